Background: an optimization exercise with open tools, aiming at small area, a short achievable clock period and few clock cycles. Do not read the settings as production practice.
RTL that was checked went through simulation tests only; none was proved equivalent to the original.
Runs are listed by start time; runs that overlapped did not see each other's results, and the first one shown may already differ from the original design.
Not every run is shown, and edits may drop behaviour that the tests do not exercise.
The RTL of runs 2 to 7, 15, 16, 22 to 25, 29, 30, 38 and 39 was laid out without a check of its function.
The flow treats the clock pin as an ideal source, which a real chip does not have.

`flow/design.v`:
```
module blabel2_enc (
    input  wire        clk,
    input  wire        rst,
    input  wire        reg_wr,
    input  wire [7:0]  reg_addr,
    input  wire [31:0] reg_wdata,
    output reg  [31:0] reg_rdata,
    output wire        busy,
    output wire        done,
    output wire        error,
    output wire        pix_req,
    output wire [15:0] pix_x,
    output wire [15:0] pix_y,
    input  wire        pix_ack,
    input  wire [7:0]  pix_r,
    input  wire [7:0]  pix_g,
    input  wire [7:0]  pix_b,
    output reg         out_valid,
    output reg  [7:0]  out_data,
    output wire        out_last,
    input  wire        out_ready
);
    localparam [7:0] A_CTRL    = 8'h00;
    localparam [7:0] A_CFG     = 8'h04;
    localparam [7:0] A_WIDTH   = 8'h08;
    localparam [7:0] A_HEIGHT  = 8'h0C;
    localparam [7:0] A_STATUS  = 8'h10;
    localparam [7:0] A_ERRINFO = 8'h14;
    localparam [3:0] P_IDLE     = 4'd0;
    localparam [3:0] P_PRE      = 4'd1;
    localparam [3:0] P_HDR_G    = 4'd2;
    localparam [3:0] P_HDR_LEN  = 4'd3;
    localparam [3:0] P_LEADF    = 4'd4;
    localparam [3:0] P_FETCH    = 4'd5;
    localparam [3:0] P_IMGB     = 4'd6;
    localparam [3:0] P_TRAILF   = 4'd7;
    localparam [3:0] P_TERM_Z   = 4'd8;
    localparam [3:0] P_TERM_SUB = 4'd9;
    localparam [15:0] CAL_H_MAX = 16'd2008;
    reg  [3:0]  cfg_tape;
    reg         cfg_autocut;
    reg         cfg_inverse;
    reg  [15:0] width_r;
    reg  [15:0] height_r;
    reg         st_busy;
    reg         st_done;
    reg         st_err;
    reg  [1:0]  st_errcode;
    reg  [3:0]  err_tape;
    reg  [15:0] err_height;
    reg         j_autocut;
    reg  [15:0] j_width;
    reg  [2:0]  p_lead;
    reg  [7:0]  p_img;
    reg  [2:0]  p_trail;
    reg  [7:0]  p_len;
    reg  [7:0]  p_fill;
    reg  [3:0]  phase;
    reg  [8:0]  pre_idx;
    reg  [15:0] col;
    reg  [7:0]  cnt;
    reg  [15:0] row;
    reg  [2:0]  bitcnt;
    reg  [7:0]  shreg;
    reg         rom_hit;
    reg  [2:0]  rom_lead;
    always @(*) begin
        rom_hit  = 1'b0;
        rom_lead = 3'd0;
        case (cfg_tape)
            4'd0: if (height_r == 16'd32) begin
                      rom_hit = 1'b1; rom_lead = 3'd7;
                  end
            4'd1, 4'd2:
                  if (height_r == 16'd48 || height_r == 16'd56) begin
                      rom_hit = 1'b1; rom_lead = 3'd6;
                  end
            4'd3, 4'd4:
                  if (height_r == 16'd64) begin
                      rom_hit = 1'b1; rom_lead = 3'd5;
                  end else if (height_r == 16'd80) begin
                      rom_hit = 1'b1; rom_lead = 3'd4;
                  end
            4'd5, 4'd6:
                  if (height_r == 16'd96) begin
                      rom_hit = 1'b1; rom_lead = 3'd3;
                  end else if (height_r == 16'd112) begin
                      rom_hit = 1'b1; rom_lead = 3'd2;
                  end
            4'd7: if (height_r == 16'd128) begin
                      rom_hit = 1'b1; rom_lead = 3'd0;
                  end
            default: ;
        endcase
    end
    wire [12:0] h_div8   = height_r[15:3];
    wire        h_mult8  = (height_r[2:0] == 3'd0);
    wire        is_cal   = (cfg_tape == 4'd8);
    wire        bad_tape = (cfg_tape > 4'd8);
    wire [4:0]  rom_trail = 5'd16 - {2'd0, rom_lead} - h_div8[4:0];
    reg         bad_dim;
    reg  [2:0]  res_lead;
    reg  [7:0]  res_img;
    reg  [2:0]  res_trail;
    reg  [7:0]  res_len;
    always @(*) begin
        bad_dim   = 1'b0;
        res_lead  = 3'd0;
        res_img   = h_div8[7:0];
        res_trail = 3'd0;
        res_len   = 8'd0;
        if (is_cal) begin
            if (height_r == 16'd0 || !h_mult8 || height_r > CAL_H_MAX)
                bad_dim = 1'b1;
            res_lead  = 3'd5;
            res_trail = 3'd0;
            res_len   = h_div8[7:0] + 8'd4;
        end else begin
            if (!rom_hit || !h_mult8 || ({10'd0, rom_lead} + h_div8) > 13'd16)
                bad_dim = 1'b1;
            res_lead  = rom_lead;
            res_trail = rom_trail[2:0];
            res_len   = 8'd15;
        end
    end
    reg [7:0] pre_byte;
    always @(*) begin
        case (pre_idx)
            9'd400:  pre_byte = 8'h1B;
            9'd401:  pre_byte = 8'h40;
            9'd402:  pre_byte = 8'h1B;
            9'd403:  pre_byte = 8'h69;
            9'd404:  pre_byte = 8'h53;
            9'd405:  pre_byte = 8'h1B;
            9'd406:  pre_byte = 8'h69;
            9'd407:  pre_byte = 8'h4D;
            9'd408:  pre_byte = j_autocut ? 8'h40 : 8'h00;
            9'd409:  pre_byte = 8'h1B;
            9'd410:  pre_byte = 8'h69;
            9'd411:  pre_byte = 8'h64;
            9'd412:  pre_byte = 8'h14;
            default: pre_byte = 8'h00;
        endcase
    end
    assign busy  = st_busy;
    assign done  = st_done;
    assign error = st_err;
    assign pix_req = (phase == P_FETCH);
    assign pix_x   = col;
    assign pix_y   = row;
    always @(*) begin
        out_valid = 1'b1;
        case (phase)
            P_PRE:      out_data = pre_byte;
            P_HDR_G:    out_data = 8'h47;
            P_HDR_LEN:  out_data = p_len;
            P_LEADF:    out_data = p_fill;
            P_IMGB:     out_data = shreg;
            P_TRAILF:   out_data = p_fill;
            P_TERM_Z:   out_data = 8'h5A;
            P_TERM_SUB: out_data = 8'h1A;
            default: begin
                out_valid = 1'b0;
                out_data  = 8'h00;
            end
        endcase
    end
    assign out_last = (phase == P_TERM_SUB);
    wire emit  = out_valid && out_ready;
    wire fetch = pix_req && pix_ack;
    wire ink   = (pix_r < 8'd150);
    always @(*) begin
        case (reg_addr)
            A_CFG:     reg_rdata = {26'd0, cfg_inverse, cfg_autocut, cfg_tape};
            A_WIDTH:   reg_rdata = {16'd0, width_r};
            A_HEIGHT:  reg_rdata = {16'd0, height_r};
            A_STATUS:  reg_rdata = {26'd0, st_errcode, 1'b0, st_err, st_done, st_busy};
            A_ERRINFO: reg_rdata = {err_height, 12'd0, err_tape};
            default:   reg_rdata = 32'd0;
        endcase
    end
    wire start = reg_wr && (reg_addr == A_CTRL) && reg_wdata[0] && !st_busy;
    always @(posedge clk) begin
        if (rst) begin
            cfg_tape    <= 4'd0;
            cfg_autocut <= 1'b0;
            cfg_inverse <= 1'b0;
            width_r     <= 16'd0;
            height_r    <= 16'd0;
            st_busy     <= 1'b0;
            st_done     <= 1'b0;
            st_err      <= 1'b0;
            st_errcode  <= 2'd0;
            err_tape    <= 4'd0;
            err_height  <= 16'd0;
            j_autocut   <= 1'b0;
            j_width     <= 16'd0;
            p_lead      <= 3'd0;
            p_img       <= 8'd0;
            p_trail     <= 3'd0;
            p_len       <= 8'd0;
            p_fill      <= 8'd0;
            phase       <= P_IDLE;
            pre_idx     <= 9'd0;
            col         <= 16'd0;
            cnt         <= 8'd0;
            row         <= 16'd0;
            bitcnt      <= 3'd0;
            shreg       <= 8'd0;
        end else begin
            if (reg_wr) begin
                case (reg_addr)
                    A_CFG: begin
                        cfg_tape    <= reg_wdata[3:0];
                        cfg_autocut <= reg_wdata[4];
                        cfg_inverse <= reg_wdata[5];
                    end
                    A_WIDTH:  width_r  <= reg_wdata[15:0];
                    A_HEIGHT: height_r <= reg_wdata[15:0];
                    default: ;
                endcase
            end
            if (start) begin
                st_done    <= 1'b0;
                j_autocut  <= cfg_autocut;
                j_width    <= width_r;
                if (bad_tape || bad_dim) begin
                    st_err     <= 1'b1;
                    st_errcode <= bad_tape ? 2'd1 : 2'd2;
                    err_tape   <= cfg_tape;
                    err_height <= height_r;
                end else begin
                    st_err     <= 1'b0;
                    st_errcode <= 2'd0;
                    err_tape   <= 4'd0;
                    err_height <= 16'd0;
                    p_lead     <= res_lead;
                    p_img      <= res_img;
                    p_trail    <= res_trail;
                    p_len      <= res_len;
                    p_fill     <= cfg_inverse ? 8'hFF : 8'h00;
                    pre_idx    <= 9'd0;
                    col        <= 16'd0;
                    st_busy    <= 1'b1;
                    phase      <= P_PRE;
                end
            end else begin
                case (phase)
                    P_PRE: if (emit) begin
                        if (pre_idx == 9'd413)
                            phase <= (j_width == 16'd0) ? P_TERM_Z : P_HDR_G;
                        else
                            pre_idx <= pre_idx + 9'd1;
                    end
                    P_HDR_G: if (emit) begin
                        phase <= P_HDR_LEN;
                    end
                    P_HDR_LEN: if (emit) begin
                        cnt    <= 8'd0;
                        row    <= 16'd0;
                        bitcnt <= 3'd0;
                        phase  <= (p_lead != 3'd0) ? P_LEADF : P_FETCH;
                    end
                    P_LEADF: if (emit) begin
                        if (cnt + 8'd1 == {5'd0, p_lead}) begin
                            cnt   <= 8'd0;
                            phase <= P_FETCH;
                        end else
                            cnt <= cnt + 8'd1;
                    end
                    P_FETCH: if (fetch) begin
                        shreg <= {shreg[6:0], ink};
                        row   <= row + 16'd1;
                        if (bitcnt == 3'd7) begin
                            bitcnt <= 3'd0;
                            phase  <= P_IMGB;
                        end else
                            bitcnt <= bitcnt + 3'd1;
                    end
                    P_IMGB: if (emit) begin
                        if (cnt + 8'd1 == p_img) begin
                            cnt <= 8'd0;
                            if (p_trail != 3'd0)
                                phase <= P_TRAILF;
                            else if (col + 16'd1 == j_width)
                                phase <= P_TERM_Z;
                            else begin
                                col   <= col + 16'd1;
                                phase <= P_HDR_G;
                            end
                        end else begin
                            cnt   <= cnt + 8'd1;
                            phase <= P_FETCH;
                        end
                    end
                    P_TRAILF: if (emit) begin
                        if (cnt + 8'd1 == {5'd0, p_trail}) begin
                            if (col + 16'd1 == j_width)
                                phase <= P_TERM_Z;
                            else begin
                                col   <= col + 16'd1;
                                phase <= P_HDR_G;
                            end
                        end else
                            cnt <= cnt + 8'd1;
                    end
                    P_TERM_Z: if (emit) begin
                        phase <= P_TERM_SUB;
                    end
                    P_TERM_SUB: if (emit) begin
                        st_busy <= 1'b0;
                        st_done <= 1'b1;
                        phase   <= P_IDLE;
                    end
                    default: ;
                endcase
            end
        end
    end
endmodule
```
`flow/run.sh`:
```
#!/bin/bash
# synth_recipe.tcl (not shown) runs the flow's synth.tcl, then flattens the netlist and writes it again
# the make line also repeats each setting of config.mk as NAME=value (left out here)
make -C /OpenROAD-flow-scripts/flow DESIGN_CONFIG=/design/flow/config.mk WORK_HOME=/design/flow/orfs CLKGATE_MAP_FILE= SYNTH_SCRIPT=/design/flow/synth_recipe.tcl finish
```
`flow/config.mk`:
```
export PLATFORM = sky130hd
export DESIGN_NAME = blabel2_enc
export DESIGN_NICKNAME = blabel2_enc
export VERILOG_FILES = /design/flow/design.v
export SDC_FILE = /design/flow/constraint.sdc
export NUM_CORES = 4
export LEC_CHECK = 0
export CAP_MARGIN = 20
export CORE_MARGIN = 2
export CORE_UTILIZATION = 40
export SLEW_MARGIN = 20
```
`flow/constraint.sdc`:
```
create_clock -name core_clock -period 10.0 [get_ports {clk}]
set_input_delay 2.0000 -clock core_clock [delete_from_list [all_inputs] [get_ports {clk}]]
set_output_delay 2.0000 -clock core_clock [all_outputs]
set_load 0.01 [all_outputs]
```
==> implementation parameters, run 1 <==
Parameter                              Value

Run status
  Result of the run  timing/DRC/antenna clean

Clock tree
  Hold-fix buffer count after cts    0
  Clock insertion delay at the later pin of the skew report    0.44 ns
  Root buffer cell    sky130_fd_sc_hd__clkbuf_16
  Number of buffers added for setup after CTS    0
  Clk sink count    167
  Number of buffers inserted during clock tree synthesis    17
  Max Root-Sink Buffers    2
  TritonCTS clock tree    done
  Clock transition at the registers of the reported paths    0.07 ns
  Count of instances resized after the clock tree is built    0
  H-tree levels    4

Synth
  Count of flip-flops with a built-in enable after synthesis    0
  Post-synth top area share    35.51%
  Cells taking the most area after synthesis    sky130_fd_sc_hd__dfxtp_1 (36%), sky130_fd_sc_hd__mux2i_1 (6.6%), sky130_fd_sc_hd__nor2_1 (5.4%), sky130_fd_sc_hd__nand2_1 (5.2%), sky130_fd_sc_hd__a21oi_1 (5.0%)
  Yosys warns    1
  Compound-cell area share of the yosys netlist    17.79%
  Cell Area, Synth    0.009415 sq mm
  Top cells by instance count after synthesis    sky130_fd_sc_hd__dfxtp_1 (167), sky130_fd_sc_hd__nor2_1 (136), sky130_fd_sc_hd__nand2_1 (131), sky130_fd_sc_hd__a21oi_1 (94), sky130_fd_sc_hd__nand3_1 (74)
  Fraction of synthesized cell area in xor and xnor cells    6.698%
  Post-synthesis async set-or-reset flop share    0%
  Post-synthesis sequential area ratio    35.51%
  Simple-gate area share of the yosys netlist    26.15%
  Flip-flop cell with the highest count after synthesis    sky130_fd_sc_hd__dfxtp_1
  Number of unique standard cell types used by synthesis    81
  Adder and majority gate portion of the synthesized area    2.100%
  Mapped Avg Cell Area    7.966 sq um
  Library cell with the highest instance count after synthesis    sky130_fd_sc_hd__dfxtp_1
  Syn Inst Count    1182
  Post-synthesis mux area share    6.591%
  Combinational family with the most area after synthesis    simple AND/OR/NAND/NOR gates
  Cell accounting for the most synthesized area    sky130_fd_sc_hd__dfxtp_1
  FF+latch count, synth    167

Detailed routing
  Average routed wire per standard cell    16.87 um
  Number of remaining DRC errors    0
  Number of design-rule violations left by the first detailed-router iteration    519
  Detailed Route WL    26.55 mm
  DRT antenna net count    0
  Routed vias    8587
  Routed vias/inst    5.456
  Number of iterations in the first detailed-routing pass    5

STA
  Pin slew with the least headroom to its limit    1.056 ns
  Top achievable clock speed    149.6 MHz
  Total count of max-transition violations in the final report    0
  Setup-failing EPs final    0
  Maximum clock skew at final layout    0.02376 ns
  Unrepaired setup endpoints after global routing    no
  Worst-case headroom to the max-slew limit    28.58%
  Accumulated negative setup slack    0 ns
  Minimum period implied by the final worst setup slack    6.685 ns
  Fraction of the cycle the final worst path needs    66.85%
  Final hold violation count    0

GRT
  Overflow left after global routing    0
  Largest net degree at the start of global routing    93
  Via count of the first global-routing pass    7996
  Global-route wire length before repair    42.65 mm
  Global routing usage summed across all routing layers    21.61%
  Antenna violations before repair    0

Critical path
  Type of element capturing the critical path    primary output
  Startpoint-to-endpoint class of the critical path    input pin to primary output
  Req. time, crit path    8.00 ns
  Reg-to-reg setup timing slack    5.48 ns
  Largest fanout of any net on the critical path    17
  Category of the worst setup path launch point    input pin
  Worst endpoint data arrival time    4.69 ns

Layout
  Final net count    1326
  Fill count    2322
  Share of cells above drive strength 1    5.498%
  Layout area overhead    19.71%
  Ant. Diodes    0

Job
  Count of maximum capacitance violations    0

Floorplan
  Effective utilization at floorplan    40.47%
  Floorplan Core Area    0.02326 sq mm
  Number of top-level pins    147
  Die height    157.4 um
  Horizontal die dimension    157.4 um
  # rows    56
  Die area    0.02478 sq mm

Hold path
  Worst hold path class    register to register

Place
  I/O Buffers    113
  Half-perimeter wire length of the detailed placement result    18.93 mm
  Final weighted congestion in routability-driven placement    0.8795
cells in the final DEF, fill, tap and decap left out, drive strengths merged, types with 4 or more instances in the layout:
cell / instances
clkbuf: 18
inv: 30
nor3: 35
and4: 5
clkdlybuf4s50: 112
a21oi: 95
a22oi: 10
o21ai: 45
a21o: 6
nand3b: 7
nor4: 15
o211ai: 7
ha: 15
a31o: 4
nor2: 138
nor3b: 4
o31ai: 5
buf: 11
xor2: 32
and2: 22
nand2b: 12
o21bai: 5
nand4: 18
dfxtp: 167
nand2: 131
mux2i: 62
a211oi: 7
and3: 22
a22o: 20
or3: 10
clkinv: 10
nand3: 74
a31oi: 12
a221o: 5
xnor2: 40
critical path, stage by stage:
cell and delay (ns):
sky130_fd_sc_hd__clkdlybuf4s50_1 0.48, sky130_fd_sc_hd__nor4_1 0.50, sky130_fd_sc_hd__nand3_1 0.64, sky130_fd_sc_hd__o21ai_0 0.37
sky130_fd_sc_hd__a221o_1 0.16, sky130_fd_sc_hd__clkdlybuf4s50_1 0.54
path summary, 6_finish.rpt:
check,start,to,cells after the start
max,reg_addr[7],reg_rdata[0],6
min,p_len[4],p_len[4],2
max reg2reg,height_r[15],pre_idx[0],14
min reg2reg,p_len[4],p_len[4],2
layout make-up:
cell class / count / area, sq um / area share, %
Timing Repair Buffer: 124 / 1219 / 10.81
Clock inverter: 15 / 196.4 / 1.743
Sequential cell: 167 / 3343 / 29.66
Clock buffer: 17 / 425.4 / 3.774
Inverter: 25 / 93.84 / 0.8326
Multi-Input combinational cell: 907 / 5594 / 49.63
Tap cell: 319 / 399.1 / 3.541
metrics by stage:
step / setup WS (ns) / hold WS (ns) / util, % / area [sq um] / instances
2_1_floorplan: 4.810 / 0.4316 / - / 9415 / 1182
3_5_place_dp: 3.392 / 0.4517 / 45.72 / 10640 / 1541
3_3_place_gp: 3.366 / 0.4446 / 45.66 / 10620 / 1540
4_1_cts: 3.350 / 0.4615 / 48.40 / 11260 / 1573
5_1_grt: 3.073 / 0.4772 / 48.45 / 11270 / 1574
6_report: 3.315 / 0.4597 / 48.45 / 11270 / 1574
cells by family after synthesis:
group | count (synthesis)
flip-flops | 167
buffers and inverters | 108
adder cells (fa/ha/maj) | 16
AO/OA/AOI/OAI | 251
multiplexers | 62
XOR/XNOR | 72
AND/OR/NAND/NOR | 506
registers in the layout, indices dropped and copies added (netlist names), 2 cells and up:
register / count
shreg: 8
st_errcode: 2
phase: 4
row: 16
bitcnt: 3
cfg_tape: 4
err_tape: 4
p_lead: 3
j_width: 16
p_trail: 3
col: 16
width_r: 16
p_img: 8
err_height: 16
height_r: 16
cnt: 8
p_len: 8
pre_idx: 9
layer usage:
metal | routed length, um | vias up | track usage, % | part of all wire (%)
met5 | 0 | - | 0 | 0
met4 | 484 | 0 | 6.104 | 1.8
met3 | 1240 | 34 | 3.855 | 4.7
met2 | 12230 | 190 | 34.33 | 46
met1 | 12590 | 4043 | 30.04 | 47
li1 | - | 4320 | - | -
Testbench counts, summed over its fixed seeds: cycles 281,502.
Power of run 1 is not shown: the default activity estimate is doubtful for this run.
==> run 2: changes to the inputs <==
==> flow/design.v (replaced) <==
module blabel2_enc (
    input  wire        clk,
    input  wire        rst,
    input  wire        reg_wr,
    input  wire [7:0]  reg_addr,
    input  wire [31:0] reg_wdata,
    output reg  [31:0] reg_rdata,
    output wire        busy,
    output wire        done,
    output wire        error,
    output wire        pix_req,
    output wire [15:0] pix_x,
    output wire [15:0] pix_y,
    input  wire        pix_ack,
    input  wire [7:0]  pix_r,
    input  wire [7:0]  pix_g,
    input  wire [7:0]  pix_b,
    output wire        out_valid,
    output reg  [7:0]  out_data,
    output wire        out_last,
    input  wire        out_ready
);
    localparam [7:0] A_CTRL    = 8'h00;
    localparam [7:0] A_CFG     = 8'h04;
    localparam [7:0] A_WIDTH   = 8'h08;
    localparam [7:0] A_HEIGHT  = 8'h0C;
    localparam [7:0] A_STATUS  = 8'h10;
    localparam [7:0] A_ERRINFO = 8'h14;
    localparam [2:0] P_IDLE  = 3'd0;
    localparam [2:0] P_PRE   = 3'd1;
    localparam [2:0] P_G     = 3'd2;
    localparam [2:0] P_LEN   = 3'd3;
    localparam [2:0] P_LEAD  = 3'd4;
    localparam [2:0] P_IMG   = 3'd5;
    localparam [2:0] P_TRAIL = 3'd6;
    localparam [2:0] P_TERM  = 3'd7;    
    reg  [3:0]  cfg_tape;
    reg         cfg_autocut;
    reg         cfg_inverse;
    reg  [15:0] width_r;
    reg  [15:0] height_r;
    reg         st_done;
    reg  [1:0]  st_errcode;
    reg  [15:0] info_h;
    reg  [3:0]  info_t;
    reg         j_autocut;
    reg         j_inverse;
    reg  [7:0]  j_img;
    wire [15:0] j_width = info_h;
    wire        j_cal   = info_t[3];
    reg  [2:0]  phase;
    reg  [3:0]  pos;
    reg         fbusy;
    reg         shfull;
    reg  [15:0] col;
    reg  [10:0] cnt;         
    reg  [8:0]  sh;
    wire [4:0] h_img5 = height_r[7:3];
    reg        tape_hit;
    always @(*) begin
        case (cfg_tape[2:0])
            3'd0:       tape_hit = (h_img5 == 5'd4);
            3'd1, 3'd2: tape_hit = (h_img5 == 5'd6)  || (h_img5 == 5'd7);
            3'd3, 3'd4: tape_hit = (h_img5 == 5'd8)  || (h_img5 == 5'd10);
            3'd5, 3'd6: tape_hit = (h_img5 == 5'd12) || (h_img5 == 5'd14);
            default:    tape_hit = (h_img5 == 5'd16);
        endcase
    end
    wire h_mult8  = (height_r[2:0] == 3'd0);
    wire is_cal   = (cfg_tape == 4'd8);
    wire bad_tape = cfg_tape[3] && (cfg_tape[2:0] != 3'd0);
    wire cal_ok   = (height_r[15:11] == 5'd0) &&
                    (height_r[10:3] != 8'd0) && (height_r[10:3] <= 8'd251);
    wire tape_ok  = (height_r[15:8] == 8'd0) && tape_hit;
    wire job_ok   = h_mult8 && !cfg_tape[3] ? tape_ok : (is_cal && h_mult8 && cal_ok);
    wire active = (phase != P_IDLE);
    assign busy  = active;
    assign done  = st_done;
    assign error = (st_errcode != 2'd0);
    assign pix_req = fbusy && !(shfull && cnt[0]);
    assign pix_x   = col;
    assign pix_y   = {5'd0, cnt};
    wire [7:0] img_byte = cnt[0] ? sh[8:1] : sh[7:0];
    wire [7:0] fill     = {8{j_inverse}};
    wire [7:0] len_byte = j_cal ? (j_img + 8'd4) : 8'h0F;
    reg [7:0] pre_byte;
    always @(*) begin
        pre_byte = 8'h00;
        if (cnt[8] && cnt[7] && cnt[4]) begin
            case (cnt[3:0])
                4'd0:  pre_byte = 8'h1B;
                4'd1:  pre_byte = 8'h40;
                4'd2:  pre_byte = 8'h1B;
                4'd3:  pre_byte = 8'h69;
                4'd4:  pre_byte = 8'h53;
                4'd5:  pre_byte = 8'h1B;
                4'd6:  pre_byte = 8'h69;
                4'd7:  pre_byte = 8'h4D;
                4'd8:  pre_byte = j_autocut ? 8'h40 : 8'h00;
                4'd9:  pre_byte = 8'h1B;
                4'd10: pre_byte = 8'h69;
                4'd11: pre_byte = 8'h64;
                4'd12: pre_byte = 8'h14;
                default: pre_byte = 8'h00;
            endcase
        end
    end
    wire pre_end = cnt[8] && cnt[7] && cnt[4] && cnt[3] && cnt[2] && cnt[0];    
    always @(*) begin
        case (phase)
            P_PRE:   out_data = pre_byte;
            P_G:     out_data = 8'h47;
            P_LEN:   out_data = len_byte;
            P_IMG:   out_data = img_byte;
            P_TERM:  out_data = pos[0] ? 8'h1A : 8'h5A;
            default: out_data = fill;
        endcase
    end
    assign out_valid = active && (phase != P_IMG || shfull);
    assign out_last  = (phase == P_TERM) && pos[0];
    wire emit  = out_valid && out_ready;
    wire fetch = pix_req && pix_ack;
    wire ink   = (pix_r < 8'd150);
    always @(*) begin
        case (reg_addr)
            A_CFG:     reg_rdata = {26'd0, cfg_inverse, cfg_autocut, cfg_tape};
            A_WIDTH:   reg_rdata = {16'd0, width_r};
            A_HEIGHT:  reg_rdata = {16'd0, height_r};
            A_STATUS:  reg_rdata = {26'd0, st_errcode, 1'b0, error, st_done, active};
            A_ERRINFO: reg_rdata = error ? {info_h, 12'd0, info_t} : 32'd0;
            default:   reg_rdata = 32'd0;
        endcase
    end
    wire start = reg_wr && (reg_addr == A_CTRL) && reg_wdata[0] && !active;
    wire        lead_zero = !j_cal && j_img[4];
    wire [2:0]  lead_sum  = pos[2:0] + j_img[3:1];
    wire        lead_end  = j_cal ? (pos[2:0] == 3'd4) : (lead_sum == 3'd0);
    wire [10:0] cnt_inc  = cnt + 11'd1;
    wire [15:0] col_inc  = col + 16'd1;
    wire        col_end  = (cnt[2:0] == 3'd7) && (cnt_inc[10:3] == j_img);
    wire        last_col = (col_inc == j_width);
    wire        img_last = (cnt[10:3] == 8'd0);
    wire        rec_end  = (phase == P_IMG) ? (img_last && (j_cal || pos == 4'd15))
                                            : (pos == 4'd15);
    wire [2:0]  next_rec = fbusy ? P_G : P_TERM;
    always @(posedge clk) begin
        if (rst) begin
            cfg_tape    <= 4'd0;
            cfg_autocut <= 1'b0;
            cfg_inverse <= 1'b0;
            width_r     <= 16'd0;
            height_r    <= 16'd0;
            st_done     <= 1'b0;
            st_errcode  <= 2'd0;
            phase       <= P_IDLE;
            fbusy       <= 1'b0;
        end else begin
            if (reg_wr) begin
                case (reg_addr)
                    A_CFG: begin
                        cfg_tape    <= reg_wdata[3:0];
                        cfg_autocut <= reg_wdata[4];
                        cfg_inverse <= reg_wdata[5];
                    end
                    A_WIDTH:  width_r  <= reg_wdata[15:0];
                    A_HEIGHT: height_r <= reg_wdata[15:0];
                    default: ;
                endcase
            end
            if (start) begin
                st_done <= 1'b0;
                if (job_ok) begin
                    st_errcode <= 2'd0;
                    phase      <= P_PRE;
                end else
                    st_errcode <= bad_tape ? 2'd1 : 2'd2;
            end else if (emit) begin
                case (phase)
                    P_PRE:   if (pre_end) begin
                                 phase <= (j_width != 16'd0) ? P_G : P_TERM;
                                 fbusy <= (j_width != 16'd0);
                             end
                    P_G:     phase <= P_LEN;
                    P_LEN:   phase <= lead_zero ? P_IMG : P_LEAD;
                    P_LEAD:  if (lead_end) phase <= P_IMG;
                    P_IMG:   if (img_last)
                                 phase <= rec_end ? next_rec : P_TRAIL;
                    P_TRAIL: if (rec_end) phase <= next_rec;
                    P_TERM:  if (pos[0]) begin
                                 phase   <= P_IDLE;
                                 st_done <= 1'b1;
                             end
                    default: ;
                endcase
            end
            if (fetch && col_end && last_col)
                fbusy <= 1'b0;
        end
    end
    always @(posedge clk) begin
        if (start) begin
            info_t    <= cfg_tape;
            info_h    <= job_ok ? width_r : height_r;
            j_autocut <= cfg_autocut;
            j_inverse <= cfg_inverse;
            j_img     <= height_r[10:3];
            cnt       <= 11'd0;
            col       <= 16'd0;
            shfull    <= 1'b0;
        end else begin
            if (emit) begin
                if (phase == P_LEN || phase == P_PRE || rec_end)
                    pos <= 4'd0;
                else
                    pos <= pos + 4'd1;
            end
            if (emit && phase == P_IMG)
                shfull <= 1'b0;
            else if (fetch && cnt[2:0] == 3'd7)
                shfull <= 1'b1;
            if (emit && phase == P_PRE) begin
                cnt <= pre_end ? 11'd0 : cnt_inc;
            end else if (fetch) begin
                sh <= {sh[7:0], ink};
                if (col_end) begin
                    cnt <= 11'd0;
                    if (!last_col)
                        col <= col_inc;
                end else
                    cnt <= cnt_inc;
            end
        end
    end
endmodule
==> run 2 against run 1 <==
  * Critical path depth is 1 higher
  * Largest cell class unchanged
  * Still clean on timing, DRC and antenna
  * Routed wire length is 25% lower
  * Highest routed layer unchanged
  * Clock-buffer cell count is 7 higher
  * Sequential cell count is 51 lower
==> implementation parameters, run 2 <==
Parameter                              Value

STA
  Accumulated negative setup slack    0 ns (unchanged)
  Final hold violation count    0 (unchanged)
  Minimum period implied by the final worst setup slack    6.717 ns (+0.03188 ns)
  Setup-failing EPs final    0 (unchanged)
  Worst-case headroom to the max-slew limit    28.77% (+0.19 points)
  Top achievable clock speed    148.9 MHz (-0.47%)
  Maximum clock skew at final layout    0.008059 ns (-0.01570 ns)
  Fraction of the cycle the final worst path needs    67.17% (+0.32 points)
  Pin slew with the least headroom to its limit    1.068 ns (+0.01199 ns)
  Total count of max-transition violations in the final report    0 (unchanged)
  Unrepaired setup endpoints after global routing    no

Hold path
  Hold Startpoint    sh[0]
  Number of cells on the worst hold path    0 (-2)
  Worst hold path class    register to register

Synth
  Cell accounting for the most synthesized area    sky130_fd_sc_hd__dfxtp_1
  Library cell with the highest instance count after synthesis    sky130_fd_sc_hd__nand2_1
  Post-synth top area share    20.47% (-15 points)
  Top cells by instance count after synthesis    sky130_fd_sc_hd__nand2_1 (99), sky130_fd_sc_hd__dfxtp_1 (73), sky130_fd_sc_hd__a21oi_1 (68), sky130_fd_sc_hd__nor2_1 (65), sky130_fd_sc_hd__mux2i_1 (58)
  Post-synthesis async set-or-reset flop share    0% (unchanged)
  Syn Inst Count    826 (-30%)
  Count of flip-flops with a built-in enable after synthesis    43 (+43)
  Cells taking the most area after synthesis    sky130_fd_sc_hd__dfxtp_1 (20%), sky130_fd_sc_hd__edfxtp_1 (18%), sky130_fd_sc_hd__mux2i_1 (8.1%), sky130_fd_sc_hd__nand2_1 (5.2%), sky130_fd_sc_hd__a21oi_1 (4.8%)
  Number of unique standard cell types used by synthesis    67 (-17%)
  Cell Area, Synth    0.007138 sq mm (-24%)
  FF+latch count, synth    116 (-31%)
  Post-synthesis sequential area ratio    38.56% (+3.1 points)
  Mapped Avg Cell Area    8.642 sq um (+8.5%)
  Flip-flop cell with the highest count after synthesis    sky130_fd_sc_hd__dfxtp_1
  Yosys warns    1 (unchanged)

Detailed routing
  Average routed wire per standard cell    17.46 um (+3.5%)
  Routed vias/inst    5.580 (+2.3%)
  DRT antenna net count    0 (unchanged)
  Number of remaining DRC errors    0 (unchanged)
  Routed vias    6345 (-26%)
  Detailed Route WL    19.85 mm (-25%)
  Number of iterations in the first detailed-routing pass    5 (unchanged)
  Number of design-rule violations left by the first detailed-router iteration    522 (+0.58%)

GRT
  Overflow left after global routing    0 (unchanged)
  GRT met3 Usage    4.268% (+0.41 points)
  Largest net degree at the start of global routing    46 (-51%)
  Via count of the first global-routing pass    5890 (-26%)
  Met2 Resource Use GR    33.61% (-0.72 points)
  Global routing usage summed across all routing layers    21.74% (+0.13 points)
  Global-route wire length before repair    31.74 mm (-26%)
  Met1 global-route usage    30.56% (+0.53 points)
  Layer carrying the most global-route usage    met2
  Antenna violations before repair    0 (unchanged)

Layout
  Commonest non-fill, non-tap cell in the layout    sky130_fd_sc_hd__clkdlybuf4s50_1
  Share of cells above drive strength 1    6.469% (+0.97 points)
  Ant. Diodes    0 (unchanged)
  Final net count    979 (-26%)
  Layout area overhead    24.17%
  Total area of multi-input combinational cells    0.004053 sq mm (-28%)
  Highest-count cells in the layout ignoring fill and taps    sky130_fd_sc_hd__clkdlybuf4s50_1 (108), sky130_fd_sc_hd__nand2_1 (99), sky130_fd_sc_hd__dfxtp_1 (73)
  Fill count    1685 (-27%)
  Combined flip-flop and latch cell area    0.002753 sq mm (-18%)

Floorplan
  Number of top-level pins    147 (unchanged)
  Die height    137.6 um (-13%)
  Effective utilization at floorplan    41.13% (+0.65 points)
  # rows    48 (-14%)
  Die area    0.01893 sq mm (-24%)
  Horizontal die dimension    137.6 um (-13%)
  Floorplan Core Area    0.01736 sq mm (-25%)

Clock tree
  Clock transition at the registers of the reported paths    0.05 ns (-0.02 ns)
  Number of buffers added for setup after CTS    0 (unchanged)
  Count of instances resized after the clock tree is built    0 (unchanged)
  Root buffer cell    sky130_fd_sc_hd__clkbuf_16
  Hold-fix buffer count after cts    0 (unchanged)
  TritonCTS clock tree    done
  H-tree levels    4 (unchanged)
  Clock insertion delay at the later pin of the skew report    0.42 ns (-0.02 ns)
  Max Root-Sink Buffers    2 (unchanged)
  Number of buffers inserted during clock tree synthesis    17 (unchanged)
  Clk sink count    116 (-31%)

Place
  Final weighted congestion in routability-driven placement    0.8723 (-0.82%)
  Half-perimeter wire length of the detailed placement result    14.06 mm (-26%)
  I/O Buffers    108 (-4.4%)

Critical path
  Start of the worst register-to-register path    cnt[0]
  Startpoint-to-endpoint class of the critical path    input pin to primary output
  Crit path max-delay cell type    sky130_fd_sc_hd__nor3b_1
  List of cells traversed by the critical path    clkdlybuf4s50_1 > nor3_1 > nand2_1 > nor3b_1 > and3_1 > a22o_1 > clkdlybuf4s50_1
  Worst endpoint data arrival time    4.72 ns (+0.03 ns)
  Category of the worst setup path launch point    input pin
  Category of cells accounting for the largest share of critical-path delay    simple AND/OR/NAND/NOR gates
  Largest fanout of any net on the critical path    18 (+1)
  Delay of the slowest cell on the worst path    0.60 ns (-0.04 ns)
  Stages on worst setup path    7 (+1)
  Buffers plus inverters on the worst setup path    2 (unchanged)
  Req. time, crit path    8.00 ns (about the same)
  Cell with the most instances on the worst path    sky130_fd_sc_hd__clkdlybuf4s50_1
  Type of element capturing the critical path    primary output
  Cell depth of the worst flop-to-flop path    8 (-6)
  Timing startpoint of the critical path    reg_addr[1]

Run status
  Result of the run  timing/DRC/antenna clean

Job
  Count of maximum capacitance violations    0 (unchanged)
run 2: final timing paths:
| path | end | slack, ns |
|---|---|---|
| max | reg_rdata[0] | 3.28 |
| min | sh[1] | 0.46 |
| max reg2reg | col[14] | 6.38 |
| min reg2reg | sh[1] | 0.46 |
run 2: cell type report:
| class | count | area share (%) |
|---|---|---|
| timing repair buffer | 115 | 12.83 |
| multi-input combinational | 636 | 45.72 |
| tap | 225 | 3.176 |
| inverter | 13 | 0.5505 |
| sequential | 116 | 31.06 |
| clock inverter | 8 | 1.101 |
| clock buffer | 24 | 5.562 |
run 2: through the flow:
stage | setup slack (ns) | utilization [%] | hold slack, ns | instances | cell area [sq um]
after floorplan | 4.479 | - | 0.4064 | 830 | 7153
after global placement | 3.252 | 47.60 | 0.4392 | 1104 | 8262
after CTS | 3.274 | 51.00 | 0.4586 | 1136 | 8852
final | 3.283 | 51.07 | 0.4596 | 1137 | 8864
after global routing | 3.021 | 51.07 | 0.4782 | 1137 | 8864
after detailed placement | 3.302 | 47.60 | 0.4391 | 1104 | 8262
run 2: routing by layer:
metal | up-vias | part of all wire [%]
met5 | - | 0
met4 | 0 | 1.5
met3 | 25 | 5.2
met2 | 196 | 45
met1 | 2987 | 48
li1 | 3137 | -
run 2: cells by family (layout without fill, tap and decap cells):
group                      Yosys count  count (layout)  synth area share, %
AOI/OAI and AO/OA                  173             173                15.53
xor gates and xnor gates            35              35                4.294
adders and majority gates           11              11                2.033
buffers and inverters               78             160                4.873
DFF                                116             116                38.56
muxes                               70              70                10.03
other                                1               5              0.05254
and+or+nand+nor                    342             342                24.63
Power of run 2 is not shown: the default activity estimate is doubtful for this run.
==> run 3: changes to the inputs <==
==> flow/flow/run.sh (new file) <==
#!/bin/bash
# Own layout flow: the standard ORFS flow (standard.sh) with
#  - synthesis through flow/synth.tcl (area-oriented ABC mapping),
#  - port buffers of a given cell (BUFFER_PORTS_ARGS) instead of the default.
set -euo pipefail
here=$(pwd)
export OWN_ABC_SCRIPT=$here/flow/abc_area.script
bash standard.sh SYNTH_SCRIPT=$here/flow/synth.tcl \
  "BUFFER_PORTS_ARGS=-buffer_cell sky130_fd_sc_hd__buf_2" finish > $here/flow_make.log 2>&1
==> flow/flow/abc_area.script (new file) <==
strash
ifraig
scorr
dc2
strash
dch -f
amap
topo
==> flow/flow/synth.tcl (new file) <==
# The standard flow's synthesis (synth_recipe.tcl) with one change: ABC maps the logic with
# the area-oriented script beside this file instead of ORFS's speed script.
# Registers are mapped before ABC runs, so they are the same as the standard flow's.
proc synth {args} { yosys synth -nofsm -noshare {*}$args }
proc abc {args} {
  set i [lsearch -exact $args -script]
  if {$i >= 0} { set args [lreplace $args [expr {$i+1}] [expr {$i+1}] $::env(OWN_ABC_SCRIPT)] }
  yosys abc {*}$args
}
source $::env(SCRIPTS_DIR)/synth.tcl
# left out here: clear keep_hierarchy, flatten, clean up, hide names made inside functions, write 1_2_yosys.v
==> flow/standard.sh (new file) <==
#!/bin/bash
# synth_recipe.tcl (not shown) runs the flow's synth.tcl, then flattens the netlist and writes it again
# the make line also repeats each setting of config.mk as NAME=value (left out here)
make -C /OpenROAD-flow-scripts/flow DESIGN_CONFIG=/design/flow/config.mk WORK_HOME=/design/flow/orfs CLKGATE_MAP_FILE= SYNTH_SCRIPT=/design/flow/synth_recipe.tcl "${@:-finish}"
removed: flow/run.sh
==> run 3 against run 2 <==
  * Synthesized cell count decreased by 9.3%
  * Maximum frequency increased by 1.1%
  * Clock-buffer cell count decreased by 2
  * Critical path depth unchanged
  * Sequential cell count unchanged
  * Global-route usage increased by 0.11 points
  * Die area decreased by 15%
  * Largest cell class unchanged
  * Cell area decreased by 16%
  * Still clean
  * Worst setup slack improved by 0.074 ns
  * Sequential share of layout area increased by 6.0 points
==> implementation parameters, run 3 <==
Parameter                              Value

Detailed routing
  Average routed wire per standard cell    16.34 um (-6.4%)
  Routed vias/inst    5.601 (+0.37%)
  Number of remaining DRC errors    0 (unchanged)
  Detailed Route WL    17.57 mm (-12%)
  Routed vias    6021 (-5.1%)
  Number of iterations in the first detailed-routing pass    5 (unchanged)
  Number of design-rule violations left by the first detailed-router iteration    576 (+10%)
  DRT antenna net count    0 (unchanged)

Critical path
  Worst endpoint data arrival time    4.64 ns (-0.08 ns)
  Req. time, crit path    8.00 ns (about the same)
  Largest fanout of any net on the critical path    11 (-7)
  Start of the worst register-to-register path    col[0]
  Type of element capturing the critical path    primary output
  Timing startpoint of the critical path    reg_addr[7]
  Reg-to-reg setup timing slack    4.26 ns (-2.12 ns)
  Category of the worst setup path launch point    input pin
  Startpoint-to-endpoint class of the critical path    input pin to primary output

Clock tree
  Hold-fix buffer count after cts    0 (unchanged)
  Clock insertion delay at the later pin of the skew report    0.42 ns (about the same)
  TritonCTS clock tree    done
  Max Root-Sink Buffers    2 (unchanged)
  H-tree levels    4 (unchanged)
  Root buffer cell    sky130_fd_sc_hd__clkbuf_16
  Clk sink count    116 (unchanged)
  Number of buffers added for setup after CTS    0 (unchanged)
  Clock transition at the registers of the reported paths    0.05 ns (about the same)
  Number of buffers inserted during clock tree synthesis    17 (unchanged)
  Count of instances resized after the clock tree is built    0 (unchanged)

Run status
  Result of the run  timing/DRC/antenna clean

STA
  Top achievable clock speed    150.5 MHz (+1.1%)
  Total count of max-transition violations in the final report    0 (unchanged)
  Unrepaired setup endpoints after global routing    no
  Pin slew with the least headroom to its limit    0.9745 ns (-0.09394 ns)
  Setup-failing EPs final    0 (unchanged)
  Accumulated negative setup slack    0 ns (unchanged)
  Final hold violation count    0 (unchanged)
  Maximum clock skew at final layout    0.008522 ns (+0.0004628 ns)
  Fraction of the cycle the final worst path needs    66.43% (-0.74 points)
  Worst-case headroom to the max-slew limit    34.87% (+6.1 points)
  Minimum period implied by the final worst setup slack    6.643 ns (-0.07447 ns)

GRT
  Via count of the first global-routing pass    5698 (-3.3%)
  Overflow left after global routing    0 (unchanged)
  Global-route wire length before repair    28.16 mm (-11%)
  Global routing usage summed across all routing layers    21.85% (+0.11 points)
  Largest net degree at the start of global routing    34 (-26%)
  Antenna violations before repair    0 (unchanged)

Layout
  Fill count    1431 (-15%)
  Layout area overhead    23.10%
  Commonest non-fill, non-tap cell in the layout    sky130_fd_sc_hd__clkinv_1
  Share of cells above drive strength 1    16.05% (+9.6 points)
  Ant. Diodes    0 (unchanged)
  Final net count    958 (-2.1%)
  Highest-count cells in the layout ignoring fill and taps    sky130_fd_sc_hd__clkinv_1 (130), sky130_fd_sc_hd__nor2_1 (121), sky130_fd_sc_hd__buf_2 (108)
  Final instance area    0.007433 sq mm (-16%)

Floorplan
  Number of top-level pins    147 (unchanged)
  Effective utilization at floorplan    41.23% (+0.11 points)
  Horizontal die dimension    126.9 um (-7.8%)
  Floorplan Core Area    0.01464 sq mm (-16%)
  # rows    44 (-8.3%)
  Die area    0.01609 sq mm (-15%)
  Die height    126.9 um (-7.8%)

Synth
  Syn Inst Count    749 (-9.3%)
  Post-synthesis async set-or-reset flop share    0% (unchanged)
  Top cells by instance count after synthesis    sky130_fd_sc_hd__clkinv_1 (130), sky130_fd_sc_hd__nor2_1 (121), sky130_fd_sc_hd__dfxtp_1 (73), sky130_fd_sc_hd__a21oi_1 (70), sky130_fd_sc_hd__o21ai_0 (58)
  Mapped Avg Cell Area    8.062 sq um (-6.7%)
  Library cell with the highest instance count after synthesis    sky130_fd_sc_hd__clkinv_1
  Cells taking the most area after synthesis    sky130_fd_sc_hd__dfxtp_1 (24%), sky130_fd_sc_hd__edfxtp_1 (21%), sky130_fd_sc_hd__clkinv_1 (8.1%), sky130_fd_sc_hd__nor2_1 (7.5%), sky130_fd_sc_hd__a21oi_1 (5.8%)
  Count of flip-flops with a built-in enable after synthesis    43 (unchanged)
  Post-synth top area share    24.20% (+3.7 points)
  Cell Area, Synth    0.006038 sq mm (-15%)
  Number of unique standard cell types used by synthesis    42 (-37%)
  FF+latch count, synth    116 (unchanged)
  Post-synthesis sequential area ratio    45.59% (+7.0 points)
  Cell accounting for the most synthesized area    sky130_fd_sc_hd__dfxtp_1
  Yosys warns    1 (unchanged)
  Flip-flop cell with the highest count after synthesis    sky130_fd_sc_hd__dfxtp_1

Job
  Count of maximum capacitance violations    0 (unchanged)

Hold path
  Worst hold path class    register to register
  Hold Startpoint    height_r[4]

Place
  Cell area reported after detailed placement    0.006827 sq mm (-17%)
  I/O Buffers    108 (unchanged)
  Final weighted congestion in routability-driven placement    0.9314 (+6.8%)
  Half-perimeter wire length of the detailed placement result    13.00 mm (-7.5%)
[run 3: changes by cell type after synthesis, sizes merged, moves of 14 or more]
cell	before	now
nand2	100	42
xnor2	17	0
a21o	16	0
o21ai	25	58
mux2i	58	0
xor2	18	1
and2	20	0
clkbuf	49	0
nand3	25	11
o22ai	2	35
clkinv	1	130
nand2b	16	1
nor2	66	121
[run 3: path summary, 6_finish.rpt]
| path | cells after the start | to |
|---|---|---|
| setup / recovery | 7 | reg_rdata[7] |
| hold reg to reg | 0 | j_img[1] |
| setup reg to reg | 20 | col[9] |
| hold / removal | 0 | j_img[1] |
[run 3: cell families after synthesis]
group / share of synthesized area (%)
and+or+nand+nor: 17.82
other: 0.06210
buffers and inverters: 8.703
DFF: 45.59
AOI/OAI and AO/OA: 25.28
xor gates and xnor gates: 0.1451
adders and majority gates: 2.404
[run 3: final cells by class]
cell class / count / area [sq um] / area share (%)
clock inverters: 10 / 120.1 / 1.616
clock buffers: 22 / 486.7 / 6.548
repair buffers: 111 / 563.0 / 7.574
inverters: 130 / 488.0 / 6.565
flip-flops and latches: 116 / 2753 / 37.03
multi-input cells: 502 / 2793 / 37.57
well taps: 184 / 230.2 / 3.097
[run 3: per-layer routing]
layer,GRT usage [%],wire length [um]
met1,29.56,8125
met2,35.23,8045
met3,4.091,1072
met4,7.563,326
met5,0,0
[run 3: worst max-delay path: stages]
cell and delay, ns:
sky130_fd_sc_hd__buf_2 0.09, sky130_fd_sc_hd__or2_0 0.21, sky130_fd_sc_hd__or3_1 0.44, sky130_fd_sc_hd__nor3_1 0.76, sky130_fd_sc_hd__clkinv_1 0.59, sky130_fd_sc_hd__o22ai_1 0.36
sky130_fd_sc_hd__buf_2 0.18
[run 3: through the flow]
step	setup WS, ns	hold slack (ns)	util (%)	std cells
finish	3.357	0.4349	50.76	1075
global route	3.262	0.4571	50.76	1075
CTS	3.429	0.4336	50.76	1075
detailed placement	3.396	0.4211	46.62	1043
global placement	3.426	0.4238	46.58	1043
floorplan	3.441	0.4161	-	753
Power of run 3 is not shown: the default activity estimate is doubtful for this run.
==> run 4: changes to the inputs <==
--- a/flow/config.mk
+++ b/flow/config.mk
@@ -8,4 +8,5 @@
 export CAP_MARGIN = 20
 export CORE_MARGIN = 2
 export CORE_UTILIZATION = 40
+export SETUP_SLACK_MARGIN = 4
 export SLEW_MARGIN = 20
==> run 4 against run 3 <==
  * Area after synthesis stayed put
  * Global-route usage is 0.83 points higher
  * Cell count is 0.47% higher
  * Maximum frequency is 12% higher
  * Via count is 1.8% higher
  * Sequential share of layout area is 0.43 points lower
  * Clock-buffer cell count is 4 lower
  * Utilization is 0.59 points higher
  * Clock skew hardly changed
  * Worst setup slack better by 0.74 ns
  * Sequential cell count stayed put
  * Critical endpoint is now reg_rdata[4]
==> implementation parameters, run 4 <==
Parameter                              Value

Floorplan
  Die height    126.9 um (unchanged)
  Horizontal die dimension    126.9 um (unchanged)
  # rows    44 (unchanged)
  Floorplan Core Area    0.01464 sq mm (unchanged)
  Number of top-level pins    147 (unchanged)
  Die area    0.01609 sq mm (unchanged)
  Effective utilization at floorplan    41.23% (unchanged)

STA
  Total count of max-transition violations in the final report    0 (unchanged)
  Worst-case headroom to the max-slew limit    33.25% (-1.6 points)
  Fraction of the cycle the final worst path needs    59.07% (-7.4 points)
  Minimum period implied by the final worst setup slack    5.907 ns (-0.7354 ns)
  Final hold violation count    0 (unchanged)
  Maximum clock skew at final layout    0.008473 ns (-0.00004916 ns)
  Unrepaired setup endpoints after global routing    yes
  Setup-failing EPs final    0 (unchanged)
  Top achievable clock speed    169.3 MHz (+12%)
  Pin slew with the least headroom to its limit    0.9988 ns (+0.02426 ns)
  Accumulated negative setup slack    0 ns (unchanged)

Synth
  Post-synthesis async set-or-reset flop share    0% (unchanged)
  Combinational family with the most area after synthesis    compound AO/OA/AOI/OAI gates
  Syn Inst Count    749 (unchanged)
  Mapped Avg Cell Area    8.062 sq um (unchanged)
  Fraction of synthesized cell area in xor and xnor cells    0.1450% (unchanged)
  Adder and majority gate portion of the synthesized area    2.404% (unchanged)
  Post-synthesis sequential area ratio    45.59% (unchanged)
  Count of flip-flops with a built-in enable after synthesis    43 (unchanged)
  Cells taking the most area after synthesis    sky130_fd_sc_hd__dfxtp_1 (24%), sky130_fd_sc_hd__edfxtp_1 (21%), sky130_fd_sc_hd__clkinv_1 (8.1%), sky130_fd_sc_hd__nor2_1 (7.5%), sky130_fd_sc_hd__a21oi_1 (5.8%)
  Library cell with the highest instance count after synthesis    sky130_fd_sc_hd__clkinv_1
  FF+latch count, synth    116 (unchanged)
  Cell Area, Synth    0.006038 sq mm (unchanged)
  Top cells by instance count after synthesis    sky130_fd_sc_hd__clkinv_1 (130), sky130_fd_sc_hd__nor2_1 (121), sky130_fd_sc_hd__dfxtp_1 (73), sky130_fd_sc_hd__a21oi_1 (70), sky130_fd_sc_hd__o21ai_0 (58)
  Post-synthesis mux area share    0% (unchanged)
  Compound-cell area share of the yosys netlist    25.28% (unchanged)
  Cell accounting for the most synthesized area    sky130_fd_sc_hd__dfxtp_1
  Post-synth top area share    24.20% (unchanged)
  Simple-gate area share of the yosys netlist    17.82% (unchanged)
  Flip-flop cell with the highest count after synthesis    sky130_fd_sc_hd__dfxtp_1
  Yosys warns    1 (unchanged)
  Number of unique standard cell types used by synthesis    42 (unchanged)

Critical path
  Category of the worst setup path launch point    input pin
  Crit path max-delay cell type    sky130_fd_sc_hd__or3_1
  Reg-to-reg setup timing slack    4.87 ns (+0.61 ns)
  Startpoint-to-endpoint class of the critical path    input pin to primary output
  Cell with the most instances on the worst path    sky130_fd_sc_hd__buf_2
  Type of element capturing the critical path    primary output
  Worst endpoint data arrival time    3.91 ns (-0.73 ns)
  List of cells traversed by the critical path    buf_2 > or2_0 > or3_1 > nor2_1 > clkinv_1 > o221ai_1 > buf_2
  Buffers plus inverters on the worst setup path    3 (unchanged)
  Largest fanout of any net on the critical path    5 (-6)
  Delay of the slowest cell on the worst path    0.51 ns (-0.25 ns)
  Req. time, crit path    8.00 ns (about the same)
  Category of cells accounting for the largest share of critical-path delay    simple AND/OR/NAND/NOR gates

Layout
  Fill count    1405 (-1.8%)
  Total area of multi-input combinational cells    0.002831 sq mm (+1.4%)
  Commonest non-fill, non-tap cell in the layout    sky130_fd_sc_hd__clkinv_1
  Ant. Diodes    0 (unchanged)
  Highest-count cells in the layout ignoring fill and taps    sky130_fd_sc_hd__clkinv_1 (126), sky130_fd_sc_hd__nor2_1 (121), sky130_fd_sc_hd__buf_2 (108)
  Share of cells above drive strength 1    17.52% (+1.5 points)
  Layout area overhead    24.53%
  Combined flip-flop and latch cell area    0.002753 sq mm (unchanged)
  Final net count    963 (+0.52%)

GRT
  Largest net degree at the start of global routing    34 (unchanged)
  Met2 Resource Use GR    36.31% (+1.1 points)
  Antenna violations before repair    0 (unchanged)
  GRT met3 Usage    6.158% (+2.1 points)
  Global-route wire length before repair    28.93 mm (+2.7%)
  Met1 global-route usage    30.22% (+0.66 points)
  Overflow left after global routing    0 (unchanged)
  Layer carrying the most global-route usage    met2
  Global routing usage summed across all routing layers    22.68% (+0.83 points)
  Via count of the first global-routing pass    5781 (+1.5%)

Run status
  Result of the run  timing/DRC/antenna clean

Place
  I/O Buffers    108 (unchanged)
  Half-perimeter wire length of the detailed placement result    13.16 mm (+1.2%)
  Final weighted congestion in routability-driven placement    0.9222 (-0.99%)

Detailed routing
  Number of iterations in the first detailed-routing pass    5 (unchanged)
  Detailed Route WL    18.04 mm (+2.7%)
  Routed vias    6130 (+1.8%)
  Average routed wire per standard cell    16.70 um (+2.2%)
  Routed vias/inst    5.676 (+1.3%)
  Number of remaining DRC errors    0 (unchanged)
  Number of design-rule violations left by the first detailed-router iteration    542 (-5.9%)
  DRT antenna net count    0 (unchanged)

Clock tree
  H-tree levels    4 (unchanged)
  Number of buffers inserted during clock tree synthesis    17 (unchanged)
  Clock transition at the registers of the reported paths    0.06 ns (about the same)
  TritonCTS clock tree    done
  Max Root-Sink Buffers    2 (unchanged)
  Root buffer cell    sky130_fd_sc_hd__clkbuf_16
  Clk sink count    116 (unchanged)
  Clock insertion delay at the later pin of the skew report    0.43 ns (about the same)

Hold path
  Worst hold path class    register to register

Job
  Count of maximum capacitance violations    0 (unchanged)
[run 4: cell counts after synthesis]
Identical to the previous run, type by type.
[run 4: final cells by class]
class,count,area share [%]
clock buffer,18,5.707
clock inverter,14,2.363
inverter,130,6.622
multi-input combinational,502,37.65
sequential,116,36.61
tap,184,3.062
timing repair buffer,116,7.987
[run 4: path summary, 6_finish.rpt]
| path | startpoint | end | cells after the start |
|---|---|---|---|
| min | height_r[4] | j_img[1] | 0 |
| max reg2reg | col[0] | col[9] | 20 |
| min reg2reg | height_r[4] | j_img[1] | 0 |
| max | reg_addr[7] | reg_rdata[4] | 7 |
[run 4: kinds of logic after synthesis]
logic type      after synthesis
xor+xnor                      1
fa+ha+maj                    11
compound gates              242
simple gates                243
other cells                   1
flops                       116
buf+inv                     135
[run 4: routing by layer]
layer,up-vias,wire length (um)
li1,3002,-
met1,2833,8181
met2,264,8362
met3,31,1217
met4,0,275
met5,-,0
[run 4: stage by stage]
| step | cell area [sq um] | utilization [%] | cells | setup WS, ns | hold WS [ns] |
|---|---|---|---|---|---|
| 6_report | 7520 | 51.35 | 1080 | 4.093 | 0.4410 |
| 5_1_grt | 7520 | 51.35 | 1080 | 4.005 | 0.4573 |
| 4_1_cts | 7476 | 51.05 | 1075 | 4.087 | 0.4457 |
| 3_5_place_dp | 6844 | 46.74 | 1043 | 3.380 | 0.4295 |
| 3_3_place_gp | 6839 | 46.70 | 1043 | 3.371 | 0.4244 |
| 2_1_floorplan | 6066 | - | 753 | 4.197 | 0.4161 |
[run 4: repair_timing]
action	CTS	global route
gates resized for setup	7	3
setup buffers	0	5
pin swaps	0	2
setup endpoints to repair	32	24
endpoints found under the hold margin	0	0
hold buffers	0	0
Power of run 4 is not shown: the default activity estimate is doubtful for this run.
==> run 5: changes to the inputs <==
--- a/flow/config.mk
+++ b/flow/config.mk
@@ -8,5 +8,5 @@
 export CAP_MARGIN = 20
 export CORE_MARGIN = 2
 export CORE_UTILIZATION = 40
-export SETUP_SLACK_MARGIN = 4
+export SETUP_SLACK_MARGIN = 5
 export SLEW_MARGIN = 20
==> run 5 against run 4 <==
  * Via count rose by 1.6%
  * Non-clock buffer count increased by 10
  * Hold slack lost 0.0062 ns
  * Maximum frequency up 6.2%
  * Area after synthesis stayed put
  * Die area is the same
  * Sequential cell count unchanged
  * Utilization grew 5.7 points
  * Global-route usage is 0.53 points higher
  * Routed wire length is 5.3% higher
  * Register-to-register slack gained 0.49 ns
  * Critical path type unchanged
  * Largest cell class unchanged
==> implementation parameters, run 5 <==
Parameter                              Value

Critical path
  Largest fanout of any net on the critical path    8 (+3)
  Req. time, crit path    8.00 ns (about the same)
  Worst endpoint data arrival time    3.56 ns (-0.35 ns)
  Type of element capturing the critical path    primary output
  Startpoint-to-endpoint class of the critical path    input pin to primary output
  Category of the worst setup path launch point    input pin

Floorplan
  Number of top-level pins    147 (unchanged)
  Horizontal die dimension    126.9 um (unchanged)
  # rows    44 (unchanged)
  Die height    126.9 um (unchanged)
  Die area    0.01609 sq mm (unchanged)
  Floorplan Core Area    0.01464 sq mm (unchanged)
  Effective utilization at floorplan    41.23% (unchanged)

Detailed routing
  Routed vias    6229 (+1.6%)
  Number of remaining DRC errors    0 (unchanged)
  Average routed wire per standard cell    17.38 um (+4.1%)
  DRT antenna net count    0 (unchanged)
  Number of iterations in the first detailed-routing pass    7 (+2)
  Number of design-rule violations left by the first detailed-router iteration    584 (+7.7%)
  Detailed Route WL    19.00 mm (+5.3%)
  Routed vias/inst    5.699 (+0.41%)

Clock tree
  H-tree levels    4 (unchanged)
  Clk sink count    116 (unchanged)
  Hold-fix buffer count after cts    0 (unchanged)
  Number of buffers inserted during clock tree synthesis    17 (unchanged)
  Clock transition at the registers of the reported paths    0.05 ns (about the same)
  Max Root-Sink Buffers    2 (unchanged)
  Root buffer cell    sky130_fd_sc_hd__clkbuf_16
  Clock insertion delay at the later pin of the skew report    0.42 ns (about the same)
  TritonCTS clock tree    done

STA
  Final hold violation count    0 (unchanged)
  Worst-case headroom to the max-slew limit    32.04% (-1.2 points)
  Total count of max-transition violations in the final report    0 (unchanged)
  Maximum clock skew at final layout    0.006382 ns (-0.002091 ns)
  Smallest setup slack after layout    4.435 ns (+0.3427 ns)
  Unrepaired setup endpoints after global routing    yes
  Setup-failing EPs final    0 (unchanged)
  Final worst hold slack    0.4348 ns (-0.006215 ns)
  Fraction of the cycle the final worst path needs    55.65% (-3.4 points)
  Top achievable clock speed    179.7 MHz (+6.2%)
  Accumulated negative setup slack    0 ns (unchanged)
  Pin slew with the least headroom to its limit    1.017 ns (+0.01820 ns)
  Minimum period implied by the final worst setup slack    5.565 ns (-0.3427 ns)

GRT
  Antenna violations before repair    0 (unchanged)
  Global routing usage summed across all routing layers    23.22% (+0.53 points)
  Global-route wire length before repair    29.73 mm (+2.7%)
  Overflow left after global routing    0 (unchanged)
  Via count of the first global-routing pass    5813 (+0.55%)
  Largest net degree at the start of global routing    34 (unchanged)

Place
  Final weighted congestion in routability-driven placement    0.9017 (-2.2%)
  I/O Buffers    108 (unchanged)
  Cell area reported after detailed placement    0.007113 sq mm (+3.9%)
  Setup slack at placement    4.194 ns (+0.8135 ns)
  Half-perimeter wire length of the detailed placement result    13.16 mm (about the same)

Synth
  Cell Area, Synth    0.006038 sq mm (unchanged)
  Flip-flop cell with the highest count after synthesis    sky130_fd_sc_hd__dfxtp_1
  Library cell with the highest instance count after synthesis    sky130_fd_sc_hd__clkinv_1
  Count of flip-flops with a built-in enable after synthesis    43 (unchanged)
  Post-synthesis sequential area ratio    45.59% (unchanged)
  Top cells by instance count after synthesis    sky130_fd_sc_hd__clkinv_1 (130), sky130_fd_sc_hd__nor2_1 (121), sky130_fd_sc_hd__dfxtp_1 (73), sky130_fd_sc_hd__a21oi_1 (70), sky130_fd_sc_hd__o21ai_0 (58)
  Post-synthesis async set-or-reset flop share    0% (unchanged)
  Syn Inst Count    749 (unchanged)
  Yosys warns    1 (unchanged)
  Post-synth top area share    24.20% (unchanged)
  FF+latch count, synth    116 (unchanged)
  Cell accounting for the most synthesized area    sky130_fd_sc_hd__dfxtp_1
  Number of unique standard cell types used by synthesis    42 (unchanged)
  Mapped Avg Cell Area    8.062 sq um (unchanged)
  Cells taking the most area after synthesis    sky130_fd_sc_hd__dfxtp_1 (24%), sky130_fd_sc_hd__edfxtp_1 (21%), sky130_fd_sc_hd__clkinv_1 (8.1%), sky130_fd_sc_hd__nor2_1 (7.5%), sky130_fd_sc_hd__a21oi_1 (5.8%)

Layout
  Total area of multi-input combinational cells    0.003239 sq mm (+14%)
  Share of cells above drive strength 1    24.20% (+6.7 points)
  Final net count    976 (+1.3%)
  Fill count    1284 (-8.6%)
  Highest-count cells in the layout ignoring fill and taps    sky130_fd_sc_hd__clkinv_1 (124), sky130_fd_sc_hd__nor2_1 (102), sky130_fd_sc_hd__buf_2 (82)
  Ant. Diodes    0 (unchanged)
  Final instance area    0.008356 sq mm (+11%)
  Combined flip-flop and latch cell area    0.002754 sq mm (about the same)
  Commonest non-fill, non-tap cell in the layout    sky130_fd_sc_hd__clkinv_1
  Layout area overhead    38.38%

Job
  Count of maximum capacitance violations    0 (unchanged)

Run status
  Result of the run  timing/DRC/antenna clean

Hold path
  Worst hold path class    register to register
==> run 5: cell types whose count changed in the layout (fill, tap and decap cells not counted), sizes merged <==
cell / before / now
inv: 5 / 3
buf: 116 / 125
clkinv: 131 / 137
bufinv: 3 / 4
clkinvlp: 5 / 4
==> run 5: worst max-delay path: stages <==
cell and delay, ns:
sky130_fd_sc_hd__buf_6 0.09, sky130_fd_sc_hd__or2_1 0.23, sky130_fd_sc_hd__or3b_4 0.40, sky130_fd_sc_hd__nor3_4 0.25, sky130_fd_sc_hd__clkinv_4 0.16, sky130_fd_sc_hd__buf_16 0.19
sky130_fd_sc_hd__nor2_2 0.10, sky130_fd_sc_hd__buf_2 0.14
==> run 5: path summary, 6_finish.rpt <==
| path | from | end | slack, ns | depth (start not counted) |
|---|---|---|---|---|
| worst min register to register | cfg_inverse | j_inverse | 0.43 | 0 |
| worst min-delay path | cfg_inverse | j_inverse | 0.43 | 0 |
| worst max-delay path | reg_addr[6] | reg_rdata[31] | 4.44 | 8 |
| worst max register to register | col[0] | col[10] | 5.36 | 21 |
==> run 5: timing repair <==
item,CTS,global route
setup buffers,10,3
gates cloned,2,2
hold endpoints to repair,0,0
pin swaps,8,9
gates resized for setup,25,58
endpoints found under the setup margin,50,67
==> run 5: area by class of cell <==
type / count / share of cell area (%)
multi-input combinational: 502 / 38.77
inverter: 130 / 6.484
timing repair inverter: 3 / 0.4792
clock inverter: 15 / 2.441
tap: 184 / 2.755
sequential: 116 / 32.96
clock buffer: 17 / 5.091
timing repair buffer: 126 / 11.02
==> run 5: per-stage QoR <==
step | std cells | util, %
after floorplan | 753 | -
after global placement | 1044 | 48.57
after detailed placement | 1044 | 48.57
after CTS | 1088 | 54.66
after global routing | 1093 | 57.06
final | 1093 | 57.06
==> run 5: logic make-up (layout without fill, tap and decap cells) <==
group	after synthesis	in the layout	synth area share [%]
AND/OR/NAND/NOR	243	243	17.82
XOR/XNOR	1	1	0.1451
flip-flops	116	116	45.59
other	1	5	0.06210
adder cells (fa/ha/maj)	11	11	2.404
AO/OA/AOI/OAI	242	242	25.28
buffers and inverters	135	291	8.703
==> run 5: metal layers <==
layer	part of all wire [%]	track usage, %
met5	0	0
met2	46	36.56
met4	2.4	8.145
met3	7.3	5.272
met1	44	31.50
Power of run 5 is not shown: the default activity estimate is doubtful for this run.
==> run 6: changes to the inputs <==
--- a/flow/design.v
+++ b/flow/design.v
@@ -4,7 +4,7 @@
     input  wire        reg_wr,
     input  wire [7:0]  reg_addr,
     input  wire [31:0] reg_wdata,
-    output reg  [31:0] reg_rdata,
+    output wire [31:0] reg_rdata,
     output wire        busy,
     output wire        done,
     output wire        error,
@@ -50,7 +50,6 @@
     wire        j_cal   = info_t[3];
     reg  [2:0]  phase;
     reg  [3:0]  pos;
-    reg         fbusy;
     reg         shfull;
     reg  [15:0] col;
     reg  [10:0] cnt;         
@@ -77,6 +76,8 @@
     assign busy  = active;
     assign done  = st_done;
     assign error = (st_errcode != 2'd0);
+    wire   more    = (col != j_width);
+    wire   fbusy   = (phase[2:1] != 2'b00) && more;
     assign pix_req = fbusy && !(shfull && cnt[0]);
     assign pix_x   = col;
     assign pix_y   = {5'd0, cnt};
@@ -121,16 +122,17 @@
     wire emit  = out_valid && out_ready;
     wire fetch = pix_req && pix_ack;
     wire ink   = (pix_r < 8'd150);
-    always @(*) begin
-        case (reg_addr)
-            A_CFG:     reg_rdata = {26'd0, cfg_inverse, cfg_autocut, cfg_tape};
-            A_WIDTH:   reg_rdata = {16'd0, width_r};
-            A_HEIGHT:  reg_rdata = {16'd0, height_r};
-            A_STATUS:  reg_rdata = {26'd0, st_errcode, 1'b0, error, st_done, active};
-            A_ERRINFO: reg_rdata = error ? {info_h, 12'd0, info_t} : 32'd0;
-            default:   reg_rdata = 32'd0;
-        endcase
-    end
+    blabel2_rd u_rd (
+        .addr   (reg_addr),
+        .cfg    ({cfg_inverse, cfg_autocut, cfg_tape}),
+        .width  (width_r),
+        .height (height_r),
+        .status ({st_errcode, 1'b0, error, st_done, active}),
+        .err    (error),
+        .info_h (info_h),
+        .info_t (info_t),
+        .rdata  (reg_rdata)
+    );
     wire start = reg_wr && (reg_addr == A_CTRL) && reg_wdata[0] && !active;
     wire        lead_zero = !j_cal && j_img[4];
     wire [2:0]  lead_sum  = pos[2:0] + j_img[3:1];
@@ -138,11 +140,10 @@
     wire [10:0] cnt_inc  = cnt + 11'd1;
     wire [15:0] col_inc  = col + 16'd1;
     wire        col_end  = (cnt[2:0] == 3'd7) && (cnt_inc[10:3] == j_img);
-    wire        last_col = (col_inc == j_width);
     wire        img_last = (cnt[10:3] == 8'd0);
     wire        rec_end  = (phase == P_IMG) ? (img_last && (j_cal || pos == 4'd15))
                                             : (pos == 4'd15);
-    wire [2:0]  next_rec = fbusy ? P_G : P_TERM;
+    wire [2:0]  next_rec = more ? P_G : P_TERM;
     always @(posedge clk) begin
         if (rst) begin
             cfg_tape    <= 4'd0;
@@ -153,7 +154,6 @@
             st_done     <= 1'b0;
             st_errcode  <= 2'd0;
             phase       <= P_IDLE;
-            fbusy       <= 1'b0;
         end else begin
             if (reg_wr) begin
                 case (reg_addr)
@@ -176,10 +176,7 @@
                     st_errcode <= bad_tape ? 2'd1 : 2'd2;
             end else if (emit) begin
                 case (phase)
-                    P_PRE:   if (pre_end) begin
-                                 phase <= (j_width != 16'd0) ? P_G : P_TERM;
-                                 fbusy <= (j_width != 16'd0);
-                             end
+                    P_PRE:   if (pre_end) phase <= next_rec;
                     P_G:     phase <= P_LEN;
                     P_LEN:   phase <= lead_zero ? P_IMG : P_LEAD;
                     P_LEAD:  if (lead_end) phase <= P_IMG;
@@ -193,8 +190,6 @@
                     default: ;
                 endcase
             end
-            if (fetch && col_end && last_col)
-                fbusy <= 1'b0;
         end
     end
     always @(posedge clk) begin
@@ -224,11 +219,32 @@
                 sh <= {sh[7:0], ink};
                 if (col_end) begin
                     cnt <= 11'd0;
-                    if (!last_col)
-                        col <= col_inc;
+                    col <= col_inc;
                 end else
                     cnt <= cnt_inc;
             end
         end
     end
 endmodule
+module blabel2_rd (
+    input  wire [7:0]  addr,
+    input  wire [5:0]  cfg,
+    input  wire [15:0] width,
+    input  wire [15:0] height,
+    input  wire [5:0]  status,
+    input  wire        err,
+    input  wire [15:0] info_h,
+    input  wire [3:0]  info_t,
+    output reg  [31:0] rdata
+);
+    always @(*) begin
+        case (addr)
+            8'h04:   rdata = {26'd0, cfg};
+            8'h08:   rdata = {16'd0, width};
+            8'h0C:   rdata = {16'd0, height};
+            8'h10:   rdata = {26'd0, status};
+            8'h14:   rdata = err ? {info_h, 12'd0, info_t} : 32'd0;
+            default: rdata = 32'd0;
+        endcase
+    end
+endmodule
==> flow/flow/run.sh (replaced) <==
#!/bin/bash
# Own layout flow: the standard ORFS flow (standard.sh) with
#  - synthesis through flow/synth.tcl (per-module ABC scripts, hierarchy kept
#    through ABC and flattened after, as synth_recipe.tcl does),
#  - port buffers of a given cell (BUFFER_PORTS_ARGS) instead of the default.
# The make output goes to flow_make.log; ORFS keeps each step's log under orfs/logs.
set -euo pipefail
here=$(pwd)
export OWN_ABC_SCRIPT=$here/flow/abc_area.script
bash standard.sh SYNTH_SCRIPT=$here/flow/synth.tcl SYNTH_HIERARCHICAL=1 \
  "BUFFER_PORTS_ARGS=-buffer_cell sky130_fd_sc_hd__buf_2" finish > $here/flow_make.log 2>&1
==> flow/flow/synth.tcl (replaced) <==
# The standard flow's synthesis (synth_recipe.tcl) with one change: ABC maps the top
# module with the area-oriented script beside this file, and the register
# read port (module blabel2_rd, logic only) with ORFS's own speed script.
# Registers are mapped before ABC runs, so they are the same as the standard flow's.
proc synth {args} { yosys synth -nofsm -noshare {*}$args }
proc abc {args} {
  set i [lsearch -exact $args -script]
  set area [lreplace $args [expr {$i+1}] [expr {$i+1}] $::env(OWN_ABC_SCRIPT)]
  yosys abc {*}$area blabel2_enc
  yosys abc {*}$args blabel2_rd
}
source $::env(SCRIPTS_DIR)/synth.tcl
# left out here: clear keep_hierarchy, flatten, clean up, hide names made inside functions, write 1_2_yosys.v
--- a/flow/config.mk
+++ b/flow/config.mk
@@ -8,5 +8,5 @@
 export CAP_MARGIN = 20
 export CORE_MARGIN = 2
 export CORE_UTILIZATION = 40
-export SETUP_SLACK_MARGIN = 5
+export SETUP_SLACK_MARGIN = 4.5
 export SLEW_MARGIN = 20
==> run 6 against run 5 <==
  * Critical path depth decreased by 2
  * Worst setup slack improved by 0.18 ns
  * Largest cell class unchanged
  * Synthesized cell count decreased by 6.5%
  * Still clean
  * Clock skew increased by 0.0012 ns
==> implementation parameters, run 6 <==
Parameter                              Value

Critical path
  Buffers plus inverters on the worst setup path    2 (-2)
  List of cells traversed by the critical path    buf_2 > nor4b_4 > nand2_2 > nor2_4 > a221o_1 > buf_2
  Startpoint-to-endpoint class of the critical path    input pin to primary output
  Delay of the slowest cell on the worst path    0.43 ns (+0.03 ns)
  Worst endpoint data arrival time    3.39 ns (-0.17 ns)
  Category of cells accounting for the largest share of critical-path delay    simple AND/OR/NAND/NOR gates
  Cell with the most instances on the worst path    sky130_fd_sc_hd__buf_2
  Req. time, crit path    8.00 ns (about the same)
  Type of element capturing the critical path    primary output
  Category of the worst setup path launch point    input pin
  Crit path max-delay cell type    sky130_fd_sc_hd__nor4b_4
  Largest fanout of any net on the critical path    12 (+4)

Layout
  Combined flip-flop and latch cell area    0.002738 sq mm (-0.59%)
  Share of cells above drive strength 1    19.55% (-4.7 points)
  Fill count    1468 (+14%)
  Commonest non-fill, non-tap cell in the layout    sky130_fd_sc_hd__nor2_1
  Total area of multi-input combinational cells    0.002972 sq mm (-8.3%)
  Final design utilization    50.42% (-6.6 points)
  Ant. Diodes    0 (unchanged)
  Final instance area    0.007328 sq mm (-12%)
  Highest-count cells in the layout ignoring fill and taps    sky130_fd_sc_hd__nor2_1 (127), sky130_fd_sc_hd__buf_2 (108), sky130_fd_sc_hd__dfxtp_1 (70)
  Final net count    906 (-7.2%)
  Layout area overhead    23.15%

Floorplan
  Effective utilization at floorplan    40.94% (-0.29 points)
  Die area    0.01587 sq mm (-1.4%)
  Number of top-level pins    147 (unchanged)
  # rows    44 (unchanged)
  Die height    126.0 um (-0.71%)
  Floorplan Core Area    0.01453 sq mm (-0.75%)
  Horizontal die dimension    126.0 um (-0.71%)

Clock tree
  Number of buffers inserted during clock tree synthesis    17 (unchanged)
  Clock transition at the registers of the reported paths    0.05 ns (about the same)
  Root buffer cell    sky130_fd_sc_hd__clkbuf_16
  TritonCTS clock tree    done
  Clock insertion delay at the later pin of the skew report    0.42 ns (about the same)
  Clk sink count    115 (-0.86%)
  H-tree levels    4 (unchanged)
  Max Root-Sink Buffers    2 (unchanged)

Place
  Final weighted congestion in routability-driven placement    0.8939 (-0.87%)
  Cell area reported after detailed placement    0.006711 sq mm (-5.6%)
  I/O Buffers    108 (unchanged)
  Half-perimeter wire length of the detailed placement result    12.55 mm (-4.7%)

Synth
  Number of unique standard cell types used by synthesis    57 (+36%)
  Syn Inst Count    700 (-6.5%)
  Adder and majority gate portion of the synthesized area    2.439% (+0.035 points)
  Yosys warns    8 (+7)
  Count of flip-flops with a built-in enable after synthesis    43 (unchanged)
  Mapped Avg Cell Area    8.501 sq um (+5.4%)
  Cells taking the most area after synthesis    sky130_fd_sc_hd__dfxtp_1 (24%), sky130_fd_sc_hd__edfxtp_1 (22%), sky130_fd_sc_hd__nor2_1 (8.1%), sky130_fd_sc_hd__a21oi_1 (4.5%), sky130_fd_sc_hd__a22oi_1 (4.3%)
  Simple-gate area share of the yosys netlist    22.04% (+4.2 points)
  Fraction of synthesized cell area in xor and xnor cells    0.2944% (+0.15 points)
  Post-synth top area share    24.22% (about the same)
  Cell accounting for the most synthesized area    sky130_fd_sc_hd__dfxtp_1
  FF+latch count, synth    115 (-0.86%)
  Cell Area, Synth    0.005951 sq mm (-1.5%)
  Combinational family with the most area after synthesis    compound AO/OA/AOI/OAI gates
  Post-synthesis mux area share    0.7569% (+0.76 points)
  Top cells by instance count after synthesis    sky130_fd_sc_hd__nor2_1 (128), sky130_fd_sc_hd__dfxtp_1 (72), sky130_fd_sc_hd__clkinv_1 (67), sky130_fd_sc_hd__a21oi_1 (53), sky130_fd_sc_hd__nand2_1 (51)
  Post-synthesis async set-or-reset flop share    0% (unchanged)
  Flip-flop cell with the highest count after synthesis    sky130_fd_sc_hd__dfxtp_1
  Compound-cell area share of the yosys netlist    23.00% (-2.3 points)
  Library cell with the highest instance count after synthesis    sky130_fd_sc_hd__nor2_1
  Post-synthesis sequential area ratio    45.92% (+0.33 points)

Detailed routing
  Number of remaining DRC errors    0 (unchanged)
  Number of iterations in the first detailed-routing pass    5 (-2)
  Average routed wire per standard cell    16.69 um (-4.0%)
  Number of design-rule violations left by the first detailed-router iteration    522 (-11%)
  Routed vias/inst    5.529 (-3.0%)
  Detailed Route WL    17.08 mm (-10%)
  Routed vias    5656 (-9.2%)
  DRT antenna net count    0 (unchanged)

STA
  Setup-failing EPs final    0 (unchanged)
  Fraction of the cycle the final worst path needs    53.86% (-1.8 points)
  Worst-case headroom to the max-slew limit    49.83% (+18 points)
  Minimum period implied by the final worst setup slack    5.386 ns (-0.1793 ns)
  Top achievable clock speed    185.7 MHz (+3.3%)
  Final hold violation count    0 (unchanged)
  Total count of max-transition violations in the final report    0 (unchanged)
  Accumulated negative setup slack    0 ns (unchanged)
  Unrepaired setup endpoints after global routing    yes
  Maximum clock skew at final layout    0.007567 ns (+0.001185 ns)
  Pin slew with the least headroom to its limit    0.7479 ns (-0.2691 ns)
  Final worst hold slack    0.4485 ns (+0.01376 ns)

GRT
  Overflow left after global routing    0 (unchanged)
  Via count of the first global-routing pass    5257 (-9.6%)
  Largest net degree at the start of global routing    64 (+88%)
  Global routing usage summed across all routing layers    21.47% (-1.8 points)
  Antenna violations before repair    0 (unchanged)
  Global-route wire length before repair    26.89 mm (-9.5%)

Job
  Count of maximum capacitance violations    0 (unchanged)

Run status
  Result of the run  timing/DRC/antenna clean

Hold path
  Worst hold path class    register to register
==> run 6: changes by cell type in the layout (fill, tap and decap cells not counted), sizes merged, moves of 11 or more <==
| cell | previous run | this run |
|---|---|---|
| o22ai | 35 | 8 |
| a21oi | 70 | 53 |
| a221oi | 14 | 3 |
| and2 | 0 | 16 |
| a22oi | 11 | 34 |
| clkinv | 137 | 69 |
| buf | 125 | 112 |
==> run 6: metal layers <==
metal | vias up | GRT usage [%] | share of wire [%] | wire [um]
met1 | 2610 | 29.08 | 46 | 7876
met3 | 29 | 4.460 | 5.3 | 910
met5 | - | 0 | 0 | 0
met2 | 211 | 33.52 | 47 | 7955
li1 | 2806 | - | - | -
met4 | 0 | 8.920 | 2.0 | 335
==> run 6: cell families (layout without fill, tap and decap cells) <==
kind of cell	Yosys count	after routing
xor+xnor	2	2
fa+ha+maj	11	11
simple gates	280	280
compound gates	210	210
other cells	1	6
buf+inv	77	211
flops	115	115
mux	4	4
==> run 6: path summary, 6_finish.rpt <==
check / from / endpoint / slack [ns] / cells after the start
min reg2reg: sh[0] / sh[1] / 0.45 / 0
max reg2reg: cnt[0] / col[15] / 4.94 / 24
max: reg_addr[1] / reg_rdata[4] / 4.61 / 6
min: sh[0] / sh[1] / 0.45 / 0
==> run 6: worst register-to-register path, cell delays in order, from the launching register on <==
cell and delay (ns):
sky130_fd_sc_hd__dfxtp_4 0.44, sky130_fd_sc_hd__ha_1 0.23, sky130_fd_sc_hd__clkinv_1 0.15, sky130_fd_sc_hd__nor2_1 0.19, sky130_fd_sc_hd__clkinv_1 0.10, sky130_fd_sc_hd__nor3_1 0.23, sky130_fd_sc_hd__nand2_1 0.12, sky130_fd_sc_hd__o21ai_0 0.16
sky130_fd_sc_hd__o21ai_0 0.14, sky130_fd_sc_hd__a2111oi_1 0.28, sky130_fd_sc_hd__o2111ai_1 0.21, sky130_fd_sc_hd__a2111oi_2 0.23, sky130_fd_sc_hd__o211ai_1 0.22, sky130_fd_sc_hd__nor2_2 0.25, sky130_fd_sc_hd__clkinv_1 0.11, sky130_fd_sc_hd__nor2b_1 0.19
sky130_fd_sc_hd__nand3_1 0.16, sky130_fd_sc_hd__nor3_2 0.24, sky130_fd_sc_hd__and3_1 0.21, sky130_fd_sc_hd__nand2_1 0.07, sky130_fd_sc_hd__nor3_1 0.23, sky130_fd_sc_hd__nand2_1 0.16, sky130_fd_sc_hd__nor4_4 0.33, sky130_fd_sc_hd__a21oi_1 0.10
sky130_fd_sc_hd__a311oi_1 0.20
==> run 6: per-stage QoR <==
| stage | setup slack [ns] | instances |
|---|---|---|
| 2_1_floorplan | 4.142 | 705 |
| 3_3_place_gp | 4.424 | 990 |
| 3_5_place_dp | 4.376 | 990 |
| 4_1_cts | 4.483 | 1022 |
| 5_1_grt | 4.434 | 1023 |
| 6_report | 4.614 | 1023 |
==> run 6: modules after synthesis, one instance, submodules excluded <==
module,copies in the design,area (sq um),cells,flip-flops and latches
blabel2_enc,1,5436,633,115
blabel2_rd,1,514.2,67,0
==> run 6: what timing repair did <==
item | in CTS | in global routing
hold buffers | 0 | 0
gates resized for setup | 3 | 10
pin swaps | 0 | 2
setup endpoints to repair | 28 | 8
setup buffers | 0 | 1
==> run 6: area by class of cell <==
cell class	instances	share of cell area, %
sequential	115	37.36
inverter	67	3.432
clock buffer	17	5.805
multi-input combinational	513	40.55
tap	184	3.142
timing repair buffer	112	7.786
clock inverter	15	1.929
Power of run 6 is not shown: the default activity estimate is doubtful for this run.
==> run 7: changes to the inputs <==
--- a/flow/config.mk
+++ b/flow/config.mk
@@ -8,5 +8,7 @@
 export CAP_MARGIN = 20
 export CORE_MARGIN = 2
 export CORE_UTILIZATION = 40
+export CTS_BUF_LIST = sky130_fd_sc_hd__clkbuf_4
+export CTS_CLUSTER_SIZE = 20
 export SETUP_SLACK_MARGIN = 4.5
 export SLEW_MARGIN = 20
==> run 7 against run 6 <==
  * Still clean
  * Sequential share of layout area up 1.6 points
  * Routed wire length about the same
  * Utilization is 2.0 points lower
  * Largest cell class unchanged
  * First-iteration DRC count rose by 8.2%
  * Cell count did not move
  * Non-clock buffer count did not move
  * Synthesized cell count unchanged
  * Cell area decreased by 4.1%
  * Area after synthesis did not move
  * Worst setup slack got worse by 0.0062 ns
  * Clock-buffer cell count did not move
==> implementation parameters, run 7 <==
Parameter                              Value

Synth
  Compound-cell area share of the yosys netlist    23.00% (unchanged)
  Yosys warns    8 (unchanged)
  Cells taking the most area after synthesis    sky130_fd_sc_hd__dfxtp_1 (24%), sky130_fd_sc_hd__edfxtp_1 (22%), sky130_fd_sc_hd__nor2_1 (8.1%), sky130_fd_sc_hd__a21oi_1 (4.5%), sky130_fd_sc_hd__a22oi_1 (4.3%)
  Top cells by instance count after synthesis    sky130_fd_sc_hd__nor2_1 (128), sky130_fd_sc_hd__dfxtp_1 (72), sky130_fd_sc_hd__clkinv_1 (67), sky130_fd_sc_hd__a21oi_1 (53), sky130_fd_sc_hd__nand2_1 (51)
  Adder and majority gate portion of the synthesized area    2.439% (unchanged)
  Cell Area, Synth    0.005951 sq mm (unchanged)
  Post-synth top area share    24.22% (unchanged)
  Number of unique standard cell types used by synthesis    57 (unchanged)
  Flip-flop cell with the highest count after synthesis    sky130_fd_sc_hd__dfxtp_1
  Mapped Avg Cell Area    8.501 sq um (unchanged)
  Cell accounting for the most synthesized area    sky130_fd_sc_hd__dfxtp_1
  FF+latch count, synth    115 (unchanged)
  Count of flip-flops with a built-in enable after synthesis    43 (unchanged)
  Fraction of synthesized cell area in xor and xnor cells    0.2944% (unchanged)
  Syn Inst Count    700 (unchanged)
  Combinational family with the most area after synthesis    compound AO/OA/AOI/OAI gates
  Post-synthesis async set-or-reset flop share    0% (unchanged)
  Post-synthesis mux area share    0.7569% (unchanged)
  Simple-gate area share of the yosys netlist    22.04% (unchanged)
  Library cell with the highest instance count after synthesis    sky130_fd_sc_hd__nor2_1
  Post-synthesis sequential area ratio    45.92% (unchanged)

Run status
  Result of the run  timing/DRC/antenna clean

Critical path
  List of cells traversed by the critical path    buf_2 > nor4b_4 > nand2_2 > nor2_4 > a221o_1 > buf_2
  Cell depth of the worst flop-to-flop path    24 (unchanged)
  Reg-to-reg critical path endpoint    col[15]
  Cell with the most instances on the worst path    sky130_fd_sc_hd__buf_2
  Delay of the slowest cell on the worst path    0.43 ns (about the same)
  Worst endpoint data arrival time    3.39 ns (about the same)
  Req. time, crit path    8.00 ns (about the same)
  Start of the worst register-to-register path    cnt[0]
  Category of the worst setup path launch point    input pin
  Crit path max-delay cell type    sky130_fd_sc_hd__nor4b_4
  Startpoint-to-endpoint class of the critical path    input pin to primary output
  Type of element capturing the critical path    primary output
  Reg-to-reg setup timing slack    4.92 ns (-0.02 ns)
  Largest fanout of any net on the critical path    12 (unchanged)

Layout
  Fill count    1510 (+2.9%)
  Highest-count cells in the layout ignoring fill and taps    sky130_fd_sc_hd__nor2_1 (127), sky130_fd_sc_hd__buf_2 (108), sky130_fd_sc_hd__dfxtp_1 (70)
  Commonest non-fill, non-tap cell in the layout    sky130_fd_sc_hd__nor2_1
  Final net count    906 (unchanged)
  Share of cells above drive strength 1    19.55% (unchanged)
  Ant. Diodes    0 (unchanged)
  Layout area overhead    18.15%

Detailed routing
  Number of design-rule violations left by the first detailed-router iteration    565 (+8.2%)
  Number of remaining DRC errors    0 (unchanged)
  DRT antenna net count    0 (unchanged)
  Routed vias/inst    5.509 (-0.35%)
  Detailed Route WL    17.06 mm (about the same)
  Number of iterations in the first detailed-routing pass    5 (unchanged)
  Routed vias    5636 (-0.35%)
  Average routed wire per standard cell    16.68 um (about the same)

Clock tree
  Max Root-Sink Buffers    2 (unchanged)
  Clk sink count    115 (unchanged)
  Root buffer cell    sky130_fd_sc_hd__clkbuf_4
  Clock transition at the registers of the reported paths    0.10 ns (+0.05 ns)
  Clock insertion delay at the later pin of the skew report    0.55 ns (+0.13 ns)
  TritonCTS clock tree    done
  Number of buffers inserted during clock tree synthesis    17 (unchanged)
  H-tree levels    4 (unchanged)

STA
  Final hold violation count    0 (unchanged)
  Minimum period implied by the final worst setup slack    5.392 ns (+0.006240 ns)
  Fraction of the cycle the final worst path needs    53.92% (+0.062 points)
  Unrepaired setup endpoints after global routing    yes
  Accumulated negative setup slack    0 ns (unchanged)
  Worst-case headroom to the max-slew limit    49.44% (-0.39 points)
  Maximum clock skew at final layout    0.01862 ns (+0.01106 ns)
  Total count of max-transition violations in the final report    0 (unchanged)
  Setup-failing EPs final    0 (unchanged)
  Pin slew with the least headroom to its limit    0.7537 ns (+0.005851 ns)
  Top achievable clock speed    185.5 MHz (-0.12%)

Hold path
  Endpoint, Worst Hold    sh[1]
  Number of cells on the worst hold path    0 (unchanged)
  Hold Startpoint    sh[0]
  Worst hold path class    register to register

GRT
  Global routing usage summed across all routing layers    21.26% (-0.21 points)
  Overflow left after global routing    0 (unchanged)
  Via count of the first global-routing pass    5244 (-0.25%)
  Global-route wire length before repair    26.72 mm (-0.62%)
  Largest net degree at the start of global routing    64 (unchanged)
  Antenna violations before repair    0 (unchanged)

Floorplan
  Die area    0.01587 sq mm (unchanged)
  # rows    44 (unchanged)
  Die height    126.0 um (unchanged)
  Number of top-level pins    147 (unchanged)
  Horizontal die dimension    126.0 um (unchanged)
  Effective utilization at floorplan    40.94% (unchanged)
  Floorplan Core Area    0.01453 sq mm (unchanged)

Place
  Half-perimeter wire length of the detailed placement result    12.55 mm (unchanged)
  Final weighted congestion in routability-driven placement    0.8939 (unchanged)
  I/O Buffers    108 (unchanged)

Job
  Count of maximum capacitance violations    0 (unchanged)
==> run 7: what timing repair did <==
action | 4_1_cts | 5_1_grt
endpoints found under the hold margin | 0 | 0
pin swaps | 0 | 2
resized for setup | 3 | 10
endpoints found under the setup margin | 28 | 8
gates cloned | 0 | 0
hold buffers | 0 | 0
setup buffers | 0 | 1
==> run 7: kinds of logic after synthesis <==
| kind of cell | count (synthesis) |
|---|---|
| fa+ha+maj | 11 |
| compound gates | 210 |
| other cells | 1 |
| flops | 115 |
| buf+inv | 77 |
| simple gates | 280 |
| xor+xnor | 2 |
| mux | 4 |
==> run 7: metal layers <==
layer  GRT usage (%)  routed length (um)  vias up
met2           33.65                7990      186
met4           8.468                 370        0
li1                -                   -     2803
met5               0                   0        -
met3           4.078                 840       32
met1           28.77                7860     2615
==> run 7: layout make-up <==
type	instances	area, sq um	area share (%)
Timing Repair Buffer	112	570.5	8.115
Sequential cell	115	2738	38.94
Inverter	67	251.5	3.577
Multi-Input combinational cell	513	2972	42.27
Tap cell	184	230.2	3.275
Clock inverter	15	141.4	2.011
Clock buffer	17	127.6	1.815
==> run 7: worst max-delay path by stage <==
stage	slack, ns	startpoint	to
global route	4.42	cnt[0]	col[15]
CTS	4.47	cnt[0]	col[15]
finish	4.61	reg_addr[1]	reg_rdata[4]
detailed placement	4.38	cnt[0]	col[15]
global placement	4.42	reg_addr[2]	reg_rdata[1]
floorplan	4.14	reg_addr[4]	phase[0]
==> run 7: per-stage QoR <==
stage / hold slack, ns / area, sq um / utilization, % / setup WS, ns / std cells
floorplan: 0.4275 / 5993 / - / 4.142 / 705
global placement: 0.4393 / 6711 / 46.18 / 4.424 / 990
detailed placement: 0.4372 / 6711 / 46.18 / 4.376 / 990
CTS: 0.4626 / 6988 / 48.08 / 4.470 / 1022
global route: 0.4826 / 7030 / 48.37 / 4.420 / 1023
finish: 0.4622 / 7030 / 48.37 / 4.608 / 1023
==> run 7: modules after synthesis (local to each module, per instance) <==
| module | cells inside | flops+latches | area, sq um | copies in the design |
|---|---|---|---|---|
| blabel2_enc | 633 | 115 | 5436 | 1 |
| blabel2_rd | 67 | 0 | 514.2 | 1 |
==> run 7: worst max-delay path, delay by kind of cell <==
kind / cells / cell delay, ns
AND/OR/NAND/NOR: 3 / 0.86
AO/OA/AOI/OAI: 1 / 0.26
buffers and inverters: 2 / 0.27
Power of run 7 is not shown: the default activity estimate is doubtful for this run.
==> run 8: changes to the inputs <==
--- a/flow/design.v
+++ b/flow/design.v
@@ -43,7 +43,7 @@
     reg  [1:0]  st_errcode;
     reg  [15:0] info_h;
     reg  [3:0]  info_t;
-    reg         j_autocut;
+    wire        j_autocut = sh[0];    
     reg         j_inverse;
     reg  [7:0]  j_img;
     wire [15:0] j_width = info_h;
@@ -87,7 +87,7 @@
     reg [7:0] pre_byte;
     always @(*) begin
         pre_byte = 8'h00;
-        if (cnt[8] && cnt[7] && cnt[4]) begin
+        if (cnt[9]) begin
             case (cnt[3:0])
                 4'd0:  pre_byte = 8'h1B;
                 4'd1:  pre_byte = 8'h40;
@@ -97,7 +97,7 @@
                 4'd5:  pre_byte = 8'h1B;
                 4'd6:  pre_byte = 8'h69;
                 4'd7:  pre_byte = 8'h4D;
-                4'd8:  pre_byte = j_autocut ? 8'h40 : 8'h00;
+                4'd8:  pre_byte = j_autocut ? 8'h40 : 8'h00;    
                 4'd9:  pre_byte = 8'h1B;
                 4'd10: pre_byte = 8'h69;
                 4'd11: pre_byte = 8'h64;
@@ -106,7 +106,7 @@
             endcase
         end
     end
-    wire pre_end = cnt[8] && cnt[7] && cnt[4] && cnt[3] && cnt[2] && cnt[0];    
+    wire pre_end = cnt[9] && cnt[3] && cnt[2] && cnt[0];    
     always @(*) begin
         case (phase)
             P_PRE:   out_data = pre_byte;
@@ -196,10 +196,10 @@
         if (start) begin
             info_t    <= cfg_tape;
             info_h    <= job_ok ? width_r : height_r;
-            j_autocut <= cfg_autocut;
+            sh[0]     <= cfg_autocut;
             j_inverse <= cfg_inverse;
             j_img     <= height_r[10:3];
-            cnt       <= 11'd0;
+            cnt       <= 11'd112;
             col       <= 16'd0;
             shfull    <= 1'b0;
         end else begin
--- a/flow/config.mk
+++ b/flow/config.mk
@@ -8,7 +8,7 @@
 export CAP_MARGIN = 20
 export CORE_MARGIN = 2
 export CORE_UTILIZATION = 40
-export CTS_BUF_LIST = sky130_fd_sc_hd__clkbuf_4
+export CTS_BUF_LIST = sky130_fd_sc_hd__clkbuf_8
 export CTS_CLUSTER_SIZE = 20
 export SETUP_SLACK_MARGIN = 4.5
 export SLEW_MARGIN = 20
==> run 8 against run 7 <==
  * Non-clock buffer count fell by 1
  * Hold slack improved by 0.016 ns
  * Maximum frequency rose by 0.44%
  * Synthesized cell count shrank 2.1%
  * Cell area up 1.6%
  * Sequential cell count is 1 lower
  * Largest cell class unchanged
==> implementation parameters, run 8 <==
Parameter                              Value

Place
  Half-perimeter wire length of the detailed placement result    12.75 mm (+1.6%)
  Final weighted congestion in routability-driven placement    0.9184 (+2.7%)
  Cell total after placement    975 (-1.5%)
  I/O Buffers    108 (unchanged)

Clock tree
  Max Root-Sink Buffers    2 (unchanged)
  Number of buffers inserted during clock tree synthesis    17 (unchanged)
  TritonCTS clock tree    done
  Root buffer cell    sky130_fd_sc_hd__clkbuf_8
  Clock insertion delay at the later pin of the skew report    0.44 ns (-0.11 ns)
  Clock transition at the registers of the reported paths    0.07 ns (-0.03 ns)
  Number of buffers added for setup after CTS    0 (unchanged)
  H-tree levels    4 (unchanged)
  Hold-fix buffer count after cts    0 (unchanged)
  Clk sink count    114 (-0.87%)

GRT
  Antenna violations before repair    0 (unchanged)
  Global routing usage summed across all routing layers    22.16% (+0.90 points)
  Global-route wire length before repair    27.93 mm (+4.5%)
  Largest net degree at the start of global routing    53 (-17%)
  Overflow left after global routing    0 (unchanged)
  Via count of the first global-routing pass    5443 (+3.8%)

Job
  Count of maximum capacitance violations    0 (unchanged)

STA
  Worst-case headroom to the max-slew limit    48.29% (-1.1 points)
  Final hold violation count    0 (unchanged)
  Minimum period implied by the final worst setup slack    5.368 ns (-0.02353 ns)
  Accumulated negative setup slack    0 ns (unchanged)
  Setup-failing EPs final    0 (unchanged)
  Maximum clock skew at final layout    0.01315 ns (-0.005468 ns)
  Pin slew with the least headroom to its limit    0.7708 ns (+0.01714 ns)
  Final worst hold slack    0.4779 ns (+0.01580 ns)
  Unrepaired setup endpoints after global routing    no
  Top achievable clock speed    186.3 MHz (+0.44%)
  Fraction of the cycle the final worst path needs    53.68% (-0.24 points)
  Total count of max-transition violations in the final report    0 (unchanged)

Critical path
  Type of element capturing the critical path    primary output
  Worst endpoint data arrival time    3.37 ns (-0.02 ns)
  Req. time, crit path    8.00 ns (about the same)
  Largest fanout of any net on the critical path    12 (unchanged)
  Category of the worst setup path launch point    input pin
  Cell depth of the worst flop-to-flop path    23 (-4.2%)
  Startpoint-to-endpoint class of the critical path    input pin to primary output

Floorplan
  Number of top-level pins    147 (unchanged)
  Die height    125.5 um (-0.39%)
  Die area    0.01575 sq mm (-0.78%)
  Floorplan Core Area    0.01448 sq mm (-0.38%)
  Horizontal die dimension    125.5 um (-0.39%)
  Effective utilization at floorplan    40.77% (-0.17 points)
  # rows    44 (unchanged)

Detailed routing
  Number of design-rule violations left by the first detailed-router iteration    556 (-1.6%)
  Number of iterations in the first detailed-routing pass    6 (+1)
  Routed vias    5788 (+2.7%)
  Routed vias/inst    5.748 (+4.3%)
  Detailed Route WL    17.46 mm (+2.3%)
  Average routed wire per standard cell    17.34 um (+3.9%)
  DRT antenna net count    0 (unchanged)
  Number of remaining DRC errors    0 (unchanged)

Layout
  Layout area overhead    20.98%
  Fill count    1389 (-8.0%)
  Share of cells above drive strength 1    19.93% (+0.38 points)
  Ant. Diodes    0 (unchanged)
  Highest-count cells in the layout ignoring fill and taps    sky130_fd_sc_hd__buf_2 (108), sky130_fd_sc_hd__nor2_1 (107), sky130_fd_sc_hd__dfxtp_1 (71)
  Post-layout instance count excluding filler cells    1007 (-1.6%)
  Total area of multi-input combinational cells    0.002950 sq mm (-0.72%)
  Final net count    890 (-1.8%)
  Commonest non-fill, non-tap cell in the layout    sky130_fd_sc_hd__buf_2
  Combined flip-flop and latch cell area    0.002706 sq mm (-1.1%)

Synth
  Post-synthesis sequential area ratio    45.78% (-0.14 points)
  FF+latch count, synth    114 (-0.87%)
  Count of flip-flops with a built-in enable after synthesis    42 (-2.3%)
  Cell accounting for the most synthesized area    sky130_fd_sc_hd__dfxtp_1
  Syn Inst Count    685 (-2.1%)
  Post-synthesis async set-or-reset flop share    0% (unchanged)
  Cell Area, Synth    0.005903 sq mm (-0.80%)
  Yosys warns    8 (unchanged)
  Flip-flop cell with the highest count after synthesis    sky130_fd_sc_hd__dfxtp_1
  Number of unique standard cell types used by synthesis    59 (+3.5%)
  Library cell with the highest instance count after synthesis    sky130_fd_sc_hd__nor2_1
  Post-synth top area share    24.42% (+0.20 points)
  Cells taking the most area after synthesis    sky130_fd_sc_hd__dfxtp_1 (24%), sky130_fd_sc_hd__edfxtp_1 (21%), sky130_fd_sc_hd__nor2_1 (6.9%), sky130_fd_sc_hd__a21oi_1 (4.3%), sky130_fd_sc_hd__clkinv_1 (4.3%)
  Mapped Avg Cell Area    8.618 sq um (+1.4%)
  Top cells by instance count after synthesis    sky130_fd_sc_hd__nor2_1 (108), sky130_fd_sc_hd__dfxtp_1 (72), sky130_fd_sc_hd__clkinv_1 (68), sky130_fd_sc_hd__nand2_1 (55), sky130_fd_sc_hd__a21oi_1 (51)

Hold path
  Worst hold path class    register to register
  Number of cells on the worst hold path    2 (+2)

Run status
  Result of the run  timing/DRC/antenna clean
==> run 8: changes by cell type after synthesis, sizes merged, moves of 3 or more <==
cell	before	now
nor3	28	20
o221ai	0	5
a311oi	5	1
nand2	52	56
nor2	129	109
and3	5	11
nand4	1	5
a211oi	15	12
==> run 8: per-layer routing <==
metal	part of all wire, %	global-route usage, %
met3	6.3	4.835
met1	45	29.57
met5	0	0
met2	47	35.96
met4	1.6	6.993
==> run 8: logic make-up (layout without fill, tap and decap cells) <==
logic type	Yosys count	count (layout)	synth area share, %
XOR/XNOR	2	2	0.2968
buffers and inverters	78	211	5.595
AND/OR/NAND/NOR	261	261	21.01
adder cells (fa/ha/maj)	11	11	2.459
AO/OA/AOI/OAI	214	214	24.04
other	1	6	0.06353
flip-flops	114	114	45.78
multiplexers	4	4	0.7630
==> run 8: what timing repair did <==
action / CTS / global route
gates resized for setup: 2 / 8
pin swaps: 0 / 0
endpoints found under the setup margin: 27 / 11
==> run 8: worst max-delay path: stages <==
cell	delay, ns
sky130_fd_sc_hd__buf_2	0.13
sky130_fd_sc_hd__nor4b_4	0.42
sky130_fd_sc_hd__nand2_2	0.11
sky130_fd_sc_hd__nor2_4	0.30
sky130_fd_sc_hd__a221o_1	0.26
sky130_fd_sc_hd__buf_2	0.14
==> run 8: worst paths after layout <==
| kind | slack (ns) | from | to |
|---|---|---|---|
| setup / recovery | 4.63 | reg_addr[1] | reg_rdata[4] |
| hold / removal | 0.48 | height_r[1] | height_r[1] |
| setup reg to reg | 4.98 | cnt[0] | col[15] |
| hold reg to reg | 0.48 | height_r[1] | height_r[1] |
==> run 8: layout make-up <==
| type | instances | area share, % |
|---|---|---|
| timing repair buffer | 111 | 7.884 |
| clock buffer | 21 | 4.047 |
| clock inverter | 11 | 2.067 |
| sequential | 114 | 37.89 |
| tap | 184 | 3.224 |
| inverter | 68 | 3.574 |
| multi-input combinational | 498 | 41.31 |
==> run 8: per-module statistics from Yosys, one instance, submodules excluded <==
module | flops+latches | cell area [sq um] | cells
blabel2_rd | 0 | 514.2 | 67
blabel2_enc | 114 | 5389 | 618
==> run 8: through the flow <==
stage          instance area (sq um)  setup slack, ns  util [%]
6_report                        7142            4.632     49.33
5_1_grt                         7142            4.526     49.33
4_1_cts                         7113            4.543     49.13
3_5_place_dp                    6670            4.386     46.07
3_3_place_gp                    6670            4.428     46.07
2_1_floorplan                   5946            3.907         -
Testbench counts for the RTL of run 8, summed over its fixed seeds: cycles 240,949.
Power of run 8 is not shown: the default activity estimate is doubtful for this run.
==> run 9: changes to the inputs <==
--- a/flow/config.mk
+++ b/flow/config.mk
@@ -8,7 +8,7 @@
 export CAP_MARGIN = 20
 export CORE_MARGIN = 2
 export CORE_UTILIZATION = 40
-export CTS_BUF_LIST = sky130_fd_sc_hd__clkbuf_8
-export CTS_CLUSTER_SIZE = 20
+export CTS_BUF_LIST = sky130_fd_sc_hd__clkbuf_4
+export CTS_CLUSTER_SIZE = 10
 export SETUP_SLACK_MARGIN = 4.5
 export SLEW_MARGIN = 20
==> run 9 against run 8 <==
  * Worst setup slack worse by 0.014 ns
  * Area after synthesis is the same
  * Die area unchanged
  * Critical path depth did not move
  * Cell area shrank 2.0%
  * Global-route usage is essentially flat
  * Critical endpoint is now reg_rdata[5]
==> implementation parameters, run 9 <==
Parameter                              Value

Layout
  Final instance area    0.006995 sq mm (-2.0%)
  Ant. Diodes    0 (unchanged)
  Share of cells above drive strength 1    19.56% (-0.36 points)
  Final net count    890 (unchanged)
  Highest-count cells in the layout ignoring fill and taps    sky130_fd_sc_hd__buf_2 (108), sky130_fd_sc_hd__nor2_1 (107), sky130_fd_sc_hd__clkinv_1 (71), sky130_fd_sc_hd__dfxtp_1 (71), sky130_fd_sc_hd__nand2_1 (55)
  Commonest non-fill, non-tap cell in the layout    sky130_fd_sc_hd__buf_2
  Layout area overhead    18.50%

Synth
  Post-synth top area share    24.42% (unchanged)
  Simple-gate area share of the yosys netlist    21.00% (unchanged)
  Number of unique standard cell types used by synthesis    59 (unchanged)
  Yosys warns    8 (unchanged)
  Count of flip-flops with a built-in enable after synthesis    42 (unchanged)
  Library cell with the highest instance count after synthesis    sky130_fd_sc_hd__nor2_1
  Mapped Avg Cell Area    8.618 sq um (unchanged)
  Post-synthesis async set-or-reset flop share    0% (unchanged)
  Cell accounting for the most synthesized area    sky130_fd_sc_hd__dfxtp_1
  Top cells by instance count after synthesis    sky130_fd_sc_hd__nor2_1 (108), sky130_fd_sc_hd__dfxtp_1 (72), sky130_fd_sc_hd__clkinv_1 (68), sky130_fd_sc_hd__nand2_1 (55), sky130_fd_sc_hd__a21oi_1 (51)
  Post-synthesis mux area share    0.7630% (unchanged)
  Combinational family with the most area after synthesis    compound AO/OA/AOI/OAI gates
  Fraction of synthesized cell area in xor and xnor cells    0.2967% (unchanged)
  FF+latch count, synth    114 (unchanged)
  Cells taking the most area after synthesis    sky130_fd_sc_hd__dfxtp_1 (24%), sky130_fd_sc_hd__edfxtp_1 (21%), sky130_fd_sc_hd__nor2_1 (6.9%), sky130_fd_sc_hd__a21oi_1 (4.3%), sky130_fd_sc_hd__clkinv_1 (4.3%)
  Post-synthesis sequential area ratio    45.78% (unchanged)
  Adder and majority gate portion of the synthesized area    2.459% (unchanged)
  Compound-cell area share of the yosys netlist    24.04% (unchanged)
  Flip-flop cell with the highest count after synthesis    sky130_fd_sc_hd__dfxtp_1
  Syn Inst Count    685 (unchanged)
  Cell Area, Synth    0.005903 sq mm (unchanged)

STA
  Pin slew with the least headroom to its limit    0.7591 ns (-0.01173 ns)
  Top achievable clock speed    185.8 MHz (-0.26%)
  Fraction of the cycle the final worst path needs    53.82% (+0.14 points)
  Minimum period implied by the final worst setup slack    5.382 ns (+0.01390 ns)
  Unrepaired setup endpoints after global routing    no
  Total count of max-transition violations in the final report    0 (unchanged)
  Final worst hold slack    0.4773 ns (-0.0006140 ns)
  Accumulated negative setup slack    0 ns (unchanged)
  Setup-failing EPs final    0 (unchanged)
  Worst-case headroom to the max-slew limit    49.08% (+0.79 points)
  Final hold violation count    0 (unchanged)
  Maximum clock skew at final layout    0.02396 ns (+0.01081 ns)

Critical path
  Largest fanout of any net on the critical path    12 (unchanged)
  Type of element capturing the critical path    primary output
  Startpoint-to-endpoint class of the critical path    input pin to primary output
  Reg-to-reg setup timing slack    5.01 ns (+0.03 ns)
  Reg-to-reg critical path endpoint    col[15]
  Crit path max-delay cell type    sky130_fd_sc_hd__nor4b_4
  Worst endpoint data arrival time    3.38 ns (about the same)
  Category of the worst setup path launch point    input pin
  Delay of the slowest cell on the worst path    0.42 ns (about the same)
  Req. time, crit path    8.00 ns (about the same)
  Cell with the most instances on the worst path    sky130_fd_sc_hd__buf_2
  List of cells traversed by the critical path    buf_2 > nor4b_4 > nand2_2 > nor2_4 > a221o_1 > buf_2
  Cell depth of the worst flop-to-flop path    23 (unchanged)
  Start of the worst register-to-register path    cnt[1]

GRT
  Global routing usage summed across all routing layers    22.20% (+0.043 points)
  Global-route wire length before repair    27.91 mm (about the same)
  Largest net degree at the start of global routing    53 (unchanged)
  Antenna violations before repair    0 (unchanged)
  Overflow left after global routing    0 (unchanged)
  Via count of the first global-routing pass    5483 (+0.73%)

Clock tree
  TritonCTS clock tree    done
  Clock insertion delay at the later pin of the skew report    0.55 ns (+0.11 ns)
  Root buffer cell    sky130_fd_sc_hd__clkbuf_4
  Max Root-Sink Buffers    2 (unchanged)
  Clock transition at the registers of the reported paths    0.11 ns (+0.04 ns)
  Clk sink count    114 (unchanged)
  Hold-fix buffer count after cts    0 (unchanged)
  H-tree levels    4 (unchanged)
  Number of buffers inserted during clock tree synthesis    17 (unchanged)

Hold path
  Hold Startpoint    height_r[1]
  Worst hold path class    register to register
  Number of cells on the worst hold path    2 (unchanged)
  Endpoint, Worst Hold    height_r[1]

Detailed routing
  Average routed wire per standard cell    17.31 um (-0.12%)
  Routed vias/inst    5.724 (-0.41%)
  Number of iterations in the first detailed-routing pass    5 (-1)
  Detailed Route WL    17.44 mm (-0.12%)
  Routed vias    5764 (-0.41%)
  DRT antenna net count    0 (unchanged)
  Number of remaining DRC errors    0 (unchanged)
  Number of design-rule violations left by the first detailed-router iteration    533 (-4.1%)

Floorplan
  Floorplan Core Area    0.01448 sq mm (unchanged)
  Die height    125.5 um (unchanged)
  Horizontal die dimension    125.5 um (unchanged)
  # rows    44 (unchanged)
  Effective utilization at floorplan    40.77% (unchanged)
  Die area    0.01575 sq mm (unchanged)
  Number of top-level pins    147 (unchanged)

Job
  Count of maximum capacitance violations    0 (unchanged)

Run status
  Result of the run  timing/DRC/antenna clean

Place
  I/O Buffers    108 (unchanged)
  Cell area reported after detailed placement    0.006670 sq mm (unchanged)
  Final weighted congestion in routability-driven placement    0.9184 (unchanged)
  Half-perimeter wire length of the detailed placement result    12.75 mm (unchanged)
## run 9: cells by family after synthesis
group,after synthesis
adders and majority gates,11
AOI/OAI and AO/OA,214
muxes,4
xor gates and xnor gates,2
buffers and inverters,78
DFF,114
other,1
and+or+nand+nor,261
## run 9: Yosys stat by module (local to each module, per instance)
module,times used,cells
blabel2_enc,1,618
blabel2_rd,1,67
## run 9: how the worst max path moves through the flow
stage	from	slack [ns]	end	cells past startpoint
floorplan	reg_addr[4]	3.91	phase[0]	7
global placement	reg_addr[1]	4.43	reg_rdata[4]	6
detailed placement	reg_addr[2]	4.39	reg_rdata[1]	6
CTS	cnt[0]	4.55	col[15]	23
global route	cnt[1]	4.53	col[15]	23
finish	reg_addr[1]	4.62	reg_rdata[5]	6
## run 9: timing repair
| action | CTS | global route |
|---|---|---|
| setup endpoints to repair | 28 | 10 |
| pin swaps | 0 | 0 |
| setup buffers | 0 | 0 |
| gates resized for setup | 3 | 7 |
## run 9: final cells by class
type                    count  area [sq um]
fillers                  1417          7483
multi-input cells         498          2950
flip-flops and latches    114          2706
repair buffers            111         563.0
inverters                  68         255.2
well taps                 184         230.2
clock inverters            15         162.7
clock buffers              17         127.6
## run 9: routing by layer
metal | routed length (um) | vias to the layer above | GRT usage (%)
li1 | - | 2760 | -
met1 | 7876 | 2757 | 29.29
met2 | 8166 | 214 | 35.80
met3 | 1062 | 33 | 5.135
met4 | 330 | 0 | 7.843
met5 | 0 | - | 0
## run 9: worst max-delay path: cells and delay by family
| kind | cells | cell delay, ns |
|---|---|---|
| buf+inv | 2 | 0.27 |
| simple gates | 3 | 0.84 |
| compound gates | 1 | 0.26 |
## run 9: through the flow
stage | util [%] | worst slack [ns] | std cells
2_1_floorplan | - | 3.907 | 690
3_3_place_gp | 46.07 | 4.428 | 975
3_5_place_dp | 46.07 | 4.386 | 975
4_1_cts | 48.15 | 4.553 | 1007
5_1_grt | 48.31 | 4.527 | 1007
6_report | 48.31 | 4.618 | 1007
Power of run 9 is not shown: the default activity estimate is doubtful for this run.
==> run 10: changes to the inputs <==
==> flow/flow/run.sh (replaced) <==
#!/bin/bash
# Own layout flow: the standard ORFS flow (standard.sh) with
#  - synthesis through flow/synth.tcl (per-module ABC scripts, hierarchy kept
#    through ABC and flattened after, as synth_recipe.tcl does),
#  - port buffers of a given cell (BUFFER_PORTS_ARGS) instead of the default,
#  - clock tree options (CTS_ARGS) in place of ORFS's.
# The make output goes to flow_make.log; ORFS keeps each step's log under orfs/logs.
set -euo pipefail
here=$(pwd)
export OWN_ABC_SCRIPT=$here/flow/abc_area.script
bash standard.sh SYNTH_SCRIPT=$here/flow/synth.tcl SYNTH_HIERARCHICAL=1 \
  "BUFFER_PORTS_ARGS=-buffer_cell sky130_fd_sc_hd__buf_2" \
  "CTS_ARGS=-sink_clustering_enable -repair_clock_nets -buf_list sky130_fd_sc_hd__clkbuf_8 -dont_use_dummy_load" \
  finish > $here/flow_make.log 2>&1
--- a/flow/config.mk
+++ b/flow/config.mk
@@ -8,7 +8,5 @@
 export CAP_MARGIN = 20
 export CORE_MARGIN = 2
 export CORE_UTILIZATION = 40
-export CTS_BUF_LIST = sky130_fd_sc_hd__clkbuf_4
-export CTS_CLUSTER_SIZE = 10
 export SETUP_SLACK_MARGIN = 4.5
 export SLEW_MARGIN = 20
==> run 10 against run 9 <==
  * Critical path depth unchanged
  * Sequential cell count is the same
  * Largest cell class unchanged
  * Cell area shrank 0.88%
  * Clock-buffer cell count stayed put
  * Worst setup slack better by 0.0014 ns
  * Still clean
  * Global-route usage fell by 0.24 points
==> implementation parameters, run 10 <==
Parameter                              Value

STA
  Final worst hold slack    0.4742 ns (-0.003164 ns)
  Setup-failing EPs final    0 (unchanged)
  Maximum clock skew at final layout    0.02750 ns (+0.003544 ns)
  Minimum period implied by the final worst setup slack    5.381 ns (-0.001350 ns)
  Unrepaired setup endpoints after global routing    yes
  Top achievable clock speed    185.8 MHz (about the same)
  Worst-case headroom to the max-slew limit    48.69% (-0.39 points)
  Accumulated negative setup slack    0 ns (unchanged)
  Pin slew with the least headroom to its limit    0.7649 ns (+0.005745 ns)
  Final hold violation count    0 (unchanged)
  Fraction of the cycle the final worst path needs    53.81% (about the same)
  Total count of max-transition violations in the final report    0 (unchanged)

Layout
  Share of cells above drive strength 1    18.32% (-1.2 points)
  Final design utilization    47.89% (-0.42 points)
  Final instance area    0.006934 sq mm (-0.88%)
  Layout area overhead    17.47%
  Total area of multi-input combinational cells    0.002945 sq mm (-0.17%)
  Ant. Diodes    0 (unchanged)
  Fill count    1419 (+0.14%)
  Final net count    890 (unchanged)
  Highest-count cells in the layout ignoring fill and taps    sky130_fd_sc_hd__buf_2 (108), sky130_fd_sc_hd__nor2_1 (107), sky130_fd_sc_hd__dfxtp_1 (71)
  Combined flip-flop and latch cell area    0.002706 sq mm (unchanged)
  Commonest non-fill, non-tap cell in the layout    sky130_fd_sc_hd__buf_2

Critical path
  Critical path destination    reg_rdata[4]
  Start of the worst register-to-register path    cnt[1]
  Reg-to-reg critical path endpoint    col[15]
  Worst endpoint data arrival time    3.38 ns (about the same)
  Category of the worst setup path launch point    input pin
  Req. time, crit path    8.00 ns (about the same)
  Startpoint-to-endpoint class of the critical path    input pin to primary output
  Cell depth of the worst flop-to-flop path    23 (unchanged)
  Timing startpoint of the critical path    reg_addr[1]
  Type of element capturing the critical path    primary output
  Reg-to-reg setup timing slack    4.93 ns (-0.08 ns)
  Largest fanout of any net on the critical path    12 (unchanged)

Detailed routing
  Number of design-rule violations left by the first detailed-router iteration    580 (+8.8%)
  Routed vias    5722 (-0.73%)
  Number of remaining DRC errors    0 (unchanged)
  Number of iterations in the first detailed-routing pass    5 (unchanged)
  DRT antenna net count    0 (unchanged)
  Average routed wire per standard cell    17.46 um (+0.83%)
  Routed vias/inst    5.768 (+0.77%)
  Detailed Route WL    17.32 mm (-0.68%)

Synth
  Post-synthesis sequential area ratio    45.78% (unchanged)
  Number of unique standard cell types used by synthesis    59 (unchanged)
  Post-synth top area share    24.42% (unchanged)
  Yosys warns    8 (unchanged)
  Mapped Avg Cell Area    8.618 sq um (unchanged)
  Post-synthesis async set-or-reset flop share    0% (unchanged)
  Top cells by instance count after synthesis    sky130_fd_sc_hd__nor2_1 (108), sky130_fd_sc_hd__dfxtp_1 (72), sky130_fd_sc_hd__clkinv_1 (68), sky130_fd_sc_hd__nand2_1 (55), sky130_fd_sc_hd__a21oi_1 (51)
  Library cell with the highest instance count after synthesis    sky130_fd_sc_hd__nor2_1
  Syn Inst Count    685 (unchanged)
  Count of flip-flops with a built-in enable after synthesis    42 (unchanged)
  Cell accounting for the most synthesized area    sky130_fd_sc_hd__dfxtp_1
  Cells taking the most area after synthesis    sky130_fd_sc_hd__dfxtp_1 (24%), sky130_fd_sc_hd__edfxtp_1 (21%), sky130_fd_sc_hd__nor2_1 (6.9%), sky130_fd_sc_hd__a21oi_1 (4.3%), sky130_fd_sc_hd__clkinv_1 (4.3%)
  FF+latch count, synth    114 (unchanged)
  Flip-flop cell with the highest count after synthesis    sky130_fd_sc_hd__dfxtp_1
  Cell Area, Synth    0.005903 sq mm (unchanged)

Clock tree
  Number of buffers inserted during clock tree synthesis    17 (unchanged)
  Clk sink count    114 (unchanged)
  H-tree levels    4 (unchanged)
  Hold-fix buffer count after cts    0 (unchanged)
  Clock transition at the registers of the reported paths    0.06 ns (-0.05 ns)
  Root buffer cell    sky130_fd_sc_hd__clkbuf_8
  Number of buffers added for setup after CTS    0 (unchanged)
  Max Root-Sink Buffers    2 (unchanged)
  TritonCTS clock tree    done
  Clock insertion delay at the later pin of the skew report    0.45 ns (-0.10 ns)

Floorplan
  Horizontal die dimension    125.5 um (unchanged)
  Effective utilization at floorplan    40.77% (unchanged)
  Die area    0.01575 sq mm (unchanged)
  # rows    44 (unchanged)
  Floorplan Core Area    0.01448 sq mm (unchanged)
  Number of top-level pins    147 (unchanged)
  Die height    125.5 um (unchanged)

GRT
  Antenna violations before repair    0 (unchanged)
  Global-route wire length before repair    27.68 mm (-0.82%)
  Largest net degree at the start of global routing    53 (unchanged)
  Via count of the first global-routing pass    5438 (-0.82%)
  Overflow left after global routing    0 (unchanged)
  Global routing usage summed across all routing layers    21.97% (-0.24 points)

Hold path
  Worst hold path class    register to register
  Hold Startpoint    height_r[1]

Place
  Final weighted congestion in routability-driven placement    0.9184 (unchanged)
  Cell area reported after detailed placement    0.006670 sq mm (unchanged)
  I/O Buffers    108 (unchanged)
  Half-perimeter wire length of the detailed placement result    12.75 mm (unchanged)

Job
  Count of maximum capacitance violations    0 (unchanged)

Run status
  Result of the run  timing/DRC/antenna clean
==> run 10: layout make-up <==
class / count / area share (%)
sequential: 114 / 39.03
multi-input combinational: 498 / 42.48
clock buffer: 17 / 3.374
timing repair buffer: 111 / 8.120
inverter: 68 / 3.681
tap: 184 / 3.320
==> run 10: worst min path at each step <==
stage	to	cells after the start
6_report	height_r[1]	2
5_1_grt	height_r[15]	2
4_1_cts	height_r[1]	2
3_5_place_dp	height_r[1]	2
3_3_place_gp	height_r[15]	2
2_1_floorplan	j_inverse	0
==> run 10: cell families after synthesis <==
| kind of cell | Yosys count | share of synthesized area [%] |
|---|---|---|
| compound gates | 214 | 24.04 |
| xor+xnor | 2 | 0.2968 |
| fa+ha+maj | 11 | 2.459 |
| buf+inv | 78 | 5.595 |
| flops | 114 | 45.78 |
| mux | 4 | 0.7630 |
| other cells | 1 | 0.06353 |
| simple gates | 261 | 21.01 |
==> run 10: per-layer routing <==
metal	up-vias	part of all wire, %	track usage [%]
met4	0	1.5	6.667
met2	227	47	35.61
met5	-	0	0
met1	2724	45	29.10
met3	28	6.2	5.349
li1	2743	-	-
==> run 10: modules after synthesis, one instance, submodules excluded <==
module       area [sq um]  flops+latches  copies in the design  cells
blabel2_rd          514.2              0                     1     67
blabel2_enc          5389            114                     1    618
==> run 10: critical path: stages <==
cell and delay [ns]:
sky130_fd_sc_hd__buf_2 0.13, sky130_fd_sc_hd__nor4b_4 0.42, sky130_fd_sc_hd__nand2_2 0.11, sky130_fd_sc_hd__nor2_4 0.31, sky130_fd_sc_hd__a221o_1 0.26, sky130_fd_sc_hd__buf_2 0.15
==> run 10: timing repair <==
action / 4_1_cts / 5_1_grt
resized for setup: 2 / 7
hold endpoints to repair: 0 / 0
setup endpoints to repair: 27 / 11
==> run 10: stage by stage <==
step / setup WS (ns) / instances
after floorplan: 3.907 / 690
after global placement: 4.428 / 975
after detailed placement: 4.386 / 975
after CTS: 4.550 / 992
after global routing: 4.454 / 992
final: 4.619 / 992
Power of run 10 is not shown: the default activity estimate is doubtful for this run.
==> run 11: changes to the inputs <==
--- a/flow/flow/run.sh
+++ b/flow/flow/run.sh
@@ -10,5 +10,5 @@
 export OWN_ABC_SCRIPT=$here/flow/abc_area.script
 bash standard.sh SYNTH_SCRIPT=$here/flow/synth.tcl SYNTH_HIERARCHICAL=1 \
   "BUFFER_PORTS_ARGS=-buffer_cell sky130_fd_sc_hd__buf_2" \
-  "CTS_ARGS=-sink_clustering_enable -repair_clock_nets -buf_list sky130_fd_sc_hd__clkbuf_8 -dont_use_dummy_load" \
+  "CTS_ARGS=-sink_clustering_enable -repair_clock_nets -buf_list sky130_fd_sc_hd__clkbuf_4 -dont_use_dummy_load -sink_clustering_size 24 -sink_clustering_max_diameter 80" \
   finish > $here/flow_make.log 2>&1
==> run 11 against run 10 <==
  * Utilization fell by 0.70 points
  * Area after synthesis did not move
  * Critical path type unchanged
  * Die area is the same
  * First-iteration DRC count decreased by 6.9%
  * Register-to-register slack gained 0.06 ns
  * Cell area fell by 1.5%
  * Synthesized cell count stayed put
  * Still clean on timing, DRC and antenna
  * Global-route usage rose by 0.082 points
  * Non-clock buffer count did not move
  * Via count increased by 0.21%
  * Routed wire length about the same
==> implementation parameters, run 11 <==
Parameter                              Value

Run status
  Result of the run  timing/DRC/antenna clean

Synth
  Cell accounting for the most synthesized area    sky130_fd_sc_hd__dfxtp_1
  Top cells by instance count after synthesis    sky130_fd_sc_hd__nor2_1 (108), sky130_fd_sc_hd__dfxtp_1 (72), sky130_fd_sc_hd__clkinv_1 (68), sky130_fd_sc_hd__nand2_1 (55), sky130_fd_sc_hd__a21oi_1 (51)
  Compound-cell area share of the yosys netlist    24.04% (unchanged)
  Cell Area, Synth    0.005903 sq mm (unchanged)
  Post-synthesis sequential area ratio    45.78% (unchanged)
  Cells taking the most area after synthesis    sky130_fd_sc_hd__dfxtp_1 (24%), sky130_fd_sc_hd__edfxtp_1 (21%), sky130_fd_sc_hd__nor2_1 (6.9%), sky130_fd_sc_hd__a21oi_1 (4.3%), sky130_fd_sc_hd__clkinv_1 (4.3%)
  Post-synthesis async set-or-reset flop share    0% (unchanged)
  Number of unique standard cell types used by synthesis    59 (unchanged)
  Flip-flop cell with the highest count after synthesis    sky130_fd_sc_hd__dfxtp_1
  Library cell with the highest instance count after synthesis    sky130_fd_sc_hd__nor2_1
  Post-synth top area share    24.42% (unchanged)
  Simple-gate area share of the yosys netlist    21.00% (unchanged)
  Post-synthesis mux area share    0.7630% (unchanged)
  Count of flip-flops with a built-in enable after synthesis    42 (unchanged)
  Mapped Avg Cell Area    8.618 sq um (unchanged)
  FF+latch count, synth    114 (unchanged)
  Syn Inst Count    685 (unchanged)
  Fraction of synthesized cell area in xor and xnor cells    0.2967% (unchanged)
  Combinational family with the most area after synthesis    compound AO/OA/AOI/OAI gates
  Adder and majority gate portion of the synthesized area    2.459% (unchanged)
  Yosys warns    8 (unchanged)

Clock tree
  Hold-fix buffer count after cts    0 (unchanged)
  TritonCTS clock tree    done
  Clk sink count    114 (unchanged)
  Root buffer cell    sky130_fd_sc_hd__clkbuf_4
  Clock insertion delay at the later pin of the skew report    0.54 ns (+0.09 ns)
  Number of buffers added for setup after CTS    0 (unchanged)
  Max Root-Sink Buffers    2 (unchanged)
  Clock transition at the registers of the reported paths    0.10 ns (+0.04 ns)
  H-tree levels    4 (unchanged)
  Number of buffers inserted during clock tree synthesis    17 (unchanged)

Critical path
  Reg-to-reg setup timing slack    4.99 ns (+0.06 ns)
  Cell depth of the worst flop-to-flop path    23 (unchanged)
  Worst endpoint data arrival time    3.37 ns (about the same)
  Startpoint-to-endpoint class of the critical path    input pin to primary output
  Largest fanout of any net on the critical path    12 (unchanged)
  Timing startpoint of the critical path    reg_addr[1]
  Category of the worst setup path launch point    input pin
  Type of element capturing the critical path    primary output
  Start of the worst register-to-register path    cnt[1]
  Req. time, crit path    8.00 ns (about the same)
  Reg-to-reg critical path endpoint    col[15]
  Critical path destination    reg_rdata[4]

Layout
  Layout area overhead    15.75%
  Commonest non-fill, non-tap cell in the layout    sky130_fd_sc_hd__buf_2
  Combined flip-flop and latch cell area    0.002706 sq mm (unchanged)
  Final instance area    0.006833 sq mm (-1.5%)
  Share of cells above drive strength 1    18.44% (+0.12 points)
  Fill count    1437 (+1.3%)
  Post-layout instance count excluding filler cells    992 (unchanged)
  Ant. Diodes    0 (unchanged)
  Final net count    890 (unchanged)
  Total area of multi-input combinational cells    0.002950 sq mm (+0.17%)
  Highest-count cells in the layout ignoring fill and taps    sky130_fd_sc_hd__buf_2 (108), sky130_fd_sc_hd__nor2_1 (107), sky130_fd_sc_hd__dfxtp_1 (71)

Floorplan
  # rows    44 (unchanged)
  Number of top-level pins    147 (unchanged)
  Horizontal die dimension    125.5 um (unchanged)
  Effective utilization at floorplan    40.77% (unchanged)
  Floorplan Core Area    0.01448 sq mm (unchanged)
  Die area    0.01575 sq mm (unchanged)
  Die height    125.5 um (unchanged)

Place
  I/O Buffers    108 (unchanged)
  Cell area reported after detailed placement    0.006670 sq mm (unchanged)
  Cell total after placement    975 (unchanged)
  Final weighted congestion in routability-driven placement    0.9184 (unchanged)
  Half-perimeter wire length of the detailed placement result    12.75 mm (unchanged)

GRT
  Largest net degree at the start of global routing    53 (unchanged)
  Global routing usage summed across all routing layers    22.05% (+0.082 points)
  Global-route wire length before repair    27.72 mm (+0.13%)
  Overflow left after global routing    0 (unchanged)
  Via count of the first global-routing pass    5466 (+0.51%)
  Antenna violations before repair    0 (unchanged)

Detailed routing
  Routed vias    5734 (+0.21%)
  Detailed Route WL    17.31 mm (about the same)
  Number of design-rule violations left by the first detailed-router iteration    540 (-6.9%)
  DRT antenna net count    0 (unchanged)
  Routed vias/inst    5.780 (+0.21%)
  Number of iterations in the first detailed-routing pass    5 (unchanged)
  Number of remaining DRC errors    0 (unchanged)
  Average routed wire per standard cell    17.45 um (about the same)

STA
  Total count of max-transition violations in the final report    0 (unchanged)
  Setup-failing EPs final    0 (unchanged)
  Pin slew with the least headroom to its limit    0.7700 ns (+0.005117 ns)
  Final hold violation count    0 (unchanged)
  Maximum clock skew at final layout    0.04701 ns (+0.01951 ns)
  Accumulated negative setup slack    0 ns (unchanged)
  Minimum period implied by the final worst setup slack    5.370 ns (-0.01047 ns)
  Top achievable clock speed    186.2 MHz (+0.19%)
  Unrepaired setup endpoints after global routing    no
  Worst-case headroom to the max-slew limit    48.35% (-0.34 points)
  Fraction of the cycle the final worst path needs    53.70% (-0.10 points)

Job
  Count of maximum capacitance violations    0 (unchanged)

Hold path
  Worst hold path class    register to register
[run 11: modules after synthesis, one instance, submodules excluded]
module	cells	copies in the design	area, sq um	flip-flops and latches
blabel2_enc	618	1	5389	114
blabel2_rd	67	1	514.2	0
[run 11: how the worst min path moves through the flow]
stage,startpoint,to,slack [ns],cells past startpoint
after detailed placement,height_r[1],height_r[1],0.47,2
after CTS,height_r[1],height_r[1],0.48,2
after floorplan,cfg_inverse,j_inverse,0.43,0
after global placement,height_r[15],height_r[15],0.46,2
final,height_r[1],height_r[1],0.48,2
after global routing,height_r[15],height_r[15],0.51,2
[run 11: what timing repair did]
item / in CTS / in global routing
pin swaps: 0 / 0
endpoints found under the setup margin: 28 / 10
gates resized for setup: 3 / 7
gates cloned: 0 / 0
[run 11: metal layers]
layer  share of wire (%)  wire length, um  vias to the layer above  global-route usage (%)
met4                 1.8              314                        0                   7.647
li1                    -                -                     2746                       -
met1                  45             7843                     2745                   29.02
met3                 5.9             1029                       34                   5.135
met2                  47             8123                      209                   35.68
met5                   0                0                        -                       0
[run 11: per-stage QoR]
stage	util [%]	setup slack, ns	hold slack (ns)
after floorplan	-	3.907	0.4309
after global placement	46.07	4.428	0.4606
after detailed placement	46.07	4.386	0.4667
after CTS	47.03	4.565	0.4794
after global routing	47.19	4.551	0.5083
final	47.19	4.630	0.4801
[run 11: final cells by class]
type | instances | area share (%)
clock buffer | 17 | 1.868
multi-input combinational | 498 | 43.18
sequential | 114 | 39.61
tap | 184 | 3.369
inverter | 68 | 3.736
timing repair buffer | 111 | 8.240
[run 11: logic make-up after synthesis]
kind of cell	count (synthesis)
mux	4
xor+xnor	2
simple gates	261
compound gates	214
buf+inv	78
other cells	1
fa+ha+maj	11
flops	114
[run 11: worst max-delay path, cell delays in order]
cell and delay [ns]:
sky130_fd_sc_hd__buf_2 0.13, sky130_fd_sc_hd__nor4b_4 0.42, sky130_fd_sc_hd__nand2_2 0.11, sky130_fd_sc_hd__nor2_4 0.30
sky130_fd_sc_hd__a221o_1 0.26, sky130_fd_sc_hd__buf_2 0.14
Power of run 11 is not shown: the default activity estimate is doubtful for this run.
==> run 12: changes to the inputs <==
--- a/flow/flow/run.sh
+++ b/flow/flow/run.sh
@@ -10,5 +10,5 @@
 export OWN_ABC_SCRIPT=$here/flow/abc_area.script
 bash standard.sh SYNTH_SCRIPT=$here/flow/synth.tcl SYNTH_HIERARCHICAL=1 \
   "BUFFER_PORTS_ARGS=-buffer_cell sky130_fd_sc_hd__buf_2" \
-  "CTS_ARGS=-sink_clustering_enable -repair_clock_nets -buf_list sky130_fd_sc_hd__clkbuf_4 -dont_use_dummy_load -sink_clustering_size 24 -sink_clustering_max_diameter 80" \
+  "CTS_ARGS=-sink_clustering_enable -repair_clock_nets -buf_list sky130_fd_sc_hd__clkbuf_4 -dont_use_dummy_load"  \
   finish > $here/flow_make.log 2>&1
--- a/flow/config.mk
+++ b/flow/config.mk
@@ -8,5 +8,5 @@
 export CAP_MARGIN = 20
 export CORE_MARGIN = 2
 export CORE_UTILIZATION = 40
-export SETUP_SLACK_MARGIN = 4.5
+export SETUP_SLACK_MARGIN = 5.0
 export SLEW_MARGIN = 20
==> run 12 against run 11 <==
  * Hold slack worse by 0.0038 ns
  * Non-clock buffer count grew 14
  * Via count rose by 2.3%
  * Sequential cell count stayed put
  * Highest routed layer unchanged
  * Cell area rose by 7.0%
  * Die area is the same
==> implementation parameters, run 12 <==
Parameter                              Value

Run status
  Result of the run  timing/DRC/antenna clean

STA
  Unrepaired setup endpoints after global routing    yes
  Worst-case headroom to the max-slew limit    48.04% (-0.31 points)
  Accumulated negative setup slack    0 ns (unchanged)
  Pin slew with the least headroom to its limit    0.7746 ns (+0.004635 ns)
  Final hold violation count    0 (unchanged)
  Total count of max-transition violations in the final report    0 (unchanged)
  Minimum period implied by the final worst setup slack    5.202 ns (-0.1688 ns)
  Fraction of the cycle the final worst path needs    52.02% (-1.7 points)
  Top achievable clock speed    192.3 MHz (+3.2%)
  Setup-failing EPs final    0 (unchanged)
  Maximum clock skew at final layout    0.03699 ns (-0.01002 ns)

Critical path
  Category of the worst setup path launch point    input pin
  Delay of the slowest cell on the worst path    0.37 ns (-0.05 ns)
  Start of the worst register-to-register path    cnt[0]
  Worst endpoint data arrival time    3.20 ns (-0.17 ns)
  List of cells traversed by the critical path    buf_8 > nor4b_4 > nand2_2 > nor2_4 > buf_12 > a221o_1 > buf_2
  Timing startpoint of the critical path    reg_addr[1]
  Req. time, crit path    8.00 ns (about the same)
  Type of element capturing the critical path    primary output
  Startpoint-to-endpoint class of the critical path    input pin to primary output
  Crit path max-delay cell type    sky130_fd_sc_hd__nor4b_4
  Largest fanout of any net on the critical path    12 (unchanged)

Detailed routing
  Number of iterations in the first detailed-routing pass    8 (+3)
  Number of remaining DRC errors    0 (unchanged)
  Detailed Route WL    18.47 mm (+6.7%)
  Average routed wire per standard cell    18.27 um (+4.7%)
  DRT antenna net count    0 (unchanged)
  Routed vias/inst    5.802 (+0.38%)
  Number of design-rule violations left by the first detailed-router iteration    481 (-11%)
  Routed vias    5866 (+2.3%)

Synth
  Post-synth top area share    24.42% (unchanged)
  Yosys warns    8 (unchanged)
  Cells taking the most area after synthesis    sky130_fd_sc_hd__dfxtp_1 (24%), sky130_fd_sc_hd__edfxtp_1 (21%), sky130_fd_sc_hd__nor2_1 (6.9%), sky130_fd_sc_hd__a21oi_1 (4.3%), sky130_fd_sc_hd__clkinv_1 (4.3%)
  Post-synthesis sequential area ratio    45.78% (unchanged)
  Post-synthesis async set-or-reset flop share    0% (unchanged)
  FF+latch count, synth    114 (unchanged)
  Cell Area, Synth    0.005903 sq mm (unchanged)
  Top cells by instance count after synthesis    sky130_fd_sc_hd__nor2_1 (108), sky130_fd_sc_hd__dfxtp_1 (72), sky130_fd_sc_hd__clkinv_1 (68), sky130_fd_sc_hd__nand2_1 (55), sky130_fd_sc_hd__a21oi_1 (51)
  Number of unique standard cell types used by synthesis    59 (unchanged)
  Syn Inst Count    685 (unchanged)
  Count of flip-flops with a built-in enable after synthesis    42 (unchanged)
  Cell accounting for the most synthesized area    sky130_fd_sc_hd__dfxtp_1
  Library cell with the highest instance count after synthesis    sky130_fd_sc_hd__nor2_1
  Mapped Avg Cell Area    8.618 sq um (unchanged)
  Flip-flop cell with the highest count after synthesis    sky130_fd_sc_hd__dfxtp_1

Floorplan
  Floorplan Core Area    0.01448 sq mm (unchanged)
  Die area    0.01575 sq mm (unchanged)
  Die height    125.5 um (unchanged)
  Effective utilization at floorplan    40.77% (unchanged)
  # rows    44 (unchanged)
  Horizontal die dimension    125.5 um (unchanged)
  Number of top-level pins    147 (unchanged)

GRT
  Largest net degree at the start of global routing    52 (-1.9%)
  Global routing usage summed across all routing layers    23.10% (+1.0 points)
  Via count of the first global-routing pass    5428 (-0.70%)
  Global-route wire length before repair    28.99 mm (+4.6%)
  Overflow left after global routing    0 (unchanged)
  Antenna violations before repair    1 (+1)

Clock tree
  Max Root-Sink Buffers    2 (unchanged)
  Clock insertion delay at the later pin of the skew report    0.52 ns (-0.02 ns)
  Number of buffers inserted during clock tree synthesis    17 (unchanged)
  Root buffer cell    sky130_fd_sc_hd__clkbuf_4
  TritonCTS clock tree    done
  Clk sink count    114 (unchanged)
  Clock transition at the registers of the reported paths    0.10 ns (about the same)
  H-tree levels    4 (unchanged)

Job
  Count of maximum capacitance violations    0 (unchanged)

Place
  Final weighted congestion in routability-driven placement    0.8863 (-3.5%)
  I/O Buffers    108 (unchanged)
  Half-perimeter wire length of the detailed placement result    12.81 mm (+0.51%)

Layout
  Layout area overhead    23.89%
  Final net count    908 (+2.0%)
  Commonest non-fill, non-tap cell in the layout    sky130_fd_sc_hd__nor2_1
  Fill count    1412 (-1.7%)
  Highest-count cells in the layout ignoring fill and taps    sky130_fd_sc_hd__nor2_1 (107), sky130_fd_sc_hd__buf_2 (87), sky130_fd_sc_hd__dfxtp_1 (69)
  Share of cells above drive strength 1    24.46% (+6.0 points)

Hold path
  Worst hold path class    register to register
  Hold Startpoint    sh[7]
==> run 12: cell counts after synthesis <==
Identical to the previous run, type by type.
==> run 12: per-layer routing <==
metal  track usage (%)  share of wire [%]  vias up
li1                  -                  -     2807
met1             31.35                 45     2775
met2             36.72                 47      249
met3             5.178                6.4       35
met4             7.386                2.0        0
met5                 0                  0        -
==> run 12: path summary, 6_finish.rpt <==
path | endpoint | slack [ns] | depth (start not counted)
worst min register to register | sh[8] | 0.48 | 0
worst min-delay path | sh[8] | 0.48 | 0
worst max-delay path | reg_rdata[4] | 4.80 | 7
worst max register to register | col[15] | 5.36 | 24
==> run 12: timing repair <==
action                                  4_1_cts  5_1_grt
gates resized for setup                      54       33
cloned                                        4        0
hold buffers                                  0        0
pin swaps                                    20       16
setup buffers                                 7        7
endpoints found under the setup margin       42       41
==> run 12: cells by family (layout without fill, tap and decap cells) <==
kind of cell	after synthesis	count (layout)	share of synthesized area (%)
XOR/XNOR	2	2	0.2968
AO/OA/AOI/OAI	214	214	24.04
buffers and inverters	78	210	5.595
adder cells (fa/ha/maj)	11	11	2.459
AND/OR/NAND/NOR	261	265	21.01
other	1	7	0.06353
flip-flops	114	114	45.78
multiplexers	4	4	0.7630
==> run 12: per-stage QoR <==
step                      hold WS, ns  worst slack (ns)  cells  utilization, %  instance area, sq um
after global routing           0.5071             4.741   1011           50.51                  7313
after CTS                      0.4798             4.825   1003           49.25                  7131
final                          0.4763             4.798   1011           50.51                  7313
after floorplan                0.4309             3.907    690               -                  5946
after global placement         0.4571             4.425    975           46.07                  6670
after detailed placement       0.4678             4.416    975           46.07                  6670
==> run 12: cell type report <==
class	count	area, sq um	area share, %
Inverter	68	259.0	3.541
Antenna cell	1	2.502	0.03422
Timing Repair Buffer	125	843.3	11.53
Clock buffer	17	127.6	1.745
Tap cell	184	230.2	3.148
Multi-Input combinational cell	502	3142	42.96
Sequential cell	114	2709	37.04
==> run 12: per-module statistics from Yosys (local to each module, per instance) <==
module	copies in the design	cell area, sq um	cells inside
blabel2_enc	1	5389	618
blabel2_rd	1	514.2	67
==> run 12: worst max-delay path: cells and delay by family <==
kind / cells / cell delay (ns)
buffers and inverters: 3 / 0.40
AND/OR/NAND/NOR: 3 / 0.60
AO/OA/AOI/OAI: 1 / 0.20
Power of run 12 is not shown: the default activity estimate is doubtful for this run.
==> run 13: changes to the inputs <==
--- a/flow/flow/run.sh
+++ b/flow/flow/run.sh
@@ -9,6 +9,6 @@
 here=$(pwd)
 export OWN_ABC_SCRIPT=$here/flow/abc_area.script
 bash standard.sh SYNTH_SCRIPT=$here/flow/synth.tcl SYNTH_HIERARCHICAL=1 \
-  "BUFFER_PORTS_ARGS=-buffer_cell sky130_fd_sc_hd__buf_2" \
+  "BUFFER_PORTS_ARGS=-buffer_cell sky130_fd_sc_hd__buf_1" \
   "CTS_ARGS=-sink_clustering_enable -repair_clock_nets -buf_list sky130_fd_sc_hd__clkbuf_4 -dont_use_dummy_load"  \
   finish > $here/flow_make.log 2>&1
--- a/flow/config.mk
+++ b/flow/config.mk
@@ -8,5 +8,5 @@
 export CAP_MARGIN = 20
 export CORE_MARGIN = 2
 export CORE_UTILIZATION = 40
-export SETUP_SLACK_MARGIN = 5.0
+export SETUP_SLACK_MARGIN = 4.5
 export SLEW_MARGIN = 20
==> run 13 against run 12 <==
  * Still clean
  * Clock-buffer cell count did not move
  * Register-to-register slack got worse by 0.29 ns
  * Synthesized cell count did not move
  * Cell area fell by 8.3%
  * Critical path depth did not move
  * Utilization fell by 4.2 points
  * Non-clock buffer count fell by 13
  * Largest cell class unchanged
==> implementation parameters, run 13 <==
Parameter                              Value

Detailed routing
  Average routed wire per standard cell    16.93 um (-7.3%)
  DRT antenna net count    0 (unchanged)
  Routed vias/inst    5.662 (-2.4%)
  Number of iterations in the first detailed-routing pass    5 (-3)
  Routed vias    5622 (-4.2%)
  Number of remaining DRC errors    0 (unchanged)
  Number of design-rule violations left by the first detailed-router iteration    495 (+2.9%)
  Detailed Route WL    16.81 mm (-9.0%)

Hold path
  Worst hold path class    register to register

GRT
  GRT met3 Usage    5.049% (-0.13 points)
  Overflow left after global routing    0 (unchanged)
  Layer carrying the most global-route usage    met2
  Met2 Resource Use GR    33.45% (-3.3 points)
  Largest net degree at the start of global routing    53 (+1.9%)
  Global routing usage summed across all routing layers    21.52% (-1.6 points)
  Global-route wire length before repair    27.26 mm (-6.0%)
  Antenna violations before repair    0 (-1)
  Via count of the first global-routing pass    5394 (-0.63%)
  Met1 global-route usage    29.24% (-2.1 points)

STA
  Final hold violation count    0 (unchanged)
  Top achievable clock speed    186.1 MHz (-3.2%)
  Total count of max-transition violations in the final report    0 (unchanged)
  Worst-case headroom to the max-slew limit    27.86% (-20 points)
  Unrepaired setup endpoints after global routing    yes
  Accumulated negative setup slack    0 ns (unchanged)
  Minimum period implied by the final worst setup slack    5.374 ns (+0.1726 ns)
  Maximum clock skew at final layout    0.04120 ns (+0.004206 ns)
  Pin slew with the least headroom to its limit    1.082 ns (+0.3074 ns)
  Fraction of the cycle the final worst path needs    53.74% (+1.7 points)
  Setup-failing EPs final    0 (unchanged)

Critical path
  Category of the worst setup path launch point    input pin
  Buffers plus inverters on the worst setup path    3 (unchanged)
  Largest fanout of any net on the critical path    10 (-2)
  Startpoint-to-endpoint class of the critical path    input pin to primary output
  Type of element capturing the critical path    primary output
  Reg-to-reg critical path endpoint    col[15]
  Delay of the slowest cell on the worst path    0.44 ns (+0.07 ns)
  Reg-to-reg setup timing slack    5.07 ns (-0.29 ns)
  Cell depth of the worst flop-to-flop path    23 (-4.2%)
  Req. time, crit path    8.00 ns (about the same)
  Crit path max-delay cell type    sky130_fd_sc_hd__nor4b_4
  Cell with the most instances on the worst path    sky130_fd_sc_hd__buf_1
  Timing startpoint of the critical path    reg_addr[1]
  Worst endpoint data arrival time    3.37 ns (+0.17 ns)
  Category of cells accounting for the largest share of critical-path delay    simple AND/OR/NAND/NOR gates
  List of cells traversed by the critical path    buf_1 > nor4b_4 > nand2_2 > nor2_4 > buf_12 > a22o_1 > buf_1
  Stages on worst setup path    7 (unchanged)
  Start of the worst register-to-register path    cnt[0]
  Critical path destination    reg_rdata[6]

Clock tree
  Clk sink count    114 (unchanged)
  Clock transition at the registers of the reported paths    0.11 ns (about the same)
  H-tree levels    4 (unchanged)
  TritonCTS clock tree    done
  Max Root-Sink Buffers    2 (unchanged)
  Number of buffers inserted during clock tree synthesis    17 (unchanged)
  Root buffer cell    sky130_fd_sc_hd__clkbuf_4
  Hold-fix buffer count after cts    0 (unchanged)
  Clock insertion delay at the later pin of the skew report    0.53 ns (about the same)

Synth
  Top cells by instance count after synthesis    sky130_fd_sc_hd__nor2_1 (108), sky130_fd_sc_hd__dfxtp_1 (72), sky130_fd_sc_hd__clkinv_1 (68), sky130_fd_sc_hd__nand2_1 (55), sky130_fd_sc_hd__a21oi_1 (51)
  Cells taking the most area after synthesis    sky130_fd_sc_hd__dfxtp_1 (24%), sky130_fd_sc_hd__edfxtp_1 (21%), sky130_fd_sc_hd__nor2_1 (6.9%), sky130_fd_sc_hd__a21oi_1 (4.3%), sky130_fd_sc_hd__clkinv_1 (4.3%)
  Library cell with the highest instance count after synthesis    sky130_fd_sc_hd__nor2_1
  Cell accounting for the most synthesized area    sky130_fd_sc_hd__dfxtp_1
  Count of flip-flops with a built-in enable after synthesis    42 (unchanged)
  Yosys warns    8 (unchanged)
  Flip-flop cell with the highest count after synthesis    sky130_fd_sc_hd__dfxtp_1
  Cell Area, Synth    0.005903 sq mm (unchanged)
  Post-synthesis async set-or-reset flop share    0% (unchanged)
  Post-synth top area share    24.42% (unchanged)
  FF+latch count, synth    114 (unchanged)
  Post-synthesis sequential area ratio    45.78% (unchanged)
  Number of unique standard cell types used by synthesis    59 (unchanged)
  Mapped Avg Cell Area    8.618 sq um (unchanged)
  Syn Inst Count    685 (unchanged)

Floorplan
  Horizontal die dimension    125.5 um (unchanged)
  Die area    0.01575 sq mm (unchanged)
  Floorplan Core Area    0.01448 sq mm (unchanged)
  Effective utilization at floorplan    40.77% (unchanged)
  # rows    44 (unchanged)
  Die height    125.5 um (unchanged)
  Number of top-level pins    147 (unchanged)

Layout
  Highest-count cells in the layout ignoring fill and taps    sky130_fd_sc_hd__nor2_1 (107), sky130_fd_sc_hd__buf_1 (107), sky130_fd_sc_hd__dfxtp_1 (71)
  Share of cells above drive strength 1    5.068% (-19 points)
  Final net count    891 (-1.9%)
  Post-layout instance count excluding filler cells    993 (-1.8%)
  Combined flip-flop and latch cell area    0.002706 sq mm (about the same)
  Total area of multi-input combinational cells    0.002940 sq mm (-6.4%)
  Ant. Diodes    0 (-1)
  Layout area overhead    13.65%
  Fill count    1437 (+1.8%)
  Final instance area    0.006709 sq mm (-8.3%)

Place
  Cell area reported after detailed placement    0.006535 sq mm (-2.0%)
  Half-perimeter wire length of the detailed placement result    12.49 mm (-2.6%)
  Cell total after placement    975 (unchanged)
  Final weighted congestion in routability-driven placement    0.9000 (+1.5%)
  I/O Buffers    108 (unchanged)

Run status
  Result of the run  timing/DRC/antenna clean

Job
  Count of maximum capacitance violations    0 (unchanged)
run 13: cell count changes in the layout (fill, tap and decap cells not counted), sizes merged:
cell	change
buf	-13
inv	-3
and3	-1
clkinv	+4
and4	-3
clkinvlp	-1
diode	-1
run 13: stage by stage:
| step | hold WS [ns] | utilization [%] | worst slack [ns] |
|---|---|---|---|
| 5_1_grt | 0.4895 | 46.34 | 4.451 |
| 4_1_cts | 0.4674 | 46.10 | 4.564 |
| 6_report | 0.4818 | 46.34 | 4.626 |
| 3_5_place_dp | 0.4653 | 45.13 | 4.144 |
| 3_3_place_gp | 0.4595 | 45.13 | 4.188 |
| 2_1_floorplan | 0.4309 | - | 3.907 |
run 13: cell families after synthesis:
logic type / after synthesis / share of synthesized area, %
other: 1 / 0.06353
AND/OR/NAND/NOR: 261 / 21.01
multiplexers: 4 / 0.7630
flip-flops: 114 / 45.78
adder cells (fa/ha/maj): 11 / 2.459
XOR/XNOR: 2 / 0.2968
buffers and inverters: 78 / 5.595
AO/OA/AOI/OAI: 214 / 24.04
run 13: metal layers:
metal  vias up  part of all wire (%)
li1       2773                     -
met1      2605                    46
met2       218                    45
met3        26                   6.3
met4         0                   2.1
met5         -                     0
run 13: how the worst min path moves through the flow:
stage                 start      endpoint  slack [ns]  depth (start not counted)
6_report        cfg_inverse     j_inverse        0.48                          0
2_1_floorplan   cfg_inverse     j_inverse        0.43                          0
4_1_cts         cfg_inverse     j_inverse        0.47                          0
5_1_grt         cfg_inverse     j_inverse        0.49                          0
3_3_place_gp   height_r[15]  height_r[15]        0.46                          2
3_5_place_dp          sh[1]         sh[2]        0.47                          0
run 13: area by class of cell:
| cell class | count | share of cell area, % |
|---|---|---|
| multi-input cells | 498 | 43.83 |
| flip-flops and latches | 114 | 40.34 |
| repair buffers | 112 | 6.695 |
| inverters | 68 | 3.805 |
| well taps | 184 | 3.432 |
| clock buffers | 17 | 1.902 |
run 13: timing repair:
| item | CTS | global route |
|---|---|---|
| cloned | 0 | 0 |
| pin swaps | 0 | 1 |
| endpoints found under the setup margin | 33 | 13 |
| gates resized for setup | 4 | 6 |
| setup buffers | 0 | 1 |
run 13: per-module statistics from Yosys (local to each module, per instance):
module       cells inside  copies in the design
blabel2_rd             67                     1
blabel2_enc           618                     1
Power of run 13 is not shown: the default activity estimate is doubtful for this run.
==> run 14: changes to the inputs <==
==> flow/flow/run.sh (replaced) <==
#!/bin/bash
# Own layout flow: the standard ORFS flow (standard.sh) with
#  - synthesis through flow/synth.tcl (per-module ABC scripts, hierarchy kept
#    through ABC and flattened after, as synth_recipe.tcl does),
#  - port buffers of a given cell (BUFFER_PORTS_ARGS) instead of the default,
#  - clock tree options (CTS_ARGS) in place of ORFS's, and a post-CTS step
#    (flow/post_cts.tcl, if present) that upsizes clock buffers with slow edges.
# The make output goes to flow_make.log; ORFS keeps each step's log under orfs/logs.
set -euo pipefail
here=$(pwd)
export OWN_ABC_SCRIPT=$here/flow/abc_area.script
export OWN_ABC_RD=$here/flow/abc_rd.script
export OWN_CLK_SLEW_LIMIT_PS=90
bash standard.sh SYNTH_SCRIPT=$here/flow/synth.tcl SYNTH_HIERARCHICAL=1 \
  "BUFFER_PORTS_ARGS=-buffer_cell sky130_fd_sc_hd__buf_1" \
  "CTS_ARGS=-sink_clustering_enable -repair_clock_nets -buf_list sky130_fd_sc_hd__clkbuf_4 -dont_use_dummy_load"  "POST_CTS_TCL=$here/flow/post_cts.tcl" \
  finish > $here/flow_make.log 2>&1
==> flow/flow/abc_rd.script (new file) <==
strash
dch -f
map -B 0.9
topo
buffer -c
upsize -c
dnsize -c
==> flow/flow/post_cts.tcl (new file) <==
# After CTS: upsize any clock buffer whose output slew (placement parasitics)
# exceeds a limit, so every flip-flop clock pin keeps a fast edge, then
# legalize the placement again.
estimate_parasitics -placement
set limit [expr {$::env(OWN_CLK_SLEW_LIMIT_PS) * 1e-3}]
set resized 0
foreach inst [get_cells -filter "ref_name == sky130_fd_sc_hd__clkbuf_4"] {
  set out [get_pins -of_objects $inst -filter "direction == output"]
  if {[get_property $out slew_max] > $limit} {
    replace_cell $inst [get_lib_cells sky130_fd_sc_hd__clkbuf_8]
    incr resized
  }
}
puts "own post-CTS hook: upsized $resized clock buffers"
if {$resized > 0} {
  detailed_placement
  estimate_parasitics -placement
}
==> flow/flow/synth.tcl (replaced) <==
# The standard flow's synthesis (synth_recipe.tcl) with one change: ABC maps the top
# module with an area-oriented script (OWN_ABC_SCRIPT) and the register read
# port, module blabel2_rd (logic only), with OWN_ABC_RD if set, else with
# ORFS's own speed script. Registers are mapped before ABC runs, so they
# are the same as the standard flow's.
proc synth {args} { yosys synth -nofsm -noshare {*}$args }
proc abc {args} {
  set i [lsearch -exact $args -script]
  set area [lreplace $args [expr {$i+1}] [expr {$i+1}] $::env(OWN_ABC_SCRIPT)]
  yosys abc {*}$area blabel2_enc
  if {[info exists ::env(OWN_ABC_RD)]} {
    set args [lreplace $args [expr {$i+1}] [expr {$i+1}] $::env(OWN_ABC_RD)]
  }
  yosys abc {*}$args blabel2_rd
}
source $::env(SCRIPTS_DIR)/synth.tcl
# left out here: clear keep_hierarchy, flatten, clean up, hide names made inside functions, write 1_2_yosys.v
--- a/flow/config.mk
+++ b/flow/config.mk
@@ -8,5 +8,5 @@
 export CAP_MARGIN = 20
 export CORE_MARGIN = 2
 export CORE_UTILIZATION = 40
-export SETUP_SLACK_MARGIN = 4.5
+export SETUP_SLACK_MARGIN = 4.8
 export SLEW_MARGIN = 20
==> run 14 against run 13 <==
  * Maximum frequency grew 5.7%
  * Clock skew shrank 0.013 ns
  * Sequential share of layout area shrank 2.5 points
  * First-iteration DRC count grew 6.5%
  * Non-clock buffer count grew 11
  * Die area grew 4.7%
  * Utilization grew 0.88 points
  * Area after synthesis grew 4.9%
  * Worst setup slack gained 0.29 ns
  * Cell count grew 9.8%
  * Register-to-register slack gained 0.27 ns
==> implementation parameters, run 14 <==
Parameter                              Value

STA
  Pin slew with the least headroom to its limit    1.089 ns (+0.006607 ns)
  Minimum period implied by the final worst setup slack    5.086 ns (-0.2881 ns)
  Worst-case headroom to the max-slew limit    27.42% (-0.44 points)
  Final hold violation count    0 (unchanged)
  Top achievable clock speed    196.6 MHz (+5.7%)
  Fraction of the cycle the final worst path needs    50.86% (-2.9 points)
  Maximum clock skew at final layout    0.02829 ns (-0.01290 ns)
  Final worst hold slack    0.4777 ns (-0.004082 ns)
  Smallest setup slack after layout    4.914 ns (+0.2881 ns)
  Setup-failing EPs final    0 (unchanged)
  Accumulated negative setup slack    0 ns (unchanged)
  Total count of max-transition violations in the final report    0 (unchanged)
  Unrepaired setup endpoints after global routing    yes

GRT
  Global-route wire length before repair    28.64 mm (+5.1%)
  Met1 global-route usage    31.14% (+1.9 points)
  Antenna violations before repair    0 (unchanged)
  Layer carrying the most global-route usage    met2
  Met2 Resource Use GR    34.95% (+1.5 points)
  Largest net degree at the start of global routing    53 (unchanged)
  Overflow left after global routing    0 (unchanged)
  Global routing usage summed across all routing layers    22.35% (+0.83 points)
  GRT met3 Usage    4.865% (-0.18 points)
  Via count of the first global-routing pass    5499 (+1.9%)

Detailed routing
  Routed vias    5920 (+5.3%)
  Number of design-rule violations left by the first detailed-router iteration    527 (+6.5%)
  Routed vias/inst    5.431 (-4.1%)
  Number of iterations in the first detailed-routing pass    5 (unchanged)
  Number of remaining DRC errors    0 (unchanged)
  DRT antenna net count    0 (unchanged)
  Average routed wire per standard cell    16.31 um (-3.6%)
  Detailed Route WL    17.78 mm (+5.8%)

Hold path
  Hold Startpoint    height_r[0]
  Worst hold path class    register to register

Layout
  Combined flip-flop and latch cell area    0.002708 sq mm (about the same)
  Commonest non-fill, non-tap cell in the layout    sky130_fd_sc_hd__nor2_1
  Final net count    984 (+10%)
  Total area of multi-input combinational cells    0.003177 sq mm (+8.0%)
  Ant. Diodes    0 (unchanged)
  Fill count    1560 (+8.6%)
  Highest-count cells in the layout ignoring fill and taps    sky130_fd_sc_hd__nor2_1 (119), sky130_fd_sc_hd__buf_1 (106), sky130_fd_sc_hd__nand2_1 (100)
  Share of cells above drive strength 1    8.315% (+3.2 points)
  Layout area overhead    15.50%

Critical path
  Startpoint-to-endpoint class of the critical path    input pin to primary output
  Category of the worst setup path launch point    input pin
  Start of the worst register-to-register path    cnt[0]
  Cell depth of the worst flop-to-flop path    23 (unchanged)
  Largest fanout of any net on the critical path    17 (+7)
  Timing startpoint of the critical path    reg_addr[6]
  Type of element capturing the critical path    primary output
  Critical path destination    reg_rdata[18]
  Req. time, crit path    8.00 ns (about the same)
  Reg-to-reg setup timing slack    5.34 ns (+0.27 ns)
  Reg-to-reg critical path endpoint    col[15]
  Worst endpoint data arrival time    3.09 ns (-0.28 ns)

Synth
  Top cells by instance count after synthesis    sky130_fd_sc_hd__nor2_1 (120), sky130_fd_sc_hd__nand2_1 (101), sky130_fd_sc_hd__dfxtp_1 (72), sky130_fd_sc_hd__clkinv_1 (68), sky130_fd_sc_hd__a21oi_1 (51)
  Post-synthesis async set-or-reset flop share    0% (unchanged)
  Flip-flop cell with the highest count after synthesis    sky130_fd_sc_hd__dfxtp_1
  Count of flip-flops with a built-in enable after synthesis    42 (unchanged)
  Syn Inst Count    769 (+12%)
  Library cell with the highest instance count after synthesis    sky130_fd_sc_hd__nor2_1
  Post-synth top area share    23.28% (-1.1 points)
  Yosys warns    8 (unchanged)
  Post-synthesis sequential area ratio    43.65% (-2.1 points)
  Mapped Avg Cell Area    8.052 sq um (-6.6%)
  Number of unique standard cell types used by synthesis    57 (-3.4%)
  Cell accounting for the most synthesized area    sky130_fd_sc_hd__dfxtp_1
  Cell Area, Synth    0.006192 sq mm (+4.9%)
  Cells taking the most area after synthesis    sky130_fd_sc_hd__dfxtp_1 (23%), sky130_fd_sc_hd__edfxtp_1 (20%), sky130_fd_sc_hd__nor2_1 (7.3%), sky130_fd_sc_hd__nand2_1 (6.1%), sky130_fd_sc_hd__a21oi_1 (4.1%)
  FF+latch count, synth    114 (unchanged)

Place
  Final weighted congestion in routability-driven placement    0.8814 (-2.1%)
  Setup slack at placement    4.544 ns (+0.4000 ns)
  I/O Buffers    108 (unchanged)
  Half-perimeter wire length of the detailed placement result    12.91 mm (+3.4%)

Floorplan
  Horizontal die dimension    128.4 um (+2.3%)
  # rows    45 (+2.3%)
  Number of top-level pins    147 (unchanged)
  Die height    128.4 um (+2.3%)
  Floorplan Core Area    0.01515 sq mm (+4.6%)
  Effective utilization at floorplan    40.88% (+0.11 points)
  Die area    0.01649 sq mm (+4.7%)

Run status
  Result of the run  timing/DRC/antenna clean

Clock tree
  Clock transition at the registers of the reported paths    0.08 ns (-0.03 ns)
  TritonCTS clock tree    done
  Clock insertion delay at the later pin of the skew report    0.43 ns (-0.10 ns)
  Clk sink count    114 (unchanged)

Job
  Count of maximum capacitance violations    0 (unchanged)
run 14: cell types whose count changed in the layout (fill, tap and decap cells not counted), moves of 6 or more:
cell and change:
sky130_fd_sc_hd__buf_4 +9, sky130_fd_sc_hd__and2_1 -16, sky130_fd_sc_hd__clkbuf_8 +7, sky130_fd_sc_hd__nor2_4 +15
sky130_fd_sc_hd__inv_2 +6, sky130_fd_sc_hd__nor2_1 +12, sky130_fd_sc_hd__clkbuf_4 -7, sky130_fd_sc_hd__nand3_1 +41
sky130_fd_sc_hd__a22oi_1 -10, sky130_fd_sc_hd__nand2_1 +45, sky130_fd_sc_hd__a22o_1 -10, sky130_fd_sc_hd__inv_1 +9
run 14: per-layer routing:
layer,wire (um),vias to the layer above,part of all wire [%]
met5,0,-,0
met4,216,0,1.2
met3,1111,16,6.2
met2,8029,187,45
met1,8425,2719,47
li1,-,2998,-
run 14: metrics by stage:
stage | cell area, sq um | cells | utilization, %
final | 7152 | 1090 | 47.22
after global routing | 7152 | 1090 | 47.22
after floorplan | 6235 | 774 | -
after detailed placement | 6819 | 1062 | 45.02
after global placement | 6819 | 1062 | 45.02
run 14: area by class of cell:
cell class | count | area share [%]
clock buffers | 17 | 2.397
inverters | 83 | 4.356
multi-input cells | 565 | 44.42
flip-flops and latches | 114 | 37.86
well taps | 188 | 3.289
repair buffers | 123 | 7.680
run 14: worst min-delay path by stage:
stage	to	slack, ns	depth (start not counted)
finish	height_r[0]	0.48	2
floorplan	j_inverse	0.43	0
detailed placement	sh[2]	0.47	0
global placement	height_r[0]	0.46	2
global route	sh[2]	0.50	0
run 14: Yosys stat by module (local to each module, per instance):
module       cell area (sq um)  cells inside
blabel2_enc               5389           618
blabel2_rd               803.3           151
run 14: logic make-up (layout without fill, tap and decap cells):
kind of cell | Yosys count | count (layout) | synth area share (%)
compound gates | 188 | 188 | 19.64
xor+xnor | 2 | 2 | 0.2829
fa+ha+maj | 11 | 11 | 2.344
buf+inv | 96 | 223 | 6.627
flops | 114 | 114 | 43.65
other cells | 1 | 6 | 0.06056
simple gates | 357 | 358 | 27.40
run 14: critical path, cell delays in order:
cell	delay, ns
sky130_fd_sc_hd__buf_1	0.09
sky130_fd_sc_hd__inv_2	0.05
sky130_fd_sc_hd__nand2_2	0.15
sky130_fd_sc_hd__nor2_4	0.21
sky130_fd_sc_hd__nand2_8	0.18
sky130_fd_sc_hd__nor2_1	0.21
sky130_fd_sc_hd__buf_1	0.18
Power of run 14 is not shown: the default activity estimate is doubtful for this run.
==> run 15: changes to the inputs <==
--- a/flow/design.v
+++ b/flow/design.v
@@ -235,16 +235,76 @@
     input  wire        err,
     input  wire [15:0] info_h,
     input  wire [3:0]  info_t,
-    output reg  [31:0] rdata
+    output wire [31:0] rdata
 );
-    always @(*) begin
-        case (addr)
-            8'h04:   rdata = {26'd0, cfg};
-            8'h08:   rdata = {16'd0, width};
-            8'h0C:   rdata = {16'd0, height};
-            8'h10:   rdata = {26'd0, status};
-            8'h14:   rdata = err ? {info_h, 12'd0, info_t} : 32'd0;
-            default: rdata = 32'd0;
-        endcase
-    end
-endmodule
+    wire [3:0] pbar, qbar;
+    genvar g;
+    generate
+        for (g = 0; g < 4; g = g + 1) begin : g_lo
+            blabel2_g_or3 u_p (.a(addr[7]), .b(addr[6]), .c(addr[5]), .y(pbar[g]));
+            blabel2_g_or2 u_q (.a(addr[1]), .b(addr[0]), .y(qbar[g]));
+        end
+    endgenerate
+    wire r04, r08, r0c, r10;
+    wire [1:0] r14;
+    blabel2_g_nor3b u_r04 (.a(addr[4]), .b(addr[3]), .cn(addr[2]), .y(r04));
+    blabel2_g_nor3b u_r08 (.a(addr[4]), .b(addr[2]), .cn(addr[3]), .y(r08));
+    blabel2_g_and3b u_r0c (.an(addr[4]), .b(addr[3]), .c(addr[2]), .y(r0c));
+    blabel2_g_nor3b u_r10 (.a(addr[3]), .b(addr[2]), .cn(addr[4]), .y(r10));
+    blabel2_g_and4b u_r14a (.an(addr[3]), .b(addr[4]), .c(addr[2]), .d(err), .y(r14[0]));
+    blabel2_g_and4b u_r14b (.an(addr[3]), .b(addr[4]), .c(addr[2]), .d(err), .y(r14[1]));
+    wire [31:0] x;
+    wire [5:0]  y;
+    generate
+        for (g = 0; g < 6; g = g + 1) begin : g_lo6
+            blabel2_g_a222oi u_x (.a1(r04), .a2(cfg[g]), .b1(r08), .b2(width[g]),
+                                  .c1(r0c), .c2(height[g]), .y(x[g]));
+            if (g < 3) begin : g_st_ei
+                blabel2_g_a22oi u_y (.a1(r10), .a2(status[g]), .b1(r14[0]), .b2(info_t[g]), .y(y[g]));
+            end else if (g == 3) begin : g_ei
+                blabel2_g_nand2 u_y (.a(r14[0]), .b(info_t[g]), .y(y[g]));
+            end else begin : g_st
+                blabel2_g_nand2 u_y (.a(r10), .b(status[g]), .y(y[g]));
+            end
+            blabel2_g_a211oi u_o (.a1(x[g]), .a2(y[g]), .b1(pbar[0]), .c1(qbar[0]), .y(rdata[g]));
+        end
+        for (g = 6; g < 16; g = g + 1) begin : g_wh
+            blabel2_g_a22oi u_x (.a1(r08), .a2(width[g]), .b1(r0c), .b2(height[g]), .y(x[g]));
+            blabel2_g_nor3 u_o (.a(x[g]), .b(pbar[g / 8]), .c(qbar[g / 8]), .y(rdata[g]));
+        end
+        for (g = 16; g < 32; g = g + 1) begin : g_ei_h
+            blabel2_g_nand2 u_x (.a(r14[g / 24]), .b(info_h[g - 16]), .y(x[g]));
+            blabel2_g_nor3 u_o (.a(x[g]), .b(pbar[g / 8]), .c(qbar[g / 8]), .y(rdata[g]));
+        end
+    endgenerate
+endmodule
+module blabel2_g_or2 (input wire a, b, output wire y);
+    assign y = a | b;
+endmodule
+module blabel2_g_or3 (input wire a, b, c, output wire y);
+    assign y = a | b | c;
+endmodule
+module blabel2_g_nor3 (input wire a, b, c, output wire y);
+    assign y = ~(a | b | c);
+endmodule
+module blabel2_g_nor3b (input wire a, b, cn, output wire y);
+    assign y = ~(a | b | ~cn);
+endmodule
+module blabel2_g_and3b (input wire an, b, c, output wire y);
+    assign y = ~an & b & c;
+endmodule
+module blabel2_g_and4b (input wire an, b, c, d, output wire y);
+    assign y = ~an & b & c & d;
+endmodule
+module blabel2_g_nand2 (input wire a, b, output wire y);
+    assign y = ~(a & b);
+endmodule
+module blabel2_g_a22oi (input wire a1, a2, b1, b2, output wire y);
+    assign y = ~((a1 & a2) | (b1 & b2));
+endmodule
+module blabel2_g_a222oi (input wire a1, a2, b1, b2, c1, c2, output wire y);
+    assign y = ~((a1 & a2) | (b1 & b2) | (c1 & c2));
+endmodule
+module blabel2_g_a211oi (input wire a1, a2, b1, c1, output wire y);
+    assign y = ~((a1 & a2) | b1 | c1);
+endmodule
--- a/flow/flow/run.sh
+++ b/flow/flow/run.sh
@@ -9,7 +9,7 @@
 set -euo pipefail
 here=$(pwd)
 export OWN_ABC_SCRIPT=$here/flow/abc_area.script
-export OWN_ABC_RD=$here/flow/abc_rd.script
+
 export OWN_CLK_SLEW_LIMIT_PS=90
 bash standard.sh SYNTH_SCRIPT=$here/flow/synth.tcl SYNTH_HIERARCHICAL=1 \
   "BUFFER_PORTS_ARGS=-buffer_cell sky130_fd_sc_hd__buf_1" \
==> flow/flow/synth.tcl (replaced) <==
# The standard flow's synthesis (synth_recipe.tcl) with one change: ABC maps every module
# with the area-oriented script OWN_ABC_SCRIPT instead of ORFS's speed script
# (the register read port is written as one-gate modules, each mapped on its
# own). Registers are mapped before ABC runs, so they are the same as the standard flow's.
proc synth {args} { yosys synth -nofsm -noshare {*}$args }
proc abc {args} {
  set i [lsearch -exact $args -script]
  set args [lreplace $args [expr {$i+1}] [expr {$i+1}] $::env(OWN_ABC_SCRIPT)]
  yosys abc {*}$args
}
source $::env(SCRIPTS_DIR)/synth.tcl
# left out here: clear keep_hierarchy, flatten, clean up, hide names made inside functions, write 1_2_yosys.v
removed: flow/flow/abc_rd.script
==> run 15 against run 14 <==
  * First-iteration DRC count grew 6.1%
  * Non-clock buffer count up 3
  * Hold slack worse by 0.0019 ns
  * Sequential share of layout area increased by 0.46 points
  * Worst setup slack lost 0.11 ns
  * Critical endpoint is now reg_rdata[4]
==> implementation parameters, run 15 <==
Parameter                              Value

Synth
  Top cells by instance count after synthesis    sky130_fd_sc_hd__nor2_1 (117), sky130_fd_sc_hd__dfxtp_1 (72), sky130_fd_sc_hd__nand2_1 (72), sky130_fd_sc_hd__clkinv_1 (69), sky130_fd_sc_hd__a21oi_1 (55)
  Count of flip-flops with a built-in enable after synthesis    42 (unchanged)
  Number of unique standard cell types used by synthesis    50 (-12%)
  Mapped Avg Cell Area    8.306 sq um (+3.2%)
  Yosys warns    7 (-1)
  Cells taking the most area after synthesis    sky130_fd_sc_hd__dfxtp_1 (24%), sky130_fd_sc_hd__edfxtp_1 (21%), sky130_fd_sc_hd__nor2_1 (7.4%), sky130_fd_sc_hd__a22oi_1 (4.7%), sky130_fd_sc_hd__a21oi_1 (4.7%)
  Syn Inst Count    711 (-7.5%)
  Post-synthesis async set-or-reset flop share    0% (unchanged)
  Flip-flop cell with the highest count after synthesis    sky130_fd_sc_hd__dfxtp_1
  Post-synth top area share    24.41% (+1.1 points)
  Post-synthesis sequential area ratio    45.76% (+2.1 points)
  FF+latch count, synth    114 (unchanged)
  Cell accounting for the most synthesized area    sky130_fd_sc_hd__dfxtp_1
  Cell Area, Synth    0.005906 sq mm (-4.6%)
  Library cell with the highest instance count after synthesis    sky130_fd_sc_hd__nor2_1

Layout
  Final net count    935 (-5.0%)
  Fill count    1472 (-5.6%)
  Layout area overhead    19.64%
  Ant. Diodes    0 (unchanged)
  Commonest non-fill, non-tap cell in the layout    sky130_fd_sc_hd__nor2_1
  Highest-count cells in the layout ignoring fill and taps    sky130_fd_sc_hd__nor2_1 (113), sky130_fd_sc_hd__buf_1 (98), sky130_fd_sc_hd__nand2_1 (71)
  Share of cells above drive strength 1    9.027% (+0.71 points)

Place
  Half-perimeter wire length of the detailed placement result    13.47 mm (+4.3%)
  I/O Buffers    108 (unchanged)
  Final weighted congestion in routability-driven placement    0.9132 (+3.6%)
  Setup slack at placement    3.893 ns (-0.6503 ns)

Critical path
  Req. time, crit path    8.00 ns (about the same)
  Category of cells accounting for the largest share of critical-path delay    compound AO/OA/AOI/OAI gates
  Stages on worst setup path    5 (-2)
  Buffers plus inverters on the worst setup path    2 (-1)
  Start of the worst register-to-register path    cnt[2]
  Startpoint-to-endpoint class of the critical path    input pin to primary output
  Timing startpoint of the critical path    reg_addr[2]
  Reg-to-reg critical path endpoint    col[15]
  Category of the worst setup path launch point    input pin
  Reg-to-reg setup timing slack    5.21 ns (-0.13 ns)
  Critical path destination    reg_rdata[4]
  Cell depth of the worst flop-to-flop path    30 (+30%)
  Crit path max-delay cell type    sky130_fd_sc_hd__nor3b_4
  Largest fanout of any net on the critical path    8 (-9)
  Type of element capturing the critical path    primary output
  Delay of the slowest cell on the worst path    0.39 ns (+0.18 ns)
  List of cells traversed by the critical path    buf_4 > nor3b_4 > a222oi_1 > a211oi_1 > buf_2
  Worst endpoint data arrival time    3.19 ns (+0.10 ns)

STA
  Accumulated negative setup slack    0 ns (unchanged)
  Minimum period implied by the final worst setup slack    5.192 ns (+0.1062 ns)
  Top achievable clock speed    192.6 MHz (-2.0%)
  Setup-failing EPs final    0 (unchanged)
  Maximum clock skew at final layout    0.02611 ns (-0.002188 ns)
  Pin slew with the least headroom to its limit    0.9632 ns (-0.1254 ns)
  Final hold violation count    0 (unchanged)
  Total count of max-transition violations in the final report    0 (unchanged)
  Fraction of the cycle the final worst path needs    51.92% (+1.1 points)
  Worst-case headroom to the max-slew limit    35.43% (+8.0 points)
  Smallest setup slack after layout    4.808 ns (-0.1062 ns)
  Unrepaired setup endpoints after global routing    yes

GRT
  Overflow left after global routing    0 (unchanged)
  Global-route wire length before repair    28.51 mm (-0.44%)
  Via count of the first global-routing pass    5432 (-1.2%)
  Global routing usage summed across all routing layers    22.84% (+0.49 points)
  Antenna violations before repair    0 (unchanged)
  Largest net degree at the start of global routing    57 (+7.5%)

Detailed routing
  Routed vias/inst    5.779 (+6.4%)
  Detailed Route WL    18.31 mm (+3.0%)
  Routed vias    5993 (+1.2%)
  Number of remaining DRC errors    0 (unchanged)
  Number of iterations in the first detailed-routing pass    5 (unchanged)
  Number of design-rule violations left by the first detailed-router iteration    559 (+6.1%)
  DRT antenna net count    0 (unchanged)
  Average routed wire per standard cell    17.65 um (+8.2%)

Run status
  Result of the run  timing/DRC/antenna clean

Clock tree
  Clock transition at the registers of the reported paths    0.08 ns (about the same)
  TritonCTS clock tree    done
  Clk sink count    114 (unchanged)
  Clock insertion delay at the later pin of the skew report    0.42 ns (about the same)

Floorplan
  Floorplan Core Area    0.01448 sq mm (-4.4%)
  Effective utilization at floorplan    40.79% (-0.096 points)
  Die height    125.5 um (-2.3%)
  Horizontal die dimension    125.5 um (-2.3%)
  Number of top-level pins    147 (unchanged)
  Die area    0.01575 sq mm (-4.5%)
  # rows    44 (-2.2%)

Hold path
  Worst hold path class    register to register
  Hold Startpoint    height_r[11]

Job
  Count of maximum capacitance violations    0 (unchanged)
==> run 15: worst register-to-register path: cells and delay by family, from the launching register on <==
family / cells / cell delay, ns
AO/OA/AOI/OAI: 5 / 0.82
buffers and inverters: 4 / 0.39
flip-flops: 1 / 0.51
AND/OR/NAND/NOR: 21 / 2.99
==> run 15: kinds of logic after synthesis <==
kind of cell / count (synthesis) / synth area share, %
DFF: 114 / 45.76
other: 1 / 0.06350
and+or+nand+nor: 300 / 22.99
AOI/OAI and AO/OA: 211 / 23.71
adders and majority gates: 11 / 2.458
buffers and inverters: 74 / 5.021
==> run 15: metal layers <==
layer / up-vias / track usage [%] / wire length (um)
li1: 2914 / - / -
met1: 2818 / 31.34 / 8151
met2: 231 / 35.52 / 8645
met3: 30 / 5.178 / 1226
met4: 0 / 8.039 / 284
met5: - / 0 / 0
==> run 15: metrics by stage <==
step	utilization (%)	hold slack [ns]	area [sq um]	instances
floorplan	-	0.4307	5949	715
global placement	45.52	0.4636	6590	1007
detailed placement	45.52	0.4673	6590	1007
global route	48.80	0.4952	7066	1037
finish	48.80	0.4759	7066	1037
==> run 15: how the worst min path moves through the flow <==
| stage | to | slack, ns | cells after the start |
|---|---|---|---|
| floorplan | j_inverse | 0.43 | 0 |
| global placement | height_r[14] | 0.46 | 2 |
| detailed placement | height_r[11] | 0.47 | 2 |
| global route | height_r[11] | 0.50 | 2 |
| finish | height_r[11] | 0.48 | 2 |
==> run 15: modules after synthesis, one instance, submodules excluded, a selection <==
module            times used  flip-flops and latches  area [sq um]
blabel2_enc                1                     114          5401
blabel2_g_a211oi           6                       0         7.507
blabel2_g_a222oi           6                       0         10.01
blabel2_g_a22oi           13                       0         7.507
blabel2_g_and3b            1                       0         7.507
blabel2_g_nand2           19                       0         3.754
blabel2_g_nor3            26                       0         5.005
blabel2_g_or3              4                       0         6.256
==> run 15: final cells by class <==
cell class	instances	area (sq um)	area share (%)
multi-input cells	527	3092	43.76
flip-flops and latches	114	2708	38.32
well taps	184	230.2	3.258
repair buffers	126	614.3	8.695
clock buffers	17	158.9	2.249
inverters	69	262.8	3.719
Power of run 15 is not shown: the default activity estimate is doubtful for this run.
==> run 16: changes to the inputs <==
--- a/flow/config.mk
+++ b/flow/config.mk
@@ -8,5 +8,5 @@
 export CAP_MARGIN = 20
 export CORE_MARGIN = 2
 export CORE_UTILIZATION = 40
-export SETUP_SLACK_MARGIN = 4.8
+export SETUP_SLACK_MARGIN = 5.0
 export SLEW_MARGIN = 20
==> run 16 against run 15 <==
  * Register-to-register slack improved by 0.17 ns
  * Synthesized cell count unchanged
  * Clock skew increased by 0.0019 ns
==> implementation parameters, run 16 <==
Parameter                              Value

Run status
  Result of the run  timing/DRC/antenna clean

Synth
  Top cells by instance count after synthesis    sky130_fd_sc_hd__nor2_1 (117), sky130_fd_sc_hd__dfxtp_1 (72), sky130_fd_sc_hd__nand2_1 (72), sky130_fd_sc_hd__clkinv_1 (69), sky130_fd_sc_hd__a21oi_1 (55)
  FF+latch count, synth    114 (unchanged)
  Mapped Avg Cell Area    8.306 sq um (unchanged)
  Library cell with the highest instance count after synthesis    sky130_fd_sc_hd__nor2_1
  Syn Inst Count    711 (unchanged)
  Number of unique standard cell types used by synthesis    50 (unchanged)
  Cell accounting for the most synthesized area    sky130_fd_sc_hd__dfxtp_1
  Yosys warns    7 (unchanged)
  Cells taking the most area after synthesis    sky130_fd_sc_hd__dfxtp_1 (24%), sky130_fd_sc_hd__edfxtp_1 (21%), sky130_fd_sc_hd__nor2_1 (7.4%), sky130_fd_sc_hd__a22oi_1 (4.7%), sky130_fd_sc_hd__a21oi_1 (4.7%)
  Count of flip-flops with a built-in enable after synthesis    42 (unchanged)
  Flip-flop cell with the highest count after synthesis    sky130_fd_sc_hd__dfxtp_1
  Post-synthesis sequential area ratio    45.76% (unchanged)
  Cell Area, Synth    0.005906 sq mm (unchanged)
  Post-synthesis async set-or-reset flop share    0% (unchanged)
  Post-synth top area share    24.41% (unchanged)

GRT
  Overflow left after global routing    0 (unchanged)
  Global-route wire length before repair    29.88 mm (+4.8%)
  Via count of the first global-routing pass    5719 (+5.3%)
  Antenna violations before repair    0 (unchanged)
  Largest net degree at the start of global routing    52 (-8.8%)
  Global routing usage summed across all routing layers    23.87% (+1.0 points)

STA
  Worst-case headroom to the max-slew limit    48.64% (+13 points)
  Pin slew with the least headroom to its limit    0.7657 ns (-0.1975 ns)
  Top achievable clock speed    194.7 MHz (+1.1%)
  Final worst hold slack    0.4774 ns (+0.001541 ns)
  Fraction of the cycle the final worst path needs    51.35% (-0.57 points)
  Accumulated negative setup slack    0 ns (unchanged)
  Final hold violation count    0 (unchanged)
  Unrepaired setup endpoints after global routing    yes
  Total count of max-transition violations in the final report    0 (unchanged)
  Setup-failing EPs final    0 (unchanged)
  Minimum period implied by the final worst setup slack    5.135 ns (-0.05696 ns)
  Maximum clock skew at final layout    0.02803 ns (+0.001929 ns)

Critical path
  Delay of the slowest cell on the worst path    0.39 ns (about the same)
  Req. time, crit path    8.00 ns (about the same)
  List of cells traversed by the critical path    buf_12 > nor3b_4 > buf_12 > a222oi_1 > a211oi_2 > buf_2
  Type of element capturing the critical path    primary output
  Crit path max-delay cell type    sky130_fd_sc_hd__a222oi_1
  Buffers plus inverters on the worst setup path    3 (+1)
  Cell with the most instances on the worst path    sky130_fd_sc_hd__buf_12
  Largest fanout of any net on the critical path    9 (+1)
  Worst endpoint data arrival time    3.14 ns (-0.05 ns)
  Category of cells accounting for the largest share of critical-path delay    compound AO/OA/AOI/OAI gates
  Startpoint-to-endpoint class of the critical path    input pin to primary output
  Category of the worst setup path launch point    input pin

Detailed routing
  Detailed Route WL    18.85 mm (+2.9%)
  Number of design-rule violations left by the first detailed-router iteration    696 (+25%)
  Number of remaining DRC errors    0 (unchanged)
  Routed vias    6060 (+1.1%)
  Number of iterations in the first detailed-routing pass    6 (+1)
  DRT antenna net count    0 (unchanged)
  Average routed wire per standard cell    18.09 um (+2.5%)
  Routed vias/inst    5.816 (+0.63%)

Place
  Final weighted congestion in routability-driven placement    0.9859 (+8.0%)
  Half-perimeter wire length of the detailed placement result    13.47 mm (about the same)
  I/O Buffers    108 (unchanged)

Floorplan
  Die height    125.5 um (unchanged)
  Horizontal die dimension    125.5 um (unchanged)
  Die area    0.01575 sq mm (unchanged)
  # rows    44 (unchanged)
  Floorplan Core Area    0.01448 sq mm (unchanged)
  Effective utilization at floorplan    40.79% (unchanged)
  Number of top-level pins    147 (unchanged)

Hold path
  Worst hold path class    register to register

Layout
  Highest-count cells in the layout ignoring fill and taps    sky130_fd_sc_hd__nor2_1 (113), sky130_fd_sc_hd__buf_1 (79), sky130_fd_sc_hd__dfxtp_1 (70)
  Layout area overhead    22.97%
  Final net count    940 (+0.53%)
  Share of cells above drive strength 1    13.87% (+4.8 points)
  Commonest non-fill, non-tap cell in the layout    sky130_fd_sc_hd__nor2_1
  Ant. Diodes    0 (unchanged)

Job
  Count of maximum capacitance violations    0 (unchanged)

Clock tree
  Clock insertion delay at the later pin of the skew report    0.42 ns (about the same)
  TritonCTS clock tree    done
  Clk sink count    114 (unchanged)
  Clock transition at the registers of the reported paths    0.08 ns (about the same)
run 16: Yosys stat by module, one instance, submodules excluded, a selection:
module | cells inside | flops+latches | copies in the design
blabel2_g_a222oi | 1 | 0 | 6
blabel2_g_and3b | 2 | 0 | 1
blabel2_g_nor3b | 1 | 0 | 3
blabel2_g_a22oi | 1 | 0 | 13
blabel2_g_or3 | 1 | 0 | 4
blabel2_g_nand2 | 1 | 0 | 19
run 16: final timing paths:
check               startpoint            to  slack, ns  cells past startpoint
setup / recovery   reg_addr[3]  reg_rdata[3]       4.86                      6
hold / removal    height_r[15]  height_r[15]       0.48                      2
setup reg to reg        cnt[1]       col[15]       5.38                     31
hold reg to reg   height_r[15]  height_r[15]       0.48                      2
run 16: cell type report:
cell class                 instances  area, sq um
tap                              184        230.2
inverter                          69        266.5
timing repair buffer             129        681.9
fill                            1404         7217
clock buffer                      17        165.2
multi-input combinational        529         3211
sequential                       114         2708
run 16: metrics by stage:
step	instances	worst slack, ns	instance area [sq um]	utilization (%)
5_1_grt	1042	4.806	7262	50.16
3_3_place_gp	1006	4.238	6621	45.73
2_1_floorplan	715	3.894	5988	-
6_report	1042	4.865	7262	50.16
3_5_place_dp	1006	4.186	6621	45.73
run 16: worst reg2reg max path: cells and delay by family, from the launching register on:
| family | cells | cell delay (ns) |
|---|---|---|
| AOI/OAI and AO/OA | 5 | 0.76 |
| adders and majority gates | 1 | 0.23 |
| and+or+nand+nor | 20 | 2.64 |
| DFF | 1 | 0.38 |
| buffers and inverters | 5 | 0.55 |
run 16: logic make-up (layout without fill, tap and decap cells):
kind of cell	count (synthesis)	in the layout	share of synthesized area, %
simple gates	300	302	22.99
compound gates	211	211	23.71
flops	114	114	45.76
buf+inv	74	215	5.021
fa+ha+maj	11	11	2.458
other cells	1	5	0.06350
run 16: per-layer routing:
layer	up-vias	GRT usage (%)	wire (um)
li1	2916	-	-
met1	2825	33.15	8379
met2	285	36.28	8487
met3	34	5.691	1601
met4	0	8.824	379
met5	-	0	0
Power of run 16 is not shown: the default activity estimate is doubtful for this run.
==> run 17: changes to the inputs <==
==> flow/design.v: back to that of run 8 <==
==> flow/flow/synth.tcl (replaced) <==
# The standard flow's synthesis (synth_recipe.tcl) with one change: ABC maps the top
# module with an area-oriented script (OWN_ABC_SCRIPT) and the register read
# port, module blabel2_rd (logic only), with OWN_ABC_RD if set, else with
# ORFS's own speed script. Registers are mapped before ABC runs, so they
# are the same as the standard flow's.
proc synth {args} { yosys synth -nofsm -noshare {*}$args }
proc abc {args} {
  set i [lsearch -exact $args -script]
  set area [lreplace $args [expr {$i+1}] [expr {$i+1}] $::env(OWN_ABC_SCRIPT)]
  yosys abc {*}$area blabel2_enc
  if {[info exists ::env(OWN_ABC_RD)]} {
    set args [lreplace $args [expr {$i+1}] [expr {$i+1}] $::env(OWN_ABC_RD)]
  }
  yosys abc {*}$args blabel2_rd
}
source $::env(SCRIPTS_DIR)/synth.tcl
# left out here: clear keep_hierarchy, flatten, clean up, hide names made inside functions, write 1_2_yosys.v
--- a/flow/config.mk
+++ b/flow/config.mk
@@ -8,5 +8,5 @@
 export CAP_MARGIN = 20
 export CORE_MARGIN = 2
 export CORE_UTILIZATION = 40
-export SETUP_SLACK_MARGIN = 5.0
+export SETUP_SLACK_MARGIN = 4.5
 export SLEW_MARGIN = 20
==> run 17 against run 16 <==
  * Still clean
  * First-iteration DRC count shrank 30%
  * Routed wire length shrank 11%
  * Utilization shrank 3.6 points
  * Die area is essentially flat
  * Via count shrank 7.4%
  * Cell area shrank 7.1%
  * Worst setup slack lost 0.24 ns
  * Largest cell class unchanged
==> implementation parameters, run 17 <==
Parameter                              Value

Synth
  Count of flip-flops with a built-in enable after synthesis    42 (unchanged)
  Cell accounting for the most synthesized area    sky130_fd_sc_hd__dfxtp_1
  Post-synth top area share    24.42% (about the same)
  Post-synthesis sequential area ratio    45.78% (about the same)
  Cells taking the most area after synthesis    sky130_fd_sc_hd__dfxtp_1 (24%), sky130_fd_sc_hd__edfxtp_1 (21%), sky130_fd_sc_hd__nor2_1 (6.9%), sky130_fd_sc_hd__a21oi_1 (4.3%), sky130_fd_sc_hd__clkinv_1 (4.3%)
  Post-synthesis async set-or-reset flop share    0% (unchanged)
  Library cell with the highest instance count after synthesis    sky130_fd_sc_hd__nor2_1
  Top cells by instance count after synthesis    sky130_fd_sc_hd__nor2_1 (108), sky130_fd_sc_hd__dfxtp_1 (72), sky130_fd_sc_hd__clkinv_1 (68), sky130_fd_sc_hd__nand2_1 (55), sky130_fd_sc_hd__a21oi_1 (51)
  Syn Inst Count    685 (-3.7%)
  FF+latch count, synth    114 (unchanged)
  Flip-flop cell with the highest count after synthesis    sky130_fd_sc_hd__dfxtp_1
  Yosys warns    8 (+1)
  Cell Area, Synth    0.005903 sq mm (about the same)
  Mapped Avg Cell Area    8.618 sq um (+3.8%)
  Number of unique standard cell types used by synthesis    59 (+18%)

Critical path
  Type of element capturing the critical path    primary output
  Worst endpoint data arrival time    3.38 ns (+0.24 ns)
  Largest fanout of any net on the critical path    10 (+1)
  Category of the worst setup path launch point    input pin
  Delay of the slowest cell on the worst path    0.45 ns (+0.06 ns)
  List of cells traversed by the critical path    buf_1 > nor4b_4 > nand2_2 > nor2_4 > buf_12 > a22o_1 > buf_1
  Req. time, crit path    8.00 ns (about the same)
  Crit path max-delay cell type    sky130_fd_sc_hd__nor4b_4
  Startpoint-to-endpoint class of the critical path    input pin to primary output
  Cell with the most instances on the worst path    sky130_fd_sc_hd__buf_1

Run status
  Result of the run  timing/DRC/antenna clean

Floorplan
  Number of top-level pins    147 (unchanged)
  # rows    44 (unchanged)
  Floorplan Core Area    0.01448 sq mm (unchanged)
  Die height    125.5 um (about the same)
  Effective utilization at floorplan    40.77% (about the same)
  Die area    0.01575 sq mm (about the same)
  Horizontal die dimension    125.5 um (about the same)

Layout
  Final instance area    0.006746 sq mm (-7.1%)
  Final design utilization    46.60% (-3.6 points)
  Share of cells above drive strength 1    5.068% (-8.8 points)
  Highest-count cells in the layout ignoring fill and taps    sky130_fd_sc_hd__nor2_1 (107), sky130_fd_sc_hd__buf_1 (107), sky130_fd_sc_hd__dfxtp_1 (71)
  Fill count    1440 (+2.6%)
  Layout area overhead    14.29%
  Post-layout instance count excluding filler cells    993 (-4.7%)
  Combined flip-flop and latch cell area    0.002706 sq mm (about the same)
  Total area of multi-input combinational cells    0.002940 sq mm (-8.4%)
  Final net count    891 (-5.2%)
  Ant. Diodes    0 (unchanged)

GRT
  Global-route wire length before repair    27.29 mm (-8.7%)
  Largest net degree at the start of global routing    53 (+1.9%)
  Global routing usage summed across all routing layers    21.56% (-2.3 points)
  Antenna violations before repair    0 (unchanged)
  Via count of the first global-routing pass    5396 (-5.6%)
  Overflow left after global routing    0 (unchanged)

STA
  Minimum period implied by the final worst setup slack    5.379 ns (+0.2439 ns)
  Worst-case headroom to the max-slew limit    27.40% (-21 points)
  Accumulated negative setup slack    0 ns (unchanged)
  Pin slew with the least headroom to its limit    1.089 ns (+0.3233 ns)
  Fraction of the cycle the final worst path needs    53.79% (+2.4 points)
  Setup-failing EPs final    0 (unchanged)
  Top achievable clock speed    185.9 MHz (-4.5%)
  Total count of max-transition violations in the final report    0 (unchanged)
  Maximum clock skew at final layout    0.02911 ns (+0.001080 ns)
  Final hold violation count    0 (unchanged)
  Unrepaired setup endpoints after global routing    yes

Detailed routing
  Routed vias/inst    5.654 (-2.8%)
  DRT antenna net count    0 (unchanged)
  Routed vias    5614 (-7.4%)
  Average routed wire per standard cell    16.88 um (-6.7%)
  Number of design-rule violations left by the first detailed-router iteration    490 (-30%)
  Detailed Route WL    16.77 mm (-11%)
  Number of iterations in the first detailed-routing pass    6 (unchanged)
  Number of remaining DRC errors    0 (unchanged)

Clock tree
  Clock transition at the registers of the reported paths    0.06 ns (-0.02 ns)
  Clk sink count    114 (unchanged)
  TritonCTS clock tree    done
  Clock insertion delay at the later pin of the skew report    0.41 ns (about the same)

Place
  Final weighted congestion in routability-driven placement    0.9000 (-8.7%)
  Cell area reported after detailed placement    0.006535 sq mm (-1.3%)
  I/O Buffers    108 (unchanged)
  Cell total after placement    975 (-3.1%)
  Half-perimeter wire length of the detailed placement result    12.49 mm (-7.3%)

Hold path
  Worst hold path class    register to register

Job
  Count of maximum capacitance violations    0 (unchanged)
## run 17: cell count changes after synthesis, sizes merged, moves of 6 or more
cell / before / now
a211oi: 18 / 12
a222oi: 6 / 0
nor2: 117 / 109
nor3: 48 / 20
and2: 1 / 17
o21ai: 43 / 50
nand2: 72 / 56
or2: 9 / 3
a22o: 2 / 12
## run 17: worst paths after layout
| path | start | endpoint | slack, ns | depth (start not counted) |
|---|---|---|---|---|
| worst min-delay path | height_r[2] | height_r[2] | 0.48 | 2 |
| worst max register to register | cnt[0] | col[15] | 5.08 | 23 |
| worst max-delay path | reg_addr[1] | reg_rdata[6] | 4.62 | 7 |
| worst min register to register | height_r[2] | height_r[2] | 0.48 | 2 |
## run 17: layer usage
| layer | GRT usage [%] | wire, um | part of all wire (%) | up-vias |
|---|---|---|---|---|
| li1 | - | - | - | 2771 |
| met4 | 8.366 | 361 | 2.2 | 0 |
| met2 | 33.29 | 7649 | 46 | 215 |
| met1 | 29.27 | 7828 | 47 | 2599 |
| met5 | 0 | 0 | 0 | - |
| met3 | 5.178 | 926 | 5.5 | 29 |
## run 17: metrics by stage
step,setup WS [ns],hold slack (ns)
floorplan,3.907,0.4309
global placement,4.188,0.4595
detailed placement,4.144,0.4653
global route,4.451,0.5027
finish,4.621,0.4788
## run 17: per-module statistics from Yosys, one instance, submodules excluded
| module | copies in the design | flops+latches | cells | area (sq um) |
|---|---|---|---|---|
| blabel2_enc | 1 | 114 | 618 | 5389 |
| blabel2_rd | 1 | 0 | 67 | 514.2 |
## run 17: kinds of logic (layout without fill, tap and decap cells)
family	after synthesis	in the layout	share of synthesized area, %
AOI/OAI and AO/OA	214	214	24.04
buffers and inverters	78	197	5.595
muxes	4	4	0.7630
and+or+nand+nor	261	261	21.01
other	1	6	0.06353
DFF	114	114	45.78
xor gates and xnor gates	2	2	0.2968
adders and majority gates	11	11	2.459
## run 17: worst max-delay path, delay by kind of cell
family	cells	cell delay [ns]
buffers and inverters	3	0.45
AOI/OAI and AO/OA	1	0.18
and+or+nand+nor	3	0.75
## run 17: cell type report
class,instances,share of cell area (%)
Clock buffer,17,2.448
Inverter,68,3.783
Multi-Input combinational cell,498,43.58
Sequential cell,114,40.12
Tap cell,184,3.412
Timing Repair Buffer,112,6.658
Testbench counts for the RTL of run 17, summed over its fixed seeds: cycles 240,949.
Power of run 17 is not shown: the default activity estimate is doubtful for this run.
==> run 18: changes to the inputs <==
--- a/flow/flow/run.sh
+++ b/flow/flow/run.sh
@@ -9,7 +9,7 @@
 set -euo pipefail
 here=$(pwd)
 export OWN_ABC_SCRIPT=$here/flow/abc_area.script
-
+export OWN_ABC_RD=$here/flow/abc_rd.script
 export OWN_CLK_SLEW_LIMIT_PS=90
 bash standard.sh SYNTH_SCRIPT=$here/flow/synth.tcl SYNTH_HIERARCHICAL=1 \
   "BUFFER_PORTS_ARGS=-buffer_cell sky130_fd_sc_hd__buf_1" \
==> flow/flow/abc_rd.script (new file) <==
strash
dch -f
map -B 0.9
topo
buffer -c
upsize -c
dnsize -c
==> run 18 against run 17 <==
  * Via count rose by 4.4%
  * Cell area rose by 4.0%
  * Hold slack improved by 0.0012 ns
  * First-iteration DRC count rose by 2.7%
  * Die area rose by 4.7%
  * Sequential share of layout area fell by 1.6 points
  * Non-clock buffer count rose by 1
  * Global-route usage rose by 0.34 points
  * Synthesized cell count rose by 12%
  * Still clean on timing, DRC and antenna
  * Utilization fell by 0.25 points
  * Sequential cell count did not move
==> implementation parameters, run 18 <==
Parameter                              Value

Clock tree
  Clock insertion delay at the later pin of the skew report    0.43 ns (+0.02 ns)
  Clock transition at the registers of the reported paths    0.08 ns (+0.02 ns)
  TritonCTS clock tree    done
  Clk sink count    114 (unchanged)

STA
  Worst-case headroom to the max-slew limit    28.96% (+1.6 points)
  Pin slew with the least headroom to its limit    1.066 ns (-0.02348 ns)
  Accumulated negative setup slack    0 ns (unchanged)
  Maximum clock skew at final layout    0.02514 ns (-0.003974 ns)
  Minimum period implied by the final worst setup slack    5.367 ns (-0.01192 ns)
  Unrepaired setup endpoints after global routing    yes
  Setup-failing EPs final    0 (unchanged)
  Fraction of the cycle the final worst path needs    53.67% (-0.12 points)
  Top achievable clock speed    186.3 MHz (+0.22%)
  Final hold violation count    0 (unchanged)
  Total count of max-transition violations in the final report    0 (unchanged)

Layout
  Share of cells above drive strength 1    6.502% (+1.4 points)
  Final instance area    0.007019 sq mm (+4.0%)
  Fill count    1572 (+9.2%)
  Highest-count cells in the layout ignoring fill and taps    sky130_fd_sc_hd__nor2_1 (119), sky130_fd_sc_hd__buf_1 (108), sky130_fd_sc_hd__nand2_1 (101)
  Final net count    974 (+9.3%)
  Ant. Diodes    0 (unchanged)
  Layout area overhead    13.36%
  Commonest non-fill, non-tap cell in the layout    sky130_fd_sc_hd__nor2_1

Detailed routing
  DRT antenna net count    0 (unchanged)
  Average routed wire per standard cell    16.39 um (-2.9%)
  Routed vias    5862 (+4.4%)
  Number of remaining DRC errors    0 (unchanged)
  Routed vias/inst    5.428 (-4.0%)
  Number of iterations in the first detailed-routing pass    5 (-1)
  Number of design-rule violations left by the first detailed-router iteration    503 (+2.7%)
  Detailed Route WL    17.70 mm (+5.6%)

Synth
  Combinational family with the most area after synthesis    simple AND/OR/NAND/NOR gates
  Syn Inst Count    769 (+12%)
  Fraction of synthesized cell area in xor and xnor cells    0.2829% (-0.014 points)
  Adder and majority gate portion of the synthesized area    2.344% (-0.11 points)
  Flip-flop cell with the highest count after synthesis    sky130_fd_sc_hd__dfxtp_1
  Mapped Avg Cell Area    8.052 sq um (-6.6%)
  Library cell with the highest instance count after synthesis    sky130_fd_sc_hd__nor2_1
  Simple-gate area share of the yosys netlist    27.40% (+6.4 points)
  Cell Area, Synth    0.006192 sq mm (+4.9%)
  Yosys warns    8 (unchanged)
  Cell accounting for the most synthesized area    sky130_fd_sc_hd__dfxtp_1
  Post-synthesis async set-or-reset flop share    0% (unchanged)
  Compound-cell area share of the yosys netlist    19.64% (-4.4 points)
  Post-synthesis mux area share    0% (-0.76 points)
  Number of unique standard cell types used by synthesis    57 (-3.4%)
  Count of flip-flops with a built-in enable after synthesis    42 (unchanged)
  Cells taking the most area after synthesis    sky130_fd_sc_hd__dfxtp_1 (23%), sky130_fd_sc_hd__edfxtp_1 (20%), sky130_fd_sc_hd__nor2_1 (7.3%), sky130_fd_sc_hd__nand2_1 (6.1%), sky130_fd_sc_hd__a21oi_1 (4.1%)
  Post-synthesis sequential area ratio    43.65% (-2.1 points)
  Post-synth top area share    23.28% (-1.1 points)
  FF+latch count, synth    114 (unchanged)
  Top cells by instance count after synthesis    sky130_fd_sc_hd__nor2_1 (120), sky130_fd_sc_hd__nand2_1 (101), sky130_fd_sc_hd__dfxtp_1 (72), sky130_fd_sc_hd__clkinv_1 (68), sky130_fd_sc_hd__a21oi_1 (51)

GRT
  Via count of the first global-routing pass    5448 (+0.96%)
  Global-route wire length before repair    28.19 mm (+3.3%)
  Overflow left after global routing    0 (unchanged)
  Largest net degree at the start of global routing    53 (unchanged)
  Global routing usage summed across all routing layers    21.90% (+0.34 points)
  Antenna violations before repair    0 (unchanged)

Floorplan
  Floorplan Core Area    0.01515 sq mm (+4.6%)
  Die height    128.4 um (+2.3%)
  Number of top-level pins    147 (unchanged)
  Die area    0.01649 sq mm (+4.7%)
  Horizontal die dimension    128.4 um (+2.3%)
  Effective utilization at floorplan    40.88% (+0.11 points)
  # rows    45 (+2.3%)

Critical path
  Category of the worst setup path launch point    input pin
  Type of element capturing the critical path    primary output
  Req. time, crit path    8.00 ns (about the same)
  Startpoint-to-endpoint class of the critical path    input pin to primary output
  Worst endpoint data arrival time    3.37 ns (about the same)
  Largest fanout of any net on the critical path    18 (+8)

Place
  Half-perimeter wire length of the detailed placement result    12.91 mm (+3.4%)
  Final weighted congestion in routability-driven placement    0.8814 (-2.1%)
  Cell area reported after detailed placement    0.006819 sq mm (+4.3%)
  I/O Buffers    108 (unchanged)

Run status
  Result of the run  timing/DRC/antenna clean

Hold path
  Worst hold path class    register to register

Job
  Count of maximum capacitance violations    0 (unchanged)
==> run 18: changes by cell type after synthesis, sizes merged, moves of 3 or more <==
cell / previous run / this run
and2: 17 / 1
a22oi: 32 / 22
a22o: 12 / 2
o21ai: 50 / 46
buf: 10 / 13
inv: 0 / 15
nor2: 109 / 136
nand3b: 0 / 3
nand2: 56 / 106
nand3: 9 / 50
mux2: 4 / 0
nor2b: 6 / 3
==> run 18: layout make-up <==
cell class                 instances  area, sq um  area share (%)
multi-input combinational        565         3152           44.90
sequential                       114         2706           38.56
timing repair buffer             113        442.9           6.310
inverter                          83        311.5           4.439
tap                              188        235.2           3.351
clock buffer                      17        171.4           2.442
==> run 18: stage by stage <==
step                setup WS, ns  utilization, %  hold WS, ns  cells
floorplan                  3.907               -       0.4311    774
global placement           4.550           45.02       0.4634   1062
detailed placement         4.544           45.02       0.4679   1062
global route               4.384           46.34       0.4994   1080
finish                     4.633           46.34       0.4800   1080
==> run 18: critical path, cell delays in order <==
cell and delay (ns):
sky130_fd_sc_hd__buf_1 0.11, sky130_fd_sc_hd__inv_1 0.06, sky130_fd_sc_hd__nand2_1 0.20, sky130_fd_sc_hd__nor2_4 0.45, sky130_fd_sc_hd__nand2_1 0.16, sky130_fd_sc_hd__nor2_1 0.11
sky130_fd_sc_hd__nor2_1 0.05, sky130_fd_sc_hd__nand2_1 0.07, sky130_fd_sc_hd__buf_1 0.15
==> run 18: layer usage <==
metal | up-vias | global-route usage (%) | wire length [um]
met5 | - | 0 | 0
met4 | 0 | 6.593 | 159
met3 | 10 | 4.782 | 1010
met2 | 179 | 34.01 | 8017
met1 | 2697 | 30.66 | 8510
li1 | 2976 | - | -
==> run 18: path summary, 6_finish.rpt <==
path / start / to / slack [ns] / cells after the start
worst max register to register: cnt[0] / col[15] / 5.20 / 23
worst min register to register: height_r[0] / height_r[0] / 0.48 / 2
worst max-delay path: reg_addr[4] / reg_rdata[3] / 4.63 / 9
worst min-delay path: height_r[0] / height_r[0] / 0.48 / 2
==> run 18: logic make-up after synthesis <==
group | count (synthesis)
other | 1
AOI/OAI and AO/OA | 188
DFF | 114
and+or+nand+nor | 357
xor gates and xnor gates | 2
adders and majority gates | 11
buffers and inverters | 96
==> run 18: per-module statistics from Yosys (local to each module, per instance) <==
module,cells inside,flip-flops and latches,area (sq um),times used
blabel2_rd,151,0,803.3,1
blabel2_enc,618,114,5389,1
Power of run 18 is not shown: the default activity estimate is doubtful for this run.
==> run 19: changes to the inputs <==
--- a/flow/design.v
+++ b/flow/design.v
@@ -235,16 +235,87 @@
     input  wire        err,
     input  wire [15:0] info_h,
     input  wire [3:0]  info_t,
-    output reg  [31:0] rdata
+    output wire [31:0] rdata
 );
-    always @(*) begin
-        case (addr)
-            8'h04:   rdata = {26'd0, cfg};
-            8'h08:   rdata = {16'd0, width};
-            8'h0C:   rdata = {16'd0, height};
-            8'h10:   rdata = {26'd0, status};
-            8'h14:   rdata = err ? {info_h, 12'd0, info_t} : 32'd0;
-            default: rdata = 32'd0;
-        endcase
-    end
-endmodule
+    genvar g;
+    wire n76, n51, n04, w10, x42, x42e, z3;
+    blabel2_g_nor2  u_n76  (.a(addr[7]), .b(addr[6]), .y(n76));             
+    blabel2_g_nor2  u_n51  (.a(addr[5]), .b(addr[1]), .y(n51));             
+    blabel2_g_nor2  u_n04  (.a(addr[0]), .b(addr[4]), .y(n04));             
+    blabel2_g_nor2b u_w10  (.a(addr[0]), .bn(addr[4]), .y(w10));            
+    blabel2_g_nor2b u_x42  (.a(addr[3]), .bn(addr[2]), .y(x42));            
+    blabel2_g_and3b u_x42e (.an(addr[3]), .b(addr[2]), .c(err), .y(x42e));  
+    blabel2_g_inv   u_z3   (.a(addr[3]), .y(z3));                           
+    wire [15:0] mwh;     
+    wire [5:0]  mse;     
+    wire [3:0]  it_e;    
+    generate
+        for (g = 0; g < 16; g = g + 1) begin : g_mwh
+            blabel2_g_mux2i u_m (.s(addr[2]), .a0(width[g]), .a1(height[g]), .y(mwh[g]));
+        end
+        for (g = 0; g < 4; g = g + 1) begin : g_ite
+            blabel2_g_and2 u_e (.a(err), .b(info_t[g]), .y(it_e[g]));
+        end
+        for (g = 0; g < 3; g = g + 1) begin : g_mse
+            blabel2_g_mux2i u_m (.s(addr[2]), .a0(status[g]), .a1(it_e[g]), .y(mse[g]));
+        end
+    endgenerate
+    blabel2_g_nand2  u_mse3 (.a(addr[2]), .b(it_e[3]), .y(mse[3]));         
+    blabel2_g_nand2b u_mse4 (.an(addr[2]), .b(status[4]), .y(mse[4]));      
+    blabel2_g_nand2b u_mse5 (.an(addr[2]), .b(status[5]), .y(mse[5]));
+    wire [1:0] swh_n, sei_n;
+    wire       s04_n, sse_n;
+    blabel2_g_nand4 u_swh0 (.a(n76), .b(n51), .c(n04), .d(addr[3]), .y(swh_n[0]));  
+    blabel2_g_nand4 u_swh1 (.a(n76), .b(n51), .c(n04), .d(addr[3]), .y(swh_n[1]));
+    blabel2_g_nand4 u_s04  (.a(n76), .b(n51), .c(n04), .d(x42), .y(s04_n));         
+    blabel2_g_nand4 u_sse  (.a(n76), .b(n51), .c(w10), .d(z3), .y(sse_n));           
+    blabel2_g_nand4 u_sei0 (.a(n76), .b(n51), .c(w10), .d(x42e), .y(sei_n[0]));      
+    blabel2_g_nand4 u_sei1 (.a(n76), .b(n51), .c(w10), .d(x42e), .y(sei_n[1]));
+    generate
+        for (g = 0; g < 6; g = g + 1) begin : g_lo6
+            wire ncfg, ws;
+            blabel2_g_inv   u_c (.a(cfg[g]), .y(ncfg));
+            blabel2_g_o22a  u_x (.a1(swh_n[0]), .a2(mwh[g]), .b1(sse_n), .b2(mse[g]), .x(ws));
+            blabel2_g_o21ai u_o (.a1(s04_n), .a2(ncfg), .b1(ws), .y(rdata[g]));
+        end
+        for (g = 6; g < 16; g = g + 1) begin : g_wh
+            blabel2_g_nor2 u_o (.a(swh_n[g / 8]), .b(mwh[g]), .y(rdata[g]));
+        end
+        for (g = 16; g < 32; g = g + 1) begin : g_ei
+            blabel2_g_nor2b u_o (.a(sei_n[g / 24]), .bn(info_h[g - 16]), .y(rdata[g]));
+        end
+    endgenerate
+endmodule
+module blabel2_g_inv (input wire a, output wire y);
+    assign y = ~a;
+endmodule
+module blabel2_g_and2 (input wire a, b, output wire y);
+    assign y = a & b;
+endmodule
+module blabel2_g_nand2 (input wire a, b, output wire y);
+    assign y = ~(a & b);
+endmodule
+module blabel2_g_nand2b (input wire an, b, output wire y);
+    assign y = ~(~an & b);
+endmodule
+module blabel2_g_nor2 (input wire a, b, output wire y);
+    assign y = ~(a | b);
+endmodule
+module blabel2_g_nor2b (input wire a, bn, output wire y);
+    assign y = ~(a | ~bn);
+endmodule
+module blabel2_g_and3b (input wire an, b, c, output wire y);
+    assign y = ~an & b & c;
+endmodule
+module blabel2_g_nand4 (input wire a, b, c, d, output wire y);
+    assign y = ~(a & b & c & d);
+endmodule
+module blabel2_g_mux2i (input wire s, a0, a1, output wire y);
+    assign y = ~(s ? a1 : a0);
+endmodule
+module blabel2_g_o22a (input wire a1, a2, b1, b2, output wire x);
+    assign x = (a1 | a2) & (b1 | b2);
+endmodule
+module blabel2_g_o21ai (input wire a1, a2, b1, output wire y);
+    assign y = ~((a1 | a2) & b1);
+endmodule
--- a/flow/flow/run.sh
+++ b/flow/flow/run.sh
@@ -9,7 +9,7 @@
 set -euo pipefail
 here=$(pwd)
 export OWN_ABC_SCRIPT=$here/flow/abc_area.script
-export OWN_ABC_RD=$here/flow/abc_rd.script
+
 export OWN_CLK_SLEW_LIMIT_PS=90
 bash standard.sh SYNTH_SCRIPT=$here/flow/synth.tcl SYNTH_HIERARCHICAL=1 \
   "BUFFER_PORTS_ARGS=-buffer_cell sky130_fd_sc_hd__buf_1" \
==> flow/flow/synth.tcl (replaced) <==
# The standard flow's synthesis (synth_recipe.tcl) with one change: ABC maps every module
# with the area-oriented script OWN_ABC_SCRIPT instead of ORFS's speed script
# (the register read port is written as one-gate modules, each mapped on its
# own). Registers are mapped before ABC runs, so they are the same as the standard flow's.
proc synth {args} { yosys synth -nofsm -noshare {*}$args }
proc abc {args} {
  set i [lsearch -exact $args -script]
  set args [lreplace $args [expr {$i+1}] [expr {$i+1}] $::env(OWN_ABC_SCRIPT)]
  yosys abc {*}$args
}
source $::env(SCRIPTS_DIR)/synth.tcl
# left out here: clear keep_hierarchy, flatten, clean up, hide names made inside functions, write 1_2_yosys.v
--- a/flow/config.mk
+++ b/flow/config.mk
@@ -8,5 +8,5 @@
 export CAP_MARGIN = 20
 export CORE_MARGIN = 2
 export CORE_UTILIZATION = 40
-export SETUP_SLACK_MARGIN = 4.5
+export SETUP_SLACK_MARGIN = 5.0
 export SLEW_MARGIN = 20
removed: flow/flow/abc_rd.script
==> run 19 against run 18 <==
  * First-iteration DRC count unchanged
  * Non-clock buffer count is 23 higher
  * Worst setup slack better by 0.39 ns
  * Sequential cell count unchanged
  * Maximum frequency rose by 7.8%
  * Clock skew about the same
  * Area after synthesis shrank 3.9%
  * Sequential share of layout area fell by 0.93 points
  * Global-route usage up 0.14 points
  * Utilization up 3.2 points
  * Critical path depth fell by 2
  * Via count up 2.9%
  * Critical path type unchanged
  * Critical endpoint is now reg_rdata[5]
  * Largest cell class unchanged
==> implementation parameters, run 19 <==
Parameter                              Value

Run status
  Result of the run  timing/DRC/antenna clean

STA
  Unrepaired setup endpoints after global routing    yes
  Accumulated negative setup slack    0 ns (unchanged)
  Setup-failing EPs final    0 (unchanged)
  Pin slew with the least headroom to its limit    0.7960 ns (-0.2695 ns)
  Total count of max-transition violations in the final report    0 (unchanged)
  Worst-case headroom to the max-slew limit    46.64% (+18 points)
  Minimum period implied by the final worst setup slack    4.977 ns (-0.3901 ns)
  Final hold violation count    0 (unchanged)
  Smallest setup slack after layout    5.023 ns (+0.3901 ns)
  Top achievable clock speed    200.9 MHz (+7.8%)
  Maximum clock skew at final layout    0.02471 ns (-0.0004324 ns)
  Fraction of the cycle the final worst path needs    49.77% (-3.9 points)

Critical path
  Worst endpoint data arrival time    2.98 ns (-0.39 ns)
  Start of the worst register-to-register path    cnt[0]
  Req. time, crit path    8.00 ns (about the same)
  Startpoint-to-endpoint class of the critical path    input pin to primary output
  Cell depth of the worst flop-to-flop path    31 (+35%)
  Reg-to-reg setup timing slack    5.45 ns (+0.25 ns)
  Type of element capturing the critical path    primary output
  Reg-to-reg critical path endpoint    col[15]
  Largest fanout of any net on the critical path    6 (-12)
  Category of the worst setup path launch point    input pin

Synth
  Yosys warns    7 (-1)
  Compound-cell area share of the yosys netlist    23.52% (+3.9 points)
  Post-synthesis sequential area ratio    45.44% (+1.8 points)
  Top cells by instance count after synthesis    sky130_fd_sc_hd__nor2_1 (130), sky130_fd_sc_hd__clkinv_1 (95), sky130_fd_sc_hd__dfxtp_1 (72), sky130_fd_sc_hd__a21oi_1 (55), sky130_fd_sc_hd__nand2_1 (54)
  Count of flip-flops with a built-in enable after synthesis    42 (unchanged)
  Number of unique standard cell types used by synthesis    47 (-18%)
  Syn Inst Count    729 (-5.2%)
  Simple-gate area share of the yosys netlist    21.92% (-5.5 points)
  Post-synthesis mux area share    0% (unchanged)
  Post-synthesis async set-or-reset flop share    0% (unchanged)
  Cell Area, Synth    0.005948 sq mm (-3.9%)
  Fraction of synthesized cell area in xor and xnor cells    0% (-0.28 points)
  Mapped Avg Cell Area    8.159 sq um (+1.3%)
  Post-synth top area share    24.23% (+0.95 points)
  Cells taking the most area after synthesis    sky130_fd_sc_hd__dfxtp_1 (24%), sky130_fd_sc_hd__edfxtp_1 (21%), sky130_fd_sc_hd__nor2_1 (8.2%), sky130_fd_sc_hd__clkinv_1 (6.0%), sky130_fd_sc_hd__a21oi_1 (4.6%)
  FF+latch count, synth    114 (unchanged)
  Library cell with the highest instance count after synthesis    sky130_fd_sc_hd__nor2_1
  Flip-flop cell with the highest count after synthesis    sky130_fd_sc_hd__dfxtp_1
  Adder and majority gate portion of the synthesized area    2.440% (+0.096 points)
  Combinational family with the most area after synthesis    compound AO/OA/AOI/OAI gates
  Cell accounting for the most synthesized area    sky130_fd_sc_hd__dfxtp_1

GRT
  Overflow left after global routing    0 (unchanged)
  Global routing usage summed across all routing layers    22.04% (+0.14 points)
  Antenna violations before repair    0 (unchanged)
  Global-route wire length before repair    27.99 mm (-0.71%)
  Via count of the first global-routing pass    5488 (+0.73%)
  Largest net degree at the start of global routing    58 (+9.4%)

Floorplan
  Die height    125.9 um (-1.9%)
  Die area    0.01586 sq mm (-3.8%)
  Number of top-level pins    147 (unchanged)
  Effective utilization at floorplan    40.93% (+0.042 points)
  # rows    44 (-2.2%)
  Floorplan Core Area    0.01453 sq mm (-4.0%)
  Horizontal die dimension    125.9 um (-1.9%)

Layout
  Share of cells above drive strength 1    11.58% (+5.1 points)
  Layout area overhead    21.03%
  Ant. Diodes    0 (unchanged)
  Fill count    1467 (-6.7%)
  Commonest non-fill, non-tap cell in the layout    sky130_fd_sc_hd__nor2_1
  Highest-count cells in the layout ignoring fill and taps    sky130_fd_sc_hd__nor2_1 (123), sky130_fd_sc_hd__clkinv_1 (91), sky130_fd_sc_hd__buf_1 (86)
  Final net count    963 (-1.1%)

Detailed routing
  Number of remaining DRC errors    0 (unchanged)
  DRT antenna net count    0 (unchanged)
  Routed vias/inst    5.663 (+4.3%)
  Number of design-rule violations left by the first detailed-router iteration    503 (unchanged)
  Routed vias    6031 (+2.9%)
  Number of iterations in the first detailed-routing pass    5 (unchanged)
  Detailed Route WL    18.02 mm (+1.8%)
  Average routed wire per standard cell    16.92 um (+3.3%)

Clock tree
  Clock transition at the registers of the reported paths    0.06 ns (-0.02 ns)
  TritonCTS clock tree    done
  Clock insertion delay at the later pin of the skew report    0.42 ns (about the same)
  Clk sink count    114 (unchanged)

Place
  Setup slack at placement    4.149 ns (-0.3947 ns)
  Half-perimeter wire length of the detailed placement result    12.76 mm (-1.2%)
  I/O Buffers    108 (unchanged)
  Final weighted congestion in routability-driven placement    0.9403 (+6.7%)

Hold path
  Hold Startpoint    height_r[14]
  Worst hold path class    register to register
  Number of cells on the worst hold path    2 (unchanged)
  Endpoint, Worst Hold    height_r[14]

Job
  Count of maximum capacitance violations    0 (unchanged)
## run 19: critical path: stages
cell	delay, ns
sky130_fd_sc_hd__buf_2	0.14
sky130_fd_sc_hd__nor2b_4	0.14
sky130_fd_sc_hd__nand4_1	0.13
sky130_fd_sc_hd__buf_6	0.17
sky130_fd_sc_hd__o22a_1	0.16
sky130_fd_sc_hd__o21ai_0	0.07
sky130_fd_sc_hd__buf_1	0.17
## run 19: worst max-delay path by stage
| stage | to | cells past startpoint | start | slack (ns) |
|---|---|---|---|---|
| after detailed placement | reg_rdata[21] | 6 | reg_addr[2] | 4.15 |
| after global routing | col[15] | 31 | cnt[1] | 4.93 |
| final | reg_rdata[5] | 7 | reg_addr[0] | 5.02 |
| after floorplan | phase[0] | 7 | reg_addr[4] | 3.89 |
| after global placement | reg_rdata[19] | 6 | reg_addr[2] | 4.16 |
## run 19: metal layers
layer  vias up  GRT usage, %  share of wire (%)
met4         0         6.981                1.9
met1      2847         29.99                 45
met2       219         34.85                 46
met5         -             0                  0
li1       2935             -                  -
met3        30         5.225                6.2
## run 19: metrics by stage
stage | instance area (sq um) | hold slack [ns] | util (%) | std cells
global placement | 6621 | 0.4620 | 45.56 | 1024
detailed placement | 6621 | 0.4656 | 45.56 | 1024
floorplan | 5987 | 0.4384 | - | 733
global route | 7199 | 0.5026 | 49.54 | 1065
finish | 7199 | 0.4778 | 49.54 | 1065
## run 19: final cells by class
type / instances / area (sq um) / area share [%]
multi-input combinational: 519 / 3020 / 41.95
sequential: 114 / 2709 / 37.63
timing repair buffer: 136 / 716.9 / 9.958
inverter: 95 / 364.1 / 5.057
tap: 184 / 230.2 / 3.198
clock buffer: 17 / 158.9 / 2.207
## run 19: kinds of logic (layout without fill, tap and decap cells)
kind of cell	Yosys count	after routing
compound gates	217	217
flops	114	114
fa+ha+maj	11	11
other cells	1	5
buf+inv	100	248
simple gates	286	286
## run 19: modules after synthesis (local to each module, per instance), excerpt
| module | copies in the design | flip-flops and latches | area [sq um] | cells |
|---|---|---|---|---|
| blabel2_g_nor2b | 18 | 0 | 6.256 | 1 |
| blabel2_g_mux2i | 19 | 0 | 10.01 | 2 |
| blabel2_g_o21ai | 6 | 0 | 5.005 | 1 |
| blabel2_g_nor2 | 13 | 0 | 3.754 | 1 |
| blabel2_enc | 1 | 114 | 5401 | 626 |
| blabel2_g_nand4 | 6 | 0 | 6.256 | 1 |
| blabel2_g_and3b | 1 | 0 | 7.507 | 2 |
| blabel2_g_o22a | 6 | 0 | 8.758 | 1 |
| blabel2_g_and2 | 4 | 0 | 6.256 | 1 |
Testbench counts for the RTL of run 19, summed over its fixed seeds: cycles 240,949.
Power of run 19 is not shown: the default activity estimate is doubtful for this run.
==> run 20: changes to the inputs <==
--- a/flow/flow/run.sh
+++ b/flow/flow/run.sh
@@ -13,5 +13,5 @@
 export OWN_CLK_SLEW_LIMIT_PS=90
 bash standard.sh SYNTH_SCRIPT=$here/flow/synth.tcl SYNTH_HIERARCHICAL=1 \
   "BUFFER_PORTS_ARGS=-buffer_cell sky130_fd_sc_hd__buf_1" \
-  "CTS_ARGS=-sink_clustering_enable -repair_clock_nets -buf_list sky130_fd_sc_hd__clkbuf_4 -dont_use_dummy_load"  "POST_CTS_TCL=$here/flow/post_cts.tcl" \
+  "CTS_ARGS=-sink_clustering_enable -repair_clock_nets -buf_list sky130_fd_sc_hd__clkbuf_4 -dont_use_dummy_load"  "SETUP_SLACK_MARGIN=5.3" "POST_CTS_TCL=$here/flow/post_cts.tcl" \
   finish > $here/flow_make.log 2>&1
--- a/flow/config.mk
+++ b/flow/config.mk
@@ -8,5 +8,4 @@
 export CAP_MARGIN = 20
 export CORE_MARGIN = 2
 export CORE_UTILIZATION = 40
-export SETUP_SLACK_MARGIN = 5.0
 export SLEW_MARGIN = 20
==> run 20 against run 19 <==
  * Non-clock buffer count up 3
  * Hold slack improved by 0.0078 ns
  * Area after synthesis unchanged
  * Global-route usage up 0.94 points
  * Cell area is 5.3% higher
  * Routed wire length grew 2.8%
  * Critical path depth stayed put
  * Critical path type unchanged
  * Largest cell class unchanged
==> implementation parameters, run 20 <==
Parameter                              Value

Run status
  Result of the run  timing/DRC/antenna clean

Detailed routing
  Number of design-rule violations left by the first detailed-router iteration    654 (+30%)
  Routed vias    6076 (+0.75%)
  DRT antenna net count    0 (unchanged)
  Number of iterations in the first detailed-routing pass    5 (unchanged)
  Number of remaining DRC errors    0 (unchanged)
  Detailed Route WL    18.53 mm (+2.8%)
  Average routed wire per standard cell    17.35 um (+2.5%)
  Routed vias/inst    5.689 (+0.46%)

STA
  Smallest setup slack after layout    5.035 ns (+0.01197 ns)
  Top achievable clock speed    201.4 MHz (+0.24%)
  Total count of max-transition violations in the final report    0 (unchanged)
  Unrepaired setup endpoints after global routing    yes
  Minimum period implied by the final worst setup slack    4.965 ns (-0.01197 ns)
  Final hold violation count    0 (unchanged)
  Fraction of the cycle the final worst path needs    49.65% (-0.12 points)
  Final worst hold slack    0.4857 ns (+0.007849 ns)
  Accumulated negative setup slack    0 ns (unchanged)
  Setup-failing EPs final    0 (unchanged)
  Worst-case headroom to the max-slew limit    47.24% (+0.60 points)
  Maximum clock skew at final layout    0.02825 ns (+0.003544 ns)
  Pin slew with the least headroom to its limit    0.7865 ns (-0.009503 ns)

Floorplan
  Effective utilization at floorplan    40.93% (unchanged)
  # rows    44 (unchanged)
  Number of top-level pins    147 (unchanged)
  Floorplan Core Area    0.01453 sq mm (unchanged)
  Horizontal die dimension    125.9 um (unchanged)
  Die height    125.9 um (unchanged)
  Die area    0.01586 sq mm (unchanged)

GRT
  Overflow left after global routing    0 (unchanged)
  Antenna violations before repair    0 (unchanged)
  Global routing usage summed across all routing layers    22.98% (+0.94 points)
  Global-route wire length before repair    29.17 mm (+4.2%)
  Largest net degree at the start of global routing    56 (-3.4%)
  Via count of the first global-routing pass    5792 (+5.5%)

Synth
  Top cells by instance count after synthesis    sky130_fd_sc_hd__nor2_1 (130), sky130_fd_sc_hd__clkinv_1 (95), sky130_fd_sc_hd__dfxtp_1 (72), sky130_fd_sc_hd__a21oi_1 (55), sky130_fd_sc_hd__nand2_1 (54)
  Post-synthesis sequential area ratio    45.44% (unchanged)
  Cell Area, Synth    0.005948 sq mm (unchanged)
  Flip-flop cell with the highest count after synthesis    sky130_fd_sc_hd__dfxtp_1
  Yosys warns    7 (unchanged)
  Syn Inst Count    729 (unchanged)
  Cell accounting for the most synthesized area    sky130_fd_sc_hd__dfxtp_1
  Post-synth top area share    24.23% (unchanged)
  Post-synthesis async set-or-reset flop share    0% (unchanged)
  Mapped Avg Cell Area    8.159 sq um (unchanged)
  Library cell with the highest instance count after synthesis    sky130_fd_sc_hd__nor2_1
  Count of flip-flops with a built-in enable after synthesis    42 (unchanged)
  Cells taking the most area after synthesis    sky130_fd_sc_hd__dfxtp_1 (24%), sky130_fd_sc_hd__edfxtp_1 (21%), sky130_fd_sc_hd__nor2_1 (8.2%), sky130_fd_sc_hd__clkinv_1 (6.0%), sky130_fd_sc_hd__a21oi_1 (4.6%)
  FF+latch count, synth    114 (unchanged)
  Number of unique standard cell types used by synthesis    47 (unchanged)

Critical path
  Category of the worst setup path launch point    input pin
  Cell depth of the worst flop-to-flop path    29 (-6.5%)
  Worst endpoint data arrival time    2.97 ns (about the same)
  Startpoint-to-endpoint class of the critical path    input pin to primary output
  Type of element capturing the critical path    primary output
  Largest fanout of any net on the critical path    7 (+1)
  Req. time, crit path    8.00 ns (about the same)

Layout
  Fill count    1424 (-2.9%)
  Final design utilization    52.15% (+2.6 points)
  Share of cells above drive strength 1    17.08% (+5.5 points)
  Commonest non-fill, non-tap cell in the layout    sky130_fd_sc_hd__nor2_1
  Ant. Diodes    0 (unchanged)
  Layout area overhead    27.43%
  Highest-count cells in the layout ignoring fill and taps    sky130_fd_sc_hd__nor2_1 (108), sky130_fd_sc_hd__clkinv_1 (91), sky130_fd_sc_hd__dfxtp_1 (68), sky130_fd_sc_hd__buf_1 (68), sky130_fd_sc_hd__a21oi_1 (54)
  Final net count    966 (+0.31%)

Place
  I/O Buffers    108 (unchanged)
  Final weighted congestion in routability-driven placement    0.9256 (-1.6%)
  Setup slack at placement    4.098 ns (-0.05117 ns)
  Half-perimeter wire length of the detailed placement result    12.86 mm (+0.80%)

Job
  Count of maximum capacitance violations    0 (unchanged)

Clock tree
  TritonCTS clock tree    done
  Clock transition at the registers of the reported paths    0.06 ns (about the same)
  Clock insertion delay at the later pin of the skew report    0.43 ns (about the same)
  Clk sink count    114 (unchanged)

Hold path
  Number of cells on the worst hold path    2 (unchanged)
  Worst hold path class    register to register
## run 20: changes by cell type in the layout (fill, tap and decap cells not counted), sizes merged
cell      before  now
clkinvlp       2    1
buf          127  135
clkbuf        26   21
clkinv        91   92
## run 20: critical path, stage by stage
cell                      delay [ns]
sky130_fd_sc_hd__buf_6          0.10
sky130_fd_sc_hd__nor2_4         0.15
sky130_fd_sc_hd__nand4_1        0.13
sky130_fd_sc_hd__buf_6          0.16
sky130_fd_sc_hd__o22a_1         0.22
sky130_fd_sc_hd__o21ai_2        0.06
sky130_fd_sc_hd__buf_2          0.14
## run 20: worst paths after layout
kind         slack [ns]          from           end
max                5.03   reg_addr[1]  reg_rdata[3]
min                0.49  height_r[11]  height_r[11]
max reg2reg        5.52        cnt[1]       col[15]
min reg2reg        0.49  height_r[11]  height_r[11]
## run 20: area by class of cell
class,instances,area (sq um),area share [%]
Sequential cell,114,2713,35.79
Clock buffer,17,171.4,2.261
Inverter,95,361.6,4.771
Multi-Input combinational cell,519,3204,42.27
Tap cell,184,230.2,3.037
Timing Repair Buffer,139,899.6,11.87
## run 20: per-module statistics from Yosys (local to each module, per instance), a selection
module	times used	area [sq um]	cells	flops+latches
blabel2_enc	1	5401	626	114
blabel2_g_mux2i	19	10.01	2	0
blabel2_g_o22a	6	8.758	1	0
blabel2_g_and3b	1	7.507	2	0
blabel2_g_and2	4	6.256	1	0
blabel2_g_nand2b	2	6.256	1	0
blabel2_g_nand4	6	6.256	1	0
blabel2_g_nor2b	18	6.256	1	0
blabel2_g_o21ai	6	5.005	1	0
blabel2_g_inv	7	3.754	1	0
blabel2_g_nand2	1	3.754	1	0
blabel2_g_nor2	13	3.754	1	0
## run 20: routing by layer
metal | track usage, % | part of all wire [%] | routed length (um) | up-vias
li1 | - | - | - | 2921
met1 | 31.43 | 45 | 8383 | 2875
met2 | 35.61 | 46 | 8508 | 238
met3 | 4.545 | 6.2 | 1141 | 42
met4 | 9.696 | 2.7 | 496 | 0
met5 | 0 | 0 | 0 | -
## run 20: kinds of logic after synthesis
| group | synth area share, % |
|---|---|
| compound gates | 23.52 |
| fa+ha+maj | 2.440 |
| buf+inv | 6.626 |
| flops | 45.44 |
| other cells | 0.06304 |
| simple gates | 21.92 |
## run 20: through the flow
step	cell area [sq um]	instances
final	7580	1068
after detailed placement	6661	1024
after global routing	7580	1068
after floorplan	6027	733
after global placement	6661	1024
Power of run 20 is not shown: the default activity estimate is doubtful for this run.
==> run 21: changes to the inputs <==
--- a/flow/flow/run.sh
+++ b/flow/flow/run.sh
@@ -13,5 +13,5 @@
 export OWN_CLK_SLEW_LIMIT_PS=90
 bash standard.sh SYNTH_SCRIPT=$here/flow/synth.tcl SYNTH_HIERARCHICAL=1 \
   "BUFFER_PORTS_ARGS=-buffer_cell sky130_fd_sc_hd__buf_1" \
-  "CTS_ARGS=-sink_clustering_enable -repair_clock_nets -buf_list sky130_fd_sc_hd__clkbuf_4 -dont_use_dummy_load"  "SETUP_SLACK_MARGIN=5.3" "POST_CTS_TCL=$here/flow/post_cts.tcl" \
+  "CTS_ARGS=-sink_clustering_enable -repair_clock_nets -buf_list sky130_fd_sc_hd__clkbuf_4 -dont_use_dummy_load"  "POST_CTS_TCL=$here/flow/post_cts.tcl" \
   finish > $here/flow_make.log 2>&1
--- a/flow/config.mk
+++ b/flow/config.mk
@@ -8,4 +8,5 @@
 export CAP_MARGIN = 20
 export CORE_MARGIN = 2
 export CORE_UTILIZATION = 40
+export SETUP_SLACK_MARGIN = 4.7
 export SLEW_MARGIN = 20
==> run 21 against run 20 <==
  * Still clean
  * Cell count is 1.4% lower
  * Routed wire length is 5.7% lower
  * First-iteration DRC count shrank 28%
  * Sequential share of layout area up 3.2 points
  * Hold slack got worse by 0.012 ns
  * Maximum frequency fell by 5.0%
  * Cell area shrank 8.5%
  * Synthesized cell count unchanged
  * Clock skew shrank 0.0020 ns
  * Clock-buffer cell count unchanged
  * Critical endpoint is now reg_rdata[2]
==> implementation parameters, run 21 <==
Parameter                              Value

Run status
  Result of the run  timing/DRC/antenna clean

Detailed routing
  DRT antenna net count    0 (unchanged)
  Detailed Route WL    17.47 mm (-5.7%)
  Number of design-rule violations left by the first detailed-router iteration    471 (-28%)
  Number of iterations in the first detailed-routing pass    5 (unchanged)
  Routed vias    5875 (-3.3%)
  Routed vias/inst    5.579 (-1.9%)
  Number of remaining DRC errors    0 (unchanged)
  Average routed wire per standard cell    16.59 um (-4.4%)

Place
  I/O Buffers    108 (unchanged)
  Half-perimeter wire length of the detailed placement result    12.76 mm (-0.79%)
  Cell total after placement    1024 (unchanged)
  Setup slack at placement    4.149 ns (+0.05117 ns)
  Final weighted congestion in routability-driven placement    0.9403 (+1.6%)

Critical path
  Cell depth of the worst flop-to-flop path    31 (+6.9%)
  Largest fanout of any net on the critical path    7 (unchanged)
  Worst endpoint data arrival time    3.23 ns (+0.26 ns)
  Category of the worst setup path launch point    input pin
  Type of element capturing the critical path    primary output
  Startpoint-to-endpoint class of the critical path    input pin to primary output
  Req. time, crit path    8.00 ns (about the same)

Hold path
  Number of cells on the worst hold path    2 (unchanged)
  Worst hold path class    register to register

Synth
  Number of unique standard cell types used by synthesis    47 (unchanged)
  Mapped Avg Cell Area    8.159 sq um (unchanged)
  Library cell with the highest instance count after synthesis    sky130_fd_sc_hd__nor2_1
  Post-synthesis sequential area ratio    45.44% (unchanged)
  Post-synthesis async set-or-reset flop share    0% (unchanged)
  Post-synth top area share    24.23% (unchanged)
  Count of flip-flops with a built-in enable after synthesis    42 (unchanged)
  Top cells by instance count after synthesis    sky130_fd_sc_hd__nor2_1 (130), sky130_fd_sc_hd__clkinv_1 (95), sky130_fd_sc_hd__dfxtp_1 (72), sky130_fd_sc_hd__a21oi_1 (55), sky130_fd_sc_hd__nand2_1 (54)
  Syn Inst Count    729 (unchanged)
  Cells taking the most area after synthesis    sky130_fd_sc_hd__dfxtp_1 (24%), sky130_fd_sc_hd__edfxtp_1 (21%), sky130_fd_sc_hd__nor2_1 (8.2%), sky130_fd_sc_hd__clkinv_1 (6.0%), sky130_fd_sc_hd__a21oi_1 (4.6%)
  FF+latch count, synth    114 (unchanged)
  Yosys warns    7 (unchanged)
  Cell Area, Synth    0.005948 sq mm (unchanged)
  Cell accounting for the most synthesized area    sky130_fd_sc_hd__dfxtp_1
  Flip-flop cell with the highest count after synthesis    sky130_fd_sc_hd__dfxtp_1

Layout
  Ant. Diodes    0 (unchanged)
  Share of cells above drive strength 1    5.639% (-11 points)
  Layout area overhead    16.62%
  Final net count    951 (-1.6%)
  Fill count    1506 (+5.8%)
  Highest-count cells in the layout ignoring fill and taps    sky130_fd_sc_hd__nor2_1 (129), sky130_fd_sc_hd__buf_1 (107), sky130_fd_sc_hd__clkinv_1 (93)
  Post-layout instance count excluding filler cells    1053 (-1.4%)
  Commonest non-fill, non-tap cell in the layout    sky130_fd_sc_hd__nor2_1

STA
  Total count of max-transition violations in the final report    0 (unchanged)
  Smallest setup slack after layout    4.774 ns (-0.2607 ns)
  Top achievable clock speed    191.4 MHz (-5.0%)
  Maximum clock skew at final layout    0.02623 ns (-0.002021 ns)
  Minimum period implied by the final worst setup slack    5.226 ns (+0.2607 ns)
  Pin slew with the least headroom to its limit    0.7994 ns (+0.01291 ns)
  Setup-failing EPs final    0 (unchanged)
  Final hold violation count    0 (unchanged)
  Fraction of the cycle the final worst path needs    52.26% (+2.6 points)
  Worst-case headroom to the max-slew limit    46.41% (-0.83 points)
  Accumulated negative setup slack    0 ns (unchanged)
  Unrepaired setup endpoints after global routing    yes

GRT
  Global-route wire length before repair    27.57 mm (-5.5%)
  Met2 Resource Use GR    33.87% (-1.7 points)
  Via count of the first global-routing pass    5431 (-6.2%)
  Overflow left after global routing    0 (unchanged)
  Largest net degree at the start of global routing    58 (+3.6%)
  Global routing usage summed across all routing layers    21.72% (-1.3 points)
  Antenna violations before repair    0 (unchanged)
  Met1 global-route usage    29.99% (-1.4 points)
  Layer carrying the most global-route usage    met2
  GRT met3 Usage    5.055% (+0.51 points)

Floorplan
  Die height    125.9 um (unchanged)
  Effective utilization at floorplan    40.93% (unchanged)
  Number of top-level pins    147 (unchanged)
  Horizontal die dimension    125.9 um (unchanged)
  Die area    0.01586 sq mm (unchanged)
  Floorplan Core Area    0.01453 sq mm (unchanged)
  # rows    44 (unchanged)

Clock tree
  Clock transition at the registers of the reported paths    0.06 ns (about the same)
  Clk sink count    114 (unchanged)
  TritonCTS clock tree    done
  Clock insertion delay at the later pin of the skew report    0.41 ns (-0.02 ns)

Job
  Count of maximum capacitance violations    0 (unchanged)
run 21: changes by cell type in the layout (fill, tap and decap cells not counted), sizes merged:
cell	previous run	this run
buf	135	124
clkbuf	21	17
clkinv	92	93
inv	2	1
run 21: modules after synthesis, one instance, submodules excluded, a selection:
module            times used  cells inside  area (sq um)  flops+latches
blabel2_g_nor2            13             1         3.754              0
blabel2_g_and3b            1             2         7.507              0
blabel2_g_nand4            6             1         6.256              0
blabel2_g_inv              7             1         3.754              0
blabel2_g_nand2b           2             1         6.256              0
blabel2_g_nor2b           18             1         6.256              0
blabel2_g_mux2i           19             2         10.01              0
blabel2_enc                1           626          5401            114
blabel2_g_o22a             6             1         8.758              0
blabel2_g_and2             4             1         6.256              0
blabel2_g_o21ai            6             1         5.005              0
blabel2_g_nand2            1             1         3.754              0
run 21: logic make-up (layout without fill, tap and decap cells):
kind of cell    Yosys count  in the layout  synth area share [%]
flops                   114            114                 45.44
other cells               1              5               0.06304
compound gates          217            217                 23.52
fa+ha+maj                11             11                 2.440
simple gates            286            286                 21.92
buf+inv                 100            236                 6.626
run 21: metrics by stage:
stage	cell area [sq um]	utilization, %	hold slack (ns)
floorplan	5987	-	0.4384
global route	6937	47.73	0.5063
global placement	6621	45.56	0.4620
finish	6937	47.73	0.4739
detailed placement	6621	45.56	0.4656
run 21: path summary, 6_finish.rpt:
check	start	endpoint	slack [ns]
worst max register to register	cnt[0]	col[15]	5.09
worst min-delay path	height_r[14]	height_r[14]	0.47
worst min register to register	height_r[14]	height_r[14]	0.47
worst max-delay path	reg_addr[1]	reg_rdata[2]	4.77
run 21: final cells by class:
type                            instances  area (sq um)  share of cell area (%)
Clock buffer                           17         158.9                   2.291
Inverter                               95         360.3                   5.195
Multi-Input combinational cell        519          2938                   42.35
Tap cell                              184         230.2                   3.319
Timing Repair Buffer                  124         541.8                   7.810
Sequential cell                       114          2708                   39.03
run 21: worst max-delay path: stages:
cell and delay, ns:
sky130_fd_sc_hd__buf_1 0.08, sky130_fd_sc_hd__nor2_1 0.30, sky130_fd_sc_hd__nand4_1 0.15, sky130_fd_sc_hd__buf_4 0.20, sky130_fd_sc_hd__o22a_1 0.20, sky130_fd_sc_hd__o21ai_1 0.11, sky130_fd_sc_hd__buf_1 0.18
run 21: per-layer routing:
layer | part of all wire (%) | up-vias | routed length [um]
met2 | 46 | 182 | 8045
li1 | - | 2915 | -
met5 | 0 | - | 0
met3 | 6.0 | 23 | 1046
met4 | 1.6 | 0 | 283
met1 | 46 | 2755 | 8094
Power of run 21 is not shown: the default activity estimate is doubtful for this run.
==> run 22: changes to the inputs <==
--- a/flow/design.v
+++ b/flow/design.v
@@ -238,9 +238,14 @@
     output wire [31:0] rdata
 );
     genvar g;
-    wire n76, n51, n04, w10, x42, x42e, z3;
-    blabel2_g_nor2  u_n76  (.a(addr[7]), .b(addr[6]), .y(n76));             
-    blabel2_g_nor2  u_n51  (.a(addr[5]), .b(addr[1]), .y(n51));             
+    wire [1:0] n76, n51;
+    wire n04, w10, x42, x42e, z3;
+    generate
+        for (g = 0; g < 2; g = g + 1) begin : g_n
+            blabel2_g_nor2 u_n76 (.a(addr[7]), .b(addr[6]), .y(n76[g]));    
+            blabel2_g_nor2 u_n51 (.a(addr[5]), .b(addr[1]), .y(n51[g]));    
+        end
+    endgenerate
     blabel2_g_nor2  u_n04  (.a(addr[0]), .b(addr[4]), .y(n04));             
     blabel2_g_nor2b u_w10  (.a(addr[0]), .bn(addr[4]), .y(w10));            
     blabel2_g_nor2b u_x42  (.a(addr[3]), .bn(addr[2]), .y(x42));            
@@ -263,26 +268,30 @@
     blabel2_g_nand2  u_mse3 (.a(addr[2]), .b(it_e[3]), .y(mse[3]));         
     blabel2_g_nand2b u_mse4 (.an(addr[2]), .b(status[4]), .y(mse[4]));      
     blabel2_g_nand2b u_mse5 (.an(addr[2]), .b(status[5]), .y(mse[5]));
-    wire [1:0] swh_n, sei_n;
-    wire       s04_n, sse_n;
-    blabel2_g_nand4 u_swh0 (.a(n76), .b(n51), .c(n04), .d(addr[3]), .y(swh_n[0]));  
-    blabel2_g_nand4 u_swh1 (.a(n76), .b(n51), .c(n04), .d(addr[3]), .y(swh_n[1]));
-    blabel2_g_nand4 u_s04  (.a(n76), .b(n51), .c(n04), .d(x42), .y(s04_n));         
-    blabel2_g_nand4 u_sse  (.a(n76), .b(n51), .c(w10), .d(z3), .y(sse_n));           
-    blabel2_g_nand4 u_sei0 (.a(n76), .b(n51), .c(w10), .d(x42e), .y(sei_n[0]));      
-    blabel2_g_nand4 u_sei1 (.a(n76), .b(n51), .c(w10), .d(x42e), .y(sei_n[1]));
+    wire [3:0] swh_n, sei_n;
+    wire [1:0] s04_n, sse_n;
+    generate
+        for (g = 0; g < 4; g = g + 1) begin : g_s4
+            blabel2_g_nand4 u_swh (.a(n76[g / 2]), .b(n51[g / 2]), .c(n04), .d(addr[3]), .y(swh_n[g]));  
+            blabel2_g_nand4 u_sei (.a(n76[g / 2]), .b(n51[g / 2]), .c(w10), .d(x42e), .y(sei_n[g]));     
+        end
+        for (g = 0; g < 2; g = g + 1) begin : g_s2
+            blabel2_g_nand4 u_s04 (.a(n76[g]), .b(n51[g]), .c(n04), .d(x42), .y(s04_n[g]));   
+            blabel2_g_nand4 u_sse (.a(n76[g]), .b(n51[g]), .c(w10), .d(z3), .y(sse_n[g]));    
+        end
+    endgenerate
     generate
         for (g = 0; g < 6; g = g + 1) begin : g_lo6
             wire ncfg, ws;
             blabel2_g_inv   u_c (.a(cfg[g]), .y(ncfg));
-            blabel2_g_o22a  u_x (.a1(swh_n[0]), .a2(mwh[g]), .b1(sse_n), .b2(mse[g]), .x(ws));
-            blabel2_g_o21ai u_o (.a1(s04_n), .a2(ncfg), .b1(ws), .y(rdata[g]));
+            blabel2_g_o22a  u_x (.a1(swh_n[g / 4]), .a2(mwh[g]), .b1(sse_n[g / 3]), .b2(mse[g]), .x(ws));
+            blabel2_g_o21ai u_o (.a1(s04_n[g / 3]), .a2(ncfg), .b1(ws), .y(rdata[g]));
         end
         for (g = 6; g < 16; g = g + 1) begin : g_wh
-            blabel2_g_nor2 u_o (.a(swh_n[g / 8]), .b(mwh[g]), .y(rdata[g]));
+            blabel2_g_nor2 u_o (.a(swh_n[g / 4]), .b(mwh[g]), .y(rdata[g]));
         end
         for (g = 16; g < 32; g = g + 1) begin : g_ei
-            blabel2_g_nor2b u_o (.a(sei_n[g / 24]), .bn(info_h[g - 16]), .y(rdata[g]));
+            blabel2_g_nor2b u_o (.a(sei_n[(g - 16) / 4]), .bn(info_h[g - 16]), .y(rdata[g]));
         end
     endgenerate
 endmodule
--- a/flow/config.mk
+++ b/flow/config.mk
@@ -8,5 +8,5 @@
 export CAP_MARGIN = 20
 export CORE_MARGIN = 2
 export CORE_UTILIZATION = 40
-export SETUP_SLACK_MARGIN = 4.7
+export SETUP_SLACK_MARGIN = 4.9
 export SLEW_MARGIN = 20
==> run 22 against run 21 <==
  * Hold slack improved by 0.0043 ns
  * Largest cell class unchanged
  * Highest routed layer unchanged
  * Synthesized cell count grew 1.1%
  * Area after synthesis rose by 0.76%
==> implementation parameters, run 22 <==
Parameter                              Value

Run status
  Result of the run  timing/DRC/antenna clean

Synth
  Compound-cell area share of the yosys netlist    23.34% (-0.18 points)
  FF+latch count, synth    114 (unchanged)
  Number of unique standard cell types used by synthesis    47 (unchanged)
  Post-synthesis async set-or-reset flop share    0% (unchanged)
  Cell Area, Synth    0.005993 sq mm (+0.76%)
  Post-synth top area share    24.05% (-0.18 points)
  Cell accounting for the most synthesized area    sky130_fd_sc_hd__dfxtp_1
  Top cells by instance count after synthesis    sky130_fd_sc_hd__nor2_1 (132), sky130_fd_sc_hd__clkinv_1 (95), sky130_fd_sc_hd__dfxtp_1 (72), sky130_fd_sc_hd__a21oi_1 (55), sky130_fd_sc_hd__nand2_1 (54)
  Mapped Avg Cell Area    8.132 sq um (-0.34%)
  Post-synthesis mux area share    0% (unchanged)
  Post-synthesis sequential area ratio    45.09% (-0.34 points)
  Combinational family with the most area after synthesis    compound AO/OA/AOI/OAI gates
  Adder and majority gate portion of the synthesized area    2.422% (-0.018 points)
  Flip-flop cell with the highest count after synthesis    sky130_fd_sc_hd__dfxtp_1
  Count of flip-flops with a built-in enable after synthesis    42 (unchanged)
  Yosys warns    7 (unchanged)
  Library cell with the highest instance count after synthesis    sky130_fd_sc_hd__nor2_1
  Cells taking the most area after synthesis    sky130_fd_sc_hd__dfxtp_1 (24%), sky130_fd_sc_hd__edfxtp_1 (21%), sky130_fd_sc_hd__nor2_1 (8.3%), sky130_fd_sc_hd__clkinv_1 (5.9%), sky130_fd_sc_hd__a21oi_1 (4.6%)
  Fraction of synthesized cell area in xor and xnor cells    0% (unchanged)
  Simple-gate area share of the yosys netlist    22.51% (+0.59 points)
  Syn Inst Count    737 (+1.1%)

Critical path
  Worst endpoint data arrival time    3.06 ns (-0.17 ns)
  Largest fanout of any net on the critical path    6 (-1)
  Cell with the most instances on the worst path    sky130_fd_sc_hd__buf_1
  Reg-to-reg critical path endpoint    col[15]
  Type of element capturing the critical path    primary output
  Crit path max-delay cell type    sky130_fd_sc_hd__nand4_1
  List of cells traversed by the critical path    buf_1 > nor2_4 > nand4_1 > nor2_1 > buf_1
  Delay of the slowest cell on the worst path    0.27 ns (-0.03 ns)
  Start of the worst register-to-register path    cnt[0]
  Cell depth of the worst flop-to-flop path    29 (-6.5%)
  Category of the worst setup path launch point    input pin
  Req. time, crit path    8.00 ns (about the same)
  Reg-to-reg setup timing slack    5.33 ns (+0.24 ns)
  Startpoint-to-endpoint class of the critical path    input pin to primary output

Clock tree
  TritonCTS clock tree    done
  Clock transition at the registers of the reported paths    0.07 ns (about the same)
  Clock insertion delay at the later pin of the skew report    0.42 ns (about the same)
  Clk sink count    114 (unchanged)

STA
  Fraction of the cycle the final worst path needs    50.59% (-1.7 points)
  Top achievable clock speed    197.7 MHz (+3.3%)
  Maximum clock skew at final layout    0.02380 ns (-0.002433 ns)
  Pin slew with the least headroom to its limit    0.7721 ns (-0.02730 ns)
  Setup-failing EPs final    0 (unchanged)
  Accumulated negative setup slack    0 ns (unchanged)
  Total count of max-transition violations in the final report    0 (unchanged)
  Unrepaired setup endpoints after global routing    yes
  Minimum period implied by the final worst setup slack    5.059 ns (-0.1666 ns)
  Worst-case headroom to the max-slew limit    48.21% (+1.8 points)
  Final hold violation count    0 (unchanged)

Layout
  Commonest non-fill, non-tap cell in the layout    sky130_fd_sc_hd__nor2_1
  Share of cells above drive strength 1    8.419% (+2.8 points)
  Highest-count cells in the layout ignoring fill and taps    sky130_fd_sc_hd__nor2_1 (123), sky130_fd_sc_hd__buf_1 (96), sky130_fd_sc_hd__clkinv_1 (91)
  Ant. Diodes    0 (unchanged)
  Layout area overhead    18.27%
  Final net count    961 (+1.1%)

Place
  Half-perimeter wire length of the detailed placement result    12.91 mm (+1.2%)
  I/O Buffers    108 (unchanged)
  Final weighted congestion in routability-driven placement    0.8906 (-5.3%)

GRT
  Global routing usage summed across all routing layers    22.06% (+0.34 points)
  Antenna violations before repair    0 (unchanged)
  Via count of the first global-routing pass    5341 (-1.7%)
  Global-route wire length before repair    28.05 mm (+1.7%)
  Overflow left after global routing    0 (unchanged)
  Largest net degree at the start of global routing    58 (unchanged)

Floorplan
  Die height    126.4 um (+0.37%)
  Effective utilization at floorplan    41.08% (+0.15 points)
  # rows    44 (unchanged)
  Die area    0.01598 sq mm (+0.73%)
  Horizontal die dimension    126.4 um (+0.37%)
  Number of top-level pins    147 (unchanged)
  Floorplan Core Area    0.01459 sq mm (+0.38%)

Detailed routing
  Number of design-rule violations left by the first detailed-router iteration    524 (+11%)
  Number of iterations in the first detailed-routing pass    5 (unchanged)
  Routed vias/inst    5.522 (-1.0%)
  Number of remaining DRC errors    0 (unchanged)
  Average routed wire per standard cell    16.75 um (+0.95%)
  Routed vias    5870 (-0.085%)
  Detailed Route WL    17.80 mm (+1.9%)
  DRT antenna net count    0 (unchanged)

Hold path
  Number of cells on the worst hold path    2 (unchanged)
  Worst hold path class    register to register
  Hold Startpoint    height_r[13]
  Endpoint, Worst Hold    height_r[13]

Job
  Count of maximum capacitance violations    0 (unchanged)
==> run 22: logic make-up (layout without fill, tap and decap cells) <==
family                     count (synthesis)  after routing
AOI/OAI and AO/OA                        217            217
adders and majority gates                 11             11
other                                      1              5
and+or+nand+nor                          294            294
buffers and inverters                    100            238
DFF                                      114            114
==> run 22: how the worst max path moves through the flow <==
stage	start	to	slack [ns]	depth (start not counted)
floorplan	reg_addr[4]	phase[0]	3.89	7
global placement	reg_addr[2]	reg_rdata[25]	4.24	6
detailed placement	reg_addr[2]	reg_rdata[20]	4.20	6
global route	cnt[0]	col[15]	4.78	31
finish	reg_addr[6]	reg_rdata[9]	4.94	5
==> run 22: per-module statistics from Yosys, one instance, submodules excluded, a selection <==
| module | copies in the design | flops+latches | cell area [sq um] |
|---|---|---|---|
| blabel2_g_mux2i | 19 | 0 | 10.01 |
| blabel2_g_nand4 | 12 | 0 | 6.256 |
| blabel2_g_nor2b | 18 | 0 | 6.256 |
| blabel2_g_o21ai | 6 | 0 | 5.005 |
| blabel2_g_inv | 7 | 0 | 3.754 |
| blabel2_g_nand2b | 2 | 0 | 6.256 |
| blabel2_g_nand2 | 1 | 0 | 3.754 |
| blabel2_g_and3b | 1 | 0 | 7.507 |
| blabel2_g_nor2 | 15 | 0 | 3.754 |
| blabel2_enc | 1 | 114 | 5401 |
==> run 22: metrics by stage <==
stage                     worst slack [ns]  util, %  cell area [sq um]  cells  hold slack [ns]
final                                4.941    48.58               7088   1063           0.4782
after global routing                 4.778    48.58               7088   1063           0.4965
after global placement               4.237    45.69               6666   1032           0.4616
after floorplan                      3.894        -               6032    741           0.4384
after detailed placement             4.198    45.69               6666   1032           0.4675
==> run 22: layout make-up <==
class	count	area, sq um
clock buffers	17	158.9
flip-flops and latches	114	2708
well taps	184	230.2
repair buffers	126	579.3
fillers	1478	7501
multi-input cells	527	3048
inverters	95	364.1
==> run 22: critical path, delay by kind of cell <==
kind          cells  cell delay (ns)
buf+inv           2             0.33
simple gates      3             0.71
==> run 22: per-layer routing <==
metal / global-route usage, % / wire length [um]
met4: 5.171 / 206
met3: 5.399 / 1138
met1: 31.06 / 8293
met5: 0 / 0
met2: 34.32 / 8165
Power of run 22 is not shown: the default activity estimate is doubtful for this run.
==> run 23: changes to the inputs <==
--- a/flow/config.mk
+++ b/flow/config.mk
@@ -8,5 +8,5 @@
 export CAP_MARGIN = 20
 export CORE_MARGIN = 2
 export CORE_UTILIZATION = 40
-export SETUP_SLACK_MARGIN = 4.9
+export SETUP_SLACK_MARGIN = 5.0
 export SLEW_MARGIN = 20
==> run 23 against run 22 <==
  * Largest cell class unchanged
  * Cell area rose by 2.1%
  * Routed wire length increased by 0.25%
  * Register-to-register slack improved by 0.13 ns
  * Maximum frequency is 1.8% higher
  * Sequential cell count stayed put
  * Critical endpoint is now reg_rdata[3]
  * Clock-buffer cell count unchanged
  * Highest routed layer unchanged
  * Non-clock buffer count increased by 3
  * Critical path depth grew 1
  * Area after synthesis unchanged
  * Global-route usage increased by 0.31 points
  * Sequential share of layout area shrank 0.76 points
  * Die area unchanged
==> implementation parameters, run 23 <==
Parameter                              Value

Run status
  Result of the run  timing/DRC/antenna clean

Critical path
  Worst endpoint data arrival time    2.97 ns (-0.09 ns)
  Largest fanout of any net on the critical path    5 (-1)
  Category of the worst setup path launch point    input pin
  Type of element capturing the critical path    primary output
  Req. time, crit path    8.00 ns (about the same)
  Startpoint-to-endpoint class of the critical path    input pin to primary output

STA
  Final hold violation count    0 (unchanged)
  Pin slew with the least headroom to its limit    0.7700 ns (-0.002151 ns)
  Worst-case headroom to the max-slew limit    48.35% (+0.14 points)
  Total count of max-transition violations in the final report    0 (unchanged)
  Maximum clock skew at final layout    0.02465 ns (+0.0008523 ns)
  Unrepaired setup endpoints after global routing    yes
  Top achievable clock speed    201.2 MHz (+1.8%)
  Accumulated negative setup slack    0 ns (unchanged)
  Minimum period implied by the final worst setup slack    4.971 ns (-0.08836 ns)
  Setup-failing EPs final    0 (unchanged)
  Fraction of the cycle the final worst path needs    49.71% (-0.88 points)

Detailed routing
  Detailed Route WL    17.85 mm (+0.25%)
  Routed vias/inst    5.516 (-0.11%)
  Number of design-rule violations left by the first detailed-router iteration    550 (+5.0%)
  Average routed wire per standard cell    16.74 um (about the same)
  Number of iterations in the first detailed-routing pass    5 (unchanged)
  Routed vias    5880 (+0.17%)
  Number of remaining DRC errors    0 (unchanged)
  DRT antenna net count    0 (unchanged)

GRT
  Largest net degree at the start of global routing    58 (unchanged)
  Global-route wire length before repair    28.43 mm (+1.4%)
  Antenna violations before repair    0 (unchanged)
  Via count of the first global-routing pass    5404 (+1.2%)
  Global routing usage summed across all routing layers    22.37% (+0.31 points)
  Overflow left after global routing    0 (unchanged)

Place
  Half-perimeter wire length of the detailed placement result    12.91 mm (unchanged)
  Final weighted congestion in routability-driven placement    0.8906 (unchanged)
  I/O Buffers    108 (unchanged)

Synth
  Post-synthesis async set-or-reset flop share    0% (unchanged)
  Cell Area, Synth    0.005993 sq mm (unchanged)
  Mapped Avg Cell Area    8.132 sq um (unchanged)
  FF+latch count, synth    114 (unchanged)
  Cells taking the most area after synthesis    sky130_fd_sc_hd__dfxtp_1 (24%), sky130_fd_sc_hd__edfxtp_1 (21%), sky130_fd_sc_hd__nor2_1 (8.3%), sky130_fd_sc_hd__clkinv_1 (5.9%), sky130_fd_sc_hd__a21oi_1 (4.6%)
  Yosys warns    7 (unchanged)
  Count of flip-flops with a built-in enable after synthesis    42 (unchanged)
  Post-synthesis sequential area ratio    45.09% (unchanged)
  Post-synth top area share    24.05% (unchanged)
  Library cell with the highest instance count after synthesis    sky130_fd_sc_hd__nor2_1
  Syn Inst Count    737 (unchanged)
  Flip-flop cell with the highest count after synthesis    sky130_fd_sc_hd__dfxtp_1
  Number of unique standard cell types used by synthesis    47 (unchanged)
  Top cells by instance count after synthesis    sky130_fd_sc_hd__nor2_1 (132), sky130_fd_sc_hd__clkinv_1 (95), sky130_fd_sc_hd__dfxtp_1 (72), sky130_fd_sc_hd__a21oi_1 (55), sky130_fd_sc_hd__nand2_1 (54)
  Cell accounting for the most synthesized area    sky130_fd_sc_hd__dfxtp_1

Floorplan
  Horizontal die dimension    126.4 um (unchanged)
  Die height    126.4 um (unchanged)
  Number of top-level pins    147 (unchanged)
  Effective utilization at floorplan    41.08% (unchanged)
  # rows    44 (unchanged)
  Die area    0.01598 sq mm (unchanged)
  Floorplan Core Area    0.01459 sq mm (unchanged)

Layout
  Ant. Diodes    0 (unchanged)
  Final net count    964 (+0.31%)
  Commonest non-fill, non-tap cell in the layout    sky130_fd_sc_hd__nor2_1
  Layout area overhead    20.77%
  Final design utilization    49.61% (+1.0 points)
  Highest-count cells in the layout ignoring fill and taps    sky130_fd_sc_hd__nor2_1 (120), sky130_fd_sc_hd__clkinv_1 (90), sky130_fd_sc_hd__buf_1 (79)
  Share of cells above drive strength 1    12.13% (+3.7 points)

Clock tree
  Clock transition at the registers of the reported paths    0.07 ns (about the same)
  TritonCTS clock tree    done
  Clk sink count    114 (unchanged)
  Clock insertion delay at the later pin of the skew report    0.42 ns (about the same)

Job
  Count of maximum capacitance violations    0 (unchanged)

Hold path
  Worst hold path class    register to register
==> run 23: cell counts after synthesis <==
Identical to the previous run, type by type.
==> run 23: metal layers <==
layer	global-route usage, %	vias to the layer above	part of all wire, %
met5	0	-	0
li1	-	2959	-
met1	31.38	2694	46
met4	4.913	0	0.97
met2	35.33	214	46
met3	5.188	13	6.2
==> run 23: final cells by class <==
type	count	area, sq um
flip-flops and latches	114	2710
well taps	184	230.2
clock buffers	17	158.9
repair buffers	129	674.4
inverters	95	364.1
fillers	1476	7351
multi-input cells	527	3100
==> run 23: per-module statistics from Yosys, one instance, submodules excluded, excerpt <==
| module | cells inside | times used | area (sq um) | flops+latches |
|---|---|---|---|---|
| blabel2_g_nand2 | 1 | 1 | 3.754 | 0 |
| blabel2_g_o21ai | 1 | 6 | 5.005 | 0 |
| blabel2_g_nand2b | 1 | 2 | 6.256 | 0 |
| blabel2_g_and3b | 2 | 1 | 7.507 | 0 |
| blabel2_g_nor2b | 1 | 18 | 6.256 | 0 |
| blabel2_g_nor2 | 1 | 15 | 3.754 | 0 |
| blabel2_g_and2 | 1 | 4 | 6.256 | 0 |
| blabel2_g_o22a | 1 | 6 | 8.758 | 0 |
| blabel2_g_mux2i | 2 | 19 | 10.01 | 0 |
==> run 23: cell families (layout without fill, tap and decap cells) <==
kind of cell	count (synthesis)	count (layout)	share of synthesized area [%]
adders and majority gates	11	11	2.422
AOI/OAI and AO/OA	217	217	23.34
other	1	5	0.06257
buffers and inverters	100	241	6.576
and+or+nand+nor	294	294	22.51
DFF	114	114	45.09
==> run 23: path summary, 6_finish.rpt <==
kind / slack (ns) / startpoint / endpoint / cells after the start
worst max register to register: 5.46 / cnt[1] / col[15] / 29
worst min register to register: 0.48 / height_r[1] / height_r[1] / 2
worst max-delay path: 5.03 / reg_addr[7] / reg_rdata[3] / 6
worst min-delay path: 0.48 / height_r[1] / height_r[1] / 2
==> run 23: worst max-delay path, cell delays in order <==
cell and delay [ns]:
sky130_fd_sc_hd__buf_4 0.14, sky130_fd_sc_hd__nor2_4 0.13, sky130_fd_sc_hd__nand4_1 0.20, sky130_fd_sc_hd__o22a_1 0.28, sky130_fd_sc_hd__o21ai_2 0.07, sky130_fd_sc_hd__buf_2 0.16
==> run 23: through the flow <==
stage	std cells	hold slack [ns]	setup WS (ns)	area, sq um
2_1_floorplan	741	0.4384	3.894	6032
3_3_place_gp	1032	0.4616	4.237	6666
3_5_place_dp	1032	0.4675	4.198	6666
5_1_grt	1066	0.4965	4.957	7238
6_report	1066	0.4776	5.029	7238
Power of run 23 is not shown: the default activity estimate is doubtful for this run.
==> run 24: changes to the inputs <==
--- a/flow/design.v
+++ b/flow/design.v
@@ -50,7 +50,10 @@
     wire        j_cal   = info_t[3];
     reg  [2:0]  phase;
     reg  [3:0]  pos;
+    wire        start;
+    reg         start_d;
     reg         shfull;
+    reg         lastb;       
     reg  [15:0] col;
     reg  [10:0] cnt;         
     reg  [8:0]  sh;
@@ -131,15 +134,18 @@
         .err    (error),
         .info_h (info_h),
         .info_t (info_t),
-        .rdata  (reg_rdata)
+        .rdata  (reg_rdata),
+        .wr     (reg_wr),
+        .wd0    (reg_wdata[0]),
+        .busy   (active),
+        .start  (start)
     );
-    wire start = reg_wr && (reg_addr == A_CTRL) && reg_wdata[0] && !active;
     wire        lead_zero = !j_cal && j_img[4];
     wire [2:0]  lead_sum  = pos[2:0] + j_img[3:1];
     wire        lead_end  = j_cal ? (pos[2:0] == 3'd4) : (lead_sum == 3'd0);
     wire [10:0] cnt_inc  = cnt + 11'd1;
     wire [15:0] col_inc  = col + 16'd1;
-    wire        col_end  = (cnt[2:0] == 3'd7) && (cnt_inc[10:3] == j_img);
+    wire        col_end  = (cnt[2:0] == 3'd7) && lastb;
     wire        img_last = (cnt[10:3] == 8'd0);
     wire        rec_end  = (phase == P_IMG) ? (img_last && (j_cal || pos == 4'd15))
                                             : (pos == 4'd15);
@@ -193,35 +199,39 @@
         end
     end
     always @(posedge clk) begin
+        start_d <= start;
+        lastb   <= (cnt[10:3] + 8'd1 == j_img);
         if (start) begin
-            info_t    <= cfg_tape;
-            info_h    <= job_ok ? width_r : height_r;
+            info_t <= cfg_tape;
+            info_h <= job_ok ? width_r : height_r;
+        end
+        if (emit) begin
+            if (phase == P_LEN || phase == P_PRE || rec_end)
+                pos <= 4'd0;
+            else
+                pos <= pos + 4'd1;
+        end
+        if (start)
+            cnt <= 11'd112;
+        else if (emit && phase == P_PRE)
+            cnt <= pre_end ? 11'd0 : cnt_inc;
+        else if (fetch)
+            cnt <= col_end ? 11'd0 : cnt_inc;
+        if (start_d) begin
             sh[0]     <= cfg_autocut;
             j_inverse <= cfg_inverse;
             j_img     <= height_r[10:3];
-            cnt       <= 11'd112;
             col       <= 16'd0;
             shfull    <= 1'b0;
         end else begin
-            if (emit) begin
-                if (phase == P_LEN || phase == P_PRE || rec_end)
-                    pos <= 4'd0;
-                else
-                    pos <= pos + 4'd1;
-            end
             if (emit && phase == P_IMG)
                 shfull <= 1'b0;
             else if (fetch && cnt[2:0] == 3'd7)
                 shfull <= 1'b1;
-            if (emit && phase == P_PRE) begin
-                cnt <= pre_end ? 11'd0 : cnt_inc;
-            end else if (fetch) begin
+            if (fetch) begin
                 sh <= {sh[7:0], ink};
-                if (col_end) begin
-                    cnt <= 11'd0;
+                if (col_end)
                     col <= col_inc;
-                end else
-                    cnt <= cnt_inc;
             end
         end
     end
@@ -235,7 +245,11 @@
     input  wire        err,
     input  wire [15:0] info_h,
     input  wire [3:0]  info_t,
-    output wire [31:0] rdata
+    output wire [31:0] rdata,
+    input  wire        wr,
+    input  wire        wd0,
+    input  wire        busy,
+    output wire        start
 );
     genvar g;
     wire [1:0] n76, n51;
@@ -280,6 +294,11 @@
             blabel2_g_nand4 u_sse (.a(n76[g]), .b(n51[g]), .c(w10), .d(z3), .y(sse_n[g]));    
         end
     endgenerate
+    wire z32, s00_n, wok;
+    blabel2_g_nor2  u_z32 (.a(addr[3]), .b(addr[2]), .y(z32));
+    blabel2_g_nand4 u_s00 (.a(n76[1]), .b(n51[1]), .c(n04), .d(z32), .y(s00_n));
+    blabel2_g_and3b u_wok (.an(busy), .b(wr), .c(wd0), .y(wok));
+    blabel2_g_nor2b u_st  (.a(s00_n), .bn(wok), .y(start));
     generate
         for (g = 0; g < 6; g = g + 1) begin : g_lo6
             wire ncfg, ws;
--- a/flow/config.mk
+++ b/flow/config.mk
@@ -8,5 +8,5 @@
 export CAP_MARGIN = 20
 export CORE_MARGIN = 2
 export CORE_UTILIZATION = 40
-export SETUP_SLACK_MARGIN = 5.0
+export SETUP_SLACK_MARGIN = 4.9
 export SLEW_MARGIN = 20
==> run 24 against run 23 <==
  * Global-route usage fell by 0.060 points
  * Hold slack improved by 0.0086 ns
  * Area after synthesis rose by 2.0%
  * Routed wire length rose by 0.27%
  * Critical path depth did not move
  * First-iteration DRC count fell by 14%
==> implementation parameters, run 24 <==
Parameter                              Value

Hold path
  Hold Startpoint    st_errcode[1]
  Worst hold path class    register to register
  Number of cells on the worst hold path    2 (unchanged)
  Endpoint, Worst Hold    st_errcode[1]

Synth
  Cell Area, Synth    0.006116 sq mm (+2.0%)
  Count of flip-flops with a built-in enable after synthesis    42 (unchanged)
  Cell accounting for the most synthesized area    sky130_fd_sc_hd__dfxtp_1
  Cells taking the most area after synthesis    sky130_fd_sc_hd__dfxtp_1 (24%), sky130_fd_sc_hd__edfxtp_1 (21%), sky130_fd_sc_hd__nor2_1 (7.4%), sky130_fd_sc_hd__clkinv_1 (6.2%), sky130_fd_sc_hd__o21ai_0 (4.3%)
  Number of unique standard cell types used by synthesis    50 (+6.4%)
  Mapped Avg Cell Area    8.122 sq um (-0.12%)
  Library cell with the highest instance count after synthesis    sky130_fd_sc_hd__nor2_1
  Syn Inst Count    753 (+2.2%)
  Yosys warns    7 (unchanged)
  FF+latch count, synth    116 (+1.8%)
  Flip-flop cell with the highest count after synthesis    sky130_fd_sc_hd__dfxtp_1
  Post-synth top area share    24.22% (+0.17 points)
  Post-synthesis async set-or-reset flop share    0% (unchanged)
  Top cells by instance count after synthesis    sky130_fd_sc_hd__nor2_1 (121), sky130_fd_sc_hd__clkinv_1 (101), sky130_fd_sc_hd__dfxtp_1 (74), sky130_fd_sc_hd__nand2_1 (63), sky130_fd_sc_hd__o21ai_0 (52)
  Post-synthesis sequential area ratio    44.84% (-0.25 points)

GRT
  Largest net degree at the start of global routing    48 (-17%)
  Global-route wire length before repair    28.16 mm (-0.95%)
  Overflow left after global routing    0 (unchanged)
  Global routing usage summed across all routing layers    22.31% (-0.060 points)
  Antenna violations before repair    0 (unchanged)
  Via count of the first global-routing pass    5475 (+1.3%)

Floorplan
  Horizontal die dimension    127.7 um (+0.98%)
  Number of top-level pins    147 (unchanged)
  Effective utilization at floorplan    40.53% (-0.55 points)
  Die height    127.7 um (+0.98%)
  Die area    0.01629 sq mm (+2.0%)
  Floorplan Core Area    0.01509 sq mm (+3.4%)
  # rows    45 (+2.3%)

STA
  Fraction of the cycle the final worst path needs    51.02% (+1.3 points)
  Top achievable clock speed    196.0 MHz (-2.6%)
  Total count of max-transition violations in the final report    0 (unchanged)
  Final hold violation count    0 (unchanged)
  Worst-case headroom to the max-slew limit    47.11% (-1.2 points)
  Setup-failing EPs final    0 (unchanged)
  Unrepaired setup endpoints after global routing    yes
  Accumulated negative setup slack    0 ns (unchanged)
  Maximum clock skew at final layout    0.02918 ns (+0.004526 ns)
  Final worst hold slack    0.4862 ns (+0.008628 ns)
  Minimum period implied by the final worst setup slack    5.102 ns (+0.1315 ns)
  Pin slew with the least headroom to its limit    0.7885 ns (+0.01855 ns)

Critical path
  List of cells traversed by the critical path    buf_1 > nor2_4 > nand4_1 > o22a_1 > o21ai_0 > buf_1
  Category of cells accounting for the largest share of critical-path delay    simple AND/OR/NAND/NOR gates
  Reg-to-reg critical path endpoint    col[15]
  Largest fanout of any net on the critical path    5 (unchanged)
  Delay of the slowest cell on the worst path    0.26 ns (-0.02 ns)
  Worst endpoint data arrival time    3.10 ns (+0.13 ns)
  Startpoint-to-endpoint class of the critical path    input pin to primary output
  Type of element capturing the critical path    primary output
  Start of the worst register-to-register path    col[6]
  Category of the worst setup path launch point    input pin
  Crit path max-delay cell type    sky130_fd_sc_hd__o22a_1
  Cell with the most instances on the worst path    sky130_fd_sc_hd__buf_1
  Reg-to-reg setup timing slack    5.93 ns (+0.47 ns)
  Cell depth of the worst flop-to-flop path    19 (-34%)
  Req. time, crit path    8.00 ns (about the same)
  Buffers plus inverters on the worst setup path    2 (unchanged)

Layout
  Fill count    1569 (+6.3%)
  Commonest non-fill, non-tap cell in the layout    sky130_fd_sc_hd__nor2_1
  Layout area overhead    16.63%
  Share of cells above drive strength 1    6.592% (-5.5 points)
  Final net count    979 (+1.6%)
  Final design utilization    47.27% (-2.3 points)
  Highest-count cells in the layout ignoring fill and taps    sky130_fd_sc_hd__nor2_1 (115), sky130_fd_sc_hd__clkinv_1 (100), sky130_fd_sc_hd__buf_1 (95)
  Final instance area    0.007133 sq mm (-1.5%)
  Ant. Diodes    0 (unchanged)

Detailed routing
  Number of iterations in the first detailed-routing pass    5 (unchanged)
  Average routed wire per standard cell    16.53 um (-1.3%)
  Detailed Route WL    17.90 mm (+0.27%)
  DRT antenna net count    0 (unchanged)
  Number of design-rule violations left by the first detailed-router iteration    474 (-14%)
  Number of remaining DRC errors    0 (unchanged)
  Routed vias    5893 (+0.22%)
  Routed vias/inst    5.441 (-1.4%)

Clock tree
  Clock transition at the registers of the reported paths    0.09 ns (+0.02 ns)
  Clock insertion delay at the later pin of the skew report    0.43 ns (about the same)
  TritonCTS clock tree    done
  Clk sink count    116 (+1.8%)

Place
  Half-perimeter wire length of the detailed placement result    13.04 mm (+1.0%)
  Final weighted congestion in routability-driven placement    0.9179 (+3.1%)
  Cell area reported after detailed placement    0.006775 sq mm (+1.6%)
  I/O Buffers    108 (unchanged)

Run status
  Result of the run  timing/DRC/antenna clean

Job
  Count of maximum capacitance violations    0 (unchanged)
run 24: final cells by class:
type	count	area, sq um	area share [%]
multi-input combinational	535	3035	42.55
timing repair buffer	126	586.8	8.227
tap	188	235.2	3.298
inverter	101	380.4	5.332
sequential	116	2743	38.45
clock buffer	17	152.6	2.140
run 24: kinds of logic (layout without fill, tap and decap cells):
family                     count (synthesis)  count (layout)  synth area share (%)
buffers and inverters                    106             244                 6.813
AOI/OAI and AO/OA                        215             215                 22.59
xor gates and xnor gates                   4               4                0.5729
DFF                                      116             116                 44.84
and+or+nand+nor                          298             298                 22.34
adders and majority gates                 13              13                 2.782
other                                      1               5               0.06132
run 24: how the worst max path moves through the flow:
stage | startpoint | end | slack, ns | depth (start not counted)
floorplan | reg_addr[4] | reg_rdata[3] | 5.18 | 4
global placement | reg_addr[2] | reg_rdata[20] | 4.24 | 6
detailed placement | reg_addr[2] | reg_rdata[25] | 4.22 | 6
global route | reg_addr[1] | reg_rdata[4] | 4.80 | 6
finish | reg_addr[1] | reg_rdata[3] | 4.90 | 6
run 24: stage by stage:
stage	setup WS, ns	std cells
after floorplan	5.185	757
after global placement	4.244	1053
after detailed placement	4.221	1053
after global routing	4.797	1083
final	4.898	1083
run 24: routing by layer:
layer / share of wire, % / GRT usage, % / routed length (um) / vias to the layer above
met3: 4.9 / 5.384 / 882 / 24
met2: 45 / 34.32 / 8073 / 180
met5: 0 / 0 / 0 / -
met1: 48 / 30.77 / 8613 / 2698
li1: - / - / - / 2991
met4: 1.8 / 7.886 / 328 / 0
run 24: tightest hold or removal path: stages, from the launching register on:
cell and delay (ns):
sky130_fd_sc_hd__dfxtp_1 0.33, sky130_fd_sc_hd__clkinv_1 0.04, sky130_fd_sc_hd__o32ai_1 0.06
run 24: Yosys stat by module (local to each module, per instance), a selection:
module,cells inside,copies in the design
blabel2_enc,637,1
blabel2_g_mux2i,2,19
blabel2_g_o22a,1,6
blabel2_g_and3b,2,2
blabel2_g_and2,1,4
blabel2_g_nand2b,1,2
blabel2_g_nand4,1,13
blabel2_g_nor2b,1,19
blabel2_g_o21ai,1,6
blabel2_g_inv,1,7
blabel2_g_nand2,1,1
blabel2_g_nor2,1,16
Power of run 24 is not shown: the default activity estimate is doubtful for this run.
==> run 25: changes to the inputs <==
--- a/flow/config.mk
+++ b/flow/config.mk
@@ -8,5 +8,5 @@
 export CAP_MARGIN = 20
 export CORE_MARGIN = 2
 export CORE_UTILIZATION = 40
-export SETUP_SLACK_MARGIN = 4.9
+export SETUP_SLACK_MARGIN = 5.0
 export SLEW_MARGIN = 20
==> run 25 against run 24 <==
  * Global-route usage is 0.25 points higher
  * Register-to-register slack hardly changed
  * Still clean
  * Via count is 1.4% higher
  * Critical endpoint is now reg_rdata[11]
  * Clock skew is 0.0016 ns lower
==> implementation parameters, run 25 <==
Parameter                              Value

Clock tree
  Clk sink count    116 (unchanged)
  Clock transition at the registers of the reported paths    0.07 ns (-0.02 ns)
  Clock insertion delay at the later pin of the skew report    0.43 ns (about the same)
  TritonCTS clock tree    done

Critical path
  Largest fanout of any net on the critical path    5 (unchanged)
  Crit path max-delay cell type    sky130_fd_sc_hd__nand4_1
  Category of the worst setup path launch point    input pin
  List of cells traversed by the critical path    buf_6 > nor2_4 > buf_4 > nand4_1 > nor2_1 > buf_1
  Reg-to-reg setup timing slack    5.94 ns (about the same)
  Req. time, crit path    8.00 ns (about the same)
  Worst endpoint data arrival time    3.01 ns (-0.09 ns)
  Delay of the slowest cell on the worst path    0.24 ns (-0.02 ns)
  Type of element capturing the critical path    primary output
  Startpoint-to-endpoint class of the critical path    input pin to primary output

Layout
  Final net count    983 (+0.41%)
  Layout area overhead    18.47%
  Ant. Diodes    0 (unchanged)
  Final design utilization    48.02% (+0.75 points)
  Final instance area    0.007246 sq mm (+1.6%)
  Share of cells above drive strength 1    9.232% (+2.6 points)
  Commonest non-fill, non-tap cell in the layout    sky130_fd_sc_hd__nor2_1
  Highest-count cells in the layout ignoring fill and taps    sky130_fd_sc_hd__nor2_1 (113), sky130_fd_sc_hd__clkinv_1 (100), sky130_fd_sc_hd__buf_1 (83)

Synth
  Number of unique standard cell types used by synthesis    50 (unchanged)
  Yosys warns    7 (unchanged)
  Post-synth top area share    24.22% (unchanged)
  Count of flip-flops with a built-in enable after synthesis    42 (unchanged)
  Flip-flop cell with the highest count after synthesis    sky130_fd_sc_hd__dfxtp_1
  Cell Area, Synth    0.006116 sq mm (unchanged)
  Syn Inst Count    753 (unchanged)
  Library cell with the highest instance count after synthesis    sky130_fd_sc_hd__nor2_1
  Cell accounting for the most synthesized area    sky130_fd_sc_hd__dfxtp_1
  Mapped Avg Cell Area    8.122 sq um (unchanged)
  Cells taking the most area after synthesis    sky130_fd_sc_hd__dfxtp_1 (24%), sky130_fd_sc_hd__edfxtp_1 (21%), sky130_fd_sc_hd__nor2_1 (7.4%), sky130_fd_sc_hd__clkinv_1 (6.2%), sky130_fd_sc_hd__o21ai_0 (4.3%)
  Post-synthesis async set-or-reset flop share    0% (unchanged)
  Top cells by instance count after synthesis    sky130_fd_sc_hd__nor2_1 (121), sky130_fd_sc_hd__clkinv_1 (101), sky130_fd_sc_hd__dfxtp_1 (74), sky130_fd_sc_hd__nand2_1 (63), sky130_fd_sc_hd__o21ai_0 (52)
  FF+latch count, synth    116 (unchanged)
  Post-synthesis sequential area ratio    44.84% (unchanged)

Detailed routing
  Number of iterations in the first detailed-routing pass    5 (unchanged)
  Number of remaining DRC errors    0 (unchanged)
  Routed vias    5978 (+1.4%)
  Routed vias/inst    5.500 (+1.1%)
  Average routed wire per standard cell    16.80 um (+1.7%)
  Detailed Route WL    18.27 mm (+2.1%)
  DRT antenna net count    0 (unchanged)
  Number of design-rule violations left by the first detailed-router iteration    519 (+9.5%)

GRT
  Via count of the first global-routing pass    5505 (+0.55%)
  Met1 global-route usage    30.87% (+0.11 points)
  Layer carrying the most global-route usage    met2
  Global routing usage summed across all routing layers    22.56% (+0.25 points)
  Antenna violations before repair    0 (unchanged)
  Largest net degree at the start of global routing    31 (-35%)
  Overflow left after global routing    0 (unchanged)
  Met2 Resource Use GR    34.70% (+0.38 points)
  Global-route wire length before repair    28.46 mm (+1.1%)
  GRT met3 Usage    5.676% (+0.29 points)

STA
  Maximum clock skew at final layout    0.02760 ns (-0.001571 ns)
  Accumulated negative setup slack    0 ns (unchanged)
  Fraction of the cycle the final worst path needs    50.07% (-0.96 points)
  Top achievable clock speed    199.7 MHz (+1.9%)
  Final hold violation count    0 (unchanged)
  Worst-case headroom to the max-slew limit    47.24% (+0.13 points)
  Unrepaired setup endpoints after global routing    yes
  Pin slew with the least headroom to its limit    0.7866 ns (-0.001990 ns)
  Setup-failing EPs final    0 (unchanged)
  Total count of max-transition violations in the final report    0 (unchanged)
  Minimum period implied by the final worst setup slack    5.007 ns (-0.09572 ns)

Floorplan
  Floorplan Core Area    0.01509 sq mm (unchanged)
  Number of top-level pins    147 (unchanged)
  Die area    0.01629 sq mm (unchanged)
  Horizontal die dimension    127.7 um (unchanged)
  Die height    127.7 um (unchanged)
  Effective utilization at floorplan    40.53% (unchanged)
  # rows    45 (unchanged)

Place
  Half-perimeter wire length of the detailed placement result    13.04 mm (unchanged)
  I/O Buffers    108 (unchanged)
  Cell area reported after detailed placement    0.006775 sq mm (unchanged)
  Final weighted congestion in routability-driven placement    0.9179 (unchanged)

Run status
  Result of the run  timing/DRC/antenna clean

Hold path
  Worst hold path class    register to register

Job
  Count of maximum capacitance violations    0 (unchanged)
==> run 25: changes by cell type in the layout (fill, tap and decap cells not counted), sizes merged <==
cell    previous run  this run
buf              119       122
clkbuf            24        25
==> run 25: area by class of cell <==
type	count	area [sq um]
fill	1536	7844
multi-input combinational	535	3054
sequential	116	2744
timing repair buffer	130	679.4
inverter	101	380.4
tap	188	235.2
clock buffer	17	152.6
==> run 25: per-module statistics from Yosys, one instance, submodules excluded, excerpt <==
module            cells inside  flip-flops and latches  cell area, sq um
blabel2_g_and3b              2                       0             7.507
blabel2_g_nor2b              1                       0             6.256
blabel2_g_and2               1                       0             6.256
blabel2_g_nand2b             1                       0             6.256
blabel2_g_o21ai              1                       0             5.005
blabel2_g_inv                1                       0             3.754
blabel2_g_nor2               1                       0             3.754
blabel2_g_nand2              1                       0             3.754
==> run 25: per-stage QoR <==
step / instances / hold slack [ns] / worst slack, ns
5_1_grt: 1087 / 0.5007 / 4.938
2_1_floorplan: 757 / 0.4387 / 5.185
3_5_place_dp: 1053 / 0.4667 / 4.221
6_report: 1087 / 0.4816 / 4.993
3_3_place_gp: 1053 / 0.4662 / 4.244
==> run 25: final timing paths <==
| check | cells after the start | to | start |
|---|---|---|---|
| worst max-delay path | 6 | reg_rdata[11] | reg_addr[4] |
| worst min-delay path | 2 | height_r[12] | height_r[12] |
| worst max register to register | 19 | col[15] | col[1] |
| worst min register to register | 2 | height_r[12] | height_r[12] |
==> run 25: cell families (layout without fill, tap and decap cells) <==
family / after synthesis / count (layout) / share of synthesized area (%)
xor+xnor: 4 / 4 / 0.5729
other cells: 1 / 5 / 0.06132
buf+inv: 106 / 248 / 6.813
compound gates: 215 / 215 / 22.59
fa+ha+maj: 13 / 13 / 2.782
flops: 116 / 116 / 44.84
simple gates: 298 / 298 / 22.34
==> run 25: worst max-delay path, delay by kind of cell <==
family | cells | cell delay (ns)
buf+inv | 3 | 0.40
simple gates | 3 | 0.60
==> run 25: per-layer routing <==
| metal | vias to the layer above | share of wire [%] |
|---|---|---|
| met1 | 2734 | 47 |
| met2 | 206 | 45 |
| met5 | - | 0 |
| met4 | 0 | 2.1 |
| met3 | 31 | 5.8 |
| li1 | 3007 | - |
Power of run 25 is not shown: the default activity estimate is doubtful for this run.
==> run 26: changes to the inputs <==
==> flow/design.v: back to that of run 19 <==
--- a/flow/config.mk
+++ b/flow/config.mk
@@ -8,5 +8,5 @@
 export CAP_MARGIN = 20
 export CORE_MARGIN = 2
 export CORE_UTILIZATION = 40
-export SETUP_SLACK_MARGIN = 5.0
+export SETUP_SLACK_MARGIN = 4.9
 export SLEW_MARGIN = 20
==> run 26 against run 25 <==
  * Sequential share of layout area up 0.55 points
  * Non-clock buffer count is the same
  * Area after synthesis is 2.7% lower
  * Sequential cell count fell by 2
  * Maximum frequency decreased by 0.89%
  * Clock-buffer cell count unchanged
  * Worst setup slack got worse by 0.045 ns
  * Die area down 2.7%
  * Hold slack lost 0.0046 ns
  * Cell count down 2.6%
  * Cell area shrank 2.7%
  * Critical path type unchanged
  * Largest cell class unchanged
==> implementation parameters, run 26 <==
Parameter                              Value

Run status
  Result of the run  timing/DRC/antenna clean

Synth
  Flip-flop cell with the highest count after synthesis    sky130_fd_sc_hd__dfxtp_1
  Post-synthesis async set-or-reset flop share    0% (unchanged)
  Number of unique standard cell types used by synthesis    47 (-6.0%)
  Yosys warns    7 (unchanged)
  Cells taking the most area after synthesis    sky130_fd_sc_hd__dfxtp_1 (24%), sky130_fd_sc_hd__edfxtp_1 (21%), sky130_fd_sc_hd__nor2_1 (8.2%), sky130_fd_sc_hd__clkinv_1 (6.0%), sky130_fd_sc_hd__a21oi_1 (4.6%)
  Mapped Avg Cell Area    8.159 sq um (+0.46%)
  Cell Area, Synth    0.005948 sq mm (-2.7%)
  Post-synth top area share    24.23% (about the same)
  Library cell with the highest instance count after synthesis    sky130_fd_sc_hd__nor2_1
  FF+latch count, synth    114 (-1.7%)
  Post-synthesis sequential area ratio    45.44% (+0.59 points)
  Cell accounting for the most synthesized area    sky130_fd_sc_hd__dfxtp_1
  Syn Inst Count    729 (-3.2%)
  Count of flip-flops with a built-in enable after synthesis    42 (unchanged)
  Top cells by instance count after synthesis    sky130_fd_sc_hd__nor2_1 (130), sky130_fd_sc_hd__clkinv_1 (95), sky130_fd_sc_hd__dfxtp_1 (72), sky130_fd_sc_hd__a21oi_1 (55), sky130_fd_sc_hd__nand2_1 (54)

STA
  Total count of max-transition violations in the final report    0 (unchanged)
  Fraction of the cycle the final worst path needs    50.52% (+0.45 points)
  Worst-case headroom to the max-slew limit    46.07% (-1.2 points)
  Maximum clock skew at final layout    0.02456 ns (-0.003049 ns)
  Top achievable clock speed    198.0 MHz (-0.89%)
  Accumulated negative setup slack    0 ns (unchanged)
  Final hold violation count    0 (unchanged)
  Pin slew with the least headroom to its limit    0.8046 ns (+0.01803 ns)
  Minimum period implied by the final worst setup slack    5.052 ns (+0.04507 ns)
  Setup-failing EPs final    0 (unchanged)
  Unrepaired setup endpoints after global routing    yes

Critical path
  Largest fanout of any net on the critical path    7 (+2)
  Startpoint-to-endpoint class of the critical path    input pin to primary output
  Type of element capturing the critical path    primary output
  Category of the worst setup path launch point    input pin
  Worst endpoint data arrival time    3.05 ns (+0.04 ns)
  Req. time, crit path    8.00 ns (about the same)

Clock tree
  Clock transition at the registers of the reported paths    0.06 ns (about the same)
  Clock insertion delay at the later pin of the skew report    0.42 ns (about the same)
  Clk sink count    114 (-1.7%)
  TritonCTS clock tree    done

Detailed routing
  DRT antenna net count    0 (unchanged)
  Number of iterations in the first detailed-routing pass    5 (unchanged)
  Number of remaining DRC errors    0 (unchanged)
  Routed vias    5934 (-0.74%)
  Average routed wire per standard cell    16.72 um (-0.48%)
  Number of design-rule violations left by the first detailed-router iteration    438 (-16%)
  Routed vias/inst    5.603 (+1.9%)
  Detailed Route WL    17.71 mm (-3.0%)

Place
  Cell area reported after detailed placement    0.006621 sq mm (-2.3%)
  Half-perimeter wire length of the detailed placement result    12.76 mm (-2.2%)
  I/O Buffers    108 (unchanged)
  Final weighted congestion in routability-driven placement    0.9403 (+2.4%)

Floorplan
  Horizontal die dimension    125.9 um (-1.3%)
  Number of top-level pins    147 (unchanged)
  # rows    44 (-2.2%)
  Die height    125.9 um (-1.3%)
  Floorplan Core Area    0.01453 sq mm (-3.7%)
  Effective utilization at floorplan    40.93% (+0.40 points)
  Die area    0.01586 sq mm (-2.7%)

Layout
  Highest-count cells in the layout ignoring fill and taps    sky130_fd_sc_hd__nor2_1 (123), sky130_fd_sc_hd__buf_1 (100), sky130_fd_sc_hd__clkinv_1 (91)
  Final instance area    0.007048 sq mm (-2.7%)
  Share of cells above drive strength 1    8.229% (-1.0 points)
  Layout area overhead    18.49% (about the same)
  Commonest non-fill, non-tap cell in the layout    sky130_fd_sc_hd__nor2_1
  Ant. Diodes    0 (unchanged)
  Final net count    957 (-2.6%)

GRT
  Global routing usage summed across all routing layers    21.80% (-0.76 points)
  Largest net degree at the start of global routing    58 (+87%)
  Via count of the first global-routing pass    5459 (-0.84%)
  Global-route wire length before repair    27.69 mm (-2.7%)
  Overflow left after global routing    0 (unchanged)
  Antenna violations before repair    0 (unchanged)

Job
  Count of maximum capacitance violations    0 (unchanged)

Hold path
  Worst hold path class    register to register
## run 26: metal layers
metal  part of all wire [%]  track usage [%]
met5                      0                0
met4                    1.5            6.917
met3                    6.8            5.225
met2                     46            33.97
met1                     46            30.07
## run 26: cell type report
class	instances	area [sq um]
sequential	114	2708
inverter	95	364.1
clock buffer	17	158.9
multi-input combinational	519	2982
timing repair buffer	130	605.6
fill	1488	7486
tap	184	230.2
## run 26: modules after synthesis (local to each module, per instance), excerpt
| module | copies in the design | cells inside | flip-flops and latches | area, sq um |
|---|---|---|---|---|
| blabel2_g_and2 | 4 | 1 | 0 | 6.256 |
| blabel2_g_inv | 7 | 1 | 0 | 3.754 |
| blabel2_g_mux2i | 19 | 2 | 0 | 10.01 |
| blabel2_g_nand2 | 1 | 1 | 0 | 3.754 |
| blabel2_g_nand2b | 2 | 1 | 0 | 6.256 |
| blabel2_g_nand4 | 6 | 1 | 0 | 6.256 |
| blabel2_g_nor2 | 13 | 1 | 0 | 3.754 |
| blabel2_g_nor2b | 18 | 1 | 0 | 6.256 |
| blabel2_g_o21ai | 6 | 1 | 0 | 5.005 |
## run 26: cells by family (layout without fill, tap and decap cells)
family	count (synthesis)	count (layout)	share of synthesized area, %
compound gates	217	217	23.52
fa+ha+maj	11	11	2.440
buf+inv	100	242	6.626
flops	114	114	45.44
other cells	1	5	0.06304
simple gates	286	286	21.92
## run 26: worst max-delay path, stage by stage
cell and delay [ns]:
sky130_fd_sc_hd__buf_1 0.11, sky130_fd_sc_hd__nor2_4 0.17, sky130_fd_sc_hd__nand4_1 0.13, sky130_fd_sc_hd__buf_6 0.17, sky130_fd_sc_hd__o22a_1 0.20, sky130_fd_sc_hd__o21ai_1 0.10, sky130_fd_sc_hd__buf_2 0.16
## run 26: path summary, 6_finish.rpt
check	cells past startpoint	slack [ns]	start	end
min	2	0.48	height_r[14]	height_r[14]
max	7	4.95	reg_addr[5]	reg_rdata[2]
min reg2reg	2	0.48	height_r[14]	height_r[14]
max reg2reg	31	5.34	cnt[0]	col[15]
## run 26: metrics by stage
| step | instances | setup WS [ns] | hold WS (ns) | util, % |
|---|---|---|---|---|
| after detailed placement | 1024 | 4.149 | 0.4656 | 45.56 |
| after floorplan | 733 | 3.894 | 0.4384 | - |
| after global routing | 1059 | 4.821 | 0.5026 | 48.49 |
| final | 1059 | 4.948 | 0.4770 | 48.49 |
| after global placement | 1024 | 4.160 | 0.4620 | 45.56 |
Testbench counts for the RTL of run 26, summed over its fixed seeds: cycles 240,949.
Power of run 26 is not shown: the default activity estimate is doubtful for this run.
==> run 27: changes to the inputs <==
--- a/flow/config.mk
+++ b/flow/config.mk
@@ -7,6 +7,7 @@
 export LEC_CHECK = 0
 export CAP_MARGIN = 20
 export CORE_MARGIN = 2
-export CORE_UTILIZATION = 40
+export CORE_UTILIZATION = 55
+export PLACE_DENSITY = 0.7
 export SETUP_SLACK_MARGIN = 4.9
 export SLEW_MARGIN = 20
==> run 27 against run 26 <==
  * Clock skew up 0.0031 ns
  * Utilization is 18 points higher
  * Register-to-register slack improved by 0.06 ns
  * Largest cell class unchanged
  * Critical path type unchanged
  * Hold slack improved by 0.013 ns
  * Still clean on timing, DRC and antenna
  * Die area down 26%
==> implementation parameters, run 27 <==
Parameter                              Value

Run status
  Result of the run  timing/DRC/antenna clean

Floorplan
  Number of top-level pins    147 (unchanged)
  Horizontal die dimension    108.0 um (-14%)
  Effective utilization at floorplan    57.11% (+16 points)
  Die area    0.01166 sq mm (-26%)
  Die height    108.0 um (-14%)
  # rows    37 (-16%)
  Floorplan Core Area    0.01042 sq mm (-28%)

Detailed routing
  Average routed wire per standard cell    17.60 um (+5.2%)
  Detailed Route WL    17.74 mm (+0.15%)
  DRT antenna net count    0 (unchanged)
  Top metal layer carrying routed signals    met4
  Number of iterations in the first detailed-routing pass    5 (unchanged)
  Routed vias    6078 (+2.4%)
  Detail Route met2 WL    8.292 mm (+2.2%)
  Number of remaining DRC errors    0 (unchanged)
  Number of design-rule violations left by the first detailed-router iteration    536 (+22%)
  Sum of routed wire segments on met1    7.644 mm (-6.0%)
  Routed vias/inst    6.030 (+7.6%)
  Wire length on met3    1.372 mm (+14%)

STA
  Unrepaired setup endpoints after global routing    yes
  Fraction of the cycle the final worst path needs    50.76% (+0.24 points)
  Maximum clock skew at final layout    0.02766 ns (+0.003106 ns)
  Top achievable clock speed    197.0 MHz (-0.47%)
  Final hold violation count    0 (unchanged)
  Minimum period implied by the final worst setup slack    5.076 ns (+0.02382 ns)
  Worst-case headroom to the max-slew limit    49.97% (+3.9 points)
  Pin slew with the least headroom to its limit    0.7458 ns (-0.05875 ns)
  Total count of max-transition violations in the final report    0 (unchanged)
  Setup-failing EPs final    0 (unchanged)
  Smallest setup slack after layout    4.924 ns (-0.02382 ns)
  Accumulated negative setup slack    0 ns (unchanged)

Synth
  Syn Inst Count    729 (unchanged)
  Cell accounting for the most synthesized area    sky130_fd_sc_hd__dfxtp_1
  Top cells by instance count after synthesis    sky130_fd_sc_hd__nor2_1 (130), sky130_fd_sc_hd__clkinv_1 (95), sky130_fd_sc_hd__dfxtp_1 (72), sky130_fd_sc_hd__a21oi_1 (55), sky130_fd_sc_hd__nand2_1 (54)
  Post-synth top area share    24.23% (unchanged)
  Number of unique standard cell types used by synthesis    47 (unchanged)
  Library cell with the highest instance count after synthesis    sky130_fd_sc_hd__nor2_1
  Cell Area, Synth    0.005948 sq mm (unchanged)
  Mapped Avg Cell Area    8.159 sq um (unchanged)
  FF+latch count, synth    114 (unchanged)
  Post-synthesis sequential area ratio    45.44% (unchanged)
  Post-synthesis async set-or-reset flop share    0% (unchanged)
  Count of flip-flops with a built-in enable after synthesis    42 (unchanged)
  Yosys warns    7 (unchanged)
  Cells taking the most area after synthesis    sky130_fd_sc_hd__dfxtp_1 (24%), sky130_fd_sc_hd__edfxtp_1 (21%), sky130_fd_sc_hd__nor2_1 (8.2%), sky130_fd_sc_hd__clkinv_1 (6.0%), sky130_fd_sc_hd__a21oi_1 (4.6%)
  Flip-flop cell with the highest count after synthesis    sky130_fd_sc_hd__dfxtp_1

Place
  I/O Buffers    108 (unchanged)
  Final weighted congestion in routability-driven placement    0.9791 (+4.1%)
  Half-perimeter wire length of the detailed placement result    12.51 mm (-2.0%)
  Setup slack at placement    4.151 ns (+0.002220 ns)

Layout
  Layout area overhead    17.04%
  Share of cells above drive strength 1    7.683% (-0.55 points)
  Highest-count cells in the layout ignoring fill and taps    sky130_fd_sc_hd__nor2_1 (120), sky130_fd_sc_hd__buf_1 (103), sky130_fd_sc_hd__clkinv_1 (93)
  Commonest non-fill, non-tap cell in the layout    sky130_fd_sc_hd__nor2_1
  Ant. Diodes    0 (unchanged)
  Final net count    954 (-0.31%)

Critical path
  Buffers plus inverters on the worst setup path    3 (unchanged)
  Reg-to-reg setup timing slack    5.40 ns (+0.06 ns)
  Cell depth of the worst flop-to-flop path    31 (unchanged)
  Category of cells accounting for the largest share of critical-path delay    buffers and inverters
  Cell with the most instances on the worst path    sky130_fd_sc_hd__buf_1
  Category of the worst setup path launch point    input pin
  Worst endpoint data arrival time    3.08 ns (+0.03 ns)
  Largest fanout of any net on the critical path    7 (unchanged)
  Req. time, crit path    8.00 ns (about the same)
  Crit path max-delay cell type    sky130_fd_sc_hd__o22a_1
  List of cells traversed by the critical path    buf_1 > nor2_2 > nand4_1 > buf_6 > o22a_1 > o21ai_0 > buf_1
  Startpoint-to-endpoint class of the critical path    input pin to primary output
  Delay of the slowest cell on the worst path    0.19 ns (about the same)
  Start of the worst register-to-register path    cnt[1]
  Reg-to-reg critical path endpoint    col[15]
  Type of element capturing the critical path    primary output

Hold path
  Hold Startpoint    height_r[13]
  Endpoint, Worst Hold    height_r[13]
  Worst hold path class    register to register
  Number of cells on the worst hold path    2 (unchanged)

Clock tree
  Clock transition at the registers of the reported paths    0.08 ns (+0.02 ns)
  Clk sink count    114 (unchanged)
  TritonCTS clock tree    done
  Clock insertion delay at the later pin of the skew report    0.43 ns (about the same)

GRT
  Antenna violations before repair    0 (unchanged)
  Via count of the first global-routing pass    5368 (-1.7%)
  Largest net degree at the start of global routing    58 (unchanged)
  Overflow left after global routing    0 (unchanged)
  Global routing usage summed across all routing layers    29.94% (+8.1 points)
  Global-route wire length before repair    26.97 mm (-2.6%)

Job
  Count of maximum capacitance violations    0 (unchanged)
## run 27: worst register-to-register path: cells and delay by family, from the launching register on
family          cells  cell delay [ns]
compound gates      5             0.78
fa+ha+maj           1             0.17
buf+inv             5             0.53
simple gates       20             2.60
flops               1             0.40
## run 27: cell type report
| class | count | area (sq um) |
|---|---|---|
| clock buffers | 17 | 158.9 |
| fillers | 903 | 3455 |
| inverters | 95 | 360.3 |
| multi-input cells | 519 | 2982 |
| flip-flops and latches | 114 | 2709 |
| well taps | 136 | 170.2 |
| repair buffers | 127 | 581.8 |
## run 27: per-module statistics from Yosys, one instance, submodules excluded, excerpt
module            flops+latches  cell area (sq um)  times used  cells inside
blabel2_enc                 114               5401           1           626
blabel2_g_mux2i               0              10.01          19             2
blabel2_g_nand2b              0              6.256           2             1
blabel2_g_nand4               0              6.256           6             1
blabel2_g_inv                 0              3.754           7             1
blabel2_g_nor2                0              3.754          13             1
blabel2_g_nand2               0              3.754           1             1
## run 27: through the flow
step                util [%]  instance area [sq um]  std cells  hold slack, ns
floorplan                  -                   5987        733          0.4384
global placement       62.99                   6561        976          0.4596
detailed placement     62.99                   6561        976          0.4723
global route           66.83                   6962       1008          0.5116
finish                 66.83                   6962       1008          0.4902
## run 27: routing by layer
metal | GRT usage (%) | vias to the layer above
li1 | - | 2908
met1 | 40.90 | 2815
met2 | 47.12 | 311
met3 | 6.148 | 44
met4 | 11.26 | 0
met5 | 0 | -
## run 27: worst max-delay path by stage
stage | cells past startpoint | slack, ns | to | startpoint
floorplan | 7 | 3.89 | phase[0] | reg_addr[4]
global placement | 6 | 4.24 | reg_rdata[20] | reg_addr[2]
detailed placement | 6 | 4.15 | reg_rdata[20] | reg_addr[2]
global route | 7 | 4.86 | reg_rdata[5] | reg_addr[5]
finish | 7 | 4.92 | reg_rdata[1] | reg_addr[0]
## run 27: cells by family (layout without fill, tap and decap cells)
logic type	after synthesis	in the layout	share of synthesized area, %
compound gates	217	217	23.52
fa+ha+maj	11	11	2.440
buf+inv	100	239	6.626
flops	114	114	45.44
other cells	1	5	0.06304
simple gates	286	286	21.92
Power of run 27 is not shown: the default activity estimate is doubtful for this run.
==> run 28: changes to the inputs <==
--- a/flow/design.v
+++ b/flow/design.v
@@ -238,12 +238,11 @@
     output wire [31:0] rdata
 );
     genvar g;
-    wire n76, n51, n04, w10, x42, x42e, z3;
+    wire n76, n51, n04, w10, x42e, z3;
     blabel2_g_nor2  u_n76  (.a(addr[7]), .b(addr[6]), .y(n76));             
     blabel2_g_nor2  u_n51  (.a(addr[5]), .b(addr[1]), .y(n51));             
     blabel2_g_nor2  u_n04  (.a(addr[0]), .b(addr[4]), .y(n04));             
     blabel2_g_nor2b u_w10  (.a(addr[0]), .bn(addr[4]), .y(w10));            
-    blabel2_g_nor2b u_x42  (.a(addr[3]), .bn(addr[2]), .y(x42));            
     blabel2_g_and3b u_x42e (.an(addr[3]), .b(addr[2]), .c(err), .y(x42e));  
     blabel2_g_inv   u_z3   (.a(addr[3]), .y(z3));                           
     wire [15:0] mwh;     
@@ -264,19 +263,19 @@
     blabel2_g_nand2b u_mse4 (.an(addr[2]), .b(status[4]), .y(mse[4]));      
     blabel2_g_nand2b u_mse5 (.an(addr[2]), .b(status[5]), .y(mse[5]));
     wire [1:0] swh_n, sei_n;
-    wire       s04_n, sse_n;
+    wire       slo_n, sse_n;
     blabel2_g_nand4 u_swh0 (.a(n76), .b(n51), .c(n04), .d(addr[3]), .y(swh_n[0]));  
     blabel2_g_nand4 u_swh1 (.a(n76), .b(n51), .c(n04), .d(addr[3]), .y(swh_n[1]));
-    blabel2_g_nand4 u_s04  (.a(n76), .b(n51), .c(n04), .d(x42), .y(s04_n));         
+    blabel2_g_nand3 u_slo  (.a(n76), .b(n51), .c(n04), .y(slo_n));                   
     blabel2_g_nand4 u_sse  (.a(n76), .b(n51), .c(w10), .d(z3), .y(sse_n));           
     blabel2_g_nand4 u_sei0 (.a(n76), .b(n51), .c(w10), .d(x42e), .y(sei_n[0]));      
     blabel2_g_nand4 u_sei1 (.a(n76), .b(n51), .c(w10), .d(x42e), .y(sei_n[1]));
     generate
         for (g = 0; g < 6; g = g + 1) begin : g_lo6
-            wire ncfg, ws;
-            blabel2_g_inv   u_c (.a(cfg[g]), .y(ncfg));
-            blabel2_g_o22a  u_x (.a1(swh_n[0]), .a2(mwh[g]), .b1(sse_n), .b2(mse[g]), .x(ws));
-            blabel2_g_o21ai u_o (.a1(s04_n), .a2(ncfg), .b1(ws), .y(rdata[g]));
+            wire mc, mm_n;
+            blabel2_g_nand2 u_c (.a(addr[2]), .b(cfg[g]), .y(mc));
+            blabel2_g_mux2  u_m (.s(addr[3]), .a0(mc), .a1(mwh[g]), .x(mm_n));
+            blabel2_g_o22ai u_o (.a1(slo_n), .a2(mm_n), .b1(sse_n), .b2(mse[g]), .y(rdata[g]));
         end
         for (g = 6; g < 16; g = g + 1) begin : g_wh
             blabel2_g_nor2 u_o (.a(swh_n[g / 8]), .b(mwh[g]), .y(rdata[g]));
@@ -313,9 +312,12 @@
 module blabel2_g_mux2i (input wire s, a0, a1, output wire y);
     assign y = ~(s ? a1 : a0);
 endmodule
-module blabel2_g_o22a (input wire a1, a2, b1, b2, output wire x);
-    assign x = (a1 | a2) & (b1 | b2);
+module blabel2_g_nand3 (input wire a, b, c, output wire y);
+    assign y = ~(a & b & c);
 endmodule
-module blabel2_g_o21ai (input wire a1, a2, b1, output wire y);
-    assign y = ~((a1 | a2) & b1);
+module blabel2_g_mux2 (input wire s, a0, a1, output wire x);
+    assign x = s ? a1 : a0;
+endmodule
+module blabel2_g_o22ai (input wire a1, a2, b1, b2, output wire y);
+    assign y = ~((a1 | a2) & (b1 | b2));
 endmodule
--- a/flow/flow/run.sh
+++ b/flow/flow/run.sh
@@ -13,5 +13,5 @@
 export OWN_CLK_SLEW_LIMIT_PS=90
 bash standard.sh SYNTH_SCRIPT=$here/flow/synth.tcl SYNTH_HIERARCHICAL=1 \
   "BUFFER_PORTS_ARGS=-buffer_cell sky130_fd_sc_hd__buf_1" \
-  "CTS_ARGS=-sink_clustering_enable -repair_clock_nets -buf_list sky130_fd_sc_hd__clkbuf_4 -dont_use_dummy_load"  "POST_CTS_TCL=$here/flow/post_cts.tcl" \
+  "CTS_ARGS=-sink_clustering_enable -repair_clock_nets -buf_list sky130_fd_sc_hd__clkbuf_4 -dont_use_dummy_load"  "SETUP_SLACK_MARGIN=5.1" "POST_CTS_TCL=$here/flow/post_cts.tcl" \
   finish > $here/flow_make.log 2>&1
--- a/flow/config.mk
+++ b/flow/config.mk
@@ -7,7 +7,5 @@
 export LEC_CHECK = 0
 export CAP_MARGIN = 20
 export CORE_MARGIN = 2
-export CORE_UTILIZATION = 55
-export PLACE_DENSITY = 0.7
-export SETUP_SLACK_MARGIN = 4.9
+export CORE_UTILIZATION = 40
 export SLEW_MARGIN = 20
==> run 28 against run 27 <==
  * Still clean
  * Highest routed layer unchanged
  * Synthesized cell count increased by 1.5%
  * Routed wire length up 1.2%
  * Worst setup slack gained 0.068 ns
  * Non-clock buffer count increased by 3
  * Global-route usage is 7.6 points lower
  * Critical path type unchanged
==> implementation parameters, run 28 <==
Parameter                              Value

GRT
  Global routing usage summed across all routing layers    22.38% (-7.6 points)
  Global-route wire length before repair    28.25 mm (+4.7%)
  Antenna violations before repair    0 (unchanged)
  Overflow left after global routing    0 (unchanged)
  Largest net degree at the start of global routing    57 (-1.7%)
  Via count of the first global-routing pass    5389 (+0.39%)

Synth
  Cells taking the most area after synthesis    sky130_fd_sc_hd__dfxtp_1 (24%), sky130_fd_sc_hd__edfxtp_1 (21%), sky130_fd_sc_hd__nor2_1 (8.2%), sky130_fd_sc_hd__clkinv_1 (6.0%), sky130_fd_sc_hd__a21oi_1 (4.6%)
  Flip-flop cell with the highest count after synthesis    sky130_fd_sc_hd__dfxtp_1
  Compound-cell area share of the yosys netlist    23.18% (-0.34 points)
  Post-synth top area share    24.14% (-0.091 points)
  Fraction of synthesized cell area in xor and xnor cells    0% (unchanged)
  Combinational family with the most area after synthesis    compound AO/OA/AOI/OAI gates
  Library cell with the highest instance count after synthesis    sky130_fd_sc_hd__nor2_1
  Mapped Avg Cell Area    8.069 sq um (-1.1%)
  Syn Inst Count    740 (+1.5%)
  Number of unique standard cell types used by synthesis    47 (unchanged)
  Post-synthesis async set-or-reset flop share    0% (unchanged)
  Post-synthesis mux area share    0% (unchanged)
  Count of flip-flops with a built-in enable after synthesis    42 (unchanged)
  Cell accounting for the most synthesized area    sky130_fd_sc_hd__dfxtp_1
  Top cells by instance count after synthesis    sky130_fd_sc_hd__nor2_1 (130), sky130_fd_sc_hd__clkinv_1 (95), sky130_fd_sc_hd__dfxtp_1 (72), sky130_fd_sc_hd__nand2_1 (66), sky130_fd_sc_hd__a21oi_1 (55)
  Adder and majority gate portion of the synthesized area    2.431% (-0.0092 points)
  FF+latch count, synth    114 (unchanged)
  Simple-gate area share of the yosys netlist    22.46% (+0.55 points)
  Yosys warns    7 (unchanged)
  Cell Area, Synth    0.005971 sq mm (+0.38%)
  Post-synthesis sequential area ratio    45.26% (-0.17 points)

Layout
  Combined flip-flop and latch cell area    0.002713 sq mm (+0.14%)
  Total area of multi-input combinational cells    0.003162 sq mm (+6.0%)
  Final net count    968 (+1.5%)
  Share of cells above drive strength 1    13.88% (+6.2 points)
  Highest-count cells in the layout ignoring fill and taps    sky130_fd_sc_hd__nor2_1 (120), sky130_fd_sc_hd__clkinv_1 (89), sky130_fd_sc_hd__buf_1 (79)
  Final instance area    0.007375 sq mm (+5.9%)
  Ant. Diodes    0 (unchanged)
  Commonest non-fill, non-tap cell in the layout    sky130_fd_sc_hd__nor2_1
  Layout area overhead    23.51%
  Final design utilization    50.74% (-16 points)
  Fill count    1436 (+59%)

Clock tree
  Clock transition at the registers of the reported paths    0.08 ns (about the same)
  Clock insertion delay at the later pin of the skew report    0.41 ns (-0.02 ns)
  TritonCTS clock tree    done
  Clk sink count    114 (unchanged)

STA
  Total count of max-transition violations in the final report    0 (unchanged)
  Final hold violation count    0 (unchanged)
  Fraction of the cycle the final worst path needs    50.08% (-0.68 points)
  Minimum period implied by the final worst setup slack    5.008 ns (-0.06752 ns)
  Maximum clock skew at final layout    0.02898 ns (+0.001315 ns)
  Smallest setup slack after layout    4.992 ns (+0.06752 ns)
  Setup-failing EPs final    0 (unchanged)
  Worst-case headroom to the max-slew limit    48.72% (-1.3 points)
  Pin slew with the least headroom to its limit    0.7645 ns (+0.01865 ns)
  Accumulated negative setup slack    0 ns (unchanged)
  Unrepaired setup endpoints after global routing    yes
  Top achievable clock speed    199.7 MHz (+1.3%)

Detailed routing
  Number of design-rule violations left by the first detailed-router iteration    511 (-4.7%)
  DRT antenna net count    0 (unchanged)
  Number of remaining DRC errors    0 (unchanged)
  Routed vias    5866 (-3.5%)
  Routed vias/inst    5.482 (-9.1%)
  Detailed Route WL    17.95 mm (+1.2%)
  Number of iterations in the first detailed-routing pass    5 (unchanged)
  Average routed wire per standard cell    16.78 um (-4.7%)

Critical path
  Largest fanout of any net on the critical path    6 (-1)
  Startpoint-to-endpoint class of the critical path    input pin to primary output
  Req. time, crit path    8.00 ns (about the same)
  Start of the worst register-to-register path    cnt[1]
  Category of the worst setup path launch point    input pin
  Worst endpoint data arrival time    3.01 ns (-0.07 ns)
  Type of element capturing the critical path    primary output
  Reg-to-reg critical path endpoint    col[15]
  Reg-to-reg setup timing slack    5.39 ns (about the same)
  Cell depth of the worst flop-to-flop path    31 (unchanged)

Hold path
  Worst hold path class    register to register
  Hold Startpoint    sh[7]
  Endpoint, Worst Hold    sh[8]
  Number of cells on the worst hold path    0 (-2)

Place
  Half-perimeter wire length of the detailed placement result    12.75 mm (+1.9%)
  I/O Buffers    108 (unchanged)
  Setup slack at placement    4.309 ns (+0.1579 ns)
  Final weighted congestion in routability-driven placement    0.9059 (-7.5%)
  Cell area reported after detailed placement    0.006651 sq mm (+1.4%)

Floorplan
  Floorplan Core Area    0.01453 sq mm (+40%)
  # rows    44 (+19%)
  Number of top-level pins    147 (unchanged)
  Horizontal die dimension    126.2 um (+17%)
  Die area    0.01592 sq mm (+37%)
  Die height    126.2 um (+17%)
  Effective utilization at floorplan    41.08% (-16 points)

Run status
  Result of the run  timing/DRC/antenna clean

Job
  Count of maximum capacitance violations    0 (unchanged)
run 28: cell types whose count changed after synthesis:
| cell | previous run | this run |
|---|---|---|
| sky130_fd_sc_hd__nand2_1 | 54 | 66 |
| sky130_fd_sc_hd__nand3_1 | 8 | 9 |
| sky130_fd_sc_hd__o22a_1 | 7 | 1 |
| sky130_fd_sc_hd__nand4_1 | 11 | 10 |
| sky130_fd_sc_hd__o22ai_1 | 28 | 34 |
| sky130_fd_sc_hd__nor2b_1 | 22 | 21 |
run 28: through the flow:
stage	std cells	hold WS, ns
floorplan	744	0.4303
global route	1070	0.4795
finish	1070	0.4686
global placement	1036	0.4518
detailed placement	1036	0.4681
run 28: Yosys stat by module, one instance, submodules excluded, excerpt:
module | copies in the design | area, sq um
blabel2_g_and2 | 4 | 6.256
blabel2_g_and3b | 1 | 7.507
blabel2_g_nand4 | 5 | 6.256
blabel2_g_nand2b | 2 | 6.256
blabel2_g_o22ai | 6 | 6.256
blabel2_g_nand2 | 7 | 3.754
blabel2_g_nor2 | 13 | 3.754
run 28: kinds of logic (layout without fill, tap and decap cells):
group,count (synthesis),after routing
simple gates,297,297
compound gates,217,217
flops,114,114
buf+inv,100,242
fa+ha+maj,11,11
other cells,1,5
run 28: cell type report:
class / count / share of cell area [%]
Multi-Input combinational cell: 530 / 42.87
Sequential cell: 114 / 36.78
Timing Repair Buffer: 130 / 10.10
Inverter: 95 / 4.886
Tap cell: 184 / 3.122
Clock buffer: 17 / 2.240
run 28: critical path, stage by stage:
cell and delay, ns:
sky130_fd_sc_hd__clkbuf_16 0.13, sky130_fd_sc_hd__buf_12 0.14, sky130_fd_sc_hd__buf_12 0.14, sky130_fd_sc_hd__o22ai_4 0.16, sky130_fd_sc_hd__nand2_1 0.10, sky130_fd_sc_hd__o21ai_2 0.08
sky130_fd_sc_hd__o22ai_1 0.10, sky130_fd_sc_hd__buf_2 0.15
run 28: how the worst max path moves through the flow:
stage / endpoint / slack [ns] / cells past startpoint / start
final: reg_rdata[4] / 4.99 / 8 / reg_addr[2]
after floorplan: phase[0] / 3.89 / 7 / reg_addr[4]
after global routing: col[15] / 4.94 / 29 / cnt[1]
after detailed placement: reg_rdata[21] / 4.31 / 7 / reg_addr[2]
after global placement: reg_rdata[21] / 4.33 / 7 / reg_addr[2]
run 28: metal layers:
| metal | GRT usage (%) | vias to the layer above | wire length (um) |
|---|---|---|---|
| met5 | 0 | - | 0 |
| met3 | 6.797 | 12 | 1309 |
| li1 | - | 2948 | - |
| met4 | 5.688 | 0 | 128 |
| met2 | 33.87 | 215 | 8166 |
| met1 | 31.35 | 2691 | 8347 |
Testbench counts for the RTL of run 28, summed over its fixed seeds: cycles 240,949.
Power of run 28 is not shown: the default activity estimate is doubtful for this run.
==> run 29: changes to the inputs <==
--- a/flow/design.v
+++ b/flow/design.v
@@ -50,6 +50,7 @@
     wire        j_cal   = info_t[3];
     reg  [2:0]  phase;
     reg  [3:0]  pos;
+    wire        start;
     reg         shfull;
     reg  [15:0] col;
     reg  [10:0] cnt;         
@@ -131,9 +132,12 @@
         .err    (error),
         .info_h (info_h),
         .info_t (info_t),
-        .rdata  (reg_rdata)
+        .rdata  (reg_rdata),
+        .wr     (reg_wr),
+        .wd0    (reg_wdata[0]),
+        .busy   (active),
+        .start  (start)
     );
-    wire start = reg_wr && (reg_addr == A_CTRL) && reg_wdata[0] && !active;
     wire        lead_zero = !j_cal && j_img[4];
     wire [2:0]  lead_sum  = pos[2:0] + j_img[3:1];
     wire        lead_end  = j_cal ? (pos[2:0] == 3'd4) : (lead_sum == 3'd0);
@@ -235,7 +239,11 @@
     input  wire        err,
     input  wire [15:0] info_h,
     input  wire [3:0]  info_t,
-    output wire [31:0] rdata
+    output wire [31:0] rdata,
+    input  wire        wr,
+    input  wire        wd0,
+    input  wire        busy,
+    output wire        start
 );
     genvar g;
     wire n76, n51, n04, w10, x42e, z3;
@@ -262,14 +270,23 @@
     blabel2_g_nand2  u_mse3 (.a(addr[2]), .b(it_e[3]), .y(mse[3]));         
     blabel2_g_nand2b u_mse4 (.an(addr[2]), .b(status[4]), .y(mse[4]));      
     blabel2_g_nand2b u_mse5 (.an(addr[2]), .b(status[5]), .y(mse[5]));
-    wire [1:0] swh_n, sei_n;
+    wire [1:0] swh_n;
+    wire [3:0] sei_n;
     wire       slo_n, sse_n;
     blabel2_g_nand4 u_swh0 (.a(n76), .b(n51), .c(n04), .d(addr[3]), .y(swh_n[0]));  
     blabel2_g_nand4 u_swh1 (.a(n76), .b(n51), .c(n04), .d(addr[3]), .y(swh_n[1]));
     blabel2_g_nand3 u_slo  (.a(n76), .b(n51), .c(n04), .y(slo_n));                   
     blabel2_g_nand4 u_sse  (.a(n76), .b(n51), .c(w10), .d(z3), .y(sse_n));           
-    blabel2_g_nand4 u_sei0 (.a(n76), .b(n51), .c(w10), .d(x42e), .y(sei_n[0]));      
-    blabel2_g_nand4 u_sei1 (.a(n76), .b(n51), .c(w10), .d(x42e), .y(sei_n[1]));
+    generate
+        for (g = 0; g < 4; g = g + 1) begin : g_sei                                  
+            blabel2_g_nand4 u_sei (.a(n76), .b(n51), .c(w10), .d(x42e), .y(sei_n[g]));
+        end
+    endgenerate
+    wire z32, s00_n, wok;
+    blabel2_g_nor2  u_z32 (.a(addr[3]), .b(addr[2]), .y(z32));
+    blabel2_g_nand4 u_s00 (.a(n76), .b(n51), .c(n04), .d(z32), .y(s00_n));
+    blabel2_g_and3b u_wok (.an(busy), .b(wr), .c(wd0), .y(wok));
+    blabel2_g_nor2b u_st  (.a(s00_n), .bn(wok), .y(start));
     generate
         for (g = 0; g < 6; g = g + 1) begin : g_lo6
             wire mc, mm_n;
@@ -281,7 +298,7 @@
             blabel2_g_nor2 u_o (.a(swh_n[g / 8]), .b(mwh[g]), .y(rdata[g]));
         end
         for (g = 16; g < 32; g = g + 1) begin : g_ei
-            blabel2_g_nor2b u_o (.a(sei_n[g / 24]), .bn(info_h[g - 16]), .y(rdata[g]));
+            blabel2_g_nor2b u_o (.a(sei_n[(g - 16) / 4]), .bn(info_h[g - 16]), .y(rdata[g]));
         end
     endgenerate
 endmodule
--- a/flow/flow/run.sh
+++ b/flow/flow/run.sh
@@ -13,5 +13,5 @@
 export OWN_CLK_SLEW_LIMIT_PS=90
 bash standard.sh SYNTH_SCRIPT=$here/flow/synth.tcl SYNTH_HIERARCHICAL=1 \
   "BUFFER_PORTS_ARGS=-buffer_cell sky130_fd_sc_hd__buf_1" \
-  "CTS_ARGS=-sink_clustering_enable -repair_clock_nets -buf_list sky130_fd_sc_hd__clkbuf_4 -dont_use_dummy_load"  "SETUP_SLACK_MARGIN=5.1" "POST_CTS_TCL=$here/flow/post_cts.tcl" \
+  "CTS_ARGS=-sink_clustering_enable -repair_clock_nets -buf_list sky130_fd_sc_hd__clkbuf_4 -dont_use_dummy_load"  "POST_CTS_TCL=$here/flow/post_cts.tcl" \
   finish > $here/flow_make.log 2>&1
--- a/flow/config.mk
+++ b/flow/config.mk
@@ -8,4 +8,5 @@
 export CAP_MARGIN = 20
 export CORE_MARGIN = 2
 export CORE_UTILIZATION = 40
+export SETUP_SLACK_MARGIN = 4.9
 export SLEW_MARGIN = 20
==> run 29 against run 28 <==
  * Clock-buffer cell count is the same
  * Via count grew 3.1%
  * Global-route usage shrank 0.056 points
  * Area after synthesis is essentially flat
  * Synthesized cell count shrank 1.4%
  * Maximum frequency shrank 1.7%
  * Register-to-register slack lost 0.15 ns
  * Non-clock buffer count shrank 10
  * Largest cell class unchanged
  * Highest routed layer unchanged
==> implementation parameters, run 29 <==
Parameter                              Value

Run status
  Result of the run  timing/DRC/antenna clean

Detailed routing
  Routed vias    6046 (+3.1%)
  Number of design-rule violations left by the first detailed-router iteration    495 (-3.1%)
  Average routed wire per standard cell    17.22 um (+2.6%)
  Number of iterations in the first detailed-routing pass    5 (unchanged)
  Routed vias/inst    5.753 (+4.9%)
  Detailed Route WL    18.10 mm (+0.80%)
  DRT antenna net count    0 (unchanged)
  Number of remaining DRC errors    0 (unchanged)

GRT
  Met1 global-route usage    30.54% (-0.81 points)
  Via count of the first global-routing pass    5588 (+3.7%)
  Global-route wire length before repair    28.19 mm (-0.22%)
  Layer carrying the most global-route usage    met2
  Met2 Resource Use GR    34.95% (+1.1 points)
  Overflow left after global routing    0 (unchanged)
  Antenna violations before repair    0 (unchanged)
  Largest net degree at the start of global routing    55 (-3.5%)
  Global routing usage summed across all routing layers    22.32% (-0.056 points)
  GRT met3 Usage    5.183% (-1.6 points)

Synth
  Post-synth top area share    24.14% (about the same)
  Mapped Avg Cell Area    8.181 sq um (+1.4%)
  Flip-flop cell with the highest count after synthesis    sky130_fd_sc_hd__dfxtp_1
  Post-synthesis async set-or-reset flop share    0% (unchanged)
  Syn Inst Count    730 (-1.4%)
  Yosys warns    7 (unchanged)
  Cells taking the most area after synthesis    sky130_fd_sc_hd__dfxtp_1 (24%), sky130_fd_sc_hd__edfxtp_1 (21%), sky130_fd_sc_hd__nor2_1 (8.4%), sky130_fd_sc_hd__clkinv_1 (5.7%), sky130_fd_sc_hd__a21oi_1 (4.4%)
  FF+latch count, synth    114 (unchanged)
  Number of unique standard cell types used by synthesis    48 (+2.1%)
  Cell accounting for the most synthesized area    sky130_fd_sc_hd__dfxtp_1
  Top cells by instance count after synthesis    sky130_fd_sc_hd__nor2_1 (133), sky130_fd_sc_hd__clkinv_1 (90), sky130_fd_sc_hd__dfxtp_1 (72), sky130_fd_sc_hd__a21oi_1 (53), sky130_fd_sc_hd__nand2_1 (53)
  Library cell with the highest instance count after synthesis    sky130_fd_sc_hd__nor2_1
  Post-synthesis sequential area ratio    45.25% (about the same)
  Count of flip-flops with a built-in enable after synthesis    42 (unchanged)
  Cell Area, Synth    0.005972 sq mm (about the same)

Clock tree
  Clock transition at the registers of the reported paths    0.09 ns (about the same)
  TritonCTS clock tree    done
  Clk sink count    114 (unchanged)
  Clock insertion delay at the later pin of the skew report    0.44 ns (+0.03 ns)

STA
  Final hold violation count    0 (unchanged)
  Pin slew with the least headroom to its limit    0.8788 ns (+0.1143 ns)
  Top achievable clock speed    196.3 MHz (-1.7%)
  Unrepaired setup endpoints after global routing    yes
  Setup-failing EPs final    0 (unchanged)
  Worst-case headroom to the max-slew limit    40.87% (-7.8 points)
  Smallest setup slack after layout    4.905 ns (-0.08649 ns)
  Minimum period implied by the final worst setup slack    5.095 ns (+0.08649 ns)
  Final worst hold slack    0.4810 ns (+0.01246 ns)
  Total count of max-transition violations in the final report    0 (unchanged)
  Maximum clock skew at final layout    0.03005 ns (+0.001068 ns)
  Fraction of the cycle the final worst path needs    50.95% (+0.86 points)
  Accumulated negative setup slack    0 ns (unchanged)

Critical path
  Cell depth of the worst flop-to-flop path    23 (-26%)
  Req. time, crit path    8.00 ns (about the same)
  Worst endpoint data arrival time    3.09 ns (+0.08 ns)
  Type of element capturing the critical path    primary output
  Startpoint-to-endpoint class of the critical path    input pin to primary output
  Category of the worst setup path launch point    input pin
  Largest fanout of any net on the critical path    6 (unchanged)

Floorplan
  Floorplan Core Area    0.01453 sq mm (unchanged)
  # rows    44 (unchanged)
  Horizontal die dimension    126.2 um (about the same)
  Die area    0.01592 sq mm (about the same)
  Number of top-level pins    147 (unchanged)
  Die height    126.2 um (about the same)
  Effective utilization at floorplan    41.09% (about the same)

Layout
  Layout area overhead    18.37%
  Final net count    949 (-2.0%)
  Ant. Diodes    0 (unchanged)
  Highest-count cells in the layout ignoring fill and taps    sky130_fd_sc_hd__nor2_1 (127), sky130_fd_sc_hd__buf_1 (95), sky130_fd_sc_hd__clkinv_1 (89)
  Commonest non-fill, non-tap cell in the layout    sky130_fd_sc_hd__nor2_1
  Final design utilization    48.64% (-2.1 points)
  Share of cells above drive strength 1    7.728% (-6.2 points)

Hold path
  Number of cells on the worst hold path    0 (unchanged)
  Worst hold path class    register to register

Place
  Final weighted congestion in routability-driven placement    0.8814 (-2.7%)
  I/O Buffers    108 (unchanged)
  Setup slack at placement    4.356 ns (+0.04680 ns)
  Half-perimeter wire length of the detailed placement result    12.78 mm (+0.26%)

Job
  Count of maximum capacitance violations    0 (unchanged)
[run 29: worst paths after layout]
path                                   from           end  slack [ns]
worst max register to register       cnt[0]       col[15]        5.24
worst min register to register        sh[4]         sh[5]        0.48
worst min-delay path                  sh[4]         sh[5]        0.48
worst max-delay path            reg_addr[5]  reg_rdata[4]        4.91
[run 29: through the flow]
stage	instance area, sq um	std cells
final	7069	1051
after global routing	7069	1051
after detailed placement	6638	1026
after global placement	6638	1026
after floorplan	5995	734
[run 29: logic make-up (layout without fill, tap and decap cells)]
kind of cell	count (synthesis)	in the layout	share of synthesized area, %
AO/OA/AOI/OAI	223	223	24.09
XOR/XNOR	1	1	0.1467
adder cells (fa/ha/maj)	11	11	2.430
buffers and inverters	95	227	6.285
flip-flops	114	114	45.25
other	1	5	0.06279
AND/OR/NAND/NOR	285	286	21.73
[run 29: worst max-delay path, cell delays in order]
cell and delay (ns):
sky130_fd_sc_hd__buf_1 0.17, sky130_fd_sc_hd__nor2_4 0.24, sky130_fd_sc_hd__nand4_1 0.11, sky130_fd_sc_hd__buf_4 0.18, sky130_fd_sc_hd__o22ai_1 0.20, sky130_fd_sc_hd__buf_1 0.18
[run 29: layer usage]
layer	up-vias	share of wire (%)
li1	2916	-
met5	-	0
met2	250	46
met3	27	6.7
met1	2853	46
met4	0	1.6
[run 29: area by class of cell]
cell class | instances | area, sq um
Tap cell | 184 | 230.2
Fill cell | 1441 | 7465
Clock buffer | 17 | 177.7
Timing Repair Buffer | 120 | 590.6
Multi-Input combinational cell | 526 | 3023
Inverter | 90 | 339.1
Sequential cell | 114 | 2709
[run 29: Yosys stat by module, one instance, submodules excluded, a selection]
module | cells inside | flops+latches
blabel2_enc | 609 | 114
blabel2_g_mux2 | 3 | 0
blabel2_g_mux2i | 2 | 0
blabel2_g_and3b | 2 | 0
blabel2_g_and2 | 1 | 0
blabel2_g_o22ai | 1 | 0
blabel2_g_nand4 | 1 | 0
blabel2_g_nor2b | 1 | 0
blabel2_g_nand3 | 1 | 0
blabel2_g_inv | 1 | 0
blabel2_g_nor2 | 1 | 0
blabel2_g_nand2 | 1 | 0
Power of run 29 is not shown: the default activity estimate is doubtful for this run.
==> run 30: changes to the inputs <==
--- a/flow/config.mk
+++ b/flow/config.mk
@@ -8,5 +8,5 @@
 export CAP_MARGIN = 20
 export CORE_MARGIN = 2
 export CORE_UTILIZATION = 40
-export SETUP_SLACK_MARGIN = 4.9
+export SETUP_SLACK_MARGIN = 5.0
 export SLEW_MARGIN = 20
==> run 30 against run 29 <==
  * Hold slack better by 0.0044 ns
  * Utilization is 0.88 points higher
  * Cell count is 0.38% higher
  * First-iteration DRC count is 5.3% lower
  * Area after synthesis stayed put
  * Maximum frequency is 0.87% higher
  * Sequential cell count stayed put
  * Synthesized cell count stayed put
  * Non-clock buffer count is 3 higher
  * Register-to-register slack better by 0.08 ns
  * Via count is 1.1% higher
==> implementation parameters, run 30 <==
Parameter                              Value

Run status
  Result of the run  timing/DRC/antenna clean

Critical path
  Start of the worst register-to-register path    cnt[3]
  Crit path max-delay cell type    sky130_fd_sc_hd__o21ai_0
  Type of element capturing the critical path    primary output
  Stages on worst setup path    8 (+2)
  Delay of the slowest cell on the worst path    0.26 ns (+0.02 ns)
  Category of the worst setup path launch point    input pin
  List of cells traversed by the critical path    clkbuf_16 > buf_12 > buf_6 > nand2_1 > clkinv_1 > o21ai_0 > o22ai_2 > buf_2
  Buffers plus inverters on the worst setup path    5 (+2)
  Cell depth of the worst flop-to-flop path    24 (+4.3%)
  Largest fanout of any net on the critical path    9 (+3)
  Worst endpoint data arrival time    3.05 ns (-0.04 ns)
  Reg-to-reg critical path endpoint    col[15]
  Category of cells accounting for the largest share of critical-path delay    buffers and inverters
  Startpoint-to-endpoint class of the critical path    input pin to primary output
  Req. time, crit path    8.00 ns (about the same)
  Reg-to-reg setup timing slack    5.32 ns (+0.08 ns)

GRT
  Global-route wire length before repair    28.35 mm (+0.56%)
  Antenna violations before repair    0 (unchanged)
  Via count of the first global-routing pass    5625 (+0.66%)
  Global routing usage summed across all routing layers    22.42% (+0.099 points)
  Largest net degree at the start of global routing    55 (unchanged)
  Overflow left after global routing    0 (unchanged)

Detailed routing
  Routed vias    6113 (+1.1%)
  Average routed wire per standard cell    17.40 um (+1.1%)
  Number of design-rule violations left by the first detailed-router iteration    469 (-5.3%)
  Routed vias/inst    5.794 (+0.72%)
  Detailed Route WL    18.36 mm (+1.4%)
  Number of remaining DRC errors    0 (unchanged)
  Number of iterations in the first detailed-routing pass    5 (unchanged)
  DRT antenna net count    0 (unchanged)

Floorplan
  Number of top-level pins    147 (unchanged)
  Horizontal die dimension    126.2 um (unchanged)
  # rows    44 (unchanged)
  Die area    0.01592 sq mm (unchanged)
  Effective utilization at floorplan    41.09% (unchanged)
  Floorplan Core Area    0.01453 sq mm (unchanged)
  Die height    126.2 um (unchanged)

STA
  Fraction of the cycle the final worst path needs    50.50% (-0.44 points)
  Smallest setup slack after layout    4.950 ns (+0.04410 ns)
  Accumulated negative setup slack    0 ns (unchanged)
  Setup-failing EPs final    0 (unchanged)
  Minimum period implied by the final worst setup slack    5.050 ns (-0.04410 ns)
  Top achievable clock speed    198.0 MHz (+0.87%)
  Final hold violation count    0 (unchanged)
  Maximum clock skew at final layout    0.03010 ns (+0.00005960 ns)
  Total count of max-transition violations in the final report    0 (unchanged)
  Worst-case headroom to the max-slew limit    40.95% (+0.077 points)
  Pin slew with the least headroom to its limit    0.8777 ns (-0.001139 ns)
  Unrepaired setup endpoints after global routing    yes

Synth
  Syn Inst Count    730 (unchanged)
  Post-synthesis async set-or-reset flop share    0% (unchanged)
  FF+latch count, synth    114 (unchanged)
  Cells taking the most area after synthesis    sky130_fd_sc_hd__dfxtp_1 (24%), sky130_fd_sc_hd__edfxtp_1 (21%), sky130_fd_sc_hd__nor2_1 (8.4%), sky130_fd_sc_hd__clkinv_1 (5.7%), sky130_fd_sc_hd__a21oi_1 (4.4%)
  Mapped Avg Cell Area    8.181 sq um (unchanged)
  Cell accounting for the most synthesized area    sky130_fd_sc_hd__dfxtp_1
  Yosys warns    7 (unchanged)
  Flip-flop cell with the highest count after synthesis    sky130_fd_sc_hd__dfxtp_1
  Post-synthesis sequential area ratio    45.25% (unchanged)
  Post-synth top area share    24.14% (unchanged)
  Count of flip-flops with a built-in enable after synthesis    42 (unchanged)
  Library cell with the highest instance count after synthesis    sky130_fd_sc_hd__nor2_1
  Cell Area, Synth    0.005972 sq mm (unchanged)
  Number of unique standard cell types used by synthesis    48 (unchanged)
  Top cells by instance count after synthesis    sky130_fd_sc_hd__nor2_1 (133), sky130_fd_sc_hd__clkinv_1 (90), sky130_fd_sc_hd__dfxtp_1 (72), sky130_fd_sc_hd__a21oi_1 (53), sky130_fd_sc_hd__nand2_1 (53)

Layout
  Ant. Diodes    0 (unchanged)
  Final net count    953 (+0.42%)
  Post-layout instance count excluding filler cells    1055 (+0.38%)
  Commonest non-fill, non-tap cell in the layout    sky130_fd_sc_hd__nor2_1
  Share of cells above drive strength 1    11.37% (+3.6 points)
  Fill count    1429 (-0.83%)
  Highest-count cells in the layout ignoring fill and taps    sky130_fd_sc_hd__nor2_1 (126), sky130_fd_sc_hd__clkinv_1 (87), sky130_fd_sc_hd__buf_1 (77)
  Combined flip-flop and latch cell area    0.002713 sq mm (+0.14%)
  Total area of multi-input combinational cells    0.003088 sq mm (+2.2%)
  Layout area overhead    20.51%

Place
  Final weighted congestion in routability-driven placement    0.8814 (unchanged)
  Cell total after placement    1026 (unchanged)
  Half-perimeter wire length of the detailed placement result    12.78 mm (unchanged)
  Setup slack at placement    4.356 ns (unchanged)
  I/O Buffers    108 (unchanged)

Hold path
  Hold Startpoint    height_r[9]
  Endpoint, Worst Hold    j_img[6]
  Number of cells on the worst hold path    0 (unchanged)
  Worst hold path class    register to register

Clock tree
  TritonCTS clock tree    done
  Clk sink count    114 (unchanged)
  Clock transition at the registers of the reported paths    0.06 ns (-0.03 ns)
  Clock insertion delay at the later pin of the skew report    0.44 ns (about the same)

Job
  Count of maximum capacitance violations    0 (unchanged)
run 30: cell counts after synthesis:
Identical to the previous run, type by type.
run 30: routing by layer:
layer	vias up	global-route usage (%)	part of all wire [%]
met5	-	0	0
li1	2933	-	-
met4	0	7.369	1.9
met2	260	35.26	45
met1	2890	30.51	46
met3	30	5.310	6.4
run 30: worst reg2reg max path, stage by stage (launching register included):
cell and delay, ns:
sky130_fd_sc_hd__dfxtp_2 0.38, sky130_fd_sc_hd__clkinv_1 0.16, sky130_fd_sc_hd__nor2_2 0.17, sky130_fd_sc_hd__inv_2 0.07
sky130_fd_sc_hd__nor2_1 0.14, sky130_fd_sc_hd__clkinv_1 0.11, sky130_fd_sc_hd__nor3_2 0.23, sky130_fd_sc_hd__clkinv_1 0.13
sky130_fd_sc_hd__nor3_2 0.25, sky130_fd_sc_hd__clkinv_1 0.16, sky130_fd_sc_hd__nor3_2 0.24, sky130_fd_sc_hd__a21oi_1 0.16
sky130_fd_sc_hd__a221oi_1 0.28, sky130_fd_sc_hd__o211ai_1 0.17, sky130_fd_sc_hd__nor2_2 0.23, sky130_fd_sc_hd__nand2_1 0.10
sky130_fd_sc_hd__nor3_2 0.16, sky130_fd_sc_hd__and3_1 0.22, sky130_fd_sc_hd__and3_1 0.19, sky130_fd_sc_hd__and3_1 0.19
sky130_fd_sc_hd__and3_1 0.19, sky130_fd_sc_hd__and3_1 0.21, sky130_fd_sc_hd__and3_1 0.20, sky130_fd_sc_hd__nor2_1 0.05
sky130_fd_sc_hd__a211oi_1 0.21
run 30: cell type report:
| class | count | area share, % |
|---|---|---|
| sequential | 114 | 37.69 |
| tap | 184 | 3.199 |
| inverter | 90 | 4.711 |
| clock buffer | 17 | 2.469 |
| multi-input combinational | 527 | 42.91 |
| timing repair buffer | 123 | 9.023 |
run 30: logic make-up (layout without fill, tap and decap cells):
logic type / count (synthesis) / after routing / synth area share, %
DFF: 114 / 114 / 45.25
other: 1 / 5 / 0.06279
xor gates and xnor gates: 1 / 1 / 0.1467
buffers and inverters: 95 / 230 / 6.285
adders and majority gates: 11 / 11 / 2.430
and+or+nand+nor: 285 / 287 / 21.73
AOI/OAI and AO/OA: 223 / 223 / 24.09
run 30: worst max-delay path by stage:
stage               slack, ns         from       endpoint
finish                   4.95  reg_addr[2]   reg_rdata[4]
floorplan                5.12  reg_addr[1]   reg_rdata[0]
global route             4.89  reg_addr[2]   reg_rdata[4]
global placement         4.39  reg_addr[2]  reg_rdata[25]
detailed placement       4.36  reg_addr[2]  reg_rdata[25]
run 30: modules after synthesis (local to each module, per instance), excerpt:
module	flip-flops and latches	cells	times used	area (sq um)
blabel2_g_mux2i	0	2	19	10.01
blabel2_g_and3b	0	2	2	7.507
blabel2_g_o22ai	0	1	6	6.256
blabel2_g_nand4	0	1	8	6.256
blabel2_g_nor2b	0	1	18	6.256
blabel2_g_and2	0	1	4	6.256
blabel2_g_mux2	0	3	6	12.51
blabel2_g_nand2	0	1	7	3.754
blabel2_g_nand2b	0	1	2	6.256
run 30: per-stage QoR:
step	hold WS (ns)	area, sq um	utilization [%]
global placement	0.4614	6638	45.67
finish	0.4854	7197	49.52
floorplan	0.4303	5995	-
detailed placement	0.4658	6638	45.67
global route	0.4852	7197	49.52
Power of run 30 is not shown: the default activity estimate is doubtful for this run.
==> run 31: changes to the inputs <==
==> flow/design.v: back to that of run 28 <==
--- a/flow/config.mk
+++ b/flow/config.mk
@@ -8,5 +8,5 @@
 export CAP_MARGIN = 20
 export CORE_MARGIN = 2
 export CORE_UTILIZATION = 40
-export SETUP_SLACK_MARGIN = 5.0
+export SETUP_SLACK_MARGIN = 4.9
 export SLEW_MARGIN = 20
==> run 31 against run 30 <==
  * Highest routed layer unchanged
  * Still clean
  * Sequential share of layout area increased by 1.0 points
  * Non-clock buffer count increased by 1
  * Synthesized cell count rose by 1.4%
  * Worst setup slack better by 0.053 ns
  * Sequential cell count did not move
  * Area after synthesis hardly changed
==> implementation parameters, run 31 <==
Parameter                              Value

Critical path
  Start of the worst register-to-register path    cnt[0]
  Cell depth of the worst flop-to-flop path    31 (+29%)
  List of cells traversed by the critical path    clkbuf_16 > nand2_1 > nor2_1 > nand4_1 > buf_4 > nor2b_1 > clkbuf_2
  Delay of the slowest cell on the worst path    0.20 ns (-0.06 ns)
  Category of the worst setup path launch point    input pin
  Crit path max-delay cell type    sky130_fd_sc_hd__buf_4
  Reg-to-reg setup timing slack    5.37 ns (+0.05 ns)
  Worst endpoint data arrival time    3.00 ns (-0.05 ns)
  Largest fanout of any net on the critical path    25 (+16)
  Reg-to-reg critical path endpoint    col[15]
  Startpoint-to-endpoint class of the critical path    input pin to primary output
  Type of element capturing the critical path    primary output
  Req. time, crit path    8.00 ns (about the same)

Synth
  FF+latch count, synth    114 (unchanged)
  Post-synthesis sequential area ratio    45.26% (about the same)
  Cell Area, Synth    0.005971 sq mm (about the same)
  Flip-flop cell with the highest count after synthesis    sky130_fd_sc_hd__dfxtp_1
  Count of flip-flops with a built-in enable after synthesis    42 (unchanged)
  Post-synth top area share    24.14% (about the same)
  Top cells by instance count after synthesis    sky130_fd_sc_hd__nor2_1 (130), sky130_fd_sc_hd__clkinv_1 (95), sky130_fd_sc_hd__dfxtp_1 (72), sky130_fd_sc_hd__nand2_1 (66), sky130_fd_sc_hd__a21oi_1 (55)
  Cell accounting for the most synthesized area    sky130_fd_sc_hd__dfxtp_1
  Yosys warns    7 (unchanged)
  Syn Inst Count    740 (+1.4%)
  Mapped Avg Cell Area    8.069 sq um (-1.4%)
  Post-synthesis async set-or-reset flop share    0% (unchanged)
  Cells taking the most area after synthesis    sky130_fd_sc_hd__dfxtp_1 (24%), sky130_fd_sc_hd__edfxtp_1 (21%), sky130_fd_sc_hd__nor2_1 (8.2%), sky130_fd_sc_hd__clkinv_1 (6.0%), sky130_fd_sc_hd__a21oi_1 (4.6%)
  Number of unique standard cell types used by synthesis    47 (-2.1%)
  Library cell with the highest instance count after synthesis    sky130_fd_sc_hd__nor2_1

Detailed routing
  Number of iterations in the first detailed-routing pass    5 (unchanged)
  Detailed Route WL    17.43 mm (-5.1%)
  Number of remaining DRC errors    0 (unchanged)
  Routed vias/inst    5.499 (-5.1%)
  Number of design-rule violations left by the first detailed-router iteration    568 (+21%)
  Routed vias    5851 (-4.3%)
  DRT antenna net count    0 (unchanged)
  Average routed wire per standard cell    16.38 um (-5.9%)

Layout
  Highest-count cells in the layout ignoring fill and taps    sky130_fd_sc_hd__nor2_1 (121), sky130_fd_sc_hd__buf_1 (102), sky130_fd_sc_hd__clkinv_1 (92)
  Commonest non-fill, non-tap cell in the layout    sky130_fd_sc_hd__nor2_1
  Final net count    962 (+0.94%)
  Layout area overhead    17.18%
  Share of cells above drive strength 1    7.841% (-3.5 points)
  Ant. Diodes    0 (unchanged)
  Post-layout instance count excluding filler cells    1064 (+0.85%)

Floorplan
  Die area    0.01592 sq mm (about the same)
  Number of top-level pins    147 (unchanged)
  Effective utilization at floorplan    41.08% (about the same)
  Floorplan Core Area    0.01453 sq mm (unchanged)
  Horizontal die dimension    126.2 um (about the same)
  Die height    126.2 um (about the same)
  # rows    44 (unchanged)

Clock tree
  Clock transition at the registers of the reported paths    0.09 ns (+0.03 ns)
  TritonCTS clock tree    done
  Clk sink count    114 (unchanged)
  Clock insertion delay at the later pin of the skew report    0.40 ns (-0.04 ns)

STA
  Unrepaired setup endpoints after global routing    yes
  Final hold violation count    0 (unchanged)
  Maximum clock skew at final layout    0.02331 ns (-0.006793 ns)
  Setup-failing EPs final    0 (unchanged)
  Minimum period implied by the final worst setup slack    4.998 ns (-0.05270 ns)
  Worst-case headroom to the max-slew limit    46.59% (+5.6 points)
  Pin slew with the least headroom to its limit    0.7962 ns (-0.08150 ns)
  Accumulated negative setup slack    0 ns (unchanged)
  Total count of max-transition violations in the final report    0 (unchanged)
  Top achievable clock speed    200.1 MHz (+1.1%)
  Fraction of the cycle the final worst path needs    49.98% (-0.53 points)

GRT
  Global routing usage summed across all routing layers    21.54% (-0.88 points)
  Via count of the first global-routing pass    5106 (-9.2%)
  Antenna violations before repair    0 (unchanged)
  Global-route wire length before repair    27.24 mm (-3.9%)
  Overflow left after global routing    0 (unchanged)
  Largest net degree at the start of global routing    51 (-7.3%)

Job
  Count of maximum capacitance violations    0 (unchanged)

Place
  Final weighted congestion in routability-driven placement    0.8589 (-2.6%)
  Half-perimeter wire length of the detailed placement result    12.63 mm (-1.2%)
  I/O Buffers    108 (unchanged)
  Cell total after placement    1036 (+0.97%)

Hold path
  Number of cells on the worst hold path    2 (+2)
  Endpoint, Worst Hold    height_r[15]
  Hold Startpoint    height_r[15]
  Worst hold path class    register to register

Run status
  Result of the run  timing/DRC/antenna clean
run 31: cell types whose count changed in the layout (fill, tap and decap cells not counted), moves of 6 or more:
cell	delta
sky130_fd_sc_hd__or4_1	-8
sky130_fd_sc_hd__nand3_1	+6
sky130_fd_sc_hd__buf_1	+25
sky130_fd_sc_hd__o22ai_2	-7
sky130_fd_sc_hd__buf_2	-21
sky130_fd_sc_hd__o21ai_0	+7
sky130_fd_sc_hd__nand2_1	+14
run 31: worst max-delay path by stage:
stage,to,slack (ns),startpoint,cells after the start
5_1_grt,reg_rdata[22],4.90,reg_addr[2],7
6_report,reg_rdata[22],5.00,reg_addr[2],7
3_5_place_dp,reg_rdata[22],4.02,reg_addr[2],6
3_3_place_gp,reg_rdata[22],4.06,reg_addr[2],6
2_1_floorplan,phase[0],3.89,reg_addr[4],7
run 31: cells by family after synthesis:
| family | count (synthesis) | share of synthesized area, % |
|---|---|---|
| buffers and inverters | 100 | 6.601 |
| AOI/OAI and AO/OA | 217 | 23.18 |
| adders and majority gates | 11 | 2.431 |
| DFF | 114 | 45.26 |
| other | 1 | 0.06281 |
| and+or+nand+nor | 297 | 22.46 |
run 31: modules after synthesis (local to each module, per instance), a selection:
module            copies in the design  cells inside
blabel2_g_and2                       4             1
blabel2_g_nand3                      1             1
blabel2_g_mux2                       6             3
blabel2_g_o22ai                      6             1
blabel2_g_nand4                      5             1
blabel2_g_mux2i                     19             2
blabel2_g_nand2b                     2             1
blabel2_g_and3b                      1             2
blabel2_g_nand2                      7             1
run 31: layer usage:
metal	wire length (um)	global-route usage [%]	vias up	share of wire (%)
met3	1268	4.715	10	7.3
met1	8489	32.51	2675	49
met4	119	5.171	0	0.68
met5	0	0	-	0
met2	7550	31.34	233	43
li1	-	-	2933	-
run 31: worst max-delay path: cells and delay by family:
kind / cells / cell delay, ns
buffers and inverters: 3 / 0.53
and+or+nand+nor: 4 / 0.46
run 31: layout make-up:
| type | instances | area [sq um] |
|---|---|---|
| fill | 1502 | 7537 |
| inverter | 95 | 360.3 |
| multi-input combinational | 530 | 2993 |
| timing repair buffer | 124 | 556.8 |
| clock buffer | 17 | 146.4 |
| tap | 184 | 230.2 |
| sequential | 114 | 2710 |
run 31: through the flow:
stage | hold WS [ns] | instance area (sq um) | util [%] | setup slack [ns]
global placement | 0.4520 | 6651 | 45.76 | 4.060
floorplan | 0.4303 | 6010 | - | 3.894
detailed placement | 0.4674 | 6651 | 45.76 | 4.016
global route | 0.4991 | 6997 | 48.14 | 4.895
finish | 0.4798 | 6997 | 48.14 | 5.002
Testbench counts for the RTL of run 31, summed over its fixed seeds: cycles 240,949.
Power of run 31 is not shown: the default activity estimate is doubtful for this run.
==> run 32: changes to the inputs <==
--- a/flow/flow/run.sh
+++ b/flow/flow/run.sh
@@ -11,7 +11,8 @@
 export OWN_ABC_SCRIPT=$here/flow/abc_area.script
 
 export OWN_CLK_SLEW_LIMIT_PS=90
+export OWN_RD_PORT_BUF=buf_2
 bash standard.sh SYNTH_SCRIPT=$here/flow/synth.tcl SYNTH_HIERARCHICAL=1 \
   "BUFFER_PORTS_ARGS=-buffer_cell sky130_fd_sc_hd__buf_1" \
-  "CTS_ARGS=-sink_clustering_enable -repair_clock_nets -buf_list sky130_fd_sc_hd__clkbuf_4 -dont_use_dummy_load"  "POST_CTS_TCL=$here/flow/post_cts.tcl" \
+  "CTS_ARGS=-sink_clustering_enable -repair_clock_nets -buf_list sky130_fd_sc_hd__clkbuf_4 -dont_use_dummy_load"  "POST_GLOBAL_PLACE_TCL=$here/flow/post_gpl.tcl" "POST_CTS_TCL=$here/flow/post_cts.tcl" \
   finish > $here/flow_make.log 2>&1
==> flow/flow/post_gpl.tcl (new file) <==
# After global placement (port buffers are in): give the register read
# path's port buffers (reg_addr inputs, reg_rdata outputs) a stronger cell.
set n 0
foreach p [concat [get_ports reg_addr*] [get_ports reg_rdata*]] {
  foreach pin [get_pins -of_objects [get_nets -of_objects $p]] {
    set inst [get_cells -of_objects $pin]
    if {[get_property $inst ref_name] eq "sky130_fd_sc_hd__buf_1"} {
      replace_cell $inst [get_lib_cells sky130_fd_sc_hd__$::env(OWN_RD_PORT_BUF)]
      incr n
    }
  }
}
puts "own post-global-place hook: resized $n port buffers"
==> run 32 against run 31 <==
  * The run now fails in 3_3_place_gp
  * Area after synthesis stayed put
  * Synthesized cell count stayed put
==> implementation parameters, run 32 <==
Parameter                              Value

Synth
  Post-synthesis sequential area ratio    45.26% (unchanged)
  FF+latch count, synth    114 (unchanged)
  Number of unique standard cell types used by synthesis    47 (unchanged)
  Mapped Avg Cell Area    8.069 sq um (unchanged)
  Cell Area, Synth    0.005971 sq mm (unchanged)
  Flip-flop cell with the highest count after synthesis    sky130_fd_sc_hd__dfxtp_1
  Cells taking the most area after synthesis    sky130_fd_sc_hd__dfxtp_1 (24%), sky130_fd_sc_hd__edfxtp_1 (21%), sky130_fd_sc_hd__nor2_1 (8.2%), sky130_fd_sc_hd__clkinv_1 (6.0%), sky130_fd_sc_hd__a21oi_1 (4.6%)
  Syn Inst Count    740 (unchanged)
  Library cell with the highest instance count after synthesis    sky130_fd_sc_hd__nor2_1
  Yosys warns    7 (unchanged)
  Count of flip-flops with a built-in enable after synthesis    42 (unchanged)
  Post-synthesis async set-or-reset flop share    0% (unchanged)
  Post-synth top area share    24.14% (unchanged)
  Top cells by instance count after synthesis    sky130_fd_sc_hd__nor2_1 (130), sky130_fd_sc_hd__clkinv_1 (95), sky130_fd_sc_hd__dfxtp_1 (72), sky130_fd_sc_hd__nand2_1 (66), sky130_fd_sc_hd__a21oi_1 (55)
  Cell accounting for the most synthesized area    sky130_fd_sc_hd__dfxtp_1

Floorplan
  Horizontal die dimension    126.2 um (unchanged)
  # rows    44 (unchanged)
  Number of top-level pins    147 (unchanged)
  Die height    126.2 um (unchanged)
  Effective utilization at floorplan    41.08% (unchanged)

Run status
  Stage at which the run stopped    3_3_place_gp
  Error msg    [ERROR STA-0100] unsupported object type Port.
  Result of the run    aborted with a tool error

Place
  I/O Buffers    108 (unchanged)
run 32: cell counts after synthesis:
Identical to the previous run, type by type.
run 32: kinds of logic after synthesis:
group	after synthesis	synth area share [%]
buffers and inverters	100	6.601
adder cells (fa/ha/maj)	11	2.431
flip-flops	114	45.26
AND/OR/NAND/NOR	297	22.46
AO/OA/AOI/OAI	217	23.18
other	1	0.06281
run 32: per-module statistics from Yosys (local to each module, per instance), excerpt:
module / cells / copies in the design
blabel2_g_nor2: 1 / 13
blabel2_g_and2: 1 / 4
blabel2_g_inv: 1 / 1
blabel2_g_nand3: 1 / 1
blabel2_enc: 626 / 1
blabel2_g_nand2: 1 / 7
blabel2_g_mux2: 3 / 6
blabel2_g_o22ai: 1 / 6
blabel2_g_nor2b: 1 / 17
blabel2_g_nand4: 1 / 5
blabel2_g_mux2i: 2 / 19
==> run 33: changes to the inputs <==
--- a/flow/flow/post_gpl.tcl
+++ b/flow/flow/post_gpl.tcl
@@ -2,7 +2,7 @@
 # path's port buffers (reg_addr inputs, reg_rdata outputs) a stronger cell.
 set n 0
 foreach p [concat [get_ports reg_addr*] [get_ports reg_rdata*]] {
-  foreach pin [get_pins -of_objects [get_nets -of_objects $p]] {
+  foreach pin [get_pins -of_objects [get_nets [get_full_name $p]]] {
     set inst [get_cells -of_objects $pin]
     if {[get_property $inst ref_name] eq "sky130_fd_sc_hd__buf_1"} {
       replace_cell $inst [get_lib_cells sky130_fd_sc_hd__$::env(OWN_RD_PORT_BUF)]
==> run 33 against run 32 <==
  * Now clean on timing, DRC and antenna
  * Area after synthesis is the same
  * Synthesized cell count did not move
==> implementation parameters, run 33 <==
Parameter                              Value

Run status
  Result of the run  timing/DRC/antenna clean

Layout
  Post-layout instance count excluding filler cells    1062
  Final net count    960
  Layout area overhead    17.60%
  Commonest non-fill, non-tap cell in the layout    sky130_fd_sc_hd__nor2_1
  Total area of multi-input combinational cells    0.002983 sq mm
  Fill count    1497
  Share of cells above drive strength 1    10.71%
  Ant. Diodes    0
  Combined flip-flop and latch cell area    0.002709 sq mm
  Highest-count cells in the layout ignoring fill and taps    sky130_fd_sc_hd__nor2_1 (124), sky130_fd_sc_hd__clkinv_1 (94), sky130_fd_sc_hd__dfxtp_1 (69)

GRT
  Met1 global-route usage    32.35%
  Met2 Resource Use GR    31.91%
  GRT met3 Usage    5.055%
  Global routing usage summed across all routing layers    21.91%
  Antenna violations before repair    0
  Largest net degree at the start of global routing    51
  Overflow left after global routing    0
  Global-route wire length before repair    27.40 mm
  Layer carrying the most global-route usage    met1
  Via count of the first global-routing pass    5164

Synth
  Syn Inst Count    740 (unchanged)
  Flip-flop cell with the highest count after synthesis    sky130_fd_sc_hd__dfxtp_1
  Number of unique standard cell types used by synthesis    47 (unchanged)
  Mapped Avg Cell Area    8.069 sq um (unchanged)
  Post-synth top area share    24.14% (unchanged)
  Yosys warns    7 (unchanged)
  Cell Area, Synth    0.005971 sq mm (unchanged)
  Cells taking the most area after synthesis    sky130_fd_sc_hd__dfxtp_1 (24%), sky130_fd_sc_hd__edfxtp_1 (21%), sky130_fd_sc_hd__nor2_1 (8.2%), sky130_fd_sc_hd__clkinv_1 (6.0%), sky130_fd_sc_hd__a21oi_1 (4.6%)
  Top cells by instance count after synthesis    sky130_fd_sc_hd__nor2_1 (130), sky130_fd_sc_hd__clkinv_1 (95), sky130_fd_sc_hd__dfxtp_1 (72), sky130_fd_sc_hd__nand2_1 (66), sky130_fd_sc_hd__a21oi_1 (55)
  Post-synthesis sequential area ratio    45.26% (unchanged)
  Post-synthesis async set-or-reset flop share    0% (unchanged)
  Count of flip-flops with a built-in enable after synthesis    42 (unchanged)
  Library cell with the highest instance count after synthesis    sky130_fd_sc_hd__nor2_1
  FF+latch count, synth    114 (unchanged)
  Cell accounting for the most synthesized area    sky130_fd_sc_hd__dfxtp_1

Detailed routing
  Average routed wire per standard cell    16.41 um
  Number of design-rule violations left by the first detailed-router iteration    638
  Routed vias    5818
  Number of iterations in the first detailed-routing pass    5
  Detailed Route WL    17.43 mm
  Number of remaining DRC errors    0
  DRT antenna net count    0
  Routed vias/inst    5.478

Clock tree
  TritonCTS clock tree    done
  Clock insertion delay at the later pin of the skew report    0.41 ns
  Clk sink count    114
  Clock transition at the registers of the reported paths    0.08 ns

STA
  Final hold violation count    0
  Worst-case headroom to the max-slew limit    46.71%
  Setup-failing EPs final    0
  Maximum clock skew at final layout    0.02661 ns
  Total count of max-transition violations in the final report    0
  Top achievable clock speed    199.0 MHz
  Fraction of the cycle the final worst path needs    50.25%
  Pin slew with the least headroom to its limit    0.7944 ns
  Accumulated negative setup slack    0 ns
  Minimum period implied by the final worst setup slack    5.025 ns
  Final worst hold slack    0.4571 ns
  Unrepaired setup endpoints after global routing    yes

Critical path
  Category of the worst setup path launch point    input pin
  Type of element capturing the critical path    primary output
  Startpoint-to-endpoint class of the critical path    input pin to primary output
  Worst endpoint data arrival time    3.03 ns
  Req. time, crit path    8.00 ns
  Largest fanout of any net on the critical path    25

Place
  Half-perimeter wire length of the detailed placement result    12.71 mm
  I/O Buffers    108 (unchanged)
  Cell total after placement    1036

Floorplan
  Number of top-level pins    147 (unchanged)
  # rows    44 (unchanged)
  Die height    126.2 um (unchanged)
  Horizontal die dimension    126.2 um (unchanged)
  Floorplan Core Area    0.01453 sq mm
  Effective utilization at floorplan    41.08% (unchanged)
  Die area    0.01592 sq mm

Hold path
  Worst hold path class    register to register

Job
  Count of maximum capacitance violations    0
[run 33: Yosys stat by module, one instance, submodules excluded, excerpt]
module / copies in the design / flops+latches
blabel2_g_and2: 4 / 0
blabel2_enc: 1 / 114
blabel2_g_nor2: 13 / 0
blabel2_g_o22ai: 6 / 0
blabel2_g_and3b: 1 / 0
blabel2_g_mux2i: 19 / 0
blabel2_g_nand4: 5 / 0
blabel2_g_mux2: 6 / 0
blabel2_g_inv: 1 / 0
blabel2_g_nor2b: 17 / 0
blabel2_g_nand3: 1 / 0
blabel2_g_nand2b: 2 / 0
blabel2_g_nand2: 7 / 0
[run 33: path summary, 6_finish.rpt]
path | from | to | slack (ns) | cells past startpoint
worst min register to register | cfg_inverse | j_inverse | 0.46 | 0
worst max register to register | cnt[1] | col[15] | 5.39 | 31
worst min-delay path | cfg_inverse | j_inverse | 0.46 | 0
worst max-delay path | reg_addr[2] | reg_rdata[22] | 4.97 | 7
[run 33: worst max-delay path, stage by stage]
cell and delay, ns:
sky130_fd_sc_hd__clkbuf_16 0.17, sky130_fd_sc_hd__nand2_1 0.06, sky130_fd_sc_hd__nor2_1 0.13, sky130_fd_sc_hd__nand4_1 0.10, sky130_fd_sc_hd__buf_4 0.20, sky130_fd_sc_hd__nor2b_1 0.19
sky130_fd_sc_hd__buf_2 0.16
[run 33: stage by stage]
step	utilization (%)	cell area (sq um)	worst slack [ns]
2_1_floorplan	-	6010	3.894
3_3_place_gp	45.76	6651	4.060
3_5_place_dp	46.10	6700	4.030
5_1_grt	48.31	7022	4.822
6_report	48.31	7022	4.975
[run 33: area by class of cell]
| cell class | instances | share of cell area (%) |
|---|---|---|
| inverters | 95 | 5.078 |
| flip-flops and latches | 114 | 38.58 |
| clock buffers | 17 | 2.263 |
| multi-input cells | 530 | 42.48 |
| well taps | 184 | 3.279 |
| repair buffers | 122 | 8.321 |
[run 33: cell families after synthesis]
logic type | Yosys count | share of synthesized area (%)
other cells | 1 | 0.06281
compound gates | 217 | 23.18
simple gates | 297 | 22.46
fa+ha+maj | 11 | 2.431
buf+inv | 100 | 6.601
flops | 114 | 45.26
[run 33: layer usage]
metal	share of wire (%)	routed length (um)
met3	7.1	1238
met1	49	8463
met4	1.5	261
met5	0	0
met2	43	7462
Power of run 33 is not shown: the default activity estimate is doubtful for this run.
==> run 34: changes to the inputs <==
--- a/flow/flow/run.sh
+++ b/flow/flow/run.sh
@@ -10,9 +10,8 @@
 here=$(pwd)
 export OWN_ABC_SCRIPT=$here/flow/abc_area.script
 
-export OWN_CLK_SLEW_LIMIT_PS=90
-export OWN_RD_PORT_BUF=buf_2
+export OWN_CLK_SLEW_LIMIT_PS=105
 bash standard.sh SYNTH_SCRIPT=$here/flow/synth.tcl SYNTH_HIERARCHICAL=1 \
   "BUFFER_PORTS_ARGS=-buffer_cell sky130_fd_sc_hd__buf_1" \
-  "CTS_ARGS=-sink_clustering_enable -repair_clock_nets -buf_list sky130_fd_sc_hd__clkbuf_4 -dont_use_dummy_load"  "POST_GLOBAL_PLACE_TCL=$here/flow/post_gpl.tcl" "POST_CTS_TCL=$here/flow/post_cts.tcl" \
+  "CTS_ARGS=-sink_clustering_enable -repair_clock_nets -buf_list sky130_fd_sc_hd__clkbuf_4 -dont_use_dummy_load"  "POST_CTS_TCL=$here/flow/post_cts.tcl" \
   finish > $here/flow_make.log 2>&1
removed: flow/flow/post_gpl.tcl
==> run 34 against run 33 <==
  * Cell count rose by 0.19%
  * Via count rose by 0.34%
  * Hold slack improved by 0.022 ns
  * Routed wire length barely moved
  * Maximum frequency rose by 0.64%
==> implementation parameters, run 34 <==
Parameter                              Value

STA
  Final hold violation count    0 (unchanged)
  Unrepaired setup endpoints after global routing    yes
  Top achievable clock speed    200.3 MHz (+0.64%)
  Total count of max-transition violations in the final report    0 (unchanged)
  Minimum period implied by the final worst setup slack    4.993 ns (-0.03183 ns)
  Pin slew with the least headroom to its limit    0.8069 ns (+0.01250 ns)
  Accumulated negative setup slack    0 ns (unchanged)
  Setup-failing EPs final    0 (unchanged)
  Final worst hold slack    0.4788 ns (+0.02165 ns)
  Maximum clock skew at final layout    0.02837 ns (+0.001767 ns)
  Worst-case headroom to the max-slew limit    45.87% (-0.84 points)
  Fraction of the cycle the final worst path needs    49.93% (-0.32 points)

Floorplan
  # rows    44 (unchanged)
  Number of top-level pins    147 (unchanged)
  Floorplan Core Area    0.01453 sq mm (unchanged)
  Horizontal die dimension    126.2 um (unchanged)
  Effective utilization at floorplan    41.08% (unchanged)
  Die height    126.2 um (unchanged)
  Die area    0.01592 sq mm (unchanged)

GRT
  Largest net degree at the start of global routing    51 (unchanged)
  Overflow left after global routing    0 (unchanged)
  Antenna violations before repair    0 (unchanged)
  Via count of the first global-routing pass    5120 (-0.85%)
  Global routing usage summed across all routing layers    21.56% (-0.34 points)
  Global-route wire length before repair    27.26 mm (-0.53%)

Hold path
  Worst hold path class    register to register
  Number of cells on the worst hold path    2 (+2)

Synth
  Cell Area, Synth    0.005971 sq mm (unchanged)
  Yosys warns    7 (unchanged)
  Cells taking the most area after synthesis    sky130_fd_sc_hd__dfxtp_1 (24%), sky130_fd_sc_hd__edfxtp_1 (21%), sky130_fd_sc_hd__nor2_1 (8.2%), sky130_fd_sc_hd__clkinv_1 (6.0%), sky130_fd_sc_hd__a21oi_1 (4.6%)
  Count of flip-flops with a built-in enable after synthesis    42 (unchanged)
  Flip-flop cell with the highest count after synthesis    sky130_fd_sc_hd__dfxtp_1
  Top cells by instance count after synthesis    sky130_fd_sc_hd__nor2_1 (130), sky130_fd_sc_hd__clkinv_1 (95), sky130_fd_sc_hd__dfxtp_1 (72), sky130_fd_sc_hd__nand2_1 (66), sky130_fd_sc_hd__a21oi_1 (55)
  Cell accounting for the most synthesized area    sky130_fd_sc_hd__dfxtp_1
  Post-synthesis sequential area ratio    45.26% (unchanged)
  Post-synthesis async set-or-reset flop share    0% (unchanged)
  Number of unique standard cell types used by synthesis    47 (unchanged)
  Mapped Avg Cell Area    8.069 sq um (unchanged)
  FF+latch count, synth    114 (unchanged)
  Post-synth top area share    24.14% (unchanged)
  Syn Inst Count    740 (unchanged)
  Library cell with the highest instance count after synthesis    sky130_fd_sc_hd__nor2_1

Detailed routing
  Number of remaining DRC errors    0 (unchanged)
  Detailed Route WL    17.43 mm (about the same)
  Routed vias    5838 (+0.34%)
  Number of design-rule violations left by the first detailed-router iteration    627 (-1.7%)
  DRT antenna net count    0 (unchanged)
  Average routed wire per standard cell    16.38 um (-0.17%)
  Number of iterations in the first detailed-routing pass    7 (+2)
  Routed vias/inst    5.487 (+0.16%)

Layout
  Ant. Diodes    0 (unchanged)
  Final net count    962 (+0.21%)
  Layout area overhead    16.97%
  Commonest non-fill, non-tap cell in the layout    sky130_fd_sc_hd__nor2_1
  Share of cells above drive strength 1    7.841% (-2.9 points)
  Highest-count cells in the layout ignoring fill and taps    sky130_fd_sc_hd__nor2_1 (121), sky130_fd_sc_hd__buf_1 (102), sky130_fd_sc_hd__clkinv_1 (92)
  Combined flip-flop and latch cell area    0.002710 sq mm (about the same)
  Post-layout instance count excluding filler cells    1064 (+0.19%)
  Total area of multi-input combinational cells    0.002993 sq mm (+0.34%)
  Fill count    1506 (+0.60%)

Clock tree
  Clk sink count    114 (unchanged)
  TritonCTS clock tree    done
  Clock insertion delay at the later pin of the skew report    0.41 ns (about the same)
  Clock transition at the registers of the reported paths    0.09 ns (about the same)

Place
  Half-perimeter wire length of the detailed placement result    12.63 mm (-0.61%)
  Final weighted congestion in routability-driven placement    0.8589
  I/O Buffers    108 (unchanged)
  Cell total after placement    1036 (unchanged)

Critical path
  Startpoint-to-endpoint class of the critical path    input pin to primary output
  Category of the worst setup path launch point    input pin
  Worst endpoint data arrival time    2.99 ns (-0.04 ns)
  Type of element capturing the critical path    primary output
  Cell depth of the worst flop-to-flop path    31 (unchanged)
  Req. time, crit path    8.00 ns (about the same)
  Largest fanout of any net on the critical path    25 (unchanged)

Run status
  Result of the run  timing/DRC/antenna clean

Job
  Count of maximum capacitance violations    0 (unchanged)
[run 34: cell counts after synthesis]
Identical to the previous run, type by type.
[run 34: layer usage]
metal / routed length [um] / share of wire [%] / up-vias / GRT usage, %
met5: 0 / 0 / - / 0
met4: 162 / 0.93 / 0 / 5.365
met3: 1197 / 6.9 / 17 / 4.715
met2: 7492 / 43 / 216 / 31.34
met1: 8576 / 49 / 2667 / 32.51
li1: - / - / 2938 / -
[run 34: cell type report]
| class | count | area share (%) |
|---|---|---|
| Timing Repair Buffer | 124 | 7.972 |
| Tap cell | 184 | 3.296 |
| Sequential cell | 114 | 38.80 |
| Clock buffer | 17 | 1.917 |
| Inverter | 95 | 5.159 |
| Multi-Input combinational cell | 530 | 42.85 |
[run 34: modules after synthesis, one instance, submodules excluded, a selection]
module           cells inside  times used  flip-flops and latches  cell area [sq um]
blabel2_enc               626           1                     114               5401
blabel2_g_mux2              3           6                       0              12.51
blabel2_g_mux2i             2          19                       0              10.01
blabel2_g_nand4             1           5                       0              6.256
blabel2_g_nand3             1           1                       0              5.005
blabel2_g_nor2              1          13                       0              3.754
[run 34: logic make-up after synthesis]
logic type,Yosys count,synth area share [%]
buffers and inverters,100,6.601
AND/OR/NAND/NOR,297,22.46
flip-flops,114,45.26
adder cells (fa/ha/maj),11,2.431
other,1,0.06281
AO/OA/AOI/OAI,217,23.18
[run 34: worst max-delay path: stages]
cell,delay (ns)
sky130_fd_sc_hd__clkbuf_16,0.17
sky130_fd_sc_hd__nand2_1,0.06
sky130_fd_sc_hd__nor2_1,0.13
sky130_fd_sc_hd__nand4_1,0.10
sky130_fd_sc_hd__buf_4,0.19
sky130_fd_sc_hd__nor2b_1,0.17
sky130_fd_sc_hd__clkbuf_2,0.16
[run 34: metrics by stage]
step	util, %	cell area, sq um	setup slack [ns]
2_1_floorplan	-	6010	3.894
3_3_place_gp	45.76	6651	4.060
6_report	48.05	6984	5.007
5_1_grt	48.05	6984	4.895
3_5_place_dp	45.76	6651	4.016
[run 34: path summary, 6_finish.rpt]
check | start | to | slack, ns
setup / recovery | reg_addr[2] | reg_rdata[22] | 5.01
hold / removal | height_r[15] | height_r[15] | 0.48
setup reg to reg | cnt[0] | col[15] | 5.36
hold reg to reg | height_r[15] | height_r[15] | 0.48
Power of run 34 is not shown: the default activity estimate is doubtful for this run.
==> run 35: changes to the inputs <==
--- a/flow/config.mk
+++ b/flow/config.mk
@@ -7,6 +7,7 @@
 export LEC_CHECK = 0
 export CAP_MARGIN = 20
 export CORE_MARGIN = 2
-export CORE_UTILIZATION = 40
+export CORE_UTILIZATION = 50
+export GPL_ROUTABILITY_DRIVEN = 0
 export SETUP_SLACK_MARGIN = 4.9
 export SLEW_MARGIN = 20
==> run 35 against run 34 <==
  * Global-route usage grew 5.3 points
  * Non-clock buffer count is 2 lower
  * Area after synthesis stayed put
  * Clock skew rose by 0.0061 ns
  * Sequential share of layout area increased by 0.34 points
  * Sequential cell count is the same
  * Hold slack better by 0.0028 ns
  * Maximum frequency decreased by 0.34%
  * Synthesized cell count did not move
  * Via count rose by 2.7%
  * Critical path type unchanged
  * Critical path depth fell by 1
  * Die area decreased by 19%
==> implementation parameters, run 35 <==
Parameter                              Value

Layout
  Share of cells above drive strength 1    6.720% (-1.1 points)
  Final net count    960 (-0.21%)
  Final instance area    0.006917 sq mm (-0.97%)
  Layout area overhead    15.84%
  Ant. Diodes    0 (unchanged)
  Highest-count cells in the layout ignoring fill and taps    sky130_fd_sc_hd__nor2_1 (124), sky130_fd_sc_hd__buf_1 (105), sky130_fd_sc_hd__clkinv_1 (92)
  Commonest non-fill, non-tap cell in the layout    sky130_fd_sc_hd__nor2_1
  Fill count    1066 (-29%)

Synth
  Syn Inst Count    740 (unchanged)
  Combinational family with the most area after synthesis    compound AO/OA/AOI/OAI gates
  Adder and majority gate portion of the synthesized area    2.431% (unchanged)
  Count of flip-flops with a built-in enable after synthesis    42 (unchanged)
  Fraction of synthesized cell area in xor and xnor cells    0% (unchanged)
  Top cells by instance count after synthesis    sky130_fd_sc_hd__nor2_1 (130), sky130_fd_sc_hd__clkinv_1 (95), sky130_fd_sc_hd__dfxtp_1 (72), sky130_fd_sc_hd__nand2_1 (66), sky130_fd_sc_hd__a21oi_1 (55)
  Number of unique standard cell types used by synthesis    47 (unchanged)
  FF+latch count, synth    114 (unchanged)
  Post-synthesis sequential area ratio    45.26% (unchanged)
  Cells taking the most area after synthesis    sky130_fd_sc_hd__dfxtp_1 (24%), sky130_fd_sc_hd__edfxtp_1 (21%), sky130_fd_sc_hd__nor2_1 (8.2%), sky130_fd_sc_hd__clkinv_1 (6.0%), sky130_fd_sc_hd__a21oi_1 (4.6%)
  Post-synthesis async set-or-reset flop share    0% (unchanged)
  Library cell with the highest instance count after synthesis    sky130_fd_sc_hd__nor2_1
  Cell accounting for the most synthesized area    sky130_fd_sc_hd__dfxtp_1
  Post-synthesis mux area share    0% (unchanged)
  Post-synth top area share    24.14% (unchanged)
  Compound-cell area share of the yosys netlist    23.18% (unchanged)
  Simple-gate area share of the yosys netlist    22.46% (unchanged)
  Flip-flop cell with the highest count after synthesis    sky130_fd_sc_hd__dfxtp_1
  Mapped Avg Cell Area    8.069 sq um (unchanged)
  Yosys warns    7 (unchanged)
  Cell Area, Synth    0.005971 sq mm (unchanged)

Critical path
  Timing startpoint of the critical path    reg_addr[4]
  Category of the worst setup path launch point    input pin
  Startpoint-to-endpoint class of the critical path    input pin to primary output
  Type of element capturing the critical path    primary output
  Largest fanout of any net on the critical path    8 (-68%)
  Req. time, crit path    8.00 ns (about the same)
  Cell depth of the worst flop-to-flop path    31 (unchanged)
  Worst endpoint data arrival time    3.01 ns (+0.02 ns)
  Reg-to-reg critical path endpoint    col[15]
  Start of the worst register-to-register path    cnt[0]
  Reg-to-reg setup timing slack    5.36 ns (about the same)

Hold path
  Hold Startpoint    sh[4]
  Worst hold path class    register to register
  Number of cells on the worst hold path    0 (-2)
  Endpoint, Worst Hold    sh[5]

STA
  Minimum period implied by the final worst setup slack    5.010 ns (+0.01700 ns)
  Final hold violation count    0 (unchanged)
  Worst-case headroom to the max-slew limit    48.88% (+3.0 points)
  Setup-failing EPs final    0 (unchanged)
  Accumulated negative setup slack    0 ns (unchanged)
  Total count of max-transition violations in the final report    0 (unchanged)
  Fraction of the cycle the final worst path needs    50.10% (+0.17 points)
  Maximum clock skew at final layout    0.03444 ns (+0.006065 ns)
  Final worst hold slack    0.4816 ns (+0.002807 ns)
  Pin slew with the least headroom to its limit    0.7621 ns (-0.04481 ns)
  Top achievable clock speed    199.6 MHz (-0.34%)
  Unrepaired setup endpoints after global routing    no

Run status
  Result of the run  timing/DRC/antenna clean

Detailed routing
  Average routed wire per standard cell    17.00 um (+3.8%)
  Routed vias    5995 (+2.7%)
  Number of design-rule violations left by the first detailed-router iteration    472 (-25%)
  Detailed Route WL    17.35 mm (-0.42%)
  Routed vias/inst    5.872 (+7.0%)
  Number of remaining DRC errors    0 (unchanged)
  Number of iterations in the first detailed-routing pass    5 (-2)
  DRT antenna net count    0 (unchanged)

Clock tree
  TritonCTS clock tree    done
  Clock transition at the registers of the reported paths    0.07 ns (-0.02 ns)
  Clk sink count    114 (unchanged)
  Clock insertion delay at the later pin of the skew report    0.43 ns (+0.02 ns)

Place
  I/O Buffers    108 (unchanged)
  Cell area reported after detailed placement    0.006593 sq mm (-0.88%)
  Half-perimeter wire length of the detailed placement result    12.47 mm (-1.2%)

GRT
  Global routing usage summed across all routing layers    26.90% (+5.3 points)
  Global-route wire length before repair    27.19 mm (-0.25%)
  Largest net degree at the start of global routing    58 (+14%)
  Antenna violations before repair    0 (unchanged)
  Overflow left after global routing    0 (unchanged)
  Via count of the first global-routing pass    5492 (+7.3%)

Floorplan
  Die height    113.3 um (-10%)
  Horizontal die dimension    113.3 um (-10%)
  Number of top-level pins    147 (unchanged)
  Floorplan Core Area    0.01152 sq mm (-21%)
  # rows    39 (-11%)
  Effective utilization at floorplan    51.85% (+11 points)
  Die area    0.01283 sq mm (-19%)

Job
  Count of maximum capacitance violations    0 (unchanged)
-- run 35: worst max-delay path by stage --
stage | to | depth (start not counted)
floorplan | phase[0] | 7
global route | col[15] | 31
detailed placement | reg_rdata[19] | 6
global placement | reg_rdata[16] | 6
finish | reg_rdata[19] | 6
-- run 35: metal layers --
layer	GRT usage (%)	routed length (um)
met3	5.410	1017
met5	0	0
met1	35.89	7855
met4	8.780	257
met2	44.03	8225
-- run 35: kinds of logic (layout without fill, tap and decap cells) --
kind of cell,Yosys count,count (layout)
compound gates,217,217
simple gates,297,297
flops,114,114
buf+inv,100,234
other cells,1,5
fa+ha+maj,11,11
-- run 35: cell type report --
| cell class | count | area [sq um] | share of cell area (%) |
|---|---|---|---|
| Clock buffer | 17 | 140.1 | 2.026 |
| Sequential cell | 114 | 2708 | 39.15 |
| Multi-Input combinational cell | 530 | 2992 | 43.25 |
| Inverter | 95 | 360.3 | 5.210 |
| Timing Repair Buffer | 122 | 538.0 | 7.779 |
| Tap cell | 143 | 178.9 | 2.587 |
-- run 35: through the flow --
step                      std cells  util [%]  setup slack, ns
final                          1021     60.06            4.990
after global routing           1021     60.06            4.888
after detailed placement        994     57.25            3.992
after global placement          994     57.25            4.037
after floorplan                 744         -            3.894
-- run 35: worst max-delay path: stages --
cell and delay, ns:
sky130_fd_sc_hd__buf_1 0.12, sky130_fd_sc_hd__nor2b_1 0.24, sky130_fd_sc_hd__nand4_1 0.12, sky130_fd_sc_hd__buf_4 0.20
sky130_fd_sc_hd__nor2b_1 0.17, sky130_fd_sc_hd__clkbuf_2 0.16
-- run 35: modules after synthesis, one instance, submodules excluded, excerpt --
module / cell area, sq um / cells / times used / flip-flops and latches
blabel2_g_nand2b: 6.256 / 1 / 2 / 0
blabel2_g_o22ai: 6.256 / 1 / 6 / 0
blabel2_g_mux2: 12.51 / 3 / 6 / 0
blabel2_g_nor2: 3.754 / 1 / 13 / 0
blabel2_g_nand4: 6.256 / 1 / 5 / 0
blabel2_g_nor2b: 6.256 / 1 / 17 / 0
blabel2_g_and2: 6.256 / 1 / 4 / 0
blabel2_g_and3b: 7.507 / 2 / 1 / 0
blabel2_enc: 5401 / 626 / 1 / 114
Power of run 35 is not shown: the default activity estimate is doubtful for this run.
==> run 36: changes to the inputs <==
--- a/flow/flow/run.sh
+++ b/flow/flow/run.sh
@@ -10,7 +10,7 @@
 here=$(pwd)
 export OWN_ABC_SCRIPT=$here/flow/abc_area.script
 
-export OWN_CLK_SLEW_LIMIT_PS=105
+export OWN_CLK_SLEW_LIMIT_PS=90
 bash standard.sh SYNTH_SCRIPT=$here/flow/synth.tcl SYNTH_HIERARCHICAL=1 \
   "BUFFER_PORTS_ARGS=-buffer_cell sky130_fd_sc_hd__buf_1" \
   "CTS_ARGS=-sink_clustering_enable -repair_clock_nets -buf_list sky130_fd_sc_hd__clkbuf_4 -dont_use_dummy_load"  "POST_CTS_TCL=$here/flow/post_cts.tcl" \
--- a/flow/config.mk
+++ b/flow/config.mk
@@ -7,7 +7,6 @@
 export LEC_CHECK = 0
 export CAP_MARGIN = 20
 export CORE_MARGIN = 2
-export CORE_UTILIZATION = 50
-export GPL_ROUTABILITY_DRIVEN = 0
-export SETUP_SLACK_MARGIN = 4.9
+export CORE_UTILIZATION = 40
+export SETUP_SLACK_MARGIN = 5.0
 export SLEW_MARGIN = 20
==> run 36 against run 35 <==
  * Maximum frequency grew 1.3%
  * Utilization shrank 12 points
  * Routed wire length grew 0.54%
  * Clock-buffer cell count is the same
  * Register-to-register slack gained 0.06 ns
==> implementation parameters, run 36 <==
Parameter                              Value

Synth
  Post-synthesis async set-or-reset flop share    0% (unchanged)
  Cell Area, Synth    0.005971 sq mm (unchanged)
  Flip-flop cell with the highest count after synthesis    sky130_fd_sc_hd__dfxtp_1
  FF+latch count, synth    114 (unchanged)
  Cells taking the most area after synthesis    sky130_fd_sc_hd__dfxtp_1 (24%), sky130_fd_sc_hd__edfxtp_1 (21%), sky130_fd_sc_hd__nor2_1 (8.2%), sky130_fd_sc_hd__clkinv_1 (6.0%), sky130_fd_sc_hd__a21oi_1 (4.6%)
  Syn Inst Count    740 (unchanged)
  Post-synth top area share    24.14% (unchanged)
  Top cells by instance count after synthesis    sky130_fd_sc_hd__nor2_1 (130), sky130_fd_sc_hd__clkinv_1 (95), sky130_fd_sc_hd__dfxtp_1 (72), sky130_fd_sc_hd__nand2_1 (66), sky130_fd_sc_hd__a21oi_1 (55)
  Mapped Avg Cell Area    8.069 sq um (unchanged)
  Post-synthesis sequential area ratio    45.26% (unchanged)
  Count of flip-flops with a built-in enable after synthesis    42 (unchanged)
  Cell accounting for the most synthesized area    sky130_fd_sc_hd__dfxtp_1
  Number of unique standard cell types used by synthesis    47 (unchanged)
  Yosys warns    7 (unchanged)
  Library cell with the highest instance count after synthesis    sky130_fd_sc_hd__nor2_1

GRT
  Largest net degree at the start of global routing    43 (-26%)
  Antenna violations before repair    0 (unchanged)
  Via count of the first global-routing pass    5155 (-6.1%)
  Global-route wire length before repair    27.48 mm (+1.1%)
  Global routing usage summed across all routing layers    21.75% (-5.1 points)
  Overflow left after global routing    0 (unchanged)

Detailed routing
  Average routed wire per standard cell    16.43 um (-3.3%)
  Number of iterations in the first detailed-routing pass    5 (unchanged)
  Number of design-rule violations left by the first detailed-router iteration    558 (+18%)
  Detailed Route WL    17.45 mm (+0.54%)
  DRT antenna net count    0 (unchanged)
  Number of remaining DRC errors    0 (unchanged)
  Routed vias/inst    5.475 (-6.8%)
  Routed vias    5814 (-3.0%)

Place
  Setup slack at placement    4.016 ns (+0.02479 ns)
  Half-perimeter wire length of the detailed placement result    12.63 mm (+1.3%)
  Final weighted congestion in routability-driven placement    0.8589
  I/O Buffers    108 (unchanged)
  Cell area reported after detailed placement    0.006651 sq mm (+0.89%)

STA
  Fraction of the cycle the final worst path needs    49.44% (-0.66 points)
  Total count of max-transition violations in the final report    0 (unchanged)
  Final hold violation count    0 (unchanged)
  Maximum clock skew at final layout    0.02396 ns (-0.01048 ns)
  Accumulated negative setup slack    0 ns (unchanged)
  Smallest setup slack after layout    5.056 ns (+0.06600 ns)
  Worst-case headroom to the max-slew limit    46.97% (-1.9 points)
  Setup-failing EPs final    0 (unchanged)
  Unrepaired setup endpoints after global routing    yes
  Minimum period implied by the final worst setup slack    4.944 ns (-0.06600 ns)
  Top achievable clock speed    202.3 MHz (+1.3%)
  Pin slew with the least headroom to its limit    0.7905 ns (+0.02838 ns)

Clock tree
  Clock insertion delay at the later pin of the skew report    0.40 ns (-0.03 ns)
  Clock transition at the registers of the reported paths    0.08 ns (about the same)
  Clk sink count    114 (unchanged)
  TritonCTS clock tree    done

Critical path
  Type of element capturing the critical path    primary output
  Startpoint-to-endpoint class of the critical path    input pin to primary output
  Req. time, crit path    8.00 ns (about the same)
  Category of the worst setup path launch point    input pin
  Worst endpoint data arrival time    2.94 ns (-0.07 ns)
  Largest fanout of any net on the critical path    8 (unchanged)

Floorplan
  Die area    0.01592 sq mm (+24%)
  # rows    44 (+13%)
  Effective utilization at floorplan    41.08% (-11 points)
  Floorplan Core Area    0.01453 sq mm (+26%)
  Number of top-level pins    147 (unchanged)
  Die height    126.2 um (+11%)
  Horizontal die dimension    126.2 um (+11%)

Job
  Count of maximum capacitance violations    0 (unchanged)

Layout
  Share of cells above drive strength 1    9.909% (+3.2 points)
  Layout area overhead    18.11%
  Highest-count cells in the layout ignoring fill and taps    sky130_fd_sc_hd__nor2_1 (120), sky130_fd_sc_hd__clkinv_1 (90), sky130_fd_sc_hd__buf_1 (90)
  Commonest non-fill, non-tap cell in the layout    sky130_fd_sc_hd__nor2_1
  Combined flip-flop and latch cell area    0.002710 sq mm (about the same)
  Total area of multi-input combinational cells    0.003022 sq mm (+1.0%)
  Ant. Diodes    0 (unchanged)
  Fill count    1498 (+41%)
  Final net count    960 (unchanged)
  Final instance area    0.007052 sq mm (+2.0%)

Hold path
  Worst hold path class    register to register

Run status
  Result of the run  timing/DRC/antenna clean
-- run 36: cell counts after synthesis --
Identical to the previous run, type by type.
-- run 36: critical path, cell delays in order --
cell                      delay [ns]
sky130_fd_sc_hd__buf_1          0.11
sky130_fd_sc_hd__nor2_1         0.20
sky130_fd_sc_hd__nand4_1        0.12
sky130_fd_sc_hd__buf_4          0.19
sky130_fd_sc_hd__nor2_1         0.15
sky130_fd_sc_hd__buf_1          0.17
-- run 36: logic make-up (layout without fill, tap and decap cells) --
family,count (synthesis),after routing,synth area share [%]
AO/OA/AOI/OAI,217,217,23.18
adder cells (fa/ha/maj),11,11,2.431
buffers and inverters,100,234,6.601
flip-flops,114,114,45.26
other,1,5,0.06281
AND/OR/NAND/NOR,297,297,22.46
-- run 36: stage by stage --
step                      util [%]  hold slack [ns]  std cells
after floorplan                  -           0.4303        744
after global placement       45.76           0.4520       1036
after detailed placement     45.76           0.4674       1036
after global routing         48.52           0.4991       1062
final                        48.52           0.4795       1062
-- run 36: path summary, 6_finish.rpt --
path / from / depth (start not counted) / to / slack, ns
max: reg_addr[0] / 6 / reg_rdata[9] / 5.06
min: cfg_inverse / 0 / j_inverse / 0.48
max reg2reg: cnt[1] / 31 / col[15] / 5.42
min reg2reg: cfg_inverse / 0 / j_inverse / 0.48
-- run 36: final cells by class --
cell class | count | area share, %
well taps | 184 | 3.265
repair buffers | 122 | 8.215
flip-flops and latches | 114 | 38.43
inverters | 95 | 5.163
multi-input cells | 530 | 42.85
clock buffers | 17 | 2.076
-- run 36: per-module statistics from Yosys, one instance, submodules excluded, excerpt --
module,copies in the design,cell area [sq um],cells
blabel2_g_mux2,6,12.51,3
blabel2_g_mux2i,19,10.01,2
blabel2_g_and3b,1,7.507,2
blabel2_g_nand2b,2,6.256,1
blabel2_g_nor2b,17,6.256,1
blabel2_g_o22ai,6,6.256,1
blabel2_g_nand4,5,6.256,1
blabel2_g_nand3,1,5.005,1
blabel2_g_nand2,7,3.754,1
blabel2_g_inv,1,3.754,1
-- run 36: per-layer routing --
metal	track usage, %	up-vias	part of all wire, %
met3	4.460	14	6.8
met4	5.171	0	0.79
met5	0	-	0
met2	31.94	213	44
met1	32.81	2661	49
li1	-	2926	-
Power of run 36 is not shown: the default activity estimate is doubtful for this run.
==> run 37: changes to the inputs <==
--- a/flow/flow/run.sh
+++ b/flow/flow/run.sh
@@ -10,7 +10,7 @@
 here=$(pwd)
 export OWN_ABC_SCRIPT=$here/flow/abc_area.script
 
-export OWN_CLK_SLEW_LIMIT_PS=90
+export OWN_CLK_SLEW_LIMIT_PS=100
 bash standard.sh SYNTH_SCRIPT=$here/flow/synth.tcl SYNTH_HIERARCHICAL=1 \
   "BUFFER_PORTS_ARGS=-buffer_cell sky130_fd_sc_hd__buf_1" \
   "CTS_ARGS=-sink_clustering_enable -repair_clock_nets -buf_list sky130_fd_sc_hd__clkbuf_4 -dont_use_dummy_load"  "POST_CTS_TCL=$here/flow/post_cts.tcl" \
==> run 37 against run 36 <==
  * Critical path depth stayed put
  * Global-route usage stayed put
  * Highest routed layer unchanged
  * Still clean
  * Maximum frequency stayed put
  * Sequential cell count stayed put
  * Area after synthesis stayed put
  * Non-clock buffer count stayed put
  * Sequential share of layout area stayed put
==> implementation parameters, run 37 <==
Parameter                              Value

GRT
  Global-route wire length before repair    27.48 mm (unchanged)
  Largest net degree at the start of global routing    43 (unchanged)
  Overflow left after global routing    0 (unchanged)
  Global routing usage summed across all routing layers    21.75% (unchanged)
  Via count of the first global-routing pass    5155 (unchanged)
  Antenna violations before repair    0 (unchanged)

Clock tree
  Clock insertion delay at the later pin of the skew report    0.40 ns (about the same)
  Clock transition at the registers of the reported paths    0.08 ns (about the same)
  Clk sink count    114 (unchanged)
  TritonCTS clock tree    done

Synth
  Yosys warns    7 (unchanged)
  Syn Inst Count    740 (unchanged)
  Post-synthesis sequential area ratio    45.26% (unchanged)
  Flip-flop cell with the highest count after synthesis    sky130_fd_sc_hd__dfxtp_1
  Count of flip-flops with a built-in enable after synthesis    42 (unchanged)
  FF+latch count, synth    114 (unchanged)
  Number of unique standard cell types used by synthesis    47 (unchanged)
  Post-synthesis async set-or-reset flop share    0% (unchanged)
  Cell accounting for the most synthesized area    sky130_fd_sc_hd__dfxtp_1
  Library cell with the highest instance count after synthesis    sky130_fd_sc_hd__nor2_1
  Mapped Avg Cell Area    8.069 sq um (unchanged)
  Cells taking the most area after synthesis    sky130_fd_sc_hd__dfxtp_1 (24%), sky130_fd_sc_hd__edfxtp_1 (21%), sky130_fd_sc_hd__nor2_1 (8.2%), sky130_fd_sc_hd__clkinv_1 (6.0%), sky130_fd_sc_hd__a21oi_1 (4.6%)
  Post-synth top area share    24.14% (unchanged)
  Cell Area, Synth    0.005971 sq mm (unchanged)
  Top cells by instance count after synthesis    sky130_fd_sc_hd__nor2_1 (130), sky130_fd_sc_hd__clkinv_1 (95), sky130_fd_sc_hd__dfxtp_1 (72), sky130_fd_sc_hd__nand2_1 (66), sky130_fd_sc_hd__a21oi_1 (55)

Layout
  Share of cells above drive strength 1    9.909% (unchanged)
  Layout area overhead    18.11% (unchanged)
  Highest-count cells in the layout ignoring fill and taps    sky130_fd_sc_hd__nor2_1 (120), sky130_fd_sc_hd__clkinv_1 (90), sky130_fd_sc_hd__buf_1 (90)
  Commonest non-fill, non-tap cell in the layout    sky130_fd_sc_hd__nor2_1
  Final net count    960 (unchanged)
  Ant. Diodes    0 (unchanged)
  Fill count    1498 (unchanged)

Place
  I/O Buffers    108 (unchanged)
  Final weighted congestion in routability-driven placement    0.8589 (unchanged)
  Half-perimeter wire length of the detailed placement result    12.63 mm (unchanged)

STA
  Total count of max-transition violations in the final report    0 (unchanged)
  Setup-failing EPs final    0 (unchanged)
  Minimum period implied by the final worst setup slack    4.944 ns (unchanged)
  Unrepaired setup endpoints after global routing    yes
  Maximum clock skew at final layout    0.02396 ns (unchanged)
  Top achievable clock speed    202.3 MHz (unchanged)
  Fraction of the cycle the final worst path needs    49.44% (unchanged)
  Final hold violation count    0 (unchanged)
  Accumulated negative setup slack    0 ns (unchanged)
  Pin slew with the least headroom to its limit    0.7905 ns (unchanged)
  Final worst hold slack    0.4795 ns (unchanged)
  Worst-case headroom to the max-slew limit    46.97% (unchanged)

Floorplan
  Effective utilization at floorplan    41.08% (unchanged)
  Floorplan Core Area    0.01453 sq mm (unchanged)
  Number of top-level pins    147 (unchanged)
  # rows    44 (unchanged)
  Die area    0.01592 sq mm (unchanged)
  Horizontal die dimension    126.2 um (unchanged)
  Die height    126.2 um (unchanged)

Critical path
  List of cells traversed by the critical path    buf_1 > nor2_1 > nand4_1 > buf_4 > nor2_1 > buf_1
  Startpoint-to-endpoint class of the critical path    input pin to primary output
  Type of element capturing the critical path    primary output
  Crit path max-delay cell type    sky130_fd_sc_hd__nor2_1
  Worst endpoint data arrival time    2.94 ns (about the same)
  Category of cells accounting for the largest share of critical-path delay    buffers and inverters
  Buffers plus inverters on the worst setup path    3 (unchanged)
  Category of the worst setup path launch point    input pin
  Req. time, crit path    8.00 ns (about the same)
  Delay of the slowest cell on the worst path    0.20 ns (about the same)
  Largest fanout of any net on the critical path    8 (unchanged)

Run status
  Result of the run  timing/DRC/antenna clean

Hold path
  Worst hold path class    register to register

Detailed routing
  DRT antenna net count    0 (unchanged)
  Detailed Route WL    17.45 mm (unchanged)
  Number of design-rule violations left by the first detailed-router iteration    558 (unchanged)
  Routed vias    5814 (unchanged)
  Number of iterations in the first detailed-routing pass    5 (unchanged)
  Average routed wire per standard cell    16.43 um (unchanged)
  Number of remaining DRC errors    0 (unchanged)
  Routed vias/inst    5.475 (unchanged)

Job
  Count of maximum capacitance violations    0 (unchanged)
run 37: cell counts after synthesis:
Identical to the previous run, type by type.
run 37: path summary, 6_finish.rpt:
kind	startpoint	end	slack [ns]	cells after the start
worst max-delay path	reg_addr[0]	reg_rdata[9]	5.06	6
worst min-delay path	cfg_inverse	j_inverse	0.48	0
worst max register to register	cnt[1]	col[15]	5.42	31
worst min register to register	cfg_inverse	j_inverse	0.48	0
run 37: layout make-up:
type | instances | area [sq um] | share of cell area (%)
Tap cell | 184 | 230.2 | 3.265
Clock buffer | 17 | 146.4 | 2.076
Sequential cell | 114 | 2710 | 38.43
Timing Repair Buffer | 122 | 579.3 | 8.215
Inverter | 95 | 364.1 | 5.163
Multi-Input combinational cell | 530 | 3022 | 42.85
run 37: cells by family (layout without fill, tap and decap cells):
family / after synthesis / count (layout) / share of synthesized area, %
AOI/OAI and AO/OA: 217 / 217 / 23.18
adders and majority gates: 11 / 11 / 2.431
other: 1 / 5 / 0.06281
and+or+nand+nor: 297 / 297 / 22.46
DFF: 114 / 114 / 45.26
buffers and inverters: 100 / 234 / 6.601
run 37: metal layers:
layer | share of wire [%] | vias up | global-route usage, %
li1 | - | 2926 | -
met1 | 49 | 2661 | 32.81
met2 | 44 | 213 | 31.94
met3 | 6.8 | 14 | 4.460
met4 | 0.79 | 0 | 5.171
met5 | 0 | - | 0
run 37: Yosys stat by module (local to each module, per instance), excerpt:
module            cells  flip-flops and latches  copies in the design  area [sq um]
blabel2_g_mux2        3                       0                     6         12.51
blabel2_g_mux2i       2                       0                    19         10.01
blabel2_g_and3b       2                       0                     1         7.507
blabel2_g_and2        1                       0                     4         6.256
blabel2_g_nor2b       1                       0                    17         6.256
blabel2_g_nand2b      1                       0                     2         6.256
blabel2_g_inv         1                       0                     1         3.754
run 37: stage by stage:
step	worst slack (ns)	utilization [%]	instances	area [sq um]
after floorplan	3.894	-	744	6010
after global placement	4.060	45.76	1036	6651
after detailed placement	4.016	45.76	1036	6651
after global routing	4.948	48.52	1062	7052
final	5.056	48.52	1062	7052
Power of run 37 is not shown: the default activity estimate is doubtful for this run.
==> run 38: changes to the inputs <==
--- a/flow/design.v
+++ b/flow/design.v
@@ -50,6 +50,7 @@
     wire        j_cal   = info_t[3];
     reg  [2:0]  phase;
     reg  [3:0]  pos;
+    wire        start;
     reg         shfull;
     reg  [15:0] col;
     reg  [10:0] cnt;         
@@ -131,9 +132,12 @@
         .err    (error),
         .info_h (info_h),
         .info_t (info_t),
-        .rdata  (reg_rdata)
+        .rdata  (reg_rdata),
+        .wr     (reg_wr),
+        .wd0    (reg_wdata[0]),
+        .busy   (active),
+        .start  (start)
     );
-    wire start = reg_wr && (reg_addr == A_CTRL) && reg_wdata[0] && !active;
     wire        lead_zero = !j_cal && j_img[4];
     wire [2:0]  lead_sum  = pos[2:0] + j_img[3:1];
     wire        lead_end  = j_cal ? (pos[2:0] == 3'd4) : (lead_sum == 3'd0);
@@ -235,7 +239,11 @@
     input  wire        err,
     input  wire [15:0] info_h,
     input  wire [3:0]  info_t,
-    output wire [31:0] rdata
+    output wire [31:0] rdata,
+    input  wire        wr,
+    input  wire        wd0,
+    input  wire        busy,
+    output wire        start
 );
     genvar g;
     wire n76, n51, n04, w10, x42e, z3;
@@ -270,6 +278,14 @@
     blabel2_g_nand4 u_sse  (.a(n76), .b(n51), .c(w10), .d(z3), .y(sse_n));           
     blabel2_g_nand4 u_sei0 (.a(n76), .b(n51), .c(w10), .d(x42e), .y(sei_n[0]));      
     blabel2_g_nand4 u_sei1 (.a(n76), .b(n51), .c(w10), .d(x42e), .y(sei_n[1]));
+    wire z76, z51, z04, z32, s00_n, wok;
+    blabel2_g_nor2  u_z76 (.a(addr[7]), .b(addr[6]), .y(z76));
+    blabel2_g_nor2  u_z51 (.a(addr[5]), .b(addr[1]), .y(z51));
+    blabel2_g_nor2  u_z04 (.a(addr[0]), .b(addr[4]), .y(z04));
+    blabel2_g_nor2  u_z32 (.a(addr[3]), .b(addr[2]), .y(z32));
+    blabel2_g_nand4 u_s00 (.a(z76), .b(z51), .c(z04), .d(z32), .y(s00_n));
+    blabel2_g_and3b u_wok (.an(busy), .b(wr), .c(wd0), .y(wok));
+    blabel2_g_nor2b u_st  (.a(s00_n), .bn(wok), .y(start));
     generate
         for (g = 0; g < 6; g = g + 1) begin : g_lo6
             wire mc, mm_n;
--- a/flow/flow/run.sh
+++ b/flow/flow/run.sh
@@ -10,7 +10,7 @@
 here=$(pwd)
 export OWN_ABC_SCRIPT=$here/flow/abc_area.script
 
-export OWN_CLK_SLEW_LIMIT_PS=100
+export OWN_CLK_SLEW_LIMIT_PS=90
 bash standard.sh SYNTH_SCRIPT=$here/flow/synth.tcl SYNTH_HIERARCHICAL=1 \
   "BUFFER_PORTS_ARGS=-buffer_cell sky130_fd_sc_hd__buf_1" \
   "CTS_ARGS=-sink_clustering_enable -repair_clock_nets -buf_list sky130_fd_sc_hd__clkbuf_4 -dont_use_dummy_load"  "POST_CTS_TCL=$here/flow/post_cts.tcl" \
==> run 38 against run 37 <==
  * Highest routed layer unchanged
  * Still clean
  * Clock skew increased by 0.0046 ns
  * Maximum frequency decreased by 1.6%
  * Utilization increased by 1.3 points
  * Critical path depth unchanged
  * Synthesized cell count decreased by 1.2%
  * Largest cell class unchanged
  * Clock-buffer cell count unchanged
  * Via count increased by 3.5%
  * Sequential share of layout area decreased by 1.0 points
  * Die area unchanged
  * Non-clock buffer count increased by 5
  * Register-to-register slack got worse by 0.08 ns
  * Cell count decreased by 0.38%
==> implementation parameters, run 38 <==
Parameter                              Value

Run status
  Result of the run  timing/DRC/antenna clean

GRT
  Overflow left after global routing    0 (unchanged)
  Via count of the first global-routing pass    5639 (+9.4%)
  Antenna violations before repair    0 (unchanged)
  Global-route wire length before repair    28.81 mm (+4.8%)
  Largest net degree at the start of global routing    55 (+28%)
  Global routing usage summed across all routing layers    22.76% (+1.0 points)

STA
  Top achievable clock speed    199.1 MHz (-1.6%)
  Minimum period implied by the final worst setup slack    5.024 ns (+0.07936 ns)
  Accumulated negative setup slack    0 ns (unchanged)
  Fraction of the cycle the final worst path needs    50.24% (+0.79 points)
  Pin slew with the least headroom to its limit    0.8477 ns (+0.05722 ns)
  Setup-failing EPs final    0 (unchanged)
  Final hold violation count    0 (unchanged)
  Worst-case headroom to the max-slew limit    42.96% (-4.0 points)
  Final worst hold slack    0.4784 ns (-0.001100 ns)
  Total count of max-transition violations in the final report    0 (unchanged)
  Unrepaired setup endpoints after global routing    yes
  Maximum clock skew at final layout    0.02858 ns (+0.004625 ns)

Layout
  Commonest non-fill, non-tap cell in the layout    sky130_fd_sc_hd__nor2_1
  Final net count    956 (-0.42%)
  Share of cells above drive strength 1    12.24% (+2.3 points)
  Final design utilization    49.83% (+1.3 points)
  Ant. Diodes    0 (unchanged)
  Post-layout instance count excluding filler cells    1058 (-0.38%)
  Highest-count cells in the layout ignoring fill and taps    sky130_fd_sc_hd__nor2_1 (127), sky130_fd_sc_hd__clkinv_1 (86), sky130_fd_sc_hd__buf_1 (78)
  Layout area overhead    21.29%

Synth
  Adder and majority gate portion of the synthesized area    2.431% (unchanged)
  Post-synthesis sequential area ratio    45.26% (unchanged)
  Syn Inst Count    731 (-1.2%)
  Yosys warns    7 (unchanged)
  Cells taking the most area after synthesis    sky130_fd_sc_hd__dfxtp_1 (24%), sky130_fd_sc_hd__edfxtp_1 (21%), sky130_fd_sc_hd__nor2_1 (8.5%), sky130_fd_sc_hd__clkinv_1 (5.7%), sky130_fd_sc_hd__a21oi_1 (4.4%)
  Post-synth top area share    24.14% (unchanged)
  Mapped Avg Cell Area    8.168 sq um (+1.2%)
  Cell accounting for the most synthesized area    sky130_fd_sc_hd__dfxtp_1
  Post-synthesis mux area share    0% (unchanged)
  Post-synthesis async set-or-reset flop share    0% (unchanged)
  Library cell with the highest instance count after synthesis    sky130_fd_sc_hd__nor2_1
  Cell Area, Synth    0.005971 sq mm (unchanged)
  Simple-gate area share of the yosys netlist    21.71% (-0.75 points)
  Count of flip-flops with a built-in enable after synthesis    42 (unchanged)
  Flip-flop cell with the highest count after synthesis    sky130_fd_sc_hd__dfxtp_1
  Number of unique standard cell types used by synthesis    48 (+2.1%)
  Combinational family with the most area after synthesis    compound AO/OA/AOI/OAI gates
  Top cells by instance count after synthesis    sky130_fd_sc_hd__nor2_1 (136), sky130_fd_sc_hd__clkinv_1 (90), sky130_fd_sc_hd__dfxtp_1 (72), sky130_fd_sc_hd__a21oi_1 (53), sky130_fd_sc_hd__nand2_1 (53)
  FF+latch count, synth    114 (unchanged)
  Fraction of synthesized cell area in xor and xnor cells    0.1467% (+0.15 points)
  Compound-cell area share of the yosys netlist    24.10% (+0.92 points)

Critical path
  List of cells traversed by the critical path    buf_1 > nor2_4 > buf_4 > nand3_2 > o22ai_1 > buf_2
  Category of cells accounting for the largest share of critical-path delay    buffers and inverters
  Stages on worst setup path    6 (unchanged)
  Crit path max-delay cell type    sky130_fd_sc_hd__o22ai_1
  Buffers plus inverters on the worst setup path    3 (unchanged)
  Req. time, crit path    8.00 ns (about the same)
  Largest fanout of any net on the critical path    6 (-2)
  Cell depth of the worst flop-to-flop path    24 (-23%)
  Category of the worst setup path launch point    input pin
  Startpoint-to-endpoint class of the critical path    input pin to primary output
  Timing startpoint of the critical path    reg_addr[7]
  Start of the worst register-to-register path    cnt[3]
  Type of element capturing the critical path    primary output
  Worst endpoint data arrival time    3.02 ns (+0.08 ns)
  Critical path destination    reg_rdata[2]
  Reg-to-reg critical path endpoint    col[15]
  Reg-to-reg setup timing slack    5.34 ns (-0.08 ns)
  Delay of the slowest cell on the worst path    0.23 ns (+0.03 ns)

Hold path
  Worst hold path class    register to register

Floorplan
  Horizontal die dimension    126.2 um (unchanged)
  Die area    0.01592 sq mm (unchanged)
  Number of top-level pins    147 (unchanged)
  Die height    126.2 um (unchanged)
  Floorplan Core Area    0.01453 sq mm (unchanged)
  # rows    44 (unchanged)
  Effective utilization at floorplan    41.08% (unchanged)

Clock tree
  Clock insertion delay at the later pin of the skew report    0.42 ns (+0.02 ns)
  Clk sink count    114 (unchanged)
  Clock transition at the registers of the reported paths    0.07 ns (about the same)
  TritonCTS clock tree    done

Detailed routing
  Detailed Route WL    18.43 mm (+5.6%)
  DRT antenna net count    0 (unchanged)
  Number of iterations in the first detailed-routing pass    5 (unchanged)
  Average routed wire per standard cell    17.42 um (+6.0%)
  Routed vias/inst    5.690 (+3.9%)
  Routed vias    6020 (+3.5%)
  Number of remaining DRC errors    0 (unchanged)
  Number of design-rule violations left by the first detailed-router iteration    417 (-25%)

Place
  Final weighted congestion in routability-driven placement    0.8755 (+1.9%)
  Half-perimeter wire length of the detailed placement result    12.87 mm (+2.0%)
  Cell total after placement    1027 (-0.87%)
  I/O Buffers    108 (unchanged)

Job
  Count of maximum capacitance violations    0 (unchanged)
-- run 38: how the worst min path moves through the flow --
stage,start,to,cells after the start
final,height_r[2],height_r[2],2
after global routing,height_r[2],height_r[2],2
after detailed placement,height_r[2],height_r[2],2
after global placement,sh[1],sh[2],0
after floorplan,cfg_inverse,j_inverse,0
-- run 38: tightest hold or removal path, stage by stage (launching register included) --
cell and delay (ns):
sky130_fd_sc_hd__dfxtp_1 0.31, sky130_fd_sc_hd__clkinv_1 0.06, sky130_fd_sc_hd__a21oi_1 0.06
-- run 38: area by class of cell --
class / count / area, sq um
fill: 1452 / 7292
multi-input combinational: 526 / 3102
clock buffer: 17 / 165.2
sequential: 114 / 2709
tap: 184 / 230.2
timing repair buffer: 127 / 694.4
inverter: 90 / 341.6
-- run 38: stage by stage --
stage,setup WS [ns],area (sq um)
2_1_floorplan,5.177,5988
3_3_place_gp,4.294,6636
3_5_place_dp,4.265,6636
5_1_grt,4.958,7242
6_report,4.976,7242
-- run 38: kinds of logic after synthesis --
kind of cell	after synthesis
fa+ha+maj	11
other cells	1
flops	114
simple gates	286
buf+inv	95
compound gates	223
xor+xnor	1
-- run 38: modules after synthesis (local to each module, per instance), excerpt --
module / cells / copies in the design / flip-flops and latches
blabel2_g_nand2: 1 / 7 / 0
blabel2_enc: 609 / 1 / 114
blabel2_g_nor2b: 1 / 18 / 0
blabel2_g_mux2i: 2 / 19 / 0
blabel2_g_nand3: 1 / 1 / 0
blabel2_g_and2: 1 / 4 / 0
blabel2_g_mux2: 3 / 6 / 0
blabel2_g_nor2: 1 / 17 / 0
blabel2_g_inv: 1 / 1 / 0
blabel2_g_o22ai: 1 / 6 / 0
blabel2_g_and3b: 2 / 2 / 0
blabel2_g_nand2b: 1 / 2 / 0
blabel2_g_nand4: 1 / 6 / 0
-- run 38: routing by layer --
layer  share of wire, %  up-vias  track usage (%)  wire length, um
li1                   -     2941                -                -
met1                 45     2822            30.29             8291
met2                 47      218            36.12             8644
met3                5.5       39            4.333             1010
met4                2.6        0            10.15              484
met5                  0        -                0                0
Power of run 38 is not shown: the default activity estimate is doubtful for this run.
==> run 39: changes to the inputs <==
--- a/flow/config.mk
+++ b/flow/config.mk
@@ -8,5 +8,5 @@
 export CAP_MARGIN = 20
 export CORE_MARGIN = 2
 export CORE_UTILIZATION = 40
-export SETUP_SLACK_MARGIN = 5.0
+export SETUP_SLACK_MARGIN = 4.9
 export SLEW_MARGIN = 20
==> run 39 against run 38 <==
  * Still clean on timing, DRC and antenna
  * Maximum frequency fell by 0.37%
  * Utilization fell by 1.4 points
  * Routed wire length fell by 1.5%
  * Hold slack improved by 0.0016 ns
  * Sequential share of layout area rose by 1.1 points
  * Synthesized cell count did not move
  * Clock skew rose by 0.0023 ns
  * Critical path depth rose by 2
  * Worst setup slack got worse by 0.018 ns
  * Register-to-register slack barely moved
  * Sequential cell count did not move
  * Highest routed layer unchanged
==> implementation parameters, run 39 <==
Parameter                              Value

Run status
  Result of the run  timing/DRC/antenna clean

Detailed routing
  Detailed Route WL    18.15 mm (-1.5%)
  Average routed wire per standard cell    17.23 um (-1.1%)
  Detail Route met2 WL    8.502 mm (-1.6%)
  Number of design-rule violations left by the first detailed-router iteration    424 (+1.7%)
  Routed vias    6001 (-0.32%)
  DRT antenna net count    0 (unchanged)
  Top metal layer carrying routed signals    met4
  Number of iterations in the first detailed-routing pass    5 (unchanged)
  Number of remaining DRC errors    0 (unchanged)
  Sum of routed wire segments on met1    8.262 mm (-0.35%)
  Routed vias/inst    5.699 (+0.16%)
  Wire length on met3    929 um (-8.0%)

STA
  Minimum period implied by the final worst setup slack    5.042 ns (+0.01846 ns)
  Maximum clock skew at final layout    0.03083 ns (+0.002254 ns)
  Fraction of the cycle the final worst path needs    50.42% (+0.18 points)
  Worst-case headroom to the max-slew limit    44.16% (+1.2 points)
  Setup-failing EPs final    0 (unchanged)
  Smallest setup slack after layout    4.958 ns (-0.01846 ns)
  Total count of max-transition violations in the final report    0 (unchanged)
  Accumulated negative setup slack    0 ns (unchanged)
  Top achievable clock speed    198.3 MHz (-0.37%)
  Final hold violation count    0 (unchanged)
  Pin slew with the least headroom to its limit    0.8300 ns (-0.01773 ns)
  Unrepaired setup endpoints after global routing    no

Floorplan
  Horizontal die dimension    126.2 um (unchanged)
  Number of top-level pins    147 (unchanged)
  Die height    126.2 um (unchanged)
  Die area    0.01592 sq mm (unchanged)
  # rows    44 (unchanged)
  Floorplan Core Area    0.01453 sq mm (unchanged)
  Effective utilization at floorplan    41.08% (unchanged)

Critical path
  Req. time, crit path    8.00 ns (about the same)
  Startpoint-to-endpoint class of the critical path    input pin to primary output
  Crit path max-delay cell type    sky130_fd_sc_hd__buf_4
  Category of the worst setup path launch point    input pin
  Largest fanout of any net on the critical path    13 (+7)
  Start of the worst register-to-register path    cnt[3]
  Delay of the slowest cell on the worst path    0.19 ns (-0.04 ns)
  Type of element capturing the critical path    primary output
  Timing startpoint of the critical path    reg_addr[2]
  List of cells traversed by the critical path    clkbuf_8 > buf_12 > nand2_1 > nor2_2 > nand4_1 > buf_4 > nor2b_1 > buf_1
  Buffers plus inverters on the worst setup path    4 (+1)
  Worst endpoint data arrival time    3.04 ns (+0.02 ns)
  Category of cells accounting for the largest share of critical-path delay    buffers and inverters

Clock tree
  Clk sink count    114 (unchanged)
  TritonCTS clock tree    done
  Clock insertion delay at the later pin of the skew report    0.42 ns (about the same)
  Clock transition at the registers of the reported paths    0.07 ns (about the same)

Layout
  Final instance area    0.007038 sq mm (-2.8%)
  Ant. Diodes    0 (unchanged)
  Commonest non-fill, non-tap cell in the layout    sky130_fd_sc_hd__nor2_1
  Highest-count cells in the layout ignoring fill and taps    sky130_fd_sc_hd__nor2_1 (129), sky130_fd_sc_hd__buf_1 (96), sky130_fd_sc_hd__clkinv_1 (88)
  Final design utilization    48.42% (-1.4 points)
  Share of cells above drive strength 1    7.825% (-4.4 points)
  Layout area overhead    17.88%
  Final net count    951 (-0.52%)

Synth
  Yosys warns    7 (unchanged)
  Top cells by instance count after synthesis    sky130_fd_sc_hd__nor2_1 (136), sky130_fd_sc_hd__clkinv_1 (90), sky130_fd_sc_hd__dfxtp_1 (72), sky130_fd_sc_hd__a21oi_1 (53), sky130_fd_sc_hd__nand2_1 (53)
  Post-synthesis async set-or-reset flop share    0% (unchanged)
  FF+latch count, synth    114 (unchanged)
  Cells taking the most area after synthesis    sky130_fd_sc_hd__dfxtp_1 (24%), sky130_fd_sc_hd__edfxtp_1 (21%), sky130_fd_sc_hd__nor2_1 (8.5%), sky130_fd_sc_hd__clkinv_1 (5.7%), sky130_fd_sc_hd__a21oi_1 (4.4%)
  Post-synth top area share    24.14% (unchanged)
  Library cell with the highest instance count after synthesis    sky130_fd_sc_hd__nor2_1
  Cell Area, Synth    0.005971 sq mm (unchanged)
  Post-synthesis sequential area ratio    45.26% (unchanged)
  Cell accounting for the most synthesized area    sky130_fd_sc_hd__dfxtp_1
  Flip-flop cell with the highest count after synthesis    sky130_fd_sc_hd__dfxtp_1
  Mapped Avg Cell Area    8.168 sq um (unchanged)
  Number of unique standard cell types used by synthesis    48 (unchanged)
  Syn Inst Count    731 (unchanged)
  Count of flip-flops with a built-in enable after synthesis    42 (unchanged)

Hold path
  Hold Startpoint    height_r[2]
  Worst hold path class    register to register

Job
  Count of maximum capacitance violations    0 (unchanged)

GRT
  Largest net degree at the start of global routing    55 (unchanged)
  Global-route wire length before repair    28.72 mm (-0.29%)
  Via count of the first global-routing pass    5643 (+0.071%)
  Antenna violations before repair    0 (unchanged)
  Overflow left after global routing    0 (unchanged)
  Global routing usage summed across all routing layers    22.71% (-0.054 points)

Place
  Half-perimeter wire length of the detailed placement result    12.87 mm (unchanged)
  Final weighted congestion in routability-driven placement    0.8755 (unchanged)
  Setup slack at placement    4.265 ns (unchanged)
  I/O Buffers    108 (unchanged)
  Cell area reported after detailed placement    0.006636 sq mm (unchanged)
run 39: path summary, 6_finish.rpt:
kind,end,slack [ns],cells after the start
max,reg_rdata[21],4.96,8
min reg2reg,height_r[2],0.48,2
max reg2reg,col[15],5.34,24
min,height_r[2],0.48,2
run 39: cell families (layout without fill, tap and decap cells):
| logic type | Yosys count | in the layout | share of synthesized area (%) |
|---|---|---|---|
| simple gates | 286 | 286 | 21.71 |
| compound gates | 223 | 223 | 24.10 |
| flops | 114 | 114 | 45.26 |
| buf+inv | 95 | 229 | 6.287 |
| fa+ha+maj | 11 | 11 | 2.431 |
| other cells | 1 | 5 | 0.06281 |
| xor+xnor | 1 | 1 | 0.1467 |
run 39: cell type report:
| class | instances | area (sq um) |
|---|---|---|
| clock buffers | 17 | 165.2 |
| repair buffers | 122 | 596.8 |
| flip-flops and latches | 114 | 2709 |
| multi-input cells | 526 | 2998 |
| inverters | 90 | 339.1 |
| fillers | 1483 | 7496 |
| well taps | 184 | 230.2 |
run 39: per-stage QoR:
step	std cells	hold WS, ns
global route	1053	0.5151
floorplan	735	0.4303
detailed placement	1027	0.4721
global placement	1027	0.4635
finish	1053	0.4799
run 39: tightest hold or removal path, cell delays in order (launching register included):
cell and delay (ns):
sky130_fd_sc_hd__dfxtp_1 0.31, sky130_fd_sc_hd__clkinv_1 0.06, sky130_fd_sc_hd__a21oi_1 0.06
run 39: Yosys stat by module, one instance, submodules excluded, a selection:
module,cell area (sq um),copies in the design
blabel2_g_nand4,6.256,6
blabel2_g_and3b,7.507,2
blabel2_g_mux2i,10.01,19
blabel2_g_and2,6.256,4
blabel2_enc,5366,1
blabel2_g_nand2,3.754,7
blabel2_g_nand2b,6.256,2
blabel2_g_inv,3.754,1
blabel2_g_nor2,3.754,17
blabel2_g_nand3,5.005,1
blabel2_g_nor2b,6.256,18
blabel2_g_o22ai,6.256,6
blabel2_g_mux2,12.51,6
run 39: layer usage:
metal,up-vias,GRT usage (%)
met2,212,35.93
li1,2930,-
met4,0,10.28
met3,32,4.333
met1,2827,30.23
met5,-,0
Power of run 39 is not shown: the default activity estimate is doubtful for this run.
==> run 40: changes to the inputs <==
--- a/flow/design.v
+++ b/flow/design.v
@@ -50,7 +50,6 @@
     wire        j_cal   = info_t[3];
     reg  [2:0]  phase;
     reg  [3:0]  pos;
-    wire        start;
     reg         shfull;
     reg  [15:0] col;
     reg  [10:0] cnt;         
@@ -132,12 +131,9 @@
         .err    (error),
         .info_h (info_h),
         .info_t (info_t),
-        .rdata  (reg_rdata),
-        .wr     (reg_wr),
-        .wd0    (reg_wdata[0]),
-        .busy   (active),
-        .start  (start)
+        .rdata  (reg_rdata)
     );
+    wire start = reg_wr && (reg_addr == A_CTRL) && reg_wdata[0] && !active;
     wire        lead_zero = !j_cal && j_img[4];
     wire [2:0]  lead_sum  = pos[2:0] + j_img[3:1];
     wire        lead_end  = j_cal ? (pos[2:0] == 3'd4) : (lead_sum == 3'd0);
@@ -239,11 +235,7 @@
     input  wire        err,
     input  wire [15:0] info_h,
     input  wire [3:0]  info_t,
-    output wire [31:0] rdata,
-    input  wire        wr,
-    input  wire        wd0,
-    input  wire        busy,
-    output wire        start
+    output wire [31:0] rdata
 );
     genvar g;
     wire n76, n51, n04, w10, x42e, z3;
@@ -278,14 +270,6 @@
     blabel2_g_nand4 u_sse  (.a(n76), .b(n51), .c(w10), .d(z3), .y(sse_n));           
     blabel2_g_nand4 u_sei0 (.a(n76), .b(n51), .c(w10), .d(x42e), .y(sei_n[0]));      
     blabel2_g_nand4 u_sei1 (.a(n76), .b(n51), .c(w10), .d(x42e), .y(sei_n[1]));
-    wire z76, z51, z04, z32, s00_n, wok;
-    blabel2_g_nor2  u_z76 (.a(addr[7]), .b(addr[6]), .y(z76));
-    blabel2_g_nor2  u_z51 (.a(addr[5]), .b(addr[1]), .y(z51));
-    blabel2_g_nor2  u_z04 (.a(addr[0]), .b(addr[4]), .y(z04));
-    blabel2_g_nor2  u_z32 (.a(addr[3]), .b(addr[2]), .y(z32));
-    blabel2_g_nand4 u_s00 (.a(z76), .b(z51), .c(z04), .d(z32), .y(s00_n));
-    blabel2_g_and3b u_wok (.an(busy), .b(wr), .c(wd0), .y(wok));
-    blabel2_g_nor2b u_st  (.a(s00_n), .bn(wok), .y(start));
     generate
         for (g = 0; g < 6; g = g + 1) begin : g_lo6
             wire mc, mm_n;
==> flow/flow/abc_area.script (replaced) <==
strash
ifraig
scorr
dc2
strash
dch -f
amap -F 20 -A 20 -C 5000
topo
--- a/flow/config.mk
+++ b/flow/config.mk
@@ -8,5 +8,5 @@
 export CAP_MARGIN = 20
 export CORE_MARGIN = 2
 export CORE_UTILIZATION = 40
-export SETUP_SLACK_MARGIN = 4.9
+export SETUP_SLACK_MARGIN = 5.0
 export SLEW_MARGIN = 20
==> run 40 against run 39 <==
  * First-iteration DRC count grew 48%
  * Cell area grew 0.50%
  * Critical path type unchanged
  * Global-route usage is 0.24 points lower
==> implementation parameters, run 40 <==
Parameter                              Value

Floorplan
  Horizontal die dimension    125.9 um (-0.22%)
  Die area    0.01585 sq mm (-0.44%)
  Die height    125.9 um (-0.22%)
  Number of top-level pins    147 (unchanged)
  Effective utilization at floorplan    40.89% (-0.19 points)
  # rows    44 (unchanged)
  Floorplan Core Area    0.01453 sq mm (unchanged)

STA
  Setup-failing EPs final    0 (unchanged)
  Accumulated negative setup slack    0 ns (unchanged)
  Fraction of the cycle the final worst path needs    49.37% (-1.1 points)
  Worst-case headroom to the max-slew limit    37.87% (-6.3 points)
  Pin slew with the least headroom to its limit    0.9319 ns (+0.1019 ns)
  Maximum clock skew at final layout    0.03052 ns (-0.0003167 ns)
  Top achievable clock speed    202.6 MHz (+2.1%)
  Minimum period implied by the final worst setup slack    4.937 ns (-0.1055 ns)
  Final hold violation count    0 (unchanged)
  Total count of max-transition violations in the final report    0 (unchanged)
  Unrepaired setup endpoints after global routing    yes
  Final worst hold slack    0.4855 ns (+0.005508 ns)

Critical path
  Largest fanout of any net on the critical path    25 (+12)
  Start of the worst register-to-register path    cnt[1]
  Critical path destination    reg_rdata[26]
  Type of element capturing the critical path    primary output
  Req. time, crit path    8.00 ns (about the same)
  Category of the worst setup path launch point    input pin
  Startpoint-to-endpoint class of the critical path    input pin to primary output
  Reg-to-reg setup timing slack    5.46 ns (+0.12 ns)
  Reg-to-reg critical path endpoint    col[15]
  Timing startpoint of the critical path    reg_addr[2]
  Cell depth of the worst flop-to-flop path    23 (-4.2%)
  Worst endpoint data arrival time    2.94 ns (-0.10 ns)

GRT
  Via count of the first global-routing pass    5469 (-3.1%)
  Largest net degree at the start of global routing    45 (-18%)
  Global-route wire length before repair    28.38 mm (-1.2%)
  Global routing usage summed across all routing layers    22.46% (-0.24 points)
  Overflow left after global routing    0 (unchanged)
  Antenna violations before repair    0 (unchanged)

Detailed routing
  Detailed Route WL    18.04 mm (-0.59%)
  Average routed wire per standard cell    17.26 um (+0.17%)
  Number of iterations in the first detailed-routing pass    5 (unchanged)
  DRT antenna net count    0 (unchanged)
  Number of remaining DRC errors    0 (unchanged)
  Routed vias/inst    5.789 (+1.6%)
  Routed vias    6049 (+0.80%)
  Number of design-rule violations left by the first detailed-router iteration    628 (+48%)

Synth
  Yosys warns    7 (unchanged)
  Top cells by instance count after synthesis    sky130_fd_sc_hd__clkinv_1 (96), sky130_fd_sc_hd__nor2_1 (93), sky130_fd_sc_hd__dfxtp_1 (72), sky130_fd_sc_hd__o21ai_0 (69), sky130_fd_sc_hd__nand2_1 (65)
  Cell Area, Synth    0.005943 sq mm (-0.46%)
  Flip-flop cell with the highest count after synthesis    sky130_fd_sc_hd__dfxtp_1
  Cell accounting for the most synthesized area    sky130_fd_sc_hd__dfxtp_1
  Post-synthesis sequential area ratio    45.47% (+0.21 points)
  Syn Inst Count    725 (-0.82%)
  Number of unique standard cell types used by synthesis    48 (unchanged)
  Count of flip-flops with a built-in enable after synthesis    42 (unchanged)
  Library cell with the highest instance count after synthesis    sky130_fd_sc_hd__clkinv_1
  Cells taking the most area after synthesis    sky130_fd_sc_hd__dfxtp_1 (24%), sky130_fd_sc_hd__edfxtp_1 (21%), sky130_fd_sc_hd__clkinv_1 (6.1%), sky130_fd_sc_hd__nor2_1 (5.9%), sky130_fd_sc_hd__o21ai_0 (5.8%)
  FF+latch count, synth    114 (unchanged)
  Post-synthesis async set-or-reset flop share    0% (unchanged)
  Post-synth top area share    24.25% (+0.11 points)
  Mapped Avg Cell Area    8.198 sq um (+0.36%)

Clock tree
  Clk sink count    114 (unchanged)
  Clock transition at the registers of the reported paths    0.06 ns (about the same)
  TritonCTS clock tree    done
  Clock insertion delay at the later pin of the skew report    0.43 ns (about the same)

Layout
  Highest-count cells in the layout ignoring fill and taps    sky130_fd_sc_hd__buf_1 (91), sky130_fd_sc_hd__clkinv_1 (90), sky130_fd_sc_hd__nor2_1 (86)
  Fill count    1459 (-1.6%)
  Layout area overhead    19.01%
  Ant. Diodes    0 (unchanged)
  Share of cells above drive strength 1    10.22% (+2.4 points)
  Commonest non-fill, non-tap cell in the layout    sky130_fd_sc_hd__buf_1
  Final net count    943 (-0.84%)

Hold path
  Worst hold path class    register to register

Run status
  Result of the run  timing/DRC/antenna clean

Place
  I/O Buffers    108 (unchanged)
  Half-perimeter wire length of the detailed placement result    12.73 mm (-1.2%)
  Final weighted congestion in routability-driven placement    0.9121 (+4.2%)

Job
  Count of maximum capacitance violations    0 (unchanged)
-- run 40: final cells by class --
cell class / count / area (sq um) / share of cell area (%)
multi-input combinational: 514 / 3047 / 43.07
clock buffer: 17 / 165.2 / 2.335
tap: 184 / 230.2 / 3.255
inverter: 96 / 369.1 / 5.218
timing repair buffer: 120 / 549.3 / 7.766
sequential: 114 / 2713 / 38.35
-- run 40: worst min-delay path by stage --
stage,slack [ns],end,depth (start not counted),from
3_5_place_dp,0.47,sh[8],0,sh[7]
5_1_grt,0.51,st_errcode[1],2,st_errcode[1]
3_3_place_gp,0.46,height_r[11],2,height_r[11]
6_report,0.49,height_r[2],2,height_r[2]
2_1_floorplan,0.43,j_inverse,0,cfg_inverse
-- run 40: kinds of logic (layout without fill, tap and decap cells) --
family / after synthesis / count (layout) / share of synthesized area [%]
adders and majority gates: 11 / 11 / 2.442
and+or+nand+nor: 255 / 255 / 19.68
other: 1 / 5 / 0.06310
buffers and inverters: 101 / 233 / 6.695
AOI/OAI and AO/OA: 243 / 243 / 25.64
DFF: 114 / 114 / 45.47
-- run 40: layer usage --
layer,track usage (%),vias up,wire length (um),part of all wire (%)
li1,-,2918,-,-
met1,30.93,2853,8205,45
met5,0,-,0,0
met3,5.013,32,1257,7.0
met2,34.47,246,8173,45
met4,8.856,0,405,2.2
-- run 40: per-stage QoR --
step	utilization (%)	cell area [sq um]	setup WS (ns)	std cells
5_1_grt	48.67	7073	4.909	1045
6_report	48.67	7073	5.063	1045
3_5_place_dp	45.47	6609	4.033	1019
3_3_place_gp	45.47	6609	4.099	1019
2_1_floorplan	-	5982	4.737	729
-- run 40: modules after synthesis (local to each module, per instance), a selection --
| module | copies in the design | area [sq um] |
|---|---|---|
| blabel2_g_nand2 | 7 | 3.754 |
| blabel2_g_mux2 | 6 | 12.51 |
| blabel2_g_inv | 1 | 3.754 |
| blabel2_enc | 1 | 5374 |
| blabel2_g_mux2i | 19 | 10.01 |
| blabel2_g_nand3 | 1 | 5.005 |
| blabel2_g_nor2 | 13 | 3.754 |
| blabel2_g_nand2b | 2 | 6.256 |
| blabel2_g_and2 | 4 | 6.256 |
-- run 40: worst max-delay path: stages --
cell	delay, ns
sky130_fd_sc_hd__clkbuf_16	0.17
sky130_fd_sc_hd__nand2_1	0.08
sky130_fd_sc_hd__nor2_2	0.12
sky130_fd_sc_hd__nand4_1	0.09
sky130_fd_sc_hd__buf_4	0.18
sky130_fd_sc_hd__nor2b_1	0.12
sky130_fd_sc_hd__buf_1	0.16
Testbench counts for the RTL of run 40, summed over its fixed seeds: cycles 240,949.
Power of run 40 is not shown: the default activity estimate is doubtful for this run.
==> run 41: changes to the inputs <==
==> flow/flow/abc_area.script (replaced) <==
strash
ifraig
scorr
dc2
strash
dch -f
amap
topo
--- a/flow/config.mk
+++ b/flow/config.mk
@@ -8,5 +8,5 @@
 export CAP_MARGIN = 20
 export CORE_MARGIN = 2
 export CORE_UTILIZATION = 40
-export SETUP_SLACK_MARGIN = 5.0
+export SETUP_SLACK_MARGIN = 4.95
 export SLEW_MARGIN = 20
==> run 41 against run 40 <==
  * Still clean on timing, DRC and antenna
  * Maximum frequency down 0.50%
  * Sequential cell count unchanged
  * Synthesized cell count grew 2.1%
  * Global-route usage shrank 0.71 points
  * Register-to-register slack worse by 0.05 ns
  * Via count down 4.2%
  * Largest cell class unchanged
==> implementation parameters, run 41 <==
Parameter                              Value

Detailed routing
  DRT antenna net count    0 (unchanged)
  Average routed wire per standard cell    16.37 um (-5.2%)
  Routed vias    5794 (-4.2%)
  Number of iterations in the first detailed-routing pass    5 (unchanged)
  Number of remaining DRC errors    0 (unchanged)
  Number of design-rule violations left by the first detailed-router iteration    586 (-6.7%)
  Routed vias/inst    5.456 (-5.7%)
  Detailed Route WL    17.39 mm (-3.6%)

Critical path
  Worst endpoint data arrival time    2.96 ns (+0.02 ns)
  Crit path max-delay cell type    sky130_fd_sc_hd__buf_2
  Reg-to-reg setup timing slack    5.41 ns (-0.05 ns)
  Reg-to-reg critical path endpoint    col[15]
  Category of the worst setup path launch point    input pin
  Start of the worst register-to-register path    cnt[0]
  Type of element capturing the critical path    primary output
  Delay of the slowest cell on the worst path    0.20 ns (+0.02 ns)
  Largest fanout of any net on the critical path    18 (-28%)
  Cell depth of the worst flop-to-flop path    31 (+35%)
  Req. time, crit path    8.00 ns (about the same)
  List of cells traversed by the critical path    buf_2 > nor2_2 > nand4_1 > buf_4 > nor2b_1 > clkbuf_2
  Startpoint-to-endpoint class of the critical path    input pin to primary output

GRT
  Global routing usage summed across all routing layers    21.75% (-0.71 points)
  Overflow left after global routing    0 (unchanged)
  Antenna violations before repair    0 (unchanged)
  Global-route wire length before repair    27.48 mm (-3.2%)
  Via count of the first global-routing pass    5155 (-5.7%)
  Largest net degree at the start of global routing    43 (-4.4%)

Place
  Final weighted congestion in routability-driven placement    0.8589 (-5.8%)
  Half-perimeter wire length of the detailed placement result    12.63 mm (-0.78%)
  I/O Buffers    108 (unchanged)
  Cell total after placement    1036 (+1.7%)

Clock tree
  Clk sink count    114 (unchanged)
  TritonCTS clock tree    done
  Clock insertion delay at the later pin of the skew report    0.40 ns (-0.03 ns)
  Clock transition at the registers of the reported paths    0.08 ns (+0.02 ns)

Synth
  Yosys warns    7 (unchanged)
  Cell accounting for the most synthesized area    sky130_fd_sc_hd__dfxtp_1
  Post-synthesis async set-or-reset flop share    0% (unchanged)
  Syn Inst Count    740 (+2.1%)
  Number of unique standard cell types used by synthesis    47 (-2.1%)
  Cell Area, Synth    0.005971 sq mm (+0.46%)
  Cells taking the most area after synthesis    sky130_fd_sc_hd__dfxtp_1 (24%), sky130_fd_sc_hd__edfxtp_1 (21%), sky130_fd_sc_hd__nor2_1 (8.2%), sky130_fd_sc_hd__clkinv_1 (6.0%), sky130_fd_sc_hd__a21oi_1 (4.6%)
  Top cells by instance count after synthesis    sky130_fd_sc_hd__nor2_1 (130), sky130_fd_sc_hd__clkinv_1 (95), sky130_fd_sc_hd__dfxtp_1 (72), sky130_fd_sc_hd__nand2_1 (66), sky130_fd_sc_hd__a21oi_1 (55)
  Post-synthesis sequential area ratio    45.26% (-0.21 points)
  Library cell with the highest instance count after synthesis    sky130_fd_sc_hd__nor2_1
  Post-synth top area share    24.14% (-0.11 points)
  Flip-flop cell with the highest count after synthesis    sky130_fd_sc_hd__dfxtp_1
  FF+latch count, synth    114 (unchanged)
  Count of flip-flops with a built-in enable after synthesis    42 (unchanged)
  Mapped Avg Cell Area    8.069 sq um (-1.6%)

Floorplan
  Die area    0.01592 sq mm (+0.44%)
  # rows    44 (unchanged)
  Effective utilization at floorplan    41.08% (+0.19 points)
  Floorplan Core Area    0.01453 sq mm (unchanged)
  Horizontal die dimension    126.2 um (+0.22%)
  Number of top-level pins    147 (unchanged)
  Die height    126.2 um (+0.22%)

STA
  Final hold violation count    0 (unchanged)
  Accumulated negative setup slack    0 ns (unchanged)
  Minimum period implied by the final worst setup slack    4.961 ns (+0.02477 ns)
  Unrepaired setup endpoints after global routing    yes
  Maximum clock skew at final layout    0.02302 ns (-0.007502 ns)
  Setup-failing EPs final    0 (unchanged)
  Fraction of the cycle the final worst path needs    49.61% (+0.25 points)
  Pin slew with the least headroom to its limit    0.7901 ns (-0.1418 ns)
  Worst-case headroom to the max-slew limit    47.00% (+9.1 points)
  Total count of max-transition violations in the final report    0 (unchanged)
  Top achievable clock speed    201.6 MHz (-0.50%)

Layout
  Share of cells above drive strength 1    7.973% (-2.2 points)
  Fill count    1499 (+2.7%)
  Highest-count cells in the layout ignoring fill and taps    sky130_fd_sc_hd__nor2_1 (120), sky130_fd_sc_hd__buf_1 (102), sky130_fd_sc_hd__clkinv_1 (92)
  Combined flip-flop and latch cell area    0.002710 sq mm (about the same)
  Commonest non-fill, non-tap cell in the layout    sky130_fd_sc_hd__nor2_1
  Final net count    960 (+1.8%)
  Ant. Diodes    0 (unchanged)
  Total area of multi-input combinational cells    0.003014 sq mm (-1.1%)
  Post-layout instance count excluding filler cells    1062 (+1.6%)
  Final design utilization    48.29% (-0.38 points)
  Layout area overhead    17.54%

Hold path
  Endpoint, Worst Hold    j_inverse
  Worst hold path class    register to register
  Hold Startpoint    cfg_inverse
  Number of cells on the worst hold path    0 (-2)

Job
  Count of maximum capacitance violations    0 (unchanged)

Run status
  Result of the run  timing/DRC/antenna clean
==> run 41: cell count changes after synthesis, moves of 4 or more <==
cell                        delta
sky130_fd_sc_hd__o22ai_1       -6
sky130_fd_sc_hd__o21ai_0      -20
sky130_fd_sc_hd__o2111ai_1     -4
sky130_fd_sc_hd__a22oi_1       +4
sky130_fd_sc_hd__and3_1        -4
sky130_fd_sc_hd__nor2_1       +37
sky130_fd_sc_hd__a211oi_1      +7
sky130_fd_sc_hd__a21oi_1       -5
sky130_fd_sc_hd__nand4_1       -4
==> run 41: how the worst max path moves through the flow <==
stage                 from             to
2_1_floorplan  reg_addr[4]       phase[0]
3_3_place_gp   reg_addr[2]  reg_rdata[22]
3_5_place_dp   reg_addr[2]  reg_rdata[22]
5_1_grt        reg_addr[2]  reg_rdata[22]
6_report       reg_addr[3]  reg_rdata[22]
==> run 41: through the flow <==
step / worst slack [ns] / instance area (sq um) / hold WS (ns)
global placement: 4.060 / 6651 / 0.4520
detailed placement: 4.016 / 6651 / 0.4674
global route: 4.933 / 7018 / 0.4991
finish: 5.039 / 7018 / 0.4800
floorplan: 3.894 / 6010 / 0.4303
==> run 41: kinds of logic (layout without fill, tap and decap cells) <==
family / count (synthesis) / in the layout / synth area share (%)
buffers and inverters: 100 / 234 / 6.601
AOI/OAI and AO/OA: 217 / 217 / 23.18
DFF: 114 / 114 / 45.26
other: 1 / 5 / 0.06281
and+or+nand+nor: 297 / 297 / 22.46
adders and majority gates: 11 / 11 / 2.431
==> run 41: layout make-up <==
| cell class | count | share of cell area [%] |
|---|---|---|
| multi-input cells | 530 | 42.95 |
| clock buffers | 17 | 2.086 |
| inverters | 95 | 5.135 |
| flip-flops and latches | 114 | 38.62 |
| well taps | 184 | 3.280 |
| repair buffers | 122 | 7.934 |
==> run 41: Yosys stat by module, one instance, submodules excluded, excerpt <==
module            cells  times used  flops+latches
blabel2_g_and2        1           4              0
blabel2_g_and3b       2           1              0
blabel2_g_inv         1           1              0
blabel2_g_mux2i       2          19              0
blabel2_g_nand2       1           7              0
blabel2_g_nand2b      1           2              0
blabel2_g_nand3       1           1              0
blabel2_g_nor2        1          13              0
blabel2_g_nor2b       1          17              0
blabel2_g_o22ai       1           6              0
==> run 41: worst max-delay path: cells and delay by family <==
family	cells	cell delay, ns
simple gates	3	0.40
buf+inv	3	0.55
==> run 41: metal layers <==
metal | vias up | global-route usage [%] | share of wire, %
met5 | - | 0 | 0
met2 | 205 | 31.94 | 43
li1 | 2928 | - | -
met4 | 0 | 5.171 | 0.79
met1 | 2649 | 32.81 | 49
met3 | 12 | 4.460 | 6.9
Power of run 41 is not shown: the default activity estimate is doubtful for this run.

[afterwards: timing with drivers on the ports]
The flow's constraints put no driver on any port. The routed layouts listed below were extracted and timed again, unchanged, in two steps.
Step 1 sets driving cells, clkbuf_16 on the clock port and buf_2 on the other inputs (assumed; they add their load-dependent delay and slew).
Step 2 times the ports against the registers' clock, not the clock port: input delays grow and output delays shrink by t, the midpoint of the rising clock arrivals with the driver on.
Three values: ideal, step 1, step 2; two values: the first two.
run	shift t [ns]	setup slack, ns	slew at the worst register clock pin (ns)
run 1	0.476	3.315 / 3.275 / 3.275	0.09 / 0.09
run 2	0.461	3.283 / 3.261 / 3.261	0.06 / 0.06
run 3	0.455	3.357 / 3.339 / 3.339	0.06 / 0.06
run 4	0.465	4.093 / 4.074 / 4.074	0.06 / 0.06
run 5	0.461	4.435 / 4.403 / 4.403	0.06 / 0.06
run 6	0.457	4.614 / 4.595 / 4.595	0.06 / 0.06
run 7	0.571	4.608 / 4.589 / 4.589	0.12 / 0.12
run 8	0.474	4.632 / 4.613 / 4.520	0.08 / 0.08
run 9	0.570	4.618 / 4.599 / 4.538	0.12 / 0.12
run 10	0.468	4.619 / 4.600 / 4.514	0.07 / 0.07
run 11	0.552	4.630 / 4.611 / 4.521	0.12 / 0.12
run 12	0.538	4.798 / 4.759 / 4.759	0.11 / 0.11
run 13	0.545	4.626 / 4.606 / 4.441	0.11 / 0.11
run 14	0.457	4.914 / 4.893 / 4.602	0.09 / 0.09
run 15	0.443	4.808 / 4.772 / 4.770	0.08 / 0.08
run 16	0.444	4.865 / 4.816 / 4.816	0.08 / 0.08
run 17	0.440	4.621 / 4.600 / 4.473	0.09 / 0.09
run 18	0.452	4.633 / 4.613 / 4.613	0.09 / 0.09
run 19	0.442	5.023 / 4.915 / 4.915	0.09 / 0.09
run 20	0.453	5.035 / 4.946 / 4.946	0.09 / 0.09
run 21	0.437	4.774 / 4.754 / 4.672	0.08 / 0.08
run 22	0.440	4.941 / 4.844 / 4.773	0.09 / 0.09
run 23	0.440	5.029 / 4.935 / 4.935	0.09 / 0.09
run 24	0.453	4.898 / 4.832 / 4.832	0.09 / 0.09
run 25	0.450	4.993 / 4.886 / 4.886	0.09 / 0.09
run 26	0.440	4.948 / 4.853 / 4.794	0.09 / 0.09
run 27	0.452	4.924 / 4.851 / 4.708	0.09 / 0.09
run 28	0.436	4.992 / 4.951 / 4.864	0.09 / 0.09
run 29	0.466	4.905 / 4.885 / 4.885	0.09 / 0.09
run 30	0.463	4.950 / 4.909 / 4.909	0.09 / 0.09
run 31	0.427	5.002 / 4.882 / 4.741	0.09 / 0.09
run 33	0.440	4.975 / 4.852 / 4.733	0.09 / 0.09
run 34	0.429	5.007 / 4.889 / 4.729	0.10 / 0.10
run 35	0.445	4.990 / 4.875 / 4.648	0.10 / 0.10
run 36	0.427	5.056 / 4.954 / 4.883	0.09 / 0.09
run 37	0.427	5.056 / 4.954 / 4.883	0.09 / 0.09
run 38	0.440	4.976 / 4.932 / 4.715	0.09 / 0.09
run 39	0.442	4.958 / 4.916 / 4.837	0.09 / 0.09
run 40	0.456	5.063 / 4.954 / 4.796	0.09 / 0.09
run 41	0.429	5.039 / 4.921 / 4.722	0.09 / 0.09
After both steps setup and hold are still met in every run listed. For run 35, which loses most, drivers alone change the setup slack by -0.115 ns; drivers and shift together by -0.342 ns.
